This design comes from an exercise in tuning for small area, a short achievable clock period and few clock cycles on the open sky130 flow, not from production work. At most, simulation tests tie the RTL to the original design; equivalence was not proved. Order is by start time. A run may have started before the one above it ended, and the first run may already hold edits. The series may have gaps, and a smaller design here may also do less where the tests do not look. No functional check of the RTL was part of runs 3, 5, 6, 8, 10 to 12, 14, 16, 19 to 22 and 28 to 30. Power and IR drop assume default switching activity.

<file path="flow/run.sh">
#!/bin/bash
# synth_recipe.tcl (not shown) runs the flow's synth.tcl, then flattens the netlist and writes it again
# the make line also repeats each setting of config.mk as NAME=value (left out here)
make -C /OpenROAD-flow-scripts/flow DESIGN_CONFIG=/design/flow/config.mk WORK_HOME=/design/flow/orfs CLKGATE_MAP_FILE= SYNTH_SCRIPT=/design/flow/synth_recipe.tcl finish
</file>
<file path="flow/config.mk">
export PLATFORM = sky130hd
export DESIGN_NAME = lenet_engine
export DESIGN_NICKNAME = lenet_engine
export VERILOG_FILES = /design/flow/design.v
export SDC_FILE = /design/flow/constraint.sdc
export NUM_CORES = 4
export LEC_CHECK = 0
export CAP_MARGIN = 20
export CORE_MARGIN = 2
export CORE_UTILIZATION = 40
export SLEW_MARGIN = 20
</file>
<file path="flow/constraint.sdc">
create_clock -name core_clock -period 10.0 [get_ports {clk}]
set_input_delay 2.0000 -clock core_clock [delete_from_list [all_inputs] [get_ports {clk}]]
set_output_delay 2.0000 -clock core_clock [all_outputs]
set_load 0.01 [all_outputs]
</file>
<file path="flow/design.v">
module lenet_engine (
    input  wire        clk,
    input  wire        rst,         
    input  wire        start,
    input  wire [3:0]  op,
    output wire        busy,
    output reg         done,
    output reg         act_re,
    output reg  [14:0] act_raddr,
    input  wire [15:0] act_rdata,
    output reg         act_we,
    output reg  [14:0] act_waddr,
    output reg  [15:0] act_wdata,
    output reg         wt_re,
    output reg  [18:0] wt_raddr,
    input  wire [15:0] wt_rdata
);
    localparam integer F = 8;
    localparam [3:0] OP_NOP     = 4'd0;
    localparam [3:0] OP_CONV1   = 4'd1;
    localparam [3:0] OP_POOL1   = 4'd2;
    localparam [3:0] OP_CONV2   = 4'd3;
    localparam [3:0] OP_POOL2   = 4'd4;
    localparam [3:0] OP_FC1     = 4'd5;
    localparam [3:0] OP_FC2     = 4'd6;
    localparam [3:0] OP_FORWARD = 4'd15;
    localparam [14:0] IMG_BASE   = 15'd0;
    localparam [14:0] C1_BASE    = 15'd784;
    localparam [14:0] P1_BASE    = 15'd12304;
    localparam [14:0] C2_BASE    = 15'd15184;
    localparam [14:0] P2_BASE    = 15'd17744;
    localparam [14:0] H1_BASE    = 15'd18384;
    localparam [14:0] LOGIT_BASE = 15'd18784;
    localparam [18:0] WC1_BASE = 19'd0;
    localparam [18:0] BC1_BASE = 19'd500;
    localparam [18:0] WC2_BASE = 19'd520;
    localparam [18:0] BC2_BASE = 19'd20520;
    localparam [18:0] WF1_BASE = 19'd20560;
    localparam [18:0] BF1_BASE = 19'd276560;
    localparam [18:0] WF2_BASE = 19'd276960;
    localparam [18:0] BF2_BASE = 19'd280960;
    localparam [3:0] S_IDLE      = 4'd0;
    localparam [3:0] S_STAGE     = 4'd1;
    localparam [3:0] S_BIAS_RD   = 4'd2;
    localparam [3:0] S_BIAS_WAIT = 4'd3;
    localparam [3:0] S_MAC_RD    = 4'd4;
    localparam [3:0] S_MAC_WAIT  = 4'd5;
    localparam [3:0] S_MAC_WR    = 4'd6;
    localparam [3:0] S_POOL_RD   = 4'd7;
    localparam [3:0] S_POOL_WAIT = 4'd8;
    localparam [3:0] S_POOL_WR   = 4'd9;
    localparam [3:0] S_NEXT      = 4'd10;
    localparam [3:0] S_DONE      = 4'd11;
    reg [3:0]  state;
    reg [3:0]  stage;        
    reg [3:0]  last_stage;   
    reg [8:0]  k;            
    reg [4:0]  oy, ox;       
    reg [9:0]  z;            
    reg [2:0]  ky, kx;       
    reg [14:0] optr;         
    reg [18:0] wrow;         
    reg [18:0] widx;         
    reg signed [31:0] acc;
    reg signed [15:0] pmax;
    assign busy = (state != S_IDLE);
    reg [8:0]  k_last;
    reg [4:0]  o_last;       
    reg [9:0]  z_last;
    reg [2:0]  kk_last;      
    reg [14:0] out_base;
    reg [18:0] w_base;
    reg [18:0] b_base;
    reg [9:0]  n_terms;      
    reg        relu_on;
    reg        is_pool;
    always @(*) begin
        k_last   = 9'd0;
        o_last   = 5'd0;
        z_last   = 10'd0;
        kk_last  = 3'd0;
        out_base = 15'd0;
        w_base   = 19'd0;
        b_base   = 19'd0;
        n_terms  = 10'd0;
        relu_on  = 1'b1;
        is_pool  = 1'b0;
        case (stage)
            OP_CONV1: begin
                k_last = 9'd19;  o_last = 5'd23; z_last = 10'd0;   kk_last = 3'd4;
                out_base = C1_BASE; w_base = WC1_BASE; b_base = BC1_BASE; n_terms = 10'd25;
            end
            OP_POOL1: begin
                k_last = 9'd19;  o_last = 5'd11; kk_last = 3'd1;
                out_base = P1_BASE; is_pool = 1'b1;
            end
            OP_CONV2: begin
                k_last = 9'd39;  o_last = 5'd7;  z_last = 10'd19;  kk_last = 3'd4;
                out_base = C2_BASE; w_base = WC2_BASE; b_base = BC2_BASE; n_terms = 10'd500;
            end
            OP_POOL2: begin
                k_last = 9'd39;  o_last = 5'd3;  kk_last = 3'd1;
                out_base = P2_BASE; is_pool = 1'b1;
            end
            OP_FC1: begin
                k_last = 9'd399; o_last = 5'd0;  z_last = 10'd639; kk_last = 3'd0;
                out_base = H1_BASE; w_base = WF1_BASE; b_base = BF1_BASE; n_terms = 10'd640;
            end
            OP_FC2: begin
                k_last = 9'd9;   o_last = 5'd0;  z_last = 10'd399; kk_last = 3'd0;
                out_base = LOGIT_BASE; w_base = WF2_BASE; b_base = BF2_BASE; n_terms = 10'd400;
                relu_on = 1'b0;
            end
            default: ;
        endcase
    end
    reg [14:0] in_addr;
    always @(*) begin
        case (stage)
            OP_CONV1: in_addr = IMG_BASE + (oy + ky) * 15'd28 + ox + kx;
            OP_CONV2: in_addr = P1_BASE + (z * 15'd12 + oy + ky) * 15'd12 + ox + kx;
            OP_FC1:   in_addr = P2_BASE + z;
            OP_FC2:   in_addr = H1_BASE + z;
            OP_POOL1: in_addr = C1_BASE + (k * 15'd24 + 2 * oy + ky) * 15'd24 + 2 * ox + kx;
            OP_POOL2: in_addr = C2_BASE + (k * 15'd8 + 2 * oy + ky) * 15'd8 + 2 * ox + kx;
            default:  in_addr = 15'd0;
        endcase
    end
    wire signed [31:0] product = $signed(act_rdata) * $signed(wt_rdata);
    wire signed [31:0] rescaled = acc >>> F;
    wire signed [31:0] activated = (relu_on && rescaled < 0) ? 32'sd0 : rescaled;
    wire [15:0] result = activated[15:0];
    always @(*) begin
        act_re    = (state == S_MAC_RD) || (state == S_POOL_RD);
        act_raddr = in_addr;
        wt_re     = (state == S_BIAS_RD) || (state == S_MAC_RD);
        wt_raddr  = (state == S_BIAS_RD) ? (b_base + {10'd0, k}) : widx;
    end
    wire last_tap = (kx == kk_last) && (ky == kk_last) && (z == z_last);
    wire last_out = (ox == o_last) && (oy == o_last) && (k == k_last);
    always @(posedge clk) begin
        if (rst) begin
            state      <= S_IDLE;
            stage      <= 4'd0;
            last_stage <= 4'd0;
            done       <= 1'b0;
            act_we     <= 1'b0;
            act_waddr  <= 15'd0;
            act_wdata  <= 16'd0;
            k <= 9'd0; oy <= 5'd0; ox <= 5'd0; z <= 10'd0; ky <= 3'd0; kx <= 3'd0;
            optr <= 15'd0; wrow <= 19'd0; widx <= 19'd0;
            acc  <= 32'sd0; pmax <= 16'sd0;
        end else begin
            done   <= 1'b0;
            act_we <= 1'b0;
            case (state)
                S_IDLE: begin
                    if (start) begin
                        if (op == OP_FORWARD) begin
                            stage      <= OP_CONV1;
                            last_stage <= OP_FC2;
                            state      <= S_STAGE;
                        end else if (op >= OP_CONV1 && op <= OP_FC2) begin
                            stage      <= op;
                            last_stage <= op;
                            state      <= S_STAGE;
                        end else begin
                            state <= S_DONE;
                        end
                    end
                end
                S_STAGE: begin
                    k <= 9'd0; oy <= 5'd0; ox <= 5'd0; z <= 10'd0; ky <= 3'd0; kx <= 3'd0;
                    optr <= out_base;
                    wrow <= w_base;
                    state <= is_pool ? S_POOL_RD : S_BIAS_RD;
                end
                S_BIAS_RD: begin
                    widx     <= wrow;
                    state    <= S_BIAS_WAIT;
                end
                S_BIAS_WAIT: begin
                    acc   <= $signed(wt_rdata) <<< F;
                    state <= S_MAC_RD;
                end
                S_MAC_RD: begin
                    widx      <= widx + 19'd1;
                    state     <= S_MAC_WAIT;
                end
                S_MAC_WAIT: begin
                    acc <= acc + product;
                    if (last_tap) begin
                        kx <= 3'd0; ky <= 3'd0; z <= 10'd0;
                        state <= S_MAC_WR;
                    end else begin
                        state <= S_MAC_RD;
                        if (kx != kk_last) begin
                            kx <= kx + 3'd1;
                        end else begin
                            kx <= 3'd0;
                            if (ky != kk_last) begin
                                ky <= ky + 3'd1;
                            end else begin
                                ky <= 3'd0;
                                z  <= z + 10'd1;
                            end
                        end
                    end
                end
                S_MAC_WR: begin
                    act_we    <= 1'b1;
                    act_waddr <= optr;
                    act_wdata <= result;
                    state     <= S_NEXT;
                end
                S_POOL_RD: begin
                    state     <= S_POOL_WAIT;
                end
                S_POOL_WAIT: begin
                    if ((kx == 3'd0 && ky == 3'd0) || $signed(act_rdata) > pmax)
                        pmax <= $signed(act_rdata);
                    if (kx == 3'd1 && ky == 3'd1) begin
                        kx <= 3'd0; ky <= 3'd0;
                        state <= S_POOL_WR;
                    end else begin
                        if (kx == 3'd1) begin
                            kx <= 3'd0;
                            ky <= 3'd1;
                        end else begin
                            kx <= 3'd1;
                        end
                        state <= S_POOL_RD;
                    end
                end
                S_POOL_WR: begin
                    act_we    <= 1'b1;
                    act_waddr <= optr;
                    act_wdata <= pmax;
                    state     <= S_NEXT;
                end
                S_NEXT: begin
                    optr <= optr + 15'd1;
                    if (last_out) begin
                        if (stage == last_stage) begin
                            state <= S_DONE;
                        end else begin
                            stage <= stage + 4'd1;
                            state <= S_STAGE;
                        end
                    end else begin
                        state <= is_pool ? S_POOL_RD : S_BIAS_RD;
                        if (ox != o_last) begin
                            ox <= ox + 5'd1;
                        end else begin
                            ox <= 5'd0;
                            if (oy != o_last) begin
                                oy <= oy + 5'd1;
                            end else begin
                                oy   <= 5'd0;
                                k    <= k + 9'd1;
                                wrow <= wrow + {9'd0, n_terms};
                            end
                        end
                    end
                end
                S_DONE: begin
                    done  <= 1'b1;
                    state <= S_IDLE;
                end
                default: state <= S_IDLE;
            endcase
        end
    end
endmodule
</file>
==> results of run 1 <==
[synthesized netlist by cell type (18+ instances only)]
library cell               instances
sky130_fd_sc_hd__nor2_1          236
sky130_fd_sc_hd__o21bai_1         19
sky130_fd_sc_hd__inv_1           447
sky130_fd_sc_hd__dfxtp_1         181
sky130_fd_sc_hd__clkbuf_1        101
sky130_fd_sc_hd__a21oi_1         175
sky130_fd_sc_hd__nor3_1           59
sky130_fd_sc_hd__xor2_1           62
sky130_fd_sc_hd__a22oi_1          31
sky130_fd_sc_hd__nand2_1         323
sky130_fd_sc_hd__xnor2_1         126
sky130_fd_sc_hd__a211oi_1         37
sky130_fd_sc_hd__and2_1          132
sky130_fd_sc_hd__nand2b_1         29
sky130_fd_sc_hd__a21o_1           42
sky130_fd_sc_hd__fa_1            310
sky130_fd_sc_hd__nor2b_1          25
sky130_fd_sc_hd__ha_1            249
sky130_fd_sc_hd__o21ai_0         126
sky130_fd_sc_hd__and3_1           33
sky130_fd_sc_hd__nand3_1          79
sky130_fd_sc_hd__a31oi_1          18
[state kept, by name (all words and copies together) (netlist names), 10 cells and up]
signal and flops:
optr 15, act_waddr 15, pmax 16, widx 19
act_wdata 16, acc 32, wrow 19, z 10
[critical path, cell delays in order]
cell	delay, ns
sky130_fd_sc_hd__clkdlybuf4s50_1	0.79
sky130_fd_sc_hd__and2_1	0.39
sky130_fd_sc_hd__fa_1	0.54
sky130_fd_sc_hd__inv_1	0.05
sky130_fd_sc_hd__fa_1	0.49
sky130_fd_sc_hd__fa_1	0.51
sky130_fd_sc_hd__inv_1	0.05
sky130_fd_sc_hd__fa_1	0.48
sky130_fd_sc_hd__fa_1	0.55
sky130_fd_sc_hd__inv_1	0.05
sky130_fd_sc_hd__fa_1	0.53
sky130_fd_sc_hd__inv_1	0.05
sky130_fd_sc_hd__ha_1	0.35
sky130_fd_sc_hd__a21o_1	0.19
sky130_fd_sc_hd__a21o_1	0.16
sky130_fd_sc_hd__a221o_1	0.34
sky130_fd_sc_hd__a41o_1	0.20
sky130_fd_sc_hd__a21oi_1	0.36
sky130_fd_sc_hd__o21ai_0	0.28
sky130_fd_sc_hd__a31oi_1	0.39
sky130_fd_sc_hd__o22ai_1	0.11
sky130_fd_sc_hd__o21ba_2	0.20
[area by class of cell]
cell class	instances	share of cell area
tap	846	0.0374
sequential	181	0.128
inverter	449	0.0596
clock inverter	11	0.00372
multi-input combinational	2374	0.707
clock buffer	19	0.0153
timing repair buffer	148	0.0490
[cells in the final DEF (no fill, tap or decap), types with 57 or more instances in the layout]
cell / instances
sky130_fd_sc_hd__inv_1: 447
sky130_fd_sc_hd__nand2_1: 323
sky130_fd_sc_hd__fa_1: 309
sky130_fd_sc_hd__ha_1: 249
sky130_fd_sc_hd__nor2_1: 232
sky130_fd_sc_hd__dfxtp_1: 181
sky130_fd_sc_hd__a21oi_1: 174
sky130_fd_sc_hd__and2_1: 132
sky130_fd_sc_hd__xnor2_1: 126
sky130_fd_sc_hd__o21ai_0: 126
sky130_fd_sc_hd__clkdlybuf4s50_1: 107
sky130_fd_sc_hd__nand3_1: 79
sky130_fd_sc_hd__xor2_1: 62
sky130_fd_sc_hd__nor3_1: 57
[routing by layer]
| metal | track usage | up-vias |
|---|---|---|
| li1 | - | 10481 |
| met1 | 0.312 | 10539 |
| met2 | 0.376 | 439 |
| met3 | 0.0284 | 52 |
| met4 | 0.0302 | 6 |
| met5 | 0 | - |
[stage by stage]
stage,worst slack [ns],util,hold WS [ns],cells
after global placement,0.897,0.438,0.440,3997
after floorplan,1.93,-,0.447,3119
after CTS,1.27,0.446,0.455,4027
final,1.26,0.447,0.452,4028
after detailed placement,0.778,0.438,0.444,3997
after global routing,0.842,0.447,0.482,4028
[cells by family after synthesis]
kind of cell             share of synthesized area
AO/OA/AOI/OAI                                0.158
XOR/XNOR                                    0.0658
adder cells (fa/ha/maj)                      0.363
buffers and inverters                       0.0832
flip-flops                                   0.141
multiplexers                               0.00637
AND/OR/NAND/NOR                              0.184
[how the worst max path moves through the flow]
stage           startpoint      end  slack (ns)  cells after the start
6_report       wt_rdata[6]  acc[30]        1.26                     22
5_1_grt        wt_rdata[2]  acc[31]        0.84                     22
4_1_cts        wt_rdata[6]  acc[28]        1.27                     22
3_5_place_dp   wt_rdata[6]  acc[28]        0.78                     22
3_3_place_gp   wt_rdata[6]  acc[30]        0.90                     22
2_1_floorplan  wt_rdata[9]  acc[30]        1.93                     22
==> impl_summary.txt, run 1 <==
----------------------------------------------------
[Critical path]
  Critical path capture point type ... flip-flop
  Critical Path Source Type ... input pin
  Worst endpoint data arrival time ... 9.09 ns
  Launching point of the worst reg2reg path ... acc[15]
  End of the worst register-to-register path ... acc[30]
  Depth of the most critical reg-to-reg path ... 19
  Kind of critical path ... input pin to flip-flop
  Internal reg-to-reg setup slack ... 4.22 ns
  Critical path peak fanout ... 17
  Required time of the critical path ... slightly above 10 ns

[Routing]
  Count of nets left with antenna violations after detail routing ... 0
  Number of vias per cell after detailed routing ... 5.34
  Avg WL per Cell ... around 18 um
  Final WL ... 71,800 um
  Detailed Route Iter0 Violations ... ~1,400
  DR DRC count ... 0
  Number of vias after detailed routing ... about 22,000
  Top Metal Used ... met5
  Met3 routed WL ... 3280 um
  Met2 wire len ... 34,100 um
  Routed metal-1 wire length ... 33,600 um
  Detailed-router iteration count before antenna repair ... 5

[Hold path]
  Number of instances on the worst hold path ... 2
  WHS Endpoint ... act_waddr[12]
  Launch instance of the worst min-delay path ... act_waddr[12]
  Hold crit path type ... flip-flop to flip-flop

[Clock tree]
  CTS tree ... done
  Maximum level of the CTS H-tree ... 4
  Post-CTS setup-driven buffer insertion count ... 0
  Resized cells post-CTS ... 0
  CTS buffer count ... 17
  Number of hold-repair buffers added at the cts stage ... 0
  Number of buffers on the longest clock path ... 2
  Latest clock arrival within the worst-skew pair ... 0.45 ns
  Register clock-pin slew on the reported worst setup and hold paths ... 0.07 ns
  Clock root buffer ... sky130_fd_sc_hd__clkbuf_16
  CTS sink cnt ... 181

[Synth]
  Async set-or-reset flop fraction in the synthesized netlist ... 0
  Top-area cell type share of the netlist area ... 0.241
  Flop and latch count out of synthesis ... 181
  Part of the Yosys area used for sequential elements ... 0.141
  Synthesis Warnings ... 1
  Number of distinct library cell variants in the gate-level netlist after synthesis ... 86
  Synth Flop Type ... sky130_fd_sc_hd__dfxtp_1
  Yosys top cell by area ... sky130_fd_sc_hd__fa_1
  Netlist area before placement ... 0.0257 mm2
  Avg Inst Size Synth ... 8.24 um2
  Largest cells by area after synthesis ... sky130_fd_sc_hd__fa_1 24%, sky130_fd_sc_hd__dfxtp_1 14%, sky130_fd_sc_hd__ha_1 12%, sky130_fd_sc_hd__inv_1 6.5%, sky130_fd_sc_hd__nand2_1 4.7%
  Number of instances in the synthesized netlist ... 3,119
  Syn nets ... 3,717
  EDFF count, synth ... 0

[STA]
  Peak clock frequency supported by timing ... about 110 MHz
  Post-layout min period ... roughly 8.7 ns
  Slew of the pin with the lowest slew margin ... about 1.1 ns
  TNS Setup ... 0 ns
  Max-slew headroom at the worst pin ... 0.259
  Final slew viol count ... 0
  Worst setup skew after layout ... a little over 0.008 ns
  Setup Viol. Count Final ... 0
  RSZ-0062 raised after global routing ... no
  Share of the clock period used by the worst path after layout ... 0.874
  Final count of hold timing violations ... 0

[Global routing]
  Grt ovf ... 0
  Global-route wire length before repair ... 119,000 um
  Pin count of the biggest net entering global routing ... 76
  Initial antenna violation count ... 3
  Number of global-route vias before repair ... approximately 22,000
  Global-route total usage across every layer ... 0.223

[Floorplanning]
  Die W ... approximately 260 um
  Core area ... 0.0633 mm2
  Rows ... 92
  Number of ports placed on the die boundary ... 109
  Initial Util ... 0.406
  Die boundary height ... 258 um
  Die ar. ... 0.0663 mm2

[Final layout]
  Layout cell share with drive strength beyond 1 ... 0.0352
  Area of the multi-input gates ... 0.0200 mm2
  Net total in the final layout ... 3,769
  Filler cells ... between 6,000 and 7,000
  Antenna diodes ... 0
  Sequential cell area ... 0.00362 mm2
  Fin area ... 0.0283 mm2
  Synth-to-layout area growth ... 9.99%

[Run]
  Max-cap violations ... 0

[Placement]
  Final HPWL DP ... roughly 57,000 um
  Port bufs ... 108
  Post-Place Cell Area ... 0.0277 mm2
  Final weighted congestion in routability-driven placement ... 0.869

[Run status]
  Outcome ... no timing/DRC/antenna violations

----------------------------------------------------
Testbench counts, summed over its fixed seeds: cycles 14,996,676.
Power of run 1 is not shown: the default activity estimate is doubtful for this run.
==> run 2, diff against run 1 <==
==> flow/design.v (replaced) <==
module lenet_engine (
    input  wire        clk,
    input  wire        rst,         
    input  wire        start,
    input  wire [3:0]  op,
    output wire        busy,
    output reg         done,
    output reg         act_re,
    output reg  [14:0] act_raddr,
    input  wire [15:0] act_rdata,
    output reg         act_we,
    output reg  [14:0] act_waddr,
    output reg  [15:0] act_wdata,
    output reg         wt_re,
    output reg  [18:0] wt_raddr,
    input  wire [15:0] wt_rdata
);
    localparam [14:0] IMG_BASE   = 15'd0;
    localparam [14:0] C1_BASE    = 15'd784;
    localparam [14:0] P1_BASE    = 15'd12304;
    localparam [14:0] C2_BASE    = 15'd15184;
    localparam [14:0] P2_BASE    = 15'd17744;
    localparam [14:0] H1_BASE    = 15'd18384;
    localparam [14:0] LOGIT_BASE = 15'd18784;
    localparam [18:0] WC1_BASE = 19'd0;
    localparam [18:0] BC1_BASE = 19'd500;
    localparam [18:0] WC2_BASE = 19'd520;
    localparam [18:0] BC2_BASE = 19'd20520;
    localparam [18:0] WF1_BASE = 19'd20560;
    localparam [18:0] BF1_BASE = 19'd276560;
    localparam [18:0] WF2_BASE = 19'd276960;
    localparam [18:0] BF2_BASE = 19'd280960;
    reg        busy_r;
    reg        run;           
    reg        init;          
    reg  [2:0] stage;         
    reg        fwd;           
    assign busy = busy_r;
    reg [2:0] kx, ky;         
    reg [4:0] z;              
    reg [4:0] ox, oy;         
    reg [8:0] k;              
    reg [18:0] wsave;         
    reg i_bias;
    wire s_conv = (stage == 3'd1) || (stage == 3'd3);
    wire s_pool = (stage == 3'd2) || (stage == 3'd4);
    wire s_fc   = (stage == 3'd5) || (stage == 3'd6);
    reg [14:0] in_base, fc_last_in;
    reg [18:0] w_base, b_base;
    reg [4:0]  o_last, z_last;
    reg [8:0]  k_last;
    reg [14:0] st_ky, st_z, st_ox, st_oy, st_pool1;
    always @(*) begin
        in_base = IMG_BASE; w_base = WC1_BASE; b_base = BC1_BASE;
        o_last = 5'd23; z_last = 5'd0; k_last = 9'd19; fc_last_in = 15'd0;
        st_ky = 15'd24; st_z = 15'd0; st_ox = 15'd0; st_oy = 15'd0; st_pool1 = 15'd0;
        case (stage)
            3'd1: begin
                in_base = IMG_BASE; w_base = WC1_BASE; b_base = BC1_BASE;
                o_last = 5'd23; z_last = 5'd0; k_last = 9'd19;
                st_ky = 15'd24;
                st_ox = -15'd115;                
                st_oy = -15'd111;                
            end
            3'd2: begin
                in_base = C1_BASE; o_last = 5'd11; k_last = 9'd19;
                st_pool1 = 15'd23;               
                st_ox = -15'd23;                 
                st_oy = 15'd1;
            end
            3'd3: begin
                in_base = P1_BASE; w_base = WC2_BASE; b_base = BC2_BASE;
                o_last = 5'd7; z_last = 5'd19; k_last = 9'd39;
                st_ky = 15'd8;
                st_z  = 15'd92;
                st_ox = -15'd2787;
                st_oy = -15'd2783;
            end
            3'd4: begin
                in_base = C2_BASE; o_last = 5'd3; k_last = 9'd39;
                st_pool1 = 15'd7;
                st_ox = -15'd7;
                st_oy = 15'd1;
            end
            3'd5: begin
                in_base = P2_BASE; w_base = WF1_BASE; b_base = BF1_BASE;
                k_last = 9'd399; fc_last_in = P2_BASE + 15'd639;
            end
            3'd6: begin
                in_base = H1_BASE; w_base = WF2_BASE; b_base = BF2_BASE;
                k_last = 9'd9; fc_last_in = H1_BASE + 15'd399;
            end
            default: ;
        endcase
    end
    reg [14:0] wr_init;
    always @(*) begin
        case (op[2:0])
            3'd1: wr_init = C1_BASE - 15'd1;
            3'd2: wr_init = P1_BASE - 15'd1;
            3'd3: wr_init = C2_BASE - 15'd1;
            3'd4: wr_init = P2_BASE - 15'd1;
            3'd5: wr_init = H1_BASE - 15'd1;
            default: wr_init = LOGIT_BASE - 15'd1;
        endcase
    end
    wire kx_end  = s_pool ? (kx == 3'd3) : (kx == 3'd4);
    wire ky_end  = (ky == 3'd4);
    wire z_end   = (z == z_last);
    wire fc_end  = (act_raddr == fc_last_in);
    wire term_end = s_fc ? fc_end : (s_pool ? kx_end : (kx_end && ky_end && z_end));
    wire ox_end  = (ox == o_last);
    wire oy_end  = (oy == o_last);
    wire k_end   = (k == k_last);
    wire out_end = s_fc ? k_end : (ox_end && oy_end && k_end);
    wire chan_next = s_fc || (ox_end && oy_end);      
    reg [14:0] a_step;
    always @(*) begin
        if (s_pool)
            a_step = (kx == 3'd1) ? st_pool1 : 15'd1;
        else if (s_fc || !kx_end)
            a_step = 15'd1;
        else if (!ky_end)
            a_step = st_ky;
        else
            a_step = st_z;
    end
    wire [8:0]  k_nx   = k + 9'd1;
    wire start_ok = start && !busy_r;
    reg  d_end, r_end, m_end, a_end, w_end;
    always @(posedge clk) begin
        if (rst) begin
            busy_r <= 1'b0;
            run    <= 1'b0;
            init   <= 1'b0;
            stage  <= 3'd1;
            fwd    <= 1'b0;
            act_re <= 1'b0;
            wt_re  <= 1'b0;
            i_bias <= 1'b0;
        end else begin
            if (start_ok) begin
                busy_r <= 1'b1;
                fwd    <= (op == 4'd15);
                stage  <= (op == 4'd15) ? 3'd1 : op[2:0];
                if (op == 4'd15 || (op >= 4'd1 && op <= 4'd6))
                    init <= 1'b1;
            end
            if (w_end)
                busy_r <= 1'b0;
            if (init) begin
                init <= 1'b0;
                run  <= 1'b1;
                kx <= 3'd0; ky <= 3'd0; z <= 5'd0; ox <= 5'd0; oy <= 5'd0; k <= 9'd0;
                act_raddr <= in_base;
                wt_raddr  <= b_base;
                wsave     <= w_base;
                i_bias    <= !s_pool;
                act_re    <= s_pool;
                wt_re     <= !s_pool;
            end else if (run) begin
                if (i_bias) begin
                    i_bias   <= 1'b0;
                    act_re   <= 1'b1;
                    wt_re    <= 1'b1;
                    wt_raddr <= wsave;
                end else if (!term_end) begin
                    act_raddr <= act_raddr + a_step;
                    wt_raddr  <= wt_raddr + 19'd1;
                    if (kx_end) begin
                        kx <= 3'd0;
                        if (ky_end) begin
                            ky <= 3'd0;
                            z  <= z + 5'd1;
                        end else
                            ky <= ky + 3'd1;
                    end else
                        kx <= kx + 3'd1;
                end else if (!out_end) begin
                    kx <= 3'd0; ky <= 3'd0; z <= 5'd0;
                    i_bias  <= !s_pool;
                    act_re  <= s_pool;
                    wt_re   <= !s_pool;
                    wt_raddr <= b_base + {10'd0, chan_next ? k_nx : k};
                    if (chan_next)
                        wsave <= wt_raddr + 19'd1;
                    if (s_fc)
                        act_raddr <= in_base;
                    else if (!ox_end)
                        act_raddr <= act_raddr + st_ox;
                    else if (!oy_end)
                        act_raddr <= act_raddr + st_oy;
                    else if (s_conv)
                        act_raddr <= in_base;
                    else
                        act_raddr <= act_raddr + 15'd1;
                    if (chan_next) begin
                        ox <= 5'd0; oy <= 5'd0; k <= k_nx;
                    end else if (ox_end) begin
                        ox <= 5'd0; oy <= oy + 5'd1;
                    end else
                        ox <= ox + 5'd1;
                end else begin
                    act_re <= 1'b0;
                    wt_re  <= 1'b0;
                    run    <= 1'b0;
                    if (fwd && stage != 3'd6) begin
                        stage <= stage + 3'd1;
                        init  <= 1'b1;
                    end
                end
            end
        end
    end
    reg d_bias, d_pool, d_first, d_last, d_relu;
    reg r_first, r_last, r_relu, r_pool;
    reg m_first, m_last, m_relu, m_pool;
    reg a_last, a_relu;
    reg signed [15:0] a_r, w_r;
    reg signed [31:0] p_r;
    reg signed [31:0] acc;
    wire stage_end = run && !i_bias && term_end && out_end;
    wire cmd_end   = (stage_end && !(fwd && stage != 3'd6)) ||
                     (start_ok && !(op == 4'd15 || (op >= 4'd1 && op <= 4'd6)));
    always @(posedge clk) begin
        if (rst) begin
            d_end <= 1'b0; r_end <= 1'b0; m_end <= 1'b0; a_end <= 1'b0; w_end <= 1'b0;
            done  <= 1'b0;
            d_last <= 1'b0; r_last <= 1'b0; m_last <= 1'b0; a_last <= 1'b0;
            act_we <= 1'b0;
        end else begin
            d_end <= cmd_end;
            r_end <= d_end;
            m_end <= r_end;
            a_end <= m_end;
            w_end <= a_end;
            done  <= w_end;
            d_last <= run && !i_bias && term_end;
            r_last <= d_last;
            m_last <= r_last;
            a_last <= m_last;
            act_we <= a_last;
        end
    end
    always @(posedge clk) begin
        d_bias  <= i_bias;
        d_pool  <= s_pool;
        d_first <= i_bias || (s_pool && kx == 3'd0);
        d_relu  <= !s_pool && (stage != 3'd6);
        a_r <= d_bias ? 16'sd256 : $signed(act_rdata);
        w_r <= d_pool ? 16'sd256 : $signed(wt_rdata);
        r_first <= d_first; r_relu <= d_relu; r_pool <= d_pool;
        p_r <= a_r * w_r;
        m_first <= r_first; m_relu <= r_relu; m_pool <= r_pool;
        if (m_pool) begin
            if (m_first || ($signed(p_r[23:8]) > $signed(acc[23:8])))
                acc <= p_r;
        end else
            acc <= (m_first ? 32'sd0 : acc) + p_r;
        a_relu <= m_relu;
        if (start_ok)
            act_waddr <= (op == 4'd15) ? (C1_BASE - 15'd1) : wr_init;
        else if (a_last)
            act_waddr <= act_waddr + 15'd1;
        act_wdata <= (a_relu && acc[31]) ? 16'd0 : acc[23:8];
    end
endmodule
==> run 2 against run 1 <==
  * Still clean
  * Clock skew is 0.017 ns higher
  * Register-to-register slack worse by 1.1 ns
  * Sequential cell count is 61 higher
  * Via count is 14% lower
  * Die area is 5.6% lower
  * Synthesized cell count is 15% lower
  * Critical path depth is 2 lower
  * First-iteration DRC count is 5.3% lower
  * Cell area is 4.1% lower
  * Sequential share of layout area is 9.9 points higher
  * Wire length is 16% lower
==> impl_summary.txt, run 2 <==
----------------------------------------------------
[STA]
  Peak clock frequency supported by timing ... 145 MHz (+27%)
  Max-slew headroom at the worst pin ... 0.342 (+0.0831)
  Post-layout min period ... 6.90 ns (-1.84 ns)
  Setup Viol. Count Final ... 0 (unchanged)
  Share of the clock period used by the worst path after layout ... 0.690 (-0.184)
  Final count of hold timing violations ... 0 (unchanged)
  Worst setup skew after layout ... 0.0249 ns (+0.0166 ns)
  RSZ-0062 raised after global routing ... no
  Slew of the pin with the lowest slew margin ... 0.985 ns (-0.119 ns)
  Final slew viol count ... 0 (unchanged)
  TNS Setup ... 0 ns (unchanged)

[Floorplanning]
  Rows ... 90 (-2.2%)
  Die boundary height ... 250 um (-2.9%)
  Core area ... 0.0601 mm2 (-5.0%)
  Die ar. ... 0.0626 mm2 (-5.6%)
  Die W ... 250 um (-2.9%)
  Number of ports placed on the die boundary ... 109 (unchanged)
  Initial Util ... 0.403 (-0.00301)

[Critical path]
  End of the worst register-to-register path ... p_r[30]
  Most frequent cell on the critical path ... sky130_fd_sc_hd__fa_1
  Launching point of the worst reg2reg path ... w_r[3]
  Required time of the critical path ... 10.48 ns (+0.14 ns)
  Internal reg-to-reg setup slack ... 3.10 ns (-1.12 ns)
  Worst path slowest cell ... sky130_fd_sc_hd__dfxtp_1
  Kind of critical path ... flip-flop to flip-flop
  Critical path capture point type ... flip-flop
  Worst setup startpoint ... w_r[3]
  Critical path peak fanout ... 16 (-1)
  Critical Path Source Type ... flip-flop
  Depth of the most critical reg-to-reg path ... 20 (+1)
  Worst Setup EP ... p_r[30]
  Crit-path cells ... nand2_1, fa_1, fa_1, fa_1, inv_1, fa_1, fa_1, inv_1, fa_1, inv_1, ha_1, a21oi_1, nand2_1, a211oi_1, a31oi_1, a311o_1, o31a_1, a41oi_1, nor3_1, a211o_1
  Worst endpoint data arrival time ... 7.38 ns (-1.71 ns)
  Slowest stage delay, CP ... 0.73 ns (-0.06 ns)

[Routing]
  DR DRC count ... 0 (unchanged)
  Avg WL per Cell ... 17.2 um (-3.4%)
  Final WL ... 60,500 um (-16%)
  Detailed Route Iter0 Violations ... 1,280 (-5.3%)
  Number of vias after detailed routing ... 18,549 (-14%)
  Number of vias per cell after detailed routing ... 5.27 (-1.3%)
  Detailed-router iteration count before antenna repair ... 5 (unchanged)
  Count of nets left with antenna violations after detail routing ... 0 (unchanged)

[Global routing]
  Global-route total usage across every layer ... 0.199 (-0.0237)
  Global-route wire length before repair ... 102,000 um (-14%)
  Initial antenna violation count ... 1 (-2)
  Grt ovf ... 0 (unchanged)
  Number of global-route vias before repair ... 19,768 (-8.7%)
  Pin count of the biggest net entering global routing ... 60 (-21%)

[Final layout]
  Layout cell share with drive strength beyond 1 ... 0.0366 (+0.00137)
  Top Registers ... acc: 32 flops, p_r: 32 flops
  Most frequent standard cell in the layout excluding fill and tap cells ... sky130_fd_sc_hd__inv_1
  Net total in the final layout ... 3,201 (-15%)
  Antenna diodes ... 0 (unchanged)
  Synth-to-layout area growth ... 11.9%
  Top library cells by usage in the layout, fill and taps aside ... 365 x sky130_fd_sc_hd__inv_1, 265 x sky130_fd_sc_hd__fa_1, 263 x sky130_fd_sc_hd__nand2_1

[Synth]
  Number of instances in the synthesized netlist ... 2,655 (-15%)
  Most common cell in the netlist ... sky130_fd_sc_hd__inv_1
  Part of the Yosys area used for sequential elements ... 0.254 (+0.113)
  Largest cells by area after synthesis ... sky130_fd_sc_hd__fa_1 22%, sky130_fd_sc_hd__edfxtp_1 16%, sky130_fd_sc_hd__ha_1 9.6%, sky130_fd_sc_hd__dfxtp_1 9.2%, sky130_fd_sc_hd__inv_1 5.7%
  Synth Flop Type ... sky130_fd_sc_hd__edfxtp_1
  Netlist area before placement ... 0.0242 mm2 (-5.7%)
  Async set-or-reset flop fraction in the synthesized netlist ... 0 (unchanged)
  Yosys top cell by area ... sky130_fd_sc_hd__fa_1
  Syn nets ... 3,145 (-15%)
  Avg Inst Size Synth ... 9.13 um2 (+11%)
  Number of distinct library cell variants in the gate-level netlist after synthesis ... 84 (-2.3%)
  Flop and latch count out of synthesis ... 242 (+34%)
  Top-area cell type share of the netlist area ... 0.219 (-0.0225)
  EDFF count, synth ... 130 (+130)
  Synthesis Warnings ... 1 (unchanged)
  Post-synth top cells ... 365 x sky130_fd_sc_hd__inv_1, 265 x sky130_fd_sc_hd__fa_1, 263 x sky130_fd_sc_hd__nand2_1

[Clock tree]
  Resized cells post-CTS ... 0 (unchanged)
  Register clock-pin slew on the reported worst setup and hold paths ... 0.06 ns (about the same)
  Number of hold-repair buffers added at the cts stage ... 0 (unchanged)
  CTS buffer count ... 30 (+13)
  CTS tree ... done
  CTS sink cnt ... 242 (+34%)
  Number of buffers on the longest clock path ... 3 (+1)
  Clock root buffer ... sky130_fd_sc_hd__clkbuf_16
  Post-CTS setup-driven buffer insertion count ... 0 (unchanged)
  Maximum level of the CTS H-tree ... 1 (-3)
  Latest clock arrival within the worst-skew pair ... 0.60 ns (+0.15 ns)

[Placement]
  Port bufs ... 108 (unchanged)
  Final HPWL DP ... 46,500 um (-18%)
  Final weighted congestion in routability-driven placement ... 0.886 (+2.0%)

[Run status]
  Outcome ... no timing/DRC/antenna violations

[Run]
  Max-cap violations ... 0 (unchanged)

[Hold path]
  Hold crit path type ... flip-flop to flip-flop

----------------------------------------------------
==> run 2: changes by cell type after synthesis, moves of 19 or more <==
cell / before / now
sky130_fd_sc_hd__xnor2_1: 126 / 104
sky130_fd_sc_hd__nor2_1: 236 / 180
sky130_fd_sc_hd__edfxtp_1: 0 / 130
sky130_fd_sc_hd__nor3_1: 59 / 37
sky130_fd_sc_hd__ha_1: 249 / 186
sky130_fd_sc_hd__clkbuf_1: 101 / 82
sky130_fd_sc_hd__nand3_1: 79 / 50
sky130_fd_sc_hd__dfxtp_1: 181 / 112
sky130_fd_sc_hd__fa_1: 310 / 265
sky130_fd_sc_hd__inv_1: 447 / 365
sky130_fd_sc_hd__a22oi_1: 31 / 4
sky130_fd_sc_hd__nor2b_1: 25 / 77
sky130_fd_sc_hd__nand2_1: 323 / 263
sky130_fd_sc_hd__o21ai_0: 126 / 102
==> run 2: how the worst min path moves through the flow <==
stage	start	to	cells past startpoint
after detailed placement	m_relu	a_relu	0
after floorplan	m_relu	a_relu	0
after global routing	r_first	m_first	0
after global placement	r_first	m_first	0
after CTS	r_first	m_first	0
final	r_first	m_first	0
==> run 2: logic make-up (layout without fill, tap and decap cells) <==
group,Yosys count,in the layout,share of synthesized area
buf+inv,467,547,0.0737
flops,242,242,0.254
simple gates,864,864,0.176
mux,12,12,0.00511
xor+xnor,166,166,0.0600
compound gates,453,453,0.117
fa+ha+maj,451,451,0.315
==> run 2: layout make-up <==
cell class	instances	area, um2
clock buffers	41	950
repair buffers	124	1200
flip-flops and latches	242	6150
multi-input cells	1946	16300
fillers	5815	33000
clock inverters	15	148
well taps	782	978
inverters	367	1380
==> run 2: per-layer routing <==
metal  GRT usage  up-vias  wire length [um]
met5           0        -                 7
met4      0.0686        2              2100
met3      0.0228      120              2530
met2       0.347      423             29800
met1       0.256     9178             26100
li1            -     8826                 -
==> run 2: critical path, delay by kind of cell (launching register included) <==
family | cells | cell delay [ns]
and+or+nand+nor | 3 | 0.34
DFF | 1 | 0.73
buffers and inverters | 3 | 0.15
adders and majority gates | 7 | 3.48
AOI/OAI and AO/OA | 7 | 2.12
==> run 2: through the flow <==
step	hold WS [ns]	worst slack, ns	cells	instance area, um2	util
floorplan	0.310	3.75	2655	24200	-
detailed placement	0.312	3.09	3461	26000	0.433
global route	0.330	2.71	3517	27100	0.451
CTS	0.326	3.08	3517	27100	0.451
global placement	0.310	3.22	3461	26000	0.433
finish	0.326	3.10	3517	27100	0.451
Testbench counts for the RTL of run 2, summed over its fixed seeds: cycles 7,426,332.
Power of run 2 is not shown: the default activity estimate is doubtful for this run.
==> run 3, diff against run 2 <==
--- a/flow/design.v
+++ b/flow/design.v
@@ -215,9 +215,10 @@
     reg d_bias, d_pool, d_first, d_last, d_relu;
     reg r_first, r_last, r_relu, r_pool;
-    reg m_first, m_last, m_relu, m_pool;
-    reg a_last, a_relu;
-    reg signed [15:0] a_r, w_r;
-    reg signed [31:0] p_r;
-    reg signed [31:0] acc;
+    reg m_first, m_last, m_relu;
+    reg fin, fin_relu;
+    reg signed [15:0] a_r;
+    reg [7:0] bd_one, bd_two, bd_neg;        
+    reg [31:0] s_r, c_r;
+    reg [31:0] acc;
     wire stage_end = run && !i_bias && term_end && out_end;
     wire cmd_end   = (stage_end && !(fwd && stage != 3'd6)) ||
@@ -227,5 +228,6 @@
             d_end <= 1'b0; r_end <= 1'b0; m_end <= 1'b0; a_end <= 1'b0; w_end <= 1'b0;
             done  <= 1'b0;
-            d_last <= 1'b0; r_last <= 1'b0; m_last <= 1'b0; a_last <= 1'b0;
+            d_last <= 1'b0; r_last <= 1'b0; m_last <= 1'b0; fin <= 1'b0;
+            d_pool <= 1'b0; r_pool <= 1'b0;
             act_we <= 1'b0;
         end else begin
@@ -237,31 +239,69 @@
             done  <= w_end;
             d_last <= run && !i_bias && term_end;
+            d_pool <= run && s_pool;
             r_last <= d_last;
-            m_last <= r_last;
-            a_last <= m_last;
-            act_we <= a_last;
+            r_pool <= d_pool;
+            m_last <= r_last && !r_pool;
+            fin    <= m_last || (r_last && r_pool);
+            act_we <= fin;
         end
     end
+    wire [16:0] wx = {wt_rdata, 1'b0};
+    reg  [7:0] bo, bt, bn;
+    integer j;
+    always @(*) begin
+        for (j = 0; j < 8; j = j + 1) begin
+            bo[j] = wx[2*j] ^ wx[2*j+1];
+            bt[j] = (wx[2*j+2] ^ wx[2*j+1]) & ~(wx[2*j] ^ wx[2*j+1]);
+            bn[j] = wx[2*j+2] & ~(wx[2*j+1] & wx[2*j]);
+        end
+    end
+    reg [31:0] row [0:8];
+    reg [16:0] sel;
+    integer i2;
+    always @(*) begin
+        row[8] = 32'hAAAB0000;              
+        for (i2 = 0; i2 < 8; i2 = i2 + 1) begin
+            sel = bd_one[i2] ? {a_r[15], a_r} : (bd_two[i2] ? {a_r, 1'b0} : 17'd0);
+            if (bd_neg[i2]) sel = ~sel;
+            row[i2] = {15'd0, ~sel[16], sel[15:0]} << (2*i2);
+            row[8]  = row[8] | ({31'd0, bd_neg[i2]} << (2*i2));
+        end
+    end
+    function [63:0] csa;                    
+        input [31:0] x, y, w;
+        csa = {((x & y) | (x & w) | (y & w)) << 1, x ^ y ^ w};
+    endfunction
+    wire [63:0] l1a = csa(row[0], row[1], row[2]);
+    wire [63:0] l1b = csa(row[3], row[4], row[5]);
+    wire [63:0] l1c = csa(row[6], row[7], row[8]);
+    wire [63:0] l2a = csa(l1a[31:0], l1a[63:32], l1b[31:0]);
+    wire [63:0] l2b = csa(l1b[63:32], l1c[31:0], l1c[63:32]);
+    wire [63:0] l3a = csa(l2a[31:0], l2a[63:32], l2b[31:0]);
+    wire [63:0] l4a = csa(l3a[31:0], l3a[63:32], l2b[63:32]);
+    wire [31:0] acc_in = m_first ? 32'd0 : acc;
+    wire [63:0] l5a = csa(acc_in, s_r, c_r);
+    wire [31:0] acc_sum = l5a[31:0] + l5a[63:32];
     always @(posedge clk) begin
         d_bias  <= i_bias;
-        d_pool  <= s_pool;
         d_first <= i_bias || (s_pool && kx == 3'd0);
         d_relu  <= !s_pool && (stage != 3'd6);
         a_r <= d_bias ? 16'sd256 : $signed(act_rdata);
-        w_r <= d_pool ? 16'sd256 : $signed(wt_rdata);
-        r_first <= d_first; r_relu <= d_relu; r_pool <= d_pool;
-        p_r <= a_r * w_r;
-        m_first <= r_first; m_relu <= r_relu; m_pool <= r_pool;
-        if (m_pool) begin
-            if (m_first || ($signed(p_r[23:8]) > $signed(acc[23:8])))
-                acc <= p_r;
+        bd_one <= bo; bd_two <= bt; bd_neg <= bn;
+        r_first <= d_first; r_relu <= d_relu;
+        s_r <= l4a[31:0];
+        c_r <= l4a[63:32];
+        m_first <= r_first; m_relu <= r_relu;
+        if (r_pool) begin
+            if (r_first || (a_r > $signed(acc[23:8])))
+                acc[23:8] <= a_r;
         end else
-            acc <= (m_first ? 32'sd0 : acc) + p_r;
-        a_relu <= m_relu;
+            acc <= acc_sum;
+        fin_relu <= r_pool ? 1'b0 : m_relu;
         if (start_ok)
             act_waddr <= (op == 4'd15) ? (C1_BASE - 15'd1) : wr_init;
-        else if (a_last)
+        else if (fin)
             act_waddr <= act_waddr + 15'd1;
-        act_wdata <= (a_relu && acc[31]) ? 16'd0 : acc[23:8];
+        act_wdata <= (fin_relu && acc[31]) ? 16'd0 : acc[23:8];
     end
 endmodule
==> run 3 against run 2 <==
  * Still clean
  * Global-route usage up 0.27 points
  * Area after synthesis down 11%
  * Die area down 11%
  * Worst hold slack better by 0.0030 ns
  * Worst setup slack better by 1.4 ns
  * Clock skew down 0.0045 ns
  * Largest cell class unchanged
  * Highest routed layer unchanged
==> impl_summary.txt, run 3 <==
----------------------------------------------------
[Run status]
  Outcome ... no timing/DRC/antenna violations

[Placement]
  Port bufs ... 108 (unchanged)
  Final HPWL DP ... 42,000 um (-9.7%)
  Final weighted congestion in routability-driven placement ... 0.937 (+5.7%)
  Post-Place Cell Area ... 0.0232 mm2 (-11%)

[Routing]
  Detailed-router iteration count before antenna repair ... 6 (+1)
  DR DRC count ... 0 (unchanged)
  Number of vias per cell after detailed routing ... 5.42 (+2.7%)
  Count of nets left with antenna violations after detail routing ... 0 (unchanged)
  Avg WL per Cell ... 18.0 um (+4.3%)
  Number of vias after detailed routing ... 17,170 (-7.4%)
  Detailed Route Iter0 Violations ... 1,069 (-16%)
  Final WL ... 56,900 um (-6.0%)

[STA]
  Post-layout min period ... 5.48 ns (-1.42 ns)
  Share of the clock period used by the worst path after layout ... 0.548 (-0.142)
  RSZ-0062 raised after global routing ... no
  TNS Setup ... 0 ns (unchanged)
  Slew of the pin with the lowest slew margin ... 1.12 ns (+0.138 ns)
  Setup Viol. Count Final ... 0 (unchanged)
  Peak clock frequency supported by timing ... 183 MHz (+26%)
  Worst setup skew after layout ... 0.0203 ns (-0.00455 ns)
  Final count of hold timing violations ... 0 (unchanged)
  Max-slew headroom at the worst pin ... 0.250 (-0.0919)
  Final slew viol count ... 0 (unchanged)

[Synth]
  Yosys top cell by area ... sky130_fd_sc_hd__edfxtp_1
  Avg Inst Size Synth ... 8.91 um2 (-2.4%)
  Largest cells by area after synthesis ... sky130_fd_sc_hd__edfxtp_1 18%, sky130_fd_sc_hd__dfxtp_1 14%, sky130_fd_sc_hd__fa_1 11%, sky130_fd_sc_hd__ha_1 10%, sky130_fd_sc_hd__nand2_1 6.4%
  Async set-or-reset flop fraction in the synthesized netlist ... 0 (unchanged)
  EDFF count, synth ... 130 (unchanged)
  Post-synth top cells ... 369 x sky130_fd_sc_hd__nand2_1, 200 x sky130_fd_sc_hd__o21ai_0, 173 x sky130_fd_sc_hd__ha_1
  Most common cell in the netlist ... sky130_fd_sc_hd__nand2_1
  Top-area cell type share of the netlist area ... 0.180 (-0.0384)
  Netlist area before placement ... 0.0216 mm2 (-11%)
  Synthesis Warnings ... 2 (+1)
  Syn nets ... 2,753 (-12%)
  Number of distinct library cell variants in the gate-level netlist after synthesis ... 81 (-3.6%)
  Number of instances in the synthesized netlist ... 2,427 (-8.6%)
  Flop and latch count out of synthesis ... 277 (+14%)
  Synth Flop Type ... sky130_fd_sc_hd__dfxtp_1
  Part of the Yosys area used for sequential elements ... 0.317 (+0.0630)

[Floorplanning]
  Core area ... 0.0536 mm2 (-11%)
  Rows ... 85 (-5.6%)
  Die boundary height ... 237 um (-5.5%)
  Die W ... 237 um (-5.5%)
  Die ar. ... 0.0559 mm2 (-11%)
  Number of ports placed on the die boundary ... 109 (unchanged)
  Initial Util ... 0.404 (about the same)

[Global routing]
  Global-route total usage across every layer ... 0.202 (+0.00271)
  Initial antenna violation count ... 1 (unchanged)
  Global-route wire length before repair ... 91,600 um (-9.9%)
  Number of global-route vias before repair ... 17,304 (-12%)
  Pin count of the biggest net entering global routing ... 60 (unchanged)
  Grt ovf ... 0 (unchanged)

[Clock tree]
  Number of hold-repair buffers added at the cts stage ... 0 (unchanged)
  Clock root buffer ... sky130_fd_sc_hd__clkbuf_16
  CTS tree ... done
  CTS buffer count ... 36 (+20%)
  Post-CTS setup-driven buffer insertion count ... 0 (unchanged)
  Latest clock arrival within the worst-skew pair ... 0.55 ns (-0.05 ns)
  CTS sink cnt ... 277 (+14%)
  Register clock-pin slew on the reported worst setup and hold paths ... 0.06 ns (about the same)
  Maximum level of the CTS H-tree ... 2 (+1)
  Resized cells post-CTS ... 0 (unchanged)
  Number of buffers on the longest clock path ... 3 (unchanged)

[Pwr]
  Power density cells ... approximately 280 mW/mm2
  Peak VDD IR ... ~0.18 mV
  Leak ... 0.00984 uW

[Hold path]
  Hold crit path type ... flip-flop to flip-flop

[Critical path]
  Critical path capture point type ... flip-flop
  Required time of the critical path ... 10.27 ns (-0.21 ns)
  Critical Path Source Type ... flip-flop
  Critical path peak fanout ... 29 (+13)
  Kind of critical path ... flip-flop to flip-flop
  Worst endpoint data arrival time ... 5.75 ns (-1.63 ns)

[Final layout]
  Most frequent standard cell in the layout excluding fill and tap cells ... sky130_fd_sc_hd__nand2_1
  Fin area ... 0.0244 mm2 (-10%)
  Layout cell share with drive strength beyond 1 ... 0.0465 (+0.00992)
  Synth-to-layout area growth ... 12.8%
  Antenna diodes ... 0 (unchanged)
  Filler cells ... 5,148 (-11%)
  Top library cells by usage in the layout, fill and taps aside ... 369 x sky130_fd_sc_hd__nand2_1, 200 x sky130_fd_sc_hd__o21ai_0, 173 x sky130_fd_sc_hd__ha_1
  Top Registers ... acc: 32 flops, s_r: 32 flops, c_r: 28 flops
  Net total in the final layout ... 2,773 (-13%)

[Run]
  Max-cap violations ... 0 (unchanged)

----------------------------------------------------
run 3: cell count changes after synthesis, sizes merged, moves of 13 or more:
cell	previous run	this run
nor2	181	134
xor2	62	113
nand2	265	370
a21oi	158	123
ha	186	173
o21ai	106	202
clkbuf	82	128
fa	265	114
and2	145	17
dfxtp	112	147
xnor2	104	154
inv	365	151
run 3: path summary, 6_finish.rpt:
| check | slack, ns | cells after the start | end | startpoint |
|---|---|---|---|---|
| worst max-delay path | 4.52 | 19 | wt_raddr[9] | stage[2] |
| worst max register to register | 4.52 | 19 | wt_raddr[9] | stage[2] |
| worst min register to register | 0.33 | 0 | r_relu | d_relu |
| worst min-delay path | 0.33 | 0 | r_relu | d_relu |
run 3: critical path: stages, from the launching register on:
cell and delay [ns]:
sky130_fd_sc_hd__dfxtp_1 0.83, sky130_fd_sc_hd__inv_1 0.18, sky130_fd_sc_hd__ha_1 0.51, sky130_fd_sc_hd__or3_1 0.46
sky130_fd_sc_hd__nor3_1 0.28, sky130_fd_sc_hd__o311ai_4 0.13, sky130_fd_sc_hd__buf_4 0.26, sky130_fd_sc_hd__o21ai_4 0.45
sky130_fd_sc_hd__nor2b_1 0.23, sky130_fd_sc_hd__xnor2_1 0.22, sky130_fd_sc_hd__inv_1 0.10, sky130_fd_sc_hd__ha_1 0.31
sky130_fd_sc_hd__a21o_1 0.19, sky130_fd_sc_hd__a21oi_1 0.23, sky130_fd_sc_hd__o21bai_1 0.10, sky130_fd_sc_hd__a21oi_1 0.24
sky130_fd_sc_hd__o21bai_1 0.10, sky130_fd_sc_hd__a21oi_1 0.17, sky130_fd_sc_hd__a211o_1 0.14, sky130_fd_sc_hd__a21oi_1 0.06
run 3: layout make-up:
cell class	count	area (um2)	area share
clock buffers	52	1090	0.0445
inverters	152	571	0.0234
flip-flops and latches	277	6850	0.281
multi-input cells	1849	13600	0.559
well taps	696	871	0.0357
repair buffers	131	1250	0.0513
clock inverters	13	130	0.00533
run 3: stage by stage:
step	setup slack, ns	power (uW)	hold WS [ns]	utilization	instances
floorplan	5.89	4670	0.310	-	2427
global placement	4.78	5500	0.311	0.432	3104
detailed placement	4.63	5600	0.319	0.432	3104
CTS	4.61	6960	0.332	0.455	3169
global route	4.12	7600	0.336	0.455	3170
finish	4.52	6920	0.329	0.455	3170
run 3: power breakdown:
part	switching (uW)	internal, uW
Sequential	188	1610
Combinational	2130	1660
Clock	517	811
Total	2830	4090
run 3: metal layers:
| layer | up-vias | global-route usage | part of all wire |
|---|---|---|---|
| met4 | 2 | 0.0735 | 0.026 |
| met3 | 109 | 0.0291 | 0.058 |
| met1 | 8249 | 0.260 | 0.45 |
| met5 | - | 0 | 0.00018 |
| li1 | 8296 | - | - |
| met2 | 514 | 0.345 | 0.47 |
run 3: cell families after synthesis:
| logic type | Yosys count | share of synthesized area |
|---|---|---|
| multiplexers | 13 | 0.00648 |
| buffers and inverters | 301 | 0.0541 |
| XOR/XNOR | 267 | 0.108 |
| adder cells (fa/ha/maj) | 287 | 0.206 |
| flip-flops | 277 | 0.317 |
| AND/OR/NAND/NOR | 781 | 0.168 |
| AO/OA/AOI/OAI | 501 | 0.141 |
==> run 4, diff against run 3 <==
==> flow/design.v (replaced) <==
module lenet_engine (
    input  wire        clk,
    input  wire        rst,         
    input  wire        start,
    input  wire [3:0]  op,
    output wire        busy,
    output reg         done,
    output reg         act_re,
    output reg  [14:0] act_raddr,
    input  wire [15:0] act_rdata,
    output reg         act_we,
    output reg  [14:0] act_waddr,
    output wire [15:0] act_wdata,
    output reg         wt_re,
    output reg  [18:0] wt_raddr,
    input  wire [15:0] wt_rdata
);
    localparam [14:0] IMG_BASE   = 15'd0;
    localparam [14:0] C1_BASE    = 15'd784;
    localparam [14:0] P1_BASE    = 15'd12304;
    localparam [14:0] C2_BASE    = 15'd15184;
    localparam [14:0] P2_BASE    = 15'd17744;
    localparam [14:0] H1_BASE    = 15'd18384;
    localparam [14:0] LOGIT_BASE = 15'd18784;
    localparam [18:0] WC1_BASE = 19'd0;
    localparam [18:0] BC1_BASE = 19'd500;
    localparam [18:0] WC2_BASE = 19'd520;
    localparam [18:0] BC2_BASE = 19'd20520;
    localparam [18:0] WF1_BASE = 19'd20560;
    localparam [18:0] BF1_BASE = 19'd276560;
    localparam [18:0] WF2_BASE = 19'd276960;
    localparam [18:0] BF2_BASE = 19'd280960;
    reg        busy_r;
    reg        run;           
    reg        init;          
    reg  [6:1] st;            
    reg        fwd;           
    assign busy = busy_r;
    wire s_conv = st[1] | st[3];
    wire s_pool = st[2] | st[4];
    wire s_fc   = st[5] | st[6];
    reg [2:0] kx, ky;         
    reg [4:0] z;              
    reg [4:0] ox, oy;         
    reg [8:0] k;              
    reg [18:0] wsave;         
    reg i_bias;               
    wire [14:0] in_base = ({15{st[1]}} & IMG_BASE) | ({15{st[2]}} & C1_BASE) |
                          ({15{st[3]}} & P1_BASE)  | ({15{st[4]}} & C2_BASE) |
                          ({15{st[5]}} & P2_BASE)  | ({15{st[6]}} & H1_BASE);
    wire [18:0] w_base  = ({19{st[1]}} & WC1_BASE) | ({19{st[3]}} & WC2_BASE) |
                          ({19{st[5]}} & WF1_BASE) | ({19{st[6]}} & WF2_BASE);
    wire [18:0] b_base  = ({19{st[1]}} & BC1_BASE) | ({19{st[3]}} & BC2_BASE) |
                          ({19{st[5]}} & BF1_BASE) | ({19{st[6]}} & BF2_BASE);
    wire [14:0] fc_last_in = ({15{st[5]}} & (P2_BASE + 15'd639)) |
                             ({15{st[6]}} & (H1_BASE + 15'd399));
    wire kx4     = (kx == 3'd4);
    wire tap3    = (kx == 3'd3);
    wire ky_end  = (ky == 3'd4);
    wire z_end   = st[1] | (z == 5'd19);
    wire fc_end  = (act_raddr == fc_last_in);
    wire mac_end = s_fc ? fc_end : (kx4 && ky_end && z_end);
    wire ox_end  = (st[1] & (ox == 5'd23)) | (st[2] & (ox == 5'd11)) |
                   (st[3] & (ox == 5'd7))  | (st[4] & (ox == 5'd3));
    wire oy_end  = (st[1] & (oy == 5'd23)) | (st[2] & (oy == 5'd11)) |
                   (st[3] & (oy == 5'd7))  | (st[4] & (oy == 5'd3));
    wire k_end   = ((st[1] | st[2]) & (k == 9'd19)) | ((st[3] | st[4]) & (k == 9'd39)) |
                   (st[5] & (k == 9'd399)) | (st[6] & (k == 9'd9));
    wire plane_end = ox_end & oy_end;
    wire out_end = k_end & (s_fc | plane_end);
    wire chan_next = s_fc | plane_end;               
    reg [14:0] a_step;
    always @(*) begin
        a_step = 15'd1;
        if (s_pool) begin
            if (kx == 3'd1) a_step = st[2] ? 15'd23 : 15'd7;          
        end else if (s_conv && kx4) begin
            if (!ky_end)    a_step = st[1] ? 15'd24 : 15'd8;          
            else            a_step = 15'd92;                          
        end
    end
    reg [14:0] o_step;
    always @(*) begin
        if (!ox_end)
            o_step = st[1] ? -15'd115 : st[3] ? -15'd2787 : st[2] ? -15'd23 : -15'd7;
        else
            o_step = st[1] ? -15'd111 : st[3] ? -15'd2783 : 15'd1;
    end
    wire o_load = s_fc | (s_conv & plane_end);      
    wire stage_last = !fwd | st[6];
    wire start_ok = start && !busy_r;
    wire op_run   = (op == 4'd15) || (op >= 4'd1 && op <= 4'd6);
    wire out_step = run & (s_pool ? tap3 : i_bias);
    always @(posedge clk) begin
        if (rst) begin
            busy_r <= 1'b0;
            run    <= 1'b0;
            init   <= 1'b0;
            act_re <= 1'b0;
            wt_re  <= 1'b0;
            i_bias <= 1'b0;
        end else begin
            if (start_ok) begin
                busy_r <= 1'b1;
                fwd    <= (op == 4'd15);
                st     <= (op == 4'd15) ? 6'b000001 : (6'b000001 << (op[2:0] - 3'd1));
                init   <= op_run;
            end
            if (w_end)
                busy_r <= 1'b0;
            if (init) begin
                init <= 1'b0;
                run  <= 1'b1;
                kx <= 3'd0; ky <= 3'd0; z <= 5'd0; ox <= 5'd0; oy <= 5'd0; k <= 9'd0;
                act_raddr <= in_base;
                wt_raddr  <= w_base;
                wsave     <= w_base;
                i_bias    <= 1'b0;
                act_re    <= 1'b1;
                wt_re     <= !s_pool;
            end else if (run) begin
                if (!s_pool && !i_bias && !mac_end) begin
                    act_raddr <= act_raddr + a_step;
                    wt_raddr  <= wt_raddr + 19'd1;
                    if (kx4) begin
                        kx <= 3'd0;
                        if (ky_end) begin
                            ky <= 3'd0;
                            z  <= z + 5'd1;
                        end else
                            ky <= ky + 3'd1;
                    end else
                        kx <= kx + 3'd1;
                end else if (!s_pool && !i_bias) begin
                    i_bias   <= 1'b1;
                    act_re   <= 1'b0;
                    wt_raddr <= b_base + {10'd0, k};
                    if (chan_next)
                        wsave <= wt_raddr + 19'd1;
                    act_raddr <= o_load ? in_base : act_raddr + o_step;
                end else if (s_pool && !tap3) begin
                    act_raddr <= act_raddr + a_step;
                    kx <= kx + 3'd1;
                end else begin
                    kx <= 3'd0; ky <= 3'd0; z <= 5'd0;
                    i_bias   <= 1'b0;
                    wt_raddr <= wsave;
                    if (s_pool)
                        act_raddr <= act_raddr + o_step;
                    if (chan_next) begin
                        ox <= 5'd0; oy <= 5'd0; k <= k + 9'd1;
                    end else if (ox_end) begin
                        ox <= 5'd0; oy <= oy + 5'd1;
                    end else
                        ox <= ox + 5'd1;
                    act_re <= 1'b1;
                    if (out_end) begin
                        act_re <= 1'b0;
                        wt_re  <= 1'b0;
                        run    <= 1'b0;
                        if (!stage_last) begin
                            st   <= st << 1;
                            init <= 1'b1;
                        end
                    end
                end
            end
        end
    end
    reg d_end, r_end, m_end, a_end, w_end;
    reg d_bias, d_pool, d_first, d_last, d_relu;
    reg r_first, r_last, r_relu, r_pool;
    reg m_first, m_last, m_relu;
    reg fin_relu;
    reg signed [15:0] a_r;
    reg [7:0] bd_one, bd_two, bd_neg;        
    reg [31:0] s_r, c_r;
    reg [31:0] acc;
    wire cmd_end = (out_step && out_end && stage_last) || (start_ok && !op_run);
    wire fin_nx  = m_last || (r_last && r_pool);
    always @(posedge clk) begin
        if (rst) begin
            d_end <= 1'b0; r_end <= 1'b0; m_end <= 1'b0; a_end <= 1'b0; w_end <= 1'b0;
            done  <= 1'b0;
            d_last <= 1'b0; r_last <= 1'b0; m_last <= 1'b0;
            d_pool <= 1'b0; r_pool <= 1'b0;
            act_we <= 1'b0;
        end else begin
            d_end <= cmd_end;
            r_end <= d_end;
            m_end <= r_end;
            a_end <= m_end;
            w_end <= a_end;
            done  <= w_end;
            d_last <= out_step;
            d_pool <= run && s_pool;
            r_last <= d_last;
            r_pool <= d_pool;
            m_last <= r_last && !r_pool;
            act_we <= fin_nx;
        end
    end
    wire [16:0] wx = {wt_rdata, 1'b0};
    reg  [7:0] bo, bt, bn;
    integer j;
    always @(*) begin
        for (j = 0; j < 8; j = j + 1) begin
            bo[j] = wx[2*j] ^ wx[2*j+1];
            bt[j] = (wx[2*j+2] ^ wx[2*j+1]) & ~(wx[2*j] ^ wx[2*j+1]);
            bn[j] = wx[2*j+2] & ~(wx[2*j+1] & wx[2*j]);
        end
    end
    reg [31:0] row [0:8];
    reg [16:0] sel;
    integer i2;
    always @(*) begin
        row[8] = 32'hAAAB0000;              
        for (i2 = 0; i2 < 8; i2 = i2 + 1) begin
            sel = bd_one[i2] ? {a_r[15], a_r} : (bd_two[i2] ? {a_r, 1'b0} : 17'd0);
            if (bd_neg[i2]) sel = ~sel;
            row[i2] = {15'd0, ~sel[16], sel[15:0]} << (2*i2);
            row[8]  = row[8] | ({31'd0, bd_neg[i2]} << (2*i2));
        end
    end
    function [63:0] csa;                    
        input [31:0] x, y, w;
        csa = {((x & y) | (x & w) | (y & w)) << 1, x ^ y ^ w};
    endfunction
    wire [63:0] l1a = csa(row[0], row[1], row[2]);
    wire [63:0] l1b = csa(row[3], row[4], row[5]);
    wire [63:0] l1c = csa(row[6], row[7], row[8]);
    wire [63:0] l2a = csa(l1a[31:0], l1a[63:32], l1b[31:0]);
    wire [63:0] l2b = csa(l1b[63:32], l1c[31:0], l1c[63:32]);
    wire [63:0] l3a = csa(l2a[31:0], l2a[63:32], l2b[31:0]);
    wire [63:0] l4a = csa(l3a[31:0], l3a[63:32], l2b[63:32]);
    wire [31:0] acc_in = m_first ? 32'd0 : acc;
    wire [63:0] l5a = csa(acc_in, s_r, c_r);
    wire [31:0] acc_sum = l5a[31:0] + l5a[63:32];
    always @(posedge clk) begin
        d_bias  <= i_bias;
        d_first <= s_pool ? (kx == 3'd0) : (kx == 3'd0 && ky == 3'd0 && z == 5'd0 && !i_bias);
        d_relu  <= !s_pool && !st[6];
        a_r <= d_bias ? 16'sd256 : $signed(act_rdata);
        bd_one <= bo; bd_two <= bt; bd_neg <= bn;
        r_first <= d_first; r_relu <= d_relu;
        s_r <= l4a[31:0];
        c_r <= l4a[63:32];
        m_first <= r_first; m_relu <= r_relu;
        if (r_pool) begin
            if (r_first || (a_r > $signed(acc[23:8])))
                acc[23:8] <= a_r;
        end else
            acc <= acc_sum;
        fin_relu <= r_pool ? 1'b0 : m_relu;
        if (start_ok)
            act_waddr <= (op == 4'd15) ? (C1_BASE - 15'd1) :
                         ({15{op[2:0] == 3'd1}} & (C1_BASE - 15'd1)) |
                         ({15{op[2:0] == 3'd2}} & (P1_BASE - 15'd1)) |
                         ({15{op[2:0] == 3'd3}} & (C2_BASE - 15'd1)) |
                         ({15{op[2:0] == 3'd4}} & (P2_BASE - 15'd1)) |
                         ({15{op[2:0] == 3'd5}} & (H1_BASE - 15'd1)) |
                         ({15{op[2:0] == 3'd6}} & (LOGIT_BASE - 15'd1));
        else if (fin_nx)
            act_waddr <= act_waddr + 15'd1;
    end
    assign act_wdata = (fin_relu && acc[31]) ? 16'd0 : acc[23:8];
endmodule
--- a/flow/config.mk
+++ b/flow/config.mk
@@ -6,6 +6,8 @@
 export NUM_CORES = 4
 export LEC_CHECK = 0
+export ABC_CLOCK_PERIOD_IN_PS = 3000
 export CAP_MARGIN = 20
 export CORE_MARGIN = 2
 export CORE_UTILIZATION = 40
+export SETUP_SLACK_MARGIN = 5
 export SLEW_MARGIN = 20
==> run 4 against run 3 <==
  * Still clean
  * Total power fell by 0.97%
  * Area after synthesis shrank 6.4%
  * Worst hold slack barely moved
  * Cell area is 6.2% lower
  * Register-to-register slack improved by 1.4 ns
  * Critical path type unchanged
  * Critical endpoint is now act_raddr[14]
==> impl_summary.txt, run 4 <==
----------------------------------------------------
[Critical path]
  Worst endpoint data arrival time ... 4.31 ns (-1.44 ns)
  Depth of the most critical reg-to-reg path ... 14 (-5)
  Required time of the critical path ... 10.25 ns (-0.02 ns)
  Critical path capture point type ... flip-flop
  Critical Path Source Type ... flip-flop
  Critical path peak fanout ... 6 (-79%)
  Internal reg-to-reg setup slack ... 5.93 ns (+1.41 ns)
  Kind of critical path ... flip-flop to flip-flop

[Hold path]
  Number of instances on the worst hold path ... 0 (unchanged)
  Hold crit path type ... flip-flop to flip-flop

[Floorplanning]
  Die W ... 229 um (-3.2%)
  Rows ... 82 (-3.5%)
  Core area ... 0.0501 mm2 (-6.6%)
  Die boundary height ... 229 um (-3.2%)
  Initial Util ... 0.404 (+0.000987)
  Die ar. ... 0.0524 mm2 (-6.3%)
  Number of ports placed on the die boundary ... 109 (unchanged)

[Routing]
  Final WL ... 51,200 um (-10%)
  Detailed-router iteration count before antenna repair ... 5 (-1)
  Detailed Route Iter0 Violations ... 1,084 (+1.4%)
  Avg WL per Cell ... 17.1 um (-4.9%)
  Number of vias after detailed routing ... 15,882 (-7.5%)
  Count of nets left with antenna violations after detail routing ... 0 (unchanged)
  DR DRC count ... 0 (unchanged)
  Number of vias per cell after detailed routing ... 5.30 (-2.2%)

[Clock tree]
  Post-CTS setup-driven buffer insertion count ... 0 (unchanged)
  Number of hold-repair buffers added at the cts stage ... 0 (unchanged)
  Resized cells post-CTS ... 0 (unchanged)
  Clock root buffer ... sky130_fd_sc_hd__clkbuf_16
  CTS tree ... done
  Latest clock arrival within the worst-skew pair ... 0.54 ns (about the same)
  Maximum level of the CTS H-tree ... 2 (unchanged)
  CTS buffer count ... 34 (-5.6%)
  Number of buffers on the longest clock path ... 3 (unchanged)
  CTS sink cnt ... 263 (-5.1%)
  Register clock-pin slew on the reported worst setup and hold paths ... 0.06 ns (about the same)

[Placement]
  Post-Place Cell Area ... 0.0218 mm2 (-6.0%)
  Final weighted congestion in routability-driven placement ... 0.971 (+3.6%)
  Final HPWL DP ... 37,800 um (-10%)
  Number of placed instances with taps included ... 2,936 (-5.4%)
  Setup slack after placement ... 5.81 ns (+1.18 ns)
  Port bufs ... 108 (unchanged)

[Final layout]
  Antenna diodes ... 0 (unchanged)
  Synth-to-layout area growth ... 13.1%
  Final standard cell utilization of the core ... 0.457 (+0.00209)
  Final Instance Count excl. Fillers ... 2,999 (-5.4%)
  Top library cells by usage in the layout, fill and taps aside ... 349 x sky130_fd_sc_hd__nand2_1, 200 x sky130_fd_sc_hd__o21ai_0, 159 x sky130_fd_sc_hd__nor2_1
  Fin area ... 0.0229 mm2 (-6.2%)
  Layout cell share with drive strength beyond 1 ... 0.0430 (-0.00351)
  Top Registers ... acc: 32 flops, s_r: 32 flops, c_r: 28 flops
  Most frequent standard cell in the layout excluding fill and tap cells ... sky130_fd_sc_hd__nand2_1
  Net total in the final layout ... 2,610 (-5.9%)

[STA]
  Setup Viol. Count Final ... 0 (unchanged)
  Peak clock frequency supported by timing ... 246 MHz (+35%)
  TNS Setup ... 0 ns (unchanged)
  Final slew viol count ... 0 (unchanged)
  Post-route setup slack ... 5.93 ns (+1.41 ns)
  Final count of hold timing violations ... 0 (unchanged)
  Share of the clock period used by the worst path after layout ... 0.407 (-0.141)
  Post-layout min period ... 4.07 ns (-1.41 ns)
  Slew of the pin with the lowest slew margin ... 1.16 ns (+0.0372 ns)
  Worst setup skew after layout ... 0.0292 ns (+0.00881 ns)
  RSZ-0062 raised after global routing ... no
  Max-slew headroom at the worst pin ... 0.226 (-0.0243)

[Global routing]
  Number of global-route vias before repair ... 15,892 (-8.2%)
  Global-route wire length before repair ... 83,100 um (-9.3%)
  Grt ovf ... 0 (unchanged)
  Pin count of the biggest net entering global routing ... 66 (+10%)
  Global-route total usage across every layer ... 0.194 (-0.00752)
  Initial antenna violation count ... 3 (+2)

[Synth]
  Most common cell in the netlist ... sky130_fd_sc_hd__nand2_1
  Flop and latch count out of synthesis ... 263 (-5.1%)
  Synthesis Warnings ... 2 (unchanged)
  Part of the Yosys area used for sequential elements ... 0.328 (+0.0111)
  Largest cells by area after synthesis ... sky130_fd_sc_hd__edfxtp_1 20%, sky130_fd_sc_hd__dfxtp_1 12%, sky130_fd_sc_hd__fa_1 11%, sky130_fd_sc_hd__ha_1 9.6%, sky130_fd_sc_hd__nand2_1 6.5%
  Post-synth top cells ... 349 x sky130_fd_sc_hd__nand2_1, 200 x sky130_fd_sc_hd__o21ai_0, 159 x sky130_fd_sc_hd__nor2_1
  Syn nets ... 2,590 (-5.9%)
  Netlist area before placement ... 0.0203 mm2 (-6.4%)
  Yosys top cell by area ... sky130_fd_sc_hd__edfxtp_1
  Async set-or-reset flop fraction in the synthesized netlist ... 0 (unchanged)
  Top-area cell type share of the netlist area ... 0.203 (+0.0226)
  Synth Flop Type ... sky130_fd_sc_hd__edfxtp_1
  Number of instances in the synthesized netlist ... 2,281 (-6.0%)
  EDFF count, synth ... 137 (+5.4%)
  Avg Inst Size Synth ... 8.88 um2 (-0.37%)
  Number of distinct library cell variants in the gate-level netlist after synthesis ... 76 (-6.2%)

[Run]
  Max-cap violations ... 0 (unchanged)

[Pwr]
  Power density cells ... 299 mW/mm2 (+5.5%)
  Leak ... 0.00926 uW (-5.9%)
  Peak VDD IR ... 0.187 mV (+5.8%)

[Run status]
  Outcome ... no timing/DRC/antenna violations

----------------------------------------------------
-- run 4: cell count changes in the layout (fill, tap and decap cells not counted), moves of 10 or more --
cell,previous run,this run
sky130_fd_sc_hd__nand2_1,369,349
sky130_fd_sc_hd__nor2b_1,64,54
sky130_fd_sc_hd__a31oi_1,9,19
sky130_fd_sc_hd__xnor2_1,154,132
sky130_fd_sc_hd__ha_1,173,156
sky130_fd_sc_hd__nor2_1,134,159
sky130_fd_sc_hd__and3_1,25,15
sky130_fd_sc_hd__dfxtp_1,144,123
sky130_fd_sc_hd__a211oi_1,23,13
sky130_fd_sc_hd__nor3_1,45,21
-- run 4: kinds of logic (layout without fill, tap and decap cells) --
| group | Yosys count | after routing | synth area share |
|---|---|---|---|
| xor gates and xnor gates | 245 | 245 | 0.106 |
| and+or+nand+nor | 738 | 738 | 0.164 |
| AOI/OAI and AO/OA | 457 | 457 | 0.133 |
| adders and majority gates | 270 | 270 | 0.209 |
| buffers and inverters | 300 | 346 | 0.0563 |
| muxes | 8 | 8 | 0.00402 |
| DFF | 263 | 263 | 0.328 |
-- run 4: worst paths after layout --
| path | startpoint | end |
|---|---|---|
| min reg2reg | r_relu | m_relu |
| max reg2reg | ox[0] | act_raddr[14] |
| max | ox[0] | act_raddr[14] |
| min | r_relu | m_relu |
-- run 4: area by class of cell --
class                   count  area (um2)
clock buffers              42         891
clock inverters            20         204
fillers                  4817       27200
inverters                 155         582
multi-input cells        1718       12500
flip-flops and latches    263        6640
well taps                 672         841
repair buffers            129        1250
-- run 4: layer usage --
layer / track usage / vias to the layer above / routed length, um
met5: 0 / - / 24
met4: 0.0621 / 4 / 1320
met3: 0.0316 / 95 / 3070
met2: 0.325 / 458 / 23800
met1: 0.257 / 7603 / 23000
li1: - / 7722 / -
-- run 4: per-stage QoR --
stage / hold WS (ns) / power, uW
final: 0.328 / 6850
after global placement: 0.315 / 5540
after floorplan: 0.310 / 4640
after detailed placement: 0.318 / 5650
after CTS: 0.332 / 6880
after global routing: 0.340 / 7520
-- run 4: power breakdown --
group / internal (uW) / switching (uW)
clock network: 719 / 485
logic: 1690 / 2220
registers: 1550 / 195
-- run 4: worst max-delay path: stages (launching register included) --
cell	delay (ns)
sky130_fd_sc_hd__edfxtp_1	0.41
sky130_fd_sc_hd__ha_1	0.28
sky130_fd_sc_hd__nand3_1	0.11
sky130_fd_sc_hd__a21oi_1	0.08
sky130_fd_sc_hd__o211a_1	0.31
sky130_fd_sc_hd__o21ai_0	0.59
sky130_fd_sc_hd__ha_1	0.39
sky130_fd_sc_hd__a21o_1	0.20
sky130_fd_sc_hd__a31oi_1	0.13
sky130_fd_sc_hd__o21ai_0	0.12
sky130_fd_sc_hd__a2111oi_0	0.63
sky130_fd_sc_hd__a21oi_1	0.17
sky130_fd_sc_hd__xnor2_1	0.17
sky130_fd_sc_hd__a21oi_1	0.14
sky130_fd_sc_hd__a21oi_1	0.05
Testbench counts for the RTL of run 4, summed over its fixed seeds: cycles 7,426,332.
==> run 5, diff against run 4 <==
--- a/flow/design.v
+++ b/flow/design.v
@@ -11,5 +11,5 @@
     output reg         act_we,
     output reg  [14:0] act_waddr,
-    output wire [15:0] act_wdata,
+    output reg  [15:0] act_wdata,
     output reg         wt_re,
     output reg  [18:0] wt_raddr,
@@ -41,9 +41,11 @@
     wire s_fc   = st[5] | st[6];
     reg [2:0] kx, ky;         
-    reg [4:0] z;              
+    reg [9:0] z;              
     reg [4:0] ox, oy;         
     reg [8:0] k;              
+    reg       k_end;          
     reg [18:0] wsave;         
     reg i_bias;               
+    reg i_first;              
     wire [14:0] in_base = ({15{st[1]}} & IMG_BASE) | ({15{st[2]}} & C1_BASE) |
                           ({15{st[3]}} & P1_BASE)  | ({15{st[4]}} & C2_BASE) |
@@ -53,18 +55,16 @@
     wire [18:0] b_base  = ({19{st[1]}} & BC1_BASE) | ({19{st[3]}} & BC2_BASE) |
                           ({19{st[5]}} & BF1_BASE) | ({19{st[6]}} & BF2_BASE);
-    wire [14:0] fc_last_in = ({15{st[5]}} & (P2_BASE + 15'd639)) |
-                             ({15{st[6]}} & (H1_BASE + 15'd399));
-    wire kx4     = (kx == 3'd4);
-    wire tap3    = (kx == 3'd3);
-    wire ky_end  = (ky == 3'd4);
-    wire z_end   = st[1] | (z == 5'd19);
-    wire fc_end  = (act_raddr == fc_last_in);
-    wire mac_end = s_fc ? fc_end : (kx4 && ky_end && z_end);
-    wire ox_end  = (st[1] & (ox == 5'd23)) | (st[2] & (ox == 5'd11)) |
-                   (st[3] & (ox == 5'd7))  | (st[4] & (ox == 5'd3));
-    wire oy_end  = (st[1] & (oy == 5'd23)) | (st[2] & (oy == 5'd11)) |
-                   (st[3] & (oy == 5'd7))  | (st[4] & (oy == 5'd3));
-    wire k_end   = ((st[1] | st[2]) & (k == 9'd19)) | ((st[3] | st[4]) & (k == 9'd39)) |
-                   (st[5] & (k == 9'd399)) | (st[6] & (k == 9'd9));
+    wire [2:0]  kx0 = s_pool ? 3'd3 : 3'd4;
+    wire [9:0]  z0  = ({10{st[3]}} & 10'd19) | ({10{st[5]}} & 10'd639) | ({10{st[6]}} & 10'd399);
+    wire [4:0]  o0  = ({5{st[1]}} & 5'd23) | ({5{st[2]}} & 5'd11) |
+                      ({5{st[3]}} & 5'd7)  | ({5{st[4]}} & 5'd3);
+    wire [8:0]  k_last = ({9{st[1] | st[2]}} & 9'd19) | ({9{st[3] | st[4]}} & 9'd39) |
+                         ({9{st[5]}} & 9'd399) | ({9{st[6]}} & 9'd9);
+    wire kx0_z   = (kx == 3'd0);
+    wire ky0_z   = (ky == 3'd0);
+    wire z0_z    = (z == 10'd0);
+    wire mac_end = z0_z & (s_fc | (kx0_z & ky0_z));
+    wire ox_end  = (ox == 5'd0);
+    wire oy_end  = (oy == 5'd0);
     wire plane_end = ox_end & oy_end;
     wire out_end = k_end & (s_fc | plane_end);
@@ -74,7 +74,7 @@
         a_step = 15'd1;
         if (s_pool) begin
-            if (kx == 3'd1) a_step = st[2] ? 15'd23 : 15'd7;          
-        end else if (s_conv && kx4) begin
-            if (!ky_end)    a_step = st[1] ? 15'd24 : 15'd8;          
+            if (kx == 3'd2) a_step = st[2] ? 15'd23 : 15'd7;          
+        end else if (s_conv && kx0_z) begin
+            if (!ky0_z)     a_step = st[1] ? 15'd24 : 15'd8;          
             else            a_step = 15'd92;                          
         end
@@ -91,5 +91,5 @@
     wire start_ok = start && !busy_r;
     wire op_run   = (op == 4'd15) || (op >= 4'd1 && op <= 4'd6);
-    wire out_step = run & (s_pool ? tap3 : i_bias);
+    wire out_step = run & (s_pool ? kx0_z : i_bias);
     always @(posedge clk) begin
         if (rst) begin
@@ -112,5 +112,4 @@
                 init <= 1'b0;
                 run  <= 1'b1;
-                kx <= 3'd0; ky <= 3'd0; z <= 5'd0; ox <= 5'd0; oy <= 5'd0; k <= 9'd0;
                 act_raddr <= in_base;
                 wt_raddr  <= w_base;
@@ -123,13 +122,4 @@
                     act_raddr <= act_raddr + a_step;
                     wt_raddr  <= wt_raddr + 19'd1;
-                    if (kx4) begin
-                        kx <= 3'd0;
-                        if (ky_end) begin
-                            ky <= 3'd0;
-                            z  <= z + 5'd1;
-                        end else
-                            ky <= ky + 3'd1;
-                    end else
-                        kx <= kx + 3'd1;
                 end else if (!s_pool && !i_bias) begin
                     i_bias   <= 1'b1;
@@ -139,19 +129,11 @@
                         wsave <= wt_raddr + 19'd1;
                     act_raddr <= o_load ? in_base : act_raddr + o_step;
-                end else if (s_pool && !tap3) begin
+                end else if (s_pool && !kx0_z) begin
                     act_raddr <= act_raddr + a_step;
-                    kx <= kx + 3'd1;
                 end else begin
-                    kx <= 3'd0; ky <= 3'd0; z <= 5'd0;
                     i_bias   <= 1'b0;
                     wt_raddr <= wsave;
                     if (s_pool)
                         act_raddr <= act_raddr + o_step;
-                    if (chan_next) begin
-                        ox <= 5'd0; oy <= 5'd0; k <= k + 9'd1;
-                    end else if (ox_end) begin
-                        ox <= 5'd0; oy <= oy + 5'd1;
-                    end else
-                        ox <= ox + 5'd1;
                     act_re <= 1'b1;
                     if (out_end) begin
@@ -168,9 +150,43 @@
         end
     end
+    always @(posedge clk) begin
+        if (init) begin
+            kx <= kx0; ky <= 3'd4; z <= z0; ox <= o0; oy <= o0; k <= 9'd0;
+            k_end <= 1'b0;
+            i_first <= 1'b1;
+        end else if (run) begin
+            if (out_step) begin
+                kx <= kx0; ky <= 3'd4; z <= z0;
+                i_first <= 1'b1;
+                if (chan_next) begin
+                    ox <= o0; oy <= o0; k <= k + 9'd1;
+                    k_end <= (k + 9'd1 == k_last);
+                end else if (ox_end) begin
+                    ox <= o0; oy <= oy - 5'd1;
+                end else
+                    ox <= ox - 5'd1;
+            end else if (!i_bias) begin
+                i_first <= 1'b0;
+                if (s_fc) begin
+                    z <= z - 10'd1;
+                end else if (!kx0_z || s_pool) begin
+                    kx <= kx - 3'd1;
+                end else begin
+                    kx <= 3'd4;
+                    if (!ky0_z)
+                        ky <= ky - 3'd1;
+                    else begin
+                        ky <= 3'd4;
+                        z  <= z - 10'd1;
+                    end
+                end
+            end
+        end
+    end
     reg d_end, r_end, m_end, a_end, w_end;
     reg d_bias, d_pool, d_first, d_last, d_relu;
     reg r_first, r_last, r_relu, r_pool;
     reg m_first, m_last, m_relu;
-    reg fin_relu;
+    reg fin, fin_relu;
     reg signed [15:0] a_r;
     reg [7:0] bd_one, bd_two, bd_neg;        
@@ -185,4 +201,5 @@
             d_last <= 1'b0; r_last <= 1'b0; m_last <= 1'b0;
             d_pool <= 1'b0; r_pool <= 1'b0;
+            fin    <= 1'b0;
             act_we <= 1'b0;
         end else begin
@@ -198,5 +215,6 @@
             r_pool <= d_pool;
             m_last <= r_last && !r_pool;
-            act_we <= fin_nx;
+            fin    <= fin_nx;
+            act_we <= fin;
         end
     end
@@ -239,5 +257,5 @@
     always @(posedge clk) begin
         d_bias  <= i_bias;
-        d_first <= s_pool ? (kx == 3'd0) : (kx == 3'd0 && ky == 3'd0 && z == 5'd0 && !i_bias);
+        d_first <= i_first && !i_bias;
         d_relu  <= !s_pool && !st[6];
         a_r <= d_bias ? 16'sd256 : $signed(act_rdata);
@@ -261,7 +279,7 @@
                          ({15{op[2:0] == 3'd5}} & (H1_BASE - 15'd1)) |
                          ({15{op[2:0] == 3'd6}} & (LOGIT_BASE - 15'd1));
-        else if (fin_nx)
+        else if (fin)
             act_waddr <= act_waddr + 15'd1;
-    end
-    assign act_wdata = (fin_relu && acc[31]) ? 16'd0 : acc[23:8];
+        act_wdata <= (fin_relu && acc[31]) ? 16'd0 : acc[23:8];
+    end
 endmodule
==> run 5 against run 4 <==
  * Cell area grew 4.6%
  * Clock power grew 9%
  * Critical path depth shrank 2
  * Largest power group unchanged
  * Highest routed layer unchanged
==> impl_summary.txt, run 5 <==
----------------------------------------------------
[Global routing]
  Global-route total usage across every layer ... 0.199 (+0.00420)
  Pin count of the biggest net entering global routing ... 69 (+4.5%)
  Global-route wire length before repair ... 86,200 um (+3.7%)
  Initial antenna violation count ... 3 (unchanged)
  Number of global-route vias before repair ... 16,352 (+2.9%)
  Grt ovf ... 0 (unchanged)

[Routing]
  Count of nets left with antenna violations after detail routing ... 0 (unchanged)
  Detailed Route Iter0 Violations ... 1,045 (-3.6%)
  Met2 wire len ... 25,200 um (+6.1%)
  Avg WL per Cell ... 16.9 um (-0.70%)
  Met3 routed WL ... 3040 um (-0.91%)
  Number of vias per cell after detailed routing ... 5.16 (-2.6%)
  DR DRC count ... 0 (unchanged)
  Routed metal-1 wire length ... 23,800 um (+3.3%)
  Final WL ... 53,300 um (+4.1%)
  Top Metal Used ... met5
  Number of vias after detailed routing ... 16,216 (+2.1%)
  Detailed-router iteration count before antenna repair ... 6 (+1)

[Critical path]
  Crit-path cells ... inv_1, ha_1, nor4b_4, o21bai_1, ha_1, a2111oi_0, o21ai_0, a221oi_1, o221ai_1, a21oi_1, xnor2_1, o221ai_1
  Worst endpoint data arrival time ... 4.12 ns (-0.19 ns)
  Critical path capture point type ... flip-flop
  Slowest stage delay, CP ... 0.61 ns (-0.02 ns)
  Worst setup startpoint ... ox[0]
  Kind of critical path ... flip-flop to flip-flop
  Critical Path Source Type ... flip-flop
  Required time of the critical path ... 10.29 ns (+0.04 ns)
  Critical path peak fanout ... 9 (+3)
  Worst path slowest cell ... sky130_fd_sc_hd__nor4b_4
  Internal reg-to-reg setup slack ... 6.17 ns (+0.24 ns)
  Launching point of the worst reg2reg path ... ox[0]

[Synth]
  Async set-or-reset flop fraction in the synthesized netlist ... 0 (unchanged)
  Number of distinct library cell variants in the gate-level netlist after synthesis ... 77 (+1.3%)
  Yosys top cell by area ... sky130_fd_sc_hd__edfxtp_1
  Post-synth top cells ... 357 x sky130_fd_sc_hd__nand2_1, 239 x sky130_fd_sc_hd__inv_1, 201 x sky130_fd_sc_hd__o21ai_0
  Largest cells by area after synthesis ... sky130_fd_sc_hd__edfxtp_1 18%, sky130_fd_sc_hd__dfxtp_1 15%, sky130_fd_sc_hd__fa_1 11%, sky130_fd_sc_hd__ha_1 8.9%, sky130_fd_sc_hd__nand2_1 6.3%
  Part of the Yosys area used for sequential elements ... 0.333 (+0.00552)
  Flop and latch count out of synthesis ... 287 (+9.1%)
  Avg Inst Size Synth ... 8.82 um2 (-0.71%)
  Synthesis Warnings ... 2 (unchanged)
  EDFF count, synth ... 130 (-5.1%)
  Syn nets ... 2,702 (+4.3%)
  Top-area cell type share of the netlist area ... 0.185 (-0.0185)
  Netlist area before placement ... 0.0211 mm2 (+4.4%)
  Synth Flop Type ... sky130_fd_sc_hd__dfxtp_1
  Number of instances in the synthesized netlist ... 2,399 (+5.2%)
  Most common cell in the netlist ... sky130_fd_sc_hd__nand2_1

[Final layout]
  Layout cell share with drive strength beyond 1 ... 0.0480 (+0.00507)
  Synth-to-layout area growth ... 13.3%
  Top library cells by usage in the layout, fill and taps aside ... 357 x sky130_fd_sc_hd__nand2_1, 238 x sky130_fd_sc_hd__inv_1, 200 x sky130_fd_sc_hd__o21ai_0
  Top Registers ... acc: 32 flops, s_r: 32 flops, c_r: 28 flops
  Net total in the final layout ... 2,731 (+4.6%)
  Most frequent standard cell in the layout excluding fill and tap cells ... sky130_fd_sc_hd__nand2_1
  Fin area ... 0.0240 mm2 (+4.6%)
  Final standard cell utilization of the core ... 0.457 (-0.000570)

[Clock tree]
  Clock root buffer ... sky130_fd_sc_hd__clkbuf_16
  CTS buffer count ... 36 (+5.9%)
  Number of buffers on the longest clock path ... 3 (unchanged)
  CTS sink cnt ... 287 (+9.1%)
  CTS tree ... done
  Maximum level of the CTS H-tree ... 2 (unchanged)
  Number of hold-repair buffers added at the cts stage ... 0 (unchanged)
  Post-CTS setup-driven buffer insertion count ... 0 (unchanged)
  Register clock-pin slew on the reported worst setup and hold paths ... 0.06 ns (about the same)
  Latest clock arrival within the worst-skew pair ... 0.57 ns (+0.03 ns)
  Resized cells post-CTS ... 0 (unchanged)

[Pwr]
  Power density cells ... 276 mW/mm2 (-7.7%)
  Post-route total power ... 6620 uW (-3.4%)
  Peak VDD IR ... 0.155 mV (-17%)
  Leak ... 0.0100 uW (+8.5%)

[Floorplanning]
  Initial Util ... 0.403 (-0.00125)
  Die W ... 234 um (+2.2%)
  Core area ... 0.0524 mm2 (+4.7%)
  Die ar. ... 0.0547 mm2 (+4.3%)
  Rows ... 84 (+2.4%)
  Number of ports placed on the die boundary ... 109 (unchanged)
  Die boundary height ... 234 um (+2.2%)

[STA]
  Share of the clock period used by the worst path after layout ... 0.383 (-0.0239)
  Max-slew headroom at the worst pin ... 0.232 (+0.00648)
  TNS Setup ... 0 ns (unchanged)
  Final slew viol count ... 0 (unchanged)
  Final count of hold timing violations ... 0 (unchanged)
  Worst setup skew after layout ... 0.0394 ns (+0.0103 ns)
  Slew of the pin with the lowest slew margin ... 1.15 ns (-0.00971 ns)
  Post-layout min period ... 3.83 ns (-0.239 ns)
  Peak clock frequency supported by timing ... 261 MHz (+6.2%)
  Setup Viol. Count Final ... 0 (unchanged)
  RSZ-0062 raised after global routing ... no

[Hold path]
  Hold crit path type ... flip-flop to flip-flop
  Launch instance of the worst min-delay path ... d_relu

[Run status]
  Outcome ... no timing/DRC/antenna violations

[Placement]
  Final HPWL DP ... 38,700 um (+2.5%)
  Port bufs ... 108 (unchanged)
  Final weighted congestion in routability-driven placement ... 0.912 (-6.1%)
  Post-Place Cell Area ... 0.0228 mm2 (+4.5%)

[Run]
  Max-cap violations ... 0 (unchanged)

----------------------------------------------------
==> run 5: worst max-delay path: cells and delay by family, from the launching register on <==
kind                     cells  cell delay [ns]
AO/OA/AOI/OAI                7             1.78
AND/OR/NAND/NOR              1             0.61
adder cells (fa/ha/maj)      2             0.57
flip-flops                   1             0.41
XOR/XNOR                     1             0.14
buffers and inverters        1             0.10
==> run 5: power breakdown <==
group          internal (uW)  switching, uW
combinational           1510           1960
clock                    778            530
sequential              1650            187
==> run 5: worst paths after layout <==
kind	endpoint	cells after the start
min	r_relu	0
max	act_raddr[14]	12
min reg2reg	r_relu	0
max reg2reg	act_raddr[14]	12
==> run 5: through the flow <==
step                hold slack [ns]  setup slack (ns)  cells
floorplan                     0.310              6.00   2399
global placement              0.310              5.88   3078
detailed placement            0.313              5.80   3078
CTS                           0.327              6.13   3144
global route                  0.332              5.80   3144
finish                        0.326              6.17   3145
==> run 5: area by class of cell <==
class                           instances  area [um2]
Inverter                              241         905
Multi-Input combinational cell       1729       12700
Clock buffer                           48        1020
Tap cell                              688         861
Clock inverter                         18         169
Sequential cell                       287        7050
Fill cell                            4948       28500
Timing Repair Buffer                  133        1270
Antenna cell                            1        2.50
==> run 5: logic make-up (layout without fill, tap and decap cells) <==
logic type / Yosys count / count (layout) / share of synthesized area
buffers and inverters: 383 / 440 / 0.0683
XOR/XNOR: 262 / 262 / 0.109
adder cells (fa/ha/maj): 265 / 265 / 0.197
other: 0 / 1 / 0
multiplexers: 7 / 7 / 0.00343
flip-flops: 287 / 287 / 0.333
AO/OA/AOI/OAI: 479 / 479 / 0.135
AND/OR/NAND/NOR: 716 / 716 / 0.154
==> run 5: per-layer routing <==
metal | vias to the layer above | track usage
met3 | 96 | 0.0379
li1 | 8002 | -
met2 | 428 | 0.341
met4 | 6 | 0.0645
met1 | 7684 | 0.251
met5 | - | 0
==> run 6, diff against run 5 <==
==> flow/flow/run.sh (new file) <==
#!/bin/bash
set -euo pipefail
bash standard.sh SETUP_SLACK_MARGIN=6.9 finish > flow_make.log 2>&1
==> flow/standard.sh (new file) <==
#!/bin/bash
# synth_recipe.tcl (not shown) runs the flow's synth.tcl, then flattens the netlist and writes it again
# the make line also repeats each setting of config.mk as NAME=value (left out here)
make -C /OpenROAD-flow-scripts/flow DESIGN_CONFIG=/design/flow/config.mk WORK_HOME=/design/flow/orfs CLKGATE_MAP_FILE= SYNTH_SCRIPT=/design/flow/synth_recipe.tcl "${@:-finish}"
--- a/flow/config.mk
+++ b/flow/config.mk
@@ -10,4 +10,3 @@
 export CORE_MARGIN = 2
 export CORE_UTILIZATION = 40
-export SETUP_SLACK_MARGIN = 5
 export SLEW_MARGIN = 20
removed: flow/run.sh
==> run 6 against run 5 <==
  * Critical path type unchanged
  * Core utilization rose by 6.0 points
  * Die area did not move
  * Still clean on timing, DRC and antenna
  * Register-to-register slack improved by 0.50 ns
  * Global-route usage rose by 0.83 points
  * Critical endpoint is now acc[24]
  * Non-clock buffer count rose by 247
==> impl_summary.txt, run 6 <==
----------------------------------------------------
[Run status]
  Outcome ... no timing/DRC/antenna violations

[Clock tree]
  CTS tree ... done
  Number of buffers on the longest clock path ... 3 (unchanged)
  CTS sink cnt ... 287 (unchanged)
  Clock root buffer ... sky130_fd_sc_hd__clkbuf_16
  CTS buffer count ... 37 (+2.8%)
  Number of hold-repair buffers added at the cts stage ... 0 (unchanged)
  Latest clock arrival within the worst-skew pair ... 0.55 ns (-0.02 ns)
  Maximum level of the CTS H-tree ... 2 (unchanged)
  Register clock-pin slew on the reported worst setup and hold paths ... 0.06 ns (about the same)

[Critical path]
  End of the worst register-to-register path ... acc[24]
  Slowest stage delay, CP ... 0.52 ns (-0.09 ns)
  Internal reg-to-reg setup slack ... 6.67 ns (+0.50 ns)
  Kind of critical path ... flip-flop to flip-flop
  Worst setup startpoint ... m_first
  Critical path peak fanout ... 6 (-3)
  Required time of the critical path ... 10.29 ns (about the same)
  Cell class contributing the biggest share of worst-path delay ... compound AO/OA/AOI/OAI gates
  Critical path capture point type ... flip-flop
  Crit-path cells ... nand2b_4, fa_1, inv_2, ha_4, a211oi_2, o21a_1, a221o_1, a31o_4, o31ai_4, buf_4, a211o_1, a21oi_2, xnor2_1
  Worst path bufs/invs ... 2 (+1)
  Depth of the most critical reg-to-reg path ... 13 (+1)
  Worst endpoint data arrival time ... 3.62 ns (-0.50 ns)
  Launching point of the worst reg2reg path ... m_first
  Worst path slowest cell ... sky130_fd_sc_hd__fa_1
  Critical Path Source Type ... flip-flop

[Final layout]
  Final Instance Count excl. Fillers ... 3,392 (+7.9%)
  Top Registers ... acc: 32 flops, s_r: 32 flops, c_r: 28 flops
  Synth-to-layout area growth ... 28.3%
  Top library cells by usage in the layout, fill and taps aside ... 346 x sky130_fd_sc_hd__nand2_1, 223 x sky130_fd_sc_hd__inv_1, 209 x sky130_fd_sc_hd__buf_4
  Net total in the final layout ... 2,979 (+9.1%)
  Most frequent standard cell in the layout excluding fill and tap cells ... sky130_fd_sc_hd__nand2_1
  Layout cell share with drive strength beyond 1 ... 0.240 (+0.192)
  Filler cells ... 4,714 (-4.7%)
  Area of the multi-input gates ... 0.0138 mm2 (+8.5%)
  Final standard cell utilization of the core ... 0.517 (+0.0604)
  Antenna diodes ... 0 (-1)
  Sequential cell area ... 0.00719 mm2 (+1.9%)

[Synth]
  Post-synth top cells ... 357 x sky130_fd_sc_hd__nand2_1, 239 x sky130_fd_sc_hd__inv_1, 201 x sky130_fd_sc_hd__o21ai_0
  Async set-or-reset flop fraction in the synthesized netlist ... 0 (unchanged)
  Synth Flop Type ... sky130_fd_sc_hd__dfxtp_1
  Synthesis Warnings ... 2 (unchanged)
  EDFF count, synth ... 130 (unchanged)
  Top-area cell type share of the netlist area ... 0.185 (unchanged)
  Part of the Yosys area used for sequential elements ... 0.333 (unchanged)
  Number of instances in the synthesized netlist ... 2,399 (unchanged)
  Flop and latch count out of synthesis ... 287 (unchanged)
  Yosys top cell by area ... sky130_fd_sc_hd__edfxtp_1
  Most common cell in the netlist ... sky130_fd_sc_hd__nand2_1
  Syn nets ... 2,702 (unchanged)
  Netlist area before placement ... 0.0211 mm2 (unchanged)
  Largest cells by area after synthesis ... sky130_fd_sc_hd__edfxtp_1 18%, sky130_fd_sc_hd__dfxtp_1 15%, sky130_fd_sc_hd__fa_1 11%, sky130_fd_sc_hd__ha_1 8.9%, sky130_fd_sc_hd__nand2_1 6.3%
  Avg Inst Size Synth ... 8.82 um2 (unchanged)
  Number of distinct library cell variants in the gate-level netlist after synthesis ... 77 (unchanged)

[Global routing]
  Global-route total usage across every layer ... 0.207 (+0.00830)
  Global-route wire length before repair ... 90,500 um (+5.0%)
  Pin count of the biggest net entering global routing ... 69 (unchanged)
  Number of global-route vias before repair ... 17,369 (+6.2%)
  Grt ovf ... 0 (unchanged)
  Initial antenna violation count ... 3 (unchanged)

[Pwr]
  Pint ... 4390 uW (+11%)
  Sw frac ... 0.409 (+0.00554)
  Leak ... 0.0116 uW (+16%)
  Switching power of the nets ... 3050 uW (+14%)
  Power density cells ... 274 mW/mm2 (-0.72%)
  Logic gate share of total power ... 0.585 (+0.061)
  Portion of total power attributed to sequential cells ... 0.245 (-0.033)
  Portion of total power attributed to the clock network ... 0.170 (-0.028)
  Peak VDD IR ... 0.182 mV (+17%)

[Hold path]
  Launch instance of the worst min-delay path ... d_relu
  WHS Endpoint ... r_relu
  Number of instances on the worst hold path ... 0 (unchanged)
  Hold crit path type ... flip-flop to flip-flop

[STA]
  Final count of hold timing violations ... 0 (unchanged)
  Worst setup skew after layout ... 0.0162 ns (-0.0233 ns)
  RSZ-0062 raised after global routing ... yes
  Slew of the pin with the lowest slew margin ... 0.978 ns (-0.173 ns)
  Share of the clock period used by the worst path after layout ... 0.333 (-0.0498)
  Peak clock frequency supported by timing ... 300 MHz (+15%)
  Final slew viol count ... 0 (unchanged)
  TNS Setup ... 0 ns (unchanged)
  Post-layout min period ... 3.33 ns (-0.498 ns)
  Max-slew headroom at the worst pin ... 0.346 (+0.114)
  Setup Viol. Count Final ... 0 (unchanged)
  Post-route setup slack ... 6.67 ns (+0.498 ns)

[Floorplanning]
  Rows ... 84 (unchanged)
  Die boundary height ... 234 um (unchanged)
  Die ar. ... 0.0547 mm2 (unchanged)
  Number of ports placed on the die boundary ... 109 (unchanged)
  Core area ... 0.0524 mm2 (unchanged)
  Initial Util ... 0.403 (unchanged)
  Die W ... 234 um (unchanged)

[Placement]
  Number of placed instances with taps included ... 3,067 (-0.36%)
  Final HPWL DP ... 38,300 um (-0.99%)
  Final weighted congestion in routability-driven placement ... 0.894 (-1.9%)
  Setup slack after placement ... 5.92 ns (+0.120 ns)
  Port bufs ... 108 (unchanged)

[Routing]
  Detailed-router iteration count before antenna repair ... 8 (+2)
  Final WL ... 60,200 um (+13%)
  Number of vias per cell after detailed routing ... 5.23 (+1.4%)
  Avg WL per Cell ... 17.8 um (+4.8%)
  DR DRC count ... 0 (unchanged)
  Detailed Route Iter0 Violations ... 1,115 (+6.7%)
  Number of vias after detailed routing ... 17,743 (+9.4%)
  Count of nets left with antenna violations after detail routing ... 0 (unchanged)

[Run]
  Max-cap violations ... 0 (unchanged)

----------------------------------------------------
[run 6: repair_timing]
action	in CTS	in global routing
endpoints found under the setup margin	232	147
cloned	1	1
gates resized for setup	440	262
pin swaps	39	112
setup buffers	148	106
[run 6: worst max-delay path by stage]
| stage | endpoint | slack, ns | depth (start not counted) |
|---|---|---|---|
| global placement | act_waddr[3] | 5.92 | 4 |
| global route | acc[24] | 6.55 | 14 |
| CTS | acc[31] | 6.59 | 15 |
| finish | acc[24] | 6.67 | 13 |
| detailed placement | act_waddr[2] | 5.92 | 4 |
| floorplan | acc[31] | 6.81 | 12 |
[run 6: metrics by stage]
stage | power [uW] | cell area (um2) | hold WS [ns]
after floorplan | 4560 | 21600 | 0.310
after global placement | 5270 | 22800 | 0.313
after detailed placement | 5380 | 22800 | 0.319
after CTS | 6980 | 25400 | 0.331
after global routing | 8100 | 27100 | 0.339
final | 7440 | 27100 | 0.330
[run 6: kinds of logic after synthesis]
logic type / after synthesis / share of synthesized area
xor+xnor: 262 / 0.109
mux: 7 / 0.00343
fa+ha+maj: 265 / 0.197
compound gates: 479 / 0.135
buf+inv: 383 / 0.0683
simple gates: 716 / 0.154
flops: 287 / 0.333
[run 6: area by class of cell]
class | count | area share
repair buffers | 380 | 0.120
clock buffers | 51 | 0.0392
multi-input cells | 1729 | 0.507
well taps | 688 | 0.0317
clock inverters | 16 | 0.00360
flip-flops and latches | 287 | 0.265
inverters | 241 | 0.0337
[run 6: worst reg2reg max path, delay by kind of cell, from the launching register on]
family	cells	cell delay, ns
AOI/OAI and AO/OA	7	1.43
xor gates and xnor gates	1	0.13
adders and majority gates	2	0.78
buffers and inverters	2	0.24
DFF	1	0.37
and+or+nand+nor	1	0.14
[run 6: power groups by stage]
stage	combinational (uW)	sequential, uW	clock (uW)
CTS	3850	1840	1290
finish	4350	1820	1270
floorplan	2780	1780	0
detailed placement	3490	1890	0
global route	4900	1850	1350
global placement	3390	1880	0
[run 6: per-layer routing]
metal	wire length, um	share of wire	track usage	up-vias
li1	-	-	-	8510
met1	25500	0.42	0.261	8469
met2	29000	0.48	0.360	607
met3	3480	0.058	0.0319	151
met4	2190	0.036	0.0720	6
met5	42	0.00070	0	-
==> run 7, diff against run 6 <==
==> flow/design.v: back to that of run 4 <==
==> flow/flow/run.sh (replaced) <==
#!/bin/bash
set -euo pipefail
bash standard.sh SETUP_SLACK_MARGIN=6.8 finish > flow_make.log 2>&1
==> run 7 against run 6 <==
  * Wire length decreased by 1.5%
  * Non-clock buffer count is 34 lower
  * Combinational power up 23%
  * Core utilization increased by 0.17 points
  * First-iteration DRC count rose by 13%
  * Sequential share of layout area shrank 0.40 points
  * Still clean
  * Register-to-register slack better by 0.05 ns
  * Critical path depth down 10
  * Clock power about the same
  * Cell area decreased by 4.2%
  * Sequential power decreased by 6%
==> impl_summary.txt, run 7 <==
----------------------------------------------------
[Run status]
  Outcome ... no timing/DRC/antenna violations

[STA]
  Post-route setup slack ... 6.54 ns (-0.131 ns)
  Setup Viol. Count Final ... 0 (unchanged)
  Share of the clock period used by the worst path after layout ... 0.346 (+0.0131)
  TNS Setup ... 0 ns (unchanged)
  Final count of hold timing violations ... 0 (unchanged)
  Worst setup skew after layout ... 0.0276 ns (+0.0114 ns)
  Slew of the pin with the lowest slew margin ... 1.12 ns (+0.145 ns)
  Max-slew headroom at the worst pin ... 0.250 (-0.0956)
  Post-layout min period ... 3.46 ns (+0.131 ns)
  RSZ-0062 raised after global routing ... yes
  Final slew viol count ... 0 (unchanged)
  Peak clock frequency supported by timing ... 289 MHz (-3.8%)

[Placement]
  Setup slack after placement ... 5.81 ns (-0.110 ns)
  Final HPWL DP ... 38,000 um (-0.73%)
  Port bufs ... 108 (unchanged)
  Final weighted congestion in routability-driven placement ... 0.907 (+1.4%)

[Clock tree]
  CTS buffer count ... 31 (-16%)
  Number of hold-repair buffers added at the cts stage ... 0 (unchanged)
  Latest clock arrival within the worst-skew pair ... 0.61 ns (+0.06 ns)
  Clock root buffer ... sky130_fd_sc_hd__clkbuf_16
  CTS sink cnt ... 263 (-8.4%)
  CTS tree ... done
  Number of buffers on the longest clock path ... 3 (unchanged)
  Maximum level of the CTS H-tree ... 1 (-1)
  Register clock-pin slew on the reported worst setup and hold paths ... 0.06 ns (about the same)

[Synth]
  Adder-Cell Fraction of Synth Area ... 0.209 (+0.0119)
  Async set-or-reset flop fraction in the synthesized netlist ... 0 (unchanged)
  Synthesized-area fraction occupied by and/or/nand/nor cells ... 0.164 (+0.00985)
  Xor and xnor fraction of the mapped netlist area ... 0.106 (-0.00255)
  Compound-cell area share of the yosys netlist ... 0.133 (-0.00230)
  Largest cells by area after synthesis ... sky130_fd_sc_hd__edfxtp_1 20%, sky130_fd_sc_hd__dfxtp_1 12%, sky130_fd_sc_hd__fa_1 11%, sky130_fd_sc_hd__ha_1 9.6%, sky130_fd_sc_hd__nand2_1 6.5%
  Avg Inst Size Synth ... 8.88 um2 (+0.72%)
  Share of synthesized area spent on multiplexers ... 0.00402 (+0.000584)
  Combinational family with the most area after synthesis ... adder cells
  Top-area cell type share of the netlist area ... 0.203 (+0.0185)
  Synth Flop Type ... sky130_fd_sc_hd__edfxtp_1
  EDFF count, synth ... 137 (+5.4%)
  Syn nets ... 2,590 (-4.1%)
  Number of distinct library cell variants in the gate-level netlist after synthesis ... 76 (-1.3%)
  Part of the Yosys area used for sequential elements ... 0.328 (-0.00552)
  Netlist area before placement ... 0.0203 mm2 (-4.2%)
  Synthesis Warnings ... 2 (unchanged)
  Flop and latch count out of synthesis ... 263 (-8.4%)
  Yosys top cell by area ... sky130_fd_sc_hd__edfxtp_1
  Most common cell in the netlist ... sky130_fd_sc_hd__nand2_1
  Number of instances in the synthesized netlist ... 2,281 (-4.9%)
  Post-synth top cells ... 349 x sky130_fd_sc_hd__nand2_1, 200 x sky130_fd_sc_hd__o21ai_0, 159 x sky130_fd_sc_hd__nor2_1

[Floorplanning]
  Initial Util ... 0.404 (+0.00125)
  Number of ports placed on the die boundary ... 109 (unchanged)
  Die ar. ... 0.0524 mm2 (-4.2%)
  Die boundary height ... 229 um (-2.1%)
  Core area ... 0.0501 mm2 (-4.5%)
  Die W ... 229 um (-2.1%)
  Rows ... 82 (-2.4%)

[Final layout]
  Sequential cell area ... 0.00678 mm2 (-5.7%)
  Top Registers ... acc: 32 flops, s_r: 32 flops, c_r: 28 flops
  Top library cells by usage in the layout, fill and taps aside ... 340 x sky130_fd_sc_hd__nand2_1, 195 x sky130_fd_sc_hd__buf_4, 146 x sky130_fd_sc_hd__inv_1, 146 x sky130_fd_sc_hd__o21ai_0, 138 x sky130_fd_sc_hd__nor2_1
  Filler cells ... 4,526 (-4.0%)
  Area of the multi-input gates ... 0.0137 mm2 (-0.46%)
  Layout cell share with drive strength beyond 1 ... 0.240 (about the same)
  Most frequent standard cell in the layout excluding fill and tap cells ... sky130_fd_sc_hd__nand2_1
  Net total in the final layout ... 2,824 (-5.2%)
  Synth-to-layout area growth ... 28.3% (about the same)

[Run]
  Max-cap violations ... 0 (unchanged)

[Global routing]
  Grt ovf ... 0 (unchanged)
  Initial antenna violation count ... 1 (-2)
  Global-route total usage across every layer ... 0.210 (+0.00297)
  Pin count of the biggest net entering global routing ... 66 (-4.3%)
  Global-route wire length before repair ... 90,000 um (-0.60%)
  Number of global-route vias before repair ... 17,039 (-1.9%)

[Routing]
  Number of vias after detailed routing ... 17,279 (-2.6%)
  Detailed-router iteration count before antenna repair ... 6 (-2)
  Number of vias per cell after detailed routing ... 5.38 (+2.8%)
  Avg WL per Cell ... 18.5 um (+4.0%)
  Detailed Route Iter0 Violations ... 1,258 (+13%)
  DR DRC count ... 0 (unchanged)
  Count of nets left with antenna violations after detail routing ... 0 (unchanged)
  Final WL ... 59,300 um (-1.5%)

[Critical path]
  Critical path peak fanout ... 17 (+11)
  Crit-path cells ... buf_12, a21oi_1, buf_2
  Cell class contributing the biggest share of worst-path delay ... flip-flops
  Kind of critical path ... flip-flop to output pin
  Required time of the critical path ... 8.00 ns (-2.29 ns)
  Critical Path Source Type ... flip-flop
  Worst path slowest cell ... sky130_fd_sc_hd__edfxtp_1
  Slowest stage delay, CP ... 0.41 ns (-0.11 ns)
  Critical path capture point type ... output pin
  Worst path bufs/invs ... 2 (unchanged)
  Worst endpoint data arrival time ... 1.46 ns (-2.16 ns)

[Pwr]
  Power density cells ... 320 mW/mm2 (+17%)
  Switching power of the nets ... 3500 uW (+15%)
  Sw frac ... 0.421 (+0.0117)
  Leak ... 0.0107 uW (-8.2%)
  Pint ... 4810 uW (+9.6%)
  Portion of total power attributed to the clock network ... 0.149 (-0.021)
  Logic gate share of total power ... 0.646 (+0.061)
  Peak VDD IR ... 0.218 mV (+20%)
  Post-route total power ... 8310 uW (+12%)
  Portion of total power attributed to sequential cells ... 0.205 (-0.040)

[Hold path]
  Hold crit path type ... flip-flop to flip-flop

----------------------------------------------------
## run 7: worst reg2reg max path: stages (launching register included)
cell and delay (ns):
sky130_fd_sc_hd__dfxtp_4 0.38, sky130_fd_sc_hd__buf_12 0.17, sky130_fd_sc_hd__nor2b_4 0.13, sky130_fd_sc_hd__fa_2 0.48, sky130_fd_sc_hd__fa_2 0.41, sky130_fd_sc_hd__a211oi_4 0.26
sky130_fd_sc_hd__o21ai_2 0.14, sky130_fd_sc_hd__buf_6 0.14, sky130_fd_sc_hd__a31oi_4 0.20, sky130_fd_sc_hd__nand3_2 0.15, sky130_fd_sc_hd__a21oi_4 0.18, sky130_fd_sc_hd__o41ai_4 0.09
sky130_fd_sc_hd__xnor2_1 0.18, sky130_fd_sc_hd__o21ai_1 0.07
## run 7: per-stage QoR
step | hold slack, ns | util | cells | area [um2]
global route | 0.338 | 0.519 | 3212 | 26000
floorplan | 0.310 | - | 2281 | 20400
global placement | 0.311 | 0.435 | 2933 | 21800
detailed placement | 0.314 | 0.435 | 2933 | 21800
CTS | 0.328 | 0.489 | 3115 | 24500
finish | 0.327 | 0.519 | 3213 | 26000
## run 7: kinds of logic after synthesis
group | count (synthesis)
DFF | 263
xor gates and xnor gates | 245
buffers and inverters | 300
muxes | 8
AOI/OAI and AO/OA | 457
adders and majority gates | 270
and+or+nand+nor | 738
## run 7: final cells by class
class,instances,area share
multi-input combinational,1718,0.527
sequential,263,0.261
timing repair buffer,346,0.114
clock buffer,48,0.0367
tap,672,0.0324
inverter,155,0.0226
clock inverter,10,0.00645
antenna,1,0.0000963
## run 7: power groups by stage
stage          registers, uW  clock network, uW  logic [uW]
2_1_floorplan           1660                  0        3010
3_3_place_gp            1760                  0        3750
3_5_place_dp            1770                  0        3870
4_1_cts                 1720               1260        4760
5_1_grt                 1740               1300        5920
6_report                1710               1240        5370
## run 7: path summary, 6_finish.rpt
check,start,cells after the start,end,slack [ns]
setup / recovery,acc[31],3,act_wdata[14],6.54
hold / removal,d_relu,0,r_relu,0.33
setup reg to reg,m_first,13,acc[21],6.72
hold reg to reg,d_relu,0,r_relu,0.33
## run 7: routing by layer
| layer | part of all wire | GRT usage | up-vias |
|---|---|---|---|
| met5 | 0.00019 | 0 | - |
| met4 | 0.035 | 0.0724 | 2 |
| met3 | 0.069 | 0.0304 | 140 |
| met2 | 0.46 | 0.351 | 619 |
| met1 | 0.43 | 0.278 | 8356 |
| li1 | - | - | 8162 |
## run 7: repair_timing
item	in CTS	in global routing
setup buffers	122	94
gates cloned	2	3
endpoints found under the hold margin	0	0
endpoints found under the setup margin	220	157
resized for setup	514	184
pin swaps	70	112
Testbench counts for the RTL of run 7, summed over its fixed seeds: cycles 7,426,332.
==> run 8, diff against run 7 <==
==> flow/design.v: back to that of run 5 <==
==> flow/flow/run.sh (replaced) <==
#!/bin/bash
set -euo pipefail
bash standard.sh SETUP_SLACK_MARGIN=6.5 finish > flow_make.log 2>&1
--- a/flow/config.mk
+++ b/flow/config.mk
@@ -10,3 +10,5 @@
 export CORE_MARGIN = 2
 export CORE_UTILIZATION = 40
+export CTS_CLUSTER_DIAMETER = 100
+export CTS_CLUSTER_SIZE = 24
 export SLEW_MARGIN = 20
==> run 8 against run 7 <==
  * Fmax fell by 2.7%
  * Clock-buffer cell count fell by 23
  * Non-clock buffer count fell by 155
  * Clock skew fell by 0.0033 ns
  * First-iteration DRC count fell by 23%
  * Worst setup slack got worse by 0.096 ns
  * Clock power fell by 37%
  * Register-to-register slack got worse by 0.28 ns
  * Sequential cell count rose by 24
  * Die area rose by 4.3%
  * Sequential power rose by 8%
==> impl_summary.txt, run 8 <==
----------------------------------------------------
[Run status]
  Outcome ... no timing/DRC/antenna violations

[Run]
  Max-cap violations ... 0 (unchanged)

[Global routing]
  Most crowded layer after global routing ... met2
  Grt ovf ... 0 (unchanged)
  Pin count of the biggest net entering global routing ... 69 (+4.5%)
  Number of global-route vias before repair ... 16,748 (-1.7%)
  Met3 usage ... 0.0253 (-0.00509)
  Met2 track demand over resource in global routing ... 0.345 (-0.00563)
  Met1 routing resource usage after global routing ... 0.253 (-0.0247)
  Global-route total usage across every layer ... 0.197 (-0.0132)
  Global-route wire length before repair ... 86,800 um (-3.5%)
  Initial antenna violation count ... 4 (+3)

[Clock tree]
  Clock root buffer ... sky130_fd_sc_hd__clkbuf_16
  Register clock-pin slew on the reported worst setup and hold paths ... 0.10 ns (+0.04 ns)
  CTS buffer count ... 17 (-45%)
  Maximum level of the CTS H-tree ... 1 (unchanged)
  Number of buffers on the longest clock path ... 3 (unchanged)
  CTS tree ... done
  Number of hold-repair buffers added at the cts stage ... 0 (unchanged)
  CTS sink cnt ... 287 (+9.1%)
  Latest clock arrival within the worst-skew pair ... 0.54 ns (-0.07 ns)

[Synth]
  Top-area cell type share of the netlist area ... 0.185 (-0.0185)
  Avg Inst Size Synth ... 8.82 um2 (-0.71%)
  Async set-or-reset flop fraction in the synthesized netlist ... 0 (unchanged)
  Most common cell in the netlist ... sky130_fd_sc_hd__nand2_1
  Flop and latch count out of synthesis ... 287 (+9.1%)
  Number of distinct library cell variants in the gate-level netlist after synthesis ... 77 (+1.3%)
  Synthesis Warnings ... 2 (unchanged)
  Largest cells by area after synthesis ... sky130_fd_sc_hd__edfxtp_1 18%, sky130_fd_sc_hd__dfxtp_1 15%, sky130_fd_sc_hd__fa_1 11%, sky130_fd_sc_hd__ha_1 8.9%, sky130_fd_sc_hd__nand2_1 6.3%
  Part of the Yosys area used for sequential elements ... 0.333 (+0.00552)
  Number of instances in the synthesized netlist ... 2,399 (+5.2%)
  Synth Flop Type ... sky130_fd_sc_hd__dfxtp_1
  Syn nets ... 2,702 (+4.3%)
  Yosys top cell by area ... sky130_fd_sc_hd__edfxtp_1
  EDFF count, synth ... 130 (-5.1%)
  Netlist area before placement ... 0.0211 mm2 (+4.4%)
  Post-synth top cells ... 357 x sky130_fd_sc_hd__nand2_1, 239 x sky130_fd_sc_hd__inv_1, 201 x sky130_fd_sc_hd__o21ai_0

[Routing]
  Detailed-router iteration count before antenna repair ... 5 (-1)
  Detailed Route Iter0 Violations ... 972 (-23%)
  DR DRC count ... 0 (unchanged)
  Count of nets left with antenna violations after detail routing ... 0 (unchanged)
  Avg WL per Cell ... 16.8 um (-8.8%)
  Final WL ... 53,300 um (-10%)
  Number of vias per cell after detailed routing ... 5.21 (-3.0%)
  Number of vias after detailed routing ... 16,510 (-4.5%)

[Placement]
  Final weighted congestion in routability-driven placement ... 0.936 (+3.2%)
  Setup slack after placement ... 5.81 ns (-0.00270 ns)
  Final HPWL DP ... 38,100 um (+0.28%)
  Port bufs ... 108 (unchanged)
  Number of placed instances with taps included ... 3,077 (+4.9%)

[Critical path]
  Kind of critical path ... flip-flop to flip-flop
  Crit-path cells ... nand2b_4, fa_1, inv_2, ha_4, a211oi_2, o21a_1, a221o_1, a31o_4, o31ai_4, a21oi_2, o31ai_2, xor2_1
  Critical path capture point type ... flip-flop
  Launching point of the worst reg2reg path ... m_first
  Slowest stage delay, CP ... 0.56 ns (+0.15 ns)
  Required time of the critical path ... 10.28 ns (+2.28 ns)
  Worst setup startpoint ... m_first
  Critical Path Source Type ... flip-flop
  Worst endpoint data arrival time ... 3.84 ns (+2.38 ns)
  Worst path slowest cell ... sky130_fd_sc_hd__fa_1
  Critical path peak fanout ... 5 (-12)

[Floorplanning]
  Number of ports placed on the die boundary ... 109 (unchanged)
  Initial Util ... 0.403 (-0.00125)
  Die boundary height ... 234 um (+2.2%)
  Die ar. ... 0.0547 mm2 (+4.3%)
  Rows ... 84 (+2.4%)
  Die W ... 234 um (+2.2%)
  Core area ... 0.0524 mm2 (+4.7%)

[STA]
  TNS Setup ... 0 ns (unchanged)
  Final count of hold timing violations ... 0 (unchanged)
  Setup Viol. Count Final ... 0 (unchanged)
  RSZ-0062 raised after global routing ... yes
  Final slew viol count ... 0 (unchanged)
  Minimum hold slack ... 0.335 ns (+0.00819 ns)
  Post-layout min period ... 3.56 ns (+0.0957 ns)
  Peak clock frequency supported by timing ... 281 MHz (-2.7%)
  Max-slew headroom at the worst pin ... 0.370 (+0.120)
  Share of the clock period used by the worst path after layout ... 0.356 (+0.00957)
  Post-route setup slack ... 6.44 ns (-0.0957 ns)
  Worst setup skew after layout ... 0.0243 ns (-0.00327 ns)
  Slew of the pin with the lowest slew margin ... 0.937 ns (-0.186 ns)

[Pwr]
  Post-route total power ... 6330 uW (-24%)
  Leak ... 0.0102 uW (-4.1%)
  Power density cells ... 263 mW/mm2 (-18%)
  Sw frac ... 0.422 (+0.000589)
  Portion of total power attributed to sequential cells ... 0.291 (+0.086)
  Portion of total power attributed to the clock network ... 0.124 (-0.025)
  Pint ... 3660 uW (-24%)
  Switching power of the nets ... 2670 uW (-24%)
  Logic gate share of total power ... 0.585 (-0.061)
  Peak VDD IR ... 0.161 mV (-26%)

[Final layout]
  Final Instance Count excl. Fillers ... 3,166 (-1.5%)
  Top library cells by usage in the layout, fill and taps aside ... 356 x sky130_fd_sc_hd__nand2_1, 237 x sky130_fd_sc_hd__inv_1, 194 x sky130_fd_sc_hd__o21ai_0
  Filler cells ... 5,003 (+11%)
  Layout cell share with drive strength beyond 1 ... 0.0864 (-0.154)
  Antenna diodes ... 0 (-1)
  Synth-to-layout area growth ... 13.9%
  Top Registers ... acc: 32 flops, s_r: 32 flops, c_r: 28 flops
  Net total in the final layout ... 2,770 (-1.9%)
  Most frequent standard cell in the layout excluding fill and tap cells ... sky130_fd_sc_hd__nand2_1

[Hold path]
  Launch instance of the worst min-delay path ... d_first
  Hold crit path type ... flip-flop to flip-flop

----------------------------------------------------
## run 8: cell type report
class | instances | area [um2] | area share
repair buffers | 191 | 1730 | 0.0717
well taps | 688 | 861 | 0.0357
flip-flops and latches | 287 | 7090 | 0.294
clock buffers | 25 | 497 | 0.0206
multi-input cells | 1729 | 12900 | 0.537
clock inverters | 5 | 61.3 | 0.00255
inverters | 241 | 905 | 0.0376
## run 8: final timing paths
path	to	slack, ns	cells past startpoint
max	acc[30]	6.44	12
min	r_first	0.33	0
max reg2reg	acc[30]	6.44	12
min reg2reg	r_first	0.33	0
## run 8: critical path: cells and delay by family (launching register included)
family	cells	cell delay, ns
AOI/OAI and AO/OA	7	1.81
DFF	1	0.37
xor gates and xnor gates	1	0.10
buffers and inverters	1	0.07
and+or+nand+nor	1	0.14
adders and majority gates	2	0.83
## run 8: stage by stage
| step | utilization | instance area [um2] |
|---|---|---|
| floorplan | - | 21200 |
| global placement | 0.433 | 22700 |
| detailed placement | 0.434 | 22800 |
| CTS | 0.452 | 23700 |
| global route | 0.459 | 24100 |
| finish | 0.459 | 24100 |
## run 8: timing repair
item	4_1_cts	5_1_grt
gates cloned	0	0
pin swaps	2	23
resized for setup	75	73
setup buffers	48	11
setup endpoints to repair	98	75
## run 8: kinds of logic (layout without fill, tap and decap cells)
family	after synthesis	in the layout	share of synthesized area
xor gates and xnor gates	262	262	0.109
and+or+nand+nor	716	716	0.154
muxes	7	7	0.00343
buffers and inverters	383	462	0.0683
DFF	287	287	0.333
adders and majority gates	265	265	0.197
AOI/OAI and AO/OA	479	479	0.135
## run 8: power by group through the flow
stage	sequential (uW)	combinational [uW]	clock, uW
6_report	1840	3700	783
5_1_grt	1880	4240	844
4_1_cts	1840	3530	809
3_5_place_dp	1870	3440	0
3_3_place_gp	1870	3350	0
2_1_floorplan	1780	2680	0
## run 8: layer usage
metal	share of wire	up-vias
li1	-	8064
met1	0.44	7883
met2	0.48	462
met3	0.049	93
met4	0.026	8
met5	0.0010	-
==> run 9, diff against run 8 <==
--- a/flow/design.v
+++ b/flow/design.v
@@ -265,9 +265,11 @@
         c_r <= l4a[63:32];
         m_first <= r_first; m_relu <= r_relu;
+        acc[31:24] <= acc_sum[31:24];
+        acc[7:0]   <= acc_sum[7:0];
         if (r_pool) begin
             if (r_first || (a_r > $signed(acc[23:8])))
                 acc[23:8] <= a_r;
         end else
-            acc <= acc_sum;
+            acc[23:8] <= acc_sum[23:8];
         fin_relu <= r_pool ? 1'b0 : m_relu;
         if (start_ok)
==> run 9 against run 8 <==
  * Still clean on timing, DRC and antenna
  * Sequential share of layout area fell by 0.24 points
  * Global-route usage down 0.44 points
  * Critical endpoint is now act_raddr[8]
  * Highest routed layer unchanged
  * Largest power group unchanged
  * Fmax increased by 2.7%
==> impl_summary.txt, run 9 <==
----------------------------------------------------
[Run status]
  Outcome ... no timing/DRC/antenna violations

[Run]
  Max-cap violations ... 0 (unchanged)

[Synth]
  Compound-cell area share of the yosys netlist ... 0.140 (+0.00511)
  Part of the Yosys area used for sequential elements ... 0.327 (-0.00655)
  Synth Flop Type ... sky130_fd_sc_hd__dfxtp_1
  EDFF count, synth ... 114 (-12%)
  Synthesis Warnings ... 2 (unchanged)
  Xor and xnor fraction of the mapped netlist area ... 0.105 (-0.00340)
  Synthesized-area fraction occupied by and/or/nand/nor cells ... 0.158 (+0.00381)
  Post-synth top cells ... 353 x sky130_fd_sc_hd__nand2_1, 239 x sky130_fd_sc_hd__inv_1, 209 x sky130_fd_sc_hd__o21ai_0
  Adder-Cell Fraction of Synth Area ... 0.197 (about the same)
  Most common cell in the netlist ... sky130_fd_sc_hd__nand2_1
  Combinational family with the most area after synthesis ... adder cells
  Flop and latch count out of synthesis ... 287 (unchanged)
  Netlist area before placement ... 0.0211 mm2 (-0.31%)
  Number of distinct library cell variants in the gate-level netlist after synthesis ... 82 (+6.5%)
  Top-area cell type share of the netlist area ... 0.164 (-0.0203)
  Async set-or-reset flop fraction in the synthesized netlist ... 0 (unchanged)
  Yosys top cell by area ... sky130_fd_sc_hd__dfxtp_1
  Largest cells by area after synthesis ... sky130_fd_sc_hd__dfxtp_1 16%, sky130_fd_sc_hd__edfxtp_1 16%, sky130_fd_sc_hd__fa_1 11%, sky130_fd_sc_hd__ha_1 8.9%, sky130_fd_sc_hd__nand2_1 6.3%
  Share of synthesized area spent on multiplexers ... 0.00451 (+0.00108)
  Avg Inst Size Synth ... 8.73 um2 (-0.97%)
  Number of instances in the synthesized netlist ... 2,415 (+0.67%)
  Syn nets ... 2,718 (+0.59%)

[Routing]
  Top Metal Used ... met5
  Final WL ... 52,300 um (-1.9%)
  Met2 wire len ... 25,100 um (-2.1%)
  Routed metal-1 wire length ... 23,300 um (-1.4%)
  Avg WL per Cell ... 16.4 um (-2.3%)
  Number of vias per cell after detailed routing ... 5.18 (-0.64%)
  Detailed Route Iter0 Violations ... 1,021 (+5.0%)
  Number of vias after detailed routing ... 16,472 (-0.23%)
  DR DRC count ... 0 (unchanged)
  Detailed-router iteration count before antenna repair ... 5 (unchanged)
  Met3 routed WL ... 2490 um (-3.9%)
  Count of nets left with antenna violations after detail routing ... 0 (unchanged)

[Pwr]
  Portion of total power attributed to sequential cells ... 0.286 (-0.005)
  Portion of total power attributed to the clock network ... 0.124 (about the same)
  Pint ... 3560 uW (-2.8%)
  Sw frac ... 0.426 (+0.00425)
  Logic gate share of total power ... 0.590 (+0.005)
  Power density cells ... 261 mW/mm2 (-0.55%)
  Peak VDD IR ... 0.140 mV (-13%)
  Switching power of the nets ... 2640 uW (-1.0%)
  Post-route total power ... 6200 uW (-2.0%)
  Leak ... 0.0102 uW (-0.68%)

[STA]
  Slew of the pin with the lowest slew margin ... 1.11 ns (+0.172 ns)
  Share of the clock period used by the worst path after layout ... 0.347 (-0.00929)
  TNS Setup ... 0 ns (unchanged)
  Worst setup skew after layout ... 0.0356 ns (+0.0112 ns)
  Max-slew headroom at the worst pin ... 0.259 (-0.111)
  Minimum hold slack ... 0.335 ns (-0.0000670 ns)
  Peak clock frequency supported by timing ... 288 MHz (+2.7%)
  Final count of hold timing violations ... 0 (unchanged)
  Post-layout min period ... 3.47 ns (-0.0930 ns)
  Setup Viol. Count Final ... 0 (unchanged)
  Final slew viol count ... 0 (unchanged)
  RSZ-0062 raised after global routing ... yes

[Floorplanning]
  Die boundary height ... 234 um (-0.16%)
  Core area ... 0.0523 mm2 (-0.20%)
  Die W ... 234 um (-0.16%)
  Number of ports placed on the die boundary ... 109 (unchanged)
  Initial Util ... 0.403 (-0.000457)
  Rows ... 84 (unchanged)
  Die ar. ... 0.0546 mm2 (-0.31%)

[Final layout]
  Top library cells by usage in the layout, fill and taps aside ... 353 x sky130_fd_sc_hd__nand2_1, 239 x sky130_fd_sc_hd__inv_1, 206 x sky130_fd_sc_hd__o21ai_0
  Net total in the final layout ... 2,785 (+0.54%)
  Filler cells ... 5,020 (+0.34%)
  Most frequent standard cell in the layout excluding fill and tap cells ... sky130_fd_sc_hd__nand2_1
  Top Registers ... acc: 32 flops, s_r: 32 flops, c_r: 28 flops
  Antenna diodes ... 0 (unchanged)
  Layout cell share with drive strength beyond 1 ... 0.0739 (-0.0125)
  Final standard cell utilization of the core ... 0.453 (-0.00594)
  Synth-to-layout area growth ... 12.6%

[Critical path]
  Crit-path cells ... clkdlybuf4s50_1
  Worst path bufs/invs ... 1 (unchanged)
  Kind of critical path ... flip-flop to output pin
  Cell class contributing the biggest share of worst-path delay ... buffers and inverters
  Critical Path Source Type ... flip-flop
  Slowest stage delay, CP ... 0.55 ns (about the same)
  Required time of the critical path ... 8.00 ns (-2.28 ns)
  Worst path slowest cell ... sky130_fd_sc_hd__clkdlybuf4s50_1
  Worst endpoint data arrival time ... 1.47 ns (-2.37 ns)
  Critical path capture point type ... output pin
  Critical path peak fanout ... 2 (-3)

[Placement]
  Final HPWL DP ... 38,400 um (+0.65%)
  Final weighted congestion in routability-driven placement ... 0.909 (-2.9%)
  Port bufs ... 108 (unchanged)

[Clock tree]
  CTS sink cnt ... 287 (unchanged)
  CTS buffer count ... 17 (unchanged)
  Register clock-pin slew on the reported worst setup and hold paths ... 0.10 ns (about the same)
  Maximum level of the CTS H-tree ... 1 (unchanged)
  Number of buffers on the longest clock path ... 3 (unchanged)
  CTS tree ... done
  Latest clock arrival within the worst-skew pair ... 0.53 ns (about the same)
  Clock root buffer ... sky130_fd_sc_hd__clkbuf_16

[Global routing]
  Global-route total usage across every layer ... 0.192 (-0.00439)
  Initial antenna violation count ... 4 (unchanged)
  Pin count of the biggest net entering global routing ... 68 (-1.4%)
  Grt ovf ... 0 (unchanged)
  Global-route wire length before repair ... 85,000 um (-2.1%)
  Number of global-route vias before repair ... 16,311 (-2.6%)

[Hold path]
  Hold crit path type ... flip-flop to flip-flop

----------------------------------------------------
-- run 9: power groups by stage --
stage | clock, uW | combinational (uW) | sequential [uW]
after global routing | 832 | 4210 | 1810
final | 768 | 3660 | 1770
after CTS | 793 | 3650 | 1780
after detailed placement | 0 | 3590 | 1810
after floorplan | 0 | 2800 | 1720
after global placement | 0 | 3490 | 1800
-- run 9: cell families (layout without fill, tap and decap cells) --
| logic type | after synthesis | in the layout |
|---|---|---|
| AND/OR/NAND/NOR | 726 | 726 |
| AO/OA/AOI/OAI | 498 | 498 |
| buffers and inverters | 378 | 454 |
| flip-flops | 287 | 287 |
| adder cells (fa/ha/maj) | 264 | 264 |
| XOR/XNOR | 253 | 253 |
| multiplexers | 9 | 9 |
-- run 9: final timing paths --
check                from           end  slack (ns)  depth (start not counted)
min                r_relu        m_relu        0.33                          0
max reg2reg         st[4]      wsave[5]        6.66                          6
min reg2reg        r_relu        m_relu        0.33                          0
max          act_raddr[8]  act_raddr[8]        6.53                          1
-- run 9: stage by stage --
| stage | std cells | setup WS [ns] | cell area (um2) |
|---|---|---|---|
| after floorplan | 2415 | 6.50 | 21100 |
| after global placement | 3096 | 6.04 | 22700 |
| after detailed placement | 3096 | 6.02 | 22700 |
| after CTS | 3165 | 6.50 | 23500 |
| after global routing | 3179 | 6.42 | 23700 |
| final | 3179 | 6.53 | 23700 |
-- run 9: layout make-up --
type / count / area (um2) / share of cell area
Tap cell: 688 / 861 / 0.0363
Multi-Input combinational cell: 1750 / 12800 / 0.540
Clock inverter: 5 / 73.8 / 0.00311
Inverter: 241 / 905 / 0.0381
Clock buffer: 23 / 458 / 0.0193
Sequential cell: 287 / 6930 / 0.292
Timing Repair Buffer: 185 / 1680 / 0.0707
-- run 9: metal layers --
metal | vias up | global-route usage
li1 | 8103 | -
met1 | 7878 | 0.253
met2 | 389 | 0.329
met3 | 94 | 0.0234
met4 | 8 | 0.0572
met5 | - | 0
-- run 9: timing repair --
action / CTS / global route
pin swaps: 1 / 3
gates resized for setup: 52 / 42
cloned: 0 / 0
setup buffers: 41 / 14
setup endpoints to repair: 104 / 98
hold buffers: 0 / 0
Testbench counts for the RTL of run 9, summed over its fixed seeds: cycles 7,426,332.
==> run 10, diff against run 9 <==
--- a/flow/design.v
+++ b/flow/design.v
@@ -193,4 +193,6 @@
     reg [31:0] s_r, c_r;
     reg [31:0] acc;
+    reg signed [15:0] pm;                    
+    reg fin_pool;
     wire cmd_end = (out_step && out_end && stage_last) || (start_ok && !op_run);
     wire fin_nx  = m_last || (r_last && r_pool);
@@ -265,12 +267,9 @@
         c_r <= l4a[63:32];
         m_first <= r_first; m_relu <= r_relu;
-        acc[31:24] <= acc_sum[31:24];
-        acc[7:0]   <= acc_sum[7:0];
-        if (r_pool) begin
-            if (r_first || (a_r > $signed(acc[23:8])))
-                acc[23:8] <= a_r;
-        end else
-            acc[23:8] <= acc_sum[23:8];
-        fin_relu <= r_pool ? 1'b0 : m_relu;
+        acc <= acc_sum;
+        if (r_pool && (r_first || (a_r > pm)))
+            pm <= a_r;
+        fin_relu <= m_relu;
+        fin_pool <= r_pool;
         if (start_ok)
             act_waddr <= (op == 4'd15) ? (C1_BASE - 15'd1) :
@@ -283,5 +282,5 @@
         else if (fin)
             act_waddr <= act_waddr + 15'd1;
-        act_wdata <= (fin_relu && acc[31]) ? 16'd0 : acc[23:8];
+        act_wdata <= fin_pool ? pm : (fin_relu && acc[31]) ? 16'd0 : acc[23:8];
     end
 endmodule
==> run 10 against run 9 <==
  * Sequential cell count increased by 17
  * Sequential share of layout area up 1.3 points
  * Via count fell by 3.4%
  * Critical path depth is the same
  * Clock power rose by 9.4%
  * Non-clock buffer count grew 11
  * Fmax increased by 0.67%
  * Sequential power barely moved
  * Largest cell class unchanged
  * Combinational power down 9.6%
  * Register-to-register slack got worse by 0.02 ns
  * Cell count decreased by 3.5%
==> impl_summary.txt, run 10 <==
----------------------------------------------------
[STA]
  RSZ-0062 raised after global routing ... yes
  Final slew viol count ... 0 (unchanged)
  Post-route setup slack ... 6.56 ns (+0.0230 ns)
  Final count of hold timing violations ... 0 (unchanged)
  Peak clock frequency supported by timing ... 290 MHz (+0.67%)
  Slew of the pin with the lowest slew margin ... 1.06 ns (-0.0515 ns)
  TNS Setup ... 0 ns (unchanged)
  Share of the clock period used by the worst path after layout ... 0.344 (-0.00230)
  Worst setup skew after layout ... 0.0259 ns (-0.00963 ns)
  Post-layout min period ... 3.44 ns (-0.0230 ns)
  Max-slew headroom at the worst pin ... 0.294 (+0.0344)
  Setup Viol. Count Final ... 0 (unchanged)

[Final layout]
  Top Registers ... acc: 32 flops, s_r: 32 flops, c_r: 28 flops
  Layout cell share with drive strength beyond 1 ... 0.0858 (+0.0119)
  Final Instance Count excl. Fillers ... 3,069 (-3.5%)
  Net total in the final layout ... 2,680 (-3.8%)
  Sequential cell area ... 0.00729 mm2 (+5.1%)
  Antenna diodes ... 0 (unchanged)
  Final standard cell utilization of the core ... 0.464 (+0.0110)
  Area of the multi-input gates ... 0.0125 mm2 (-2.5%)
  Filler cells ... 4,973 (-0.94%)
  Synth-to-layout area growth ... 14.5%
  Top library cells by usage in the layout, fill and taps aside ... 240 x sky130_fd_sc_hd__inv_1, 228 x sky130_fd_sc_hd__nand2_1, 162 x sky130_fd_sc_hd__xnor2_1
  Most frequent standard cell in the layout excluding fill and tap cells ... sky130_fd_sc_hd__inv_1

[Pwr]
  Peak VDD IR ... 0.124 mV (-12%)
  Portion of total power attributed to sequential cells ... 0.302 (+0.016)
  Logic gate share of total power ... 0.557 (-0.033)
  Leak ... 0.0103 uW (+0.96%)
  Pint ... 3520 uW (-1.1%)
  Power density cells ... 249 mW/mm2 (-4.8%)
  Portion of total power attributed to the clock network ... 0.141 (+0.017)
  Switching power of the nets ... 2430 uW (-8.1%)
  Sw frac ... 0.408 (-0.0180)

[Synth]
  Largest cells by area after synthesis ... sky130_fd_sc_hd__dfxtp_1 18%, sky130_fd_sc_hd__edfxtp_1 16%, sky130_fd_sc_hd__fa_1 11%, sky130_fd_sc_hd__ha_1 9.0%, sky130_fd_sc_hd__xnor2_1 6.8%
  Synthesis Warnings ... 2 (unchanged)
  Synthesized-area fraction occupied by and/or/nand/nor cells ... 0.141 (-0.0173)
  Share of synthesized area spent on multiplexers ... 0.00293 (-0.00158)
  Post-synth top cells ... 243 x sky130_fd_sc_hd__inv_1, 229 x sky130_fd_sc_hd__nand2_1, 190 x sky130_fd_sc_hd__dfxtp_1
  Combinational family with the most area after synthesis ... adder cells
  Async set-or-reset flop fraction in the synthesized netlist ... 0 (unchanged)
  Xor and xnor fraction of the mapped netlist area ... 0.107 (+0.00178)
  Yosys top cell by area ... sky130_fd_sc_hd__dfxtp_1
  Number of distinct library cell variants in the gate-level netlist after synthesis ... 65 (-21%)
  Netlist area before placement ... 0.0209 mm2 (-0.88%)
  Compound-cell area share of the yosys netlist ... 0.138 (-0.00174)
  Syn nets ... 2,587 (-4.8%)
  Adder-Cell Fraction of Synth Area ... 0.199 (+0.00176)
  Part of the Yosys area used for sequential elements ... 0.346 (+0.0192)
  EDFF count, synth ... 114 (unchanged)
  Most common cell in the netlist ... sky130_fd_sc_hd__inv_1
  Flop and latch count out of synthesis ... 304 (+5.9%)
  Top-area cell type share of the netlist area ... 0.182 (+0.0178)
  Number of instances in the synthesized netlist ... 2,284 (-5.4%)
  Synth Flop Type ... sky130_fd_sc_hd__dfxtp_1
  Avg Inst Size Synth ... 9.15 um2 (+4.8%)

[Floorplanning]
  Initial Util ... 0.406 (+0.00288)
  Die boundary height ... 233 um (-0.43%)
  Die W ... 233 um (-0.43%)
  Number of ports placed on the die boundary ... 109 (unchanged)
  Core area ... 0.0515 mm2 (-1.6%)
  Die ar. ... 0.0541 mm2 (-0.87%)
  Rows ... 83 (-1.2%)

[Routing]
  Final WL ... 50,500 um (-3.4%)
  Detailed-router iteration count before antenna repair ... 5 (unchanged)
  Number of vias after detailed routing ... 15,911 (-3.4%)
  Avg WL per Cell ... 16.5 um (about the same)
  Number of vias per cell after detailed routing ... 5.18 (about the same)
  DR DRC count ... 0 (unchanged)
  Count of nets left with antenna violations after detail routing ... 0 (unchanged)
  Detailed Route Iter0 Violations ... 910 (-11%)

[Run status]
  Outcome ... no timing/DRC/antenna violations

[Clock tree]
  Maximum level of the CTS H-tree ... 1 (unchanged)
  Number of buffers on the longest clock path ... 3 (unchanged)
  Number of hold-repair buffers added at the cts stage ... 0 (unchanged)
  Latest clock arrival within the worst-skew pair ... 0.54 ns (about the same)
  CTS buffer count ... 18 (+1)
  Clock root buffer ... sky130_fd_sc_hd__clkbuf_16
  CTS tree ... done
  Register clock-pin slew on the reported worst setup and hold paths ... 0.09 ns (about the same)
  CTS sink cnt ... 304 (+5.9%)

[Global routing]
  Initial antenna violation count ... 0 (-4)
  Number of global-route vias before repair ... 15,983 (-2.0%)
  Grt ovf ... 0 (unchanged)
  Global-route total usage across every layer ... 0.187 (-0.00513)
  Pin count of the biggest net entering global routing ... 68 (unchanged)
  Global-route wire length before repair ... 82,500 um (-3.0%)

[Critical path]
  Total stage count of the critical path ... 1 (unchanged)
  Worst path bufs/invs ... 1 (unchanged)
  Critical Path Source Type ... flip-flop
  Slowest stage delay, CP ... 0.54 ns (about the same)
  Depth of the most critical reg-to-reg path ... 15 (+9)
  Critical path capture point type ... output pin
  Required time of the critical path ... 8.00 ns (about the same)
  Kind of critical path ... flip-flop to output pin
  Worst endpoint data arrival time ... 1.44 ns (-0.03 ns)
  Worst path slowest cell ... sky130_fd_sc_hd__clkdlybuf4s50_1
  Crit-path cells ... clkdlybuf4s50_1
  Critical path peak fanout ... 2 (unchanged)
  Cell class contributing the biggest share of worst-path delay ... buffers and inverters

[Placement]
  Final weighted congestion in routability-driven placement ... 0.879 (-3.2%)
  Number of placed instances with taps included ... 2,971 (-4.0%)
  Final HPWL DP ... 36,800 um (-4.2%)
  Port bufs ... 108 (unchanged)
  Setup slack after placement ... 5.64 ns (-0.377 ns)

[Hold path]
  Hold crit path type ... flip-flop to flip-flop
  Number of instances on the worst hold path ... 0 (unchanged)

[Run]
  Max-cap violations ... 0 (unchanged)

----------------------------------------------------
-- run 10: changes by cell type after synthesis, moves of 12 or more --
cell / before / now
sky130_fd_sc_hd__dfxtp_1: 173 / 190
sky130_fd_sc_hd__o21ai_0: 209 / 140
sky130_fd_sc_hd__a22oi_1: 15 / 69
sky130_fd_sc_hd__a21oi_1: 134 / 112
sky130_fd_sc_hd__a22o_1: 1 / 16
sky130_fd_sc_hd__xnor2_1: 150 / 162
sky130_fd_sc_hd__nand2_1: 353 / 229
-- run 10: metal layers --
| layer | global-route usage | vias to the layer above | share of wire |
|---|---|---|---|
| li1 | - | 7815 | - |
| met1 | 0.241 | 7685 | 0.45 |
| met2 | 0.334 | 353 | 0.49 |
| met3 | 0.0218 | 58 | 0.043 |
| met4 | 0.0422 | 0 | 0.017 |
| met5 | 0 | - | 0 |
-- run 10: area by class of cell --
type                    count  area share
repair buffers            196      0.0736
multi-input cells        1614       0.523
clock buffers              26      0.0214
flip-flops and latches    304       0.305
inverters                 243      0.0383
well taps                 680      0.0356
clock inverters             6     0.00377
-- run 10: repair_timing --
action / 4_1_cts / 5_1_grt
resized for setup: 68 / 76
cloned: 0 / 1
pin swaps: 4 / 12
setup buffers: 49 / 16
endpoints found under the setup margin: 106 / 86
-- run 10: through the flow --
stage | hold slack, ns | instance area, um2 | total power, uW
2_1_floorplan | 0.310 | 20900 | 4180
3_3_place_gp | 0.315 | 22500 | 4910
3_5_place_dp | 0.314 | 22500 | 4970
4_1_cts | 0.337 | 23600 | 5890
5_1_grt | 0.341 | 23900 | 6570
6_report | 0.338 | 23900 | 5950
-- run 10: cell families (layout without fill, tap and decap cells) --
family,count (synthesis),after routing
AO/OA/AOI/OAI,462,462
XOR/XNOR,255,255
adder cells (fa/ha/maj),264,264
buffers and inverters,367,471
flip-flops,304,304
multiplexers,6,6
AND/OR/NAND/NOR,626,627
-- run 10: power by group through the flow --
stage	Sequential [uW]	Clock (uW)	Combinational, uW
2_1_floorplan	1760	0	2420
3_3_place_gp	1840	0	3080
3_5_place_dp	1840	0	3140
4_1_cts	1800	868	3230
5_1_grt	1830	916	3820
6_report	1800	840	3310
-- run 10: path summary, 6_finish.rpt --
kind,start,end,slack (ns)
hold reg to reg,d_relu,r_relu,0.34
setup reg to reg,m_first,acc[31],6.64
hold / removal,d_relu,r_relu,0.34
setup / recovery,act_waddr[9],act_waddr[9],6.56
==> run 11, diff against run 10 <==
==> flow/flow/run.sh (replaced) <==
#!/bin/bash
set -euo pipefail
bash standard.sh SETUP_SLACK_MARGIN=7.0 finish > flow_make.log 2>&1
==> run 11 against run 10 <==
  * Clock power fell by 9.3%
  * Area after synthesis did not move
  * Worst setup slack better by 0.23 ns
  * Critical endpoint is now acc[31]
  * Register-to-register slack better by 0.15 ns
  * Critical path type is now flip-flop to flip-flop
  * Core utilization increased by 5.0 points
  * First-iteration DRC count increased by 10%
  * Sequential cell count unchanged
  * Worst hold slack lost 0.0082 ns
  * Synthesized cell count stayed put
  * Still clean on timing, DRC and antenna
==> impl_summary.txt, run 11 <==
----------------------------------------------------
[Run status]
  Outcome ... no timing/DRC/antenna violations

[Pwr]
  Post-route total power ... 6670 uW (+12%)
  Peak VDD IR ... 0.151 mV (+22%)
  Power density cells ... 252 mW/mm2 (+1.1%)
  Leak ... 0.0112 uW (+8.9%)

[Final layout]
  Antenna diodes ... 0 (unchanged)
  Filler cells ... 4,644 (-6.6%)
  Most frequent standard cell in the layout excluding fill and tap cells ... sky130_fd_sc_hd__nand2_1
  Synth-to-layout area growth ... 26.8%
  Final Instance Count excl. Fillers ... 3,230 (+5.2%)
  Top Registers ... acc: 32 flops, s_r: 32 flops, c_r: 28 flops
  Fin area ... 0.0265 mm2 (+11%)
  Net total in the final layout ... 2,843 (+6.1%)
  Layout cell share with drive strength beyond 1 ... 0.263 (+0.177)
  Top library cells by usage in the layout, fill and taps aside ... 225 x sky130_fd_sc_hd__nand2_1, 211 x sky130_fd_sc_hd__inv_1, 204 x sky130_fd_sc_hd__buf_4

[Floorplanning]
  Die ar. ... 0.0541 mm2 (unchanged)
  Number of ports placed on the die boundary ... 109 (unchanged)
  Die W ... 233 um (unchanged)
  Initial Util ... 0.406 (unchanged)
  Die boundary height ... 233 um (unchanged)
  Core area ... 0.0515 mm2 (unchanged)
  Rows ... 83 (unchanged)

[Critical path]
  Required time of the critical path ... 10.42 ns (+2.42 ns)
  Kind of critical path ... flip-flop to flip-flop
  Worst endpoint data arrival time ... 3.63 ns (+2.19 ns)
  Critical path peak fanout ... 7 (+5)
  Critical Path Source Type ... flip-flop
  Critical path capture point type ... flip-flop

[STA]
  Minimum hold slack ... 0.330 ns (-0.00817 ns)
  Share of the clock period used by the worst path after layout ... 0.321 (-0.0234)
  Peak clock frequency supported by timing ... 312 MHz (+7.3%)
  TNS Setup ... 0 ns (unchanged)
  Post-layout min period ... 3.21 ns (-0.234 ns)
  RSZ-0062 raised after global routing ... yes
  Worst setup skew after layout ... 0.0246 ns (-0.00136 ns)
  Slew of the pin with the lowest slew margin ... 0.899 ns (-0.159 ns)
  Max-slew headroom at the worst pin ... 0.396 (+0.102)
  Final slew viol count ... 0 (unchanged)
  Final count of hold timing violations ... 0 (unchanged)
  Setup Viol. Count Final ... 0 (unchanged)

[Global routing]
  Global-route total usage across every layer ... 0.205 (+0.0181)
  Number of global-route vias before repair ... 16,992 (+6.3%)
  Initial antenna violation count ... 3 (+3)
  Grt ovf ... 0 (unchanged)
  Pin count of the biggest net entering global routing ... 68 (unchanged)
  Global-route wire length before repair ... 89,300 um (+8.3%)

[Routing]
  Count of nets left with antenna violations after detail routing ... 0 (unchanged)
  Detailed Route Iter0 Violations ... 1,001 (+10%)
  DR DRC count ... 0 (unchanged)
  Number of vias after detailed routing ... 17,039 (+7.1%)
  Avg WL per Cell ... 17.9 um (+8.7%)
  Final WL ... 57,800 um (+14%)
  Number of vias per cell after detailed routing ... 5.28 (+1.8%)
  Detailed-router iteration count before antenna repair ... 7 (+2)

[Synth]
  Largest cells by area after synthesis ... sky130_fd_sc_hd__dfxtp_1 18%, sky130_fd_sc_hd__edfxtp_1 16%, sky130_fd_sc_hd__fa_1 11%, sky130_fd_sc_hd__ha_1 9.0%, sky130_fd_sc_hd__xnor2_1 6.8%
  Top-area cell type share of the netlist area ... 0.182 (unchanged)
  Async set-or-reset flop fraction in the synthesized netlist ... 0 (unchanged)
  Netlist area before placement ... 0.0209 mm2 (unchanged)
  Synth Flop Type ... sky130_fd_sc_hd__dfxtp_1
  Number of distinct library cell variants in the gate-level netlist after synthesis ... 65 (unchanged)
  Avg Inst Size Synth ... 9.15 um2 (unchanged)
  Syn nets ... 2,587 (unchanged)
  Part of the Yosys area used for sequential elements ... 0.346 (unchanged)
  Post-synth top cells ... 243 x sky130_fd_sc_hd__inv_1, 229 x sky130_fd_sc_hd__nand2_1, 190 x sky130_fd_sc_hd__dfxtp_1
  EDFF count, synth ... 114 (unchanged)
  Flop and latch count out of synthesis ... 304 (unchanged)
  Synthesis Warnings ... 2 (unchanged)
  Number of instances in the synthesized netlist ... 2,284 (unchanged)
  Most common cell in the netlist ... sky130_fd_sc_hd__inv_1
  Yosys top cell by area ... sky130_fd_sc_hd__dfxtp_1

[Clock tree]
  Register clock-pin slew on the reported worst setup and hold paths ... 0.10 ns (about the same)
  Latest clock arrival within the worst-skew pair ... 0.53 ns (about the same)
  Number of hold-repair buffers added at the cts stage ... 0 (unchanged)
  Maximum level of the CTS H-tree ... 1 (unchanged)
  Clock root buffer ... sky130_fd_sc_hd__clkbuf_16
  CTS tree ... done
  CTS buffer count ... 17 (-1)
  Number of buffers on the longest clock path ... 3 (unchanged)
  CTS sink cnt ... 304 (unchanged)

[Placement]
  Final HPWL DP ... 37,600 um (+2.2%)
  Port bufs ... 108 (unchanged)
  Final weighted congestion in routability-driven placement ... 0.897 (+2.0%)
  Post-Place Cell Area ... 0.0228 mm2 (+1.0%)
  Number of placed instances with taps included ... 2,965 (-0.20%)

[Run]
  Max-cap violations ... 0 (unchanged)

[Hold path]
  Hold crit path type ... flip-flop to flip-flop

----------------------------------------------------
[run 11: critical path: stages, from the launching register on]
cell and delay (ns):
sky130_fd_sc_hd__dfxtp_4 0.39, sky130_fd_sc_hd__buf_6 0.14, sky130_fd_sc_hd__nand2b_4 0.14, sky130_fd_sc_hd__fa_1 0.50, sky130_fd_sc_hd__inv_2 0.05, sky130_fd_sc_hd__ha_4 0.23
sky130_fd_sc_hd__buf_6 0.12, sky130_fd_sc_hd__or3_1 0.34, sky130_fd_sc_hd__o211ai_1 0.15, sky130_fd_sc_hd__a21oi_2 0.12, sky130_fd_sc_hd__o211ai_1 0.18, sky130_fd_sc_hd__buf_4 0.17
sky130_fd_sc_hd__o311ai_4 0.11, sky130_fd_sc_hd__a311o_1 0.35, sky130_fd_sc_hd__xnor2_1 0.12
[run 11: through the flow]
step / util / worst slack (ns)
final: 0.515 / 6.79
after global routing: 0.515 / 6.61
after CTS: 0.491 / 6.77
after detailed placement: 0.442 / 5.95
after global placement: 0.442 / 6.02
after floorplan: - / 6.95
[run 11: what timing repair did]
item | 4_1_cts | 5_1_grt
gates resized for setup | 521 | 198
pin swaps | 99 | 120
setup endpoints to repair | 242 | 161
gates cloned | 1 | 2
setup buffers | 174 | 59
endpoints found under the hold margin | 0 | 0
[run 11: cell type report]
| type | count | area (um2) | share of cell area |
|---|---|---|---|
| inverter | 243 | 923 | 0.0348 |
| multi-input combinational | 1614 | 13700 | 0.518 |
| clock inverter | 4 | 36.3 | 0.00137 |
| sequential | 304 | 7370 | 0.278 |
| timing repair buffer | 360 | 3130 | 0.118 |
| clock buffer | 25 | 465 | 0.0176 |
| tap | 680 | 851 | 0.0321 |
[run 11: cells by family after synthesis]
kind of cell             synth area share
XOR/XNOR                            0.107
adder cells (fa/ha/maj)             0.199
flip-flops                          0.346
multiplexers                      0.00293
AND/OR/NAND/NOR                     0.141
buffers and inverters              0.0660
AO/OA/AOI/OAI                       0.138
[run 11: layer usage]
metal,part of all wire,up-vias,track usage
li1,-,8160,-
met1,0.42,8272,0.258
met2,0.50,500,0.364
met3,0.052,103,0.0257
met4,0.028,4,0.0665
met5,0.00047,-,0
[run 11: final timing paths]
| check | startpoint | slack (ns) | end | cells past startpoint |
|---|---|---|---|---|
| setup / recovery | m_first | 6.79 | acc[31] | 14 |
| hold / removal | r_relu | 0.33 | m_relu | 0 |
| setup reg to reg | m_first | 6.79 | acc[31] | 14 |
| hold reg to reg | r_relu | 0.33 | m_relu | 0 |
[run 11: power breakdown]
group / total [uW] / switching (uW) / leakage (uW) / internal, uW
registers: 1790 / 166 / 0.00265 / 1630
logic: 4110 / 2160 / 0.00829 / 1950
clock network: 762 / 428 / 0.000245 / 334
==> run 12, diff against run 11 <==
==> flow/flow/run.sh (replaced) <==
#!/bin/bash
set -euo pipefail
bash standard.sh SETUP_SLACK_MARGIN=6.8 finish > flow_make.log 2>&1
==> run 12 against run 11 <==
  * Still clean on timing, DRC and antenna
  * Cell count down 1.9%
  * Global-route usage down 1.2 points
  * Register-to-register slack worse by 0.02 ns
  * Via count down 3.3%
  * Die area unchanged
  * Total power down 6.3%
  * Critical path type is now flip-flop to output pin
==> impl_summary.txt, run 12 <==
----------------------------------------------------
[Clock tree]
  CTS buffer count ... 18 (+1)
  Clock root buffer ... sky130_fd_sc_hd__clkbuf_16
  Register clock-pin slew on the reported worst setup and hold paths ... 0.09 ns (about the same)
  CTS tree ... done
  Number of buffers on the longest clock path ... 3 (unchanged)
  Maximum level of the CTS H-tree ... 1 (unchanged)
  Number of hold-repair buffers added at the cts stage ... 0 (unchanged)
  Latest clock arrival within the worst-skew pair ... 0.55 ns (+0.02 ns)
  CTS sink cnt ... 304 (unchanged)

[Synth]
  Flop and latch count out of synthesis ... 304 (unchanged)
  Syn nets ... 2,587 (unchanged)
  EDFF count, synth ... 114 (unchanged)
  Largest cells by area after synthesis ... sky130_fd_sc_hd__dfxtp_1 18%, sky130_fd_sc_hd__edfxtp_1 16%, sky130_fd_sc_hd__fa_1 11%, sky130_fd_sc_hd__ha_1 9.0%, sky130_fd_sc_hd__xnor2_1 6.8%
  Netlist area before placement ... 0.0209 mm2 (unchanged)
  Post-synth top cells ... 243 x sky130_fd_sc_hd__inv_1, 229 x sky130_fd_sc_hd__nand2_1, 190 x sky130_fd_sc_hd__dfxtp_1
  Async set-or-reset flop fraction in the synthesized netlist ... 0 (unchanged)
  Yosys top cell by area ... sky130_fd_sc_hd__dfxtp_1
  Most common cell in the netlist ... sky130_fd_sc_hd__inv_1
  Synth Flop Type ... sky130_fd_sc_hd__dfxtp_1
  Number of distinct library cell variants in the gate-level netlist after synthesis ... 65 (unchanged)
  Number of instances in the synthesized netlist ... 2,284 (unchanged)
  Top-area cell type share of the netlist area ... 0.182 (unchanged)
  Synthesis Warnings ... 2 (unchanged)
  Avg Inst Size Synth ... 9.15 um2 (unchanged)
  Part of the Yosys area used for sequential elements ... 0.346 (unchanged)

[Routing]
  Final WL ... 53,900 um (-6.7%)
  Number of vias after detailed routing ... 16,475 (-3.3%)
  Detailed-router iteration count before antenna repair ... 7 (unchanged)
  Number of vias per cell after detailed routing ... 5.20 (-1.5%)
  Detailed Route Iter0 Violations ... 1,017 (+1.6%)
  DR DRC count ... 0 (unchanged)
  Count of nets left with antenna violations after detail routing ... 0 (unchanged)
  Avg WL per Cell ... 17.0 um (-4.9%)

[STA]
  Final count of hold timing violations ... 0 (unchanged)
  Setup Viol. Count Final ... 0 (unchanged)
  Peak clock frequency supported by timing ... 309 MHz (-0.67%)
  Share of the clock period used by the worst path after layout ... 0.323 (+0.00218)
  Final slew viol count ... 0 (unchanged)
  Post-layout min period ... 3.23 ns (+0.0218 ns)
  RSZ-0062 raised after global routing ... yes
  TNS Setup ... 0 ns (unchanged)
  Max-slew headroom at the worst pin ... 0.394 (-0.00216)
  Worst setup skew after layout ... 0.0348 ns (+0.0103 ns)
  Slew of the pin with the lowest slew margin ... 0.902 ns (+0.00322 ns)

[Critical path]
  Crit-path cells ... buf_6
  Worst endpoint data arrival time ... 1.23 ns (-2.40 ns)
  Required time of the critical path ... 8.00 ns (-2.42 ns)
  Critical Path Source Type ... flip-flop
  Cell class contributing the biggest share of worst-path delay ... flip-flops
  Worst path bufs/invs ... 1 (-3)
  Worst path slowest cell ... sky130_fd_sc_hd__edfxtp_1
  Critical path capture point type ... output pin
  Slowest stage delay, CP ... 0.52 ns (+0.02 ns)
  Kind of critical path ... flip-flop to output pin
  Critical path peak fanout ... 2 (-5)

[Floorplanning]
  Initial Util ... 0.406 (unchanged)
  Number of ports placed on the die boundary ... 109 (unchanged)
  Die ar. ... 0.0541 mm2 (unchanged)
  Rows ... 83 (unchanged)
  Die boundary height ... 233 um (unchanged)
  Core area ... 0.0515 mm2 (unchanged)
  Die W ... 233 um (unchanged)

[Run]
  Max-cap violations ... 0 (unchanged)

[Final layout]
  Top Registers ... acc: 32 flops, s_r: 32 flops, c_r: 28 flops
  Final Instance Count excl. Fillers ... 3,170 (-1.9%)
  Layout cell share with drive strength beyond 1 ... 0.180 (-0.0828)
  Synth-to-layout area growth ... 20.3%
  Net total in the final layout ... 2,782 (-2.1%)
  Final standard cell utilization of the core ... 0.488 (-0.0265)
  Top library cells by usage in the layout, fill and taps aside ... 232 x sky130_fd_sc_hd__inv_1, 228 x sky130_fd_sc_hd__nand2_1, 162 x sky130_fd_sc_hd__buf_4
  Most frequent standard cell in the layout excluding fill and tap cells ... sky130_fd_sc_hd__inv_1
  Antenna diodes ... 0 (unchanged)

[Global routing]
  Global-route total usage across every layer ... 0.193 (-0.0121)
  Number of global-route vias before repair ... 16,466 (-3.1%)
  Most crowded layer after global routing ... met2
  Grt ovf ... 0 (unchanged)
  Met3 usage ... 0.0224 (-0.00331)
  Global-route wire length before repair ... 84,600 um (-5.3%)
  Pin count of the biggest net entering global routing ... 68 (unchanged)
  Met1 routing resource usage after global routing ... 0.243 (-0.0150)
  Met2 track demand over resource in global routing ... 0.346 (-0.0186)
  Initial antenna violation count ... 1 (-2)

[Hold path]
  Hold crit path type ... flip-flop to flip-flop

[Placement]
  Final HPWL DP ... 37,200 um (-0.98%)
  Final weighted congestion in routability-driven placement ... 0.917 (+2.2%)
  Port bufs ... 108 (unchanged)
  Number of placed instances with taps included ... 2,969 (+0.13%)

[Pwr]
  Peak VDD IR ... 0.158 mV (+4.3%)
  Power density cells ... 248 mW/mm2 (-1.3%)
  Leak ... 0.0107 uW (-4.2%)

[Run status]
  Outcome ... no timing/DRC/antenna violations

----------------------------------------------------
[run 12: path summary, 6_finish.rpt]
kind | start | end | slack [ns] | depth (start not counted)
setup / recovery | wt_raddr[18] | wt_raddr[18] | 6.77 | 1
hold reg to reg | r_relu | m_relu | 0.34 | 0
hold / removal | r_relu | m_relu | 0.34 | 0
setup reg to reg | ox[0] | act_raddr[10] | 6.77 | 14
[run 12: repair_timing]
| action | 4_1_cts | 5_1_grt |
|---|---|---|
| setup endpoints to repair | 204 | 73 |
| setup buffers | 92 | 78 |
| pin swaps | 31 | 73 |
| resized for setup | 349 | 141 |
| cloned | 0 | 0 |
[run 12: final cells by class]
type	instances	area [um2]
Fill cell	4769	26400
Multi-Input combinational cell	1613	13000
Sequential cell	304	7340
Timing Repair Buffer	299	2430
Inverter	243	918
Tap cell	680	851
Clock buffer	25	529
Clock inverter	6	61.3
[run 12: cells by family after synthesis]
| logic type | after synthesis | share of synthesized area |
|---|---|---|
| xor+xnor | 255 | 0.107 |
| mux | 6 | 0.00293 |
| simple gates | 626 | 0.141 |
| compound gates | 462 | 0.138 |
| flops | 304 | 0.346 |
| fa+ha+maj | 264 | 0.199 |
| buf+inv | 367 | 0.0660 |
[run 12: routing by layer]
metal,wire (um),part of all wire,vias up
met1,23100,0.43,7921
li1,-,-,8027
met2,26600,0.49,415
met5,13,0.00024,-
met3,2500,0.046,110
met4,1730,0.032,2
[run 12: power by group]
part	switching, uW	internal (uW)
Combinational	1970	1660
Clock	448	385
Sequential	151	1620
Total	2570	3670
[run 12: stage by stage]
| stage | area (um2) | total power (uW) | hold slack, ns | worst slack [ns] |
|---|---|---|---|---|
| floorplan | 21000 | 4190 | 0.310 | 6.80 |
| global placement | 22500 | 4880 | 0.315 | 5.84 |
| detailed placement | 22600 | 4970 | 0.314 | 5.74 |
| CTS | 24000 | 6000 | 0.337 | 6.70 |
| global route | 25100 | 6830 | 0.344 | 6.61 |
| finish | 25100 | 6240 | 0.337 | 6.77 |
==> run 13, diff against run 12 <==
--- a/flow/design.v
+++ b/flow/design.v
@@ -193,6 +193,4 @@
     reg [31:0] s_r, c_r;
     reg [31:0] acc;
-    reg signed [15:0] pm;                    
-    reg fin_pool;
     wire cmd_end = (out_step && out_end && stage_last) || (start_ok && !op_run);
     wire fin_nx  = m_last || (r_last && r_pool);
@@ -267,9 +265,12 @@
         c_r <= l4a[63:32];
         m_first <= r_first; m_relu <= r_relu;
-        acc <= acc_sum;
-        if (r_pool && (r_first || (a_r > pm)))
-            pm <= a_r;
-        fin_relu <= m_relu;
-        fin_pool <= r_pool;
+        acc[31:24] <= acc_sum[31:24];
+        acc[7:0]   <= acc_sum[7:0];
+        if (r_pool) begin
+            if (r_first || (a_r > $signed(acc[23:8])))
+                acc[23:8] <= a_r;
+        end else
+            acc[23:8] <= acc_sum[23:8];
+        fin_relu <= r_pool ? 1'b0 : m_relu;
         if (start_ok)
             act_waddr <= (op == 4'd15) ? (C1_BASE - 15'd1) :
@@ -282,5 +283,5 @@
         else if (fin)
             act_waddr <= act_waddr + 15'd1;
-        act_wdata <= fin_pool ? pm : (fin_relu && acc[31]) ? 16'd0 : acc[23:8];
+        act_wdata <= (fin_relu && acc[31]) ? 16'd0 : acc[23:8];
     end
 endmodule
==> run 13 against run 12 <==
  * Cell area fell by 3.3%
  * Non-clock buffer count fell by 61
  * Critical path depth did not move
  * Register-to-register slack improved by 0.06 ns
  * Highest routed layer unchanged
  * Still clean on timing, DRC and antenna
  * Fmax rose by 0.88%
==> impl_summary.txt, run 13 <==
----------------------------------------------------
[Synth]
  Number of instances in the synthesized netlist ... 2,415 (+5.7%)
  Post-synth top cells ... 353 x sky130_fd_sc_hd__nand2_1, 239 x sky130_fd_sc_hd__inv_1, 209 x sky130_fd_sc_hd__o21ai_0
  Part of the Yosys area used for sequential elements ... 0.327 (-0.0192)
  Synthesized-area fraction occupied by and/or/nand/nor cells ... 0.158 (+0.0173)
  Compound-cell area share of the yosys netlist ... 0.140 (+0.00174)
  Largest cells by area after synthesis ... sky130_fd_sc_hd__dfxtp_1 16%, sky130_fd_sc_hd__edfxtp_1 16%, sky130_fd_sc_hd__fa_1 11%, sky130_fd_sc_hd__ha_1 8.9%, sky130_fd_sc_hd__nand2_1 6.3%
  Xor and xnor fraction of the mapped netlist area ... 0.105 (-0.00178)
  Netlist area before placement ... 0.0211 mm2 (+0.89%)
  Yosys top cell by area ... sky130_fd_sc_hd__dfxtp_1
  Top-area cell type share of the netlist area ... 0.164 (-0.0178)
  Synthesis Warnings ... 2 (unchanged)
  Number of distinct library cell variants in the gate-level netlist after synthesis ... 82 (+26%)
  EDFF count, synth ... 114 (unchanged)
  Combinational family with the most area after synthesis ... adder cells
  Adder-Cell Fraction of Synth Area ... 0.197 (-0.00176)
  Avg Inst Size Synth ... 8.73 um2 (-4.6%)
  Synth Flop Type ... sky130_fd_sc_hd__dfxtp_1
  Syn nets ... 2,718 (+5.1%)
  Share of synthesized area spent on multiplexers ... 0.00451 (+0.00158)
  Most common cell in the netlist ... sky130_fd_sc_hd__nand2_1
  Async set-or-reset flop fraction in the synthesized netlist ... 0 (unchanged)
  Flop and latch count out of synthesis ... 287 (-5.6%)

[Floorplanning]
  Rows ... 84 (+1.2%)
  Die boundary height ... 234 um (+0.44%)
  Initial Util ... 0.403 (-0.00288)
  Die ar. ... 0.0546 mm2 (+0.87%)
  Die W ... 234 um (+0.44%)
  Core area ... 0.0523 mm2 (+1.6%)
  Number of ports placed on the die boundary ... 109 (unchanged)

[Final layout]
  Most frequent standard cell in the layout excluding fill and tap cells ... sky130_fd_sc_hd__nand2_1
  Antenna diodes ... 0 (unchanged)
  Final standard cell utilization of the core ... 0.464 (-0.0238)
  Layout cell share with drive strength beyond 1 ... 0.136 (-0.0439)
  Top library cells by usage in the layout, fill and taps aside ... 351 x sky130_fd_sc_hd__nand2_1, 238 x sky130_fd_sc_hd__inv_1, 188 x sky130_fd_sc_hd__o21ai_0
  Final Instance Count excl. Fillers ... 3,232 (+2.0%)
  Synth-to-layout area growth ... 15.2%
  Top Registers ... acc: 32 flops, s_r: 32 flops, c_r: 28 flops
  Net total in the final layout ... 2,838 (+2.0%)

[Critical path]
  Launching point of the worst reg2reg path ... a_r[8]
  Cell class contributing the biggest share of worst-path delay ... flip-flops
  Internal reg-to-reg setup slack ... 6.83 ns (+0.06 ns)
  Kind of critical path ... flip-flop to output pin
  Worst path bufs/invs ... 1 (unchanged)
  Critical path capture point type ... output pin
  Crit-path cells ... buf_2
  Slowest stage delay, CP ... 0.49 ns (-0.03 ns)
  Required time of the critical path ... 8.00 ns (about the same)
  Worst setup startpoint ... act_raddr[0]
  Critical Path Source Type ... flip-flop
  Worst endpoint data arrival time ... 1.20 ns (-0.03 ns)
  Critical path peak fanout ... 2 (unchanged)
  Worst path slowest cell ... sky130_fd_sc_hd__edfxtp_1

[Clock tree]
  Maximum level of the CTS H-tree ... 1 (unchanged)
  Register clock-pin slew on the reported worst setup and hold paths ... 0.09 ns (about the same)
  CTS buffer count ... 17 (-1)
  Latest clock arrival within the worst-skew pair ... 0.54 ns (about the same)
  CTS sink cnt ... 287 (-5.6%)
  Clock root buffer ... sky130_fd_sc_hd__clkbuf_16
  Number of hold-repair buffers added at the cts stage ... 0 (unchanged)
  CTS tree ... done
  Number of buffers on the longest clock path ... 3 (unchanged)

[Routing]
  Top Metal Used ... met5
  Detailed-router iteration count before antenna repair ... 5 (-2)
  Avg WL per Cell ... 17.1 um (+0.41%)
  Detailed Route Iter0 Violations ... 1,154 (+13%)
  DR DRC count ... 0 (unchanged)
  Final WL ... 55,200 um (+2.4%)
  Met3 routed WL ... 2970 um (+19%)
  Met2 wire len ... 26,000 um (-2.3%)
  Number of vias after detailed routing ... 16,849 (+2.3%)
  Routed metal-1 wire length ... 24,400 um (+5.6%)
  Count of nets left with antenna violations after detail routing ... 0 (unchanged)
  Number of vias per cell after detailed routing ... 5.21 (+0.31%)

[Pwr]
  Peak VDD IR ... 0.147 mV (-6.9%)
  Leak ... 0.0103 uW (-3.6%)
  Power density cells ... 264 mW/mm2 (+6.4%)

[Hold path]
  Hold crit path type ... flip-flop to flip-flop
  Launch instance of the worst min-delay path ... d_first

[STA]
  Peak clock frequency supported by timing ... 312 MHz (+0.88%)
  Minimum hold slack ... 0.339 ns (+0.00181 ns)
  Post-layout min period ... 3.20 ns (-0.0282 ns)
  TNS Setup ... 0 ns (unchanged)
  Slew of the pin with the lowest slew margin ... 0.738 ns (-0.164 ns)
  Max-slew headroom at the worst pin ... 0.508 (+0.114)
  RSZ-0062 raised after global routing ... yes
  Final count of hold timing violations ... 0 (unchanged)
  Final slew viol count ... 0 (unchanged)
  Worst setup skew after layout ... 0.0284 ns (-0.00641 ns)
  Setup Viol. Count Final ... 0 (unchanged)
  Share of the clock period used by the worst path after layout ... 0.320 (-0.00282)

[Placement]
  Final weighted congestion in routability-driven placement ... 0.897 (-2.2%)
  Port bufs ... 108 (unchanged)
  Number of placed instances with taps included ... 3,085 (+3.9%)
  Final HPWL DP ... 38,600 um (+3.6%)

[Global routing]
  Number of global-route vias before repair ... 16,573 (+0.65%)
  Initial antenna violation count ... 4 (+3)
  Pin count of the biggest net entering global routing ... 68 (unchanged)
  Global-route wire length before repair ... 86,500 um (+2.3%)
  Global-route total usage across every layer ... 0.197 (+0.00436)
  Grt ovf ... 0 (unchanged)

[Run status]
  Outcome ... no timing/DRC/antenna violations

[Run]
  Max-cap violations ... 0 (unchanged)

----------------------------------------------------
## run 13: timing repair
| action | in CTS | in global routing |
|---|---|---|
| pin swaps | 7 | 31 |
| endpoints found under the setup margin | 204 | 97 |
| resized for setup | 315 | 87 |
| setup buffers | 85 | 34 |
## run 13: path summary, 6_finish.rpt
check / endpoint / cells after the start
worst min register to register: r_first / 0
worst min-delay path: r_first / 0
worst max-delay path: act_raddr[0] / 1
worst max register to register: s_r[13] / 9
## run 13: logic make-up (layout without fill, tap and decap cells)
family	count (synthesis)	after routing
AO/OA/AOI/OAI	498	498
XOR/XNOR	253	253
adder cells (fa/ha/maj)	264	264
buffers and inverters	378	507
flip-flops	287	287
multiplexers	9	9
AND/OR/NAND/NOR	726	726
## run 13: layer usage
| metal | vias to the layer above | global-route usage |
|---|---|---|
| met2 | 460 | 0.335 |
| li1 | 8209 | - |
| met4 | 8 | 0.0617 |
| met5 | - | 0 |
| met3 | 109 | 0.0264 |
| met1 | 8063 | 0.260 |
## run 13: layout make-up
class,instances,area [um2]
multi-input cells,1750,13100
inverters,241,912
well taps,688,861
clock buffers,23,458
flip-flops and latches,287,7010
clock inverters,5,58.8
repair buffers,238,1860
fillers,5022,28000
## run 13: through the flow
stage	total power (uW)	setup WS (ns)	area, um2
finish	6420	6.80	24300
floorplan	4530	6.80	21200
detailed placement	5410	5.94	22600
global placement	5300	6.01	22600
global route	7060	6.74	24300
CTS	6300	6.75	23800
## run 13: where the power goes
group	internal, uW	switching (uW)	total (uW)
clock network	336	423	759
logic	1730	2160	3890
registers	1600	173	1770
Testbench counts for the RTL of run 13, summed over its fixed seeds: cycles 7,426,332.
==> run 14, diff against run 13 <==
--- a/flow/design.v
+++ b/flow/design.v
@@ -55,4 +55,6 @@
     wire [18:0] b_base  = ({19{st[1]}} & BC1_BASE) | ({19{st[3]}} & BC2_BASE) |
                           ({19{st[5]}} & BF1_BASE) | ({19{st[6]}} & BF2_BASE);
+    wire [18:0] b_base1 = ({19{st[1]}} & (BC1_BASE + 19'd1)) | ({19{st[3]}} & (BC2_BASE + 19'd1)) |
+                          ({19{st[5]}} & (BF1_BASE + 19'd1)) | ({19{st[6]}} & (BF2_BASE + 19'd1));
     wire [2:0]  kx0 = s_pool ? 3'd3 : 3'd4;
     wire [9:0]  z0  = ({10{st[3]}} & 10'd19) | ({10{st[5]}} & 10'd639) | ({10{st[6]}} & 10'd399);
@@ -91,5 +93,5 @@
     wire start_ok = start && !busy_r;
     wire op_run   = (op == 4'd15) || (op >= 4'd1 && op <= 4'd6);
-    wire out_step = run & (s_pool ? kx0_z : i_bias);
+    wire out_step = run & (s_pool ? kx0_z : (!i_bias & mac_end));
     always @(posedge clk) begin
         if (rst) begin
@@ -113,36 +115,35 @@
                 run  <= 1'b1;
                 act_raddr <= in_base;
-                wt_raddr  <= w_base;
+                wt_raddr  <= b_base;
                 wsave     <= w_base;
-                i_bias    <= 1'b0;
-                act_re    <= 1'b1;
+                i_bias    <= !s_pool;
+                act_re    <= s_pool;
                 wt_re     <= !s_pool;
             end else if (run) begin
-                if (!s_pool && !i_bias && !mac_end) begin
+                if (i_bias) begin
+                    i_bias   <= 1'b0;
+                    act_re   <= 1'b1;
+                    wt_raddr <= wsave;
+                end else if (!s_pool && !mac_end) begin
                     act_raddr <= act_raddr + a_step;
                     wt_raddr  <= wt_raddr + 19'd1;
-                end else if (!s_pool && !i_bias) begin
-                    i_bias   <= 1'b1;
-                    act_re   <= 1'b0;
-                    wt_raddr <= b_base + {10'd0, k};
-                    if (chan_next)
-                        wsave <= wt_raddr + 19'd1;
-                    act_raddr <= o_load ? in_base : act_raddr + o_step;
                 end else if (s_pool && !kx0_z) begin
                     act_raddr <= act_raddr + a_step;
+                end else if (!out_end) begin
+                    act_raddr <= o_load ? in_base : act_raddr + o_step;
+                    if (chan_next && !s_pool) begin
+                        i_bias   <= 1'b1;
+                        act_re   <= 1'b0;
+                        wt_raddr <= b_base1 + {10'd0, k};
+                        wsave    <= wt_raddr + 19'd1;
+                    end else
+                        wt_raddr <= wsave;
                 end else begin
-                    i_bias   <= 1'b0;
-                    wt_raddr <= wsave;
-                    if (s_pool)
-                        act_raddr <= act_raddr + o_step;
-                    act_re <= 1'b1;
-                    if (out_end) begin
-                        act_re <= 1'b0;
-                        wt_re  <= 1'b0;
-                        run    <= 1'b0;
-                        if (!stage_last) begin
-                            st   <= st << 1;
-                            init <= 1'b1;
-                        end
+                    act_re <= 1'b0;
+                    wt_re  <= 1'b0;
+                    run    <= 1'b0;
+                    if (!stage_last) begin
+                        st   <= st << 1;
+                        init <= 1'b1;
                     end
                 end
@@ -193,4 +194,6 @@
     reg [31:0] s_r, c_r;
     reg [31:0] acc;
+    reg signed [15:0] pm;                    
+    reg fin_pool;
     wire cmd_end = (out_step && out_end && stage_last) || (start_ok && !op_run);
     wire fin_nx  = m_last || (r_last && r_pool);
@@ -252,12 +255,12 @@
     wire [63:0] l3a = csa(l2a[31:0], l2a[63:32], l2b[31:0]);
     wire [63:0] l4a = csa(l3a[31:0], l3a[63:32], l2b[63:32]);
-    wire [31:0] acc_in = m_first ? 32'd0 : acc;
+    wire [31:0] acc_in = m_first ? {{8{pm[15]}}, pm, 8'd0} : acc;
     wire [63:0] l5a = csa(acc_in, s_r, c_r);
     wire [31:0] acc_sum = l5a[31:0] + l5a[63:32];
     always @(posedge clk) begin
-        d_bias  <= i_bias;
+        d_bias  <= run && i_bias;
         d_first <= i_first && !i_bias;
         d_relu  <= !s_pool && !st[6];
-        a_r <= d_bias ? 16'sd256 : $signed(act_rdata);
+        a_r <= $signed(act_rdata);
         bd_one <= bo; bd_two <= bt; bd_neg <= bn;
         r_first <= d_first; r_relu <= d_relu;
@@ -265,12 +268,11 @@
         c_r <= l4a[63:32];
         m_first <= r_first; m_relu <= r_relu;
-        acc[31:24] <= acc_sum[31:24];
-        acc[7:0]   <= acc_sum[7:0];
-        if (r_pool) begin
-            if (r_first || (a_r > $signed(acc[23:8])))
-                acc[23:8] <= a_r;
-        end else
-            acc[23:8] <= acc_sum[23:8];
-        fin_relu <= r_pool ? 1'b0 : m_relu;
+        acc <= acc_sum;
+        if (d_bias)
+            pm <= $signed(wt_rdata);
+        else if (r_pool && (r_first || (a_r > pm)))
+            pm <= a_r;
+        fin_relu <= m_relu;
+        fin_pool <= r_pool;
         if (start_ok)
             act_waddr <= (op == 4'd15) ? (C1_BASE - 15'd1) :
@@ -283,5 +285,5 @@
         else if (fin)
             act_waddr <= act_waddr + 15'd1;
-        act_wdata <= (fin_relu && acc[31]) ? 16'd0 : acc[23:8];
+        act_wdata <= fin_pool ? pm : (fin_relu && acc[31]) ? 16'd0 : acc[23:8];
     end
 endmodule
==> run 14 against run 13 <==
  * Still clean
  * Non-clock buffer count grew 88
  * Global-route usage grew 2.2 points
  * Combinational power grew 25%
  * Worst setup slack worse by 0.13 ns
  * Cell count increased by 1.9%
  * Wire length increased by 17%
==> impl_summary.txt, run 14 <==
----------------------------------------------------
[STA]
  Post-layout min period ... 3.33 ns (+0.126 ns)
  Max-slew headroom at the worst pin ... 0.248 (-0.260)
  Final slew viol count ... 0 (unchanged)
  Share of the clock period used by the worst path after layout ... 0.333 (+0.0126)
  Peak clock frequency supported by timing ... 300 MHz (-3.8%)
  Final count of hold timing violations ... 0 (unchanged)
  Worst setup skew after layout ... 0.0341 ns (+0.00567 ns)
  Slew of the pin with the lowest slew margin ... 1.13 ns (+0.389 ns)
  RSZ-0062 raised after global routing ... yes
  Setup Viol. Count Final ... 0 (unchanged)
  TNS Setup ... 0 ns (unchanged)

[Critical path]
  Worst path bufs/invs ... 1 (unchanged)
  Critical Path Source Type ... flip-flop
  Depth of the most critical reg-to-reg path ... 12 (+3)
  Critical path capture point type ... flip-flop
  Worst endpoint data arrival time ... 3.64 ns (+2.44 ns)
  End of the worst register-to-register path ... wt_raddr[8]
  Kind of critical path ... flip-flop to flip-flop
  Critical path peak fanout ... 4 (+2)
  Required time of the critical path ... 10.31 ns (+2.31 ns)
  Launching point of the worst reg2reg path ... st[1]
  Internal reg-to-reg setup slack ... 6.67 ns (-0.16 ns)
  Crit-path cells ... buf_8, or2_4, or3_1, ha_2, ha_2, a21o_1, a211o_1, a2111oi_4, nor3_2, xnor2_1, o221ai_1, a221o_1
  Most frequent cell on the critical path ... sky130_fd_sc_hd__ha_2
  Worst Setup EP ... wt_raddr[8]
  Slowest stage delay, CP ... 0.43 ns (-0.06 ns)
  Worst path slowest cell ... sky130_fd_sc_hd__edfxtp_1
  Total stage count of the critical path ... 12 (+11)
  Cell class contributing the biggest share of worst-path delay ... compound AO/OA/AOI/OAI gates
  Worst setup startpoint ... st[1]

[Synth]
  Synth Flop Type ... sky130_fd_sc_hd__dfxtp_1
  Number of distinct library cell variants in the gate-level netlist after synthesis ... 76 (-7.3%)
  Most common cell in the netlist ... sky130_fd_sc_hd__nand2_1
  Top-area cell type share of the netlist area ... 0.177 (+0.0127)
  Synthesis Warnings ... 2 (unchanged)
  Syn nets ... 2,694 (-0.88%)
  Netlist area before placement ... 0.0215 mm2 (+2.0%)
  Async set-or-reset flop fraction in the synthesized netlist ... 0 (unchanged)
  Flop and latch count out of synthesis ... 304 (+5.9%)
  Number of instances in the synthesized netlist ... 2,389 (-1.1%)
  Avg Inst Size Synth ... 9.00 um2 (+3.1%)
  Yosys top cell by area ... sky130_fd_sc_hd__dfxtp_1
  Largest cells by area after synthesis ... sky130_fd_sc_hd__dfxtp_1 18%, sky130_fd_sc_hd__edfxtp_1 16%, sky130_fd_sc_hd__fa_1 11%, sky130_fd_sc_hd__ha_1 8.9%, sky130_fd_sc_hd__nand2_1 6.1%
  EDFF count, synth ... 114 (unchanged)
  Post-synth top cells ... 352 x sky130_fd_sc_hd__nand2_1, 211 x sky130_fd_sc_hd__o21ai_0, 190 x sky130_fd_sc_hd__dfxtp_1
  Part of the Yosys area used for sequential elements ... 0.336 (+0.00958)

[Global routing]
  Initial antenna violation count ... 0 (-4)
  Pin count of the biggest net entering global routing ... 53 (-22%)
  Global-route wire length before repair ... 98,000 um (+13%)
  Number of global-route vias before repair ... 17,505 (+5.6%)
  Grt ovf ... 0 (unchanged)
  Global-route total usage across every layer ... 0.219 (+0.0215)

[Clock tree]
  Latest clock arrival within the worst-skew pair ... 0.56 ns (+0.02 ns)
  Maximum level of the CTS H-tree ... 1 (unchanged)
  CTS tree ... done
  CTS buffer count ... 20 (+3)
  Number of buffers on the longest clock path ... 3 (unchanged)
  Clock root buffer ... sky130_fd_sc_hd__clkbuf_16
  CTS sink cnt ... 304 (+5.9%)
  Register clock-pin slew on the reported worst setup and hold paths ... 0.10 ns (about the same)

[Hold path]
  Hold crit path type ... flip-flop to flip-flop

[Pwr]
  Logic gate share of total power ... 0.638 (+0.032)
  Portion of total power attributed to the clock network ... 0.126 (+0.008)
  Power density cells ... 290 mW/mm2 (+9.8%)
  Pint ... 4340 uW (+18%)
  Leak ... 0.0111 uW (+8.0%)
  Sw frac ... 0.432 (+0.00278)
  Portion of total power attributed to sequential cells ... 0.235 (-0.040)
  Post-route total power ... 7640 uW (+19%)
  Switching power of the nets ... 3300 uW (+20%)
  Peak VDD IR ... 0.295 mV (+100%)

[Routing]
  Avg WL per Cell ... 19.7 um (+15%)
  Detailed-router iteration count before antenna repair ... 5 (unchanged)
  Count of nets left with antenna violations after detail routing ... 0 (unchanged)
  Number of vias after detailed routing ... 17,983 (+6.7%)
  Final WL ... 64,700 um (+17%)
  Number of vias per cell after detailed routing ... 5.46 (+4.8%)
  Detailed Route Iter0 Violations ... 1,434 (+24%)
  DR DRC count ... 0 (unchanged)

[Final layout]
  Layout cell share with drive strength beyond 1 ... 0.206 (+0.0698)
  Most frequent standard cell in the layout excluding fill and tap cells ... sky130_fd_sc_hd__nand2_1
  Sequential cell area ... 0.00736 mm2 (+5.0%)
  Filler cells ... 4,876 (-2.9%)
  Synth-to-layout area growth ... 22.4%
  Top library cells by usage in the layout, fill and taps aside ... 347 x sky130_fd_sc_hd__nand2_1, 173 x sky130_fd_sc_hd__buf_4, 168 x sky130_fd_sc_hd__inv_1
  Final Instance Count excl. Fillers ... 3,292 (+1.9%)
  Net total in the final layout ... 2,895 (+2.0%)
  Antenna diodes ... 0 (unchanged)
  Final standard cell utilization of the core ... 0.498 (+0.0334)
  Area of the multi-input gates ... 0.0138 mm2 (+5.4%)
  Top Registers ... acc: 32 flops, s_r: 32 flops, c_r: 28 flops
  Fin area ... 0.0263 mm2 (+8.3%)

[Placement]
  Post-Place Cell Area ... 0.0231 mm2 (+2.0%)
  Final weighted congestion in routability-driven placement ... 0.868 (-3.2%)
  Number of placed instances with taps included ... 3,055 (-0.97%)
  Port bufs ... 108 (unchanged)
  Final HPWL DP ... 42,300 um (+9.8%)

[Run status]
  Outcome ... no timing/DRC/antenna violations

[Floorplanning]
  Die W ... 236 um (+0.96%)
  Core area ... 0.0529 mm2 (+1.0%)
  Initial Util ... 0.407 (+0.00378)
  Die boundary height ... 236 um (+0.96%)
  Rows ... 84 (unchanged)
  Number of ports placed on the die boundary ... 109 (unchanged)
  Die ar. ... 0.0556 mm2 (+1.9%)

[Run]
  Max-cap violations ... 0 (unchanged)

----------------------------------------------------
==> run 14: cell count changes in the layout (fill, tap and decap cells not counted), sizes merged, moves of 12 or more <==
cell,change
a21oi,-14
a22o,+15
buf,+84
dfxtp,+17
inv,-61
mux2,+27
nand2b,-24
nand3,+12
nor2b,-23
xnor2,-13
xor2,+23
==> run 14: final cells by class <==
cell class                      instances  share of cell area
Clock buffer                           27              0.0208
Timing Repair Buffer                  326               0.108
Tap cell                              688              0.0327
Sequential cell                       304               0.280
Clock inverter                          9             0.00633
Multi-Input combinational cell       1758               0.526
Inverter                              180              0.0259
==> run 14: what timing repair did <==
item | CTS | global route
hold buffers | 0 | 0
resized for setup | 368 | 190
gates cloned | 3 | 2
setup buffers | 109 | 87
pin swaps | 29 | 77
endpoints found under the setup margin | 246 | 112
==> run 14: cell families after synthesis <==
group,after synthesis,share of synthesized area
and+or+nand+nor,693,0.144
AOI/OAI and AO/OA,498,0.141
buffers and inverters,327,0.0578
DFF,304,0.336
adders and majority gates,266,0.194
xor gates and xnor gates,263,0.107
muxes,38,0.0195
==> run 14: power groups by stage <==
stage                     Sequential (uW)  Clock [uW]  Combinational, uW
after floorplan                      1770           0               2800
after global placement               1870           0               3600
after detailed placement             1870           0               3680
after CTS                            1810         988               4250
after global routing                 1830        1030               5380
final                                1800         964               4870
==> run 14: stage by stage <==
stage                     hold slack [ns]  setup WS, ns
after global routing                0.348          6.53
after global placement              0.316          5.63
final                               0.337          6.67
after floorplan                     0.310          6.81
after CTS                           0.341          6.63
after detailed placement            0.314          5.55
==> run 14: routing by layer <==
layer | up-vias | share of wire | track usage
li1 | 8461 | - | -
met1 | 8747 | 0.43 | 0.299
met2 | 666 | 0.48 | 0.371
met3 | 109 | 0.064 | 0.0277
met4 | 0 | 0.026 | 0.0467
met5 | - | 0 | 0
==> run 14: worst min-delay path by stage <==
stage,from,endpoint,slack [ns],depth (start not counted)
floorplan,m_relu,fin_relu,0.31,0
global placement,d_first,r_first,0.32,0
detailed placement,m_relu,fin_relu,0.31,0
CTS,r_relu,m_relu,0.34,0
global route,r_relu,m_relu,0.35,0
finish,r_relu,m_relu,0.34,0
==> run 14: worst register-to-register path: stages, from the launching register on <==
cell                        delay (ns)
sky130_fd_sc_hd__edfxtp_1         0.43
sky130_fd_sc_hd__buf_8            0.15
sky130_fd_sc_hd__or2_4            0.26
sky130_fd_sc_hd__or3_1            0.32
sky130_fd_sc_hd__ha_2             0.19
sky130_fd_sc_hd__ha_2             0.18
sky130_fd_sc_hd__a21o_1           0.17
sky130_fd_sc_hd__a211o_1          0.34
sky130_fd_sc_hd__a2111oi_4        0.31
sky130_fd_sc_hd__nor3_2           0.09
sky130_fd_sc_hd__xnor2_1          0.22
sky130_fd_sc_hd__o221ai_1         0.15
sky130_fd_sc_hd__a221o_1          0.31
==> run 15, diff against run 14 <==
==> flow/design.v: back to that of run 9 <==
--- a/flow/config.mk
+++ b/flow/config.mk
@@ -9,6 +9,7 @@
 export CAP_MARGIN = 20
 export CORE_MARGIN = 2
-export CORE_UTILIZATION = 40
+export CORE_UTILIZATION = 55
 export CTS_CLUSTER_DIAMETER = 100
 export CTS_CLUSTER_SIZE = 24
+export PLACE_DENSITY = 0.7
 export SLEW_MARGIN = 20
==> run 15 against run 14 <==
  * Clock power down 19%
  * Die area down 28%
  * Global-route usage up 5.3 points
  * Sequential share of layout area up 0.41 points
  * Core utilization up 16 points
  * Fmax up 4.0%
  * Combinational power down 17%
  * Critical path type unchanged
==> impl_summary.txt, run 15 <==
----------------------------------------------------
[Synth]
  Number of distinct library cell variants in the gate-level netlist after synthesis ... 82 (+7.9%)
  Synth Flop Type ... sky130_fd_sc_hd__dfxtp_1
  Avg Inst Size Synth ... 8.73 um2 (-3.0%)
  Netlist area before placement ... 0.0211 mm2 (-1.9%)
  Flop and latch count out of synthesis ... 287 (-5.6%)
  EDFF count, synth ... 114 (unchanged)
  Number of instances in the synthesized netlist ... 2,415 (+1.1%)
  Part of the Yosys area used for sequential elements ... 0.327 (-0.00958)
  Async set-or-reset flop fraction in the synthesized netlist ... 0 (unchanged)
  Most common cell in the netlist ... sky130_fd_sc_hd__nand2_1
  Syn nets ... 2,718 (+0.89%)
  Synthesis Warnings ... 2 (unchanged)
  Top-area cell type share of the netlist area ... 0.164 (-0.0127)
  Yosys top cell by area ... sky130_fd_sc_hd__dfxtp_1
  Post-synth top cells ... 353 x sky130_fd_sc_hd__nand2_1, 239 x sky130_fd_sc_hd__inv_1, 209 x sky130_fd_sc_hd__o21ai_0
  Largest cells by area after synthesis ... sky130_fd_sc_hd__dfxtp_1 16%, sky130_fd_sc_hd__edfxtp_1 16%, sky130_fd_sc_hd__fa_1 11%, sky130_fd_sc_hd__ha_1 8.9%, sky130_fd_sc_hd__nand2_1 6.3%

[Critical path]
  Critical path peak fanout ... 8 (+4)
  Critical Path Source Type ... flip-flop
  Required time of the critical path ... 10.27 ns (-0.04 ns)
  Critical path capture point type ... flip-flop
  Kind of critical path ... flip-flop to flip-flop
  Worst endpoint data arrival time ... 3.47 ns (-0.17 ns)

[STA]
  RSZ-0062 raised after global routing ... yes
  TNS Setup ... 0 ns (unchanged)
  Final count of hold timing violations ... 0 (unchanged)
  Worst setup skew after layout ... 0.0249 ns (-0.00922 ns)
  Share of the clock period used by the worst path after layout ... 0.320 (-0.0128)
  Setup Viol. Count Final ... 0 (unchanged)
  Final slew viol count ... 0 (unchanged)
  Peak clock frequency supported by timing ... 312 MHz (+4.0%)
  Post-route setup slack ... 6.80 ns (+0.128 ns)
  Slew of the pin with the lowest slew margin ... 0.844 ns (-0.283 ns)
  Max-slew headroom at the worst pin ... 0.437 (+0.189)
  Post-layout min period ... 3.20 ns (-0.128 ns)

[Global routing]
  Number of global-route vias before repair ... 16,991 (-2.9%)
  Global-route total usage across every layer ... 0.272 (+0.0533)
  Global-route wire length before repair ... 86,400 um (-12%)
  Pin count of the biggest net entering global routing ... 69 (+30%)
  Grt ovf ... 0 (unchanged)
  Initial antenna violation count ... 1 (+1)

[Final layout]
  Top library cells by usage in the layout, fill and taps aside ... 351 x sky130_fd_sc_hd__nand2_1, 236 x sky130_fd_sc_hd__inv_1, 175 x sky130_fd_sc_hd__o21ai_0
  Antenna diodes ... 0 (unchanged)
  Filler cells ... 3,117 (-36%)
  Most frequent standard cell in the layout excluding fill and tap cells ... sky130_fd_sc_hd__nand2_1
  Layout cell share with drive strength beyond 1 ... 0.151 (-0.0551)
  Final standard cell utilization of the core ... 0.656 (+0.158)
  Net total in the final layout ... 2,881 (-0.48%)
  Synth-to-layout area growth ... 17.2%
  Top Registers ... acc: 32 flops, s_r: 32 flops, c_r: 28 flops

[Placement]
  Final weighted congestion in routability-driven placement ... 0.906 (+4.4%)
  Final HPWL DP ... 37,200 um (-12%)
  Setup slack after placement ... 5.84 ns (+0.289 ns)
  Port bufs ... 108 (unchanged)

[Routing]
  Number of vias per cell after detailed routing ... 5.62 (+2.9%)
  Count of nets left with antenna violations after detail routing ... 0 (unchanged)
  Number of vias after detailed routing ... 17,419 (-3.1%)
  Avg WL per Cell ... 18.1 um (-7.7%)
  Detailed Route Iter0 Violations ... 1,188 (-17%)
  Final WL ... 56,200 um (-13%)
  DR DRC count ... 0 (unchanged)
  Detailed-router iteration count before antenna repair ... 5 (unchanged)

[Pwr]
  Power density cells ... 267 mW/mm2 (-7.9%)
  Leak ... 0.0106 uW (-4.5%)
  Peak VDD IR ... 0.202 mV (-31%)

[Clock tree]
  CTS sink cnt ... 287 (-5.6%)
  Number of buffers on the longest clock path ... 3 (unchanged)
  Register clock-pin slew on the reported worst setup and hold paths ... 0.10 ns (about the same)
  CTS buffer count ... 16 (-20%)
  Clock root buffer ... sky130_fd_sc_hd__clkbuf_16
  Maximum level of the CTS H-tree ... 1 (unchanged)
  CTS tree ... done
  Number of hold-repair buffers added at the cts stage ... 0 (unchanged)
  Latest clock arrival within the worst-skew pair ... 0.53 ns (-0.03 ns)

[Floorplanning]
  Die W ... 200 um (-15%)
  Initial Util ... 0.560 (+0.153)
  Number of ports placed on the die boundary ... 109 (unchanged)
  Die boundary height ... 200 um (-15%)
  Core area ... 0.0377 mm2 (-29%)
  Die ar. ... 0.0399 mm2 (-28%)
  Rows ... 71 (-15%)

[Run status]
  Outcome ... no timing/DRC/antenna violations

[Run]
  Max-cap violations ... 0 (unchanged)

[Hold path]
  Hold crit path type ... flip-flop to flip-flop

----------------------------------------------------
==> run 15: what timing repair did <==
action | CTS | global route
setup buffers | 95 | 63
pin swaps | 11 | 31
setup endpoints to repair | 210 | 80
resized for setup | 285 | 127
cloned | 0 | 2
==> run 15: logic make-up after synthesis <==
logic type                 count (synthesis)  share of synthesized area
and+or+nand+nor                          726                      0.158
AOI/OAI and AO/OA                        498                      0.140
buffers and inverters                    378                     0.0681
DFF                                      287                      0.327
adders and majority gates                264                      0.197
xor gates and xnor gates                 253                      0.105
muxes                                      9                    0.00451
==> run 15: final cells by class <==
class                           count  area (um2)  area share
Sequential cell                   287        7020       0.284
Multi-Input combinational cell   1750       13200       0.534
Tap cell                          511         639      0.0259
Inverter                          241         907      0.0367
Clock inverter                      3        43.8     0.00177
Timing Repair Buffer              282        2410      0.0977
Clock buffer                       25         498      0.0202
==> run 15: path summary, 6_finish.rpt <==
path / endpoint / slack, ns / depth (start not counted) / start
hold reg to reg: r_relu / 0.34 / 0 / d_relu
setup reg to reg: acc[23] / 6.80 / 12 / m_first
hold / removal: r_relu / 0.34 / 0 / d_relu
setup / recovery: acc[23] / 6.80 / 12 / m_first
==> run 15: routing by layer <==
metal	track usage	part of all wire
met2	0.484	0.49
met3	0.0407	0.058
met4	0.0977	0.037
met1	0.336	0.41
met5	0	0.00027
==> run 15: where the power goes <==
part	leakage, uW	switching, uW	internal [uW]
clock network	0.000264	407	377
logic	0.00786	2250	1790
registers	0.00253	179	1600
total	0.0106	2840	3770
==> run 15: critical path, cell delays in order (launching register included) <==
cell and delay (ns):
sky130_fd_sc_hd__dfxtp_4 0.41, sky130_fd_sc_hd__buf_6 0.15, sky130_fd_sc_hd__nand2b_1 0.15, sky130_fd_sc_hd__fa_1 0.49
sky130_fd_sc_hd__inv_1 0.04, sky130_fd_sc_hd__ha_1 0.33, sky130_fd_sc_hd__o21a_1 0.23, sky130_fd_sc_hd__o211ai_1 0.25
sky130_fd_sc_hd__a21oi_4 0.10, sky130_fd_sc_hd__o211ai_1 0.34, sky130_fd_sc_hd__o211ai_1 0.16, sky130_fd_sc_hd__xnor2_1 0.17
sky130_fd_sc_hd__o21ai_0 0.10
==> run 15: through the flow <==
stage / hold WS (ns) / instance area, um2 / std cells / power (uW)
floorplan: 0.310 / 21200 / 2415 / 4530
global placement: 0.311 / 22400 / 2911 / 5260
detailed placement: 0.318 / 22400 / 2911 / 5400
CTS: 0.342 / 23800 / 3034 / 6260
global route: 0.355 / 24700 / 3099 / 7220
finish: 0.344 / 24700 / 3099 / 6600
Testbench counts for the RTL of run 15, summed over its fixed seeds: cycles 7,426,332.
==> run 16, diff against run 15 <==
==> flow/design.v: back to that of run 14 <==
==> run 16 against run 15 <==
  * Sequential cell count rose by 17
  * Non-clock buffer count rose by 32
  * Clock power fell by 4.1%
  * First-iteration DRC count rose by 26%
  * Fmax fell by 4.5%
  * Core utilization rose by 1.3 points
  * Combinational power rose by about 20%
  * Wire length rose by 11%
  * Sequential share of layout area barely moved
  * Largest cell class unchanged
  * Sequential power rose by 2%
==> impl_summary.txt, run 16 <==
----------------------------------------------------
[Global routing]
  Global-route wire length before repair ... 93,700 um (+8.5%)
  Pin count of the biggest net entering global routing ... 48 (-30%)
  Number of global-route vias before repair ... 17,706 (+4.2%)
  Grt ovf ... 0 (unchanged)
  Initial antenna violation count ... 0 (-1)
  Global-route total usage across every layer ... 0.288 (+0.0160)

[Final layout]
  Sequential cell area ... 0.00735 mm2 (+4.8%)
  Top Registers ... acc: 32 flops, s_r: 32 flops, c_r: 28 flops
  Filler cells ... 3,082 (-1.1%)
  Area of the multi-input gates ... 0.0139 mm2 (+5.6%)
  Layout cell share with drive strength beyond 1 ... 0.200 (+0.0491)
  Synth-to-layout area growth ... 20.3%
  Antenna diodes ... 0 (unchanged)
  Final Instance Count excl. Fillers ... 3,101 (+0.065%)
  Most frequent standard cell in the layout excluding fill and tap cells ... sky130_fd_sc_hd__nand2_1
  Net total in the final layout ... 2,879 (-0.069%)
  Top library cells by usage in the layout, fill and taps aside ... 345 x sky130_fd_sc_hd__nand2_1, 168 x sky130_fd_sc_hd__inv_1, 162 x sky130_fd_sc_hd__buf_4

[Synth]
  Synthesis Warnings ... 2 (unchanged)
  Top-area cell type share of the netlist area ... 0.177 (+0.0127)
  Number of instances in the synthesized netlist ... 2,389 (-1.1%)
  EDFF count, synth ... 114 (unchanged)
  Syn nets ... 2,694 (-0.88%)
  Number of distinct library cell variants in the gate-level netlist after synthesis ... 76 (-7.3%)
  Post-synth top cells ... 352 x sky130_fd_sc_hd__nand2_1, 211 x sky130_fd_sc_hd__o21ai_0, 190 x sky130_fd_sc_hd__dfxtp_1
  Async set-or-reset flop fraction in the synthesized netlist ... 0 (unchanged)
  Largest cells by area after synthesis ... sky130_fd_sc_hd__dfxtp_1 18%, sky130_fd_sc_hd__edfxtp_1 16%, sky130_fd_sc_hd__fa_1 11%, sky130_fd_sc_hd__ha_1 8.9%, sky130_fd_sc_hd__nand2_1 6.1%
  Netlist area before placement ... 0.0215 mm2 (+2.0%)
  Flop and latch count out of synthesis ... 304 (+5.9%)
  Most common cell in the netlist ... sky130_fd_sc_hd__nand2_1
  Part of the Yosys area used for sequential elements ... 0.336 (+0.00958)
  Yosys top cell by area ... sky130_fd_sc_hd__dfxtp_1
  Synth Flop Type ... sky130_fd_sc_hd__dfxtp_1
  Avg Inst Size Synth ... 9.00 um2 (+3.1%)

[Routing]
  Detailed Route Iter0 Violations ... 1,499 (+26%)
  Avg WL per Cell ... 20.2 um (+11%)
  DR DRC count ... 0 (unchanged)
  Number of vias after detailed routing ... 18,078 (+3.8%)
  Number of vias per cell after detailed routing ... 5.83 (+3.7%)
  Final WL ... 62,500 um (+11%)
  Detailed-router iteration count before antenna repair ... 6 (+1)
  Count of nets left with antenna violations after detail routing ... 0 (unchanged)

[STA]
  Share of the clock period used by the worst path after layout ... 0.335 (+0.0152)
  Setup Viol. Count Final ... 0 (unchanged)
  Max-slew headroom at the worst pin ... 0.318 (-0.119)
  Slew of the pin with the lowest slew margin ... 1.02 ns (+0.179 ns)
  Minimum hold slack ... 0.332 ns (-0.0118 ns)
  Worst setup skew after layout ... 0.0231 ns (-0.00175 ns)
  Final count of hold timing violations ... 0 (unchanged)
  Final slew viol count ... 0 (unchanged)
  TNS Setup ... 0 ns (unchanged)
  Peak clock frequency supported by timing ... 298 MHz (-4.5%)
  Post-layout min period ... 3.35 ns (+0.152 ns)
  RSZ-0062 raised after global routing ... yes

[Clock tree]
  Register clock-pin slew on the reported worst setup and hold paths ... 0.10 ns (about the same)
  Clock root buffer ... sky130_fd_sc_hd__clkbuf_16
  Number of buffers on the longest clock path ... 3 (unchanged)
  Maximum level of the CTS H-tree ... 1 (unchanged)
  Number of hold-repair buffers added at the cts stage ... 0 (unchanged)
  CTS buffer count ... 16 (unchanged)
  CTS tree ... done
  CTS sink cnt ... 304 (+5.9%)
  Latest clock arrival within the worst-skew pair ... 0.54 ns (about the same)

[Critical path]
  Critical Path Source Type ... flip-flop
  Worst path slowest cell ... sky130_fd_sc_hd__edfxtp_1
  Required time of the critical path ... 10.29 ns (+0.02 ns)
  Critical path capture point type ... flip-flop
  Total stage count of the critical path ... 12 (unchanged)
  Critical path peak fanout ... 3 (-5)
  Depth of the most critical reg-to-reg path ... 12 (unchanged)
  Cell class contributing the biggest share of worst-path delay ... compound AO/OA/AOI/OAI gates
  Slowest stage delay, CP ... 0.48 ns (about the same)
  Worst path bufs/invs ... 1 (-1)
  Crit-path cells ... buf_6, or2_4, or3_4, ha_4, ha_4, a21o_1, a211o_1, a2111oi_4, nor3_2, xnor2_1, o221ai_1, a221o_1
  Worst endpoint data arrival time ... 3.64 ns (+0.17 ns)
  Most frequent cell on the critical path ... sky130_fd_sc_hd__ha_4
  Kind of critical path ... flip-flop to flip-flop

[Floorplanning]
  Rows ... 72 (+1.4%)
  Core area ... 0.0386 mm2 (+2.6%)
  Die boundary height ... 202 um (+0.95%)
  Number of ports placed on the die boundary ... 109 (unchanged)
  Die W ... 202 um (+0.95%)
  Initial Util ... 0.556 (-0.00355)
  Die ar. ... 0.0407 mm2 (+1.9%)

[Run status]
  Outcome ... no timing/DRC/antenna violations

[Placement]
  Final weighted congestion in routability-driven placement ... 0.892 (-1.5%)
  Port bufs ... 108 (unchanged)
  Final HPWL DP ... 40,800 um (+9.8%)
  Number of placed instances with taps included ... 2,891 (-0.69%)

[Pwr]
  Leak ... 0.0110 uW (+3.2%)
  Power density cells ... 287 mW/mm2 (+7.3%)
  Peak VDD IR ... 0.204 mV (+1.0%)

[Hold path]
  Number of instances on the worst hold path ... 0 (unchanged)
  Hold crit path type ... flip-flop to flip-flop

[Run]
  Max-cap violations ... 0 (unchanged)

----------------------------------------------------
==> run 16: changes by cell type after synthesis, sizes merged, moves of 15 or more <==
cell    change
a22o       +15
dfxtp      +17
inv        -62
mux2       +27
nand2b     -24
nor2b      -23
xor2       +23
==> run 16: layer usage <==
metal  vias to the layer above  GRT usage  routed length, um  part of all wire
li1                       8401          -                  -                 -
met5                         -          0                  0                 0
met3                       142     0.0392               4860             0.078
met2                       788      0.491              29700              0.47
met4                         0     0.0909               2210             0.035
met1                      8747      0.380              25800              0.41
==> run 16: final cells by class <==
| cell class | count | area share |
|---|---|---|
| Sequential cell | 304 | 0.284 |
| Clock inverter | 1 | 0.000339 |
| Clock buffer | 26 | 0.0178 |
| Tap cell | 518 | 0.0251 |
| Inverter | 180 | 0.0265 |
| Multi-Input combinational cell | 1758 | 0.538 |
| Timing Repair Buffer | 314 | 0.108 |
==> run 16: path summary, 6_finish.rpt <==
path / from / to / slack [ns]
hold reg to reg: d_relu / r_relu / 0.33
setup reg to reg: st[1] / wt_raddr[8] / 6.65
hold / removal: d_relu / r_relu / 0.33
setup / recovery: st[1] / wt_raddr[8] / 6.65
==> run 16: where the power goes <==
part	total [uW]	internal [uW]	switching, uW
Sequential	1820	1620	199
Clock	752	322	430
Combinational	4840	2240	2600
Total	7410	4180	3230
==> run 16: repair_timing <==
item	CTS	global route
resized for setup	352	184
setup buffers	83	96
setup endpoints to repair	226	112
pin swaps	22	72
gates cloned	2	2
==> run 16: cell families (layout without fill, tap and decap cells) <==
| family | after synthesis | in the layout | share of synthesized area |
|---|---|---|---|
| muxes | 38 | 38 | 0.0195 |
| buffers and inverters | 327 | 521 | 0.0578 |
| adders and majority gates | 266 | 266 | 0.194 |
| AOI/OAI and AO/OA | 498 | 498 | 0.141 |
| DFF | 304 | 304 | 0.336 |
| xor gates and xnor gates | 263 | 263 | 0.107 |
| and+or+nand+nor | 693 | 693 | 0.144 |
==> run 16: worst register-to-register path, stage by stage (launching register included) <==
cell and delay (ns):
sky130_fd_sc_hd__edfxtp_1 0.48, sky130_fd_sc_hd__buf_6 0.17, sky130_fd_sc_hd__or2_4 0.24, sky130_fd_sc_hd__or3_4 0.34
sky130_fd_sc_hd__ha_4 0.18, sky130_fd_sc_hd__ha_4 0.15, sky130_fd_sc_hd__a21o_1 0.17, sky130_fd_sc_hd__a211o_1 0.35
sky130_fd_sc_hd__a2111oi_4 0.32, sky130_fd_sc_hd__nor3_2 0.08, sky130_fd_sc_hd__xnor2_1 0.19, sky130_fd_sc_hd__o221ai_1 0.13
sky130_fd_sc_hd__a221o_1 0.31
==> run 16: stage by stage <==
stage	worst slack, ns	util	power, uW	instance area, um2
4_1_cts	6.60	0.631	6700	24400
2_1_floorplan	6.81	-	4570	21600
6_report	6.65	0.669	7410	25900
3_5_place_dp	5.67	0.592	5510	22900
5_1_grt	6.49	0.669	7960	25900
3_3_place_gp	5.73	0.592	5430	22900
==> run 17, diff against run 16 <==
==> flow/design.v: back to that of run 9 <==
==> flow/flow/run.sh (replaced) <==
#!/bin/bash
set -euo pipefail
bash standard.sh SETUP_SLACK_MARGIN=7.0 finish > flow_make.log 2>&1
--- a/flow/config.mk
+++ b/flow/config.mk
@@ -9,7 +9,6 @@
 export CAP_MARGIN = 20
 export CORE_MARGIN = 2
-export CORE_UTILIZATION = 55
+export CORE_UTILIZATION = 40
 export CTS_CLUSTER_DIAMETER = 100
 export CTS_CLUSTER_SIZE = 24
-export PLACE_DENSITY = 0.7
 export SLEW_MARGIN = 20
==> run 17 against run 16 <==
  * Still clean
  * Total power rose by 1.6%
  * Critical path depth decreased by 11
  * Critical path type is now flip-flop to output pin
  * Clock-buffer cell count is 1 higher
  * Critical endpoint is now wt_raddr[6]
==> impl_summary.txt, run 17 <==
----------------------------------------------------
[Clock tree]
  CTS tree ... done
  Latest clock arrival within the worst-skew pair ... 0.55 ns (about the same)
  Register clock-pin slew on the reported worst setup and hold paths ... 0.09 ns (about the same)
  CTS buffer count ... 18 (+2)
  Number of buffers on the longest clock path ... 3 (unchanged)
  Clock root buffer ... sky130_fd_sc_hd__clkbuf_16
  Number of hold-repair buffers added at the cts stage ... 0 (unchanged)
  Maximum level of the CTS H-tree ... 1 (unchanged)
  CTS sink cnt ... 287 (-5.6%)

[Final layout]
  Filler cells ... 4,710 (+53%)
  Top library cells by usage in the layout, fill and taps aside ... 331 x sky130_fd_sc_hd__nand2_1, 213 x sky130_fd_sc_hd__inv_1, 203 x sky130_fd_sc_hd__buf_4
  Net total in the final layout ... 2,994 (+4.0%)
  Fin area ... 0.0273 mm2 (+5.5%)
  Most frequent standard cell in the layout excluding fill and tap cells ... sky130_fd_sc_hd__nand2_1
  Layout cell share with drive strength beyond 1 ... 0.267 (+0.0673)
  Top Registers ... acc: 32 flops, s_r: 32 flops, c_r: 28 flops
  Synth-to-layout area growth ... 29.4%

[Synth]
  Top-area cell type share of the netlist area ... 0.164 (-0.0127)
  Flop and latch count out of synthesis ... 287 (-5.6%)
  Synthesized-area fraction occupied by and/or/nand/nor cells ... 0.158 (+0.0141)
  Async set-or-reset flop fraction in the synthesized netlist ... 0 (unchanged)
  Part of the Yosys area used for sequential elements ... 0.327 (-0.00958)
  Synthesis Warnings ... 2 (unchanged)
  Most common cell in the netlist ... sky130_fd_sc_hd__nand2_1
  Synth Flop Type ... sky130_fd_sc_hd__dfxtp_1
  Adder-Cell Fraction of Synth Area ... 0.197 (+0.00296)
  Post-synth top cells ... 353 x sky130_fd_sc_hd__nand2_1, 239 x sky130_fd_sc_hd__inv_1, 209 x sky130_fd_sc_hd__o21ai_0
  Number of distinct library cell variants in the gate-level netlist after synthesis ... 82 (+7.9%)
  Compound-cell area share of the yosys netlist ... 0.140 (-0.000750)
  Share of synthesized area spent on multiplexers ... 0.00451 (-0.0150)
  Netlist area before placement ... 0.0211 mm2 (-1.9%)
  Number of instances in the synthesized netlist ... 2,415 (+1.1%)
  EDFF count, synth ... 114 (unchanged)
  Avg Inst Size Synth ... 8.73 um2 (-3.0%)
  Xor and xnor fraction of the mapped netlist area ... 0.105 (-0.00206)
  Syn nets ... 2,718 (+0.89%)
  Yosys top cell by area ... sky130_fd_sc_hd__dfxtp_1
  Combinational family with the most area after synthesis ... adder cells
  Largest cells by area after synthesis ... sky130_fd_sc_hd__dfxtp_1 16%, sky130_fd_sc_hd__edfxtp_1 16%, sky130_fd_sc_hd__fa_1 11%, sky130_fd_sc_hd__ha_1 8.9%, sky130_fd_sc_hd__nand2_1 6.3%

[Floorplanning]
  Die boundary height ... 234 um (+16%)
  Core area ... 0.0523 mm2 (+35%)
  Rows ... 84 (+17%)
  Die ar. ... 0.0546 mm2 (+34%)
  Initial Util ... 0.403 (-0.153)
  Number of ports placed on the die boundary ... 109 (unchanged)
  Die W ... 234 um (+16%)

[Critical path]
  Depth of the most critical reg-to-reg path ... 10 (-2)
  Worst path bufs/invs ... 1 (unchanged)
  Critical path capture point type ... output pin
  Slowest stage delay, CP ... 0.47 ns (about the same)
  Worst path slowest cell ... sky130_fd_sc_hd__edfxtp_1
  Critical Path Source Type ... flip-flop
  Required time of the critical path ... 8.00 ns (-2.29 ns)
  Kind of critical path ... flip-flop to output pin
  Critical path peak fanout ... 5 (+2)
  Crit-path cells ... buf_2
  Worst endpoint data arrival time ... 1.19 ns (-2.45 ns)
  Cell class contributing the biggest share of worst-path delay ... flip-flops
  Total stage count of the critical path ... 1 (-11)

[Hold path]
  Number of instances on the worst hold path ... 0 (unchanged)
  Hold crit path type ... flip-flop to flip-flop

[Routing]
  Count of nets left with antenna violations after detail routing ... 0 (unchanged)
  Number of vias after detailed routing ... 18,061 (-0.094%)
  Avg WL per Cell ... 18.5 um (-8.1%)
  Number of vias per cell after detailed routing ... 5.32 (-8.7%)
  Final WL ... 62,800 um (+0.50%)
  Detailed-router iteration count before antenna repair ... 5 (-1)
  Detailed Route Iter0 Violations ... 1,250 (-17%)
  DR DRC count ... 0 (unchanged)

[Placement]
  Final weighted congestion in routability-driven placement ... 0.856 (-4.0%)
  Post-Place Cell Area ... 0.0227 mm2 (-0.84%)
  Port bufs ... 108 (unchanged)
  Final HPWL DP ... 39,200 um (-4.0%)

[STA]
  Setup Viol. Count Final ... 0 (unchanged)
  Share of the clock period used by the worst path after layout ... 0.319 (-0.0162)
  Final slew viol count ... 0 (unchanged)
  Max-slew headroom at the worst pin ... 0.469 (+0.151)
  Post-layout min period ... 3.19 ns (-0.162 ns)
  TNS Setup ... 0 ns (unchanged)
  Slew of the pin with the lowest slew margin ... 0.797 ns (-0.226 ns)
  Worst setup skew after layout ... 0.0311 ns (+0.00800 ns)
  Peak clock frequency supported by timing ... 313 MHz (+5.1%)
  RSZ-0062 raised after global routing ... yes
  Final count of hold timing violations ... 0 (unchanged)

[Global routing]
  Initial antenna violation count ... 5 (+5)
  Pin count of the biggest net entering global routing ... 69 (+44%)
  Global-route total usage across every layer ... 0.221 (-0.0676)
  Grt ovf ... 0 (unchanged)
  Global-route wire length before repair ... 95,300 um (+1.7%)
  Number of global-route vias before repair ... 17,750 (+0.25%)

[Run]
  Max-cap violations ... 0 (unchanged)

[Pwr]
  Power density cells ... 276 mW/mm2 (-3.7%)
  Peak VDD IR ... 0.190 mV (-6.8%)
  Leak ... 0.0116 uW (+5.6%)

[Run status]
  Outcome ... no timing/DRC/antenna violations

----------------------------------------------------
[run 17: cell types whose count changed in the layout (fill, tap and decap cells not counted), sizes merged, moves of 22 or more]
cell         delta
mux2           -27
buf           +105
inv            +65
xor2           -23
nand2b         +25
dlygate4sd2    -22
nor2b          +23
[run 17: layout make-up]
cell class | count | area (um2) | area share
tap | 688 | 861 | 0.0315
sequential | 287 | 7040 | 0.258
inverter | 241 | 915 | 0.0335
multi-input combinational | 1751 | 14200 | 0.520
timing repair buffer | 392 | 3650 | 0.134
antenna | 1 | 2.50 | 0.0000917
clock buffer | 27 | 547 | 0.0200
clock inverter | 5 | 76.3 | 0.00280
[run 17: worst paths after layout]
check	startpoint	slack [ns]	end
min reg2reg	d_relu	0.33	r_relu
min	d_relu	0.33	r_relu
max reg2reg	a_r[8]	6.85	s_r[19]
max	wt_raddr[6]	6.81	wt_raddr[6]
[run 17: worst reg2reg max path, stage by stage (launching register included)]
cell and delay, ns:
sky130_fd_sc_hd__dfxtp_4 0.42, sky130_fd_sc_hd__buf_6 0.12, sky130_fd_sc_hd__buf_12 0.13, sky130_fd_sc_hd__nand2_4 0.06, sky130_fd_sc_hd__o21ai_4 0.15, sky130_fd_sc_hd__xnor2_2 0.08
sky130_fd_sc_hd__fa_2 0.56, sky130_fd_sc_hd__fa_2 0.45, sky130_fd_sc_hd__fa_2 0.57, sky130_fd_sc_hd__inv_1 0.05, sky130_fd_sc_hd__fa_2 0.51
[run 17: repair_timing]
item,CTS,global route
resized for setup,592,250
pin swaps,103,154
setup endpoints to repair,223,165
cloned,2,3
setup buffers,194,71
[run 17: where the power goes]
group	switching, uW	internal (uW)	leakage [uW]
logic	2590	2340	0.00877
registers	170	1600	0.00253
clock network	439	399	0.000301
[run 17: layer usage]
layer	part of all wire	vias to the layer above	wire length, um	GRT usage
met3	0.065	157	4090	0.0343
met4	0.039	8	2460	0.0829
met2	0.48	632	30300	0.376
li1	-	8539	-	-
met5	0.00091	-	57	0
met1	0.41	8725	25900	0.280
[run 17: cells by family (layout without fill, tap and decap cells)]
group	count (synthesis)	in the layout
muxes	9	9
xor gates and xnor gates	253	253
buffers and inverters	378	665
adders and majority gates	264	264
AOI/OAI and AO/OA	498	498
other	0	1
DFF	287	287
and+or+nand+nor	726	727
[run 17: per-stage QoR]
step	hold WS [ns]	worst slack, ns	instances	utilization	total power [uW]
after detailed placement	0.312	5.90	3089	0.434	5400
after global placement	0.321	5.97	3089	0.433	5290
after floorplan	0.310	6.97	2415	-	4550
after global routing	0.343	6.77	3392	0.521	8160
final	0.333	6.81	3392	0.521	7530
after CTS	0.335	6.74	3317	0.492	6900
Testbench counts for the RTL of run 17, summed over its fixed seeds: cycles 7,426,332.
==> run 18, diff against run 17 <==
==> flow/flow/run.sh (replaced) <==
#!/bin/bash
set -euo pipefail
bash standard.sh SETUP_SLACK_MARGIN=6.8 finish > flow_make.log 2>&1
--- a/flow/config.mk
+++ b/flow/config.mk
@@ -10,5 +10,6 @@
 export CORE_MARGIN = 2
 export CORE_UTILIZATION = 40
-export CTS_CLUSTER_DIAMETER = 100
-export CTS_CLUSTER_SIZE = 24
+export CTS_BUF_LIST = sky130_fd_sc_hd__clkbuf_16
+export CTS_CLUSTER_DIAMETER = 80
+export CTS_CLUSTER_SIZE = 20
 export SLEW_MARGIN = 20
==> run 18 against run 17 <==
  * Sequential cell count unchanged
  * Cell count down 3.5%
  * Worst setup slack worse by 0.026 ns
  * Still clean on timing, DRC and antenna
  * Total power down 11%
  * Global-route usage down 2.3 points
  * Critical path type unchanged
  * Largest power group unchanged
  * Largest cell class unchanged
==> impl_summary.txt, run 18 <==
----------------------------------------------------
[Run status]
  Outcome ... no timing/DRC/antenna violations

[Routing]
  Final WL ... 56,800 um (-9.5%)
  Count of nets left with antenna violations after detail routing ... 0 (unchanged)
  Avg WL per Cell ... 17.4 um (-6.2%)
  Detailed-router iteration count before antenna repair ... 6 (+1)
  Detailed Route Iter0 Violations ... 1,108 (-11%)
  Number of vias per cell after detailed routing ... 5.23 (-1.7%)
  DR DRC count ... 0 (unchanged)
  Number of vias after detailed routing ... 17,130 (-5.2%)

[Synth]
  Synthesized-area fraction occupied by and/or/nand/nor cells ... 0.158 (unchanged)
  EDFF count, synth ... 114 (unchanged)
  Part of the Yosys area used for sequential elements ... 0.327 (unchanged)
  Synth Flop Type ... sky130_fd_sc_hd__dfxtp_1
  Combinational family with the most area after synthesis ... adder cells
  Yosys top cell by area ... sky130_fd_sc_hd__dfxtp_1
  Synthesis Warnings ... 2 (unchanged)
  Syn nets ... 2,718 (unchanged)
  Top-area cell type share of the netlist area ... 0.164 (unchanged)
  Adder-Cell Fraction of Synth Area ... 0.197 (unchanged)
  Avg Inst Size Synth ... 8.73 um2 (unchanged)
  Async set-or-reset flop fraction in the synthesized netlist ... 0 (unchanged)
  Flop and latch count out of synthesis ... 287 (unchanged)
  Number of instances in the synthesized netlist ... 2,415 (unchanged)
  Number of distinct library cell variants in the gate-level netlist after synthesis ... 82 (unchanged)
  Netlist area before placement ... 0.0211 mm2 (unchanged)
  Largest cells by area after synthesis ... sky130_fd_sc_hd__dfxtp_1 16%, sky130_fd_sc_hd__edfxtp_1 16%, sky130_fd_sc_hd__fa_1 11%, sky130_fd_sc_hd__ha_1 8.9%, sky130_fd_sc_hd__nand2_1 6.3%
  Post-synth top cells ... 353 x sky130_fd_sc_hd__nand2_1, 239 x sky130_fd_sc_hd__inv_1, 209 x sky130_fd_sc_hd__o21ai_0
  Compound-cell area share of the yosys netlist ... 0.140 (unchanged)
  Most common cell in the netlist ... sky130_fd_sc_hd__nand2_1
  Share of synthesized area spent on multiplexers ... 0.00451 (unchanged)
  Xor and xnor fraction of the mapped netlist area ... 0.105 (unchanged)

[Critical path]
  Required time of the critical path ... 8.00 ns (about the same)
  Kind of critical path ... flip-flop to output pin
  Worst path slowest cell ... sky130_fd_sc_hd__edfxtp_1
  Slowest stage delay, CP ... 0.48 ns (about the same)
  Crit-path cells ... buf_2
  Critical Path Source Type ... flip-flop
  Worst path bufs/invs ... 1 (unchanged)
  Worst endpoint data arrival time ... 1.22 ns (+0.03 ns)
  Critical path peak fanout ... 2 (-3)
  Critical path capture point type ... output pin
  Internal reg-to-reg setup slack ... 6.82 ns (-0.03 ns)
  Cell class contributing the biggest share of worst-path delay ... flip-flops

[STA]
  Final count of hold timing violations ... 0 (unchanged)
  Max-slew headroom at the worst pin ... 0.488 (+0.0199)
  Slew of the pin with the lowest slew margin ... 0.767 ns (-0.0298 ns)
  RSZ-0062 raised after global routing ... yes
  Setup Viol. Count Final ... 0 (unchanged)
  TNS Setup ... 0 ns (unchanged)
  Share of the clock period used by the worst path after layout ... 0.322 (+0.00263)
  Post-layout min period ... 3.22 ns (+0.0263 ns)
  Peak clock frequency supported by timing ... 311 MHz (-0.82%)
  Final slew viol count ... 0 (unchanged)
  Worst setup skew after layout ... 0.0193 ns (-0.0119 ns)

[Final layout]
  Antenna diodes ... 0 (-1)
  Top library cells by usage in the layout, fill and taps aside ... 351 x sky130_fd_sc_hd__nand2_1, 241 x sky130_fd_sc_hd__inv_1, 172 x sky130_fd_sc_hd__o21ai_0
  Top Registers ... acc: 32 flops, s_r: 32 flops, c_r: 28 flops
  Net total in the final layout ... 2,872 (-4.1%)
  Most frequent standard cell in the layout excluding fill and tap cells ... sky130_fd_sc_hd__nand2_1
  Layout cell share with drive strength beyond 1 ... 0.155 (-0.112)
  Final Instance Count excl. Fillers ... 3,273 (-3.5%)
  Synth-to-layout area growth ... 18.2%

[Clock tree]
  Maximum level of the CTS H-tree ... 1 (unchanged)
  CTS sink cnt ... 287 (unchanged)
  CTS buffer count ... 23 (+5)
  CTS tree ... done
  Register clock-pin slew on the reported worst setup and hold paths ... 0.08 ns (about the same)
  Latest clock arrival within the worst-skew pair ... 0.56 ns (about the same)
  Number of buffers on the longest clock path ... 3 (unchanged)
  Number of hold-repair buffers added at the cts stage ... 0 (unchanged)
  Clock root buffer ... sky130_fd_sc_hd__clkbuf_16

[Hold path]
  Hold crit path type ... flip-flop to flip-flop

[Floorplanning]
  Core area ... 0.0523 mm2 (unchanged)
  Number of ports placed on the die boundary ... 109 (unchanged)
  Rows ... 84 (unchanged)
  Initial Util ... 0.403 (unchanged)
  Die boundary height ... 234 um (unchanged)
  Die ar. ... 0.0546 mm2 (unchanged)
  Die W ... 234 um (unchanged)

[Global routing]
  Initial antenna violation count ... 4 (-1)
  Global-route total usage across every layer ... 0.198 (-0.0230)
  Number of global-route vias before repair ... 16,736 (-5.7%)
  Grt ovf ... 0 (unchanged)
  Global-route wire length before repair ... 86,900 um (-8.9%)
  Pin count of the biggest net entering global routing ... 68 (-1.4%)

[Pwr]
  Leak ... 0.0106 uW (-8.3%)
  Peak VDD IR ... 0.152 mV (-20%)
  Post-route total power ... 6680 uW (-11%)
  Power density cells ... 268 mW/mm2 (-2.9%)

[Placement]
  Number of placed instances with taps included ... 3,085 (-0.13%)
  Port bufs ... 108 (unchanged)
  Final weighted congestion in routability-driven placement ... 0.897 (+4.7%)
  Final HPWL DP ... 38,600 um (-1.6%)

[Run]
  Max-cap violations ... 0 (unchanged)

----------------------------------------------------
-- run 18: cell counts after synthesis --
No cell type changed its count.
-- run 18: per-stage QoR --
step                 util  instance area, um2  setup slack [ns]  hold slack (ns)
CTS                 0.458               24000              6.74            0.337
global placement    0.432               22600              6.01            0.313
floorplan               -               21200              6.80            0.310
finish              0.476               24900              6.78            0.336
global route        0.476               24900              6.71            0.349
detailed placement  0.432               22600              5.94            0.319
-- run 18: cell families (layout without fill, tap and decap cells) --
logic type | after synthesis | after routing
simple gates | 726 | 726
compound gates | 498 | 498
buf+inv | 378 | 548
flops | 287 | 287
fa+ha+maj | 264 | 264
xor+xnor | 253 | 253
mux | 9 | 9
-- run 18: worst register-to-register path, stage by stage, from the launching register on --
cell	delay, ns
sky130_fd_sc_hd__dfxtp_4	0.40
sky130_fd_sc_hd__buf_12	0.14
sky130_fd_sc_hd__buf_4	0.14
sky130_fd_sc_hd__nand2_1	0.05
sky130_fd_sc_hd__o21ai_1	0.07
sky130_fd_sc_hd__xnor2_1	0.19
sky130_fd_sc_hd__fa_1	0.47
sky130_fd_sc_hd__fa_1	0.53
sky130_fd_sc_hd__fa_1	0.55
sky130_fd_sc_hd__inv_1	0.05
sky130_fd_sc_hd__fa_1	0.46
-- run 18: path summary, 6_finish.rpt --
check,depth (start not counted),endpoint,start
max,1,act_raddr[0],act_raddr[0]
min,0,r_first,d_first
max reg2reg,10,s_r[18],a_r[10]
min reg2reg,0,r_first,d_first
-- run 18: power breakdown --
part | internal (uW) | switching [uW]
Combinational | 1790 | 2190
Clock | 444 | 487
Sequential | 1600 | 172
-- run 18: layout make-up --
type | count | area (um2)
tap | 688 | 861
timing repair buffer | 266 | 2170
fill | 4971 | 27400
inverter | 241 | 912
sequential | 287 | 7020
multi-input combinational | 1750 | 13200
clock inverter | 18 | 158
clock buffer | 23 | 576
-- run 18: timing repair --
item / in CTS / in global routing
cloned: 0 / 2
pin swaps: 7 / 52
gates resized for setup: 318 / 128
setup buffers: 82 / 63
setup endpoints to repair: 204 / 97
-- run 18: layer usage --
metal,track usage,vias up,wire [um]
li1,-,8297,-
met1,0.259,8152,24500
met2,0.338,560,26800
met3,0.0287,113,3720
met4,0.0568,8,1750
met5,0,-,51
==> run 19, diff against run 18 <==
--- a/flow/design.v
+++ b/flow/design.v
@@ -235,6 +235,6 @@
         row[8] = 32'hAAAB0000;              
         for (i2 = 0; i2 < 8; i2 = i2 + 1) begin
-            sel = bd_one[i2] ? {a_r[15], a_r} : (bd_two[i2] ? {a_r, 1'b0} : 17'd0);
-            if (bd_neg[i2]) sel = ~sel;
+            sel = (({17{bd_one[i2]}} & {a_r[15], a_r}) | ({17{bd_two[i2]}} & {a_r, 1'b0})) ^
+                  {17{bd_neg[i2]}};
             row[i2] = {15'd0, ~sel[16], sel[15:0]} << (2*i2);
             row[8]  = row[8] | ({31'd0, bd_neg[i2]} << (2*i2));
--- a/flow/config.mk
+++ b/flow/config.mk
@@ -10,6 +10,5 @@
 export CORE_MARGIN = 2
 export CORE_UTILIZATION = 40
-export CTS_BUF_LIST = sky130_fd_sc_hd__clkbuf_16
-export CTS_CLUSTER_DIAMETER = 80
-export CTS_CLUSTER_SIZE = 20
+export CTS_CLUSTER_DIAMETER = 100
+export CTS_CLUSTER_SIZE = 24
 export SLEW_MARGIN = 20
==> run 19 against run 18 <==
  * Still clean
  * Wire length down 7.1%
  * First-iteration DRC count fell by 15%
  * Total power up 7.4%
  * Sequential share of layout area rose by 0.50 points
  * Combinational power is 16% higher
  * Cell area fell by 2.0%
  * Sequential cell count stayed put
  * Clock power decreased by 18%
  * Non-clock buffer count up 16
  * Via count fell by 7.2%
  * Critical endpoint is now acc[16]
  * Largest power group unchanged
==> impl_summary.txt, run 19 <==
----------------------------------------------------
[Run status]
  Outcome ... no timing/DRC/antenna violations

[Pwr]
  Peak VDD IR ... 0.192 mV (+26%)
  Leak ... 0.0104 uW (-2.5%)
  Power density cells ... 294 mW/mm2 (+9.6%)
  Post-route total power ... 7170 uW (+7.4%)

[Global routing]
  Global-route wire length before repair ... 83,100 um (-4.3%)
  Global-route total usage across every layer ... 0.193 (-0.00451)
  Pin count of the biggest net entering global routing ... 68 (unchanged)
  Number of global-route vias before repair ... 15,742 (-5.9%)
  Grt ovf ... 0 (unchanged)
  Initial antenna violation count ... 4 (unchanged)

[Floorplanning]
  Die boundary height ... 230 um (-1.7%)
  Initial Util ... 0.406 (+0.00303)
  Die ar. ... 0.0527 mm2 (-3.4%)
  Number of ports placed on the die boundary ... 109 (unchanged)
  Die W ... 230 um (-1.7%)
  Rows ... 82 (-2.4%)
  Core area ... 0.0502 mm2 (-4.1%)

[Clock tree]
  Clock root buffer ... sky130_fd_sc_hd__clkbuf_16
  CTS tree ... done
  CTS sink cnt ... 287 (unchanged)
  CTS buffer count ... 17 (-26%)
  Number of buffers on the longest clock path ... 3 (unchanged)
  Maximum level of the CTS H-tree ... 1 (unchanged)
  Register clock-pin slew on the reported worst setup and hold paths ... 0.09 ns (about the same)
  Latest clock arrival within the worst-skew pair ... 0.54 ns (-0.02 ns)

[Run]
  Max-cap violations ... 0 (unchanged)

[Synth]
  Part of the Yosys area used for sequential elements ... 0.338 (+0.0116)
  Yosys top cell by area ... sky130_fd_sc_hd__dfxtp_1
  Flop and latch count out of synthesis ... 287 (unchanged)
  Number of distinct library cell variants in the gate-level netlist after synthesis ... 75 (-8.5%)
  Synthesis Warnings ... 2 (unchanged)
  Synthesized-area fraction occupied by and/or/nand/nor cells ... 0.121 (-0.0372)
  Top-area cell type share of the netlist area ... 0.170 (+0.00583)
  Largest cells by area after synthesis ... sky130_fd_sc_hd__dfxtp_1 17%, sky130_fd_sc_hd__edfxtp_1 17%, sky130_fd_sc_hd__fa_1 11%, sky130_fd_sc_hd__ha_1 9.2%, sky130_fd_sc_hd__xnor2_1 6.5%
  Xor and xnor fraction of the mapped netlist area ... 0.113 (+0.00803)
  Async set-or-reset flop fraction in the synthesized netlist ... 0 (unchanged)
  Compound-cell area share of the yosys netlist ... 0.151 (+0.0103)
  Avg Inst Size Synth ... 9.48 um2 (+8.6%)
  Adder-Cell Fraction of Synth Area ... 0.204 (+0.00700)
  Synth Flop Type ... sky130_fd_sc_hd__dfxtp_1
  Share of synthesized area spent on multiplexers ... 0.00369 (-0.000823)
  Number of instances in the synthesized netlist ... 2,148 (-11%)
  Post-synth top cells ... 240 x sky130_fd_sc_hd__inv_1, 173 x sky130_fd_sc_hd__dfxtp_1, 151 x sky130_fd_sc_hd__xnor2_1
  Most common cell in the netlist ... sky130_fd_sc_hd__inv_1
  Netlist area before placement ... 0.0204 mm2 (-3.4%)
  EDFF count, synth ... 114 (unchanged)
  Combinational family with the most area after synthesis ... adder cells
  Syn nets ... 2,451 (-9.8%)

[Critical path]
  Critical Path Source Type ... flip-flop
  Critical path capture point type ... flip-flop
  End of the worst register-to-register path ... acc[16]
  Worst endpoint data arrival time ... 3.61 ns (+2.39 ns)
  Required time of the critical path ... 10.28 ns (+2.28 ns)
  Kind of critical path ... flip-flop to flip-flop
  Internal reg-to-reg setup slack ... 6.67 ns (-0.15 ns)
  Depth of the most critical reg-to-reg path ... 12 (+2)
  Critical path peak fanout ... 15 (+13)
  Launching point of the worst reg2reg path ... m_first

[Hold path]
  Launch instance of the worst min-delay path ... r_first
  Number of instances on the worst hold path ... 0 (unchanged)
  Hold crit path type ... flip-flop to flip-flop
  WHS Endpoint ... m_first

[Final layout]
  Layout cell share with drive strength beyond 1 ... 0.184 (+0.0286)
  Final standard cell utilization of the core ... 0.487 (+0.0106)
  Filler cells ... 4,595 (-7.6%)
  Top Registers ... acc: 32 flops, s_r: 32 flops, c_r: 28 flops
  Net total in the final layout ... 2,623 (-8.7%)
  Synth-to-layout area growth ... 19.9%
  Top library cells by usage in the layout, fill and taps aside ... 233 x sky130_fd_sc_hd__inv_1, 162 x sky130_fd_sc_hd__buf_4, 150 x sky130_fd_sc_hd__xnor2_1
  Most frequent standard cell in the layout excluding fill and tap cells ... sky130_fd_sc_hd__inv_1

[STA]
  Max-slew headroom at the worst pin ... 0.323 (-0.165)
  Worst setup skew after layout ... 0.0358 ns (+0.0165 ns)
  Post-layout min period ... 3.33 ns (+0.115 ns)
  Peak clock frequency supported by timing ... 300 MHz (-3.5%)
  Slew of the pin with the lowest slew margin ... 1.01 ns (+0.240 ns)
  TNS Setup ... 0 ns (unchanged)
  Final slew viol count ... 0 (unchanged)
  Final count of hold timing violations ... 0 (unchanged)
  Setup Viol. Count Final ... 0 (unchanged)
  Share of the clock period used by the worst path after layout ... 0.333 (+0.0115)
  RSZ-0062 raised after global routing ... yes

[Routing]
  Detailed Route Iter0 Violations ... 938 (-15%)
  Avg WL per Cell ... 17.6 um (+1.3%)
  Final WL ... 52,800 um (-7.1%)
  Number of vias per cell after detailed routing ... 5.29 (+1.1%)
  Count of nets left with antenna violations after detail routing ... 0 (unchanged)
  Detailed-router iteration count before antenna repair ... 7 (+1)
  Number of vias after detailed routing ... 15,894 (-7.2%)
  DR DRC count ... 0 (unchanged)

[Placement]
  Final HPWL DP ... 36,500 um (-5.5%)
  Final weighted congestion in routability-driven placement ... 0.885 (-1.3%)
  Port bufs ... 108 (unchanged)

----------------------------------------------------
==> run 19: how the worst max path moves through the flow <==
stage,cells past startpoint,from,slack (ns),to
floorplan,10,bd_one[3],6.80,s_r[13]
global placement,5,start,5.93,st[1]
detailed placement,5,start,5.90,st[1]
CTS,11,m_first,6.63,acc[30]
global route,14,m_first,6.56,acc[22]
finish,12,m_first,6.67,acc[16]
==> run 19: power by group <==
part / switching [uW] / leakage (uW) / internal, uW / total, uW
clock: 428 / 0.000251 / 334 / 762
combinational: 2420 / 0.00759 / 2200 / 4630
sequential: 178 / 0.00253 / 1600 / 1780
==> run 19: cell type report <==
type,instances,area [um2],share of cell area
well taps,672,841,0.0344
clock buffers,24,455,0.0187
clock inverters,5,63.8,0.00261
inverters,241,915,0.0375
flip-flops and latches,287,7000,0.287
diodes,1,2.50,0.000103
multi-input cells,1491,12900,0.529
repair buffers,282,2220,0.0911
==> run 19: routing by layer <==
| layer | GRT usage | vias to the layer above | part of all wire |
|---|---|---|---|
| met3 | 0.0303 | 98 | 0.058 |
| met1 | 0.244 | 7693 | 0.43 |
| met2 | 0.338 | 481 | 0.48 |
| li1 | - | 7616 | - |
| met5 | 0 | - | 0.00066 |
| met4 | 0.0588 | 6 | 0.030 |
==> run 19: what timing repair did <==
action / in CTS / in global routing
resized for setup: 352 / 107
endpoints found under the setup margin: 170 / 79
hold buffers: 0 / 0
pin swaps: 36 / 55
setup buffers: 79 / 76
cloned: 1 / 0
==> run 19: cell families after synthesis <==
| family | after synthesis |
|---|---|
| AOI/OAI and AO/OA | 466 |
| xor gates and xnor gates | 263 |
| adders and majority gates | 264 |
| buffers and inverters | 370 |
| DFF | 287 |
| muxes | 7 |
| and+or+nand+nor | 491 |
==> run 19: worst max-delay path, stage by stage (launching register included) <==
cell and delay (ns):
sky130_fd_sc_hd__dfxtp_4 0.37, sky130_fd_sc_hd__buf_12 0.14, sky130_fd_sc_hd__nand2b_4 0.14, sky130_fd_sc_hd__fa_2 0.56, sky130_fd_sc_hd__inv_2 0.05, sky130_fd_sc_hd__ha_4 0.25, sky130_fd_sc_hd__a21o_1 0.13, sky130_fd_sc_hd__nand4_1 0.20
sky130_fd_sc_hd__a211oi_2 0.36, sky130_fd_sc_hd__o21ai_2 0.15, sky130_fd_sc_hd__a21oi_4 0.34, sky130_fd_sc_hd__xor2_1 0.11, sky130_fd_sc_hd__mux2_4 0.28
==> run 19: through the flow <==
stage | cells | hold WS, ns | setup slack, ns | instance area (um2)
finish | 3003 | 0.346 | 6.67 | 24400
global route | 3003 | 0.346 | 6.56 | 24400
global placement | 2817 | 0.311 | 5.93 | 22000
floorplan | 2148 | 0.310 | 6.80 | 20500
CTS | 2926 | 0.348 | 6.63 | 23400
detailed placement | 2817 | 0.322 | 5.90 | 22000
==> run 20, diff against run 19 <==
--- a/flow/design.v
+++ b/flow/design.v
@@ -55,4 +55,6 @@
     wire [18:0] b_base  = ({19{st[1]}} & BC1_BASE) | ({19{st[3]}} & BC2_BASE) |
                           ({19{st[5]}} & BF1_BASE) | ({19{st[6]}} & BF2_BASE);
+    wire [18:0] b_base1 = ({19{st[1]}} & (BC1_BASE + 19'd1)) | ({19{st[3]}} & (BC2_BASE + 19'd1)) |
+                          ({19{st[5]}} & (BF1_BASE + 19'd1)) | ({19{st[6]}} & (BF2_BASE + 19'd1));
     wire [2:0]  kx0 = s_pool ? 3'd3 : 3'd4;
     wire [9:0]  z0  = ({10{st[3]}} & 10'd19) | ({10{st[5]}} & 10'd639) | ({10{st[6]}} & 10'd399);
@@ -91,5 +93,5 @@
     wire start_ok = start && !busy_r;
     wire op_run   = (op == 4'd15) || (op >= 4'd1 && op <= 4'd6);
-    wire out_step = run & (s_pool ? kx0_z : i_bias);
+    wire out_step = run & (s_pool ? kx0_z : (!i_bias & mac_end));
     always @(posedge clk) begin
         if (rst) begin
@@ -113,36 +115,35 @@
                 run  <= 1'b1;
                 act_raddr <= in_base;
-                wt_raddr  <= w_base;
+                wt_raddr  <= b_base;
                 wsave     <= w_base;
-                i_bias    <= 1'b0;
-                act_re    <= 1'b1;
+                i_bias    <= !s_pool;
+                act_re    <= s_pool;
                 wt_re     <= !s_pool;
             end else if (run) begin
-                if (!s_pool && !i_bias && !mac_end) begin
+                if (i_bias) begin
+                    i_bias   <= 1'b0;
+                    act_re   <= 1'b1;
+                    wt_raddr <= wsave;
+                end else if (!s_pool && !mac_end) begin
                     act_raddr <= act_raddr + a_step;
                     wt_raddr  <= wt_raddr + 19'd1;
-                end else if (!s_pool && !i_bias) begin
-                    i_bias   <= 1'b1;
-                    act_re   <= 1'b0;
-                    wt_raddr <= b_base + {10'd0, k};
-                    if (chan_next)
-                        wsave <= wt_raddr + 19'd1;
-                    act_raddr <= o_load ? in_base : act_raddr + o_step;
                 end else if (s_pool && !kx0_z) begin
                     act_raddr <= act_raddr + a_step;
+                end else if (!out_end) begin
+                    act_raddr <= o_load ? in_base : act_raddr + o_step;
+                    if (chan_next && !s_pool) begin
+                        i_bias   <= 1'b1;
+                        act_re   <= 1'b0;
+                        wt_raddr <= b_base1 + {10'd0, k};
+                        wsave    <= wt_raddr + 19'd1;
+                    end else
+                        wt_raddr <= wsave;
                 end else begin
-                    i_bias   <= 1'b0;
-                    wt_raddr <= wsave;
-                    if (s_pool)
-                        act_raddr <= act_raddr + o_step;
-                    act_re <= 1'b1;
-                    if (out_end) begin
-                        act_re <= 1'b0;
-                        wt_re  <= 1'b0;
-                        run    <= 1'b0;
-                        if (!stage_last) begin
-                            st   <= st << 1;
-                            init <= 1'b1;
-                        end
+                    act_re <= 1'b0;
+                    wt_re  <= 1'b0;
+                    run    <= 1'b0;
+                    if (!stage_last) begin
+                        st   <= st << 1;
+                        init <= 1'b1;
                     end
                 end
@@ -193,4 +194,6 @@
     reg [31:0] s_r, c_r;
     reg [31:0] acc;
+    reg signed [15:0] pm;                    
+    reg fin_pool;
     wire cmd_end = (out_step && out_end && stage_last) || (start_ok && !op_run);
     wire fin_nx  = m_last || (r_last && r_pool);
@@ -252,12 +255,12 @@
     wire [63:0] l3a = csa(l2a[31:0], l2a[63:32], l2b[31:0]);
     wire [63:0] l4a = csa(l3a[31:0], l3a[63:32], l2b[63:32]);
-    wire [31:0] acc_in = m_first ? 32'd0 : acc;
+    wire [31:0] acc_in = m_first ? {{8{pm[15]}}, pm, 8'd0} : acc;
     wire [63:0] l5a = csa(acc_in, s_r, c_r);
     wire [31:0] acc_sum = l5a[31:0] + l5a[63:32];
     always @(posedge clk) begin
-        d_bias  <= i_bias;
+        d_bias  <= run && i_bias;
         d_first <= i_first && !i_bias;
         d_relu  <= !s_pool && !st[6];
-        a_r <= d_bias ? 16'sd256 : $signed(act_rdata);
+        a_r <= $signed(act_rdata);
         bd_one <= bo; bd_two <= bt; bd_neg <= bn;
         r_first <= d_first; r_relu <= d_relu;
@@ -265,12 +268,11 @@
         c_r <= l4a[63:32];
         m_first <= r_first; m_relu <= r_relu;
-        acc[31:24] <= acc_sum[31:24];
-        acc[7:0]   <= acc_sum[7:0];
-        if (r_pool) begin
-            if (r_first || (a_r > $signed(acc[23:8])))
-                acc[23:8] <= a_r;
-        end else
-            acc[23:8] <= acc_sum[23:8];
-        fin_relu <= r_pool ? 1'b0 : m_relu;
+        acc <= acc_sum;
+        if (d_bias)
+            pm <= $signed(wt_rdata);
+        else if (r_pool && (r_first || (a_r > pm)))
+            pm <= a_r;
+        fin_relu <= m_relu;
+        fin_pool <= r_pool;
         if (start_ok)
             act_waddr <= (op == 4'd15) ? (C1_BASE - 15'd1) :
@@ -283,5 +285,5 @@
         else if (fin)
             act_waddr <= act_waddr + 15'd1;
-        act_wdata <= (fin_relu && acc[31]) ? 16'd0 : acc[23:8];
+        act_wdata <= fin_pool ? pm : (fin_relu && acc[31]) ? 16'd0 : acc[23:8];
     end
 endmodule
==> run 20 against run 19 <==
  * Worst hold slack worse by 0.014 ns
  * Worst setup slack got worse by 0.17 ns
  * Fmax is 4.7% lower
  * Global-route usage up 2.1 points
  * Total power up 0.79%
  * Clock skew rose by 0.0042 ns
  * Critical path depth grew 3
==> impl_summary.txt, run 20 <==
----------------------------------------------------
[Critical path]
  Slowest stage delay, CP ... 0.43 ns (-0.13 ns)
  Worst endpoint data arrival time ... 3.76 ns (+0.15 ns)
  Required time of the critical path ... 10.26 ns (-0.02 ns)
  Most frequent cell on the critical path ... sky130_fd_sc_hd__ha_4
  Worst path slowest cell ... sky130_fd_sc_hd__or4_4
  Kind of critical path ... flip-flop to flip-flop
  Cell class contributing the biggest share of worst-path delay ... compound AO/OA/AOI/OAI gates
  Crit-path cells ... inv_2, ha_4, nor4b_4, buf_4, nor3_1, a21o_1, ha_4, and2_4, o21a_1, or4_4, o22ai_4, o21ai_2, a311oi_2, xor2_1, a221oi_2
  Critical path peak fanout ... 6 (-9)
  Critical Path Source Type ... flip-flop
  Worst path bufs/invs ... 2 (unchanged)
  Critical path capture point type ... flip-flop

[Routing]
  Avg WL per Cell ... 19.9 um (+13%)
  Count of nets left with antenna violations after detail routing ... 0 (unchanged)
  DR DRC count ... 0 (unchanged)
  Final WL ... 59,600 um (+13%)
  Detailed-router iteration count before antenna repair ... 5 (-2)
  Number of vias after detailed routing ... 16,544 (+4.1%)
  Number of vias per cell after detailed routing ... 5.52 (+4.4%)
  Detailed Route Iter0 Violations ... 1,122 (+20%)

[Placement]
  Final weighted congestion in routability-driven placement ... 0.866 (-2.1%)
  Port bufs ... 108 (unchanged)
  Final HPWL DP ... 39,100 um (+7.4%)
  Setup slack after placement ... 6.01 ns (+0.109 ns)

[Run]
  Max-cap violations ... 0 (unchanged)

[Global routing]
  Global-route total usage across every layer ... 0.214 (+0.0213)
  Global-route wire length before repair ... 91,000 um (+9.5%)
  Initial antenna violation count ... 0 (-4)
  Number of global-route vias before repair ... 16,357 (+3.9%)
  Grt ovf ... 0 (unchanged)
  Pin count of the biggest net entering global routing ... 67 (-1.5%)

[Floorplanning]
  Number of ports placed on the die boundary ... 109 (unchanged)
  Die boundary height ... 231 um (+0.67%)
  Rows ... 83 (+1.2%)
  Die W ... 231 um (+0.67%)
  Die ar. ... 0.0534 mm2 (+1.3%)
  Initial Util ... 0.403 (-0.00272)
  Core area ... 0.0512 mm2 (+2.0%)

[Clock tree]
  Number of hold-repair buffers added at the cts stage ... 0 (unchanged)
  Register clock-pin slew on the reported worst setup and hold paths ... 0.10 ns (about the same)
  CTS tree ... done
  Maximum level of the CTS H-tree ... 1 (unchanged)
  CTS buffer count ... 18 (+1)
  Clock root buffer ... sky130_fd_sc_hd__clkbuf_16
  Number of buffers on the longest clock path ... 3 (unchanged)
  CTS sink cnt ... 304 (+5.9%)
  Latest clock arrival within the worst-skew pair ... 0.55 ns (about the same)

[Synth]
  Flop and latch count out of synthesis ... 304 (+5.9%)
  Avg Inst Size Synth ... 9.79 um2 (+3.2%)
  Syn nets ... 2,414 (-1.5%)
  Largest cells by area after synthesis ... sky130_fd_sc_hd__dfxtp_1 18%, sky130_fd_sc_hd__edfxtp_1 17%, sky130_fd_sc_hd__fa_1 11%, sky130_fd_sc_hd__ha_1 9.3%, sky130_fd_sc_hd__xnor2_1 7.0%
  Yosys top cell by area ... sky130_fd_sc_hd__dfxtp_1
  Post-synth top cells ... 190 x sky130_fd_sc_hd__dfxtp_1, 179 x sky130_fd_sc_hd__inv_1, 165 x sky130_fd_sc_hd__xnor2_1
  EDFF count, synth ... 114 (unchanged)
  Netlist area before placement ... 0.0206 mm2 (+1.4%)
  Number of instances in the synthesized netlist ... 2,109 (-1.8%)
  Synth Flop Type ... sky130_fd_sc_hd__dfxtp_1
  Part of the Yosys area used for sequential elements ... 0.350 (+0.0119)
  Top-area cell type share of the netlist area ... 0.184 (+0.0142)
  Number of distinct library cell variants in the gate-level netlist after synthesis ... 72 (-4.0%)
  Most common cell in the netlist ... sky130_fd_sc_hd__dfxtp_1
  Synthesis Warnings ... 2 (unchanged)
  Async set-or-reset flop fraction in the synthesized netlist ... 0 (unchanged)

[STA]
  Share of the clock period used by the worst path after layout ... 0.350 (+0.0165)
  Final slew viol count ... 0 (unchanged)
  Peak clock frequency supported by timing ... 286 MHz (-4.7%)
  Post-route setup slack ... 6.50 ns (-0.165 ns)
  Post-layout min period ... 3.50 ns (+0.165 ns)
  Slew of the pin with the lowest slew margin ... 1.02 ns (+0.00872 ns)
  Minimum hold slack ... 0.333 ns (-0.0137 ns)
  Max-slew headroom at the worst pin ... 0.318 (-0.00586)
  Setup Viol. Count Final ... 0 (unchanged)
  TNS Setup ... 0 ns (unchanged)
  Worst setup skew after layout ... 0.0400 ns (+0.00418 ns)
  RSZ-0062 raised after global routing ... yes
  Final count of hold timing violations ... 0 (unchanged)

[Pwr]
  Portion of total power attributed to sequential cells ... 0.252 (+0.003)
  Logic gate share of total power ... 0.631 (-0.014)
  Pint ... 4210 uW (+1.6%)
  Power density cells ... 287 mW/mm2 (-2.2%)
  Portion of total power attributed to the clock network ... 0.117 (+0.011)
  Sw frac ... 0.418 (-0.00452)
  Leak ... 0.0103 uW (-0.77%)
  Post-route total power ... 7230 uW (+0.79%)
  Peak VDD IR ... 0.225 mV (+18%)
  Switching power of the nets ... 3020 uW (-0.29%)

[Final layout]
  Top Registers ... acc: 32 flops, s_r: 32 flops, c_r: 28 flops
  Net total in the final layout ... 2,608 (-0.57%)
  Synth-to-layout area growth ... 21.9%
  Layout cell share with drive strength beyond 1 ... 0.215 (+0.0314)
  Antenna diodes ... 0 (-1)
  Most frequent standard cell in the layout excluding fill and tap cells ... sky130_fd_sc_hd__inv_1
  Final standard cell utilization of the core ... 0.492 (+0.00505)
  Top library cells by usage in the layout, fill and taps aside ... 172 x sky130_fd_sc_hd__inv_1, 167 x sky130_fd_sc_hd__buf_4, 162 x sky130_fd_sc_hd__xnor2_1

[Hold path]
  Hold crit path type ... flip-flop to flip-flop

[Run status]
  Outcome ... no timing/DRC/antenna violations

----------------------------------------------------
## run 20: cell types whose count changed after synthesis, sizes merged, moves of 14 or more
| cell | previous run | this run |
|---|---|---|
| inv | 241 | 180 |
| nand2b | 36 | 18 |
| dfxtp | 173 | 190 |
| nand2 | 126 | 88 |
| xnor2 | 151 | 165 |
| mux2 | 4 | 30 |
| nor2 | 128 | 151 |
| nor2b | 55 | 32 |
| xor2 | 112 | 96 |
| a22o | 1 | 17 |
## run 20: repair_timing
item / CTS / global route
setup endpoints to repair: 241 / 67
resized for setup: 388 / 130
pin swaps: 43 / 69
setup buffers: 95 / 69
cloned: 2 / 0
## run 20: path summary, 6_finish.rpt
path,startpoint,endpoint,slack [ns],cells past startpoint
max,ox[0],act_raddr[13],6.50,15
min,d_first,r_first,0.33,0
max reg2reg,ox[0],act_raddr[13],6.50,15
min reg2reg,d_first,r_first,0.33,0
## run 20: power groups by stage
stage / Sequential [uW] / Combinational [uW] / Clock [uW]
after floorplan: 1780 / 2610 / 0
after global placement: 1860 / 3300 / 0
after detailed placement: 1870 / 3380 / 0
after CTS: 1830 / 4010 / 857
after global routing: 1850 / 5060 / 900
final: 1820 / 4560 / 843
## run 20: logic make-up after synthesis
family / Yosys count / synth area share
buffers and inverters: 305 / 0.0559
AO/OA/AOI/OAI: 499 / 0.159
AND/OR/NAND/NOR: 441 / 0.104
multiplexers: 33 / 0.0178
flip-flops: 304 / 0.350
XOR/XNOR: 261 / 0.111
adder cells (fa/ha/maj): 266 / 0.202
## run 20: stage by stage
| stage | cell area (um2) | instances |
|---|---|---|
| after detailed placement | 22300 | 2797 |
| final | 25200 | 2995 |
| after global routing | 25200 | 2995 |
| after CTS | 24100 | 2926 |
| after global placement | 22300 | 2797 |
| after floorplan | 20800 | 2109 |
## run 20: layer usage
| metal | track usage | share of wire | routed length [um] | vias up |
|---|---|---|---|---|
| met3 | 0.0304 | 0.058 | 3460 | 112 |
| met1 | 0.277 | 0.42 | 24900 | 8235 |
| met4 | 0.0675 | 0.032 | 1900 | 0 |
| li1 | - | - | - | 7712 |
| met5 | 0 | 0 | 0 | - |
| met2 | 0.370 | 0.49 | 29300 | 485 |
## run 20: worst register-to-register path: stages (launching register included)
cell and delay [ns]:
sky130_fd_sc_hd__edfxtp_1 0.42, sky130_fd_sc_hd__inv_2 0.10, sky130_fd_sc_hd__ha_4 0.12, sky130_fd_sc_hd__nor4b_4 0.25
sky130_fd_sc_hd__buf_4 0.21, sky130_fd_sc_hd__nor3_1 0.06, sky130_fd_sc_hd__a21o_1 0.20, sky130_fd_sc_hd__ha_4 0.17
sky130_fd_sc_hd__and2_4 0.16, sky130_fd_sc_hd__o21a_1 0.18, sky130_fd_sc_hd__or4_4 0.43, sky130_fd_sc_hd__o22ai_4 0.20
sky130_fd_sc_hd__o21ai_2 0.09, sky130_fd_sc_hd__a311oi_2 0.33, sky130_fd_sc_hd__xor2_1 0.22, sky130_fd_sc_hd__a221oi_2 0.08
## run 20: final cells by class
| type | count | area (um2) |
|---|---|---|
| Clock buffer | 27 | 515 |
| Clock inverter | 5 | 60.1 |
| Fill cell | 4663 | 26000 |
| Inverter | 180 | 679 |
| Multi-Input combinational cell | 1500 | 13300 |
| Sequential cell | 304 | 7350 |
| Tap cell | 680 | 851 |
| Timing Repair Buffer | 299 | 2450 |
==> run 21, diff against run 20 <==
--- a/flow/design.v
+++ b/flow/design.v
@@ -55,6 +55,4 @@
     wire [18:0] b_base  = ({19{st[1]}} & BC1_BASE) | ({19{st[3]}} & BC2_BASE) |
                           ({19{st[5]}} & BF1_BASE) | ({19{st[6]}} & BF2_BASE);
-    wire [18:0] b_base1 = ({19{st[1]}} & (BC1_BASE + 19'd1)) | ({19{st[3]}} & (BC2_BASE + 19'd1)) |
-                          ({19{st[5]}} & (BF1_BASE + 19'd1)) | ({19{st[6]}} & (BF2_BASE + 19'd1));
     wire [2:0]  kx0 = s_pool ? 3'd3 : 3'd4;
     wire [9:0]  z0  = ({10{st[3]}} & 10'd19) | ({10{st[5]}} & 10'd639) | ({10{st[6]}} & 10'd399);
@@ -93,5 +91,5 @@
     wire start_ok = start && !busy_r;
     wire op_run   = (op == 4'd15) || (op >= 4'd1 && op <= 4'd6);
-    wire out_step = run & (s_pool ? kx0_z : (!i_bias & mac_end));
+    wire out_step = run & (s_pool ? kx0_z : i_bias);
     always @(posedge clk) begin
         if (rst) begin
@@ -115,35 +113,36 @@
                 run  <= 1'b1;
                 act_raddr <= in_base;
-                wt_raddr  <= b_base;
+                wt_raddr  <= w_base;
                 wsave     <= w_base;
-                i_bias    <= !s_pool;
-                act_re    <= s_pool;
+                i_bias    <= 1'b0;
+                act_re    <= 1'b1;
                 wt_re     <= !s_pool;
             end else if (run) begin
-                if (i_bias) begin
-                    i_bias   <= 1'b0;
-                    act_re   <= 1'b1;
-                    wt_raddr <= wsave;
-                end else if (!s_pool && !mac_end) begin
+                if (!s_pool && !i_bias && !mac_end) begin
                     act_raddr <= act_raddr + a_step;
                     wt_raddr  <= wt_raddr + 19'd1;
+                end else if (!s_pool && !i_bias) begin
+                    i_bias   <= 1'b1;
+                    act_re   <= 1'b0;
+                    wt_raddr <= b_base + {10'd0, k};
+                    if (chan_next)
+                        wsave <= wt_raddr + 19'd1;
+                    act_raddr <= o_load ? in_base : act_raddr + o_step;
                 end else if (s_pool && !kx0_z) begin
                     act_raddr <= act_raddr + a_step;
-                end else if (!out_end) begin
-                    act_raddr <= o_load ? in_base : act_raddr + o_step;
-                    if (chan_next && !s_pool) begin
-                        i_bias   <= 1'b1;
-                        act_re   <= 1'b0;
-                        wt_raddr <= b_base1 + {10'd0, k};
-                        wsave    <= wt_raddr + 19'd1;
-                    end else
-                        wt_raddr <= wsave;
                 end else begin
-                    act_re <= 1'b0;
-                    wt_re  <= 1'b0;
-                    run    <= 1'b0;
-                    if (!stage_last) begin
-                        st   <= st << 1;
-                        init <= 1'b1;
+                    i_bias   <= 1'b0;
+                    wt_raddr <= wsave;
+                    if (s_pool)
+                        act_raddr <= act_raddr + o_step;
+                    act_re <= 1'b1;
+                    if (out_end) begin
+                        act_re <= 1'b0;
+                        wt_re  <= 1'b0;
+                        run    <= 1'b0;
+                        if (!stage_last) begin
+                            st   <= st << 1;
+                            init <= 1'b1;
+                        end
                     end
                 end
@@ -194,6 +193,4 @@
     reg [31:0] s_r, c_r;
     reg [31:0] acc;
-    reg signed [15:0] pm;                    
-    reg fin_pool;
     wire cmd_end = (out_step && out_end && stage_last) || (start_ok && !op_run);
     wire fin_nx  = m_last || (r_last && r_pool);
@@ -255,12 +252,11 @@
     wire [63:0] l3a = csa(l2a[31:0], l2a[63:32], l2b[31:0]);
     wire [63:0] l4a = csa(l3a[31:0], l3a[63:32], l2b[63:32]);
-    wire [31:0] acc_in = m_first ? {{8{pm[15]}}, pm, 8'd0} : acc;
-    wire [63:0] l5a = csa(acc_in, s_r, c_r);
-    wire [31:0] acc_sum = l5a[31:0] + l5a[63:32];
-    always @(posedge clk) begin
-        d_bias  <= run && i_bias;
+    wire [31:0] acc_in = m_first ? 32'd0 : acc;
+    wire [31:0] acc_sum = acc_in + s_r + c_r;
+    always @(posedge clk) begin
+        d_bias  <= i_bias;
         d_first <= i_first && !i_bias;
         d_relu  <= !s_pool && !st[6];
-        a_r <= $signed(act_rdata);
+        a_r <= d_bias ? 16'sd256 : $signed(act_rdata);
         bd_one <= bo; bd_two <= bt; bd_neg <= bn;
         r_first <= d_first; r_relu <= d_relu;
@@ -268,11 +264,12 @@
         c_r <= l4a[63:32];
         m_first <= r_first; m_relu <= r_relu;
-        acc <= acc_sum;
-        if (d_bias)
-            pm <= $signed(wt_rdata);
-        else if (r_pool && (r_first || (a_r > pm)))
-            pm <= a_r;
-        fin_relu <= m_relu;
-        fin_pool <= r_pool;
+        acc[31:24] <= acc_sum[31:24];
+        acc[7:0]   <= acc_sum[7:0];
+        if (r_pool) begin
+            if (r_first || (a_r > $signed(acc[23:8])))
+                acc[23:8] <= a_r;
+        end else
+            acc[23:8] <= acc_sum[23:8];
+        fin_relu <= r_pool ? 1'b0 : m_relu;
         if (start_ok)
             act_waddr <= (op == 4'd15) ? (C1_BASE - 15'd1) :
@@ -285,5 +282,5 @@
         else if (fin)
             act_waddr <= act_waddr + 15'd1;
-        act_wdata <= fin_pool ? pm : (fin_relu && acc[31]) ? 16'd0 : acc[23:8];
+        act_wdata <= (fin_relu && acc[31]) ? 16'd0 : acc[23:8];
     end
 endmodule
==> run 21 against run 20 <==
  * Still clean on timing, DRC and antenna
  * Via count is 5.9% lower
  * Total power is 8.2% lower
  * Die area is 3.5% lower
  * Worst setup slack better by 0.15 ns
  * Combinational power is 12% lower
  * Critical path depth is 3 lower
  * Sequential share of layout area is 0.39 points higher
  * Sequential cell count is 17 lower
  * Critical path type unchanged
==> impl_summary.txt, run 21 <==
----------------------------------------------------
[Synth]
  Yosys top cell by area ... sky130_fd_sc_hd__dfxtp_1
  Avg Inst Size Synth ... 9.74 um2 (-0.50%)
  Async set-or-reset flop fraction in the synthesized netlist ... 0 (unchanged)
  Flop and latch count out of synthesis ... 287 (-5.6%)
  Post-synth top cells ... 173 x sky130_fd_sc_hd__dfxtp_1, 165 x sky130_fd_sc_hd__inv_1, 153 x sky130_fd_sc_hd__xnor2_1
  Syn nets ... 2,348 (-2.7%)
  Part of the Yosys area used for sequential elements ... 0.346 (-0.00431)
  Largest cells by area after synthesis ... sky130_fd_sc_hd__dfxtp_1 17%, sky130_fd_sc_hd__edfxtp_1 17%, sky130_fd_sc_hd__fa_1 11%, sky130_fd_sc_hd__ha_1 9.4%, sky130_fd_sc_hd__xnor2_1 6.7%
  Synthesis Warnings ... 2 (unchanged)
  Synth Flop Type ... sky130_fd_sc_hd__dfxtp_1
  Number of instances in the synthesized netlist ... 2,045 (-3.0%)
  EDFF count, synth ... 114 (unchanged)
  Most common cell in the netlist ... sky130_fd_sc_hd__dfxtp_1
  Number of distinct library cell variants in the gate-level netlist after synthesis ... 78 (+8.3%)
  Top-area cell type share of the netlist area ... 0.174 (-0.0104)
  Netlist area before placement ... 0.0199 mm2 (-3.5%)

[Pwr]
  Post-route total power ... 6630 uW (-8.2%)
  Pint ... 3860 uW (-8.2%)
  Leak ... 0.00975 uW (-5.4%)
  Portion of total power attributed to sequential cells ... 0.271 (+0.019)
  Switching power of the nets ... 2770 uW (-8.3%)
  Portion of total power attributed to the clock network ... 0.125 (+0.008)
  Sw frac ... 0.418 (about the same)
  Power density cells ... 280 mW/mm2 (-2.6%)
  Logic gate share of total power ... 0.604 (-0.027)
  Peak VDD IR ... 0.149 mV (-34%)

[Clock tree]
  CTS buffer count ... 18 (unchanged)
  Clock root buffer ... sky130_fd_sc_hd__clkbuf_16
  Number of buffers on the longest clock path ... 3 (unchanged)
  Register clock-pin slew on the reported worst setup and hold paths ... 0.10 ns (about the same)
  CTS tree ... done
  Latest clock arrival within the worst-skew pair ... 0.54 ns (about the same)
  CTS sink cnt ... 287 (-5.6%)
  Maximum level of the CTS H-tree ... 1 (unchanged)

[Global routing]
  Number of global-route vias before repair ... 15,605 (-4.6%)
  Global-route total usage across every layer ... 0.198 (-0.0163)
  Global-route wire length before repair ... 82,100 um (-9.8%)
  Met3 usage ... 0.0293 (-0.00109)
  Initial antenna violation count ... 2 (+2)
  Met2 track demand over resource in global routing ... 0.350 (-0.0197)
  Most crowded layer after global routing ... met2
  Grt ovf ... 0 (unchanged)
  Pin count of the biggest net entering global routing ... 62 (-7.5%)
  Met1 routing resource usage after global routing ... 0.250 (-0.0272)

[STA]
  Post-layout min period ... 3.35 ns (-0.147 ns)
  Worst setup skew after layout ... 0.0251 ns (-0.0149 ns)
  Max-slew headroom at the worst pin ... 0.417 (+0.0999)
  Setup Viol. Count Final ... 0 (unchanged)
  Peak clock frequency supported by timing ... 298 MHz (+4.4%)
  Final count of hold timing violations ... 0 (unchanged)
  Final slew viol count ... 0 (unchanged)
  Slew of the pin with the lowest slew margin ... 0.871 ns (-0.145 ns)
  Share of the clock period used by the worst path after layout ... 0.335 (-0.0147)
  RSZ-0062 raised after global routing ... yes
  TNS Setup ... 0 ns (unchanged)

[Routing]
  Avg WL per Cell ... 18.2 um (-8.6%)
  Detailed-router iteration count before antenna repair ... 7 (+2)
  Number of vias per cell after detailed routing ... 5.40 (-2.2%)
  Number of vias after detailed routing ... 15,572 (-5.9%)
  Detailed Route Iter0 Violations ... 926 (-17%)
  Count of nets left with antenna violations after detail routing ... 0 (unchanged)
  Final WL ... 52,500 um (-12%)
  DR DRC count ... 0 (unchanged)

[Floorplanning]
  Die W ... 227 um (-1.7%)
  Die ar. ... 0.0516 mm2 (-3.5%)
  Rows ... 81 (-2.4%)
  Die boundary height ... 227 um (-1.7%)
  Number of ports placed on the die boundary ... 109 (unchanged)
  Initial Util ... 0.406 (+0.00281)
  Core area ... 0.0491 mm2 (-4.2%)

[Final layout]
  Filler cells ... 4,566 (-2.1%)
  Top Registers ... acc: 32 flops, s_r: 32 flops, c_r: 28 flops
  Layout cell share with drive strength beyond 1 ... 0.184 (-0.0312)
  Net total in the final layout ... 2,510 (-3.8%)
  Sequential cell area ... 0.00701 mm2 (-4.6%)
  Area of the multi-input gates ... 0.0125 mm2 (-5.5%)
  Synth-to-layout area growth ... 19.0%
  Top library cells by usage in the layout, fill and taps aside ... 159 x sky130_fd_sc_hd__inv_1, 153 x sky130_fd_sc_hd__xnor2_1, 141 x sky130_fd_sc_hd__buf_4
  Most frequent standard cell in the layout excluding fill and tap cells ... sky130_fd_sc_hd__inv_1
  Antenna diodes ... 0 (unchanged)

[Critical path]
  Crit-path cells ... buf_12, nor2_4, fa_1, ha_4, and3_4, a221oi_4, nor2b_1, a311o_1, a311oi_4, and3_4, o31ai_2, xnor2_1
  Worst endpoint data arrival time ... 3.77 ns (about the same)
  Internal reg-to-reg setup slack ... 6.65 ns (+0.15 ns)
  Launching point of the worst reg2reg path ... m_first
  Critical Path Source Type ... flip-flop
  Depth of the most critical reg-to-reg path ... 12 (-3)
  Cell class contributing the biggest share of worst-path delay ... compound AO/OA/AOI/OAI gates
  Critical path peak fanout ... 8 (+2)
  Slowest stage delay, CP ... 0.56 ns (+0.13 ns)
  End of the worst register-to-register path ... acc[29]
  Worst path bufs/invs ... 1 (-1)
  Worst path slowest cell ... sky130_fd_sc_hd__fa_1
  Kind of critical path ... flip-flop to flip-flop
  Required time of the critical path ... 10.42 ns (+0.16 ns)
  Critical path capture point type ... flip-flop
  Most frequent cell on the critical path ... sky130_fd_sc_hd__and3_4

[Hold path]
  WHS Endpoint ... r_relu
  Number of instances on the worst hold path ... 0 (unchanged)
  Launch instance of the worst min-delay path ... d_relu
  Hold crit path type ... flip-flop to flip-flop

[Placement]
  Final HPWL DP ... 35,500 um (-9.3%)
  Port bufs ... 108 (unchanged)
  Final weighted congestion in routability-driven placement ... 1.00 (+16%)

[Run]
  Max-cap violations ... 0 (unchanged)

[Run status]
  Outcome ... no timing/DRC/antenna violations

----------------------------------------------------
[run 21: through the flow]
stage	hold WS, ns	cell area [um2]	std cells	setup slack (ns)	utilization
2_1_floorplan	0.310	20000	2045	6.80	-
3_3_place_gp	0.313	21500	2715	5.78	0.438
3_5_place_dp	0.314	21500	2715	5.69	0.438
4_1_cts	0.338	22800	2814	6.63	0.464
5_1_grt	0.354	23700	2882	6.56	0.483
6_report	0.337	23700	2882	6.65	0.483
[run 21: worst reg2reg max path, stage by stage (launching register included)]
cell                       delay, ns
sky130_fd_sc_hd__dfxtp_4        0.42
sky130_fd_sc_hd__buf_12         0.16
sky130_fd_sc_hd__nor2_4         0.04
sky130_fd_sc_hd__fa_1           0.56
sky130_fd_sc_hd__ha_4           0.24
sky130_fd_sc_hd__and3_4         0.16
sky130_fd_sc_hd__a221oi_4       0.31
sky130_fd_sc_hd__nor2b_1        0.09
sky130_fd_sc_hd__a311o_1        0.36
sky130_fd_sc_hd__a311oi_4       0.38
sky130_fd_sc_hd__and3_4         0.30
sky130_fd_sc_hd__o31ai_2        0.09
sky130_fd_sc_hd__xnor2_1        0.13
[run 21: repair_timing]
item                                    4_1_cts  5_1_grt
pin swaps                                    15       40
gates cloned                                  1        1
setup buffers                                67       67
hold buffers                                  0        0
gates resized for setup                     330      116
endpoints found under the setup margin      184       98
[run 21: kinds of logic after synthesis]
family | after synthesis | share of synthesized area
xor gates and xnor gates | 267 | 0.117
and+or+nand+nor | 488 | 0.122
AOI/OAI and AO/OA | 449 | 0.149
muxes | 4 | 0.00207
buffers and inverters | 286 | 0.0549
adders and majority gates | 264 | 0.209
DFF | 287 | 0.346
[run 21: power groups by stage]
stage / combinational (uW) / clock, uW / sequential (uW)
CTS: 3580 / 856 / 1800
finish: 4000 / 830 / 1800
global placement: 3230 / 0 / 1830
detailed placement: 3330 / 0 / 1840
floorplan: 2560 / 0 / 1750
global route: 4520 / 887 / 1830
[run 21: cell type report]
type                            instances  share of cell area
Multi-Input combinational cell       1472               0.529
Sequential cell                       287               0.296
Timing Repair Buffer                  262              0.0887
Tap cell                              664              0.0351
Inverter                              166              0.0265
Clock buffer                           25              0.0219
Clock inverter                          6             0.00338
[run 21: how the worst max path moves through the flow]
| stage | start | end | slack, ns | depth (start not counted) |
|---|---|---|---|---|
| finish | m_first | acc[29] | 6.65 | 12 |
| global route | m_first | acc[31] | 6.56 | 12 |
| CTS | m_first | acc[19] | 6.63 | 13 |
| detailed placement | start | act_waddr[0] | 5.69 | 4 |
| global placement | start | act_waddr[0] | 5.78 | 4 |
| floorplan | rst | wt_raddr[0] | 6.80 | 2 |
[run 21: per-layer routing]
| metal | part of all wire | vias to the layer above |
|---|---|---|
| li1 | - | 7347 |
| met1 | 0.42 | 7630 |
| met2 | 0.49 | 477 |
| met3 | 0.057 | 114 |
| met4 | 0.029 | 4 |
| met5 | 0.00059 | - |
==> run 22, diff against run 21 <==
==> flow/flow/run.sh (replaced) <==
#!/bin/bash
set -euo pipefail
bash standard.sh SETUP_SLACK_MARGIN=6.9 finish > flow_make.log 2>&1
==> run 22 against run 21 <==
  * Still clean on timing, DRC and antenna
  * Combinational power hardly changed
  * Non-clock buffer count is 58 higher
  * Core utilization is 1.6 points higher
  * Area after synthesis stayed put
  * Global-route usage is 0.96 points higher
  * Wire length is 5.9% higher
  * Worst hold slack worse by 0.0053 ns
  * Fmax is 2.5% higher
  * Clock-buffer cell count is 3 lower
  * Critical path type unchanged
  * Largest cell class unchanged
==> impl_summary.txt, run 22 <==
----------------------------------------------------
[Final layout]
  Most frequent standard cell in the layout excluding fill and tap cells ... sky130_fd_sc_hd__buf_4
  Antenna diodes ... 0 (unchanged)
  Sequential cell area ... 0.00701 mm2 (about the same)
  Layout cell share with drive strength beyond 1 ... 0.245 (+0.0610)
  Net total in the final layout ... 2,567 (+2.3%)
  Synth-to-layout area growth ... 22.9%
  Filler cells ... 4,546 (-0.44%)
  Fin area ... 0.0245 mm2 (+3.2%)
  Area of the multi-input gates ... 0.0129 mm2 (+3.0%)
  Top library cells by usage in the layout, fill and taps aside ... 177 x sky130_fd_sc_hd__buf_4, 153 x sky130_fd_sc_hd__inv_1, 140 x sky130_fd_sc_hd__xnor2_1
  Top Registers ... acc: 32 flops, s_r: 32 flops, c_r: 28 flops

[Synth]
  Flop and latch count out of synthesis ... 287 (unchanged)
  Synthesis Warnings ... 2 (unchanged)
  Part of the Yosys area used for sequential elements ... 0.346 (unchanged)
  Async set-or-reset flop fraction in the synthesized netlist ... 0 (unchanged)
  Yosys top cell by area ... sky130_fd_sc_hd__dfxtp_1
  Post-synth top cells ... 173 x sky130_fd_sc_hd__dfxtp_1, 165 x sky130_fd_sc_hd__inv_1, 153 x sky130_fd_sc_hd__xnor2_1
  Top-area cell type share of the netlist area ... 0.174 (unchanged)
  Syn nets ... 2,348 (unchanged)
  Largest cells by area after synthesis ... sky130_fd_sc_hd__dfxtp_1 17%, sky130_fd_sc_hd__edfxtp_1 17%, sky130_fd_sc_hd__fa_1 11%, sky130_fd_sc_hd__ha_1 9.4%, sky130_fd_sc_hd__xnor2_1 6.7%
  Synth Flop Type ... sky130_fd_sc_hd__dfxtp_1
  Avg Inst Size Synth ... 9.74 um2 (unchanged)
  EDFF count, synth ... 114 (unchanged)
  Number of instances in the synthesized netlist ... 2,045 (unchanged)
  Number of distinct library cell variants in the gate-level netlist after synthesis ... 78 (unchanged)
  Most common cell in the netlist ... sky130_fd_sc_hd__dfxtp_1
  Netlist area before placement ... 0.0199 mm2 (unchanged)

[Critical path]
  Required time of the critical path ... 10.46 ns (+0.04 ns)
  Critical Path Source Type ... flip-flop
  Worst endpoint data arrival time ... 3.73 ns (-0.04 ns)
  Internal reg-to-reg setup slack ... 6.73 ns (+0.08 ns)
  Cell class contributing the biggest share of worst-path delay ... compound AO/OA/AOI/OAI gates
  Worst path bufs/invs ... 2 (+1)
  Kind of critical path ... flip-flop to flip-flop
  Most frequent cell on the critical path ... sky130_fd_sc_hd__fa_2
  Critical path peak fanout ... 7 (-1)
  Slowest stage delay, CP ... 0.54 ns (-0.02 ns)
  Crit-path cells ... buf_8, nor2b_2, fa_2, inv_2, fa_2, nor2b_4, o31ai_4, a21oi_2, a311o_1, a311oi_4, and3_4, o31ai_2, xnor2_1
  Worst path slowest cell ... sky130_fd_sc_hd__fa_2
  Critical path capture point type ... flip-flop

[Clock tree]
  Number of hold-repair buffers added at the cts stage ... 0 (unchanged)
  Clock root buffer ... sky130_fd_sc_hd__clkbuf_16
  CTS sink cnt ... 287 (unchanged)
  Maximum level of the CTS H-tree ... 1 (unchanged)
  Latest clock arrival within the worst-skew pair ... 0.53 ns (about the same)
  CTS tree ... done
  Number of buffers on the longest clock path ... 3 (unchanged)
  CTS buffer count ... 17 (-1)
  Register clock-pin slew on the reported worst setup and hold paths ... 0.09 ns (about the same)

[Run status]
  Outcome ... no timing/DRC/antenna violations

[Global routing]
  Met3 usage ... 0.0279 (-0.00142)
  Number of global-route vias before repair ... 15,606 (+0.0064%)
  Most crowded layer after global routing ... met2
  Global-route wire length before repair ... 85,000 um (+3.6%)
  Grt ovf ... 0 (unchanged)
  Initial antenna violation count ... 3 (+1)
  Met1 routing resource usage after global routing ... 0.277 (+0.0277)
  Global-route total usage across every layer ... 0.208 (+0.00955)
  Met2 track demand over resource in global routing ... 0.353 (+0.00285)
  Pin count of the biggest net entering global routing ... 62 (unchanged)

[Run]
  Max-cap violations ... 0 (unchanged)

[STA]
  Slew of the pin with the lowest slew margin ... 0.845 ns (-0.0259 ns)
  Setup Viol. Count Final ... 0 (unchanged)
  Peak clock frequency supported by timing ... 306 MHz (+2.5%)
  Post-layout min period ... 3.27 ns (-0.0806 ns)
  Worst setup skew after layout ... 0.0219 ns (-0.00315 ns)
  Share of the clock period used by the worst path after layout ... 0.327 (-0.00806)
  TNS Setup ... 0 ns (unchanged)
  RSZ-0062 raised after global routing ... yes
  Max-slew headroom at the worst pin ... 0.437 (+0.0194)
  Final slew viol count ... 0 (unchanged)
  Final count of hold timing violations ... 0 (unchanged)

[Pwr]
  Logic gate share of total power ... 0.607 (+0.003)
  Power density cells ... 267 mW/mm2 (-4.6%)
  Portion of total power attributed to the clock network ... 0.119 (-0.006)
  Pint ... 3780 uW (-2.3%)
  Peak VDD IR ... 0.144 mV (-3.4%)
  Leak ... 0.0101 uW (+3.6%)
  Portion of total power attributed to sequential cells ... 0.273 (+0.002)
  Sw frac ... 0.422 (+0.00422)
  Switching power of the nets ... 2750 uW (-0.55%)

[Floorplanning]
  Core area ... 0.0491 mm2 (unchanged)
  Die ar. ... 0.0516 mm2 (unchanged)
  Rows ... 81 (unchanged)
  Die boundary height ... 227 um (unchanged)
  Initial Util ... 0.406 (unchanged)
  Die W ... 227 um (unchanged)
  Number of ports placed on the die boundary ... 109 (unchanged)

[Routing]
  Avg WL per Cell ... 18.9 um (+3.9%)
  Number of vias per cell after detailed routing ... 5.38 (-0.35%)
  Number of vias after detailed routing ... 15,819 (+1.6%)
  Count of nets left with antenna violations after detail routing ... 0 (unchanged)
  Detailed-router iteration count before antenna repair ... 6 (-1)
  Detailed Route Iter0 Violations ... 898 (-3.0%)
  DR DRC count ... 0 (unchanged)
  Final WL ... 55,600 um (+5.9%)

[Placement]
  Final HPWL DP ... 36,600 um (+3.2%)
  Post-Place Cell Area ... 0.0216 mm2 (+0.56%)
  Port bufs ... 108 (unchanged)
  Final weighted congestion in routability-driven placement ... 0.852 (-15%)

[Hold path]
  Hold crit path type ... flip-flop to flip-flop

----------------------------------------------------
## run 22: per-layer routing
metal / up-vias / wire [um] / share of wire
met4: 6 / 1500 / 0.027
met2: 541 / 26400 / 0.47
met5: - / 44 / 0.00079
li1: 7474 / - / -
met1: 7687 / 24000 / 0.43
met3: 111 / 3630 / 0.065
## run 22: final cells by class
class | count | share of cell area
Multi-Input combinational cell | 1472 | 0.528
Sequential cell | 287 | 0.286
Timing Repair Buffer | 320 | 0.105
Tap cell | 664 | 0.0340
Inverter | 166 | 0.0257
Clock buffer | 22 | 0.0182
Clock inverter | 7 | 0.00358
## run 22: metrics by stage
step / utilization / setup slack (ns) / std cells / total power, uW / hold WS (ns)
detailed placement: 0.441 / 5.88 / 2719 / 5230 / 0.315
finish: 0.499 / 6.73 / 2938 / 6530 / 0.332
global route: 0.499 / 6.61 / 2938 / 7150 / 0.335
global placement: 0.441 / 5.93 / 2719 / 5150 / 0.316
floorplan: - / 6.90 / 2045 / 4340 / 0.310
CTS: 0.469 / 6.64 / 2844 / 6230 / 0.313
## run 22: final timing paths
path	from	end	cells past startpoint
worst max-delay path	m_first	acc[29]	13
worst max register to register	m_first	acc[29]	13
worst min register to register	d_first	r_first	0
worst min-delay path	d_first	r_first	0
## run 22: cell families (layout without fill, tap and decap cells)
family	after synthesis	count (layout)	synth area share
adder cells (fa/ha/maj)	264	264	0.209
AO/OA/AOI/OAI	449	449	0.149
AND/OR/NAND/NOR	488	488	0.122
XOR/XNOR	267	267	0.117
buffers and inverters	286	515	0.0549
multiplexers	4	4	0.00207
flip-flops	287	287	0.346
## run 22: repair_timing
| action | in CTS | in global routing |
|---|---|---|
| endpoints found under the setup margin | 214 | 140 |
| pin swaps | 17 | 96 |
| gates resized for setup | 425 | 175 |
| setup buffers | 96 | 94 |
| gates cloned | 0 | 0 |
## run 22: worst reg2reg max path, stage by stage, from the launching register on
cell and delay [ns]:
sky130_fd_sc_hd__dfxtp_4 0.42, sky130_fd_sc_hd__buf_8 0.15, sky130_fd_sc_hd__nor2b_2 0.06, sky130_fd_sc_hd__fa_2 0.54
sky130_fd_sc_hd__inv_2 0.04, sky130_fd_sc_hd__fa_2 0.36, sky130_fd_sc_hd__nor2b_4 0.16, sky130_fd_sc_hd__o31ai_4 0.07
sky130_fd_sc_hd__a21oi_2 0.24, sky130_fd_sc_hd__a311o_1 0.37, sky130_fd_sc_hd__a311oi_4 0.16, sky130_fd_sc_hd__and3_4 0.22
sky130_fd_sc_hd__o31ai_2 0.28, sky130_fd_sc_hd__xnor2_1 0.14
## run 22: power groups by stage
| stage | clock network (uW) | registers [uW] | logic, uW |
|---|---|---|---|
| global route | 840 | 1820 | 4500 |
| CTS | 804 | 1790 | 3630 |
| finish | 780 | 1780 | 3970 |
| floorplan | 0 | 1760 | 2580 |
| global placement | 0 | 1830 | 3310 |
| detailed placement | 0 | 1840 | 3390 |
==> run 23, diff against run 22 <==
--- a/flow/design.v
+++ b/flow/design.v
@@ -192,5 +192,6 @@
     reg [7:0] bd_one, bd_two, bd_neg;        
     reg [31:0] s_r, c_r;
-    reg [31:0] acc;
+    reg [31:0] acc;       
+    reg        acc_cy;
     wire cmd_end = (out_step && out_end && stage_last) || (start_ok && !op_run);
     wire fin_nx  = m_last || (r_last && r_pool);
@@ -253,5 +254,10 @@
     wire [63:0] l4a = csa(l3a[31:0], l3a[63:32], l2b[63:32]);
     wire [31:0] acc_in = m_first ? 32'd0 : acc;
-    wire [31:0] acc_sum = acc_in + s_r + c_r;
+    wire        cy_in  = m_first ? 1'b0 : acc_cy;
+    wire [63:0] l5a    = csa(acc_in, s_r, c_r);
+    wire [16:0] lo_sum = l5a[15:0] + l5a[47:32];
+    wire [15:0] hi_sum = l5a[31:16] + l5a[63:48] + {15'd0, cy_in};
+    wire [31:0] acc_sum = {hi_sum, lo_sum[15:0]};
+    wire [15:0] acc_hi = acc[31:16] + {15'd0, acc_cy};    
     always @(posedge clk) begin
         d_bias  <= i_bias;
@@ -264,4 +270,5 @@
         c_r <= l4a[63:32];
         m_first <= r_first; m_relu <= r_relu;
+        acc_cy     <= r_pool ? 1'b0 : lo_sum[16];
         acc[31:24] <= acc_sum[31:24];
         acc[7:0]   <= acc_sum[7:0];
@@ -282,5 +289,5 @@
         else if (fin)
             act_waddr <= act_waddr + 15'd1;
-        act_wdata <= (fin_relu && acc[31]) ? 16'd0 : acc[23:8];
+        act_wdata <= (fin_relu && acc_hi[15]) ? 16'd0 : {acc_hi[7:0], acc[15:8]};
     end
 endmodule
==> flow/flow/run.sh (replaced) <==
#!/bin/bash
set -euo pipefail
bash standard.sh SETUP_SLACK_MARGIN=7.0 finish > flow_make.log 2>&1
==> run 23 against run 22 <==
  * Still clean
  * Synthesized cell count rose by 1.6%
  * Cell count rose by 1.6%
  * Total power fell by 1.9%
==> impl_summary.txt, run 23 <==
----------------------------------------------------
[Synth]
  Number of distinct library cell variants in the gate-level netlist after synthesis ... 80 (+2.6%)
  Post-synth top cells ... 174 x sky130_fd_sc_hd__dfxtp_1, 165 x sky130_fd_sc_hd__inv_1, 151 x sky130_fd_sc_hd__ha_1, 151 x sky130_fd_sc_hd__xnor2_1, 149 x sky130_fd_sc_hd__nor2_1
  Number of instances in the synthesized netlist ... 2,077 (+1.6%)
  Flop and latch count out of synthesis ... 288 (+0.35%)
  Top-area cell type share of the netlist area ... 0.173 (-0.00116)
  Netlist area before placement ... 0.0202 mm2 (+1.3%)
  Part of the Yosys area used for sequential elements ... 0.343 (-0.00328)
  EDFF count, synth ... 114 (unchanged)
  Synth Flop Type ... sky130_fd_sc_hd__dfxtp_1
  Largest cells by area after synthesis ... sky130_fd_sc_hd__dfxtp_1 17%, sky130_fd_sc_hd__edfxtp_1 17%, sky130_fd_sc_hd__fa_1 12%, sky130_fd_sc_hd__ha_1 9.4%, sky130_fd_sc_hd__xnor2_1 6.6%
  Synthesis Warnings ... 2 (unchanged)
  Most common cell in the netlist ... sky130_fd_sc_hd__dfxtp_1
  Async set-or-reset flop fraction in the synthesized netlist ... 0 (unchanged)
  Syn nets ... 2,383 (+1.5%)
  Yosys top cell by area ... sky130_fd_sc_hd__dfxtp_1
  Avg Inst Size Synth ... 9.71 um2 (-0.31%)

[STA]
  TNS Setup ... 0 ns (unchanged)
  Final slew viol count ... 0 (unchanged)
  Minimum hold slack ... 0.340 ns (+0.00834 ns)
  Max-slew headroom at the worst pin ... 0.292 (-0.145)
  Share of the clock period used by the worst path after layout ... 0.319 (-0.00824)
  Slew of the pin with the lowest slew margin ... 1.05 ns (+0.209 ns)
  Final count of hold timing violations ... 0 (unchanged)
  Post-layout min period ... 3.19 ns (-0.0824 ns)
  Setup Viol. Count Final ... 0 (unchanged)
  Peak clock frequency supported by timing ... 314 MHz (+2.6%)
  RSZ-0062 raised after global routing ... yes
  Worst setup skew after layout ... 0.0281 ns (+0.00620 ns)

[Global routing]
  Grt ovf ... 0 (unchanged)
  Global-route wire length before repair ... 85,900 um (+1.0%)
  Number of global-route vias before repair ... 16,044 (+2.8%)
  Initial antenna violation count ... 1 (-2)
  Global-route total usage across every layer ... 0.203 (-0.00449)
  Pin count of the biggest net entering global routing ... 37 (-40%)

[Floorplanning]
  Core area ... 0.0500 mm2 (+1.9%)
  Rows ... 82 (+1.2%)
  Number of ports placed on the die boundary ... 109 (unchanged)
  Die W ... 228 um (+0.61%)
  Initial Util ... 0.403 (-0.00244)
  Die boundary height ... 228 um (+0.61%)
  Die ar. ... 0.0522 mm2 (+1.2%)

[Placement]
  Final HPWL DP ... 36,300 um (-0.97%)
  Final weighted congestion in routability-driven placement ... 0.860 (+0.93%)
  Number of placed instances with taps included ... 2,755 (+1.3%)
  Port bufs ... 108 (unchanged)

[Clock tree]
  Number of hold-repair buffers added at the cts stage ... 0 (unchanged)
  CTS sink cnt ... 288 (+0.35%)
  Maximum level of the CTS H-tree ... 1 (unchanged)
  CTS tree ... done
  Latest clock arrival within the worst-skew pair ... 0.54 ns (about the same)
  CTS buffer count ... 18 (+1)
  Register clock-pin slew on the reported worst setup and hold paths ... 0.09 ns (about the same)
  Clock root buffer ... sky130_fd_sc_hd__clkbuf_16
  Number of buffers on the longest clock path ... 3 (unchanged)

[Routing]
  Detailed Route Iter0 Violations ... 1,247 (+39%)
  Number of vias per cell after detailed routing ... 5.35 (-0.57%)
  Number of vias after detailed routing ... 15,980 (+1.0%)
  Detailed-router iteration count before antenna repair ... 5 (-1)
  Avg WL per Cell ... 18.5 um (-2.3%)
  DR DRC count ... 0 (unchanged)
  Count of nets left with antenna violations after detail routing ... 0 (unchanged)
  Final WL ... 55,200 um (-0.69%)

[Critical path]
  Critical path peak fanout ... 2 (-5)
  Critical Path Source Type ... flip-flop
  Worst endpoint data arrival time ... 1.19 ns (-2.54 ns)
  Kind of critical path ... flip-flop to output pin
  Crit-path cells ... buf_2
  Required time of the critical path ... 8.00 ns (-2.46 ns)
  Critical path capture point type ... output pin
  Cell class contributing the biggest share of worst-path delay ... flip-flops
  Slowest stage delay, CP ... 0.48 ns (-0.06 ns)
  Worst path slowest cell ... sky130_fd_sc_hd__edfxtp_1
  Worst path bufs/invs ... 1 (-1)

[Final layout]
  Top library cells by usage in the layout, fill and taps aside ... 176 x sky130_fd_sc_hd__buf_4, 142 x sky130_fd_sc_hd__inv_1, 139 x sky130_fd_sc_hd__xnor2_1
  Net total in the final layout ... 2,607 (+1.6%)
  Layout cell share with drive strength beyond 1 ... 0.271 (+0.0261)
  Synth-to-layout area growth ... 24.9%
  Final Instance Count excl. Fillers ... 2,985 (+1.6%)
  Antenna diodes ... 0 (unchanged)
  Most frequent standard cell in the layout excluding fill and tap cells ... sky130_fd_sc_hd__buf_4
  Top Registers ... acc: 32 flops, s_r: 32 flops, c_r: 28 flops

[Pwr]
  Leak ... 0.0102 uW (+1.4%)
  Peak VDD IR ... 0.139 mV (-3.7%)
  Power density cells ... 254 mW/mm2 (-4.7%)

[Run status]
  Outcome ... no timing/DRC/antenna violations

[Run]
  Max-cap violations ... 0 (unchanged)

[Hold path]
  Hold crit path type ... flip-flop to flip-flop

----------------------------------------------------
[run 23: cell count changes after synthesis, sizes merged, moves of 6 or more]
cell / before / now
o211ai: 4 / 10
a221oi: 8 / 2
and3: 24 / 16
o221ai: 8 / 2
and2: 10 / 16
nand2: 111 / 118
a21oi: 112 / 106
[run 23: cells by family after synthesis]
group	after synthesis	share of synthesized area
AND/OR/NAND/NOR	520	0.130
AO/OA/AOI/OAI	445	0.144
flip-flops	288	0.343
buffers and inverters	285	0.0549
adder cells (fa/ha/maj)	267	0.209
XOR/XNOR	262	0.114
multiplexers	10	0.00590
[run 23: metrics by stage]
step            util  worst slack (ns)  power (uW)  instance area [um2]
2_1_floorplan      -              6.85        4230                20900
3_3_place_gp   0.440              5.97        4900                22000
3_5_place_dp   0.440              5.97        4980                22000
4_1_cts        0.478              6.77        6070                23900
5_1_grt        0.504              6.70        6990                25200
6_report       0.504              6.81        6400                25200
[run 23: power by group]
part           internal [uW]  total [uW]  switching [uW]
registers               1610        1810             196
clock network            369         810             441
logic                   1830        3780            1960
total                   3810        6400            2590
[run 23: path summary, 6_finish.rpt]
| check | start | to | slack [ns] | cells past startpoint |
|---|---|---|---|---|
| max | act_raddr[2] | act_raddr[2] | 6.81 | 1 |
| min | r_relu | m_relu | 0.34 | 0 |
| max reg2reg | ox[0] | act_raddr[12] | 6.84 | 14 |
| min reg2reg | r_relu | m_relu | 0.34 | 0 |
[run 23: area by class of cell]
type | count | area (um2)
inverters | 165 | 632
multi-input cells | 1504 | 13300
clock buffers | 24 | 494
repair buffers | 324 | 2750
flip-flops and latches | 288 | 7050
clock inverters | 8 | 87.6
fillers | 4499 | 24800
well taps | 672 | 841
[run 23: repair_timing]
item,4_1_cts,5_1_grt
gates cloned,1,1
pin swaps,54,121
setup buffers,131,65
endpoints found under the setup margin,210,169
gates resized for setup,467,193
[run 23: layer usage]
layer	wire (um)	vias up	GRT usage	part of all wire
li1	-	7607	-	-
met1	23400	7817	0.260	0.42
met2	27400	462	0.359	0.50
met3	2930	92	0.0293	0.053
met4	1430	2	0.0502	0.026
met5	10	-	0	0.00018
Testbench counts for the RTL of run 23, summed over its fixed seeds: cycles 7,426,332.
==> run 24, diff against run 23 <==
==> flow/flow/run.sh (replaced) <==
#!/bin/bash
set -euo pipefail
bash standard.sh SETUP_SLACK_MARGIN=6.8 finish > flow_make.log 2>&1
==> run 24 against run 23 <==
  * Worst setup slack got worse by 0.055 ns
  * Clock power grew 11%
  * Worst hold slack lost 0.0044 ns
  * Sequential share of layout area grew 1.7 points
  * Synthesized cell count did not move
  * Area after synthesis unchanged
  * Wire length is 2.3% lower
==> impl_summary.txt, run 24 <==
----------------------------------------------------
[Run status]
  Outcome ... no timing/DRC/antenna violations

[Clock tree]
  CTS buffer count ... 18 (unchanged)
  Register clock-pin slew on the reported worst setup and hold paths ... 0.10 ns (about the same)
  CTS sink cnt ... 288 (unchanged)
  Latest clock arrival within the worst-skew pair ... 0.57 ns (+0.03 ns)
  CTS tree ... done
  Number of hold-repair buffers added at the cts stage ... 0 (unchanged)
  Clock root buffer ... sky130_fd_sc_hd__clkbuf_16
  Number of buffers on the longest clock path ... 3 (unchanged)
  Maximum level of the CTS H-tree ... 1 (unchanged)

[STA]
  Worst setup skew after layout ... 0.0529 ns (+0.0247 ns)
  TNS Setup ... 0 ns (unchanged)
  Setup Viol. Count Final ... 0 (unchanged)
  Minimum hold slack ... 0.336 ns (-0.00435 ns)
  Peak clock frequency supported by timing ... 308 MHz (-1.7%)
  Max-slew headroom at the worst pin ... 0.232 (-0.0602)
  Final count of hold timing violations ... 0 (unchanged)
  Post-layout min period ... 3.24 ns (+0.0553 ns)
  RSZ-0062 raised after global routing ... yes
  Slew of the pin with the lowest slew margin ... 1.14 ns (+0.0879 ns)
  Final slew viol count ... 0 (unchanged)
  Share of the clock period used by the worst path after layout ... 0.324 (+0.00553)
  Post-route setup slack ... 6.76 ns (-0.0553 ns)

[Floorplanning]
  Initial Util ... 0.403 (unchanged)
  Die ar. ... 0.0522 mm2 (unchanged)
  Rows ... 82 (unchanged)
  Die boundary height ... 228 um (unchanged)
  Die W ... 228 um (unchanged)
  Core area ... 0.0500 mm2 (unchanged)
  Number of ports placed on the die boundary ... 109 (unchanged)

[Global routing]
  Initial antenna violation count ... 8 (+7)
  Global-route wire length before repair ... 85,300 um (-0.67%)
  Number of global-route vias before repair ... 15,862 (-1.1%)
  Global-route total usage across every layer ... 0.201 (-0.00172)
  Pin count of the biggest net entering global routing ... 41 (+11%)
  Grt ovf ... 0 (unchanged)

[Synth]
  EDFF count, synth ... 114 (unchanged)
  Syn nets ... 2,383 (unchanged)
  Avg Inst Size Synth ... 9.71 um2 (unchanged)
  Yosys top cell by area ... sky130_fd_sc_hd__dfxtp_1
  Synthesis Warnings ... 2 (unchanged)
  Netlist area before placement ... 0.0202 mm2 (unchanged)
  Async set-or-reset flop fraction in the synthesized netlist ... 0 (unchanged)
  Part of the Yosys area used for sequential elements ... 0.343 (unchanged)
  Post-synth top cells ... 174 x sky130_fd_sc_hd__dfxtp_1, 165 x sky130_fd_sc_hd__inv_1, 151 x sky130_fd_sc_hd__ha_1, 151 x sky130_fd_sc_hd__xnor2_1, 149 x sky130_fd_sc_hd__nor2_1
  Synth Flop Type ... sky130_fd_sc_hd__dfxtp_1
  Largest cells by area after synthesis ... sky130_fd_sc_hd__dfxtp_1 17%, sky130_fd_sc_hd__edfxtp_1 17%, sky130_fd_sc_hd__fa_1 12%, sky130_fd_sc_hd__ha_1 9.4%, sky130_fd_sc_hd__xnor2_1 6.6%
  Flop and latch count out of synthesis ... 288 (unchanged)
  Top-area cell type share of the netlist area ... 0.173 (unchanged)
  Number of distinct library cell variants in the gate-level netlist after synthesis ... 80 (unchanged)
  Number of instances in the synthesized netlist ... 2,077 (unchanged)
  Most common cell in the netlist ... sky130_fd_sc_hd__dfxtp_1

[Hold path]
  Hold crit path type ... flip-flop to flip-flop

[Final layout]
  Final Instance Count excl. Fillers ... 2,903 (-2.7%)
  Most frequent standard cell in the layout excluding fill and tap cells ... sky130_fd_sc_hd__inv_1
  Fin area ... 0.0237 mm2 (-6.0%)
  Top library cells by usage in the layout, fill and taps aside ... 159 x sky130_fd_sc_hd__inv_1, 149 x sky130_fd_sc_hd__xnor2_1, 144 x sky130_fd_sc_hd__ha_1
  Net total in the final layout ... 2,524 (-3.2%)
  Top Registers ... acc: 32 flops, s_r: 32 flops, c_r: 28 flops
  Synth-to-layout area growth ... 17.5%
  Layout cell share with drive strength beyond 1 ... 0.158 (-0.113)

[Critical path]
  Critical Path Source Type ... flip-flop
  Slowest stage delay, CP ... 0.42 ns (-0.06 ns)
  Crit-path cells ... inv_2, ha_4, nor4b_4, inv_1, mux2_4, ha_4, or2_4, o22ai_4, nor4b_4, or3_1, a21oi_2, xor2_1, o221ai_2
  Critical path peak fanout ... 3 (+1)
  Critical path capture point type ... flip-flop
  Kind of critical path ... flip-flop to flip-flop
  Worst path bufs/invs ... 2 (+1)
  Worst path slowest cell ... sky130_fd_sc_hd__edfxtp_1
  Worst endpoint data arrival time ... 3.54 ns (+2.35 ns)
  Cell class contributing the biggest share of worst-path delay ... simple AND/OR/NAND/NOR gates
  Required time of the critical path ... 10.30 ns (+2.30 ns)

[Routing]
  Avg WL per Cell ... 18.6 um (+0.43%)
  Number of vias after detailed routing ... 15,893 (-0.54%)
  DR DRC count ... 0 (unchanged)
  Final WL ... 53,900 um (-2.3%)
  Count of nets left with antenna violations after detail routing ... 0 (unchanged)
  Detailed-router iteration count before antenna repair ... 5 (unchanged)
  Number of vias per cell after detailed routing ... 5.47 (+2.3%)
  Detailed Route Iter0 Violations ... 1,174 (-5.9%)

[Pwr]
  Leak ... 0.00973 uW (-4.9%)
  Power density cells ... 259 mW/mm2 (+1.9%)
  Peak VDD IR ... 0.162 mV (+17%)

[Placement]
  Setup slack after placement ... 5.93 ns (-0.0350 ns)
  Post-Place Cell Area ... 0.0218 mm2 (-1.0%)
  Final weighted congestion in routability-driven placement ... 0.880 (+2.4%)
  Final HPWL DP ... 36,900 um (+1.6%)
  Number of placed instances with taps included ... 2,757 (+0.073%)
  Port bufs ... 108 (unchanged)

[Run]
  Max-cap violations ... 0 (unchanged)

----------------------------------------------------
==> run 24: where the power goes <==
part | switching [uW] | leakage (uW) | total (uW) | internal, uW
clock network | 451 | 0.000326 | 903 | 452
logic | 1860 | 0.00687 | 3420 | 1570
registers | 198 | 0.00254 | 1810 | 1610
total | 2510 | 0.00973 | 6130 | 3630
==> run 24: layout make-up <==
class | instances | area, um2
Clock inverter | 7 | 178
Fill cell | 4671 | 26300
Sequential cell | 288 | 7020
Timing Repair Buffer | 241 | 1930
Antenna cell | 1 | 2.50
Tap cell | 672 | 841
Clock buffer | 25 | 507
Multi-Input combinational cell | 1504 | 12600
Inverter | 165 | 629
==> run 24: cells by family (layout without fill, tap and decap cells) <==
kind of cell               after synthesis  in the layout  synth area share
muxes                                   10             10           0.00590
adders and majority gates              267            267             0.209
DFF                                    288            288             0.343
and+or+nand+nor                        520            520             0.130
xor gates and xnor gates               262            262             0.114
AOI/OAI and AO/OA                      445            445             0.144
buffers and inverters                  285            438            0.0549
other                                    0              1                 0
==> run 24: per-layer routing <==
metal	up-vias	wire length (um)	track usage
met5	-	85	0
met4	14	1460	0.0641
met3	117	3790	0.0375
met2	532	25000	0.330
met1	7795	23600	0.269
li1	7435	-	-
==> run 24: stage by stage <==
| step | utilization | total power (uW) |
|---|---|---|
| 3_5_place_dp | 0.436 | 5040 |
| 5_1_grt | 0.474 | 6720 |
| 3_3_place_gp | 0.436 | 4940 |
| 2_1_floorplan | - | 4200 |
| 4_1_cts | 0.460 | 6020 |
| 6_report | 0.474 | 6130 |
==> run 24: timing repair <==
item	CTS	global route
setup endpoints to repair	197	79
gates cloned	1	0
resized for setup	311	93
setup buffers	62	50
pin swaps	17	37
==> run 24: worst paths after layout <==
kind | start | end | slack [ns] | cells past startpoint
worst max-delay path | ox[0] | act_raddr[11] | 6.76 | 13
worst min register to register | d_relu | r_relu | 0.34 | 0
worst max register to register | ox[0] | act_raddr[11] | 6.76 | 13
worst min-delay path | d_relu | r_relu | 0.34 | 0
==> run 24: worst register-to-register path, delay by kind of cell (launching register included) <==
kind            cells  cell delay, ns
compound gates      3            0.51
flops               1            0.42
simple gates        4            1.02
buf+inv             2            0.24
mux                 1            0.34
xor+xnor            1            0.21
fa+ha+maj           2            0.28
==> run 25, diff against run 24 <==
==> flow/flow/run.sh (replaced) <==
#!/bin/bash
set -euo pipefail
bash standard.sh SETUP_SLACK_MARGIN=6.9 finish > flow_make.log 2>&1
==> run 25 against run 24 <==
  * Fmax rose by 2.1%
  * Total power rose by 4.3%
  * Worst hold slack got worse by 0.0051 ns
  * Global-route usage rose by 0.30 points
==> impl_summary.txt, run 25 <==
----------------------------------------------------
[Routing]
  Detailed-router iteration count before antenna repair ... 5 (unchanged)
  Count of nets left with antenna violations after detail routing ... 0 (unchanged)
  Number of vias per cell after detailed routing ... 5.44 (-0.59%)
  DR DRC count ... 0 (unchanged)
  Met2 wire len ... 27,400 um (+9.6%)
  Final WL ... 57,800 um (+7.3%)
  Routed metal-1 wire length ... 24,500 um (+3.8%)
  Avg WL per Cell ... 19.0 um (+2.4%)
  Detailed Route Iter0 Violations ... 1,162 (-1.0%)
  Met3 routed WL ... 4080 um (+7.8%)
  Top Metal Used ... met5
  Number of vias after detailed routing ... 16,556 (+4.2%)

[STA]
  Peak clock frequency supported by timing ... 315 MHz (+2.1%)
  Final count of hold timing violations ... 0 (unchanged)
  TNS Setup ... 0 ns (unchanged)
  Post-layout min period ... 3.18 ns (-0.0654 ns)
  Minimum hold slack ... 0.331 ns (-0.00514 ns)
  Setup Viol. Count Final ... 0 (unchanged)
  Slew of the pin with the lowest slew margin ... 1.04 ns (-0.107 ns)
  Worst setup skew after layout ... 0.0267 ns (-0.0262 ns)
  Max-slew headroom at the worst pin ... 0.305 (+0.0730)
  RSZ-0062 raised after global routing ... yes
  Share of the clock period used by the worst path after layout ... 0.318 (-0.00654)
  Final slew viol count ... 0 (unchanged)

[Floorplanning]
  Die W ... 228 um (unchanged)
  Initial Util ... 0.403 (unchanged)
  Rows ... 82 (unchanged)
  Core area ... 0.0500 mm2 (unchanged)
  Die ar. ... 0.0522 mm2 (unchanged)
  Number of ports placed on the die boundary ... 109 (unchanged)
  Die boundary height ... 228 um (unchanged)

[Critical path]
  End of the worst register-to-register path ... acc_cy
  Slowest stage delay, CP ... 0.47 ns (+0.05 ns)
  Critical path capture point type ... output pin
  Worst path slowest cell ... sky130_fd_sc_hd__edfxtp_1
  Worst path bufs/invs ... 1 (-1)
  Worst endpoint data arrival time ... 1.18 ns (-2.36 ns)
  Cell class contributing the biggest share of worst-path delay ... flip-flops
  Launching point of the worst reg2reg path ... m_first
  Critical Path Source Type ... flip-flop
  Depth of the most critical reg-to-reg path ... 12 (-1)
  Required time of the critical path ... 8.00 ns (-2.30 ns)
  Kind of critical path ... flip-flop to output pin
  Total stage count of the critical path ... 1 (-12)
  Internal reg-to-reg setup slack ... 6.83 ns (+0.07 ns)
  Critical path peak fanout ... 2 (-1)
  Crit-path cells ... buf_2

[Final layout]
  Filler cells ... 4,620 (-1.1%)
  Most frequent standard cell in the layout excluding fill and tap cells ... sky130_fd_sc_hd__buf_4
  Layout cell share with drive strength beyond 1 ... 0.262 (+0.104)
  Area of the multi-input gates ... 0.0131 mm2 (+3.9%)
  Top Registers ... acc: 32 flops, s_r: 32 flops, c_r: 28 flops
  Net total in the final layout ... 2,661 (+5.4%)
  Fin area ... 0.0252 mm2 (+6.4%)
  Top library cells by usage in the layout, fill and taps aside ... 240 x sky130_fd_sc_hd__buf_4, 150 x sky130_fd_sc_hd__inv_1, 142 x sky130_fd_sc_hd__xnor2_1
  Synth-to-layout area growth ... 25.0%
  Sequential cell area ... 0.00705 mm2 (+0.48%)

[Clock tree]
  CTS buffer count ... 18 (unchanged)
  CTS tree ... done
  Clock root buffer ... sky130_fd_sc_hd__clkbuf_16
  Latest clock arrival within the worst-skew pair ... 0.54 ns (-0.03 ns)
  Number of hold-repair buffers added at the cts stage ... 0 (unchanged)
  Register clock-pin slew on the reported worst setup and hold paths ... 0.10 ns (about the same)
  Number of buffers on the longest clock path ... 3 (unchanged)
  Maximum level of the CTS H-tree ... 1 (unchanged)
  CTS sink cnt ... 288 (unchanged)

[Global routing]
  Number of global-route vias before repair ... 15,868 (+0.038%)
  Global-route total usage across every layer ... 0.204 (+0.00302)
  Global-route wire length before repair ... 86,800 um (+1.7%)
  Grt ovf ... 0 (unchanged)
  Initial antenna violation count ... 8 (unchanged)
  Pin count of the biggest net entering global routing ... 41 (unchanged)

[Synth]
  Post-synth top cells ... 174 x sky130_fd_sc_hd__dfxtp_1, 165 x sky130_fd_sc_hd__inv_1, 151 x sky130_fd_sc_hd__ha_1, 151 x sky130_fd_sc_hd__xnor2_1, 149 x sky130_fd_sc_hd__nor2_1
  Flop and latch count out of synthesis ... 288 (unchanged)
  Part of the Yosys area used for sequential elements ... 0.343 (unchanged)
  Largest cells by area after synthesis ... sky130_fd_sc_hd__dfxtp_1 17%, sky130_fd_sc_hd__edfxtp_1 17%, sky130_fd_sc_hd__fa_1 12%, sky130_fd_sc_hd__ha_1 9.4%, sky130_fd_sc_hd__xnor2_1 6.6%
  Number of distinct library cell variants in the gate-level netlist after synthesis ... 80 (unchanged)
  Avg Inst Size Synth ... 9.71 um2 (unchanged)
  EDFF count, synth ... 114 (unchanged)
  Synth Flop Type ... sky130_fd_sc_hd__dfxtp_1
  Most common cell in the netlist ... sky130_fd_sc_hd__dfxtp_1
  Number of instances in the synthesized netlist ... 2,077 (unchanged)
  Yosys top cell by area ... sky130_fd_sc_hd__dfxtp_1
  Syn nets ... 2,383 (unchanged)
  Top-area cell type share of the netlist area ... 0.173 (unchanged)
  Async set-or-reset flop fraction in the synthesized netlist ... 0 (unchanged)
  Synthesis Warnings ... 2 (unchanged)
  Netlist area before placement ... 0.0202 mm2 (unchanged)

[Hold path]
  Launch instance of the worst min-delay path ... r_relu
  WHS Endpoint ... m_relu
  Hold crit path type ... flip-flop to flip-flop
  Number of instances on the worst hold path ... 0 (unchanged)

[Pwr]
  Power density cells ... 254 mW/mm2 (-2.0%)
  Peak VDD IR ... 0.163 mV (+0.40%)
  Leak ... 0.0104 uW (+7.2%)

[Run]
  Max-cap violations ... 0 (unchanged)

[Placement]
  Post-Place Cell Area ... 0.0218 mm2 (+0.25%)
  Port bufs ... 108 (unchanged)
  Final weighted congestion in routability-driven placement ... 0.880 (about the same)
  Final HPWL DP ... 36,600 um (-0.66%)

[Run status]
  Outcome ... no timing/DRC/antenna violations

----------------------------------------------------
==> run 25: logic make-up after synthesis <==
logic type / synth area share
buffers and inverters: 0.0549
flip-flops: 0.343
adder cells (fa/ha/maj): 0.209
AND/OR/NAND/NOR: 0.130
multiplexers: 0.00590
AO/OA/AOI/OAI: 0.144
XOR/XNOR: 0.114
==> run 25: power breakdown <==
part           total [uW]  internal (uW)  leakage (uW)  switching, uW
logic                3750           1770       0.00760           1990
clock network         838            395      0.000292            443
registers            1800           1610       0.00254            192
total                6400           3770        0.0104           2620
==> run 25: layer usage <==
metal	track usage	vias up
met2	0.342	630
met4	0.0515	8
met5	0	-
li1	-	7714
met1	0.276	8095
met3	0.0324	109
==> run 25: area by class of cell <==
type,instances,area share
multi-input cells,1504,0.519
flip-flops and latches,288,0.280
repair buffers,378,0.119
well taps,672,0.0334
inverters,165,0.0250
clock buffers,25,0.0198
clock inverters,7,0.00422
diodes,3,0.000298
==> run 25: worst max-delay path by stage <==
stage	to	slack, ns	startpoint
after floorplan	st[5]	6.85	op[1]
after global placement	act_waddr[3]	6.05	op[2]
after detailed placement	act_waddr[3]	5.96	op[2]
after CTS	act_raddr[12]	6.77	ox[0]
after global routing	acc[30]	6.75	m_first
final	act_raddr[4]	6.82	act_raddr[4]
==> run 25: stage by stage <==
step                      instances  worst slack (ns)  power [uW]   util
after floorplan                2077              6.85        4220      -
after global placement         2750              6.05        4930  0.437
after detailed placement       2751              5.96        5020  0.437
after CTS                      2883              6.77        6110  0.469
after global routing           3040              6.75        7000  0.504
final                          3042              6.82        6400  0.504
==> run 25: repair_timing <==
item,4_1_cts,5_1_grt
resized for setup,416,162
setup buffers,99,156
cloned,1,0
pin swaps,30,81
setup endpoints to repair,208,139
==> run 26, diff against run 25 <==
==> flow/flow/run.sh (replaced) <==
#!/bin/bash
set -euo pipefail
bash standard.sh SETUP_SLACK_MARGIN=6.8 finish > flow_make.log 2>&1
--- a/flow/config.mk
+++ b/flow/config.mk
@@ -7,8 +7,8 @@
 export LEC_CHECK = 0
 export ABC_CLOCK_PERIOD_IN_PS = 3000
-export CAP_MARGIN = 20
+export CAP_MARGIN = 0
 export CORE_MARGIN = 2
 export CORE_UTILIZATION = 40
 export CTS_CLUSTER_DIAMETER = 100
 export CTS_CLUSTER_SIZE = 24
-export SLEW_MARGIN = 20
+export SLEW_MARGIN = 0
==> run 26 against run 25 <==
  * Total power decreased by 5.1%
  * Clock skew up 0.023 ns
  * Synthesized cell count unchanged
  * Clock-buffer cell count is 2 lower
  * First-iteration DRC count increased by 3.9%
  * Register-to-register slack got worse by 0.04 ns
  * Sequential share of layout area rose by 1.8 points
  * Sequential cell count unchanged
  * Critical path type unchanged
  * Via count shrank 5.0%
  * Highest routed layer unchanged
  * Fmax fell by 1.1%
  * Cell count shrank 4.9%
==> impl_summary.txt, run 26 <==
----------------------------------------------------
[Synth]
  Part of the Yosys area used for sequential elements ... 0.343 (unchanged)
  Synthesized-area fraction occupied by and/or/nand/nor cells ... 0.130 (unchanged)
  Share of synthesized area spent on multiplexers ... 0.00590 (unchanged)
  Async set-or-reset flop fraction in the synthesized netlist ... 0 (unchanged)
  Combinational family with the most area after synthesis ... adder cells
  Most common cell in the netlist ... sky130_fd_sc_hd__dfxtp_1
  Synth Flop Type ... sky130_fd_sc_hd__dfxtp_1
  Number of instances in the synthesized netlist ... 2,077 (unchanged)
  Syn nets ... 2,383 (unchanged)
  Adder-Cell Fraction of Synth Area ... 0.209 (unchanged)
  Netlist area before placement ... 0.0202 mm2 (unchanged)
  Synthesis Warnings ... 2 (unchanged)
  Flop and latch count out of synthesis ... 288 (unchanged)
  Compound-cell area share of the yosys netlist ... 0.144 (unchanged)
  Yosys top cell by area ... sky130_fd_sc_hd__dfxtp_1
  Largest cells by area after synthesis ... sky130_fd_sc_hd__dfxtp_1 17%, sky130_fd_sc_hd__edfxtp_1 17%, sky130_fd_sc_hd__fa_1 12%, sky130_fd_sc_hd__ha_1 9.4%, sky130_fd_sc_hd__xnor2_1 6.6%
  Post-synth top cells ... 174 x sky130_fd_sc_hd__dfxtp_1, 165 x sky130_fd_sc_hd__inv_1, 151 x sky130_fd_sc_hd__ha_1, 151 x sky130_fd_sc_hd__xnor2_1, 149 x sky130_fd_sc_hd__nor2_1
  Avg Inst Size Synth ... 9.71 um2 (unchanged)
  Xor and xnor fraction of the mapped netlist area ... 0.114 (unchanged)
  EDFF count, synth ... 114 (unchanged)
  Number of distinct library cell variants in the gate-level netlist after synthesis ... 80 (unchanged)
  Top-area cell type share of the netlist area ... 0.173 (unchanged)

[Clock tree]
  Register clock-pin slew on the reported worst setup and hold paths ... 0.10 ns (about the same)
  CTS tree ... done
  Latest clock arrival within the worst-skew pair ... 0.57 ns (+0.03 ns)
  CTS sink cnt ... 288 (unchanged)
  CTS buffer count ... 18 (unchanged)
  Number of buffers on the longest clock path ... 3 (unchanged)
  Clock root buffer ... sky130_fd_sc_hd__clkbuf_16
  Maximum level of the CTS H-tree ... 1 (unchanged)
  Number of hold-repair buffers added at the cts stage ... 0 (unchanged)

[Final layout]
  Most frequent standard cell in the layout excluding fill and tap cells ... sky130_fd_sc_hd__inv_1
  Top library cells by usage in the layout, fill and taps aside ... 159 x sky130_fd_sc_hd__inv_1, 148 x sky130_fd_sc_hd__xnor2_1, 144 x sky130_fd_sc_hd__ha_1
  Top Registers ... acc: 32 flops, s_r: 32 flops, c_r: 28 flops
  Filler cells ... 4,728 (+2.3%)
  Final Instance Count excl. Fillers ... 2,894 (-4.9%)
  Synth-to-layout area growth ... 16.8%
  Net total in the final layout ... 2,515 (-5.5%)
  Layout cell share with drive strength beyond 1 ... 0.155 (-0.107)

[Hold path]
  Hold crit path type ... flip-flop to flip-flop

[Critical path]
  Worst endpoint data arrival time ... 1.21 ns (+0.03 ns)
  Kind of critical path ... flip-flop to output pin
  Worst path bufs/invs ... 1 (unchanged)
  Slowest stage delay, CP ... 0.49 ns (+0.02 ns)
  Critical path peak fanout ... 2 (unchanged)
  Cell class contributing the biggest share of worst-path delay ... flip-flops
  Crit-path cells ... buf_2
  Worst path slowest cell ... sky130_fd_sc_hd__edfxtp_1
  Required time of the critical path ... 8.00 ns (about the same)
  Critical path capture point type ... output pin
  Critical Path Source Type ... flip-flop

[Global routing]
  Global-route wire length before repair ... 85,500 um (-1.5%)
  Grt ovf ... 0 (unchanged)
  Number of global-route vias before repair ... 15,865 (-0.019%)
  Initial antenna violation count ... 7 (-1)
  Pin count of the biggest net entering global routing ... 41 (unchanged)
  Global-route total usage across every layer ... 0.202 (-0.00244)

[Pwr]
  Peak VDD IR ... 0.172 mV (+5.9%)
  Power density cells ... 258 mW/mm2 (+1.6%)
  Leak ... 0.00966 uW (-7.4%)
  Post-route total power ... 6070 uW (-5.1%)

[STA]
  TNS Setup ... 0 ns (unchanged)
  Setup Viol. Count Final ... 0 (unchanged)
  RSZ-0062 raised after global routing ... yes
  Post-layout min period ... 3.21 ns (+0.0351 ns)
  Slew of the pin with the lowest slew margin ... 1.11 ns (+0.0704 ns)
  Share of the clock period used by the worst path after layout ... 0.321 (+0.00351)
  Final count of hold timing violations ... 0 (unchanged)
  Max-slew headroom at the worst pin ... 0.256 (-0.0484)
  Peak clock frequency supported by timing ... 311 MHz (-1.1%)
  Post-route setup slack ... 6.79 ns (-0.0351 ns)
  Final slew viol count ... 0 (unchanged)
  Worst setup skew after layout ... 0.0502 ns (+0.0234 ns)

[Routing]
  Number of vias after detailed routing ... 15,735 (-5.0%)
  Count of nets left with antenna violations after detail routing ... 0 (unchanged)
  Detailed Route Iter0 Violations ... 1,207 (+3.9%)
  Avg WL per Cell ... 18.7 um (-1.8%)
  Number of vias per cell after detailed routing ... 5.44 (about the same)
  Detailed-router iteration count before antenna repair ... 5 (unchanged)
  DR DRC count ... 0 (unchanged)
  Final WL ... 54,000 um (-6.6%)

[Floorplanning]
  Core area ... 0.0500 mm2 (unchanged)
  Rows ... 82 (unchanged)
  Die ar. ... 0.0522 mm2 (unchanged)
  Initial Util ... 0.403 (unchanged)
  Die boundary height ... 228 um (unchanged)
  Die W ... 228 um (unchanged)
  Number of ports placed on the die boundary ... 109 (unchanged)

[Run]
  Max-cap violations ... 0 (unchanged)

[Placement]
  Number of placed instances with taps included ... 2,757 (+0.22%)
  Setup slack after placement ... 5.96 ns (-0.00163 ns)
  Port bufs ... 108 (unchanged)
  Final weighted congestion in routability-driven placement ... 0.880 (about the same)
  Final HPWL DP ... 36,800 um (+0.60%)

[Run status]
  Outcome ... no timing/DRC/antenna violations

----------------------------------------------------
-- run 26: cell counts after synthesis --
No cell type changed its count.
-- run 26: layout make-up --
class / count / area [um2] / area share
inverter: 165 / 629 / 0.0267
clock inverter: 8 / 133 / 0.00563
multi-input combinational: 1504 / 12600 / 0.534
clock buffer: 23 / 489 / 0.0208
sequential: 288 / 7020 / 0.298
timing repair buffer: 232 / 1860 / 0.0791
antenna: 2 / 5.00 / 0.000213
tap: 672 / 841 / 0.0357
-- run 26: cell families after synthesis --
family                   after synthesis
AND/OR/NAND/NOR                      520
AO/OA/AOI/OAI                        445
flip-flops                           288
buffers and inverters                285
adder cells (fa/ha/maj)              267
XOR/XNOR                             262
multiplexers                          10
-- run 26: power breakdown --
group / switching (uW) / internal (uW)
clock: 453 / 391
sequential: 201 / 1610
combinational: 1840 / 1570
-- run 26: final timing paths --
kind	slack, ns	depth (start not counted)	end	start
max reg2reg	6.79	13	act_raddr[12]	ox[0]
max	6.79	1	wt_raddr[6]	wt_raddr[6]
min reg2reg	0.34	0	r_relu	d_relu
min	0.34	0	r_relu	d_relu
-- run 26: timing repair --
action,CTS,global route
pin swaps,19,26
setup buffers,65,38
endpoints found under the setup margin,203,77
cloned,1,0
resized for setup,312,92
-- run 26: stage by stage --
step                      instance area [um2]   util  hold slack (ns)
after floorplan                         20300      -            0.310
after global placement                  21800  0.436            0.313
after detailed placement                21800  0.436            0.314
after CTS                               22900  0.459            0.338
after global routing                    23500  0.471            0.352
final                                   23500  0.471            0.336
-- run 26: routing by layer --
| layer | routed length [um] | GRT usage | vias to the layer above | part of all wire |
|---|---|---|---|---|
| li1 | - | - | 7417 | - |
| met1 | 23800 | 0.269 | 7686 | 0.44 |
| met2 | 24900 | 0.332 | 508 | 0.46 |
| met3 | 3650 | 0.0398 | 112 | 0.068 |
| met4 | 1610 | 0.0605 | 12 | 0.030 |
| met5 | 78 | 0 | - | 0.0014 |
==> run 27, diff against run 26 <==
--- a/flow/design.v
+++ b/flow/design.v
@@ -65,6 +65,5 @@
     wire z0_z    = (z == 10'd0);
     wire mac_end = z0_z & (s_fc | (kx0_z & ky0_z));
-    wire ox_end  = (ox == 5'd0);
-    wire oy_end  = (oy == 5'd0);
+    reg  ox_end, oy_end;      
     wire plane_end = ox_end & oy_end;
     wire out_end = k_end & (s_fc | plane_end);
@@ -153,4 +152,5 @@
         if (init) begin
             kx <= kx0; ky <= 3'd4; z <= z0; ox <= o0; oy <= o0; k <= 9'd0;
+            ox_end <= (o0 == 5'd0); oy_end <= (o0 == 5'd0);
             k_end <= 1'b0;
             i_first <= 1'b1;
@@ -161,9 +161,13 @@
                 if (chan_next) begin
                     ox <= o0; oy <= o0; k <= k + 9'd1;
+                    ox_end <= (o0 == 5'd0); oy_end <= (o0 == 5'd0);
                     k_end <= (k + 9'd1 == k_last);
                 end else if (ox_end) begin
                     ox <= o0; oy <= oy - 5'd1;
-                end else
+                    ox_end <= (o0 == 5'd0); oy_end <= (oy == 5'd1);
+                end else begin
                     ox <= ox - 5'd1;
+                    ox_end <= (ox == 5'd1);
+                end
             end else if (!i_bias) begin
                 i_first <= 1'b0;
==> run 27 against run 26 <==
  * First-iteration DRC count decreased by 14%
  * Synthesized cell count up 0.67%
  * Die area rose by 0.12%
  * Sequential power barely moved
  * Sequential cell count up 2
  * Highest routed layer unchanged
  * Cell area down 1.3%
  * Fmax shrank 0.21%
==> impl_summary.txt, run 27 <==
----------------------------------------------------
[Run status]
  Outcome ... no timing/DRC/antenna violations

[STA]
  Minimum hold slack ... 0.336 ns (+0.000498 ns)
  Share of the clock period used by the worst path after layout ... 0.322 (+0.000685)
  Setup Viol. Count Final ... 0 (unchanged)
  Post-layout min period ... 3.22 ns (+0.00685 ns)
  Peak clock frequency supported by timing ... 311 MHz (-0.21%)
  Post-route setup slack ... 6.78 ns (-0.00685 ns)
  Worst setup skew after layout ... 0.0227 ns (-0.0274 ns)
  Final count of hold timing violations ... 0 (unchanged)
  RSZ-0062 raised after global routing ... yes
  Final slew viol count ... 0 (unchanged)
  Max-slew headroom at the worst pin ... 0.264 (+0.00756)
  TNS Setup ... 0 ns (unchanged)
  Slew of the pin with the lowest slew margin ... 1.10 ns (-0.00958 ns)

[Routing]
  Avg WL per Cell ... 18.2 um (-2.6%)
  DR DRC count ... 0 (unchanged)
  Final WL ... 52,700 um (-2.4%)
  Detailed Route Iter0 Violations ... 1,043 (-14%)
  Detailed-router iteration count before antenna repair ... 5 (unchanged)
  Number of vias per cell after detailed routing ... 5.41 (-0.53%)
  Number of vias after detailed routing ... 15,679 (-0.36%)
  Count of nets left with antenna violations after detail routing ... 0 (unchanged)

[Global routing]
  Initial antenna violation count ... 8 (+1)
  Grt ovf ... 0 (unchanged)
  Pin count of the biggest net entering global routing ... 66 (+61%)
  Global-route total usage across every layer ... 0.199 (-0.00250)
  Number of global-route vias before repair ... 15,700 (-1.0%)
  Global-route wire length before repair ... 85,100 um (-0.48%)

[Critical path]
  Crit-path cells ... buf_2
  Worst path slowest cell ... sky130_fd_sc_hd__edfxtp_1
  Critical Path Source Type ... flip-flop
  Required time of the critical path ... 8.00 ns (about the same)
  Slowest stage delay, CP ... 0.49 ns (about the same)
  Critical path peak fanout ... 5 (+3)
  Kind of critical path ... flip-flop to output pin
  Cell class contributing the biggest share of worst-path delay ... flip-flops
  Critical path capture point type ... output pin
  Worst endpoint data arrival time ... 1.22 ns (about the same)
  Worst path bufs/invs ... 1 (unchanged)

[Synth]
  Number of instances in the synthesized netlist ... 2,091 (+0.67%)
  Number of distinct library cell variants in the gate-level netlist after synthesis ... 74 (-7.5%)
  Post-synth top cells ... 174 x sky130_fd_sc_hd__dfxtp_1, 171 x sky130_fd_sc_hd__inv_1, 168 x sky130_fd_sc_hd__nor2_1
  Most common cell in the netlist ... sky130_fd_sc_hd__dfxtp_1
  Flop and latch count out of synthesis ... 290 (+0.69%)
  Synth Flop Type ... sky130_fd_sc_hd__dfxtp_1
  Syn nets ... 2,398 (+0.63%)
  Largest cells by area after synthesis ... sky130_fd_sc_hd__dfxtp_1 17%, sky130_fd_sc_hd__edfxtp_1 17%, sky130_fd_sc_hd__fa_1 12%, sky130_fd_sc_hd__ha_1 9.4%, sky130_fd_sc_hd__xnor2_1 6.8%
  Avg Inst Size Synth ... 9.65 um2 (-0.55%)
  Part of the Yosys area used for sequential elements ... 0.345 (+0.00257)
  Top-area cell type share of the netlist area ... 0.173 (-0.000204)
  Yosys top cell by area ... sky130_fd_sc_hd__dfxtp_1
  Netlist area before placement ... 0.0202 mm2 (+0.12%)
  Synthesis Warnings ... 2 (unchanged)
  EDFF count, synth ... 116 (+1.8%)
  Async set-or-reset flop fraction in the synthesized netlist ... 0 (unchanged)

[Pwr]
  Switching power of the nets ... 2520 uW (+0.87%)
  Portion of total power attributed to the clock network ... 0.136 (-0.003)
  Pint ... 3560 uW (-0.41%)
  Logic gate share of total power ... 0.567 (+0.005)
  Sw frac ... 0.415 (+0.00308)
  Leak ... 0.00967 uW (+0.15%)
  Peak VDD IR ... 0.171 mV (-0.82%)
  Power density cells ... 262 mW/mm2 (+1.5%)
  Portion of total power attributed to sequential cells ... 0.297 (about the same)

[Floorplanning]
  Initial Util ... 0.404 (+0.000476)
  Die W ... 229 um (about the same)
  Die ar. ... 0.0523 mm2 (+0.12%)
  Number of ports placed on the die boundary ... 109 (unchanged)
  Rows ... 82 (unchanged)
  Die boundary height ... 229 um (about the same)
  Core area ... 0.0500 mm2 (unchanged)

[Placement]
  Final weighted congestion in routability-driven placement ... 0.868 (-1.3%)
  Port bufs ... 108 (unchanged)
  Setup slack after placement ... 5.96 ns (+0.00953 ns)
  Final HPWL DP ... 36,200 um (-1.7%)

[Clock tree]
  CTS tree ... done
  CTS sink cnt ... 290 (+0.69%)
  Register clock-pin slew on the reported worst setup and hold paths ... 0.10 ns (about the same)
  Clock root buffer ... sky130_fd_sc_hd__clkbuf_16
  Latest clock arrival within the worst-skew pair ... 0.55 ns (-0.02 ns)
  Number of buffers on the longest clock path ... 3 (unchanged)
  CTS buffer count ... 18 (unchanged)
  Maximum level of the CTS H-tree ... 1 (unchanged)

[Run]
  Max-cap violations ... 0 (unchanged)

[Final layout]
  Top library cells by usage in the layout, fill and taps aside ... 166 x sky130_fd_sc_hd__inv_1, 161 x sky130_fd_sc_hd__nor2_1, 156 x sky130_fd_sc_hd__xnor2_1
  Filler cells ... 4,803 (+1.6%)
  Net total in the final layout ... 2,521 (+0.24%)
  Top Registers ... acc: 32 flops, s_r: 32 flops, c_r: 28 flops
  Most frequent standard cell in the layout excluding fill and tap cells ... sky130_fd_sc_hd__inv_1
  Layout cell share with drive strength beyond 1 ... 0.139 (-0.0166)
  Final standard cell utilization of the core ... 0.465 (-0.00621)
  Synth-to-layout area growth ... 15.1%

[Hold path]
  Hold crit path type ... flip-flop to flip-flop

----------------------------------------------------
[run 27: worst paths after layout]
path                                   start      endpoint  slack (ns)  depth (start not counted)
worst min-delay path                  r_relu        m_relu        0.34                          0
worst max-delay path            act_waddr[7]  act_waddr[7]        6.78                          1
worst min register to register        r_relu        m_relu        0.34                          0
worst max register to register       m_first       acc[22]        6.88                         14
[run 27: cells by family (layout without fill, tap and decap cells)]
| group | after synthesis | after routing | synth area share |
|---|---|---|---|
| compound gates | 447 | 447 | 0.146 |
| xor+xnor | 257 | 257 | 0.112 |
| fa+ha+maj | 268 | 268 | 0.209 |
| buf+inv | 294 | 429 | 0.0564 |
| flops | 290 | 290 | 0.345 |
| mux | 9 | 9 | 0.00471 |
| other cells | 0 | 1 | 0 |
| simple gates | 526 | 526 | 0.127 |
[run 27: layout make-up]
type | instances | area (um2) | area share
Clock inverter | 6 | 78.8 | 0.00339
Timing Repair Buffer | 226 | 1750 | 0.0752
Multi-Input combinational cell | 1507 | 12300 | 0.531
Inverter | 171 | 649 | 0.0280
Sequential cell | 290 | 7080 | 0.305
Clock buffer | 26 | 502 | 0.0216
Tap cell | 672 | 841 | 0.0362
Antenna cell | 1 | 2.50 | 0.000108
[run 27: repair_timing]
| item | in CTS | in global routing |
|---|---|---|
| setup buffers | 56 | 43 |
| hold buffers | 0 | 0 |
| pin swaps | 5 | 21 |
| gates resized for setup | 295 | 77 |
| setup endpoints to repair | 203 | 93 |
| gates cloned | 1 | 0 |
[run 27: power groups by stage]
stage	sequential, uW	combinational [uW]	clock [uW]
floorplan	1770	2420	0
global placement	1840	3090	0
detailed placement	1850	3190	0
CTS	1810	3280	852
global route	1840	3970	890
finish	1810	3450	824
[run 27: stage by stage]
stage / area, um2 / power, uW / std cells
final: 23200 / 6080 / 2899
after global routing: 23200 / 6700 / 2899
after CTS: 22700 / 5940 / 2855
after global placement: 21800 / 4930 / 2766
after floorplan: 20300 / 4200 / 2091
after detailed placement: 21800 / 5030 / 2766
[run 27: layer usage]
layer	vias to the layer above	wire length [um]	track usage
met5	-	88	0
met4	14	1310	0.0539
met3	88	3610	0.0347
met2	488	24700	0.330
met1	7679	23000	0.269
li1	7410	-	-
Testbench counts for the RTL of run 27, summed over its fixed seeds: cycles 7,426,332.
==> run 28, diff against run 27 <==
--- a/flow/design.v
+++ b/flow/design.v
@@ -111,6 +111,4 @@
                 init <= 1'b0;
                 run  <= 1'b1;
-                act_raddr <= in_base;
-                wt_raddr  <= w_base;
                 wsave     <= w_base;
                 i_bias    <= 1'b0;
@@ -119,20 +117,12 @@
             end else if (run) begin
                 if (!s_pool && !i_bias && !mac_end) begin
-                    act_raddr <= act_raddr + a_step;
-                    wt_raddr  <= wt_raddr + 19'd1;
                 end else if (!s_pool && !i_bias) begin
                     i_bias   <= 1'b1;
                     act_re   <= 1'b0;
-                    wt_raddr <= b_base + {10'd0, k};
                     if (chan_next)
                         wsave <= wt_raddr + 19'd1;
-                    act_raddr <= o_load ? in_base : act_raddr + o_step;
                 end else if (s_pool && !kx0_z) begin
-                    act_raddr <= act_raddr + a_step;
                 end else begin
                     i_bias   <= 1'b0;
-                    wt_raddr <= wsave;
-                    if (s_pool)
-                        act_raddr <= act_raddr + o_step;
                     act_re <= 1'b1;
                     if (out_end) begin
@@ -148,4 +138,19 @@
             end
         end
+    end
+    wire t_last  = s_pool ? kx0_z : mac_end;             
+    wire a_hold  = !run || (i_bias && !s_pool);
+    wire a_load  = init || (run && !s_pool && !i_bias && mac_end && o_load);
+    wire [14:0] a_next = (t_last && !a_hold) ? act_raddr + o_step
+                                             : act_raddr + (a_hold ? 15'd0 : a_step);
+    wire w_adv   = run && !s_pool && !i_bias && !mac_end;
+    wire w_bias  = run && !s_pool && !i_bias && mac_end;
+    wire w_back  = run && (i_bias || (s_pool && kx0_z));
+    always @(posedge clk) begin
+        act_raddr <= a_load ? in_base : a_next;
+        if (init || w_bias || w_back)
+            wt_raddr <= init ? w_base : w_bias ? (b_base + {10'd0, k}) : wsave;
+        else
+            wt_raddr <= wt_raddr + {18'd0, w_adv};
     end
     always @(posedge clk) begin
@@ -291,6 +296,6 @@
                          ({15{op[2:0] == 3'd5}} & (H1_BASE - 15'd1)) |
                          ({15{op[2:0] == 3'd6}} & (LOGIT_BASE - 15'd1));
-        else if (fin)
-            act_waddr <= act_waddr + 15'd1;
+        else
+            act_waddr <= act_waddr + {14'd0, fin};
         act_wdata <= (fin_relu && acc_hi[15]) ? 16'd0 : {acc_hi[7:0], acc[15:8]};
     end
==> run 28 against run 27 <==
  * Worst setup slack worse by 0.16 ns
  * Total power rose by 7.7%
  * Highest routed layer unchanged
  * Largest cell class unchanged
  * Fmax shrank 4.7%
  * Largest power group unchanged
  * Critical endpoint is now act_raddr[13]
  * Core utilization rose by 1.6 points
  * Sequential cell count unchanged
  * Die area shrank 2.0%
  * Critical path type is now flip-flop to flip-flop
==> impl_summary.txt, run 28 <==
----------------------------------------------------
[Final layout]
  Top library cells by usage in the layout, fill and taps aside ... 172 x sky130_fd_sc_hd__inv_1, 149 x sky130_fd_sc_hd__xnor2_1, 148 x sky130_fd_sc_hd__nor2_1
  Top Registers ... acc: 32 flops, s_r: 32 flops, c_r: 28 flops
  Net total in the final layout ... 2,512 (-0.36%)
  Layout cell share with drive strength beyond 1 ... 0.160 (+0.0207)
  Final standard cell utilization of the core ... 0.481 (+0.0160)
  Most frequent standard cell in the layout excluding fill and tap cells ... sky130_fd_sc_hd__inv_1
  Sequential cell area ... 0.00670 mm2 (-5.4%)
  Final Instance Count excl. Fillers ... 2,883 (-0.55%)
  Antenna diodes ... 0 (-1)
  Area of the multi-input gates ... 0.0126 mm2 (+2.4%)
  Synth-to-layout area growth ... 18.9%
  Filler cells ... 4,626 (-3.7%)

[Floorplanning]
  Number of ports placed on the die boundary ... 109 (unchanged)
  Die ar. ... 0.0512 mm2 (-2.0%)
  Core area ... 0.0488 mm2 (-2.2%)
  Die W ... 226 um (-1.0%)
  Die boundary height ... 226 um (-1.0%)
  Initial Util ... 0.405 (+0.000674)
  Rows ... 81 (-1.2%)

[Critical path]
  Depth of the most critical reg-to-reg path ... 13 (-1)
  Required time of the critical path ... 10.40 ns (+2.40 ns)
  Critical path peak fanout ... 5 (unchanged)
  Critical path capture point type ... flip-flop
  Internal reg-to-reg setup slack ... 6.62 ns (-0.26 ns)
  Launching point of the worst reg2reg path ... z[4]
  Kind of critical path ... flip-flop to flip-flop
  End of the worst register-to-register path ... act_raddr[13]
  Worst endpoint data arrival time ... 3.78 ns (+2.56 ns)
  Critical Path Source Type ... flip-flop

[Synth]
  Synthesis Warnings ... 2 (unchanged)
  Post-synth top cells ... 223 x sky130_fd_sc_hd__dfxtp_1, 175 x sky130_fd_sc_hd__inv_1, 154 x sky130_fd_sc_hd__nor2_1
  Avg Inst Size Synth ... 9.43 um2 (-2.3%)
  Combinational family with the most area after synthesis ... adder cells
  Compound-cell area share of the yosys netlist ... 0.149 (+0.00290)
  Part of the Yosys area used for sequential elements ... 0.328 (-0.0175)
  Syn nets ... 2,402 (+0.17%)
  Most common cell in the netlist ... sky130_fd_sc_hd__dfxtp_1
  Synthesized-area fraction occupied by and/or/nand/nor cells ... 0.129 (+0.00167)
  Share of synthesized area spent on multiplexers ... 0.00627 (+0.00156)
  Number of distinct library cell variants in the gate-level netlist after synthesis ... 76 (+2.7%)
  Xor and xnor fraction of the mapped netlist area ... 0.115 (+0.00394)
  Synth Flop Type ... sky130_fd_sc_hd__dfxtp_1
  Largest cells by area after synthesis ... sky130_fd_sc_hd__dfxtp_1 23%, sky130_fd_sc_hd__fa_1 12%, sky130_fd_sc_hd__edfxtp_1 10%, sky130_fd_sc_hd__ha_1 9.6%, sky130_fd_sc_hd__xnor2_1 6.6%
  Netlist area before placement ... 0.0198 mm2 (-2.1%)
  Number of instances in the synthesized netlist ... 2,096 (+0.24%)
  Async set-or-reset flop fraction in the synthesized netlist ... 0 (unchanged)
  Flop and latch count out of synthesis ... 290 (unchanged)
  Yosys top cell by area ... sky130_fd_sc_hd__dfxtp_1
  Top-area cell type share of the netlist area ... 0.226 (+0.0533)
  EDFF count, synth ... 67 (-42%)
  Adder-Cell Fraction of Synth Area ... 0.213 (+0.00379)

[STA]
  Peak clock frequency supported by timing ... 296 MHz (-4.7%)
  Final count of hold timing violations ... 0 (unchanged)
  Slew of the pin with the lowest slew margin ... 1.07 ns (-0.0304 ns)
  Setup Viol. Count Final ... 0 (unchanged)
  TNS Setup ... 0 ns (unchanged)
  Worst setup skew after layout ... 0.0276 ns (+0.00490 ns)
  Post-layout min period ... 3.38 ns (+0.160 ns)
  Share of the clock period used by the worst path after layout ... 0.338 (+0.0160)
  Max-slew headroom at the worst pin ... 0.284 (+0.0204)
  Final slew viol count ... 0 (unchanged)
  Post-route setup slack ... 6.62 ns (-0.160 ns)
  RSZ-0062 raised after global routing ... yes

[Clock tree]
  CTS tree ... done
  Number of buffers on the longest clock path ... 3 (unchanged)
  Latest clock arrival within the worst-skew pair ... 0.56 ns (about the same)
  Clock root buffer ... sky130_fd_sc_hd__clkbuf_16
  Register clock-pin slew on the reported worst setup and hold paths ... 0.10 ns (about the same)
  CTS sink cnt ... 290 (unchanged)
  Maximum level of the CTS H-tree ... 1 (unchanged)
  CTS buffer count ... 19 (+1)

[Global routing]
  Number of global-route vias before repair ... 15,672 (-0.18%)
  Global-route wire length before repair ... 84,000 um (-1.3%)
  Pin count of the biggest net entering global routing ... 34 (-48%)
  Global-route total usage across every layer ... 0.205 (+0.00547)
  Initial antenna violation count ... 4 (-4)
  Grt ovf ... 0 (unchanged)

[Pwr]
  Logic gate share of total power ... 0.581 (+0.014)
  Sw frac ... 0.420 (+0.00484)
  Switching power of the nets ... 2750 uW (+9.0%)
  Portion of total power attributed to the clock network ... 0.132 (-0.004)
  Pint ... 3800 uW (+6.8%)
  Leak ... 0.00973 uW (+0.58%)
  Portion of total power attributed to sequential cells ... 0.288 (-0.009)
  Peak VDD IR ... 0.144 mV (-16%)
  Power density cells ... 279 mW/mm2 (+6.5%)

[Routing]
  Final WL ... 52,800 um (+0.18%)
  Detailed Route Iter0 Violations ... 1,174 (+13%)
  Number of vias after detailed routing ... 15,733 (+0.34%)
  Detailed-router iteration count before antenna repair ... 6 (+1)
  Avg WL per Cell ... 18.3 um (+0.73%)
  Number of vias per cell after detailed routing ... 5.46 (+0.90%)
  Count of nets left with antenna violations after detail routing ... 0 (unchanged)
  DR DRC count ... 0 (unchanged)

[Placement]
  Number of placed instances with taps included ... 2,754 (-0.43%)
  Setup slack after placement ... 5.91 ns (-0.0514 ns)
  Final weighted congestion in routability-driven placement ... 0.875 (+0.73%)
  Port bufs ... 108 (unchanged)
  Final HPWL DP ... 35,800 um (-1.1%)

[Hold path]
  Number of instances on the worst hold path ... 0 (unchanged)
  WHS Endpoint ... r_first
  Hold crit path type ... flip-flop to flip-flop
  Launch instance of the worst min-delay path ... d_first

[Run status]
  Outcome ... no timing/DRC/antenna violations

[Run]
  Max-cap violations ... 0 (unchanged)

----------------------------------------------------
-- run 28: layer usage --
metal,GRT usage,vias to the layer above,wire (um)
li1,-,7399,-
met1,0.264,7706,22300
met4,0.0594,8,1380
met3,0.0325,97,3490
met5,0,-,48
met2,0.353,523,25600
-- run 28: cells by family after synthesis --
logic type                 Yosys count
xor gates and xnor gates           259
muxes                               12
buffers and inverters              312
adders and majority gates          267
AOI/OAI and AO/OA                  436
DFF                                290
and+or+nand+nor                    520
-- run 28: final cells by class --
type | count | area share
well taps | 664 | 0.0354
inverters | 177 | 0.0284
clock buffers | 25 | 0.0216
clock inverters | 9 | 0.00527
repair buffers | 223 | 0.0866
multi-input cells | 1495 | 0.537
flip-flops and latches | 290 | 0.285
-- run 28: per-stage QoR --
stage	power, uW	instance area (um2)	hold slack [ns]
after CTS	6410	22900	0.337
final	6550	23500	0.335
after detailed placement	5380	21400	0.314
after global placement	5280	21400	0.316
after floorplan	4430	19900	0.310
after global routing	7210	23500	0.354
-- run 28: what timing repair did --
item / 4_1_cts / 5_1_grt
hold buffers: 0 / 0
resized for setup: 308 / 99
gates cloned: 3 / 0
endpoints found under the setup margin: 161 / 78
pin swaps: 16 / 39
setup buffers: 43 / 49
-- run 28: worst max path at each step --
| stage | start | to | slack, ns |
|---|---|---|---|
| floorplan | bd_one[3] | s_r[13] | 6.80 |
| global placement | start | act_waddr[3] | 5.96 |
| finish | z[4] | act_raddr[13] | 6.62 |
| CTS | z[7] | act_raddr[13] | 6.66 |
| detailed placement | start | act_waddr[3] | 5.91 |
| global route | z[4] | act_raddr[11] | 6.50 |
-- run 28: power by group through the flow --
stage               sequential [uW]  combinational [uW]  clock (uW)
floorplan                      1830                2600           0
global placement               1910                3370           0
detailed placement             1910                3470           0
CTS                            1890                3630         887
global route                   1920                4360         926
finish                         1880                3800         862
-- run 28: critical path, cell delays in order (launching register included) --
cell                       delay, ns
sky130_fd_sc_hd__edfxtp_1       0.50
sky130_fd_sc_hd__nor4_4         0.38
sky130_fd_sc_hd__nand3_2        0.18
sky130_fd_sc_hd__nor2_4         0.21
sky130_fd_sc_hd__o221ai_4       0.20
sky130_fd_sc_hd__nand4_1        0.15
sky130_fd_sc_hd__o31ai_2        0.09
sky130_fd_sc_hd__ha_1           0.36
sky130_fd_sc_hd__a41o_1         0.23
sky130_fd_sc_hd__a221oi_2       0.28
sky130_fd_sc_hd__o31ai_2        0.13
sky130_fd_sc_hd__a311oi_2       0.26
sky130_fd_sc_hd__xor2_1         0.18
sky130_fd_sc_hd__a21oi_1        0.08
==> run 29, diff against run 28 <==
--- a/flow/design.v
+++ b/flow/design.v
@@ -63,5 +63,5 @@
     wire kx0_z   = (kx == 3'd0);
     wire ky0_z   = (ky == 3'd0);
-    wire z0_z    = (z == 10'd0);
+    reg  z0_z;                
     wire mac_end = z0_z & (s_fc | (kx0_z & ky0_z));
     reg  ox_end, oy_end;      
@@ -157,4 +157,5 @@
         if (init) begin
             kx <= kx0; ky <= 3'd4; z <= z0; ox <= o0; oy <= o0; k <= 9'd0;
+            z0_z <= (z0 == 10'd0);
             ox_end <= (o0 == 5'd0); oy_end <= (o0 == 5'd0);
             k_end <= 1'b0;
@@ -163,4 +164,5 @@
             if (out_step) begin
                 kx <= kx0; ky <= 3'd4; z <= z0;
+                z0_z <= (z0 == 10'd0);
                 i_first <= 1'b1;
                 if (chan_next) begin
@@ -179,4 +181,5 @@
                 if (s_fc) begin
                     z <= z - 10'd1;
+                    z0_z <= (z == 10'd1);
                 end else if (!kx0_z || s_pool) begin
                     kx <= kx - 3'd1;
@@ -188,4 +191,5 @@
                         ky <= 3'd4;
                         z  <= z - 10'd1;
+                        z0_z <= (z == 10'd1);
                     end
                 end
==> run 29 against run 28 <==
  * Area after synthesis shrank 0.42%
  * Cell count shrank 0.87%
  * Via count shrank 3.2%
  * Worst hold slack is essentially flat
  * Critical endpoint is now acc[15]
==> impl_summary.txt, run 29 <==
----------------------------------------------------
[STA]
  Final slew viol count ... 0 (unchanged)
  Worst setup skew after layout ... 0.0379 ns (+0.0103 ns)
  Peak clock frequency supported by timing ... 307 MHz (+3.9%)
  Max-slew headroom at the worst pin ... 0.234 (-0.0505)
  Slew of the pin with the lowest slew margin ... 1.14 ns (+0.0752 ns)
  RSZ-0062 raised after global routing ... yes
  Setup Viol. Count Final ... 0 (unchanged)
  TNS Setup ... 0 ns (unchanged)
  Post-layout min period ... 3.25 ns (-0.126 ns)
  Final count of hold timing violations ... 0 (unchanged)
  Share of the clock period used by the worst path after layout ... 0.325 (-0.0126)

[Pwr]
  Peak VDD IR ... 0.167 mV (+17%)
  Power density cells ... 272 mW/mm2 (-2.5%)
  Leak ... 0.00951 uW (-2.3%)

[Critical path]
  Worst setup startpoint ... m_first
  Critical Path Source Type ... flip-flop
  Launching point of the worst reg2reg path ... m_first
  Worst endpoint data arrival time ... 3.54 ns (-0.24 ns)
  Slowest stage delay, CP ... 0.47 ns (-0.03 ns)
  Cell class contributing the biggest share of worst-path delay ... compound AO/OA/AOI/OAI gates
  Critical path peak fanout ... 11 (+6)
  Worst path bufs/invs ... 2 (+2)
  Crit-path cells ... buf_12, nand2b_4, fa_1, inv_1, fa_2, a21o_1, a211oi_4, nor2_1, a2111o_1, a31oi_2, xor2_1, o21ai_1
  Kind of critical path ... flip-flop to flip-flop
  Critical path capture point type ... flip-flop
  Worst path slowest cell ... sky130_fd_sc_hd__fa_1
  Required time of the critical path ... 10.28 ns (-0.12 ns)

[Final layout]
  Net total in the final layout ... 2,488 (-0.96%)
  Top Registers ... acc: 32 flops, s_r: 32 flops, c_r: 28 flops
  Final Instance Count excl. Fillers ... 2,858 (-0.87%)
  Synth-to-layout area growth ... 17.6%
  Top library cells by usage in the layout, fill and taps aside ... 165 x sky130_fd_sc_hd__inv_1, 157 x sky130_fd_sc_hd__xnor2_1, 155 x sky130_fd_sc_hd__nor2_1
  Layout cell share with drive strength beyond 1 ... 0.166 (+0.00683)
  Most frequent standard cell in the layout excluding fill and tap cells ... sky130_fd_sc_hd__inv_1
  Antenna diodes ... 0 (unchanged)

[Clock tree]
  Number of buffers on the longest clock path ... 3 (unchanged)
  CTS buffer count ... 18 (-1)
  Clock root buffer ... sky130_fd_sc_hd__clkbuf_16
  Maximum level of the CTS H-tree ... 1 (unchanged)
  CTS sink cnt ... 291 (+0.34%)
  Latest clock arrival within the worst-skew pair ... 0.55 ns (about the same)
  Number of hold-repair buffers added at the cts stage ... 0 (unchanged)
  CTS tree ... done
  Register clock-pin slew on the reported worst setup and hold paths ... 0.10 ns (about the same)

[Floorplanning]
  Core area ... 0.0487 mm2 (-0.21%)
  Initial Util ... 0.404 (-0.000878)
  Die ar. ... 0.0510 mm2 (-0.41%)
  Number of ports placed on the die boundary ... 109 (unchanged)
  Die boundary height ... 226 um (-0.21%)
  Die W ... 226 um (-0.21%)
  Rows ... 81 (unchanged)

[Synth]
  Top-area cell type share of the netlist area ... 0.227 (+0.000962)
  Avg Inst Size Synth ... 9.52 um2 (+0.92%)
  Async set-or-reset flop fraction in the synthesized netlist ... 0 (unchanged)
  Synth Flop Type ... sky130_fd_sc_hd__dfxtp_1
  Netlist area before placement ... 0.0197 mm2 (-0.42%)
  Post-synth top cells ... 223 x sky130_fd_sc_hd__dfxtp_1, 170 x sky130_fd_sc_hd__inv_1, 158 x sky130_fd_sc_hd__nor2_1
  Syn nets ... 2,374 (-1.2%)
  EDFF count, synth ... 68 (+1.5%)
  Flop and latch count out of synthesis ... 291 (+0.34%)
  Most common cell in the netlist ... sky130_fd_sc_hd__dfxtp_1
  Number of distinct library cell variants in the gate-level netlist after synthesis ... 87 (+14%)
  Yosys top cell by area ... sky130_fd_sc_hd__dfxtp_1
  Largest cells by area after synthesis ... sky130_fd_sc_hd__dfxtp_1 23%, sky130_fd_sc_hd__fa_1 12%, sky130_fd_sc_hd__edfxtp_1 10%, sky130_fd_sc_hd__ha_1 9.6%, sky130_fd_sc_hd__xnor2_1 7.0%
  Synthesis Warnings ... 2 (unchanged)
  Part of the Yosys area used for sequential elements ... 0.331 (+0.00292)
  Number of instances in the synthesized netlist ... 2,068 (-1.3%)

[Run status]
  Outcome ... no timing/DRC/antenna violations

[Routing]
  Detailed-router iteration count before antenna repair ... 7 (+1)
  Number of vias per cell after detailed routing ... 5.33 (-2.3%)
  Detailed Route Iter0 Violations ... 1,001 (-15%)
  DR DRC count ... 0 (unchanged)
  Number of vias after detailed routing ... 15,237 (-3.2%)
  Avg WL per Cell ... 17.5 um (-4.4%)
  Final WL ... 50,100 um (-5.2%)
  Count of nets left with antenna violations after detail routing ... 0 (unchanged)

[Placement]
  Final weighted congestion in routability-driven placement ... 0.874 (about the same)
  Final HPWL DP ... 34,600 um (-3.3%)
  Number of placed instances with taps included ... 2,724 (-1.1%)
  Port bufs ... 108 (unchanged)

[Global routing]
  Number of global-route vias before repair ... 14,924 (-4.8%)
  Initial antenna violation count ... 5 (+1)
  Pin count of the biggest net entering global routing ... 45 (+32%)
  Global-route wire length before repair ... 79,000 um (-5.9%)
  Grt ovf ... 0 (unchanged)
  Global-route total usage across every layer ... 0.194 (-0.0112)

[Hold path]
  Hold crit path type ... flip-flop to flip-flop
  Launch instance of the worst min-delay path ... d_first

[Run]
  Max-cap violations ... 0 (unchanged)

----------------------------------------------------
## run 29: changes by cell type after synthesis, moves of 6 or more
cell / before / now
sky130_fd_sc_hd__buf_2: 5 / 16
sky130_fd_sc_hd__a21o_1: 24 / 14
sky130_fd_sc_hd__nand2b_1: 15 / 21
sky130_fd_sc_hd__clkbuf_1: 121 / 98
sky130_fd_sc_hd__a221oi_1: 6 / 0
sky130_fd_sc_hd__a211oi_1: 22 / 11
sky130_fd_sc_hd__xnor2_1: 150 / 157
sky130_fd_sc_hd__a31oi_1: 3 / 13
sky130_fd_sc_hd__nor2b_1: 57 / 63
sky130_fd_sc_hd__o211ai_1: 15 / 4
sky130_fd_sc_hd__nor3_1: 49 / 37
## run 29: timing repair
item | 4_1_cts | 5_1_grt
setup endpoints to repair | 174 | 81
pin swaps | 15 | 34
gates resized for setup | 288 | 118
setup buffers | 35 | 65
gates cloned | 2 | 0
## run 29: per-layer routing
metal  GRT usage  vias up  routed length (um)
li1            -     7258                   -
met1       0.245     7394               21600
met2       0.334      485               24000
met3      0.0385       90                3220
met4      0.0543       10                1240
met5           0        -                  57
## run 29: worst reg2reg max path, cell delays in order, from the launching register on
cell and delay [ns]:
sky130_fd_sc_hd__dfxtp_4 0.37, sky130_fd_sc_hd__buf_12 0.15, sky130_fd_sc_hd__nand2b_4 0.14, sky130_fd_sc_hd__fa_1 0.47, sky130_fd_sc_hd__inv_1 0.06, sky130_fd_sc_hd__fa_2 0.36, sky130_fd_sc_hd__a21o_1 0.23, sky130_fd_sc_hd__a211oi_4 0.26
sky130_fd_sc_hd__nor2_1 0.09, sky130_fd_sc_hd__a2111o_1 0.42, sky130_fd_sc_hd__a31oi_2 0.18, sky130_fd_sc_hd__xor2_1 0.18, sky130_fd_sc_hd__o21ai_1 0.07
## run 29: area by class of cell
type	count	area, um2
Fill cell	4547	25600
Tap cell	664	831
Timing Repair Buffer	221	1930
Multi-Input combinational cell	1479	12400
Clock inverter	10	114
Clock buffer	22	465
Inverter	171	646
Sequential cell	291	6750
## run 29: kinds of logic (layout without fill, tap and decap cells)
family | Yosys count | count (layout) | share of synthesized area
and+or+nand+nor | 527 | 528 | 0.134
muxes | 5 | 5 | 0.00261
xor gates and xnor gates | 270 | 270 | 0.120
buffers and inverters | 299 | 424 | 0.0601
AOI/OAI and AO/OA | 409 | 409 | 0.139
adders and majority gates | 267 | 267 | 0.214
DFF | 291 | 291 | 0.331
## run 29: stage by stage
step	power (uW)	instance area (um2)	util	worst slack, ns	hold slack (ns)
final	6290	23100	0.475	6.75	0.335
after global routing	6940	23100	0.475	6.63	0.344
after CTS	6180	22400	0.459	6.68	0.338
after detailed placement	5290	21200	0.434	5.64	0.312
after global placement	5210	21200	0.434	5.79	0.314
after floorplan	4390	19800	-	6.80	0.310
## run 29: final timing paths
kind	endpoint	slack, ns	depth (start not counted)
max	acc[15]	6.75	12
min	r_first	0.34	0
max reg2reg	acc[15]	6.75	12
min reg2reg	r_first	0.34	0
## run 29: where the power goes
group	leakage, uW	internal [uW]	switching, uW
Sequential	0.00254	1650	243
Combinational	0.00669	1670	1920
Clock	0.000277	352	444
==> run 30, diff against run 29 <==
--- a/flow/design.v
+++ b/flow/design.v
@@ -111,4 +111,6 @@
                 init <= 1'b0;
                 run  <= 1'b1;
+                act_raddr <= in_base;
+                wt_raddr  <= w_base;
                 wsave     <= w_base;
                 i_bias    <= 1'b0;
@@ -117,12 +119,20 @@
             end else if (run) begin
                 if (!s_pool && !i_bias && !mac_end) begin
+                    act_raddr <= act_raddr + a_step;
+                    wt_raddr  <= wt_raddr + 19'd1;
                 end else if (!s_pool && !i_bias) begin
                     i_bias   <= 1'b1;
                     act_re   <= 1'b0;
+                    wt_raddr <= b_base + {10'd0, k};
                     if (chan_next)
                         wsave <= wt_raddr + 19'd1;
+                    act_raddr <= o_load ? in_base : act_raddr + o_step;
                 end else if (s_pool && !kx0_z) begin
+                    act_raddr <= act_raddr + a_step;
                 end else begin
                     i_bias   <= 1'b0;
+                    wt_raddr <= wsave;
+                    if (s_pool)
+                        act_raddr <= act_raddr + o_step;
                     act_re <= 1'b1;
                     if (out_end) begin
@@ -139,19 +149,4 @@
         end
     end
-    wire t_last  = s_pool ? kx0_z : mac_end;             
-    wire a_hold  = !run || (i_bias && !s_pool);
-    wire a_load  = init || (run && !s_pool && !i_bias && mac_end && o_load);
-    wire [14:0] a_next = (t_last && !a_hold) ? act_raddr + o_step
-                                             : act_raddr + (a_hold ? 15'd0 : a_step);
-    wire w_adv   = run && !s_pool && !i_bias && !mac_end;
-    wire w_bias  = run && !s_pool && !i_bias && mac_end;
-    wire w_back  = run && (i_bias || (s_pool && kx0_z));
-    always @(posedge clk) begin
-        act_raddr <= a_load ? in_base : a_next;
-        if (init || w_bias || w_back)
-            wt_raddr <= init ? w_base : w_bias ? (b_base + {10'd0, k}) : wsave;
-        else
-            wt_raddr <= wt_raddr + {18'd0, w_adv};
-    end
     always @(posedge clk) begin
         if (init) begin
@@ -300,6 +295,6 @@
                          ({15{op[2:0] == 3'd5}} & (H1_BASE - 15'd1)) |
                          ({15{op[2:0] == 3'd6}} & (LOGIT_BASE - 15'd1));
-        else
-            act_waddr <= act_waddr + {14'd0, fin};
+        else if (fin)
+            act_waddr <= act_waddr + 15'd1;
         act_wdata <= (fin_relu && acc_hi[15]) ? 16'd0 : {acc_hi[7:0], acc[15:8]};
     end
==> run 30 against run 29 <==
  * Still clean on timing, DRC and antenna
  * Clock power up 6.2%
  * Via count increased by 3.6%
  * Critical path depth shrank 11
  * Critical endpoint is now wt_raddr[6]
  * Largest cell class unchanged
  * Largest power group unchanged
==> impl_summary.txt, run 30 <==
----------------------------------------------------
[STA]
  TNS Setup ... 0 ns (unchanged)
  Worst setup skew after layout ... 0.0252 ns (-0.0128 ns)
  Final slew viol count ... 0 (unchanged)
  RSZ-0062 raised after global routing ... yes
  Final count of hold timing violations ... 0 (unchanged)
  Slew of the pin with the lowest slew margin ... 1.09 ns (-0.0486 ns)
  Share of the clock period used by the worst path after layout ... 0.323 (-0.00262)
  Peak clock frequency supported by timing ... 310 MHz (+0.81%)
  Post-layout min period ... 3.23 ns (-0.0262 ns)
  Max-slew headroom at the worst pin ... 0.266 (+0.0326)
  Setup Viol. Count Final ... 0 (unchanged)

[Synth]
  Syn nets ... 2,404 (+1.3%)
  Most common cell in the netlist ... sky130_fd_sc_hd__dfxtp_1
  Number of instances in the synthesized netlist ... 2,096 (+1.4%)
  Avg Inst Size Synth ... 9.72 um2 (+2.2%)
  Synthesis Warnings ... 2 (unchanged)
  Part of the Yosys area used for sequential elements ... 0.343 (+0.0127)
  Post-synth top cells ... 174 x sky130_fd_sc_hd__dfxtp_1, 173 x sky130_fd_sc_hd__inv_1, 169 x sky130_fd_sc_hd__nor2_1
  Combinational family with the most area after synthesis ... adder cells
  Yosys top cell by area ... sky130_fd_sc_hd__edfxtp_1
  Largest cells by area after synthesis ... sky130_fd_sc_hd__edfxtp_1 17%, sky130_fd_sc_hd__dfxtp_1 17%, sky130_fd_sc_hd__fa_1 11%, sky130_fd_sc_hd__ha_1 9.4%, sky130_fd_sc_hd__xnor2_1 6.6%
  EDFF count, synth ... 117 (+72%)
  Flop and latch count out of synthesis ... 291 (unchanged)
  Synthesized-area fraction occupied by and/or/nand/nor cells ... 0.125 (-0.00876)
  Share of synthesized area spent on multiplexers ... 0.00608 (+0.00347)
  Synth Flop Type ... sky130_fd_sc_hd__dfxtp_1
  Compound-cell area share of the yosys netlist ... 0.151 (+0.0119)
  Xor and xnor fraction of the mapped netlist area ... 0.110 (-0.00971)
  Adder-Cell Fraction of Synth Area ... 0.208 (-0.00612)
  Netlist area before placement ... 0.0204 mm2 (+3.6%)
  Async set-or-reset flop fraction in the synthesized netlist ... 0 (unchanged)
  Top-area cell type share of the netlist area ... 0.172 (-0.0544)
  Number of distinct library cell variants in the gate-level netlist after synthesis ... 81 (-6.9%)

[Routing]
  Detailed Route Iter0 Violations ... 1,039 (+3.8%)
  Avg WL per Cell ... 18.2 um (+3.9%)
  Number of vias per cell after detailed routing ... 5.43 (+1.8%)
  Detailed-router iteration count before antenna repair ... 5 (-2)
  DR DRC count ... 0 (unchanged)
  Count of nets left with antenna violations after detail routing ... 0 (unchanged)
  Final WL ... 52,900 um (+5.7%)
  Number of vias after detailed routing ... 15,785 (+3.6%)

[Global routing]
  Pin count of the biggest net entering global routing ... 66 (+47%)
  Global-route wire length before repair ... 84,300 um (+6.8%)
  Initial antenna violation count ... 5 (unchanged)
  Number of global-route vias before repair ... 15,889 (+6.5%)
  Grt ovf ... 0 (unchanged)
  Global-route total usage across every layer ... 0.198 (+0.00434)

[Critical path]
  Critical path peak fanout ... 5 (-6)
  Cell class contributing the biggest share of worst-path delay ... flip-flops
  Crit-path cells ... buf_2
  Depth of the most critical reg-to-reg path ... 11 (-1)
  End of the worst register-to-register path ... act_raddr[12]
  Launching point of the worst reg2reg path ... st[3]
  Required time of the critical path ... 8.00 ns (-2.28 ns)
  Slowest stage delay, CP ... 0.49 ns (+0.02 ns)
  Worst path slowest cell ... sky130_fd_sc_hd__edfxtp_1
  Internal reg-to-reg setup slack ... 6.88 ns (+0.13 ns)
  Worst path bufs/invs ... 1 (-1)
  Critical path capture point type ... output pin
  Worst endpoint data arrival time ... 1.23 ns (-2.31 ns)
  Kind of critical path ... flip-flop to output pin
  Critical Path Source Type ... flip-flop

[Clock tree]
  CTS buffer count ... 18 (unchanged)
  Maximum level of the CTS H-tree ... 1 (unchanged)
  Number of buffers on the longest clock path ... 3 (unchanged)
  Register clock-pin slew on the reported worst setup and hold paths ... 0.10 ns (about the same)
  Latest clock arrival within the worst-skew pair ... 0.56 ns (about the same)
  Clock root buffer ... sky130_fd_sc_hd__clkbuf_16
  Number of hold-repair buffers added at the cts stage ... 0 (unchanged)
  CTS tree ... done
  CTS sink cnt ... 291 (unchanged)

[Floorplanning]
  Die boundary height ... 230 um (+1.7%)
  Core area ... 0.0503 mm2 (+3.1%)
  Die W ... 230 um (+1.7%)
  Initial Util ... 0.405 (+0.00166)
  Number of ports placed on the die boundary ... 109 (unchanged)
  Die ar. ... 0.0528 mm2 (+3.5%)
  Rows ... 82 (+1.2%)

[Final layout]
  Final Instance Count excl. Fillers ... 2,908 (+1.7%)
  Top library cells by usage in the layout, fill and taps aside ... 169 x sky130_fd_sc_hd__inv_1, 164 x sky130_fd_sc_hd__nor2_1, 153 x sky130_fd_sc_hd__xnor2_1
  Filler cells ... 4,755 (+4.6%)
  Synth-to-layout area growth ... 15.0%
  Net total in the final layout ... 2,531 (+1.7%)
  Most frequent standard cell in the layout excluding fill and tap cells ... sky130_fd_sc_hd__inv_1
  Layout cell share with drive strength beyond 1 ... 0.137 (-0.0298)
  Top Registers ... acc: 32 flops, s_r: 32 flops, c_r: 28 flops
  Final standard cell utilization of the core ... 0.466 (-0.00840)

[Placement]
  Final HPWL DP ... 36,800 um (+6.3%)
  Number of placed instances with taps included ... 2,772 (+1.8%)
  Port bufs ... 108 (unchanged)
  Final weighted congestion in routability-driven placement ... 0.886 (+1.4%)

[Pwr]
  Leak ... 0.00969 uW (+2.0%)
  Power density cells ... 258 mW/mm2 (-4.9%)
  Peak VDD IR ... 0.125 mV (-25%)

[Hold path]
  Hold crit path type ... flip-flop to flip-flop
  Launch instance of the worst min-delay path ... d_first
  WHS Endpoint ... r_first
  Number of instances on the worst hold path ... 0 (unchanged)

[Run status]
  Outcome ... no timing/DRC/antenna violations

[Run]
  Max-cap violations ... 0 (unchanged)

----------------------------------------------------
## run 30: cell types whose count changed in the layout (fill, tap and decap cells not counted), moves of 13 or more
cell / previous run / this run
sky130_fd_sc_hd__clkdlybuf4s15_2: 19 / 1
sky130_fd_sc_hd__buf_2: 6 / 46
sky130_fd_sc_hd__edfxtp_1: 68 / 117
sky130_fd_sc_hd__clkdlybuf4s15_1: 19 / 2
sky130_fd_sc_hd__buf_4: 103 / 116
sky130_fd_sc_hd__dfxtp_4: 57 / 28
## run 30: power breakdown
group          switching (uW)  total (uW)  internal [uW]  leakage [uW]
combinational            1870        3400           1530       0.00683
clock                     460         845            385      0.000291
sequential                191        1810           1620       0.00257
## run 30: kinds of logic (layout without fill, tap and decap cells)
logic type / Yosys count / after routing
compound gates: 451 / 451
xor+xnor: 257 / 257
fa+ha+maj: 269 / 269
buf+inv: 297 / 435
flops: 291 / 291
mux: 12 / 12
other cells: 0 / 2
simple gates: 519 / 519
## run 30: worst max-delay path by stage
stage	start	cells past startpoint	endpoint
4_1_cts	act_raddr[7]	1	act_raddr[7]
2_1_floorplan	bd_one[3]	10	s_r[13]
3_5_place_dp	start	4	act_waddr[2]
6_report	wt_raddr[6]	1	wt_raddr[6]
3_3_place_gp	start	4	act_waddr[3]
5_1_grt	wt_raddr[6]	1	wt_raddr[6]
## run 30: repair_timing
item / CTS / global route
resized for setup: 287 / 68
pin swaps: 6 / 13
setup endpoints to repair: 191 / 79
cloned: 1 / 0
setup buffers: 54 / 48
## run 30: area by class of cell
class / instances / area, um2 / area share
repair buffers: 230 / 1800 / 0.0766
well taps: 672 / 841 / 0.0359
multi-input cells: 1508 / 12400 / 0.530
clock inverters: 5 / 83.8 / 0.00358
flip-flops and latches: 291 / 7120 / 0.304
clock buffers: 26 / 523 / 0.0223
diodes: 2 / 5.00 / 0.000213
inverters: 174 / 657 / 0.0280
## run 30: metal layers
| layer | wire length [um] | GRT usage |
|---|---|---|
| met1 | 22900 | 0.252 |
| met2 | 25200 | 0.343 |
| met3 | 3110 | 0.0308 |
| met4 | 1660 | 0.0657 |
| met5 | 44 | 0 |
## run 30: through the flow
step	hold slack (ns)	instance area, um2	setup slack [ns]	total power, uW
CTS	0.342	22900	6.70	6060
global route	0.344	23400	6.74	6680
finish	0.338	23400	6.77	6060
floorplan	0.310	20500	6.80	4300
global placement	0.314	22000	5.85	5050
detailed placement	0.319	22000	5.78	5140
==> run 31, diff against run 30 <==
--- a/flow/design.v
+++ b/flow/design.v
@@ -63,5 +63,5 @@
     wire kx0_z   = (kx == 3'd0);
     wire ky0_z   = (ky == 3'd0);
-    reg  z0_z;                
+    wire z0_z    = (z == 10'd0);
     wire mac_end = z0_z & (s_fc | (kx0_z & ky0_z));
     reg  ox_end, oy_end;      
@@ -152,5 +152,4 @@
         if (init) begin
             kx <= kx0; ky <= 3'd4; z <= z0; ox <= o0; oy <= o0; k <= 9'd0;
-            z0_z <= (z0 == 10'd0);
             ox_end <= (o0 == 5'd0); oy_end <= (o0 == 5'd0);
             k_end <= 1'b0;
@@ -159,5 +158,4 @@
             if (out_step) begin
                 kx <= kx0; ky <= 3'd4; z <= z0;
-                z0_z <= (z0 == 10'd0);
                 i_first <= 1'b1;
                 if (chan_next) begin
@@ -176,5 +174,4 @@
                 if (s_fc) begin
                     z <= z - 10'd1;
-                    z0_z <= (z == 10'd1);
                 end else if (!kx0_z || s_pool) begin
                     kx <= kx - 3'd1;
@@ -186,5 +183,4 @@
                         ky <= 3'd4;
                         z  <= z - 10'd1;
-                        z0_z <= (z == 10'd1);
                     end
                 end
--- a/flow/config.mk
+++ b/flow/config.mk
@@ -10,5 +10,5 @@
 export CORE_MARGIN = 2
 export CORE_UTILIZATION = 40
-export CTS_CLUSTER_DIAMETER = 100
-export CTS_CLUSTER_SIZE = 24
+export CTS_CLUSTER_DIAMETER = 60
+export CTS_CLUSTER_SIZE = 30
 export SLEW_MARGIN = 0
==> run 31 against run 30 <==
  * Cell area increased by 1.4%
  * Via count increased by 0.30%
  * Fmax decreased by 1.3%
  * Still clean on timing, DRC and antenna
  * Core utilization increased by 0.96 points
  * Sequential cell count decreased by 1
  * Cell count increased by 0.89%
  * Largest power group unchanged
  * Worst hold slack got worse by 0.0084 ns
  * Critical path type unchanged
  * Wire length about the same
  * Largest cell class unchanged
  * Critical endpoint is now act_waddr[7]
  * Worst setup slack got worse by 0.043 ns
==> impl_summary.txt, run 31 <==
----------------------------------------------------
[Placement]
  Final HPWL DP ... 36,200 um (-1.6%)
  Final weighted congestion in routability-driven placement ... 0.868 (-2.0%)
  Port bufs ... 108 (unchanged)

[Routing]
  Number of vias per cell after detailed routing ... 5.40 (-0.59%)
  Number of vias after detailed routing ... 15,832 (+0.30%)
  Detailed Route Iter0 Violations ... 1,042 (+0.29%)
  DR DRC count ... 0 (unchanged)
  Avg WL per Cell ... 18.0 um (-0.89%)
  Count of nets left with antenna violations after detail routing ... 0 (unchanged)
  Final WL ... 52,900 um (about the same)
  Detailed-router iteration count before antenna repair ... 5 (unchanged)

[STA]
  Worst setup skew after layout ... 0.0358 ns (+0.0106 ns)
  Post-layout min period ... 3.27 ns (+0.0430 ns)
  Peak clock frequency supported by timing ... 306 MHz (-1.3%)
  RSZ-0062 raised after global routing ... yes
  TNS Setup ... 0 ns (unchanged)
  Slew of the pin with the lowest slew margin ... 1.11 ns (+0.0170 ns)
  Share of the clock period used by the worst path after layout ... 0.327 (+0.00430)
  Final slew viol count ... 0 (unchanged)
  Setup Viol. Count Final ... 0 (unchanged)
  Final count of hold timing violations ... 0 (unchanged)
  Max-slew headroom at the worst pin ... 0.255 (-0.0114)

[Floorplanning]
  Core area ... 0.0500 mm2 (-0.61%)
  Die ar. ... 0.0523 mm2 (-0.95%)
  Die W ... 229 um (-0.48%)
  Die boundary height ... 229 um (-0.48%)
  Initial Util ... 0.404 (-0.00146)
  Number of ports placed on the die boundary ... 109 (unchanged)
  Rows ... 82 (unchanged)

[Synth]
  Synthesized-area fraction occupied by and/or/nand/nor cells ... 0.127 (+0.00203)
  Most common cell in the netlist ... sky130_fd_sc_hd__dfxtp_1
  Largest cells by area after synthesis ... sky130_fd_sc_hd__dfxtp_1 17%, sky130_fd_sc_hd__edfxtp_1 17%, sky130_fd_sc_hd__fa_1 12%, sky130_fd_sc_hd__ha_1 9.4%, sky130_fd_sc_hd__xnor2_1 6.8%
  Combinational family with the most area after synthesis ... adder cells
  Number of distinct library cell variants in the gate-level netlist after synthesis ... 74 (-8.6%)
  Top-area cell type share of the netlist area ... 0.173 (+0.000201)
  Syn nets ... 2,398 (-0.25%)
  Compound-cell area share of the yosys netlist ... 0.146 (-0.00472)
  Netlist area before placement ... 0.0202 mm2 (-0.97%)
  Part of the Yosys area used for sequential elements ... 0.345 (+0.00187)
  Flop and latch count out of synthesis ... 290 (-0.34%)
  Synthesis Warnings ... 2 (unchanged)
  Xor and xnor fraction of the mapped netlist area ... 0.112 (+0.00108)
  Post-synth top cells ... 174 x sky130_fd_sc_hd__dfxtp_1, 171 x sky130_fd_sc_hd__inv_1, 168 x sky130_fd_sc_hd__nor2_1
  Avg Inst Size Synth ... 9.65 um2 (-0.73%)
  EDFF count, synth ... 116 (-0.85%)
  Share of synthesized area spent on multiplexers ... 0.00471 (-0.00137)
  Adder-Cell Fraction of Synth Area ... 0.209 (+0.00142)
  Async set-or-reset flop fraction in the synthesized netlist ... 0 (unchanged)
  Number of instances in the synthesized netlist ... 2,091 (-0.24%)
  Synth Flop Type ... sky130_fd_sc_hd__dfxtp_1
  Yosys top cell by area ... sky130_fd_sc_hd__dfxtp_1

[Global routing]
  Global-route total usage across every layer ... 0.200 (+0.00226)
  Number of global-route vias before repair ... 15,958 (+0.43%)
  Pin count of the biggest net entering global routing ... 66 (unchanged)
  Initial antenna violation count ... 9 (+4)
  Grt ovf ... 0 (unchanged)
  Global-route wire length before repair ... 85,500 um (+1.4%)

[Final layout]
  Synth-to-layout area growth ... 17.8%
  Filler cells ... 4,795 (+0.84%)
  Top Registers ... acc: 32 flops, s_r: 32 flops, c_r: 28 flops
  Layout cell share with drive strength beyond 1 ... 0.156 (+0.0196)
  Final standard cell utilization of the core ... 0.476 (+0.00961)
  Top library cells by usage in the layout, fill and taps aside ... 166 x sky130_fd_sc_hd__inv_1, 162 x sky130_fd_sc_hd__nor2_1, 156 x sky130_fd_sc_hd__xnor2_1
  Most frequent standard cell in the layout excluding fill and tap cells ... sky130_fd_sc_hd__inv_1
  Net total in the final layout ... 2,544 (+0.51%)

[Critical path]
  Kind of critical path ... flip-flop to output pin
  Slowest stage delay, CP ... 0.48 ns (about the same)
  Critical path capture point type ... output pin
  Crit-path cells ... buf_2
  Critical Path Source Type ... flip-flop
  Required time of the critical path ... 8.00 ns (about the same)
  Critical path peak fanout ... 5 (unchanged)
  Cell class contributing the biggest share of worst-path delay ... flip-flops
  Worst path bufs/invs ... 1 (unchanged)
  Worst path slowest cell ... sky130_fd_sc_hd__edfxtp_1
  Worst endpoint data arrival time ... 1.27 ns (+0.04 ns)

[Clock tree]
  Register clock-pin slew on the reported worst setup and hold paths ... 0.08 ns (-0.02 ns)
  Number of hold-repair buffers added at the cts stage ... 0 (unchanged)
  Clock root buffer ... sky130_fd_sc_hd__clkbuf_16
  CTS buffer count ... 30 (+12)
  Maximum level of the CTS H-tree ... 1 (unchanged)
  Latest clock arrival within the worst-skew pair ... 0.61 ns (+0.05 ns)
  Number of buffers on the longest clock path ... 3 (unchanged)
  CTS sink cnt ... 290 (-0.34%)
  CTS tree ... done

[Pwr]
  Leak ... 0.00996 uW (+2.8%)
  Power density cells ... 270 mW/mm2 (+4.6%)
  Peak VDD IR ... 0.175 mV (+40%)

[Run status]
  Outcome ... no timing/DRC/antenna violations

[Hold path]
  Hold crit path type ... flip-flop to flip-flop

[Run]
  Max-cap violations ... 0 (unchanged)

----------------------------------------------------
run 31: cell count changes in the layout (fill, tap and decap cells not counted), sizes merged, moves of 6 or more:
cell,before,now
clkbuf,30,39
dlygate4sd2,19,7
buf,168,179
and2,9,17
o21ai,76,90
o31ai,13,2
clkdlybuf4s15,3,10
a221oi,10,2
nand2b,15,22
or3,9,15
inv,175,185
run 31: per-layer routing:
metal | global-route usage | vias up | part of all wire
met4 | 0.0594 | 14 | 0.030
met1 | 0.267 | 7738 | 0.44
met3 | 0.0366 | 115 | 0.066
li1 | - | 7483 | -
met5 | 0 | - | 0.0017
met2 | 0.332 | 482 | 0.46
run 31: worst paths after layout:
| path | from | end | slack (ns) | cells after the start |
|---|---|---|---|---|
| worst min-delay path | d_first | r_first | 0.33 | 0 |
| worst min register to register | d_first | r_first | 0.33 | 0 |
| worst max-delay path | act_waddr[7] | act_waddr[7] | 6.73 | 1 |
| worst max register to register | st[2] | act_raddr[11] | 6.88 | 10 |
run 31: cell type report:
class	instances	area, um2	share of cell area
clock buffer	34	787	0.0331
timing repair buffer	237	1840	0.0772
clock inverter	22	302	0.0127
tap	672	841	0.0354
multi-input combinational	1507	12300	0.516
antenna	1	2.50	0.000105
sequential	290	7090	0.298
inverter	171	649	0.0273
run 31: cell families after synthesis:
group | after synthesis
XOR/XNOR | 257
flip-flops | 290
buffers and inverters | 294
adder cells (fa/ha/maj) | 268
multiplexers | 9
AND/OR/NAND/NOR | 526
AO/OA/AOI/OAI | 447
run 31: power by group:
part	internal, uW	total, uW	switching, uW
Sequential	1620	1810	190
Combinational	1550	3400	1850
Clock	640	1220	580
run 31: per-stage QoR:
step / std cells / setup WS (ns) / power (uW) / hold slack, ns / cell area (um2)
6_report: 2934 / 6.73 / 6430 / 0.330 / 23800
3_3_place_gp: 2766 / 6.04 / 4930 / 0.312 / 21800
2_1_floorplan: 2091 / 6.43 / 4200 / 0.310 / 20300
4_1_cts: 2881 / 6.60 / 6350 / 0.331 / 23300
3_5_place_dp: 2766 / 5.96 / 5030 / 0.312 / 21800
5_1_grt: 2934 / 6.69 / 7060 / 0.338 / 23800
run 31: what timing repair did:
action | 4_1_cts | 5_1_grt
resized for setup | 314 | 72
gates cloned | 1 | 0
pin swaps | 4 | 15
setup buffers | 58 | 52
setup endpoints to repair | 203 | 118
Testbench counts for the RTL of run 31, summed over its fixed seeds: cycles 7,426,332.
==> run 32, diff against run 31 <==
--- a/flow/config.mk
+++ b/flow/config.mk
@@ -11,4 +11,4 @@
 export CORE_UTILIZATION = 40
 export CTS_CLUSTER_DIAMETER = 60
-export CTS_CLUSTER_SIZE = 30
+export CTS_CLUSTER_SIZE = 16
 export SLEW_MARGIN = 0
==> run 32 against run 31 <==
  * Still clean
  * Sequential power about the same
  * Largest cell class unchanged
  * Sequential cell count stayed put
  * Clock-buffer cell count grew 4
  * Critical path depth unchanged
  * Combinational power is essentially flat
  * Critical endpoint unchanged
==> impl_summary.txt, run 32 <==
----------------------------------------------------
[Run status]
  Outcome ... no timing/DRC/antenna violations

[Routing]
  Number of vias after detailed routing ... 15,792 (-0.25%)
  Detailed-router iteration count before antenna repair ... 5 (unchanged)
  Top Metal Used ... met5
  Met3 routed WL ... 3520 um (+0.14%)
  Number of vias per cell after detailed routing ... 5.40 (+0.16%)
  Avg WL per Cell ... 18.1 um (+0.42%)
  Final WL ... 52,900 um (about the same)
  Met2 wire len ... 24,500 um (-0.39%)
  Routed metal-1 wire length ... 23,400 um (+1.0%)
  Detailed Route Iter0 Violations ... 1,051 (+0.86%)
  DR DRC count ... 0 (unchanged)
  Count of nets left with antenna violations after detail routing ... 0 (unchanged)

[Pwr]
  Peak VDD IR ... 0.184 mV (+5.2%)
  Logic gate share of total power ... 0.525 (-0.004)
  Post-route total power ... 6490 uW (+1.0%)
  Portion of total power attributed to sequential cells ... 0.278 (-0.003)
  Portion of total power attributed to the clock network ... 0.197 (+0.007)
  Switching power of the nets ... 2630 uW (+0.30%)
  Leak ... 0.00994 uW (-0.21%)
  Sw frac ... 0.405 (-0.00300)
  Pint ... 3860 uW (+1.6%)
  Power density cells ... 273 mW/mm2 (+1.2%)

[Placement]
  Setup slack after placement ... 5.96 ns (unchanged)
  Final weighted congestion in routability-driven placement ... 0.868 (unchanged)
  Port bufs ... 108 (unchanged)
  Final HPWL DP ... 36,200 um (unchanged)

[Clock tree]
  Number of hold-repair buffers added at the cts stage ... 0 (unchanged)
  CTS sink cnt ... 290 (unchanged)
  Register clock-pin slew on the reported worst setup and hold paths ... 0.07 ns (about the same)
  Number of buffers on the longest clock path ... 3 (unchanged)
  Clock root buffer ... sky130_fd_sc_hd__clkbuf_16
  CTS tree ... done
  Maximum level of the CTS H-tree ... 2 (+1)
  CTS buffer count ... 34 (+13%)
  Latest clock arrival within the worst-skew pair ... 0.56 ns (-0.05 ns)

[Hold path]
  WHS Endpoint ... r_first
  Launch instance of the worst min-delay path ... d_first
  Hold crit path type ... flip-flop to flip-flop
  Number of instances on the worst hold path ... 0 (unchanged)

[Final layout]
  Most frequent standard cell in the layout excluding fill and tap cells ... sky130_fd_sc_hd__inv_1
  Top Registers ... acc: 32 flops, s_r: 32 flops, c_r: 28 flops
  Filler cells ... 4,779 (-0.33%)
  Layout cell share with drive strength beyond 1 ... 0.147 (-0.00895)
  Top library cells by usage in the layout, fill and taps aside ... 167 x sky130_fd_sc_hd__inv_1, 163 x sky130_fd_sc_hd__nor2_1, 156 x sky130_fd_sc_hd__xnor2_1
  Net total in the final layout ... 2,531 (-0.51%)
  Synth-to-layout area growth ... 17.7%

[Critical path]
  Critical Path Source Type ... flip-flop
  End of the worst register-to-register path ... acc[27]
  Depth of the most critical reg-to-reg path ... 11 (+1)
  Critical path capture point type ... output pin
  Required time of the critical path ... 8.00 ns (about the same)
  Internal reg-to-reg setup slack ... 6.88 ns (about the same)
  Crit-path cells ... buf_2
  Worst path slowest cell ... sky130_fd_sc_hd__edfxtp_1
  Worst path bufs/invs ... 1 (unchanged)
  Worst endpoint data arrival time ... 1.22 ns (-0.05 ns)
  Cell class contributing the biggest share of worst-path delay ... flip-flops
  Slowest stage delay, CP ... 0.48 ns (about the same)
  Critical path peak fanout ... 5 (unchanged)
  Launching point of the worst reg2reg path ... m_first
  Kind of critical path ... flip-flop to output pin

[STA]
  Post-layout min period ... 3.22 ns (-0.0529 ns)
  RSZ-0062 raised after global routing ... yes
  Slew of the pin with the lowest slew margin ... 1.09 ns (-0.0173 ns)
  Final count of hold timing violations ... 0 (unchanged)
  Share of the clock period used by the worst path after layout ... 0.322 (-0.00529)
  Peak clock frequency supported by timing ... 311 MHz (+1.6%)
  Final slew viol count ... 0 (unchanged)
  Worst setup skew after layout ... 0.0312 ns (-0.00457 ns)
  Post-route setup slack ... 6.78 ns (+0.0529 ns)
  Setup Viol. Count Final ... 0 (unchanged)
  TNS Setup ... 0 ns (unchanged)
  Max-slew headroom at the worst pin ... 0.266 (+0.0117)

[Synth]
  Avg Inst Size Synth ... 9.65 um2 (unchanged)
  Flop and latch count out of synthesis ... 290 (unchanged)
  Part of the Yosys area used for sequential elements ... 0.345 (unchanged)
  Syn nets ... 2,398 (unchanged)
  Yosys top cell by area ... sky130_fd_sc_hd__dfxtp_1
  Synth Flop Type ... sky130_fd_sc_hd__dfxtp_1
  Post-synth top cells ... 174 x sky130_fd_sc_hd__dfxtp_1, 171 x sky130_fd_sc_hd__inv_1, 168 x sky130_fd_sc_hd__nor2_1
  Synthesis Warnings ... 2 (unchanged)
  Most common cell in the netlist ... sky130_fd_sc_hd__dfxtp_1
  Async set-or-reset flop fraction in the synthesized netlist ... 0 (unchanged)
  Number of instances in the synthesized netlist ... 2,091 (unchanged)
  Largest cells by area after synthesis ... sky130_fd_sc_hd__dfxtp_1 17%, sky130_fd_sc_hd__edfxtp_1 17%, sky130_fd_sc_hd__fa_1 12%, sky130_fd_sc_hd__ha_1 9.4%, sky130_fd_sc_hd__xnor2_1 6.8%
  EDFF count, synth ... 116 (unchanged)
  Number of distinct library cell variants in the gate-level netlist after synthesis ... 74 (unchanged)
  Top-area cell type share of the netlist area ... 0.173 (unchanged)
  Netlist area before placement ... 0.0202 mm2 (unchanged)

[Floorplanning]
  Number of ports placed on the die boundary ... 109 (unchanged)
  Die W ... 229 um (unchanged)
  Die boundary height ... 229 um (unchanged)
  Initial Util ... 0.404 (unchanged)
  Core area ... 0.0500 mm2 (unchanged)
  Rows ... 82 (unchanged)
  Die ar. ... 0.0523 mm2 (unchanged)

[Run]
  Max-cap violations ... 0 (unchanged)

[Global routing]
  Pin count of the biggest net entering global routing ... 66 (unchanged)
  Initial antenna violation count ... 8 (-1)
  Global-route total usage across every layer ... 0.201 (+0.00105)
  Number of global-route vias before repair ... 15,922 (-0.23%)
  Global-route wire length before repair ... 85,400 um (about the same)
  Grt ovf ... 0 (unchanged)

----------------------------------------------------
==> run 32: cell type report <==
cell class / instances / area (um2) / area share
Multi-Input combinational cell: 1507 / 12300 / 0.518
Tap cell: 672 / 841 / 0.0354
Timing Repair Buffer: 220 / 1710 / 0.0721
Clock buffer: 38 / 897 / 0.0378
Sequential cell: 290 / 7080 / 0.298
Inverter: 171 / 649 / 0.0273
Clock inverter: 23 / 265 / 0.0112
Antenna cell: 1 / 2.50 / 0.000105
==> run 32: repair_timing <==
item,in CTS,in global routing
gates cloned,1,0
gates resized for setup,294,67
endpoints found under the setup margin,203,90
pin swaps,5,13
setup buffers,56,37
==> run 32: how the worst max path moves through the flow <==
stage | startpoint | end | slack [ns] | cells after the start
2_1_floorplan | rst | wsave[0] | 6.43 | 2
3_3_place_gp | op[2] | act_waddr[2] | 6.04 | 5
3_5_place_dp | op[2] | act_waddr[0] | 5.96 | 5
4_1_cts | act_raddr[0] | act_raddr[0] | 6.66 | 1
5_1_grt | m_first | acc[27] | 6.67 | 11
6_report | act_waddr[7] | act_waddr[7] | 6.78 | 1
==> run 32: kinds of logic after synthesis <==
logic type	after synthesis	synth area share
and+or+nand+nor	526	0.127
AOI/OAI and AO/OA	447	0.146
buffers and inverters	294	0.0564
DFF	290	0.345
adders and majority gates	268	0.209
xor gates and xnor gates	257	0.112
muxes	9	0.00471
==> run 32: routing by layer <==
layer | global-route usage | up-vias
li1 | - | 7449
met1 | 0.267 | 7740
met2 | 0.330 | 483
met3 | 0.0383 | 106
met4 | 0.0662 | 14
met5 | 0 | -
==> run 32: power groups by stage <==
| stage | registers (uW) | logic, uW | clock network (uW) |
|---|---|---|---|
| final | 1810 | 3410 | 1280 |
| after global routing | 1840 | 3930 | 1350 |
| after detailed placement | 1850 | 3190 | 0 |
| after floorplan | 1770 | 2420 | 0 |
| after CTS | 1820 | 3270 | 1310 |
| after global placement | 1840 | 3090 | 0 |
==> run 32: stage by stage <==
stage	instance area (um2)	hold WS, ns	util	instances
after floorplan	20300	0.310	-	2091
after global placement	21800	0.312	0.436	2766
after detailed placement	21800	0.312	0.436	2766
after CTS	23300	0.329	0.466	2884
after global routing	23800	0.336	0.475	2922
final	23800	0.328	0.475	2922
==> run 32: worst reg2reg max path: stages, from the launching register on <==
cell	delay, ns
sky130_fd_sc_hd__dfxtp_4	0.35
sky130_fd_sc_hd__buf_4	0.15
sky130_fd_sc_hd__bufbuf_16	0.29
sky130_fd_sc_hd__nor2_1	0.15
sky130_fd_sc_hd__fa_1	0.43
sky130_fd_sc_hd__ha_1	0.36
sky130_fd_sc_hd__o21a_1	0.21
sky130_fd_sc_hd__o21ai_0	0.39
sky130_fd_sc_hd__a21oi_1	0.11
sky130_fd_sc_hd__a21boi_1	0.33
sky130_fd_sc_hd__and3b_1	0.20
sky130_fd_sc_hd__nor3_1	0.05

==> re-timing with driven ports <==
In the flow no input, the clock included, has a driving cell. The finished layouts below were timed again as built, in two steps. Step 1, drivers: a clkbuf_16 drives clk and a buf_2 each remaining input, both assumed. Step 2 also shifts input and output timing later by t, the mid clock arrival at the registers, as if the neighbouring blocks saw the same clock. Slacks: ideal / step 1 / step 2; pairs: ideal / step 1.
run	t, ns	setup slack, ns	slew at the worst register clock pin (ns)
run 1	0.496	1.258 / 1.290 / 0.794	0.07 / 0.07
run 2	0.644	3.099 / 3.099 / 3.099	0.07 / 0.07
run 3	0.600	4.521 / 4.521 / 4.521	0.07 / 0.07
run 4	0.585	5.931 / 5.931 / 5.910	0.06 / 0.06
run 5	0.606	6.170 / 6.159 / 5.788	0.07 / 0.07
run 6	0.601	6.667 / 6.667 / 6.455	0.06 / 0.06
run 7	0.649	6.537 / 6.482 / 6.277	0.07 / 0.07
run 8	0.595	6.441 / 6.441 / 6.098	0.10 / 0.10
run 9	0.570	6.534 / 6.477 / 6.012	0.10 / 0.10
run 10	0.581	6.557 / 6.503 / 6.172	0.10 / 0.10
run 11	0.577	6.790 / 6.777 / 6.501	0.10 / 0.10
run 12	0.591	6.769 / 6.710 / 6.332	0.11 / 0.11
run 13	0.580	6.797 / 6.739 / 6.382	0.10 / 0.10
run 14	0.598	6.671 / 6.671 / 6.351	0.10 / 0.10
run 15	0.573	6.799 / 6.759 / 6.294	0.10 / 0.10
run 16	0.583	6.647 / 6.647 / 6.399	0.11 / 0.11
run 17	0.595	6.809 / 6.748 / 6.425	0.11 / 0.11
run 18	0.611	6.782 / 6.724 / 6.361	0.09 / 0.09
run 19	0.580	6.667 / 6.667 / 6.365	0.11 / 0.11
run 20	0.583	6.502 / 6.502 / 6.400	0.11 / 0.11
run 21	0.583	6.649 / 6.649 / 6.351	0.10 / 0.10
run 22	0.581	6.730 / 6.730 / 6.374	0.10 / 0.10
run 23	0.584	6.812 / 6.756 / 6.475	0.11 / 0.11
run 24	0.595	6.757 / 6.753 / 6.336	0.11 / 0.11
run 25	0.583	6.822 / 6.767 / 6.397	0.10 / 0.10
run 26	0.599	6.787 / 6.733 / 6.321	0.10 / 0.10
run 27	0.599	6.780 / 6.724 / 6.340	0.11 / 0.11
run 28	0.605	6.620 / 6.620 / 6.377	0.10 / 0.10
run 29	0.593	6.746 / 6.746 / 6.349	0.10 / 0.10
run 30	0.601	6.772 / 6.713 / 6.329	0.10 / 0.10
run 31	0.647	6.729 / 6.673 / 6.351	0.09 / 0.09
run 32	0.601	6.782 / 6.726 / 6.350	0.08 / 0.08
After both steps setup and hold are still met in every run listed. The setup slack of run 9, which loses most, moves by -0.057 ns with the drivers and by -0.522 ns with both steps.
